Background: an optimization exercise with open tools, aiming at small area, a short achievable clock period and few clock cycles per item. Do not read the settings as production practice. Where RTL was checked, it was by simulation tests only, not by an equivalence proof against the original. Order is by start time. A run may have started before the one above it ended, and the first run may already hold edits. The series may have gaps, and a smaller design here may also do less where the tests do not look. The RTL of runs 2, 4, 5 and 9 to 13 was laid out without a check of its function. Power and IR drop assume default switching activity.

===== flow/config.mk =====
export PLATFORM = sky130hd
export DESIGN_NAME = dither_stream
export DESIGN_NICKNAME = dither_stream
export VERILOG_FILES = /design/flow/design.v
export SDC_FILE = /design/flow/constraint.sdc
export NUM_CORES = 4
export LEC_CHECK = 0
export CAP_MARGIN = 20
export CORE_MARGIN = 2
export CORE_UTILIZATION = 40
export SLEW_MARGIN = 20

===== flow/constraint.sdc =====
create_clock -name core_clock -period 32.0 [get_ports {clk}]
set_input_delay 6.4000 -clock core_clock [delete_from_list [all_inputs] [get_ports {clk}]]
set_output_delay 6.4000 -clock core_clock [all_outputs]
set_load 0.01 [all_outputs]

===== flow/design.v =====
module dither_stream (
    input  wire        clk,
    input  wire        rst,
    input  wire        start,
    input  wire        mode,
    input  wire [6:0]  width,
    input  wire [15:0] height,
    output reg         busy,
    input  wire        in_valid,
    output wire        in_ready,
    input  wire [7:0]  in_r,
    input  wire [7:0]  in_g,
    input  wire [7:0]  in_b,
    input  wire [7:0]  in_a,
    output reg         out_valid,
    input  wire        out_ready,
    output wire [7:0]  out_r,
    output wire [7:0]  out_g,
    output wire [7:0]  out_b,
    output reg  [7:0]  out_a
);
    localparam MAXW = 64;    
    reg        mode_r;
    reg [6:0]  w_r;
    reg [15:0] h_r;
    reg [6:0]  x;
    reg [15:0] y;
    reg        in_done;     
    reg        out_last;    
    wire out_free = !out_valid || out_ready;
    assign in_ready = busy && !in_done && out_free;
    wire take = in_valid && in_ready;
    wire last_col = (x == w_r - 7'd1);
    wire last_row = (y == h_r - 16'd1);
    reg signed [8:0] prev  [0:MAXW-1];
    reg signed [8:0] prev2 [0:MAXW-1];
    reg signed [8:0] e1, e2, pm1;
    wire has_up   = (y != 16'd0);
    wire has_up2  = (y > 16'd1);
    wire has_l1   = (x != 7'd0);
    wire has_l2   = (x > 7'd1);
    wire has_r1   = (x + 7'd1 < w_r);
    wire [6:0] xr = has_r1 ? x + 7'd1 : x;
    wire signed [8:0] s_up    = has_up  ? prev[x[5:0]]   : 9'sd0;   
    wire signed [8:0] s_upl   = (has_up && has_l1) ? pm1 : 9'sd0;   
    wire signed [8:0] s_upr   = (has_up && has_r1) ? prev[xr[5:0]] : 9'sd0;   
    wire signed [8:0] s_up2   = has_up2 ? prev2[x[5:0]] : 9'sd0;   
    wire signed [8:0] s_l1    = has_l1  ? e1 : 9'sd0;         
    wire signed [8:0] s_l2    = has_l2  ? e2 : 9'sd0;         
    function [7:0] fs_add;
        input [7:0]        old;
        input signed [8:0] err;
        input [3:0]        num;
        reg signed [15:0]  t;
        reg signed [15:0]  q;
        begin
            t = $signed({8'd0, old}) * 16 + err * $signed({1'b0, num});
            if (t < 0)
                q = -((-t) / 16);
            else
                q = t / 16;
            fs_add = q[7:0];
        end
    endfunction
    function [7:0] fs_cell;
        input [7:0]        c;
        input signed [8:0] e_upl, e_up, e_upr, e_l1;
        reg [7:0] v;
        begin
            v = fs_add(c, e_upl, 4'd1);
            v = fs_add(v, e_up,  4'd5);
            v = fs_add(v, e_upr, 4'd3);
            v = fs_add(v, e_l1,  4'd7);
            fs_cell = v;
        end
    endfunction
    function [7:0] atk_cell;
        input [7:0]        c;
        input signed [8:0] e_upl, e_up, e_upr, e_up2, e_l1, e_l2;
        reg signed [11:0] s;
        begin
            s = $signed({4'd0, c}) + e_upl + e_up + e_upr + e_up2 + e_l1 + e_l2;
            atk_cell = s[7:0];
        end
    endfunction
    wire [7:0] cur_r = mode_r ? fs_cell(in_r, s_upl, s_up, s_upr, s_l1)
                              : atk_cell(in_r, s_upl, s_up, s_upr, s_up2, s_l1, s_l2);
    wire [7:0] cur_g = mode_r ? fs_cell(in_g, s_upl, s_up, s_upr, s_l1)
                              : atk_cell(in_g, s_upl, s_up, s_upr, s_up2, s_l1, s_l2);
    wire [7:0] cur_b = mode_r ? fs_cell(in_b, s_upl, s_up, s_upr, s_l1)
                              : atk_cell(in_b, s_upl, s_up, s_upr, s_up2, s_l1, s_l2);
    wire [19:0] wsum = 20'd299 * cur_r + 20'd587 * cur_g + 20'd114 * cur_b + 20'd500;
    wire [19:0] gray_w = wsum / 20'd1000;
    wire [7:0]  gray = gray_w[7:0];
    wire        q_hi = (gray > 8'd128);
    wire signed [8:0] diff = $signed({1'b0, gray}) - (q_hi ? 9'sd255 : 9'sd0);
    wire signed [8:0] err  = mode_r ? diff : (diff >>> 3);
    reg out_ink;
    assign out_r = 8'd0;
    assign out_g = out_ink ? 8'd0 : 8'd255;
    assign out_b = out_ink ? 8'd0 : 8'd156;
    integer i;
    always @(posedge clk) begin
        if (rst) begin
            busy      <= 1'b0;
            in_done   <= 1'b0;
            out_valid <= 1'b0;
            out_last  <= 1'b0;
        end else begin
            if (out_valid && out_ready) begin
                out_valid <= 1'b0;
                if (out_last)
                    busy <= 1'b0;
            end
            if (!busy && start) begin
                busy    <= 1'b1;
                mode_r  <= mode;
                w_r     <= width;
                h_r     <= height;
                x       <= 7'd0;
                y       <= 16'd0;
                in_done <= 1'b0;
            end
            if (take) begin
                out_valid <= 1'b1;
                out_last  <= last_col && last_row;
                out_ink   <= q_hi;
                out_a     <= in_a;
                prev[x[5:0]]  <= err;
                prev2[x[5:0]] <= prev[x[5:0]];
                pm1      <= prev[x[5:0]];
                e1       <= err;
                e2       <= e1;
                if (last_col) begin
                    x <= 7'd0;
                    y <= y + 16'd1;
                    if (last_row)
                        in_done <= 1'b1;
                end else begin
                    x <= x + 7'd1;
                end
            end
        end
    end
endmodule

===== flow/run.sh =====
#!/bin/bash
# synth_recipe.tcl (not shown) runs the flow's synth.tcl, then flattens the netlist and writes it again
# the make line also repeats each setting of config.mk as NAME=value (left out here)
make -C /OpenROAD-flow-scripts/flow DESIGN_CONFIG=/design/flow/config.mk WORK_HOME=/design/flow/orfs CLKGATE_MAP_FILE= SYNTH_SCRIPT=/design/flow/synth_recipe.tcl finish

==> notes.md, run 1 <==
die height: 429 um
DR vias: 46300
H-tree Lvls: 3
Finished Layout Cells: 8130
Crit Path Max Fanout: 5
Routed wire per std cell: 25.1 um
element type at the critical path start: input port
clock skew: 0.0601 ns
Multi-input gate area: 0.0367 sq mm
cells after synthesis: 5074
main combinational cell family by area after synthesis: multiplexers
number of global-route vias before repair: 46400
gr ovfl total: 0
Initial Util: 40.1%
WP buf/inv: 19
Clock Tree Root: clkbuf_16
Synth Area per Inst: 14.2 sq um
share of the synthesized area in the top cell type: 48.6%
clock buffer count from CTS: 120
synth top area cells: edfxtp_1, mux4_2, ha_1, fa_1, xnor2_1
Setup CP Type: in -> reg
antenna violations before repair: 9
largest net degree at the start of global routing: 100
Async SR Flop Fraction: 0%
Core Region: 0.180 sq mm
predominant post-synthesis flop cell: edfxtp_1
clock tree buffer depth: 3
Final nets: 6310
Yosys warning count: 1
fmax: 32.5 MHz
Crit-path slowest cell: a2111o_1
Clock Pin Slew Worst Setup and Hold Paths: 0.06 ns
post-route minimum period: 30.79 ns
Total Wirelength: 204 mm
post-synthesis adder-cell area fraction: 12.4%
crit path DAT: 31.39 ns
HPWL after DPL: 139 mm
Synth area leader: edfxtp_1
status: finished clean
CTS tree: done
count of input and output buffers: 83
dpl cells: 7854
Pre-antenna DRT Iters: 8
#FFs+latches synth: 1180
maxcap violations: 0
simple-gate share of the synthesized area: 6.53%
GRT Resource Usage Total: 21.7%
synthesized area: 0.0723 sq mm
post-synthesis compound-gate area fraction: 6.25%
sequential standard cell area: 0.0353 sq mm
HP Class: reg -> reg
CP delay by family, top: compound AO/OA/AOI/OAI gates
worst endpoint required time: 32.59 ns
GP Congestion: 0.881
Seq/Total Area, Yosys: 48.9%
CP dominant cell by count: buf_4
worst stage delay on the critical path: 0.54 ns
DRT iter0 DRCs: 4797
post-synthesis mux area share: 17.2%
Ports: 96
Vias per Instance: 5.70
Clock Sinks: 1180
worst slew pin tran: 1.19 ns
share of layout cells above drive strength 1: 30.1%
period utilization: 96.2%
die area: 0.184 sq mm
fin. max-slew vios: 0
Routed Antenna Nets: 0
first-pass GRT wire length: 300 mm
Row Count: 156
Die Wd: 429 um
final setup fails: 0
Slew Limit Headroom: 20.2%
endpoints failing hold: 0
Worst-Skew Late Latency: 0.77 ns
post-synthesis xor/xnor area fraction: 5.44%
Post-synth EDFFs: 1170
Area growth, synth to finish: 19.4%
Post-route DRC: 0
crit path capture type: flip-flop
Fillers: 15300
Yosys cell types: 109
kinds of logic (layout without fill, tap and decap cells):
group                    Yosys count  after routing
flip-flops                      1180           1180
AND/OR/NAND/NOR                  957            957
AO/OA/AOI/OAI                    677            677
adder cells (fa/ha/maj)          614            614
buffers and inverters            614           1284
multiplexers                     585            585
XOR/XNOR                         446            446
other                              1             17
synth_stat cells (11+ instances only):
master,count
a21o_1,71
o21bai_1,47
o21ai_0,120
mux4_2,521
nor2_1,206
maj3_1,21
o22ai_1,14
edfxtp_1,1170
nor4_1,26
xor2_1,155
nor3_1,54
o211ai_1,19
nand4_1,22
o21a_1,11
ha_1,420
or3_1,27
a21oi_1,197
a31oi_1,24
or2_2,15
fa_1,173
nor2b_1,57
clkbuf_1,151
and2_1,48
or4_1,11
buf_4,24
inv_1,382
o31ai_1,15
xnor2_1,288
buf_1,41
a211oi_1,32
nand2b_1,48
and3_1,38
mux2_2,28
mux2i_1,31
nand3_1,75
nand2_1,284
final cells by class:
cell class / instances / area share (%)
inverter: 387 / 1.68
clock inverter: 89 / 1.25
clock buffer: 132 / 3.56
sequential: 1180 / 41.0
antenna: 5 / 0.0145
timing repair buffer: 676 / 6.53
multi-input combinational: 3291 / 42.6
tap: 2370 / 3.44
cell usage in the layout (no fill, tap or decap), types with 20 or more instances in the layout:
cell type	n
or3_1	20
clkinv_2	30
nand2_1	280
nor3_1	47
mux2_2	22
a21oi_1	149
edfxtp_1	1170
buf_4	558
clkbuf_16	122
clkinv_1	21
nand3_1	72
ha_4	23
a211oi_1	26
nor2_1	134
nand4_1	22
o21ai_0	100
a21oi_2	49
xor2_1	142
bufinv_16	21
nor2_2	52
buf_12	22
nand2b_1	47
and3_1	34
ha_2	22
a21o_1	68
o21bai_1	47
ha_1	375
mux2i_1	25
clkdlybuf4s50_1	79
nor2b_1	53
and2_1	46
nor2_4	22
a31oi_1	21
mux4_2	521
xnor2_1	267
fa_1	168
inv_1	373
through the flow:
stage | setup TNS, ns | hold WS (ns) | cell area, sq um | utilization (%) | setup slack (ns)
floorplan | -10.72 | 0.426 | 73100 | - | -0.165
detailed placement | -317.84 | 0.449 | 80500 | 44.7 | -0.811
finish | 0 | 0.466 | 86300 | 47.9 | 1.21
global route | -17.82 | 0.498 | 86300 | 47.9 | -0.161
CTS | 0 | 0.464 | 84700 | 47.0 | 0.0354
global placement | -198.85 | 0.438 | 80500 | 44.7 | -0.589
layer usage:
layer	GRT usage [%]	wire [um]	up-vias
met2	35.3	97400	1846
met1	29.6	82900	23700
met4	6.84	6510	2
met5	0	9	-
li1	-	-	20500
met3	4.00	17100	281
state kept, by name (all words and copies together) (netlist names), named ones only:
register,cells
x,7
e2,8
in_done,1
out_a,8
h_r,16
prev,576
y,16
out_ink,1
busy,1
w_r,7
out_last,1
e1,9
pm1,9
out_valid,1
prev2,512
mode_r,1
what timing repair did:
item                                    in CTS  in global routing
hold buffers                                 0                  0
pin swaps                                    0                113
resized for setup                            2                238
endpoints found under the setup margin      65                585
cloned                                       0                  5
setup buffers                                0                 45
worst reg2reg max path: cells and delay by family (launching register included):
kind / cells / cell delay [ns]
AND/OR/NAND/NOR: 21 / 4.17
buffers and inverters: 22 / 3.60
AO/OA/AOI/OAI: 39 / 8.58
multiplexers: 9 / 2.64
adder cells (fa/ha/maj): 23 / 7.74
flip-flops: 1 / 0.66
XOR/XNOR: 4 / 0.73
worst paths after layout:
path	cells after the start	from	end	slack, ns
setup / recovery	127	in_g[1]	prev[57][6]	1.21
hold / removal	2	out_last	out_last	0.47
setup reg to reg	118	x[0]	prev[57][6]	3.71
hold reg to reg	2	out_last	out_last	0.47
Testbench counts, summed over its fixed seeds: cycles 32,832, pixels 32,768.
Power of run 1 is left out: the tool's default activity adds up to more than one toggle a clock period on the data nets, which glitch-free logic cannot reach.
==> run 2: changes to the inputs <==
==> flow/design.v (replaced) <==
module dither_stream (
    input  wire        clk,
    input  wire        rst,
    input  wire        start,
    input  wire        mode,
    input  wire [6:0]  width,
    input  wire [15:0] height,
    output reg         busy,
    input  wire        in_valid,
    output wire        in_ready,
    input  wire [7:0]  in_r,
    input  wire [7:0]  in_g,
    input  wire [7:0]  in_b,
    input  wire [7:0]  in_a,
    output reg         out_valid,
    input  wire        out_ready,
    output wire [7:0]  out_r,
    output wire [7:0]  out_g,
    output wire [7:0]  out_b,
    output wire [7:0]  out_a
);
    reg        mode_r;
    reg [6:0]  w_r;
    reg        w_is1, w_is2, w_ge3;
    reg        sg30, sg16, sg8, sg4, sg2, sg1;    
    wire [6:0] wm1 = w_r - 7'd1;
    wire [6:0] wm2 = w_r - 7'd2;
    wire [6:0] dl  = (w_r >= 7'd3) ? w_r - 7'd3 : 7'd0;
    wire       dl30 = (dl >= 7'd30);
    wire [6:0] dlr = dl30 ? dl - 7'd30 : dl;
    always @(posedge clk) begin
        if (!busy) begin
            mode_r <= mode;
            w_r    <= width;
        end
        w_is1 <= (w_r == 7'd1);
        w_is2 <= (w_r == 7'd2);
        w_ge3 <= (w_r >= 7'd3);
        sg30  <= dl30;
        sg16  <= dlr[4];
        sg8   <= dlr[3];
        sg4   <= dlr[2];
        sg2   <= dlr[1];
        sg1   <= dlr[0];
    end
    reg        in_ready_r;
    reg        in_done;
    reg        ir_v;        
    reg        p_v;         
    reg [2:0]  na;          
    reg [2:0]  nq;          
    assign in_ready = in_ready_r;
    wire take  = in_valid && in_ready_r;
    wire pop   = out_valid && out_ready;
    wire start_ok = !busy && start;
    reg [6:0]  px;
    reg [15:0] rows;        
    reg [1:0]  rsat;        
    wire px_last  = (px == wm1);
    wire row_last = (rows == 16'd1);
    wire is_last   = px_last && row_last;
    wire is_penult = w_is1 ? (rows == 16'd2) : ((px == wm2) && row_last);
    wire take_last = ir_v ? is_penult : is_last;
    wire last_pop = pop && in_done && (na == 3'd1);
    wire busy_n   = start_ok ? 1'b1 : (busy && !last_pop);
    wire done_n   = start_ok ? 1'b0 : (in_done || (take && take_last));
    wire [2:0] na_n = na + {2'b0, take} - {2'b0, pop};
    always @(posedge clk) begin
        if (rst) begin
            busy       <= 1'b0;
            in_ready_r <= 1'b0;
            in_done    <= 1'b0;
            ir_v       <= 1'b0;
            p_v        <= 1'b0;
            na         <= 3'd0;
        end else begin
            busy       <= busy_n;
            in_done    <= done_n;
            in_ready_r <= busy_n && !done_n && (na_n <= 3'd3);
            ir_v       <= take;
            p_v        <= ir_v;
            na         <= na_n;
        end
    end
    always @(posedge clk) begin
        if (!busy) begin
            px   <= 7'd0;
            rows <= height;
            rsat <= 2'd0;
        end else if (ir_v) begin
            if (px_last) begin
                px   <= 7'd0;
                rows <= rows - 16'd1;
                if (!rsat[1]) rsat <= rsat + 2'd1;
            end else begin
                px <= px + 7'd1;
            end
        end
    end
    reg [7:0] ir_r, ir_g, ir_b;
    always @(posedge clk) begin
        ir_r <= in_r;
        ir_g <= in_g;
        ir_b <= in_b;
    end
    reg signed [8:0] h1;
    reg        [7:0] h2;
    wire [7:0] pos0 = p_v ? h1[7:0] : h2;
    reg [7:0] r1a, r2a;
    reg [5:0] r1b, r3a;
    function [10:0] enc;
        input       fs;
        input [7:0] a;
        input [5:0] b;
        reg a16, b16;
        begin
            a16 = (a[5:0] == 6'b010000);
            b16 = (b == 6'b010000);
            if (fs)
                enc = {3'b000, a};
            else if (!a16 && !b16)
                enc = {1'b0, a[4:0], b[4:0]};
            else if (a16)
                enc = {2'b10, 3'b000, b};
            else
                enc = {2'b11, 4'b0000, a[4:0]};
        end
    endfunction
    wire [10:0] head = enc(mode_r, pos0, r3a);
    reg [10:0] s30 [0:29];
    reg [10:0] s16 [0:15];
    reg [10:0] s8  [0:7];
    reg [10:0] s4  [0:3];
    reg [10:0] s2  [0:1];
    reg [10:0] s1;
    wire [10:0] y30 = sg30 ? s30[29] : head;
    wire [10:0] y16 = sg16 ? s16[15] : y30;
    wire [10:0] y8  = sg8  ? s8[7]   : y16;
    wire [10:0] y4  = sg4  ? s4[3]   : y8;
    wire [10:0] y2  = sg2  ? s2[1]   : y4;
    wire [10:0] lo  = sg1  ? s1      : y2;
    integer i;
    always @(posedge clk) begin
        if (ir_v) begin
            s30[0] <= head;
            for (i = 1; i < 30; i = i + 1) s30[i] <= s30[i-1];
            s16[0] <= y30;
            for (i = 1; i < 16; i = i + 1) s16[i] <= s16[i-1];
            s8[0] <= y16;
            for (i = 1; i < 8; i = i + 1) s8[i] <= s8[i-1];
            s4[0] <= y8;
            for (i = 1; i < 4; i = i + 1) s4[i] <= s4[i-1];
            s2[0] <= y4;
            s2[1] <= s2[0];
            s1 <= y2;
        end
    end
    wire [5:0] lo_a6 = lo[10] ? (lo[9] ? {lo[4], lo[4:0]} : 6'b010000)
                              : {lo[9], lo[9:5]};
    wire [5:0] lo_b6 = lo[10] ? (lo[9] ? 6'b010000 : lo[5:0])
                              : {lo[4], lo[4:0]};
    wire [7:0] lo_a  = mode_r ? lo[7:0] : {{2{lo_a6[5]}}, lo_a6};
    always @(posedge clk) begin
        if (ir_v) begin
            r1a <= lo_a;
            r1b <= lo_b6;
            r2a <= r1a;
            r3a <= r2a[5:0];
        end
    end
    wire has_up  = (rsat != 2'd0);
    wire has_up2 = rsat[1];
    wire has_l1  = (px != 7'd0);
    wire has_l2  = (px[6:1] != 6'd0);
    wire has_r1  = !px_last;
    wire [7:0] c_upr = lo_a;
    wire [7:0] c_up  = w_is2 ? lo_a : r1a;
    wire [7:0] c_upl = w_is2 ? r1a  : r2a;
    wire [5:0] c_up2 = w_is1 ? pos0[5:0] : (w_is2 ? r2a[5:0] : r1b);
    wire [7:0] c_l2  = pos0;
    wire m_upl = has_up && has_l1;
    wire m_up  = has_up && !w_is1;
    wire m_upr = has_up && has_r1 && w_ge3;
    function signed [8:0] val;
        input       fs;
        input [7:0] c;
        begin
            if (fs) val = {c[7] & (c[6:0] != 7'd0), c};
            else    val = {c[7], c};
        end
    endfunction
    wire signed [8:0] e_upl = m_upl ? val(mode_r, c_upl) : 9'sd0;
    wire signed [8:0] e_up  = m_up  ? val(mode_r, c_up)  : 9'sd0;
    wire signed [8:0] e_upr = m_upr ? val(mode_r, c_upr) : 9'sd0;
    function [7:0] fs_add;
        input [7:0]        old;
        input signed [8:0] err;
        input [3:0]        num;
        reg signed [15:0]  t;
        reg signed [15:0]  q;
        begin
            t = $signed({8'd0, old}) * 16 + err * $signed({1'b0, num});
            if (t < 0)
                q = -((-t) / 16);
            else
                q = t / 16;
            fs_add = q[7:0];
        end
    endfunction
    function [7:0] fs_cell;
        input [7:0]        c;
        input signed [8:0] e_upl, e_up, e_upr;
        reg [7:0] v;
        begin
            v = fs_add(c, e_upl, 4'd1);
            v = fs_add(v, e_up,  4'd5);
            v = fs_add(v, e_upr, 4'd3);
            fs_cell = v;
        end
    endfunction
    wire [7:0] atk_t = (m_upl ? c_upl : 8'd0) + (m_up ? c_up : 8'd0) + (m_upr ? c_upr : 8'd0)
                     + (has_up2 ? {{2{c_up2[5]}}, c_up2} : 8'd0) + (has_l2 ? c_l2 : 8'd0);
    wire [7:0] pv_r = mode_r ? fs_cell(ir_r, e_upl, e_up, e_upr) : ir_r + atk_t;
    wire [7:0] pv_g = mode_r ? fs_cell(ir_g, e_upl, e_up, e_upr) : ir_g + atk_t;
    wire [7:0] pv_b = mode_r ? fs_cell(ir_b, e_upl, e_up, e_upr) : ir_b + atk_t;
    wire [1:0] pk_n = has_l1 ? 2'd3 : (has_up && w_is1) ? 2'd2 : (has_up && w_is2) ? 2'd1 : 2'd0;
    reg [7:0] v_r, v_g, v_b;
    reg [1:0] pk;
    always @(posedge clk) begin
        v_r <= pv_r;
        v_g <= pv_g;
        v_b <= pv_b;
        pk  <= pk_n;
    end
    wire signed [12:0] fe   = h1;
    wire signed [12:0] fe3  = (fe <<< 1) + fe;
    wire signed [12:0] fe5  = (fe <<< 2) + fe;
    wire signed [12:0] fe7  = (fe <<< 3) - fe;
    wire signed [12:0] prod = (pk == 2'd3) ? fe7 : (pk == 2'd2) ? fe5 : (pk == 2'd1) ? fe3 : 13'sd0;
    wire signed [8:0]  d_fs = prod[12:4];
    wire signed [8:0]  d    = mode_r ? d_fs : ((pk != 2'd0) ? h1 : 9'sd0);
    wire               cen  = mode_r && (pk != 2'd0) && (h1[3:0] != 4'd0);
    function [7:0] fcell;
        input [7:0]        v;
        input signed [8:0] dd;
        input              ce;
        reg signed [9:0]   s;
        begin
            s = $signed({2'b00, v}) + dd;
            fcell = s[7:0] + {7'd0, ce & s[9]};
        end
    endfunction
    wire [7:0] c_r = fcell(v_r, d, cen);
    wire [7:0] c_g = fcell(v_g, d, cen);
    wire [7:0] c_b = fcell(v_b, d, cen);
    wire [17:0] xr = {10'd0, c_r};
    wire [17:0] xg = {10'd0, c_g};
    wire [17:0] xb = {10'd0, c_b};
    wire [26:0] lsum =
          {9'd0, xr} - (xr << 2) - (xr << 4) + (xr << 6) + (xr << 9) - (xr << 12) + (xr << 14) + (xr << 16)
        - (xg << 1) - (xg << 3) + (xg << 5) + (xg << 8) - (xg << 11) - (xg << 13) + (xg << 15) + (xg << 17)
        - (xb << 2) - (xb << 6) + (xb << 8) + (xb << 10) - (xb << 12) + (xb << 15)
        + 27'd131330;
    wire [7:0] gray = lsum[25:18];
    wire       q_hi = (gray > 8'd128);
    wire signed [8:0] diff = $signed({1'b0, gray}) - (q_hi ? 9'sd255 : 9'sd0);
    wire signed [8:0] e_n  = mode_r ? diff : (diff >>> 3);
    always @(posedge clk) begin
        if (p_v) begin
            h1 <= e_n;
            h2 <= h1[7:0];
        end
    end
    reg [7:0] qa [0:3];
    reg [3:0] qk;
    wire [2:0] nq_n = nq + {2'b0, p_v} - {2'b0, pop};
    always @(posedge clk) begin
        for (i = 0; i < 4; i = i + 1) begin
            if (take && (pop ? (na == i + 1) : (na == i)))
                qa[i] <= in_a;
            else if (pop)
                qa[i] <= (i < 3) ? qa[(i + 1) % 4] : qa[i];
            if (p_v && (pop ? (nq == i + 1) : (nq == i)))
                qk[i] <= q_hi;
            else if (pop)
                qk[i] <= (i < 3) ? qk[(i + 1) % 4] : qk[i];
        end
    end
    always @(posedge clk) begin
        if (rst) begin
            nq        <= 3'd0;
            out_valid <= 1'b0;
        end else begin
            nq        <= nq_n;
            out_valid <= (nq_n != 3'd0);
        end
    end
    assign out_r = 8'd0;
    assign out_g = qk[0] ? 8'd0 : 8'd255;
    assign out_b = qk[0] ? 8'd0 : 8'd156;
    assign out_a = qa[0];
endmodule
==> notes.md, run 2 <==
Initial Util: 40.3% (was 40.1%)
post-synthesis xor/xnor area fraction: 6.92% (was 5.44%)
CTS tree: done (unchanged)
Yosys warning count: 7 (was 1)
post-route minimum period: 15.89 ns (was 30.79 ns)
antenna violations before repair: 3 (was 9)
crit path capture type: flip-flop (unchanged)
Yosys cell types: 97 (was 109)
worst endpoint required time: 32.47 ns (was 32.59 ns)
die height: 351 um (was 429 um)
post-synthesis compound-gate area fraction: 8.55% (was 6.25%)
commonest non-fill, non-tap cell in the layout: edfxtp_1 (unchanged)
CP dominant cell by count: nor2_1 (was buf_4)
Routed Antenna Nets: 0 (unchanged)
post-synthesis adder-cell area fraction: 18.6% (was 12.4%)
maxcap violations: 0 (unchanged)
period utilization: 49.7% (was 96.2%)
Hold-fix buffers, CTS: 0 (unchanged)
#FFs+latches synth: 856 (was 1180)
clock skew: 0.0723 ns (was 0.0601 ns)
post-synthesis mux area share: 2.57% (was 17.2%)
main combinational cell family by area after synthesis: adder cells (was multiplexers)
Async SR Flop Fraction: 0% (unchanged)
RSZ-0062 raised after global routing: no
CP delay by family, top: adder cells (was compound AO/OA/AOI/OAI gates)
Post-synth EDFFs: 768 (was 1170)
DR vias: 28300 (was 46300)
clock buffer count from CTS: 88 (was 120)
fmax: 62.9 MHz (was 32.5 MHz)
Slew Limit Headroom: 28.1% (was 20.2%)
Crit-path slowest cell: xor2_1 (was a2111o_1)
Final nets: 4671 (was 6310)
Die Wd: 351 um (was 429 um)
status: finished clean (unchanged)
max FFs per register: 330 (was 576)
GP Congestion: 0.874 (was 0.881)
most frequent cells after synthesis: edfxtp_1, ha_1, inv_1, nor2_1, xnor2_1 (was edfxtp_1, mux4_2, ha_1, inv_1, xnor2_1)
share of layout cells above drive strength 1: 7.27% (was 30.1%)
H-tree Lvls: 3 (unchanged)
element type at the critical path start: flip-flop (was input port)
Post-route DRC: 0 (unchanged)
largest net degree at the start of global routing: 91 (was 100)
cells after synthesis: 3870 (was 5074)
Antenna diodes: 0 (was 5)
Core Region: 0.120 sq mm (was 0.180 sq mm)
Worst-Skew Late Latency: 0.69 ns (was 0.77 ns)
Ports: 96 (unchanged)
Clock Tree Root: clkbuf_16 (unchanged)
endpoints failing hold: 0 (unchanged)
DRT iter0 DRCs: 1942 (was 4797)
worst slew pin tran: 1.08 ns (was 1.19 ns)
Total Wirelength: 99.4 mm (was 204 mm)
fin. max-slew vios: 0 (unchanged)
worst stage delay on the critical path: 0.67 ns (was 0.54 ns)
GRT Resource Usage Total: 16.2% (was 21.7%)
clock tree buffer depth: 3 (unchanged)
Clock Sinks: 856 (was 1180)
final setup TNS: 0 ns (unchanged)
simple-gate share of the synthesized area: 7.71% (was 6.53%)
final setup fails: 0 (unchanged)
HP Class: reg -> reg (unchanged)
PostCTS Resize Cnt: 0 (was 2)
Vias per Instance: 4.97 (was 5.70)
gr ovfl total: 0 (unchanged)
WP buf/inv: 8 (was 19)
Seq/Total Area, Yosys: 51.4% (was 48.9%)
predominant post-synthesis flop cell: edfxtp_1 (unchanged)
Hold Slack: 0.400 ns (was 0.466 ns)
HPWL after DPL: 72.9 mm (was 139 mm)
Crit Path Max Fanout: 12 (was 5)
Routed wire per std cell: 17.5 um (was 25.1 um)
commonest non-fill, non-tap cells in the layout: edfxtp_1, ha_1, inv_1, nor2_1, xnor2_1 (was edfxtp_1, buf_4, mux4_2, ha_1, inv_1)
die area: 0.124 sq mm (was 0.184 sq mm)
r2r setup slk: 16.11 ns (was 3.71 ns)
Synth Area per Inst: 12.5 sq um (was 14.2 sq um)
crit path DAT: 16.36 ns (was 31.39 ns)
count leader, synth: edfxtp_1 (unchanged)
Area growth, synth to finish: 11.4% (was 19.4%)
number of global-route vias before repair: 27700 (was 46400)
Synth area leader: edfxtp_1 (unchanged)
count of input and output buffers: 83 (unchanged)
synthesized area: 0.0483 sq mm (was 0.0723 sq mm)
Pre-antenna DRT Iters: 5 (was 8)
share of the synthesized area in the top cell type: 47.8% (was 48.6%)
Row Count: 127 (was 156)
Setup CP Type: reg -> reg (was in -> reg)
Clock Pin Slew Worst Setup and Hold Paths: 0.06 ns (about the same)
post-CTS setup buffers: 0 (unchanged)
synth top area cells: edfxtp_1, ha_1, fa_1, xnor2_1, dfxtp_1 (was edfxtp_1, mux4_2, ha_1, fa_1, xnor2_1)
first-pass GRT wire length: 156 mm (was 300 mm)
[run 2: cell count changes after synthesis, sizes merged, moves of 31 or more]
| cell | previous run | this run |
|---|---|---|
| mux2 | 29 | 73 |
| xnor2 | 289 | 236 |
| edfxtp | 1170 | 768 |
| mux4 | 521 | 0 |
| nand2 | 284 | 187 |
| inv | 385 | 418 |
| buf | 76 | 43 |
| nor2 | 208 | 258 |
| clkbuf | 151 | 55 |
| a21oi | 203 | 172 |
| dfxtp | 10 | 88 |
[run 2: final timing paths]
path	endpoint	start	cells past startpoint
setup reg to reg	h1[6]	h1[3]	62
hold / removal	s16[3][8]	s16[2][8]	0
hold reg to reg	s16[3][8]	s16[2][8]	0
setup / recovery	h1[6]	h1[3]	62
[run 2: metal layers]
layer	GRT usage (%)	up-vias	wire, um
met5	0	-	11
met4	4.60	2	2270
met3	2.48	130	4320
met2	25.1	528	44100
met1	23.7	13700	48700
li1	-	13900	-
[run 2: cell families after synthesis]
family	after synthesis
buffers and inverters	518
flip-flops	856
AND/OR/NAND/NOR	778
other	1
XOR/XNOR	377
adder cells (fa/ha/maj)	608
AO/OA/AOI/OAI	618
multiplexers	114
[run 2: final cells by class]
type | instances | area [sq um]
Clock inverter | 42 | 360
Multi-Input combinational cell | 2507 | 21400
Clock buffer | 118 | 2360
Timing Repair Buffer | 130 | 1220
Inverter | 420 | 1580
Tap cell | 1612 | 2020
Sequential cell | 856 | 24800
Fill cell | 11000 | 66000
[run 2: metrics by stage]
| stage | instance area (sq um) | util (%) | setup WS, ns | std cells |
|---|---|---|---|---|
| finish | 53800 | 44.9 | 16.11 | 5685 |
| global route | 53800 | 44.9 | 14.51 | 5685 |
| CTS | 53800 | 44.9 | 16.06 | 5683 |
| detailed placement | 51000 | 42.6 | 16.08 | 5523 |
| global placement | 51000 | 42.6 | 16.51 | 5523 |
| floorplan | 48300 | - | 14.74 | 3881 |
Power of run 2 is left out for the same reason.
==> run 3: changes to the inputs <==
--- a/flow/design.v
+++ b/flow/design.v
@@ -191,39 +191,43 @@
     endfunction
-    wire signed [8:0] e_upl = m_upl ? val(mode_r, c_upl) : 9'sd0;
-    wire signed [8:0] e_up  = m_up  ? val(mode_r, c_up)  : 9'sd0;
-    wire signed [8:0] e_upr = m_upr ? val(mode_r, c_upr) : 9'sd0;
-    function [7:0] fs_add;
-        input [7:0]        old;
-        input signed [8:0] err;
-        input [3:0]        num;
-        reg signed [15:0]  t;
-        reg signed [15:0]  q;
+    wire signed [8:0] e_upl = val(mode_r, c_upl);
+    wire signed [8:0] e_up  = val(mode_r, c_up);
+    wire signed [8:0] e_upr = val(mode_r, c_upr);
+    wire signed [10:0] p5 = (e_up <<< 2) + e_up;
+    wire signed [10:0] p3 = (e_upr <<< 1) + e_upr;
+    wire [6:0] a1 = (m_upl ? c_upl[6:0] : 7'd0) + (has_up2 ? {c_up2[5], c_up2} : 7'd0);
+    wire [6:0] a2 = (m_up  ? c_up[6:0]  : 7'd0) + (has_l2 ? c_l2[6:0] : 7'd0);
+    wire [6:0] a3 = (m_upr ? c_upr[6:0] : 7'd0);
+    wire [6:0] q1 = mode_r ? (m_upl ? {{2{e_upl[8]}}, e_upl[8:4]} : 7'd0) : a1;
+    wire [6:0] q2 = mode_r ? (m_up  ? p5[10:4] : 7'd0) : a2;
+    wire [6:0] q3 = mode_r ? (m_upr ? p3[10:4] : 7'd0) : a3;
+    wire k1 = mode_r && m_upl && (e_upl[3:0] != 4'd0);
+    wire k2 = mode_r && m_up  && (e_up[3:0]  != 4'd0);
+    wire k3 = mode_r && m_upr && (e_upr[3:0] != 4'd0);
+    function [7:0] pchain;
+        input [7:0] c;
+        input [6:0] q1, q2, q3;
+        input       k1, k2, k3;
+        reg [9:0] s1, s2, s3;
+        reg       i1, i2, i3, z1, z2;
         begin
-            t = $signed({8'd0, old}) * 16 + err * $signed({1'b0, num});
-            if (t < 0)
-                q = -((-t) / 16);
-            else
-                q = t / 16;
-            fs_add = q[7:0];
+            s1 = {2'b00, c} + {{3{q1[6]}}, q1};
+            i1 = s1[9] & k1;
+            z1 = i1 & (s1[7:0] == 8'hff);
+            s2 = {2'b00, s1[7:0]} + {{3{q2[6]}}, q2} + {9'd0, i1};
+            i2 = (z1 ? q2[6] : s2[9]) & k2;
+            z2 = i2 & (s2[7:0] == 8'hff);
+            s3 = {2'b00, s2[7:0]} + {{3{q3[6]}}, q3} + {9'd0, i2};
+            i3 = (z2 ? q3[6] : s3[9]) & k3;
+            pchain = s3[7:0] + {7'd0, i3};
         end
     endfunction
-    function [7:0] fs_cell;
-        input [7:0]        c;
-        input signed [8:0] e_upl, e_up, e_upr;
-        reg [7:0] v;
-        begin
-            v = fs_add(c, e_upl, 4'd1);
-            v = fs_add(v, e_up,  4'd5);
-            v = fs_add(v, e_upr, 4'd3);
-            fs_cell = v;
-        end
-    endfunction
-    wire [7:0] atk_t = (m_upl ? c_upl : 8'd0) + (m_up ? c_up : 8'd0) + (m_upr ? c_upr : 8'd0)
-                     + (has_up2 ? {{2{c_up2[5]}}, c_up2} : 8'd0) + (has_l2 ? c_l2 : 8'd0);
-    wire [7:0] pv_r = mode_r ? fs_cell(ir_r, e_upl, e_up, e_upr) : ir_r + atk_t;
-    wire [7:0] pv_g = mode_r ? fs_cell(ir_g, e_upl, e_up, e_upr) : ir_g + atk_t;
-    wire [7:0] pv_b = mode_r ? fs_cell(ir_b, e_upl, e_up, e_upr) : ir_b + atk_t;
-    wire [1:0] pk_n = has_l1 ? 2'd3 : (has_up && w_is1) ? 2'd2 : (has_up && w_is2) ? 2'd1 : 2'd0;
+    wire [7:0] pv_r = pchain(ir_r, q1, q2, q3, k1, k2, k3);
+    wire [7:0] pv_g = pchain(ir_g, q1, q2, q3, k1, k2, k3);
+    wire [7:0] pv_b = pchain(ir_b, q1, q2, q3, k1, k2, k3);
+    wire f_l  = has_l1;
+    wire f_u1 = !has_l1 && has_up && w_is1;
+    wire f_u2 = !has_l1 && has_up && w_is2;
+    wire f_on = f_l || f_u1 || f_u2;
     reg [7:0] v_r, v_g, v_b;
-    reg [1:0] pk;
+    reg       fx1, fx2, fx3, fx4, fy, fyn, fc;
     always @(posedge clk) begin
@@ -232,30 +236,26 @@
         v_b <= pv_b;
-        pk  <= pk_n;
+        fx1 <= mode_r && f_u2;            
+        fx2 <= mode_r && f_u1;            
+        fx3 <= mode_r && f_l;             
+        fx4 <= !mode_r && f_on;           
+        fy  <= mode_r && (f_u1 || f_u2);  
+        fyn <= mode_r && f_l;             
+        fc  <= mode_r && f_on;
     end
-    wire signed [12:0] fe   = h1;
-    wire signed [12:0] fe3  = (fe <<< 1) + fe;
-    wire signed [12:0] fe5  = (fe <<< 2) + fe;
-    wire signed [12:0] fe7  = (fe <<< 3) - fe;
-    wire signed [12:0] prod = (pk == 2'd3) ? fe7 : (pk == 2'd2) ? fe5 : (pk == 2'd1) ? fe3 : 13'sd0;
-    wire signed [8:0]  d_fs = prod[12:4];
-    wire signed [8:0]  d    = mode_r ? d_fs : ((pk != 2'd0) ? h1 : 9'sd0);
-    wire               cen  = mode_r && (pk != 2'd0) && (h1[3:0] != 4'd0);
-    function [7:0] fcell;
-        input [7:0]        v;
-        input signed [8:0] dd;
-        input              ce;
-        reg signed [9:0]   s;
-        begin
-            s = $signed({2'b00, v}) + dd;
-            fcell = s[7:0] + {7'd0, ce & s[9]};
-        end
-    endfunction
-    wire [7:0] c_r = fcell(v_r, d, cen);
-    wire [7:0] c_g = fcell(v_g, d, cen);
-    wire [7:0] c_b = fcell(v_b, d, cen);
-    wire [17:0] xr = {10'd0, c_r};
-    wire [17:0] xg = {10'd0, c_g};
-    wire [17:0] xb = {10'd0, c_b};
+    wire [13:0] fe14 = {{5{h1[8]}}, h1};
+    wire [13:0] xs = ({14{fx1}} & (fe14 << 1)) | ({14{fx2}} & (fe14 << 2))
+                   | ({14{fx3}} & (fe14 << 3)) | ({14{fx4}} & (fe14 << 4));
+    wire [13:0] ys = ({14{fy}} & fe14) | ({14{fyn}} & ~fe14);
+    wire        fcor = fc && (h1[3:0] != 4'd0);
+    wire [13:0] t_r = {2'b00, v_r, 4'b0000} + xs + ys + {13'd0, fyn};
+    wire [13:0] t_g = {2'b00, v_g, 4'b0000} + xs + ys + {13'd0, fyn};
+    wire [13:0] t_b = {2'b00, v_b, 4'b0000} + xs + ys + {13'd0, fyn};
+    wire [7:0]  c_r = t_r[11:4] + {7'd0, t_r[13] & fcor};
+    wire [7:0]  c_g = t_g[11:4] + {7'd0, t_g[13] & fcor};
+    wire [7:0]  c_b = t_b[11:4] + {7'd0, t_b[13] & fcor};
+    wire [26:0] xr = {19'd0, c_r};
+    wire [26:0] xg = {19'd0, c_g};
+    wire [26:0] xb = {19'd0, c_b};
     wire [26:0] lsum =
-          {9'd0, xr} - (xr << 2) - (xr << 4) + (xr << 6) + (xr << 9) - (xr << 12) + (xr << 14) + (xr << 16)
+          xr - (xr << 2) - (xr << 4) + (xr << 6) + (xr << 9) - (xr << 12) + (xr << 14) + (xr << 16)
         - (xg << 1) - (xg << 3) + (xg << 5) + (xg << 8) - (xg << 11) - (xg << 13) + (xg << 15) + (xg << 17)
@@ -264,3 +264,3 @@
     wire [7:0] gray = lsum[25:18];
-    wire       q_hi = (gray > 8'd128);
+    wire       q_hi = gray[7] && (gray[6:0] != 7'd0);
     wire signed [8:0] diff = $signed({1'b0, gray}) - (q_hi ? 9'sd255 : 9'sd0);
==> notes.md, run 3 <==
#FFs+latches synth: 860 (was 856)
Vias per Instance: 4.90 (was 4.97)
Worst-Skew Late Latency: 0.65 ns (was 0.69 ns)
endpoints failing hold: 0 (unchanged)
die area: 0.110 sq mm (was 0.124 sq mm)
gr ovfl total: 0 (unchanged)
final setup fails: 0 (unchanged)
sequential standard cell area: 0.0249 sq mm (was 0.0248 sq mm)
crit path capture type: flip-flop (unchanged)
Seq/Total Area, Yosys: 57.9% (was 51.4%)
Crit Path Max Fanout: 9 (was 12)
count of input and output buffers: 83 (unchanged)
maxcap violations: 0 (unchanged)
clock buffer count from CTS: 86 (was 88)
commonest non-fill, non-tap cells in the layout: edfxtp_1, inv_1, ha_1, fa_1, nor2_1 (was edfxtp_1, ha_1, inv_1, nor2_1, xnor2_1)
Crit-path slowest cell: nor3_1 (was xor2_1)
status: finished clean (unchanged)
worst slew pin tran: 1.17 ns (was 1.08 ns)
Clock Pin Slew Worst Setup and Hold Paths: 0.06 ns (about the same)
HP Class: reg -> reg (unchanged)
first-pass GRT wire length: 130 mm (was 156 mm)
Setup CP Type: reg -> reg (unchanged)
Post-synth EDFFs: 768 (unchanged)
share of layout cells above drive strength 1: 8.07% (was 7.27%)
Slew Limit Headroom: 21.9% (was 28.1%)
Synth Area per Inst: 13.7 sq um (was 12.5 sq um)
Die Wd: 332 um (was 351 um)
clock skew: 0.0595 ns (was 0.0723 ns)
largest net degree at the start of global routing: 215 (was 91)
DR vias: 23300 (was 28300)
RSZ-0062 raised after global routing: no (unchanged)
Hold-fix buffers, CTS: 0 (unchanged)
number of global-route vias before repair: 23000 (was 27700)
Antenna diodes: 0 (unchanged)
worst stage delay on the critical path: 0.71 ns (was 0.67 ns)
Multi-input gate area: 0.0161 sq mm (was 0.0214 sq mm)
count leader, synth: edfxtp_1 (unchanged)
fmax: 64.0 MHz (was 62.9 MHz)
Row Count: 120 (was 127)
design area: 0.0483 sq mm (was 0.0538 sq mm)
Final nets: 3813 (was 4671)
worst endpoint required time: 32.45 ns (was 32.47 ns)
commonest non-fill, non-tap cell in the layout: edfxtp_1 (unchanged)
cells after synthesis: 3148 (was 3870)
synthesized area: 0.0430 sq mm (was 0.0483 sq mm)
max FFs per register: 330 (unchanged)
most frequent cells after synthesis: edfxtp_1, inv_1, ha_1, fa_1, nor2_1 (was edfxtp_1, ha_1, inv_1, nor2_1, xnor2_1)
Synth area leader: edfxtp_1 (unchanged)
Fillers: 9645 (was 11000)
Yosys cell types: 96 (was 97)
Area growth, synth to finish: 12.2% (was 11.4%)
CP dominant cell by count: fa_1 (was nor2_1)
H-tree Lvls: 3 (unchanged)
element type at the critical path start: flip-flop (unchanged)
PostCTS Resize Cnt: 0 (unchanged)
Placed Area: 0.0454 sq mm (was 0.0510 sq mm)
Routed Antenna Nets: 0 (unchanged)
post-route minimum period: 15.63 ns (was 15.89 ns)
crit path DAT: 16.08 ns (was 16.36 ns)
share of the synthesized area in the top cell type: 53.6% (was 47.8%)
DRT iter0 DRCs: 1563 (was 1942)
final setup TNS: 0 ns (unchanged)
HPWL after DPL: 59.0 mm (was 72.9 mm)
Yosys warning count: 7 (unchanged)
CTS tree: done (unchanged)
fin. max-slew vios: 0 (unchanged)
Routed wire per std cell: 17.2 um (was 17.5 um)
Total Wirelength: 81.9 mm (was 99.4 mm)
Clock Tree Root: clkbuf_16 (unchanged)
predominant post-synthesis flop cell: edfxtp_1 (unchanged)
GP Congestion: 0.862 (was 0.874)
Pre-antenna DRT Iters: 5 (unchanged)
Ports: 96 (unchanged)
Initial Util: 40.2% (was 40.3%)
Clock Sinks: 860 (was 856)
synth top area cells: edfxtp_1, ha_1, fa_1, dfxtp_1, inv_1 (was edfxtp_1, ha_1, fa_1, xnor2_1, dfxtp_1)
GRT Resource Usage Total: 14.8% (was 16.2%)
die height: 332 um (was 351 um)
period utilization: 48.8% (was 49.7%)
clock tree buffer depth: 3 (unchanged)
post-CTS setup buffers: 0 (unchanged)
Core Region: 0.107 sq mm (was 0.120 sq mm)
antenna violations before repair: 2 (was 3)
Post-route DRC: 0 (unchanged)
Async SR Flop Fraction: 0% (unchanged)
[run 3: changes by cell type after synthesis, sizes merged, moves of 27 or more]
cell / delta
nor2: -81
nand3: -27
xor2: -61
xnor2: -104
a21oi: -48
o21ai: -36
nand2: -64
ha: -131
[run 3: path summary, 6_finish.rpt]
| path | from | to | slack (ns) | cells past startpoint |
|---|---|---|---|---|
| max reg2reg | h1[4] | h1[7] | 16.37 | 56 |
| max | h1[4] | h1[7] | 16.37 | 56 |
| min | s16[4][9] | s16[5][9] | 0.36 | 0 |
| min reg2reg | s16[4][9] | s16[5][9] | 0.36 | 0 |
[run 3: metal layers]
layer  vias up  global-route usage (%)  part of all wire, %
met3        97                    2.31                  3.9
met1     11400                    21.8                   49
met4         0                    3.43                  1.7
li1      11400                       -                    -
met2       419                    23.0                   45
met5         -                       0                    0
[run 3: area by class of cell]
cell class	instances	share of cell area, %
clock buffers	105	4.67
clock inverters	53	1.14
inverters	410	3.19
multi-input cells	1801	33.4
flip-flops and latches	860	51.6
well taps	1403	3.64
repair buffers	118	2.30
[run 3: kinds of logic (layout without fill, tap and decap cells)]
group | after synthesis | after routing | share of synthesized area, %
simple gates | 538 | 538 | 6.15
xor+xnor | 212 | 212 | 4.32
fa+ha+maj | 475 | 475 | 17.0
other cells | 1 | 12 | 0.00872
compound gates | 471 | 471 | 7.62
mux | 93 | 93 | 2.36
buf+inv | 498 | 686 | 4.65
flops | 860 | 860 | 57.9
[run 3: critical path: cells and delay by family, from the launching register on]
kind                     cells  cell delay (ns)
buffers and inverters        7             0.84
XOR/XNOR                     1             0.70
AND/OR/NAND/NOR             12             2.60
flip-flops                   1             0.51
AO/OA/AOI/OAI               20             4.87
adder cells (fa/ha/maj)     14             5.31
multiplexers                 2             0.62
[run 3: stage by stage]
step / setup slack [ns] / hold WS [ns] / utilization, % / instances
floorplan: 14.74 / 0.400 / - / 3159
global placement: 16.75 / 0.400 / 42.5 / 4591
detailed placement: 16.40 / 0.405 / 42.5 / 4591
CTS: 16.33 / 0.354 / 45.1 / 4749
global route: 15.13 / 0.359 / 45.1 / 4750
finish: 16.37 / 0.361 / 45.1 / 4750
Testbench counts for the RTL of run 3, summed over its fixed seeds: cycles 32,896, pixels 32,768.
Power of run 3 is left out for the same reason.
==> run 4: changes to the inputs <==
--- a/flow/design.v
+++ b/flow/design.v
@@ -249,5 +249,17 @@
     wire        fcor = fc && (h1[3:0] != 4'd0);
-    wire [13:0] t_r = {2'b00, v_r, 4'b0000} + xs + ys + {13'd0, fyn};
-    wire [13:0] t_g = {2'b00, v_g, 4'b0000} + xs + ys + {13'd0, fyn};
-    wire [13:0] t_b = {2'b00, v_b, 4'b0000} + xs + ys + {13'd0, fyn};
+    function [13:0] t16;
+        input [7:0]  v;
+        input [13:0] x, y;
+        input        ci;
+        reg   [13:0] a, s, c;
+        begin
+            a = {2'b00, v, 4'b0000};
+            s = a ^ x ^ y;
+            c = (a & x) | (a & y) | (x & y);
+            t16 = s + {c[12:0], ci};
+        end
+    endfunction
+    wire [13:0] t_r = t16(v_r, xs, ys, fyn);
+    wire [13:0] t_g = t16(v_g, xs, ys, fyn);
+    wire [13:0] t_b = t16(v_b, xs, ys, fyn);
     wire [7:0]  c_r = t_r[11:4] + {7'd0, t_r[13] & fcor};
@@ -255,10 +267,323 @@
     wire [7:0]  c_b = t_b[11:4] + {7'd0, t_b[13] & fcor};
-    wire [26:0] xr = {19'd0, c_r};
-    wire [26:0] xg = {19'd0, c_g};
-    wire [26:0] xb = {19'd0, c_b};
-    wire [26:0] lsum =
-          xr - (xr << 2) - (xr << 4) + (xr << 6) + (xr << 9) - (xr << 12) + (xr << 14) + (xr << 16)
-        - (xg << 1) - (xg << 3) + (xg << 5) + (xg << 8) - (xg << 11) - (xg << 13) + (xg << 15) + (xg << 17)
-        - (xb << 2) - (xb << 6) + (xb << 8) + (xb << 10) - (xb << 12) + (xb << 15)
-        + 27'd131330;
+    wire lt1 = c_r[6] ^ ~c_r[4];
+    wire lt2 = c_r[6] & ~c_r[4];
+    wire lt3 = c_r[7] ^ ~c_r[5];
+    wire lt4 = c_r[7] & ~c_r[5];
+    wire lt5 = ~c_r[6] ^ ~c_r[4] ^ c_r[2];
+    wire lt6 = (~c_r[6] & ~c_r[4]) | (~c_r[6] & c_r[2]) | (~c_r[4] & c_r[2]);
+    wire lt7 = ~c_g[7] ^ ~c_g[5];
+    wire lt8 = ~c_g[7] & ~c_g[5];
+    wire lt9 = ~c_r[7] ^ ~c_r[5] ^ c_r[3];
+    wire lt10 = (~c_r[7] & ~c_r[5]) | (~c_r[7] & c_r[3]) | (~c_r[5] & c_r[3]);
+    wire lt11 = c_r[0] ^ ~c_g[6] ^ c_g[4];
+    wire lt12 = (c_r[0] & ~c_g[6]) | (c_r[0] & c_g[4]) | (~c_g[6] & c_g[4]);
+    wire lt13 = ~c_r[6] ^ c_r[4] ^ c_r[1];
+    wire lt14 = (~c_r[6] & c_r[4]) | (~c_r[6] & c_r[1]) | (c_r[4] & c_r[1]);
+    wire lt15 = ~c_g[7] ^ c_g[5];
+    wire lt16 = ~c_g[7] & c_g[5];
+    wire lt17 = ~c_r[7] ^ c_r[5] ^ c_r[2];
+    wire lt18 = (~c_r[7] & c_r[5]) | (~c_r[7] & c_r[2]) | (c_r[5] & c_r[2]);
+    wire lt19 = c_r[6] ^ c_r[3] ^ ~c_r[0];
+    wire lt20 = (c_r[6] & c_r[3]) | (c_r[6] & ~c_r[0]) | (c_r[3] & ~c_r[0]);
+    wire lt21 = c_r[7] ^ c_r[4] ^ ~c_r[1];
+    wire lt22 = (c_r[7] & c_r[4]) | (c_r[7] & ~c_r[1]) | (c_r[4] & ~c_r[1]);
+    wire lt23 = c_g[5] ^ ~c_g[2];
+    wire lt24 = c_g[5] & ~c_g[2];
+    wire lt25 = c_r[5] ^ ~c_r[2] ^ c_r[0];
+    wire lt26 = (c_r[5] & ~c_r[2]) | (c_r[5] & c_r[0]) | (~c_r[2] & c_r[0]);
+    wire lt27 = c_g[6] ^ ~c_g[3];
+    wire lt28 = c_g[6] & ~c_g[3];
+    wire lt29 = c_r[6] ^ ~c_r[3] ^ c_r[1];
+    wire lt30 = (c_r[6] & ~c_r[3]) | (c_r[6] & c_r[1]) | (~c_r[3] & c_r[1]);
+    wire lt31 = c_g[7] ^ ~c_g[4] ^ ~c_g[2];
+    wire lt32 = (c_g[7] & ~c_g[4]) | (c_g[7] & ~c_g[2]) | (~c_g[4] & ~c_g[2]);
+    wire lt33 = c_g[0] ^ c_b[7];
+    wire lt34 = c_g[0] & c_b[7];
+    wire lt35 = c_r[7] ^ ~c_r[4] ^ c_r[2];
+    wire lt36 = (c_r[7] & ~c_r[4]) | (c_r[7] & c_r[2]) | (~c_r[4] & c_r[2]);
+    wire lt37 = c_r[0] ^ ~c_g[5] ^ ~c_g[3];
+    wire lt38 = (c_r[0] & ~c_g[5]) | (c_r[0] & ~c_g[3]) | (~c_g[5] & ~c_g[3]);
+    wire lt39 = c_g[1] ^ c_b[6];
+    wire lt40 = c_g[1] & c_b[6];
+    wire lt41 = ~c_r[5] ^ c_r[3] ^ c_r[1];
+    wire lt42 = (~c_r[5] & c_r[3]) | (~c_r[5] & c_r[1]) | (c_r[3] & c_r[1]);
+    wire lt43 = ~c_g[6] ^ ~c_g[4] ^ c_g[2];
+    wire lt44 = (~c_g[6] & ~c_g[4]) | (~c_g[6] & c_g[2]) | (~c_g[4] & c_g[2]);
+    wire lt45 = ~c_r[6] ^ c_r[4] ^ c_r[2];
+    wire lt46 = (~c_r[6] & c_r[4]) | (~c_r[6] & c_r[2]) | (c_r[4] & c_r[2]);
+    wire lt47 = ~c_r[7] ^ c_r[5];
+    wire lt48 = ~c_r[7] & c_r[5];
+    wire lt49 = c_r[5] ^ ~c_r[3] ^ ~c_r[1];
+    wire lt50 = (c_r[5] & ~c_r[3]) | (c_r[5] & ~c_r[1]) | (~c_r[3] & ~c_r[1]);
+    wire lt51 = ~c_r[2] ^ c_r[0] ^ ~c_g[5];
+    wire lt52 = (~c_r[2] & c_r[0]) | (~c_r[2] & ~c_g[5]) | (c_r[0] & ~c_g[5]);
+    wire lt53 = ~c_g[3] ^ c_g[1] ^ ~c_b[4];
+    wire lt54 = (~c_g[3] & c_g[1]) | (~c_g[3] & ~c_b[4]) | (c_g[1] & ~c_b[4]);
+    wire lt55 = ~c_r[3] ^ c_r[1] ^ ~c_g[6];
+    wire lt56 = (~c_r[3] & c_r[1]) | (~c_r[3] & ~c_g[6]) | (c_r[1] & ~c_g[6]);
+    wire lt57 = ~c_g[4] ^ c_g[2] ^ ~c_b[5];
+    wire lt58 = (~c_g[4] & c_g[2]) | (~c_g[4] & ~c_b[5]) | (c_g[2] & ~c_b[5]);
+    wire lt59 = ~c_b[1] ^ lt3;
+    wire lt60 = ~c_b[1] & lt3;
+    wire lt61 = c_g[3] ^ c_g[0] ^ ~c_b[6];
+    wire lt62 = (c_g[3] & c_g[0]) | (c_g[3] & ~c_b[6]) | (c_g[0] & ~c_b[6]);
+    wire lt63 = ~c_b[2] ^ c_b[0] ^ 1'b1;
+    wire lt64 = (~c_b[2] & c_b[0]) | (~c_b[2] & 1'b1) | (c_b[0] & 1'b1);
+    wire lt65 = lt5 ^ lt7 ^ lt4;
+    wire lt66 = (lt5 & lt7) | (lt5 & lt4) | (lt7 & lt4);
+    wire lt67 = c_g[1] ^ ~c_b[7] ^ ~c_b[3];
+    wire lt68 = (c_g[1] & ~c_b[7]) | (c_g[1] & ~c_b[3]) | (~c_b[7] & ~c_b[3]);
+    wire lt69 = c_b[1] ^ 1'b1 ^ lt9;
+    wire lt70 = (c_b[1] & 1'b1) | (c_b[1] & lt9) | (1'b1 & lt9);
+    wire lt71 = lt11 ^ lt6 ^ lt8;
+    wire lt72 = (lt11 & lt6) | (lt11 & lt8) | (lt6 & lt8);
+    wire lt73 = c_g[2] ^ ~c_b[4] ^ c_b[2];
+    wire lt74 = (c_g[2] & ~c_b[4]) | (c_g[2] & c_b[2]) | (~c_b[4] & c_b[2]);
+    wire lt75 = c_b[0] ^ 1'b1 ^ lt13;
+    wire lt76 = (c_b[0] & 1'b1) | (c_b[0] & lt13) | (1'b1 & lt13);
+    wire lt77 = lt15 ^ lt10 ^ lt12;
+    wire lt78 = (lt15 & lt10) | (lt15 & lt12) | (lt10 & lt12);
+    wire lt79 = c_g[6] ^ c_g[3] ^ ~c_g[0];
+    wire lt80 = (c_g[6] & c_g[3]) | (c_g[6] & ~c_g[0]) | (c_g[3] & ~c_g[0]);
+    wire lt81 = ~c_b[5] ^ c_b[3] ^ c_b[1];
+    wire lt82 = (~c_b[5] & c_b[3]) | (~c_b[5] & c_b[1]) | (c_b[3] & c_b[1]);
+    wire lt83 = lt17 ^ lt14 ^ lt16;
+    wire lt84 = (lt17 & lt14) | (lt17 & lt16) | (lt14 & lt16);
+    wire lt85 = c_g[7] ^ c_g[4] ^ ~c_g[1];
+    wire lt86 = (c_g[7] & c_g[4]) | (c_g[7] & ~c_g[1]) | (c_g[4] & ~c_g[1]);
+    wire lt87 = ~c_b[6] ^ c_b[4] ^ c_b[2];
+    wire lt88 = (~c_b[6] & c_b[4]) | (~c_b[6] & c_b[2]) | (c_b[4] & c_b[2]);
+    wire lt89 = ~c_b[0] ^ lt19 ^ lt18;
+    wire lt90 = (~c_b[0] & lt19) | (~c_b[0] & lt18) | (lt19 & lt18);
+    wire lt91 = ~c_g[0] ^ ~c_b[7] ^ c_b[5];
+    wire lt92 = (~c_g[0] & ~c_b[7]) | (~c_g[0] & c_b[5]) | (~c_b[7] & c_b[5]);
+    wire lt93 = c_b[3] ^ ~c_b[1] ^ 1'b1;
+    wire lt94 = (c_b[3] & ~c_b[1]) | (c_b[3] & 1'b1) | (~c_b[1] & 1'b1);
+    wire lt95 = lt21 ^ lt23 ^ lt20;
+    wire lt96 = (lt21 & lt23) | (lt21 & lt20) | (lt23 & lt20);
+    wire lt97 = ~c_g[1] ^ c_b[6] ^ c_b[4];
+    wire lt98 = (~c_g[1] & c_b[6]) | (~c_g[1] & c_b[4]) | (c_b[6] & c_b[4]);
+    wire lt99 = ~c_b[2] ^ 1'b1 ^ lt25;
+    wire lt100 = (~c_b[2] & 1'b1) | (~c_b[2] & lt25) | (1'b1 & lt25);
+    wire lt101 = lt27 ^ lt22 ^ lt24;
+    wire lt102 = (lt27 & lt22) | (lt27 & lt24) | (lt22 & lt24);
+    wire lt103 = c_b[5] ^ ~c_b[3] ^ c_b[0];
+    wire lt104 = (c_b[5] & ~c_b[3]) | (c_b[5] & c_b[0]) | (~c_b[3] & c_b[0]);
+    wire lt105 = 1'b1 ^ lt29 ^ lt31;
+    wire lt106 = (1'b1 & lt29) | (1'b1 & lt31) | (lt29 & lt31);
+    wire lt107 = lt33 ^ lt26 ^ lt28;
+    wire lt108 = (lt33 & lt26) | (lt33 & lt28) | (lt26 & lt28);
+    wire lt109 = ~c_b[4] ^ c_b[1] ^ 1'b1;
+    wire lt110 = (~c_b[4] & c_b[1]) | (~c_b[4] & 1'b1) | (c_b[1] & 1'b1);
+    wire lt111 = lt35 ^ lt37 ^ lt39;
+    wire lt112 = (lt35 & lt37) | (lt35 & lt39) | (lt37 & lt39);
+    wire lt113 = lt30 ^ lt32 ^ lt34;
+    wire lt114 = (lt30 & lt32) | (lt30 & lt34) | (lt32 & lt34);
+    wire lt115 = c_g[0] ^ c_b[7] ^ ~c_b[5];
+    wire lt116 = (c_g[0] & c_b[7]) | (c_g[0] & ~c_b[5]) | (c_b[7] & ~c_b[5]);
+    wire lt117 = c_b[2] ^ lt41 ^ lt43;
+    wire lt118 = (c_b[2] & lt41) | (c_b[2] & lt43) | (lt41 & lt43);
+    wire lt119 = lt36 ^ lt38 ^ lt40;
+    wire lt120 = (lt36 & lt38) | (lt36 & lt40) | (lt38 & lt40);
+    wire lt121 = ~c_g[7] ^ ~c_g[5] ^ c_g[3];
+    wire lt122 = (~c_g[7] & ~c_g[5]) | (~c_g[7] & c_g[3]) | (~c_g[5] & c_g[3]);
+    wire lt123 = c_g[1] ^ ~c_b[6] ^ c_b[3];
+    wire lt124 = (c_g[1] & ~c_b[6]) | (c_g[1] & c_b[3]) | (~c_b[6] & c_b[3]);
+    wire lt125 = lt45 ^ lt42 ^ lt44;
+    wire lt126 = (lt45 & lt42) | (lt45 & lt44) | (lt42 & lt44);
+    wire lt127 = c_r[3] ^ ~c_g[6] ^ c_g[4];
+    wire lt128 = (c_r[3] & ~c_g[6]) | (c_r[3] & c_g[4]) | (~c_g[6] & c_g[4]);
+    wire lt129 = c_g[2] ^ ~c_b[7] ^ c_b[4];
+    wire lt130 = (c_g[2] & ~c_b[7]) | (c_g[2] & c_b[4]) | (~c_b[7] & c_b[4]);
+    wire lt131 = 1'b1 ^ lt47 ^ lt46;
+    wire lt132 = (1'b1 & lt47) | (1'b1 & lt46) | (lt47 & lt46);
+    wire lt133 = c_r[6] ^ c_r[4] ^ ~c_g[7];
+    wire lt134 = (c_r[6] & c_r[4]) | (c_r[6] & ~c_g[7]) | (c_r[4] & ~c_g[7]);
+    wire lt135 = c_g[5] ^ c_g[3] ^ c_b[5];
+    wire lt136 = (c_g[5] & c_g[3]) | (c_g[5] & c_b[5]) | (c_g[3] & c_b[5]);
+    wire lt137 = 1'b1 ^ lt48;
+    wire lt138 = 1'b1 & lt48;
+    wire lt139 = c_r[7] ^ c_r[5] ^ c_g[6];
+    wire lt140 = (c_r[7] & c_r[5]) | (c_r[7] & c_g[6]) | (c_r[5] & c_g[6]);
+    wire lt141 = c_g[4] ^ c_b[6];
+    wire lt142 = c_g[4] & c_b[6];
+    wire lt143 = c_r[2] ^ ~c_r[0];
+    wire lt144 = c_r[2] & ~c_r[0];
+    wire lt145 = c_r[3] ^ ~c_r[1] ^ ~c_g[2];
+    wire lt146 = (c_r[3] & ~c_r[1]) | (c_r[3] & ~c_g[2]) | (~c_r[1] & ~c_g[2]);
+    wire lt147 = c_r[4] ^ ~c_r[2] ^ ~c_r[0];
+    wire lt148 = (c_r[4] & ~c_r[2]) | (c_r[4] & ~c_r[0]) | (~c_r[2] & ~c_r[0]);
+    wire lt149 = ~c_g[3] ^ ~c_g[1];
+    wire lt150 = ~c_g[3] & ~c_g[1];
+    wire lt151 = ~c_g[4] ^ ~c_g[2] ^ c_g[0];
+    wire lt152 = (~c_g[4] & ~c_g[2]) | (~c_g[4] & c_g[0]) | (~c_g[2] & c_g[0]);
+    wire lt153 = ~c_b[3] ^ 1'b1 ^ lt49;
+    wire lt154 = (~c_b[3] & 1'b1) | (~c_b[3] & lt49) | (1'b1 & lt49);
+    wire lt155 = ~c_b[0] ^ 1'b1 ^ lt1;
+    wire lt156 = (~c_b[0] & 1'b1) | (~c_b[0] & lt1) | (1'b1 & lt1);
+    wire lt157 = lt51 ^ lt53 ^ lt50;
+    wire lt158 = (lt51 & lt53) | (lt51 & lt50) | (lt53 & lt50);
+    wire lt159 = lt2 ^ lt55 ^ lt57;
+    wire lt160 = (lt2 & lt55) | (lt2 & lt57) | (lt55 & lt57);
+    wire lt161 = lt59 ^ lt52 ^ lt54;
+    wire lt162 = (lt59 & lt52) | (lt59 & lt54) | (lt52 & lt54);
+    wire lt163 = lt61 ^ lt63 ^ lt65;
+    wire lt164 = (lt61 & lt63) | (lt61 & lt65) | (lt63 & lt65);
+    wire lt165 = lt56 ^ lt58 ^ lt60;
+    wire lt166 = (lt56 & lt58) | (lt56 & lt60) | (lt58 & lt60);
+    wire lt167 = lt67 ^ lt69 ^ lt71;
+    wire lt168 = (lt67 & lt69) | (lt67 & lt71) | (lt69 & lt71);
+    wire lt169 = lt62 ^ lt64 ^ lt66;
+    wire lt170 = (lt62 & lt64) | (lt62 & lt66) | (lt64 & lt66);
+    wire lt171 = lt73 ^ lt75 ^ lt77;
+    wire lt172 = (lt73 & lt75) | (lt73 & lt77) | (lt75 & lt77);
+    wire lt173 = lt68 ^ lt70 ^ lt72;
+    wire lt174 = (lt68 & lt70) | (lt68 & lt72) | (lt70 & lt72);
+    wire lt175 = lt79 ^ lt81 ^ lt83;
+    wire lt176 = (lt79 & lt81) | (lt79 & lt83) | (lt81 & lt83);
+    wire lt177 = lt74 ^ lt76 ^ lt78;
+    wire lt178 = (lt74 & lt76) | (lt74 & lt78) | (lt76 & lt78);
+    wire lt179 = lt85 ^ lt87 ^ lt89;
+    wire lt180 = (lt85 & lt87) | (lt85 & lt89) | (lt87 & lt89);
+    wire lt181 = lt80 ^ lt82 ^ lt84;
+    wire lt182 = (lt80 & lt82) | (lt80 & lt84) | (lt82 & lt84);
+    wire lt183 = lt91 ^ lt93 ^ lt95;
+    wire lt184 = (lt91 & lt93) | (lt91 & lt95) | (lt93 & lt95);
+    wire lt185 = lt86 ^ lt88 ^ lt90;
+    wire lt186 = (lt86 & lt88) | (lt86 & lt90) | (lt88 & lt90);
+    wire lt187 = lt97 ^ lt99 ^ lt101;
+    wire lt188 = (lt97 & lt99) | (lt97 & lt101) | (lt99 & lt101);
+    wire lt189 = lt92 ^ lt94 ^ lt96;
+    wire lt190 = (lt92 & lt94) | (lt92 & lt96) | (lt94 & lt96);
+    wire lt191 = lt103 ^ lt105 ^ lt107;
+    wire lt192 = (lt103 & lt105) | (lt103 & lt107) | (lt105 & lt107);
+    wire lt193 = lt98 ^ lt100 ^ lt102;
+    wire lt194 = (lt98 & lt100) | (lt98 & lt102) | (lt100 & lt102);
+    wire lt195 = lt109 ^ lt111 ^ lt113;
+    wire lt196 = (lt109 & lt111) | (lt109 & lt113) | (lt111 & lt113);
+    wire lt197 = lt104 ^ lt106 ^ lt108;
+    wire lt198 = (lt104 & lt106) | (lt104 & lt108) | (lt106 & lt108);
+    wire lt199 = lt115 ^ lt117 ^ lt119;
+    wire lt200 = (lt115 & lt117) | (lt115 & lt119) | (lt117 & lt119);
+    wire lt201 = lt110 ^ lt112 ^ lt114;
+    wire lt202 = (lt110 & lt112) | (lt110 & lt114) | (lt112 & lt114);
+    wire lt203 = lt121 ^ lt123 ^ lt125;
+    wire lt204 = (lt121 & lt123) | (lt121 & lt125) | (lt123 & lt125);
+    wire lt205 = lt116 ^ lt118 ^ lt120;
+    wire lt206 = (lt116 & lt118) | (lt116 & lt120) | (lt118 & lt120);
+    wire lt207 = lt127 ^ lt129 ^ lt131;
+    wire lt208 = (lt127 & lt129) | (lt127 & lt131) | (lt129 & lt131);
+    wire lt209 = lt122 ^ lt124 ^ lt126;
+    wire lt210 = (lt122 & lt124) | (lt122 & lt126) | (lt124 & lt126);
+    wire lt211 = lt133 ^ lt135 ^ lt137;
+    wire lt212 = (lt133 & lt135) | (lt133 & lt137) | (lt135 & lt137);
+    wire lt213 = lt128 ^ lt130 ^ lt132;
+    wire lt214 = (lt128 & lt130) | (lt128 & lt132) | (lt130 & lt132);
+    wire lt215 = 1'b1 ^ lt139 ^ lt141;
+    wire lt216 = (1'b1 & lt139) | (1'b1 & lt141) | (lt139 & lt141);
+    wire lt217 = lt134 ^ lt136 ^ lt138;
+    wire lt218 = (lt134 & lt136) | (lt134 & lt138) | (lt136 & lt138);
+    wire lt219 = c_r[6] ^ c_g[7] ^ c_g[5];
+    wire lt220 = (c_r[6] & c_g[7]) | (c_r[6] & c_g[5]) | (c_g[7] & c_g[5]);
+    wire lt221 = c_b[7] ^ lt140 ^ lt142;
+    wire lt222 = (c_b[7] & lt140) | (c_b[7] & lt142) | (lt140 & lt142);
+    wire lt223 = c_r[7] ^ c_g[6];
+    wire lt224 = c_r[7] & c_g[6];
+    wire lt225 = ~c_g[1] ^ ~c_b[0];
+    wire lt226 = ~c_g[1] & ~c_b[0];
+    wire lt227 = ~c_g[0] ^ ~c_b[1] ^ lt145;
+    wire lt228 = (~c_g[0] & ~c_b[1]) | (~c_g[0] & lt145) | (~c_b[1] & lt145);
+    wire lt229 = ~c_b[2] ^ lt147 ^ lt149;
+    wire lt230 = (~c_b[2] & lt147) | (~c_b[2] & lt149) | (lt147 & lt149);
+    wire lt231 = lt151 ^ lt153 ^ lt148;
+    wire lt232 = (lt151 & lt153) | (lt151 & lt148) | (lt153 & lt148);
+    wire lt233 = lt155 ^ lt157 ^ lt152;
+    wire lt234 = (lt155 & lt157) | (lt155 & lt152) | (lt157 & lt152);
+    wire lt235 = lt159 ^ lt161 ^ lt156;
+    wire lt236 = (lt159 & lt161) | (lt159 & lt156) | (lt161 & lt156);
+    wire lt237 = lt163 ^ lt165 ^ lt160;
+    wire lt238 = (lt163 & lt165) | (lt163 & lt160) | (lt165 & lt160);
+    wire lt239 = lt167 ^ lt169 ^ lt164;
+    wire lt240 = (lt167 & lt169) | (lt167 & lt164) | (lt169 & lt164);
+    wire lt241 = lt171 ^ lt173 ^ lt168;
+    wire lt242 = (lt171 & lt173) | (lt171 & lt168) | (lt173 & lt168);
+    wire lt243 = lt175 ^ lt177 ^ lt172;
+    wire lt244 = (lt175 & lt177) | (lt175 & lt172) | (lt177 & lt172);
+    wire lt245 = lt179 ^ lt181 ^ lt176;
+    wire lt246 = (lt179 & lt181) | (lt179 & lt176) | (lt181 & lt176);
+    wire lt247 = lt183 ^ lt185 ^ lt180;
+    wire lt248 = (lt183 & lt185) | (lt183 & lt180) | (lt185 & lt180);
+    wire lt249 = lt187 ^ lt189 ^ lt184;
+    wire lt250 = (lt187 & lt189) | (lt187 & lt184) | (lt189 & lt184);
+    wire lt251 = lt191 ^ lt193 ^ lt188;
+    wire lt252 = (lt191 & lt193) | (lt191 & lt188) | (lt193 & lt188);
+    wire lt253 = lt195 ^ lt197 ^ lt192;
+    wire lt254 = (lt195 & lt197) | (lt195 & lt192) | (lt197 & lt192);
+    wire lt255 = lt199 ^ lt201 ^ lt196;
+    wire lt256 = (lt199 & lt201) | (lt199 & lt196) | (lt201 & lt196);
+    wire lt257 = lt203 ^ lt205 ^ lt200;
+    wire lt258 = (lt203 & lt205) | (lt203 & lt200) | (lt205 & lt200);
+    wire lt259 = lt207 ^ lt209 ^ lt204;
+    wire lt260 = (lt207 & lt209) | (lt207 & lt204) | (lt209 & lt204);
+    wire lt261 = lt211 ^ lt213 ^ lt208;
+    wire lt262 = (lt211 & lt213) | (lt211 & lt208) | (lt213 & lt208);
+    wire lt263 = lt215 ^ lt217 ^ lt212;
+    wire lt264 = (lt215 & lt217) | (lt215 & lt212) | (lt217 & lt212);
+    wire lt265 = lt219 ^ lt221 ^ lt216;
+    wire lt266 = (lt219 & lt221) | (lt219 & lt216) | (lt221 & lt216);
+    wire lt267 = 1'b1 ^ lt223 ^ lt220;
+    wire lt268 = (1'b1 & lt223) | (1'b1 & lt220) | (lt223 & lt220);
+    wire lt269 = c_g[7] ^ 1'b1;
+    wire lt270 = c_g[7] & 1'b1;
+    wire lt271 = 1'b1 ^ lt143;
+    wire lt272 = 1'b1 & lt143;
+    wire lt273 = lt144 ^ lt227 ^ lt226;
+    wire lt274 = (lt144 & lt227) | (lt144 & lt226) | (lt227 & lt226);
+    wire lt275 = lt146 ^ lt229 ^ lt228;
+    wire lt276 = (lt146 & lt229) | (lt146 & lt228) | (lt229 & lt228);
+    wire lt277 = lt150 ^ lt231 ^ lt230;
+    wire lt278 = (lt150 & lt231) | (lt150 & lt230) | (lt231 & lt230);
+    wire lt279 = lt154 ^ lt233 ^ lt232;
+    wire lt280 = (lt154 & lt233) | (lt154 & lt232) | (lt233 & lt232);
+    wire lt281 = lt158 ^ lt235 ^ lt234;
+    wire lt282 = (lt158 & lt235) | (lt158 & lt234) | (lt235 & lt234);
+    wire lt283 = lt162 ^ lt237 ^ lt236;
+    wire lt284 = (lt162 & lt237) | (lt162 & lt236) | (lt237 & lt236);
+    wire lt285 = lt166 ^ lt239 ^ lt238;
+    wire lt286 = (lt166 & lt239) | (lt166 & lt238) | (lt239 & lt238);
+    wire lt287 = lt170 ^ lt241 ^ lt240;
+    wire lt288 = (lt170 & lt241) | (lt170 & lt240) | (lt241 & lt240);
+    wire lt289 = lt174 ^ lt243 ^ lt242;
+    wire lt290 = (lt174 & lt243) | (lt174 & lt242) | (lt243 & lt242);
+    wire lt291 = lt178 ^ lt245 ^ lt244;
+    wire lt292 = (lt178 & lt245) | (lt178 & lt244) | (lt245 & lt244);
+    wire lt293 = lt182 ^ lt247 ^ lt246;
+    wire lt294 = (lt182 & lt247) | (lt182 & lt246) | (lt247 & lt246);
+    wire lt295 = lt186 ^ lt249 ^ lt248;
+    wire lt296 = (lt186 & lt249) | (lt186 & lt248) | (lt249 & lt248);
+    wire lt297 = lt190 ^ lt251 ^ lt250;
+    wire lt298 = (lt190 & lt251) | (lt190 & lt250) | (lt251 & lt250);
+    wire lt299 = lt194 ^ lt253 ^ lt252;
+    wire lt300 = (lt194 & lt253) | (lt194 & lt252) | (lt253 & lt252);
+    wire lt301 = lt198 ^ lt255 ^ lt254;
+    wire lt302 = (lt198 & lt255) | (lt198 & lt254) | (lt255 & lt254);
+    wire lt303 = lt202 ^ lt257 ^ lt256;
+    wire lt304 = (lt202 & lt257) | (lt202 & lt256) | (lt257 & lt256);
+    wire lt305 = lt206 ^ lt259 ^ lt258;
+    wire lt306 = (lt206 & lt259) | (lt206 & lt258) | (lt259 & lt258);
+    wire lt307 = lt210 ^ lt261 ^ lt260;
+    wire lt308 = (lt210 & lt261) | (lt210 & lt260) | (lt261 & lt260);
+    wire lt309 = lt214 ^ lt263 ^ lt262;
+    wire lt310 = (lt214 & lt263) | (lt214 & lt262) | (lt263 & lt262);
+    wire lt311 = lt218 ^ lt265 ^ lt264;
+    wire lt312 = (lt218 & lt265) | (lt218 & lt264) | (lt265 & lt264);
+    wire lt313 = lt222 ^ lt267 ^ lt266;
+    wire lt314 = (lt222 & lt267) | (lt222 & lt266) | (lt267 & lt266);
+    wire lt315 = lt224 ^ lt269 ^ lt268;
+    wire lt316 = (lt224 & lt269) | (lt224 & lt268) | (lt269 & lt268);
+    wire lt317 = 1'b1 ^ lt270;
+    wire lt318 = 1'b1 & lt270;
+    wire [25:0] lt_a = {lt317, lt315, lt313, lt311, lt309, lt307, lt305, lt303, lt301, lt299, lt297, lt295, lt293, lt291, lt289, lt287, lt285, lt283, lt281, lt279, lt277, lt275, lt273, lt225, c_r[1], c_r[0]};
+    wire [25:0] lt_b = {lt316, lt314, lt312, lt310, lt308, lt306, lt304, lt302, lt300, lt298, lt296, lt294, lt292, lt290, lt288, lt286, lt284, lt282, lt280, lt278, lt276, lt274, lt272, lt271, ~c_g[0], 1'b0};
+    wire [25:0] lsum = lt_a + lt_b;
     wire [7:0] gray = lsum[25:18];
==> notes.md, run 4 <==
clock skew: 0.0476 ns (was 0.0595 ns)
count leader, synth: edfxtp_1 (unchanged)
Total Wirelength: 83.0 mm (was 81.9 mm)
commonest non-fill, non-tap cell in the layout: edfxtp_1 (unchanged)
WP buf/inv: 5 (was 7)
Die Wd: 327 um (was 332 um)
Final nets: 3639 (was 3813)
max FFs per register: 330 (unchanged)
GP Congestion: 0.902 (was 0.862)
post-synthesis compound-gate area fraction: 8.47% (was 7.62%)
final setup fails: 0 (unchanged)
Post-synth EDFFs: 768 (unchanged)
Crit-path slowest cell: a221oi_1 (was nor3_1)
Area growth, synth to finish: 12.8% (was 12.2%)
most frequent cells after synthesis: edfxtp_1, inv_1, ha_1, nor2_1, fa_1 (was edfxtp_1, inv_1, ha_1, fa_1, nor2_1)
#FFs+latches synth: 860 (unchanged)
Clock Pin Slew Worst Setup and Hold Paths: 0.06 ns (about the same)
maxcap violations: 0 (unchanged)
Pre-antenna DRT Iters: 6 (was 5)
predominant post-synthesis flop cell: edfxtp_1 (unchanged)
Ports: 96 (unchanged)
Seq/Total Area, Yosys: 59.5% (was 57.9%)
HP Class: reg -> reg (unchanged)
Routed Antenna Nets: 0 (unchanged)
H-tree Lvls: 3 (unchanged)
crit path capture type: flip-flop (unchanged)
worst endpoint required time: 32.36 ns (was 32.45 ns)
Row Count: 118 (was 120)
crit path DAT: 14.19 ns (was 16.08 ns)
post-synthesis adder-cell area fraction: 14.4% (was 17.0%)
worst stage delay on the critical path: 0.68 ns (was 0.71 ns)
die area: 0.107 sq mm (was 0.110 sq mm)
gr ovfl total: 0 (unchanged)
count of input and output buffers: 83 (unchanged)
simple-gate share of the synthesized area: 6.82% (was 6.15%)
Vias per Instance: 4.98 (was 4.90)
Clock Tree Root: clkbuf_16 (unchanged)
Post-route DRC: 0 (unchanged)
Synth Area per Inst: 13.7 sq um (about the same)
post-synthesis mux area share: 2.20% (was 2.36%)
clock buffer count from CTS: 88 (was 86)
DRT iter0 DRCs: 1665 (was 1563)
worst slew pin tran: 1.07 ns (was 1.17 ns)
Initial Util: 40.4% (was 40.2%)
period utilization: 43.2% (was 48.8%)
antenna violations before repair: 0 (was 2)
Hold-fix buffers, CTS: 0 (unchanged)
Yosys warning count: 7 (unchanged)
post-route minimum period: 13.83 ns (was 15.63 ns)
Synth area leader: edfxtp_1 (unchanged)
post-synthesis xor/xnor area fraction: 4.45% (was 4.32%)
Layout Utilization: 45.5% (was 45.1%)
CP delay by family, top: compound AO/OA/AOI/OAI gates (was adder cells)
cells after synthesis: 3063 (was 3148)
synthesized area: 0.0418 sq mm (was 0.0430 sq mm)
CP dominant cell by count: fa_1 (unchanged)
share of the synthesized area in the top cell type: 55.1% (was 53.6%)
Async SR Flop Fraction: 0% (unchanged)
endpoints failing hold: 0 (unchanged)
status: finished clean (unchanged)
Antenna diodes: 0 (unchanged)
Slew Limit Headroom: 28.5% (was 21.9%)
Routed wire per std cell: 17.9 um (was 17.2 um)
DR vias: 23100 (was 23300)
fin. max-slew vios: 0 (unchanged)
synth top area cells: edfxtp_1, fa_1, ha_1, dfxtp_1, inv_1 (was edfxtp_1, ha_1, fa_1, dfxtp_1, inv_1)
CTS tree: done (unchanged)
Core Region: 0.104 sq mm (was 0.107 sq mm)
post-CTS setup buffers: 0 (unchanged)
HPWL after DPL: 58.8 mm (was 59.0 mm)
GRT Resource Usage Total: 15.5% (was 14.8%)
Yosys cell types: 99 (was 96)
PostCTS Resize Cnt: 0 (unchanged)
first-pass GRT wire length: 130 mm (about the same)
largest net degree at the start of global routing: 202 (was 215)
main combinational cell family by area after synthesis: adder cells (unchanged)
share of layout cells above drive strength 1: 8.47% (was 8.07%)
die height: 327 um (was 332 um)
number of global-route vias before repair: 22800 (was 23000)
RSZ-0062 raised after global routing: no (unchanged)
final setup TNS: 0 ns (unchanged)
clock tree buffer depth: 3 (unchanged)
Clock Sinks: 860 (unchanged)
fmax: 72.3 MHz (was 64.0 MHz)
Crit Path Max Fanout: 10 (was 9)
Setup CP Type: reg -> reg (unchanged)
element type at the critical path start: flip-flop (unchanged)
commonest non-fill, non-tap cells in the layout: edfxtp_1, inv_1, ha_1, nor2_1, fa_1 (was edfxtp_1, inv_1, ha_1, fa_1, nor2_1)
Worst-Skew Late Latency: 0.67 ns (was 0.65 ns)
-- run 4: changes by cell type after synthesis, sizes merged, moves of 7 or more --
cell,change
a31oi,-14
and2,+8
xnor2,-7
ha,-57
o21ai,+21
o21a,+9
a22oi,+8
fa,-28
a21oi,+25
nand3,+10
mux2i,-8
and4,+7
inv,-72
-- run 4: through the flow --
| stage | worst slack (ns) | cells | instance area, sq um | hold WS, ns |
|---|---|---|---|---|
| after detailed placement | 18.38 | 4477 | 44200 | 0.405 |
| after global placement | 18.69 | 4477 | 44200 | 0.400 |
| final | 18.17 | 4639 | 47200 | 0.397 |
| after global routing | 17.23 | 4639 | 47200 | 0.397 |
| after CTS | 18.33 | 4638 | 47100 | 0.388 |
| after floorplan | 14.66 | 3074 | 41900 | 0.400 |
-- run 4: path summary, 6_finish.rpt --
path,cells after the start,slack (ns),startpoint,endpoint
max,50,18.17,h1[5],h1[4]
min,0,0.40,s30[2][2],s30[3][2]
max reg2reg,50,18.17,h1[5],h1[4]
min reg2reg,0,0.40,s30[2][2],s30[3][2]
-- run 4: final cells by class --
cell class / instances / area, sq um
multi-input combinational: 1783 / 15300
clock inverter: 51 / 546
clock buffer: 110 / 2360
tap: 1380 / 1730
fill: 9271 / 56500
timing repair buffer: 117 / 1120
sequential: 860 / 24900
inverter: 338 / 1270
-- run 4: per-layer routing --
layer,share of wire [%],vias up,track usage [%]
met5,0,-,0
met2,44,482,23.3
met3,4.2,123,2.21
li1,-,11200,-
met4,2.6,0,4.86
met1,50,11300,23.1
-- run 4: cell families (layout without fill, tap and decap cells) --
logic type	Yosys count	in the layout
and+or+nand+nor	566	566
muxes	84	84
buffers and inverters	431	616
AOI/OAI and AO/OA	524	524
DFF	860	860
xor gates and xnor gates	207	207
other	1	12
adders and majority gates	390	390
-- run 4: worst register-to-register path, delay by kind of cell, from the launching register on --
| family | cells | cell delay, ns |
|---|---|---|
| AOI/OAI and AO/OA | 19 | 4.97 |
| adders and majority gates | 10 | 4.05 |
| and+or+nand+nor | 10 | 1.72 |
| xor gates and xnor gates | 4 | 1.10 |
| buffers and inverters | 5 | 0.68 |
| DFF | 1 | 0.54 |
| muxes | 2 | 0.51 |
Power of run 4 is left out for the same reason.
==> run 5: changes to the inputs <==
--- a/flow/design.v
+++ b/flow/design.v
@@ -21,11 +21,12 @@
 );
+    integer i;
     reg        mode_r;
     reg [6:0]  w_r;
-    reg        w_is1, w_is2, w_ge3;
-    reg        sg30, sg16, sg8, sg4, sg2, sg1;    
+    reg        w_is1, w_is2, w_is3, w_ge3, w_ge4;
+    reg        sg29, sg16, sg8, sg4, sg2, sg1;    
     wire [6:0] wm1 = w_r - 7'd1;
     wire [6:0] wm2 = w_r - 7'd2;
-    wire [6:0] dl  = (w_r >= 7'd3) ? w_r - 7'd3 : 7'd0;
-    wire       dl30 = (dl >= 7'd30);
-    wire [6:0] dlr = dl30 ? dl - 7'd30 : dl;
+    wire [6:0] dl  = (w_r >= 7'd4) ? w_r - 7'd4 : 7'd0;
+    wire       dl29 = (dl >= 7'd29);
+    wire [6:0] dlr = dl29 ? dl - 7'd29 : dl;
     always @(posedge clk) begin
@@ -37,4 +38,6 @@
         w_is2 <= (w_r == 7'd2);
+        w_is3 <= (w_r == 7'd3);
         w_ge3 <= (w_r >= 7'd3);
-        sg30  <= dl30;
+        w_ge4 <= (w_r >= 7'd4);
+        sg29  <= dl29;
         sg16  <= dlr[4];
@@ -105,7 +108,9 @@
     end
-    reg signed [8:0] h1;
-    reg        [7:0] h2;
-    wire [7:0] pos0 = p_v ? h1[7:0] : h2;
-    reg [7:0] r1a, r2a;
-    reg [5:0] r1b, r3a;
+    reg       hq;
+    reg [7:0] hg;
+    reg [7:0] h2;
+    wire [7:0] h1c = mode_r ? hg + {7'd0, hq} : {{2{hg[5]}}, hg[5:0]};
+    wire [7:0] pos0 = p_v ? h1c : h2;
+    reg [7:0] r0a, r1a, r2a;
+    reg [5:0] r0b, r1b, r3a;
     function [10:0] enc;
@@ -128,4 +133,5 @@
     endfunction
-    wire [10:0] head = enc(mode_r, pos0, r3a);
-    reg [10:0] s30 [0:29];
+    wire [5:0]  bpush = w_is3 ? r2a[5:0] : r3a;
+    wire [10:0] head = enc(mode_r, pos0, bpush);
+    reg [10:0] s29 [0:28];
     reg [10:0] s16 [0:15];
@@ -135,4 +141,4 @@
     reg [10:0] s1;
-    wire [10:0] y30 = sg30 ? s30[29] : head;
-    wire [10:0] y16 = sg16 ? s16[15] : y30;
+    wire [10:0] y29 = sg29 ? s29[28] : head;
+    wire [10:0] y16 = sg16 ? s16[15] : y29;
     wire [10:0] y8  = sg8  ? s8[7]   : y16;
@@ -141,8 +147,7 @@
     wire [10:0] lo  = sg1  ? s1      : y2;
-    integer i;
     always @(posedge clk) begin
         if (ir_v) begin
-            s30[0] <= head;
-            for (i = 1; i < 30; i = i + 1) s30[i] <= s30[i-1];
-            s16[0] <= y30;
+            s29[0] <= head;
+            for (i = 1; i < 29; i = i + 1) s29[i] <= s29[i-1];
+            s16[0] <= y29;
             for (i = 1; i < 16; i = i + 1) s16[i] <= s16[i-1];
@@ -164,4 +169,6 @@
         if (ir_v) begin
-            r1a <= lo_a;
-            r1b <= lo_b6;
+            r0a <= lo_a;
+            r0b <= lo_b6;
+            r1a <= r0a;
+            r1b <= r0b;
             r2a <= r1a;
@@ -175,6 +182,6 @@
     wire has_r1  = !px_last;
-    wire [7:0] c_upr = lo_a;
-    wire [7:0] c_up  = w_is2 ? lo_a : r1a;
-    wire [7:0] c_upl = w_is2 ? r1a  : r2a;
-    wire [5:0] c_up2 = w_is1 ? pos0[5:0] : (w_is2 ? r2a[5:0] : r1b);
+    wire [7:0] c_upr = w_is3 ? pos0 : r0a;
+    wire [7:0] c_up  = w_is2 ? pos0 : (w_is3 ? r0a : r1a);
+    wire [7:0] c_upl = w_is2 ? r0a  : (w_is3 ? r1a : r2a);
+    wire [5:0] c_up2 = w_is1 ? pos0[5:0] : w_is2 ? r1a[5:0] : (w_is3 ? r0b : r1b);
     wire [7:0] c_l2  = pos0;
@@ -240,29 +247,34 @@
         fx4 <= !mode_r && f_on;           
-        fy  <= mode_r && (f_u1 || f_u2);  
-        fyn <= mode_r && f_l;             
+        fy  <= mode_r && (f_u1 || f_u2);
+        fyn <= mode_r && f_l;
         fc  <= mode_r && f_on;
     end
-    wire [13:0] fe14 = {{5{h1[8]}}, h1};
-    wire [13:0] xs = ({14{fx1}} & (fe14 << 1)) | ({14{fx2}} & (fe14 << 2))
-                   | ({14{fx3}} & (fe14 << 3)) | ({14{fx4}} & (fe14 << 4));
-    wire [13:0] ys = ({14{fy}} & fe14) | ({14{fyn}} & ~fe14);
-    wire        fcor = fc && (h1[3:0] != 4'd0);
-    function [13:0] t16;
+    wire [13:0] g14 = {6'd0, hg};
+    wire [13:0] a14 = {{8{hg[5]}}, hg[5:0]};
+    wire [13:0] xs = ({14{fx1}} & (g14 << 1)) | ({14{fx2}} & (g14 << 2))
+                   | ({14{fx3}} & (g14 << 3)) | ({14{fx4}} & (a14 << 4));
+    wire [13:0] ys = ({14{fy}} & g14) | ({14{fyn}} & ~g14);
+    wire [13:0] cs = ({14{fx1 & hq}} & 14'h3d03)       
+                   | ({14{fx2 & hq}} & 14'h3b05)       
+                   | ({14{fx3 & hq}} & 14'h3908)       
+                   | {13'd0, fx3 & !hq};
+    wire        fcor = fc && (hq ? (hg[3:0] != 4'hf) : (hg[3:0] != 4'h0));
+    function [7:0] fcell;
         input [7:0]  v;
-        input [13:0] x, y;
-        input        ci;
-        reg   [13:0] a, s, c;
+        input [13:0] x, y, z;
+        input        fc;
+        reg   [13:0] a, s1, c1, s2, c2, t;
         begin
-            a = {2'b00, v, 4'b0000};
-            s = a ^ x ^ y;
-            c = (a & x) | (a & y) | (x & y);
-            t16 = s + {c[12:0], ci};
+            a  = {2'b00, v, 4'b0000};
+            s1 = a ^ x ^ y;
+            c1 = ((a & x) | (a & y) | (x & y)) << 1;
+            s2 = s1 ^ c1 ^ z;
+            c2 = ((s1 & c1) | (s1 & z) | (c1 & z)) << 1;
+            t  = s2 + c2;
+            fcell = t[11:4] + {7'd0, t[13] & fc};
         end
     endfunction
-    wire [13:0] t_r = t16(v_r, xs, ys, fyn);
-    wire [13:0] t_g = t16(v_g, xs, ys, fyn);
-    wire [13:0] t_b = t16(v_b, xs, ys, fyn);
-    wire [7:0]  c_r = t_r[11:4] + {7'd0, t_r[13] & fcor};
-    wire [7:0]  c_g = t_g[11:4] + {7'd0, t_g[13] & fcor};
-    wire [7:0]  c_b = t_b[11:4] + {7'd0, t_b[13] & fcor};
+    wire [7:0] c_r = fcell(v_r, xs, ys, cs, fcor);
+    wire [7:0] c_g = fcell(v_g, xs, ys, cs, fcor);
+    wire [7:0] c_b = fcell(v_b, xs, ys, cs, fcor);
     wire lt1 = c_r[6] ^ ~c_r[4];
@@ -590,8 +602,9 @@
     wire       q_hi = gray[7] && (gray[6:0] != 7'd0);
-    wire signed [8:0] diff = $signed({1'b0, gray}) - (q_hi ? 9'sd255 : 9'sd0);
-    wire signed [8:0] e_n  = mode_r ? diff : (diff >>> 3);
+    wire [4:0] g5p = gray[7:3] + {4'd0, gray[2:0] == 3'd7};
+    wire [5:0] e_atk = q_hi ? {g5p != 5'd0, g5p} : {1'b0, gray[7:3]};
     always @(posedge clk) begin
         if (p_v) begin
-            h1 <= e_n;
-            h2 <= h1[7:0];
+            hq <= q_hi;
+            hg <= mode_r ? gray : {2'b00, e_atk};
+            h2 <= h1c;
         end
@@ -599,3 +612,3 @@
     reg [7:0] qa [0:3];
-    reg [3:0] qk;
+    reg [3:0] qkn;           
     wire [2:0] nq_n = nq + {2'b0, p_v} - {2'b0, pop};
@@ -603,3 +616,3 @@
         for (i = 0; i < 4; i = i + 1) begin
-            if (take && (pop ? (na == i + 1) : (na == i)))
+            if (pop ? (na == i + 1) : (na == i))
                 qa[i] <= in_a;
@@ -608,5 +621,5 @@
             if (p_v && (pop ? (nq == i + 1) : (nq == i)))
-                qk[i] <= q_hi;
+                qkn[i] <= !q_hi;
             else if (pop)
-                qk[i] <= (i < 3) ? qk[(i + 1) % 4] : qk[i];
+                qkn[i] <= (i < 3) ? qkn[(i + 1) % 4] : qkn[i];
         end
@@ -623,4 +636,4 @@
     assign out_r = 8'd0;
-    assign out_g = qk[0] ? 8'd0 : 8'd255;
-    assign out_b = qk[0] ? 8'd0 : 8'd156;
+    assign out_g = {8{qkn[0]}};
+    assign out_b = {qkn[0], 2'b00, qkn[0], qkn[0], qkn[0], 2'b00};
     assign out_a = qa[0];
==> notes.md, run 5 <==
Pre-antenna DRT Iters: 5 (was 6)
clock buffer count from CTS: 85 (was 88)
Synth Area per Inst: 13.7 sq um (about the same)
Initial Util: 40.4% (about the same)
largest net degree at the start of global routing: 185 (was 202)
GP Congestion: 0.885 (was 0.902)
synth top area cells: edfxtp_1, fa_1, ha_1, dfxtp_1, inv_1 (unchanged)
DRT iter0 DRCs: 1798 (was 1665)
Core Region: 0.105 sq mm (was 0.104 sq mm)
endpoints failing hold: 0 (unchanged)
Die Wd: 330 um (was 327 um)
Hold Slack: 0.398 ns (was 0.397 ns)
Clock Tree Root: clkbuf_16 (unchanged)
share of the synthesized area in the top cell type: 54.5% (was 55.1%)
GRT Resource Usage Total: 15.1% (was 15.5%)
Post-synth EDFFs: 771 (was 768)
commonest non-fill, non-tap cells in the layout: edfxtp_1, inv_1, ha_1, fa_1, nor2_1 (was edfxtp_1, inv_1, ha_1, nor2_1, fa_1)
fmax: 74.1 MHz (was 72.3 MHz)
WP buf/inv: 5 (unchanged)
Post-route DRC: 0 (unchanged)
clock tree buffer depth: 3 (unchanged)
CP dominant cell by count: ha_1 (was fa_1)
Worst-Skew Late Latency: 0.66 ns (was 0.67 ns)
sequential standard cell area: 0.0250 sq mm (was 0.0249 sq mm)
final setup TNS: 0 ns (unchanged)
crit path DAT: 13.86 ns (was 14.19 ns)
final setup fails: 0 (unchanged)
Routed wire per std cell: 17.5 um (was 17.9 um)
Crit-path slowest cell: dfxtp_1 (was a221oi_1)
commonest non-fill, non-tap cell in the layout: edfxtp_1 (unchanged)
Antenna diodes: 0 (unchanged)
max FFs per register: 319 (was 330)
HP Class: reg -> reg (unchanged)
Finished Layout Cells: 4677 (was 4639)
cells after synthesis: 3101 (was 3063)
Ports: 96 (unchanged)
period utilization: 42.2% (was 43.2%)
design area: 0.0478 sq mm (was 0.0472 sq mm)
share of layout cells above drive strength 1: 8.43% (was 8.47%)
#FFs+latches synth: 864 (was 860)
Routed Antenna Nets: 0 (unchanged)
Clock Sinks: 864 (was 860)
gr ovfl total: 0 (unchanged)
DR vias: 23200 (was 23100)
Placed Area: 0.0449 sq mm (was 0.0442 sq mm)
Total Wirelength: 81.8 mm (was 83.0 mm)
fin. max-slew vios: 0 (unchanged)
status: finished clean (unchanged)
HPWL after DPL: 58.2 mm (was 58.8 mm)
crit path capture type: flip-flop (unchanged)
element type at the critical path start: flip-flop (unchanged)
Yosys warning count: 7 (unchanged)
Area growth, synth to finish: 12.6% (was 12.8%)
clock skew: 0.0414 ns (was 0.0476 ns)
worst slew pin tran: 1.16 ns (was 1.07 ns)
CP delay by family, top: adder cells (was compound AO/OA/AOI/OAI gates)
Slew Limit Headroom: 22.5% (was 28.5%)
die area: 0.109 sq mm (was 0.107 sq mm)
synthesized area: 0.0425 sq mm (was 0.0418 sq mm)
Async SR Flop Fraction: 0% (unchanged)
Setup CP Type: reg -> reg (unchanged)
Final nets: 3694 (was 3639)
CTS tree: done (unchanged)
post-route minimum period: 13.49 ns (was 13.83 ns)
Multi-input gate area: 0.0157 sq mm (was 0.0153 sq mm)
Yosys cell types: 93 (was 99)
Crit Path Max Fanout: 17 (was 10)
first-pass GRT wire length: 128 mm (was 130 mm)
count leader, synth: edfxtp_1 (unchanged)
post-CTS setup buffers: 0 (unchanged)
H-tree Lvls: 3 (unchanged)
count of input and output buffers: 83 (unchanged)
number of global-route vias before repair: 23100 (was 22800)
Row Count: 119 (was 118)
Seq/Total Area, Yosys: 58.9% (was 59.5%)
die height: 330 um (was 327 um)
most frequent cells after synthesis: edfxtp_1, inv_1, ha_1, fa_1, nor2_1 (was edfxtp_1, inv_1, ha_1, nor2_1, fa_1)
PostCTS Resize Cnt: 0 (unchanged)
antenna violations before repair: 1 (was 0)
maxcap violations: 0 (unchanged)
Hold-fix buffers, CTS: 0 (unchanged)
predominant post-synthesis flop cell: edfxtp_1 (unchanged)
Synth area leader: edfxtp_1 (unchanged)
Vias per Instance: 4.97 (was 4.98)
worst stage delay on the critical path: 0.80 ns (was 0.68 ns)
Fillers: 9303 (was 9271)
Clock Pin Slew Worst Setup and Hold Paths: 0.07 ns (was 0.06 ns)
dpl cells: 4520 (was 4477)
RSZ-0062 raised after global routing: no (unchanged)
worst endpoint required time: 32.37 ns (was 32.36 ns)
run 5: area by class of cell:
type,count,area share [%]
Timing Repair Buffer,112,2.23
Clock inverter,56,1.42
Tap cell,1391,3.64
Sequential cell,864,52.3
Clock buffer,101,4.73
Inverter,359,2.82
Multi-Input combinational cell,1794,32.8
run 5: path summary, 6_finish.rpt:
kind	startpoint	endpoint	slack, ns	cells after the start
setup / recovery	fyn	hg[1]	18.51	46
hold / removal	s2[0][8]	s2[1][8]	0.40	0
setup reg to reg	fyn	hg[1]	18.51	46
hold reg to reg	s2[0][8]	s2[1][8]	0.40	0
run 5: metal layers:
metal  GRT usage, %  vias to the layer above  share of wire [%]
met5              0                        -                  0
met4           5.01                        0                2.8
met3           2.13                      130                4.1
met2           22.7                      492                 43
met1           22.6                    11300                 50
li1               -                    11300                  -
run 5: cell families (layout without fill, tap and decap cells):
family                     after synthesis  count (layout)  share of synthesized area, %
xor gates and xnor gates               210             210                          4.44
other                                    1              12                       0.00883
buffers and inverters                  454             628                          4.27
adders and majority gates              420             420                          15.4
muxes                                  113             113                          2.86
AOI/OAI and AO/OA                      470             470                          7.35
and+or+nand+nor                        569             569                          6.75
DFF                                    864             864                          58.9
run 5: metrics by stage:
stage               worst slack, ns  util [%]
finish                        18.51      45.4
global route                  17.45      45.4
CTS                           18.33      45.4
detailed placement            18.36      42.6
global placement              18.62      42.6
floorplan                     14.67         -
Power of run 5 is left out for the same reason.
==> run 6: changes to the inputs <==
==> flow/design.v (replaced) <==
module dither_stream (
    input  wire        clk,
    input  wire        rst,
    input  wire        start,
    input  wire        mode,
    input  wire [6:0]  width,
    input  wire [15:0] height,
    output reg         busy,
    input  wire        in_valid,
    output wire        in_ready,
    input  wire [7:0]  in_r,
    input  wire [7:0]  in_g,
    input  wire [7:0]  in_b,
    input  wire [7:0]  in_a,
    output reg         out_valid,
    input  wire        out_ready,
    output wire [7:0]  out_r,
    output wire [7:0]  out_g,
    output wire [7:0]  out_b,
    output wire [7:0]  out_a
);
    integer i;
    reg        mode_r;
    reg [6:0]  w_r;
    reg        w_is1, w_is2, w_is3, w_is4, w_ge3;
    reg        sg28, sg16, sg8, sg4, sg2, sg1;    
    wire [6:0] wm1 = w_r - 7'd1;
    wire [6:0] wm2 = w_r - 7'd2;
    wire [6:0] dl  = (w_r >= 7'd5) ? w_r - 7'd5 : 7'd0;
    wire       dl28 = (dl >= 7'd28);
    wire [6:0] dlr = dl28 ? dl - 7'd28 : dl;
    wire       slow = (w_r < 7'd4);
    always @(posedge clk) begin
        if (!busy) begin
            mode_r <= mode;
            w_r    <= width;
        end
        w_is1 <= (w_r == 7'd1);
        w_is2 <= (w_r == 7'd2);
        w_is3 <= (w_r == 7'd3);
        w_is4 <= (w_r == 7'd4);
        w_ge3 <= (w_r >= 7'd3);
        sg28  <= dl28;
        sg16  <= dlr[4];
        sg8   <= dlr[3];
        sg4   <= dlr[2];
        sg2   <= dlr[1];
        sg1   <= dlr[0];
    end
    reg        in_ready_r;
    reg        in_done;
    reg        ir_v;        
    reg        r1_v;        
    reg        r2_v;        
    reg [2:0]  na;          
    reg [2:0]  nq;          
    assign in_ready = in_ready_r;
    wire take  = in_valid && in_ready_r;
    wire pop   = out_valid && out_ready;
    wire start_ok = !busy && start;
    reg [6:0]  px;
    reg [15:0] rows;        
    reg [1:0]  rsat;        
    wire px_last  = (px == wm1);
    wire row_last = (rows == 16'd1);
    wire is_last   = px_last && row_last;
    wire is_penult = w_is1 ? (rows == 16'd2) : ((px == wm2) && row_last);
    wire take_last = ir_v ? is_penult : is_last;
    wire last_pop = pop && in_done && (na == 3'd1);
    wire busy_n   = start_ok ? 1'b1 : (busy && !last_pop);
    wire done_n   = start_ok ? 1'b0 : (in_done || (take && take_last));
    wire [2:0] na_n = na + {2'b0, take} - {2'b0, pop};
    wire throttle = slow && (take || ir_v);
    always @(posedge clk) begin
        if (rst) begin
            busy       <= 1'b0;
            in_ready_r <= 1'b0;
            in_done    <= 1'b0;
            ir_v       <= 1'b0;
            r1_v       <= 1'b0;
            r2_v       <= 1'b0;
            na         <= 3'd0;
        end else begin
            busy       <= busy_n;
            in_done    <= done_n;
            in_ready_r <= busy_n && !done_n && (na_n <= 3'd4) && !(throttle && !start_ok);
            ir_v       <= take;
            r1_v       <= ir_v;
            r2_v       <= r1_v;
            na         <= na_n;
        end
    end
    always @(posedge clk) begin
        if (!busy) begin
            px   <= 7'd0;
            rows <= height;
            rsat <= 2'd0;
        end else if (ir_v) begin
            if (px_last) begin
                px   <= 7'd0;
                rows <= rows - 16'd1;
                if (!rsat[1]) rsat <= rsat + 2'd1;
            end else begin
                px <= px + 7'd1;
            end
        end
    end
    reg [7:0] ir_r, ir_g, ir_b;
    always @(posedge clk) begin
        ir_r <= in_r;
        ir_g <= in_g;
        ir_b <= in_b;
    end
    reg       hq;
    reg [7:0] hg;
    reg [7:0] h2, h3;
    wire [7:0] h1c = mode_r ? hg + {7'd0, hq} : {{2{hg[5]}}, hg[5:0]};
    wire [7:0] pos0 = (r1_v && r2_v) ? h1c : (r1_v || r2_v) ? h2 : h3;
    reg [7:0] r0a, r1a, r2a;
    reg [5:0] r0b, r1b, r3a, r4a;
    function [10:0] enc;
        input       fs;
        input [7:0] a;
        input [5:0] b;
        reg a16, b16;
        begin
            a16 = (a[5:0] == 6'b010000);
            b16 = (b == 6'b010000);
            if (fs)
                enc = {3'b000, a};
            else if (!a16 && !b16)
                enc = {1'b0, a[4:0], b[4:0]};
            else if (a16)
                enc = {2'b10, 3'b000, b};
            else
                enc = {2'b11, 4'b0000, a[4:0]};
        end
    endfunction
    wire [5:0]  bpush = w_is4 ? r3a : (w_is3 ? r2a[5:0] : r4a);
    wire [10:0] head = enc(mode_r, pos0, bpush);
    reg [10:0] s28 [0:27];
    reg [10:0] s16 [0:15];
    reg [10:0] s8  [0:7];
    reg [10:0] s4  [0:3];
    reg [10:0] s2  [0:1];
    reg [10:0] s1;
    wire [10:0] y28 = sg28 ? s28[27] : head;
    wire [10:0] y16 = sg16 ? s16[15] : y28;
    wire [10:0] y8  = sg8  ? s8[7]   : y16;
    wire [10:0] y4  = sg4  ? s4[3]   : y8;
    wire [10:0] y2  = sg2  ? s2[1]   : y4;
    wire [10:0] lo  = sg1  ? s1      : y2;
    always @(posedge clk) begin
        if (ir_v) begin
            s28[0] <= head;
            for (i = 1; i < 28; i = i + 1) s28[i] <= s28[i-1];
            s16[0] <= y28;
            for (i = 1; i < 16; i = i + 1) s16[i] <= s16[i-1];
            s8[0] <= y16;
            for (i = 1; i < 8; i = i + 1) s8[i] <= s8[i-1];
            s4[0] <= y8;
            for (i = 1; i < 4; i = i + 1) s4[i] <= s4[i-1];
            s2[0] <= y4;
            s2[1] <= s2[0];
            s1 <= y2;
        end
    end
    wire [5:0] lo_a6 = lo[10] ? (lo[9] ? {lo[4], lo[4:0]} : 6'b010000)
                              : {lo[9], lo[9:5]};
    wire [5:0] lo_b6 = lo[10] ? (lo[9] ? 6'b010000 : lo[5:0])
                              : {lo[4], lo[4:0]};
    wire [7:0] lo_a  = mode_r ? lo[7:0] : {{2{lo_a6[5]}}, lo_a6};
    always @(posedge clk) begin
        if (ir_v) begin
            r0a <= lo_a;
            r0b <= lo_b6;
            r1a <= r0a;
            r1b <= r0b;
            r2a <= r1a;
            r3a <= r2a[5:0];
            r4a <= r3a;
        end
    end
    wire has_up  = (rsat != 2'd0);
    wire has_up2 = rsat[1];
    wire has_l1  = (px != 7'd0);
    wire has_l2  = (px[6:1] != 6'd0);
    wire has_r1  = !px_last;
    wire [7:0] c_upr = w_is4 ? pos0 : (w_is3 ? h2 : r0a);
    wire [7:0] c_up  = w_is4 ? r0a  : (w_is3 ? pos0 : (w_is2 ? h2 : r1a));
    wire [7:0] c_upl = w_is4 ? r1a  : (w_is3 ? r0a  : (w_is2 ? pos0 : r2a));
    wire [5:0] c_up2 = w_is4 ? r0b  : (w_is3 ? r2a[5:0] : (w_is2 ? r0a[5:0]
                     : (w_is1 ? h2[5:0] : r1b)));
    wire m_upl = has_up && has_l1;
    wire m_up  = has_up && !w_is1;
    wire m_upr = has_up && has_r1 && w_ge3;
    function signed [8:0] val;
        input       fs;
        input [7:0] c;
        begin
            if (fs) val = {c[7] & (c[6:0] != 7'd0), c};
            else    val = {c[7], c};
        end
    endfunction
    wire signed [8:0] e_upl = val(mode_r, c_upl);
    wire signed [8:0] e_up  = val(mode_r, c_up);
    wire signed [8:0] e_upr = val(mode_r, c_upr);
    wire signed [10:0] p5 = (e_up <<< 2) + e_up;
    wire signed [10:0] p3 = (e_upr <<< 1) + e_upr;
    wire [6:0] a1 = (m_upl ? c_upl[6:0] : 7'd0) + (has_up2 ? {c_up2[5], c_up2} : 7'd0);
    wire [6:0] a2 = (m_up  ? c_up[6:0]  : 7'd0);
    wire [6:0] a3 = (m_upr ? c_upr[6:0] : 7'd0);
    wire [6:0] q1 = mode_r ? (m_upl ? {{2{e_upl[8]}}, e_upl[8:4]} : 7'd0) : a1;
    wire [6:0] q2 = mode_r ? (m_up  ? p5[10:4] : 7'd0) : a2;
    wire [6:0] q3 = mode_r ? (m_upr ? p3[10:4] : 7'd0) : a3;
    wire k1 = mode_r && m_upl && (e_upl[3:0] != 4'd0);
    wire k2 = mode_r && m_up  && (e_up[3:0]  != 4'd0);
    wire k3 = mode_r && m_upr && (e_upr[3:0] != 4'd0);
    function [7:0] pchain;
        input [7:0] c;
        input [6:0] q1, q2, q3;
        input       k1, k2, k3;
        reg [9:0] s1, s2, s3;
        reg       i1, i2, i3, z1, z2;
        begin
            s1 = {2'b00, c} + {{3{q1[6]}}, q1};
            i1 = s1[9] & k1;
            z1 = i1 & (s1[7:0] == 8'hff);
            s2 = {2'b00, s1[7:0]} + {{3{q2[6]}}, q2} + {9'd0, i1};
            i2 = (z1 ? q2[6] : s2[9]) & k2;
            z2 = i2 & (s2[7:0] == 8'hff);
            s3 = {2'b00, s2[7:0]} + {{3{q3[6]}}, q3} + {9'd0, i2};
            i3 = (z2 ? q3[6] : s3[9]) & k3;
            pchain = s3[7:0] + {7'd0, i3};
        end
    endfunction
    wire [7:0] pv_r = pchain(ir_r, q1, q2, q3, k1, k2, k3);
    wire [7:0] pv_g = pchain(ir_g, q1, q2, q3, k1, k2, k3);
    wire [7:0] pv_b = pchain(ir_b, q1, q2, q3, k1, k2, k3);
    wire f_l  = has_l1;
    wire f_u1 = !has_l1 && has_up && w_is1;
    wire f_u2 = !has_l1 && has_up && w_is2;
    wire f_on = f_l || f_u1 || f_u2;
    reg [7:0] v1_r, v1_g, v1_b;
    reg [7:0] fc1;
    always @(posedge clk) begin
        v1_r <= pv_r;
        v1_g <= pv_g;
        v1_b <= pv_b;
        fc1  <= {mode_r && f_u2,                  
                 mode_r && f_u1,                  
                 mode_r && f_l,                   
                 !mode_r && f_on,                 
                 !mode_r && has_l2,               
                 mode_r && (f_u1 || f_u2),        
                 mode_r && f_on,                  
                 1'b0};
    end
    wire a0s_t1 = v1_r[6] ^ ~v1_r[4];
    wire a0s_t2 = v1_r[6] & ~v1_r[4];
    wire a0s_t3 = v1_r[7] ^ ~v1_r[5];
    wire a0s_t4 = v1_r[7] & ~v1_r[5];
    wire a0s_t5 = ~v1_r[6] ^ ~v1_r[4] ^ v1_r[2];
    wire a0s_t6 = (~v1_r[6] & ~v1_r[4]) | (~v1_r[6] & v1_r[2]) | (~v1_r[4] & v1_r[2]);
    wire a0s_t7 = ~v1_g[7] ^ ~v1_g[5];
    wire a0s_t8 = ~v1_g[7] & ~v1_g[5];
    wire a0s_t9 = ~v1_r[7] ^ ~v1_r[5] ^ v1_r[3];
    wire a0s_t10 = (~v1_r[7] & ~v1_r[5]) | (~v1_r[7] & v1_r[3]) | (~v1_r[5] & v1_r[3]);
    wire a0s_t11 = v1_r[0] ^ ~v1_g[6] ^ v1_g[4];
    wire a0s_t12 = (v1_r[0] & ~v1_g[6]) | (v1_r[0] & v1_g[4]) | (~v1_g[6] & v1_g[4]);
    wire a0s_t13 = ~v1_r[6] ^ v1_r[4] ^ v1_r[1];
    wire a0s_t14 = (~v1_r[6] & v1_r[4]) | (~v1_r[6] & v1_r[1]) | (v1_r[4] & v1_r[1]);
    wire a0s_t15 = ~v1_g[7] ^ v1_g[5];
    wire a0s_t16 = ~v1_g[7] & v1_g[5];
    wire a0s_t17 = ~v1_r[7] ^ v1_r[5] ^ v1_r[2];
    wire a0s_t18 = (~v1_r[7] & v1_r[5]) | (~v1_r[7] & v1_r[2]) | (v1_r[5] & v1_r[2]);
    wire a0s_t19 = v1_r[6] ^ v1_r[3] ^ ~v1_r[0];
    wire a0s_t20 = (v1_r[6] & v1_r[3]) | (v1_r[6] & ~v1_r[0]) | (v1_r[3] & ~v1_r[0]);
    wire a0s_t21 = v1_r[7] ^ v1_r[4] ^ ~v1_r[1];
    wire a0s_t22 = (v1_r[7] & v1_r[4]) | (v1_r[7] & ~v1_r[1]) | (v1_r[4] & ~v1_r[1]);
    wire a0s_t23 = v1_g[5] ^ ~v1_g[2];
    wire a0s_t24 = v1_g[5] & ~v1_g[2];
    wire a0s_t25 = v1_r[5] ^ ~v1_r[2] ^ v1_r[0];
    wire a0s_t26 = (v1_r[5] & ~v1_r[2]) | (v1_r[5] & v1_r[0]) | (~v1_r[2] & v1_r[0]);
    wire a0s_t27 = v1_g[6] ^ ~v1_g[3];
    wire a0s_t28 = v1_g[6] & ~v1_g[3];
    wire a0s_t29 = v1_r[6] ^ ~v1_r[3] ^ v1_r[1];
    wire a0s_t30 = (v1_r[6] & ~v1_r[3]) | (v1_r[6] & v1_r[1]) | (~v1_r[3] & v1_r[1]);
    wire a0s_t31 = v1_g[7] ^ ~v1_g[4] ^ ~v1_g[2];
    wire a0s_t32 = (v1_g[7] & ~v1_g[4]) | (v1_g[7] & ~v1_g[2]) | (~v1_g[4] & ~v1_g[2]);
    wire a0s_t33 = v1_g[0] ^ v1_b[7];
    wire a0s_t34 = v1_g[0] & v1_b[7];
    wire a0s_t35 = v1_r[7] ^ ~v1_r[4] ^ v1_r[2];
    wire a0s_t36 = (v1_r[7] & ~v1_r[4]) | (v1_r[7] & v1_r[2]) | (~v1_r[4] & v1_r[2]);
    wire a0s_t37 = v1_r[0] ^ ~v1_g[5] ^ ~v1_g[3];
    wire a0s_t38 = (v1_r[0] & ~v1_g[5]) | (v1_r[0] & ~v1_g[3]) | (~v1_g[5] & ~v1_g[3]);
    wire a0s_t39 = v1_g[1] ^ v1_b[6];
    wire a0s_t40 = v1_g[1] & v1_b[6];
    wire a0s_t41 = ~v1_r[5] ^ v1_r[3] ^ v1_r[1];
    wire a0s_t42 = (~v1_r[5] & v1_r[3]) | (~v1_r[5] & v1_r[1]) | (v1_r[3] & v1_r[1]);
    wire a0s_t43 = ~v1_g[6] ^ ~v1_g[4] ^ v1_g[2];
    wire a0s_t44 = (~v1_g[6] & ~v1_g[4]) | (~v1_g[6] & v1_g[2]) | (~v1_g[4] & v1_g[2]);
    wire a0s_t45 = ~v1_r[6] ^ v1_r[4] ^ v1_r[2];
    wire a0s_t46 = (~v1_r[6] & v1_r[4]) | (~v1_r[6] & v1_r[2]) | (v1_r[4] & v1_r[2]);
    wire a0s_t47 = ~v1_r[7] ^ v1_r[5];
    wire a0s_t48 = ~v1_r[7] & v1_r[5];
    wire a0s_t49 = v1_r[5] ^ ~v1_r[3] ^ ~v1_r[1];
    wire a0s_t50 = (v1_r[5] & ~v1_r[3]) | (v1_r[5] & ~v1_r[1]) | (~v1_r[3] & ~v1_r[1]);
    wire a0s_t51 = ~v1_r[2] ^ v1_r[0] ^ ~v1_g[5];
    wire a0s_t52 = (~v1_r[2] & v1_r[0]) | (~v1_r[2] & ~v1_g[5]) | (v1_r[0] & ~v1_g[5]);
    wire a0s_t53 = ~v1_g[3] ^ v1_g[1] ^ ~v1_b[4];
    wire a0s_t54 = (~v1_g[3] & v1_g[1]) | (~v1_g[3] & ~v1_b[4]) | (v1_g[1] & ~v1_b[4]);
    wire a0s_t55 = ~v1_r[3] ^ v1_r[1] ^ ~v1_g[6];
    wire a0s_t56 = (~v1_r[3] & v1_r[1]) | (~v1_r[3] & ~v1_g[6]) | (v1_r[1] & ~v1_g[6]);
    wire a0s_t57 = ~v1_g[4] ^ v1_g[2] ^ ~v1_b[5];
    wire a0s_t58 = (~v1_g[4] & v1_g[2]) | (~v1_g[4] & ~v1_b[5]) | (v1_g[2] & ~v1_b[5]);
    wire a0s_t59 = ~v1_b[1] ^ a0s_t3;
    wire a0s_t60 = ~v1_b[1] & a0s_t3;
    wire a0s_t61 = v1_g[3] ^ v1_g[0] ^ ~v1_b[6];
    wire a0s_t62 = (v1_g[3] & v1_g[0]) | (v1_g[3] & ~v1_b[6]) | (v1_g[0] & ~v1_b[6]);
    wire a0s_t63 = ~v1_b[2] ^ v1_b[0] ^ 1'b1;
    wire a0s_t64 = (~v1_b[2] & v1_b[0]) | (~v1_b[2] & 1'b1) | (v1_b[0] & 1'b1);
    wire a0s_t65 = a0s_t5 ^ a0s_t7 ^ a0s_t4;
    wire a0s_t66 = (a0s_t5 & a0s_t7) | (a0s_t5 & a0s_t4) | (a0s_t7 & a0s_t4);
    wire a0s_t67 = v1_g[1] ^ ~v1_b[7] ^ ~v1_b[3];
    wire a0s_t68 = (v1_g[1] & ~v1_b[7]) | (v1_g[1] & ~v1_b[3]) | (~v1_b[7] & ~v1_b[3]);
    wire a0s_t69 = v1_b[1] ^ 1'b1 ^ a0s_t9;
    wire a0s_t70 = (v1_b[1] & 1'b1) | (v1_b[1] & a0s_t9) | (1'b1 & a0s_t9);
    wire a0s_t71 = a0s_t11 ^ a0s_t6 ^ a0s_t8;
    wire a0s_t72 = (a0s_t11 & a0s_t6) | (a0s_t11 & a0s_t8) | (a0s_t6 & a0s_t8);
    wire a0s_t73 = v1_g[2] ^ ~v1_b[4] ^ v1_b[2];
    wire a0s_t74 = (v1_g[2] & ~v1_b[4]) | (v1_g[2] & v1_b[2]) | (~v1_b[4] & v1_b[2]);
    wire a0s_t75 = v1_b[0] ^ 1'b1 ^ a0s_t13;
    wire a0s_t76 = (v1_b[0] & 1'b1) | (v1_b[0] & a0s_t13) | (1'b1 & a0s_t13);
    wire a0s_t77 = a0s_t15 ^ a0s_t10 ^ a0s_t12;
    wire a0s_t78 = (a0s_t15 & a0s_t10) | (a0s_t15 & a0s_t12) | (a0s_t10 & a0s_t12);
    wire a0s_t79 = v1_g[6] ^ v1_g[3] ^ ~v1_g[0];
    wire a0s_t80 = (v1_g[6] & v1_g[3]) | (v1_g[6] & ~v1_g[0]) | (v1_g[3] & ~v1_g[0]);
    wire a0s_t81 = ~v1_b[5] ^ v1_b[3] ^ v1_b[1];
    wire a0s_t82 = (~v1_b[5] & v1_b[3]) | (~v1_b[5] & v1_b[1]) | (v1_b[3] & v1_b[1]);
    wire a0s_t83 = a0s_t17 ^ a0s_t14 ^ a0s_t16;
    wire a0s_t84 = (a0s_t17 & a0s_t14) | (a0s_t17 & a0s_t16) | (a0s_t14 & a0s_t16);
    wire a0s_t85 = v1_g[7] ^ v1_g[4] ^ ~v1_g[1];
    wire a0s_t86 = (v1_g[7] & v1_g[4]) | (v1_g[7] & ~v1_g[1]) | (v1_g[4] & ~v1_g[1]);
    wire a0s_t87 = ~v1_b[6] ^ v1_b[4] ^ v1_b[2];
    wire a0s_t88 = (~v1_b[6] & v1_b[4]) | (~v1_b[6] & v1_b[2]) | (v1_b[4] & v1_b[2]);
    wire a0s_t89 = ~v1_b[0] ^ a0s_t19 ^ a0s_t18;
    wire a0s_t90 = (~v1_b[0] & a0s_t19) | (~v1_b[0] & a0s_t18) | (a0s_t19 & a0s_t18);
    wire a0s_t91 = ~v1_g[0] ^ ~v1_b[7] ^ v1_b[5];
    wire a0s_t92 = (~v1_g[0] & ~v1_b[7]) | (~v1_g[0] & v1_b[5]) | (~v1_b[7] & v1_b[5]);
    wire a0s_t93 = v1_b[3] ^ ~v1_b[1] ^ 1'b1;
    wire a0s_t94 = (v1_b[3] & ~v1_b[1]) | (v1_b[3] & 1'b1) | (~v1_b[1] & 1'b1);
    wire a0s_t95 = a0s_t21 ^ a0s_t23 ^ a0s_t20;
    wire a0s_t96 = (a0s_t21 & a0s_t23) | (a0s_t21 & a0s_t20) | (a0s_t23 & a0s_t20);
    wire a0s_t97 = ~v1_g[1] ^ v1_b[6] ^ v1_b[4];
    wire a0s_t98 = (~v1_g[1] & v1_b[6]) | (~v1_g[1] & v1_b[4]) | (v1_b[6] & v1_b[4]);
    wire a0s_t99 = ~v1_b[2] ^ 1'b1 ^ a0s_t25;
    wire a0s_t100 = (~v1_b[2] & 1'b1) | (~v1_b[2] & a0s_t25) | (1'b1 & a0s_t25);
    wire a0s_t101 = a0s_t27 ^ a0s_t22 ^ a0s_t24;
    wire a0s_t102 = (a0s_t27 & a0s_t22) | (a0s_t27 & a0s_t24) | (a0s_t22 & a0s_t24);
    wire a0s_t103 = v1_b[5] ^ ~v1_b[3] ^ v1_b[0];
    wire a0s_t104 = (v1_b[5] & ~v1_b[3]) | (v1_b[5] & v1_b[0]) | (~v1_b[3] & v1_b[0]);
    wire a0s_t105 = 1'b1 ^ a0s_t29 ^ a0s_t31;
    wire a0s_t106 = (1'b1 & a0s_t29) | (1'b1 & a0s_t31) | (a0s_t29 & a0s_t31);
    wire a0s_t107 = a0s_t33 ^ a0s_t26 ^ a0s_t28;
    wire a0s_t108 = (a0s_t33 & a0s_t26) | (a0s_t33 & a0s_t28) | (a0s_t26 & a0s_t28);
    wire a0s_t109 = ~v1_b[4] ^ v1_b[1] ^ 1'b1;
    wire a0s_t110 = (~v1_b[4] & v1_b[1]) | (~v1_b[4] & 1'b1) | (v1_b[1] & 1'b1);
    wire a0s_t111 = a0s_t35 ^ a0s_t37 ^ a0s_t39;
    wire a0s_t112 = (a0s_t35 & a0s_t37) | (a0s_t35 & a0s_t39) | (a0s_t37 & a0s_t39);
    wire a0s_t113 = a0s_t30 ^ a0s_t32 ^ a0s_t34;
    wire a0s_t114 = (a0s_t30 & a0s_t32) | (a0s_t30 & a0s_t34) | (a0s_t32 & a0s_t34);
    wire a0s_t115 = v1_g[0] ^ v1_b[7] ^ ~v1_b[5];
    wire a0s_t116 = (v1_g[0] & v1_b[7]) | (v1_g[0] & ~v1_b[5]) | (v1_b[7] & ~v1_b[5]);
    wire a0s_t117 = v1_b[2] ^ a0s_t41 ^ a0s_t43;
    wire a0s_t118 = (v1_b[2] & a0s_t41) | (v1_b[2] & a0s_t43) | (a0s_t41 & a0s_t43);
    wire a0s_t119 = a0s_t36 ^ a0s_t38 ^ a0s_t40;
    wire a0s_t120 = (a0s_t36 & a0s_t38) | (a0s_t36 & a0s_t40) | (a0s_t38 & a0s_t40);
    wire a0s_t121 = ~v1_g[7] ^ ~v1_g[5] ^ v1_g[3];
    wire a0s_t122 = (~v1_g[7] & ~v1_g[5]) | (~v1_g[7] & v1_g[3]) | (~v1_g[5] & v1_g[3]);
    wire a0s_t123 = v1_g[1] ^ ~v1_b[6] ^ v1_b[3];
    wire a0s_t124 = (v1_g[1] & ~v1_b[6]) | (v1_g[1] & v1_b[3]) | (~v1_b[6] & v1_b[3]);
    wire a0s_t125 = a0s_t45 ^ a0s_t42 ^ a0s_t44;
    wire a0s_t126 = (a0s_t45 & a0s_t42) | (a0s_t45 & a0s_t44) | (a0s_t42 & a0s_t44);
    wire a0s_t127 = v1_r[3] ^ ~v1_g[6] ^ v1_g[4];
    wire a0s_t128 = (v1_r[3] & ~v1_g[6]) | (v1_r[3] & v1_g[4]) | (~v1_g[6] & v1_g[4]);
    wire a0s_t129 = v1_g[2] ^ ~v1_b[7] ^ v1_b[4];
    wire a0s_t130 = (v1_g[2] & ~v1_b[7]) | (v1_g[2] & v1_b[4]) | (~v1_b[7] & v1_b[4]);
    wire a0s_t131 = 1'b1 ^ a0s_t47 ^ a0s_t46;
    wire a0s_t132 = (1'b1 & a0s_t47) | (1'b1 & a0s_t46) | (a0s_t47 & a0s_t46);
    wire a0s_t133 = v1_r[6] ^ v1_r[4] ^ ~v1_g[7];
    wire a0s_t134 = (v1_r[6] & v1_r[4]) | (v1_r[6] & ~v1_g[7]) | (v1_r[4] & ~v1_g[7]);
    wire a0s_t135 = v1_g[5] ^ v1_g[3] ^ v1_b[5];
    wire a0s_t136 = (v1_g[5] & v1_g[3]) | (v1_g[5] & v1_b[5]) | (v1_g[3] & v1_b[5]);
    wire a0s_t137 = 1'b1 ^ a0s_t48;
    wire a0s_t138 = 1'b1 & a0s_t48;
    wire a0s_t139 = v1_r[7] ^ v1_r[5] ^ v1_g[6];
    wire a0s_t140 = (v1_r[7] & v1_r[5]) | (v1_r[7] & v1_g[6]) | (v1_r[5] & v1_g[6]);
    wire a0s_t141 = v1_g[4] ^ v1_b[6];
    wire a0s_t142 = v1_g[4] & v1_b[6];
    wire a0s_t143 = v1_r[2] ^ ~v1_r[0];
    wire a0s_t144 = v1_r[2] & ~v1_r[0];
    wire a0s_t145 = v1_r[3] ^ ~v1_r[1] ^ ~v1_g[2];
    wire a0s_t146 = (v1_r[3] & ~v1_r[1]) | (v1_r[3] & ~v1_g[2]) | (~v1_r[1] & ~v1_g[2]);
    wire a0s_t147 = v1_r[4] ^ ~v1_r[2] ^ ~v1_r[0];
    wire a0s_t148 = (v1_r[4] & ~v1_r[2]) | (v1_r[4] & ~v1_r[0]) | (~v1_r[2] & ~v1_r[0]);
    wire a0s_t149 = ~v1_g[3] ^ ~v1_g[1];
    wire a0s_t150 = ~v1_g[3] & ~v1_g[1];
    wire a0s_t151 = ~v1_g[4] ^ ~v1_g[2] ^ v1_g[0];
    wire a0s_t152 = (~v1_g[4] & ~v1_g[2]) | (~v1_g[4] & v1_g[0]) | (~v1_g[2] & v1_g[0]);
    wire a0s_t153 = ~v1_b[3] ^ 1'b1 ^ a0s_t49;
    wire a0s_t154 = (~v1_b[3] & 1'b1) | (~v1_b[3] & a0s_t49) | (1'b1 & a0s_t49);
    wire a0s_t155 = ~v1_b[0] ^ 1'b1 ^ a0s_t1;
    wire a0s_t156 = (~v1_b[0] & 1'b1) | (~v1_b[0] & a0s_t1) | (1'b1 & a0s_t1);
    wire a0s_t157 = a0s_t51 ^ a0s_t53 ^ a0s_t50;
    wire a0s_t158 = (a0s_t51 & a0s_t53) | (a0s_t51 & a0s_t50) | (a0s_t53 & a0s_t50);
    wire a0s_t159 = a0s_t2 ^ a0s_t55 ^ a0s_t57;
    wire a0s_t160 = (a0s_t2 & a0s_t55) | (a0s_t2 & a0s_t57) | (a0s_t55 & a0s_t57);
    wire a0s_t161 = a0s_t59 ^ a0s_t52 ^ a0s_t54;
    wire a0s_t162 = (a0s_t59 & a0s_t52) | (a0s_t59 & a0s_t54) | (a0s_t52 & a0s_t54);
    wire a0s_t163 = a0s_t61 ^ a0s_t63 ^ a0s_t65;
    wire a0s_t164 = (a0s_t61 & a0s_t63) | (a0s_t61 & a0s_t65) | (a0s_t63 & a0s_t65);
    wire a0s_t165 = a0s_t56 ^ a0s_t58 ^ a0s_t60;
    wire a0s_t166 = (a0s_t56 & a0s_t58) | (a0s_t56 & a0s_t60) | (a0s_t58 & a0s_t60);
    wire a0s_t167 = a0s_t67 ^ a0s_t69 ^ a0s_t71;
    wire a0s_t168 = (a0s_t67 & a0s_t69) | (a0s_t67 & a0s_t71) | (a0s_t69 & a0s_t71);
    wire a0s_t169 = a0s_t62 ^ a0s_t64 ^ a0s_t66;
    wire a0s_t170 = (a0s_t62 & a0s_t64) | (a0s_t62 & a0s_t66) | (a0s_t64 & a0s_t66);
    wire a0s_t171 = a0s_t73 ^ a0s_t75 ^ a0s_t77;
    wire a0s_t172 = (a0s_t73 & a0s_t75) | (a0s_t73 & a0s_t77) | (a0s_t75 & a0s_t77);
    wire a0s_t173 = a0s_t68 ^ a0s_t70 ^ a0s_t72;
    wire a0s_t174 = (a0s_t68 & a0s_t70) | (a0s_t68 & a0s_t72) | (a0s_t70 & a0s_t72);
    wire a0s_t175 = a0s_t79 ^ a0s_t81 ^ a0s_t83;
    wire a0s_t176 = (a0s_t79 & a0s_t81) | (a0s_t79 & a0s_t83) | (a0s_t81 & a0s_t83);
    wire a0s_t177 = a0s_t74 ^ a0s_t76 ^ a0s_t78;
    wire a0s_t178 = (a0s_t74 & a0s_t76) | (a0s_t74 & a0s_t78) | (a0s_t76 & a0s_t78);
    wire a0s_t179 = a0s_t85 ^ a0s_t87 ^ a0s_t89;
    wire a0s_t180 = (a0s_t85 & a0s_t87) | (a0s_t85 & a0s_t89) | (a0s_t87 & a0s_t89);
    wire a0s_t181 = a0s_t80 ^ a0s_t82 ^ a0s_t84;
    wire a0s_t182 = (a0s_t80 & a0s_t82) | (a0s_t80 & a0s_t84) | (a0s_t82 & a0s_t84);
    wire a0s_t183 = a0s_t91 ^ a0s_t93 ^ a0s_t95;
    wire a0s_t184 = (a0s_t91 & a0s_t93) | (a0s_t91 & a0s_t95) | (a0s_t93 & a0s_t95);
    wire a0s_t185 = a0s_t86 ^ a0s_t88 ^ a0s_t90;
    wire a0s_t186 = (a0s_t86 & a0s_t88) | (a0s_t86 & a0s_t90) | (a0s_t88 & a0s_t90);
    wire a0s_t187 = a0s_t97 ^ a0s_t99 ^ a0s_t101;
    wire a0s_t188 = (a0s_t97 & a0s_t99) | (a0s_t97 & a0s_t101) | (a0s_t99 & a0s_t101);
    wire a0s_t189 = a0s_t92 ^ a0s_t94 ^ a0s_t96;
    wire a0s_t190 = (a0s_t92 & a0s_t94) | (a0s_t92 & a0s_t96) | (a0s_t94 & a0s_t96);
    wire a0s_t191 = a0s_t103 ^ a0s_t105 ^ a0s_t107;
    wire a0s_t192 = (a0s_t103 & a0s_t105) | (a0s_t103 & a0s_t107) | (a0s_t105 & a0s_t107);
    wire a0s_t193 = a0s_t98 ^ a0s_t100 ^ a0s_t102;
    wire a0s_t194 = (a0s_t98 & a0s_t100) | (a0s_t98 & a0s_t102) | (a0s_t100 & a0s_t102);
    wire a0s_t195 = a0s_t109 ^ a0s_t111 ^ a0s_t113;
    wire a0s_t196 = (a0s_t109 & a0s_t111) | (a0s_t109 & a0s_t113) | (a0s_t111 & a0s_t113);
    wire a0s_t197 = a0s_t104 ^ a0s_t106 ^ a0s_t108;
    wire a0s_t198 = (a0s_t104 & a0s_t106) | (a0s_t104 & a0s_t108) | (a0s_t106 & a0s_t108);
    wire a0s_t199 = a0s_t115 ^ a0s_t117 ^ a0s_t119;
    wire a0s_t200 = (a0s_t115 & a0s_t117) | (a0s_t115 & a0s_t119) | (a0s_t117 & a0s_t119);
    wire a0s_t201 = a0s_t110 ^ a0s_t112 ^ a0s_t114;
    wire a0s_t202 = (a0s_t110 & a0s_t112) | (a0s_t110 & a0s_t114) | (a0s_t112 & a0s_t114);
    wire a0s_t203 = a0s_t121 ^ a0s_t123 ^ a0s_t125;
    wire a0s_t204 = (a0s_t121 & a0s_t123) | (a0s_t121 & a0s_t125) | (a0s_t123 & a0s_t125);
    wire a0s_t205 = a0s_t116 ^ a0s_t118 ^ a0s_t120;
    wire a0s_t206 = (a0s_t116 & a0s_t118) | (a0s_t116 & a0s_t120) | (a0s_t118 & a0s_t120);
    wire a0s_t207 = a0s_t127 ^ a0s_t129 ^ a0s_t131;
    wire a0s_t208 = (a0s_t127 & a0s_t129) | (a0s_t127 & a0s_t131) | (a0s_t129 & a0s_t131);
    wire a0s_t209 = a0s_t122 ^ a0s_t124 ^ a0s_t126;
    wire a0s_t210 = (a0s_t122 & a0s_t124) | (a0s_t122 & a0s_t126) | (a0s_t124 & a0s_t126);
    wire a0s_t211 = a0s_t133 ^ a0s_t135 ^ a0s_t137;
    wire a0s_t212 = (a0s_t133 & a0s_t135) | (a0s_t133 & a0s_t137) | (a0s_t135 & a0s_t137);
    wire a0s_t213 = a0s_t128 ^ a0s_t130 ^ a0s_t132;
    wire a0s_t214 = (a0s_t128 & a0s_t130) | (a0s_t128 & a0s_t132) | (a0s_t130 & a0s_t132);
    wire a0s_t215 = 1'b1 ^ a0s_t139 ^ a0s_t141;
    wire a0s_t216 = (1'b1 & a0s_t139) | (1'b1 & a0s_t141) | (a0s_t139 & a0s_t141);
    wire a0s_t217 = a0s_t134 ^ a0s_t136 ^ a0s_t138;
    wire a0s_t218 = (a0s_t134 & a0s_t136) | (a0s_t134 & a0s_t138) | (a0s_t136 & a0s_t138);
    wire a0s_t219 = v1_r[6] ^ v1_g[7] ^ v1_g[5];
    wire a0s_t220 = (v1_r[6] & v1_g[7]) | (v1_r[6] & v1_g[5]) | (v1_g[7] & v1_g[5]);
    wire a0s_t221 = v1_b[7] ^ a0s_t140 ^ a0s_t142;
    wire a0s_t222 = (v1_b[7] & a0s_t140) | (v1_b[7] & a0s_t142) | (a0s_t140 & a0s_t142);
    wire a0s_t223 = v1_r[7] ^ v1_g[6];
    wire a0s_t224 = v1_r[7] & v1_g[6];
    wire a0s_t225 = ~v1_g[1] ^ ~v1_b[0];
    wire a0s_t226 = ~v1_g[1] & ~v1_b[0];
    wire a0s_t227 = ~v1_g[0] ^ ~v1_b[1] ^ a0s_t145;
    wire a0s_t228 = (~v1_g[0] & ~v1_b[1]) | (~v1_g[0] & a0s_t145) | (~v1_b[1] & a0s_t145);
    wire a0s_t229 = ~v1_b[2] ^ a0s_t147 ^ a0s_t149;
    wire a0s_t230 = (~v1_b[2] & a0s_t147) | (~v1_b[2] & a0s_t149) | (a0s_t147 & a0s_t149);
    wire a0s_t231 = a0s_t151 ^ a0s_t153 ^ a0s_t148;
    wire a0s_t232 = (a0s_t151 & a0s_t153) | (a0s_t151 & a0s_t148) | (a0s_t153 & a0s_t148);
    wire a0s_t233 = a0s_t155 ^ a0s_t157 ^ a0s_t152;
    wire a0s_t234 = (a0s_t155 & a0s_t157) | (a0s_t155 & a0s_t152) | (a0s_t157 & a0s_t152);
    wire a0s_t235 = a0s_t159 ^ a0s_t161 ^ a0s_t156;
    wire a0s_t236 = (a0s_t159 & a0s_t161) | (a0s_t159 & a0s_t156) | (a0s_t161 & a0s_t156);
    wire a0s_t237 = a0s_t163 ^ a0s_t165 ^ a0s_t160;
    wire a0s_t238 = (a0s_t163 & a0s_t165) | (a0s_t163 & a0s_t160) | (a0s_t165 & a0s_t160);
    wire a0s_t239 = a0s_t167 ^ a0s_t169 ^ a0s_t164;
    wire a0s_t240 = (a0s_t167 & a0s_t169) | (a0s_t167 & a0s_t164) | (a0s_t169 & a0s_t164);
    wire a0s_t241 = a0s_t171 ^ a0s_t173 ^ a0s_t168;
    wire a0s_t242 = (a0s_t171 & a0s_t173) | (a0s_t171 & a0s_t168) | (a0s_t173 & a0s_t168);
    wire a0s_t243 = a0s_t175 ^ a0s_t177 ^ a0s_t172;
    wire a0s_t244 = (a0s_t175 & a0s_t177) | (a0s_t175 & a0s_t172) | (a0s_t177 & a0s_t172);
    wire a0s_t245 = a0s_t179 ^ a0s_t181 ^ a0s_t176;
    wire a0s_t246 = (a0s_t179 & a0s_t181) | (a0s_t179 & a0s_t176) | (a0s_t181 & a0s_t176);
    wire a0s_t247 = a0s_t183 ^ a0s_t185 ^ a0s_t180;
    wire a0s_t248 = (a0s_t183 & a0s_t185) | (a0s_t183 & a0s_t180) | (a0s_t185 & a0s_t180);
    wire a0s_t249 = a0s_t187 ^ a0s_t189 ^ a0s_t184;
    wire a0s_t250 = (a0s_t187 & a0s_t189) | (a0s_t187 & a0s_t184) | (a0s_t189 & a0s_t184);
    wire a0s_t251 = a0s_t191 ^ a0s_t193 ^ a0s_t188;
    wire a0s_t252 = (a0s_t191 & a0s_t193) | (a0s_t191 & a0s_t188) | (a0s_t193 & a0s_t188);
    wire a0s_t253 = a0s_t195 ^ a0s_t197 ^ a0s_t192;
    wire a0s_t254 = (a0s_t195 & a0s_t197) | (a0s_t195 & a0s_t192) | (a0s_t197 & a0s_t192);
    wire a0s_t255 = a0s_t199 ^ a0s_t201 ^ a0s_t196;
    wire a0s_t256 = (a0s_t199 & a0s_t201) | (a0s_t199 & a0s_t196) | (a0s_t201 & a0s_t196);
    wire a0s_t257 = a0s_t203 ^ a0s_t205 ^ a0s_t200;
    wire a0s_t258 = (a0s_t203 & a0s_t205) | (a0s_t203 & a0s_t200) | (a0s_t205 & a0s_t200);
    wire a0s_t259 = a0s_t207 ^ a0s_t209 ^ a0s_t204;
    wire a0s_t260 = (a0s_t207 & a0s_t209) | (a0s_t207 & a0s_t204) | (a0s_t209 & a0s_t204);
    wire a0s_t261 = a0s_t211 ^ a0s_t213 ^ a0s_t208;
    wire a0s_t262 = (a0s_t211 & a0s_t213) | (a0s_t211 & a0s_t208) | (a0s_t213 & a0s_t208);
    wire a0s_t263 = a0s_t215 ^ a0s_t217 ^ a0s_t212;
    wire a0s_t264 = (a0s_t215 & a0s_t217) | (a0s_t215 & a0s_t212) | (a0s_t217 & a0s_t212);
    wire a0s_t265 = a0s_t219 ^ a0s_t221 ^ a0s_t216;
    wire a0s_t266 = (a0s_t219 & a0s_t221) | (a0s_t219 & a0s_t216) | (a0s_t221 & a0s_t216);
    wire a0s_t267 = 1'b1 ^ a0s_t223 ^ a0s_t220;
    wire a0s_t268 = (1'b1 & a0s_t223) | (1'b1 & a0s_t220) | (a0s_t223 & a0s_t220);
    wire a0s_t269 = v1_g[7] ^ 1'b1;
    wire a0s_t270 = v1_g[7] & 1'b1;
    wire a0s_t271 = 1'b1 ^ a0s_t143;
    wire a0s_t272 = 1'b1 & a0s_t143;
    wire a0s_t273 = a0s_t144 ^ a0s_t227 ^ a0s_t226;
    wire a0s_t274 = (a0s_t144 & a0s_t227) | (a0s_t144 & a0s_t226) | (a0s_t227 & a0s_t226);
    wire a0s_t275 = a0s_t146 ^ a0s_t229 ^ a0s_t228;
    wire a0s_t276 = (a0s_t146 & a0s_t229) | (a0s_t146 & a0s_t228) | (a0s_t229 & a0s_t228);
    wire a0s_t277 = a0s_t150 ^ a0s_t231 ^ a0s_t230;
    wire a0s_t278 = (a0s_t150 & a0s_t231) | (a0s_t150 & a0s_t230) | (a0s_t231 & a0s_t230);
    wire a0s_t279 = a0s_t154 ^ a0s_t233 ^ a0s_t232;
    wire a0s_t280 = (a0s_t154 & a0s_t233) | (a0s_t154 & a0s_t232) | (a0s_t233 & a0s_t232);
    wire a0s_t281 = a0s_t158 ^ a0s_t235 ^ a0s_t234;
    wire a0s_t282 = (a0s_t158 & a0s_t235) | (a0s_t158 & a0s_t234) | (a0s_t235 & a0s_t234);
    wire a0s_t283 = a0s_t162 ^ a0s_t237 ^ a0s_t236;
    wire a0s_t284 = (a0s_t162 & a0s_t237) | (a0s_t162 & a0s_t236) | (a0s_t237 & a0s_t236);
    wire a0s_t285 = a0s_t166 ^ a0s_t239 ^ a0s_t238;
    wire a0s_t286 = (a0s_t166 & a0s_t239) | (a0s_t166 & a0s_t238) | (a0s_t239 & a0s_t238);
    wire a0s_t287 = a0s_t170 ^ a0s_t241 ^ a0s_t240;
    wire a0s_t288 = (a0s_t170 & a0s_t241) | (a0s_t170 & a0s_t240) | (a0s_t241 & a0s_t240);
    wire a0s_t289 = a0s_t174 ^ a0s_t243 ^ a0s_t242;
    wire a0s_t290 = (a0s_t174 & a0s_t243) | (a0s_t174 & a0s_t242) | (a0s_t243 & a0s_t242);
    wire a0s_t291 = a0s_t178 ^ a0s_t245 ^ a0s_t244;
    wire a0s_t292 = (a0s_t178 & a0s_t245) | (a0s_t178 & a0s_t244) | (a0s_t245 & a0s_t244);
    wire a0s_t293 = a0s_t182 ^ a0s_t247 ^ a0s_t246;
    wire a0s_t294 = (a0s_t182 & a0s_t247) | (a0s_t182 & a0s_t246) | (a0s_t247 & a0s_t246);
    wire a0s_t295 = a0s_t186 ^ a0s_t249 ^ a0s_t248;
    wire a0s_t296 = (a0s_t186 & a0s_t249) | (a0s_t186 & a0s_t248) | (a0s_t249 & a0s_t248);
    wire a0s_t297 = a0s_t190 ^ a0s_t251 ^ a0s_t250;
    wire a0s_t298 = (a0s_t190 & a0s_t251) | (a0s_t190 & a0s_t250) | (a0s_t251 & a0s_t250);
    wire a0s_t299 = a0s_t194 ^ a0s_t253 ^ a0s_t252;
    wire a0s_t300 = (a0s_t194 & a0s_t253) | (a0s_t194 & a0s_t252) | (a0s_t253 & a0s_t252);
    wire a0s_t301 = a0s_t198 ^ a0s_t255 ^ a0s_t254;
    wire a0s_t302 = (a0s_t198 & a0s_t255) | (a0s_t198 & a0s_t254) | (a0s_t255 & a0s_t254);
    wire a0s_t303 = a0s_t202 ^ a0s_t257 ^ a0s_t256;
    wire a0s_t304 = (a0s_t202 & a0s_t257) | (a0s_t202 & a0s_t256) | (a0s_t257 & a0s_t256);
    wire a0s_t305 = a0s_t206 ^ a0s_t259 ^ a0s_t258;
    wire a0s_t306 = (a0s_t206 & a0s_t259) | (a0s_t206 & a0s_t258) | (a0s_t259 & a0s_t258);
    wire a0s_t307 = a0s_t210 ^ a0s_t261 ^ a0s_t260;
    wire a0s_t308 = (a0s_t210 & a0s_t261) | (a0s_t210 & a0s_t260) | (a0s_t261 & a0s_t260);
    wire a0s_t309 = a0s_t214 ^ a0s_t263 ^ a0s_t262;
    wire a0s_t310 = (a0s_t214 & a0s_t263) | (a0s_t214 & a0s_t262) | (a0s_t263 & a0s_t262);
    wire a0s_t311 = a0s_t218 ^ a0s_t265 ^ a0s_t264;
    wire a0s_t312 = (a0s_t218 & a0s_t265) | (a0s_t218 & a0s_t264) | (a0s_t265 & a0s_t264);
    wire a0s_t313 = a0s_t222 ^ a0s_t267 ^ a0s_t266;
    wire a0s_t314 = (a0s_t222 & a0s_t267) | (a0s_t222 & a0s_t266) | (a0s_t267 & a0s_t266);
    wire a0s_t315 = a0s_t224 ^ a0s_t269 ^ a0s_t268;
    wire a0s_t316 = (a0s_t224 & a0s_t269) | (a0s_t224 & a0s_t268) | (a0s_t269 & a0s_t268);
    wire a0s_t317 = 1'b1 ^ a0s_t270;
    wire a0s_t318 = 1'b1 & a0s_t270;
    wire [25:0] a0s_a = {a0s_t317, a0s_t315, a0s_t313, a0s_t311, a0s_t309, a0s_t307, a0s_t305, a0s_t303, a0s_t301, a0s_t299, a0s_t297, a0s_t295, a0s_t293, a0s_t291, a0s_t289, a0s_t287, a0s_t285, a0s_t283, a0s_t281, a0s_t279, a0s_t277, a0s_t275, a0s_t273, a0s_t225, v1_r[1], v1_r[0]};
    wire [25:0] a0s_b = {a0s_t316, a0s_t314, a0s_t312, a0s_t310, a0s_t308, a0s_t306, a0s_t304, a0s_t302, a0s_t300, a0s_t298, a0s_t296, a0s_t294, a0s_t292, a0s_t290, a0s_t288, a0s_t286, a0s_t284, a0s_t282, a0s_t280, a0s_t278, a0s_t276, a0s_t274, a0s_t272, a0s_t271, ~v1_g[0], 1'b1};
    wire [25:0] a0s = a0s_a + a0s_b;
    reg [25:0] a0k;
    reg [7:0]  v2_r, v2_g, v2_b;
    reg [7:0]  fc2;
    always @(posedge clk) begin
        a0k  <= a0s;
        v2_r <= v1_r;
        v2_g <= v1_g;
        v2_b <= v1_b;
        fc2  <= fc1;
    end
    wire fx1 = fc2[7], fx2 = fc2[6], fx3 = fc2[5], fa1 = fc2[4], fa2 = fc2[3];
    wire fy  = fc2[2], fc = fc2[1];
    wire [11:0] g12 = {4'd0, hg};
    wire [11:0] ea1 = {{2{hg[5]}}, hg[5:0], 4'd0};
    wire [11:0] ea2 = {{2{h2[5]}}, h2[5:0], 4'd0};
    wire [11:0] kx = ({12{fx1}} & (g12 << 1)) | ({12{fx2}} & (g12 << 2))
                   | ({12{fx3}} & (g12 << 3)) | ({12{fa1}} & ea1);
    wire [11:0] ky = ({12{fy}} & g12) | ({12{fx3}} & ~g12) | ({12{fa2}} & ea2);
    wire [11:0] kz = ({12{fx1 & hq}} & 12'hd03)       
                   | ({12{fx2 & hq}} & 12'hb05)       
                   | ({12{fx3 & hq}} & 12'h908)       
                   | {11'd0, fx3 & !hq};
    wire [11:0] ks = kx ^ ky ^ kz;
    wire [11:0] kc = ((kx & ky) | (kx & kz) | (ky & kz)) << 1;
    wire [11:0] ke = ks + kc;
    wire [7:0]  d  = ke[11:4];
    wire        fcor = fc && (hq ? (hg[3:0] != 4'hf) : (hg[3:0] != 4'h0));
    function [25:0] adj;
        input [7:0]  v;
        input [7:0]  dd;
        input        fcr;
        input [25:0] a256n, a1, a257, a256;
        reg   [9:0]  u;
        reg          hi, ng, m1;
        begin
            u  = {2'b00, v} + {{2{dd[7]}}, dd};
            hi = !u[9] && u[8];
            ng = u[9];
            m1 = (u == 10'h3ff);
            adj = ({26{hi}} & a256n)
                | ({26{ng && m1 && fcr}} & a1)
                | ({26{ng && !m1 && fcr}} & a257)
                | ({26{ng && !fcr}} & a256);
        end
    endfunction
    wire [25:0] j_r = adj(v2_r, d, fcor, 26'h2cdd300, 26'h001322d, 26'h1335f2d, 26'h1322d00);
    wire [25:0] j_g = adj(v2_g, d, fcor, 26'h1a6ea00, 26'h0025916, 26'h25b6f16, 26'h2591600);
    wire [25:0] j_b = adj(v2_b, d, fcor, 26'h38b4400, 26'h00074bc, 26'h07530bc, 26'h074bc00);
    wire [25:0] t_d  = {d, 18'd0};
    wire [25:0] t_nd = ~{{18{d[7]}}, d};
    wire [25:0] fs1a = a0k ^ t_d ^ t_nd;
    wire [25:0] fc1a = ((a0k & t_d) | (a0k & t_nd) | (t_d & t_nd)) << 1;
    wire [25:0] fs1b = j_r ^ j_g ^ j_b;
    wire [25:0] fc1b = ((j_r & j_g) | (j_r & j_b) | (j_g & j_b)) << 1;
    wire [25:0] fs2  = fs1a ^ fc1a ^ fs1b;
    wire [25:0] fc2x  = ((fs1a & fc1a) | (fs1a & fs1b) | (fc1a & fs1b)) << 1;
    wire [25:0] fs3  = fs2 ^ fc2x ^ fc1b;
    wire [25:0] fc3  = ((fs2 & fc2x) | (fs2 & fc1b) | (fc2x & fc1b)) << 1;
    wire [25:0] lsum = fs3 + fc3;
    wire [7:0] gray = lsum[25:18];
    wire       q_hi = gray[7] && (gray[6:0] != 7'd0);
    wire [4:0] g5p = gray[7:3] + {4'd0, gray[2:0] == 3'd7};
    wire [5:0] e_atk = q_hi ? {g5p != 5'd0, g5p} : {1'b0, gray[7:3]};
    always @(posedge clk) begin
        if (r2_v) begin
            hq <= q_hi;
            hg <= mode_r ? gray : {2'b00, e_atk};
            h2 <= h1c;
            h3 <= h2;
        end
    end
    reg [7:0] qa [0:4];
    reg [4:0] qkn;           
    wire [2:0] nq_n = nq + {2'b0, r2_v} - {2'b0, pop};
    always @(posedge clk) begin
        for (i = 0; i < 5; i = i + 1) begin
            if (pop ? (na == i + 1) : (na == i))
                qa[i] <= in_a;
            else if (pop)
                qa[i] <= (i < 4) ? qa[(i + 1) % 5] : qa[i];
            if (r2_v && (pop ? (nq == i + 1) : (nq == i)))
                qkn[i] <= !q_hi;
            else if (pop)
                qkn[i] <= (i < 4) ? qkn[(i + 1) % 5] : qkn[i];
        end
    end
    always @(posedge clk) begin
        if (rst) begin
            nq        <= 3'd0;
            out_valid <= 1'b0;
        end else begin
            nq        <= nq_n;
            out_valid <= (nq_n != 3'd0);
        end
    end
    assign out_r = 8'd0;
    assign out_g = {8{qkn[0]}};
    assign out_b = {qkn[0], 2'b00, qkn[0], qkn[0], qkn[0], 2'b00};
    assign out_a = qa[0];
endmodule
==> notes.md, run 6 <==
status: finished clean (unchanged)
HP Class: reg -> reg (unchanged)
r2r setup slk: 20.51 ns (was 18.51 ns)
GRT Resource Usage Total: 15.3% (was 15.1%)
grt peak-use layer: met2 (unchanged)
clock buffer count from CTS: 93 (was 85)
Hold EP: fc2[7] (was s2[1][8])
Post-route DRC: 0 (unchanged)
Final nets: 4193 (was 3694)
Hold-fix buffers, CTS: 0 (unchanged)
Hold Path Origin: fc1[7] (was s2[0][8])
cells after synthesis: 3521 (was 3101)
synth top area cells: edfxtp_1, fa_1, ha_1, dfxtp_1, inv_1 (unchanged)
DRT iter0 DRCs: 1938 (was 1798)
Crit-path slowest cell: a2111oi_1 (was dfxtp_1)
clock skew: 0.0519 ns (was 0.0414 ns)
Yosys cell types: 98 (was 93)
largest net degree at the start of global routing: 202 (was 185)
first-pass GRT wire length: 145 mm (was 128 mm)
Routed wire per std cell: 17.6 um (was 17.5 um)
Row Count: 125 (was 119)
dpl cells: 5068 (was 4520)
met1 usage: 22.1% (was 22.6%)
post-route minimum period: 11.49 ns (was 13.49 ns)
crit path capture type: flip-flop (unchanged)
share of layout cells above drive strength 1: 7.51% (was 8.43%)
most frequent cells after synthesis: edfxtp_1, inv_1, ha_1, fa_1, nor2_1 (unchanged)
final setup TNS: 0 ns (unchanged)
Core Region: 0.116 sq mm (was 0.105 sq mm)
share of the synthesized area in the top cell type: 50.9% (was 54.5%)
Clock Pin Slew Worst Setup and Hold Paths: 0.06 ns (was 0.07 ns)
count leader, synth: edfxtp_1 (unchanged)
Pre-antenna DRT Iters: 5 (unchanged)
antenna violations before repair: 1 (unchanged)
Layout Utilization: 45.3% (was 45.4%)
Fillers: 10300 (was 9303)
Setup CP Type: reg -> reg (unchanged)
Die Wd: 346 um (was 330 um)
Area growth, synth to finish: 12.4% (was 12.6%)
number of global-route vias before repair: 25700 (was 23100)
Clock Sinks: 936 (was 864)
post-CTS setup buffers: 0 (unchanged)
Yosys warning count: 7 (unchanged)
GP Congestion: 0.894 (was 0.885)
clock tree buffer depth: 3 (unchanged)
Post-synth EDFFs: 791 (was 771)
fmax: 87.0 MHz (was 74.1 MHz)
endpoints failing hold: 0 (unchanged)
HPWL after DPL: 66.1 mm (was 58.2 mm)
count of input and output buffers: 83 (unchanged)
Async SR Flop Fraction: 0% (unchanged)
Finished Layout Cells: 5239 (was 4677)
Crit Reg-Reg Endpoint: hg[5] (was hg[1])
RR Startpoint: fc2[5] (was fyn)
worst hold stages: 0 (unchanged)
Initial Util: 40.3% (was 40.4%)
crit path DAT: 11.86 ns (was 13.86 ns)
design area: 0.0524 sq mm (was 0.0478 sq mm)
CTS tree: done (unchanged)
worst endpoint required time: 32.36 ns (was 32.37 ns)
predominant post-synthesis flop cell: edfxtp_1 (unchanged)
worst r2r path cells: 39 (was 46)
Total Wirelength: 92.4 mm (was 81.8 mm)
max FFs per register: 308 (was 319)
element type at the critical path start: flip-flop (unchanged)
Antenna diodes: 0 (unchanged)
period utilization: 35.9% (was 42.2%)
GRT met2 Usage: 23.6% (was 22.7%)
DR vias: 26200 (was 23200)
H-tree Lvls: 3 (unchanged)
PostCTS Resize Cnt: 0 (unchanged)
commonest non-fill, non-tap cells in the layout: edfxtp_1, inv_1, ha_1, fa_1, nor2_1 (unchanged)
Synth Area per Inst: 13.3 sq um (was 13.7 sq um)
Vias per Instance: 5.00 (was 4.97)
final setup fails: 0 (unchanged)
maxcap violations: 0 (unchanged)
Slew Limit Headroom: 23.4% (was 22.5%)
gr ovfl total: 0 (unchanged)
commonest non-fill, non-tap cell in the layout: edfxtp_1 (unchanged)
RSZ-0062 raised after global routing: no (unchanged)
die area: 0.119 sq mm (was 0.109 sq mm)
#FFs+latches synth: 936 (was 864)
fin. max-slew vios: 0 (unchanged)
Routed Antenna Nets: 0 (unchanged)
die height: 346 um (was 330 um)
Placed Area: 0.0492 sq mm (was 0.0449 sq mm)
worst stage delay on the critical path: 0.78 ns (was 0.80 ns)
Crit Path Max Fanout: 13 (was 17)
Ports: 96 (unchanged)
Seq/Total Area, Yosys: 57.1% (was 58.9%)
worst slew pin tran: 1.15 ns (was 1.16 ns)
GR Util met3: 2.71% (was 2.13%)
Worst-Skew Late Latency: 0.67 ns (was 0.66 ns)
synthesized area: 0.0467 sq mm (was 0.0425 sq mm)
Synth area leader: edfxtp_1 (unchanged)
Clock Tree Root: clkbuf_16 (unchanged)
==> run 6: cell types whose count changed after synthesis, sizes merged, moves of 31 or more <==
cell | previous run | this run
inv | 356 | 447
fa | 174 | 219
o21ai | 65 | 99
dfxtp | 93 | 145
ha | 243 | 274
nand2 | 109 | 153
==> run 6: kinds of logic (layout without fill, tap and decap cells) <==
group	Yosys count	count (layout)	synth area share [%]
flops	936	936	57.1
simple gates	668	668	7.01
compound gates	573	573	8.18
buf+inv	543	726	4.62
fa+ha+maj	493	493	16.7
xor+xnor	191	191	3.63
mux	116	116	2.71
other cells	1	12	0.00804
==> run 6: through the flow <==
stage | hold slack (ns) | worst slack (ns)
after CTS | 0.327 | 20.30
after global routing | 0.336 | 19.57
final | 0.326 | 20.51
after global placement | 0.312 | 20.66
after detailed placement | 0.312 | 20.41
after floorplan | 0.310 | 13.75
==> run 6: worst max-delay path, delay by kind of cell, from the launching register on <==
| family | cells | cell delay [ns] |
|---|---|---|
| adders and majority gates | 9 | 3.51 |
| DFF | 1 | 0.58 |
| buffers and inverters | 4 | 0.63 |
| AOI/OAI and AO/OA | 20 | 5.27 |
| and+or+nand+nor | 4 | 0.57 |
| xor gates and xnor gates | 2 | 0.64 |
==> run 6: routing by layer <==
layer  vias to the layer above  part of all wire, %
li1                      12700                    -
met1                     12800                   48
met2                       571                   45
met3                       123                  5.0
met4                         0                  2.5
met5                         -                    0
==> run 6: area by class of cell <==
type | count | area, sq um | share of cell area (%)
sequential | 936 | 26700 | 50.8
multi-input combinational | 2053 | 17900 | 34.2
clock buffer | 115 | 2460 | 4.69
tap | 1524 | 1910 | 3.64
inverter | 452 | 1700 | 3.24
timing repair buffer | 103 | 993 | 1.89
clock inverter | 56 | 790 | 1.51
==> run 6: how the worst max path moves through the flow <==
stage	from	endpoint	slack (ns)	depth (start not counted)
finish	fc2[5]	hg[5]	20.51	39
global route	fc2[5]	hg[2]	19.57	40
CTS	fc2[5]	hg[5]	20.30	39
detailed placement	fc2[5]	hg[5]	20.41	39
global placement	hg[2]	hg[5]	20.66	37
floorplan	ir_v	rows[0]	13.75	2
Testbench counts for the RTL of run 6, summed over its fixed seeds: cycles 32,928, pixels 32,768.
Power of run 6 is not shown: the default activity estimate is doubtful for this run.
==> run 7: changes to the inputs <==
==> flow/flow/run.sh (new file) <==
#!/bin/bash
# Layout flow: the standard synthesis and ORFS flow, with the timing
# repair steps (floorplan, CTS, global route) aiming for a setup slack of
# MARGIN ns instead of 0, so that they size and buffer the critical paths
# for a shorter period than the design's (the constraints are unchanged).
set -euo pipefail
W=$(pwd)
MARGIN=$(cat "$W/flow/margin.txt")
bash standard.sh synth > "$W/synth.log" 2>&1
make -C "$FLOW_HOME" DESIGN_CONFIG="$W/config.mk" WORK_HOME="$W/orfs" CLKGATE_MAP_FILE= \
    SYNTH_SCRIPT="$W/synth_recipe.tcl" SETUP_SLACK_MARGIN="$MARGIN" finish > "$W/layout.log" 2>&1
bash standard.sh finish > "$W/final_def.log" 2>&1
==> flow/flow/margin.txt (new file) <==
24
==> flow/standard.sh (new file) <==
#!/bin/bash
# synth_recipe.tcl (not shown) runs the flow's synth.tcl, then flattens the netlist and writes it again
# the make line also repeats each setting of config.mk as NAME=value (left out here)
make -C /OpenROAD-flow-scripts/flow DESIGN_CONFIG=/design/flow/config.mk WORK_HOME=/design/flow/orfs CLKGATE_MAP_FILE= SYNTH_SCRIPT=/design/flow/synth_recipe.tcl "${@:-finish}"
removed: flow/run.sh
==> notes.md, run 7 <==
commonest non-fill, non-tap cell in the layout: edfxtp_1 (unchanged)
status: finished clean (unchanged)
fmax: 106 MHz (was 87.0 MHz)
predominant post-synthesis flop cell: edfxtp_1 (unchanged)
most frequent cells after synthesis: edfxtp_1, inv_1, ha_1, fa_1, nor2_1 (unchanged)
Antenna diodes: 0 (unchanged)
Clock Pin Slew Worst Setup and Hold Paths: 0.07 ns (was 0.06 ns)
post-route minimum period: 9.44 ns (was 11.49 ns)
Multi-input gate area: 0.0198 sq mm (was 0.0179 sq mm)
Yosys cell types: 98 (unchanged)
HPWL after DPL: 66.8 mm (was 66.1 mm)
period utilization: 29.5% (was 35.9%)
Area growth, synth to finish: 20.4% (was 12.4%)
clock tree buffer depth: 3 (unchanged)
Setup CP Type: reg -> reg (unchanged)
gr ovfl total: 0 (unchanged)
Hold-fix buffers, CTS: 0 (unchanged)
Fillers: 9994 (was 10300)
max FFs per register: 308 (unchanged)
Yosys warning count: 7 (unchanged)
cells after synthesis: 3521 (unchanged)
element type at the critical path start: flip-flop (unchanged)
count leader, synth: edfxtp_1 (unchanged)
simple-gate share of the synthesized area: 7.01% (unchanged)
met1 usage: 22.8% (was 22.1%)
count of input and output buffers: 83 (unchanged)
Slew Limit Headroom: 25.3% (was 23.4%)
Placed Area: 0.0498 sq mm (was 0.0492 sq mm)
Seq/Total Area, Yosys: 57.1% (unchanged)
largest net degree at the start of global routing: 199 (was 202)
DR vias: 27600 (was 26200)
Row Count: 125 (unchanged)
post-synthesis mux area share: 2.71% (unchanged)
CP dominant cell by count: buf_4
GR Util met3: 2.84% (was 2.71%)
Crit-path slowest cell: fa_1 (was a2111oi_1)
grt peak-use layer: met2 (unchanged)
synthesized area: 0.0467 sq mm (unchanged)
Clock Sinks: 936 (unchanged)
share of the synthesized area in the top cell type: 50.9% (unchanged)
first-pass GRT wire length: 154 mm (was 145 mm)
Vias per Instance: 5.04 (was 5.00)
post-synthesis xor/xnor area fraction: 3.63% (unchanged)
number of global-route vias before repair: 27600 (was 25700)
crit path DAT: 9.82 ns (was 11.86 ns)
crit path capture type: flip-flop (unchanged)
CTS tree: done (unchanged)
fin. max-slew vios: 0 (unchanged)
Worst-Skew Late Latency: 0.68 ns (was 0.67 ns)
clock skew: 0.0664 ns (was 0.0519 ns)
Layout Utilization: 48.5% (was 45.3%)
GRT met2 Usage: 25.7% (was 23.6%)
worst slew pin tran: 1.12 ns (was 1.15 ns)
main combinational cell family by area after synthesis: adder cells (unchanged)
clock buffer count from CTS: 92 (was 93)
Async SR Flop Fraction: 0% (unchanged)
RSZ-0062 raised after global routing: yes (was no)
final setup fails: 0 (unchanged)
DRT iter0 DRCs: 1868 (was 1938)
Ports: 96 (unchanged)
worst stage delay on the critical path: 0.56 ns (was 0.78 ns)
Pre-antenna DRT Iters: 5 (unchanged)
sequential standard cell area: 0.0267 sq mm (about the same)
Routed wire per std cell: 17.9 um (was 17.6 um)
design area: 0.0562 sq mm (was 0.0524 sq mm)
synth top area cells: edfxtp_1, fa_1, ha_1, dfxtp_1, inv_1 (unchanged)
#FFs+latches synth: 936 (unchanged)
endpoints failing hold: 0 (unchanged)
Crit Path Max Fanout: 22 (was 13)
Routed Antenna Nets: 0 (unchanged)
GRT Resource Usage Total: 16.3% (was 15.3%)
share of layout cells above drive strength 1: 19.8% (was 7.51%)
commonest non-fill, non-tap cells in the layout: edfxtp_1, inv_1, ha_1, buf_4, fa_1 (was edfxtp_1, inv_1, ha_1, fa_1, nor2_1)
post-synthesis compound-gate area fraction: 8.18% (unchanged)
Synth area leader: edfxtp_1 (unchanged)
worst endpoint required time: 32.38 ns (was 32.36 ns)
post-synthesis adder-cell area fraction: 16.7% (unchanged)
final setup TNS: 0 ns (unchanged)
Initial Util: 40.3% (unchanged)
antenna violations before repair: 2 (was 1)
Clock Tree Root: clkbuf_16 (unchanged)
Post-route DRC: 0 (unchanged)
Final nets: 4431 (was 4193)
GP Congestion: 0.886 (was 0.894)
HP Class: reg -> reg (unchanged)
die area: 0.119 sq mm (unchanged)
maxcap violations: 0 (unchanged)
Die Wd: 346 um (unchanged)
Post-synth EDFFs: 791 (unchanged)
Core Region: 0.116 sq mm (unchanged)
H-tree Lvls: 3 (unchanged)
die height: 346 um (unchanged)
Synth Area per Inst: 13.3 sq um (unchanged)
Total Wirelength: 98.3 mm (was 92.4 mm)
## run 7: cell counts after synthesis
Identical to the previous run, type by type.
## run 7: area by class of cell
class / instances / share of cell area [%]
Timing Repair Buffer: 342 / 5.27
Inverter: 452 / 3.08
Sequential cell: 936 / 47.5
Clock inverter: 54 / 1.15
Multi-Input combinational cell: 2053 / 35.2
Tap cell: 1524 / 3.39
Clock buffer: 119 / 4.42
## run 7: per-stage QoR
step                      setup WS (ns)  hold WS (ns)  std cells
after detailed placement          21.77         0.312       5069
after global placement            21.95         0.312       5069
after global routing              22.07         0.328       5480
after floorplan                   22.73         0.310       3532
after CTS                         22.55         0.327       5421
final                             22.56         0.327       5480
## run 7: final timing paths
| check | start | to | slack (ns) | cells after the start |
|---|---|---|---|---|
| setup / recovery | hg[0] | hq | 22.56 | 36 |
| hold / removal | fc1[4] | fc2[4] | 0.33 | 0 |
| setup reg to reg | hg[0] | hq | 22.56 | 36 |
| hold reg to reg | fc1[4] | fc2[4] | 0.33 | 0 |
## run 7: what timing repair did
action,in CTS,in global routing
endpoints found under the setup margin,63,43
resized for setup,168,144
setup buffers,179,59
pin swaps,150,107
## run 7: routing by layer
metal	part of all wire, %	wire (um)
met1	47	45800
met2	46	45200
met3	4.6	4570
met4	2.7	2690
met5	0	0
## run 7: worst max-delay path, delay by kind of cell (launching register included)
kind	cells	cell delay (ns)
compound gates	14	3.24
buf+inv	9	1.27
xor+xnor	2	0.32
fa+ha+maj	7	2.83
flops	1	0.41
simple gates	4	1.09
## run 7: cell families after synthesis
group | Yosys count
AOI/OAI and AO/OA | 573
muxes | 116
DFF | 936
adders and majority gates | 493
xor gates and xnor gates | 191
and+or+nand+nor | 668
other | 1
buffers and inverters | 543
Power of run 7 is not shown: the default activity estimate is doubtful for this run.
==> run 8: changes to the inputs <==
==> flow/flow/margin.txt (replaced) <==
22
==> notes.md, run 8 <==
count of input and output buffers: 83 (unchanged)
Yosys cell types: 98 (unchanged)
fmax: 103 MHz (was 106 MHz)
H-tree Lvls: 3 (unchanged)
HPWL after DPL: 66.3 mm (was 66.8 mm)
die area: 0.119 sq mm (unchanged)
commonest non-fill, non-tap cell in the layout: edfxtp_1 (unchanged)
number of global-route vias before repair: 26400 (was 27600)
share of layout cells above drive strength 1: 12.0% (was 19.8%)
Total Wirelength: 94.9 mm (was 98.3 mm)
CTS tree: done (unchanged)
final setup TNS: 0 ns (unchanged)
Clock Pin Slew Worst Setup and Hold Paths: 0.07 ns (about the same)
Crit Path Max Fanout: 6 (was 22)
synthesized area: 0.0467 sq mm (unchanged)
WP buf/inv: 8 (was 9)
Pre-antenna DRT Iters: 5 (unchanged)
fin. max-slew vios: 0 (unchanged)
final setup fails: 0 (unchanged)
element type at the critical path start: flip-flop (unchanged)
Routed wire per std cell: 17.9 um (about the same)
maxcap violations: 0 (unchanged)
Initial Util: 40.3% (unchanged)
period utilization: 30.2% (was 29.5%)
gr ovfl total: 0 (unchanged)
antenna violations before repair: 2 (unchanged)
Seq/Total Area, Yosys: 57.1% (unchanged)
die height: 346 um (unchanged)
post-route minimum period: 9.68 ns (was 9.44 ns)
cells after synthesis: 3521 (unchanged)
crit path capture type: flip-flop (unchanged)
Post-synth EDFFs: 791 (unchanged)
worst stage delay on the critical path: 0.62 ns (was 0.56 ns)
#FFs+latches synth: 936 (unchanged)
first-pass GRT wire length: 147 mm (was 154 mm)
Crit-path slowest cell: or4b_4 (was fa_1)
Setup CP Type: reg -> reg (unchanged)
Async SR Flop Fraction: 0% (unchanged)
synth top area cells: edfxtp_1, fa_1, ha_1, dfxtp_1, inv_1 (unchanged)
Ports: 96 (unchanged)
Layout Utilization: 46.4% (was 48.5%)
RSZ-0062 raised after global routing: yes (unchanged)
CP dominant cell by count: a21o_1 (was buf_4)
endpoints failing hold: 0 (unchanged)
Row Count: 125 (unchanged)
Synth area leader: edfxtp_1 (unchanged)
Final nets: 4250 (was 4431)
clock buffer count from CTS: 92 (unchanged)
most frequent cells after synthesis: edfxtp_1, inv_1, ha_1, fa_1, nor2_1 (unchanged)
max FFs per register: 308 (unchanged)
Fillers: 10200 (was 9994)
Worst-Skew Late Latency: 0.68 ns (about the same)
HP Class: reg -> reg (unchanged)
Die Wd: 346 um (unchanged)
worst endpoint required time: 32.39 ns (was 32.38 ns)
worst slew pin tran: 1.03 ns (was 1.12 ns)
Synth Area per Inst: 13.3 sq um (unchanged)
Yosys warning count: 7 (unchanged)
commonest non-fill, non-tap cells in the layout: edfxtp_1, inv_1, ha_1, fa_1, nor2_1 (was edfxtp_1, inv_1, ha_1, buf_4, fa_1)
largest net degree at the start of global routing: 87 (was 199)
GRT Resource Usage Total: 15.6% (was 16.3%)
Vias per Instance: 5.02 (was 5.04)
predominant post-synthesis flop cell: edfxtp_1 (unchanged)
count leader, synth: edfxtp_1 (unchanged)
crit path DAT: 10.07 ns (was 9.82 ns)
DR vias: 26600 (was 27600)
Core Region: 0.116 sq mm (unchanged)
Clock Sinks: 936 (unchanged)
clock tree buffer depth: 3 (unchanged)
status: finished clean (unchanged)
Post-route DRC: 0 (unchanged)
Antenna diodes: 0 (unchanged)
Clock Tree Root: clkbuf_16 (unchanged)
CP delay by family, top: compound AO/OA/AOI/OAI gates (unchanged)
Routed Antenna Nets: 0 (unchanged)
Area growth, synth to finish: 15.3% (was 20.4%)
GP Congestion: 0.899 (was 0.886)
DRT iter0 DRCs: 1769 (was 1868)
clock skew: 0.0574 ns (was 0.0664 ns)
Slew Limit Headroom: 31.0% (was 25.3%)
share of the synthesized area in the top cell type: 50.9% (unchanged)
-- run 8: cell counts after synthesis --
Identical to the previous run, type by type.
-- run 8: path summary, 6_finish.rpt --
path	slack, ns	start	cells after the start	endpoint
min	0.33	fc1[4]	0	fc2[4]
min reg2reg	0.33	fc1[4]	0	fc2[4]
max	22.32	hg[0]	40	hq
max reg2reg	22.32	hg[0]	40	hq
-- run 8: layout make-up --
| type | count | area (sq um) | share of cell area (%) |
|---|---|---|---|
| clock inverters | 58 | 746 | 1.39 |
| flip-flops and latches | 936 | 26700 | 49.6 |
| inverters | 452 | 1710 | 3.17 |
| repair buffers | 161 | 1500 | 2.79 |
| multi-input cells | 2053 | 18800 | 35.0 |
| clock buffers | 114 | 2470 | 4.58 |
| well taps | 1524 | 1910 | 3.54 |
-- run 8: repair_timing --
action | CTS | global route
setup buffers | 25 | 28
hold buffers | 0 | 0
gates cloned | 0 | 1
setup endpoints to repair | 38 | 36
resized for setup | 65 | 118
pin swaps | 14 | 54
-- run 8: logic make-up (layout without fill, tap and decap cells) --
| family | count (synthesis) | in the layout | share of synthesized area (%) |
|---|---|---|---|
| AND/OR/NAND/NOR | 668 | 668 | 7.01 |
| other | 1 | 12 | 0.00804 |
| adder cells (fa/ha/maj) | 493 | 493 | 16.7 |
| buffers and inverters | 543 | 785 | 4.62 |
| multiplexers | 116 | 116 | 2.71 |
| XOR/XNOR | 191 | 191 | 3.63 |
| flip-flops | 936 | 936 | 57.1 |
| AO/OA/AOI/OAI | 573 | 573 | 8.18 |
-- run 8: routing by layer --
layer  GRT usage [%]  vias up  share of wire, %
li1                -    12800                 -
met1            22.1    13100                47
met2            24.9      593                46
met3            2.35      151               4.6
met4            4.43        0               2.5
met5               0        -                 0
-- run 8: stage by stage --
stage | setup WS [ns] | hold WS, ns | std cells | instance area, sq um
global placement | 20.92 | 0.312 | 5070 | 49200
global route | 21.89 | 0.343 | 5298 | 53800
detailed placement | 20.66 | 0.312 | 5071 | 49200
CTS | 22.02 | 0.328 | 5268 | 52900
floorplan | 22.08 | 0.310 | 3532 | 46700
finish | 22.32 | 0.327 | 5298 | 53800
Power of run 8 is not shown: the default activity estimate is doubtful for this run.
==> run 9: changes to the inputs <==
==> flow/design.v (replaced) <==
module dither_stream (
    input  wire        clk,
    input  wire        rst,
    input  wire        start,
    input  wire        mode,
    input  wire [6:0]  width,
    input  wire [15:0] height,
    output reg         busy,
    input  wire        in_valid,
    output wire        in_ready,
    input  wire [7:0]  in_r,
    input  wire [7:0]  in_g,
    input  wire [7:0]  in_b,
    input  wire [7:0]  in_a,
    output reg         out_valid,
    input  wire        out_ready,
    output wire [7:0]  out_r,
    output wire [7:0]  out_g,
    output wire [7:0]  out_b,
    output wire [7:0]  out_a
);
    integer i;
    reg        mode_r;
    reg [6:0]  w_r;
    reg        w_is1, w_is2, w_is3, w_is4, w_ge3;
    reg        sg28, sg16, sg8, sg4, sg2, sg1;    
    wire [6:0] wm1 = w_r - 7'd1;
    wire [6:0] wm2 = w_r - 7'd2;
    wire [6:0] dl  = (w_r >= 7'd5) ? w_r - 7'd5 : 7'd0;
    wire       dl28 = (dl >= 7'd28);
    wire [6:0] dlr = dl28 ? dl - 7'd28 : dl;
    wire       slow = (w_r < 7'd4);
    always @(posedge clk) begin
        if (!busy) begin
            mode_r <= mode;
            w_r    <= width;
        end
        w_is1 <= (w_r == 7'd1);
        w_is2 <= (w_r == 7'd2);
        w_is3 <= (w_r == 7'd3);
        w_is4 <= (w_r == 7'd4);
        w_ge3 <= (w_r >= 7'd3);
        sg28  <= dl28;
        sg16  <= dlr[4];
        sg8   <= dlr[3];
        sg4   <= dlr[2];
        sg2   <= dlr[1];
        sg1   <= dlr[0];
    end
    reg        in_ready_r;
    reg        in_done;
    reg        ir_v;        
    reg        r1_v;        
    reg        r2_v;        
    reg [2:0]  na;          
    reg [2:0]  nq;          
    assign in_ready = in_ready_r;
    wire take  = in_valid && in_ready_r;
    wire pop   = out_valid && out_ready;
    wire start_ok = !busy && start;
    reg [6:0]  px;
    reg [15:0] rows;        
    reg [1:0]  rsat;        
    wire px_last  = (px == wm1);
    wire row_last = (rows == 16'd1);
    wire is_last   = px_last && row_last;
    wire is_penult = w_is1 ? (rows == 16'd2) : ((px == wm2) && row_last);
    wire take_last = ir_v ? is_penult : is_last;
    wire last_pop = pop && in_done && (na == 3'd1);
    wire busy_n   = start_ok ? 1'b1 : (busy && !last_pop);
    wire done_n   = start_ok ? 1'b0 : (in_done || (take && take_last));
    wire [2:0] na_n = na + {2'b0, take} - {2'b0, pop};
    wire throttle = slow && (take || ir_v);
    always @(posedge clk) begin
        if (rst) begin
            busy       <= 1'b0;
            in_ready_r <= 1'b0;
            in_done    <= 1'b0;
            ir_v       <= 1'b0;
            r1_v       <= 1'b0;
            r2_v       <= 1'b0;
            na         <= 3'd0;
        end else begin
            busy       <= busy_n;
            in_done    <= done_n;
            in_ready_r <= busy_n && !done_n && (na_n <= 3'd4) && !(throttle && !start_ok);
            ir_v       <= take;
            r1_v       <= ir_v;
            r2_v       <= r1_v;
            na         <= na_n;
        end
    end
    always @(posedge clk) begin
        if (!busy) begin
            px   <= 7'd0;
            rows <= height;
            rsat <= 2'd0;
        end else if (ir_v) begin
            if (px_last) begin
                px   <= 7'd0;
                rows <= rows - 16'd1;
                if (!rsat[1]) rsat <= rsat + 2'd1;
            end else begin
                px <= px + 7'd1;
            end
        end
    end
    reg [7:0] ir_r, ir_g, ir_b;
    always @(posedge clk) begin
        ir_r <= in_r;
        ir_g <= in_g;
        ir_b <= in_b;
    end
    reg       hq;
    reg [7:0] hg;
    reg [7:0] h2, h3;
    wire [4:0] hg5p = hg[7:3] + {4'd0, hg[2:0] == 3'd7};
    wire [5:0] h1a  = hq ? {hg5p != 5'd0, hg5p} : {1'b0, hg[7:3]};
    wire [7:0] h1c  = mode_r ? hg + {7'd0, hq} : {{2{h1a[5]}}, h1a};
    wire [7:0] pos0 = (r1_v && r2_v) ? h1c : (r1_v || r2_v) ? h2 : h3;
    reg [7:0] r0a, r1a, r2a;
    reg [5:0] r0b, r1b, r3a, r4a;
    function [10:0] enc;
        input       fs;
        input [7:0] a;
        input [5:0] b;
        reg a16, b16;
        begin
            a16 = (a[5:0] == 6'b010000);
            b16 = (b == 6'b010000);
            if (fs)
                enc = {3'b000, a};
            else if (!a16 && !b16)
                enc = {1'b0, a[4:0], b[4:0]};
            else if (a16)
                enc = {2'b10, 3'b000, b};
            else
                enc = {2'b11, 4'b0000, a[4:0]};
        end
    endfunction
    wire [5:0]  bpush = w_is4 ? r3a : (w_is3 ? r2a[5:0] : r4a);
    wire [10:0] head = enc(mode_r, pos0, bpush);
    reg [10:0] s28 [0:27];
    reg [10:0] s16 [0:15];
    reg [10:0] s8  [0:7];
    reg [10:0] s4  [0:3];
    reg [10:0] s2  [0:1];
    reg [10:0] s1;
    wire [10:0] y28 = sg28 ? s28[27] : head;
    wire [10:0] y16 = sg16 ? s16[15] : y28;
    wire [10:0] y8  = sg8  ? s8[7]   : y16;
    wire [10:0] y4  = sg4  ? s4[3]   : y8;
    wire [10:0] y2  = sg2  ? s2[1]   : y4;
    wire [10:0] lo  = sg1  ? s1      : y2;
    always @(posedge clk) begin
        if (ir_v) begin
            s28[0] <= head;
            for (i = 1; i < 28; i = i + 1) s28[i] <= s28[i-1];
            s16[0] <= y28;
            for (i = 1; i < 16; i = i + 1) s16[i] <= s16[i-1];
            s8[0] <= y16;
            for (i = 1; i < 8; i = i + 1) s8[i] <= s8[i-1];
            s4[0] <= y8;
            for (i = 1; i < 4; i = i + 1) s4[i] <= s4[i-1];
            s2[0] <= y4;
            s2[1] <= s2[0];
            s1 <= y2;
        end
    end
    wire [5:0] lo_a6 = lo[10] ? (lo[9] ? {lo[4], lo[4:0]} : 6'b010000)
                              : {lo[9], lo[9:5]};
    wire [5:0] lo_b6 = lo[10] ? (lo[9] ? 6'b010000 : lo[5:0])
                              : {lo[4], lo[4:0]};
    wire [7:0] lo_a  = mode_r ? lo[7:0] : {{2{lo_a6[5]}}, lo_a6};
    always @(posedge clk) begin
        if (ir_v) begin
            r0a <= lo_a;
            r0b <= lo_b6;
            r1a <= r0a;
            r1b <= r0b;
            r2a <= r1a;
            r3a <= r2a[5:0];
            r4a <= r3a;
        end
    end
    wire has_up  = (rsat != 2'd0);
    wire has_up2 = rsat[1];
    wire has_l1  = (px != 7'd0);
    wire has_l2  = (px[6:1] != 6'd0);
    wire has_r1  = !px_last;
    wire [7:0] c_upr = w_is4 ? pos0 : (w_is3 ? h2 : r0a);
    wire [7:0] c_up  = w_is4 ? r0a  : (w_is3 ? pos0 : (w_is2 ? h2 : r1a));
    wire [7:0] c_upl = w_is4 ? r1a  : (w_is3 ? r0a  : (w_is2 ? pos0 : r2a));
    wire [5:0] c_up2 = w_is4 ? r0b  : (w_is3 ? r2a[5:0] : (w_is2 ? r0a[5:0]
                     : (w_is1 ? h2[5:0] : r1b)));
    wire m_upl = has_up && has_l1;
    wire m_up  = has_up && !w_is1;
    wire m_upr = has_up && has_r1 && w_ge3;
    function signed [8:0] val;
        input       fs;
        input [7:0] c;
        begin
            if (fs) val = {c[7] & (c[6:0] != 7'd0), c};
            else    val = {c[7], c};
        end
    endfunction
    wire signed [8:0] e_upl = val(mode_r, c_upl);
    wire signed [8:0] e_up  = val(mode_r, c_up);
    wire signed [8:0] e_upr = val(mode_r, c_upr);
    wire signed [10:0] p5 = (e_up <<< 2) + e_up;
    wire signed [10:0] p3 = (e_upr <<< 1) + e_upr;
    wire [6:0] a1 = (m_upl ? c_upl[6:0] : 7'd0) + (has_up2 ? {c_up2[5], c_up2} : 7'd0);
    wire [6:0] a2 = (m_up  ? c_up[6:0]  : 7'd0);
    wire [6:0] a3 = (m_upr ? c_upr[6:0] : 7'd0);
    wire [6:0] q1 = mode_r ? (m_upl ? {{2{e_upl[8]}}, e_upl[8:4]} : 7'd0) : a1;
    wire [6:0] q2 = mode_r ? (m_up  ? p5[10:4] : 7'd0) : a2;
    wire [6:0] q3 = mode_r ? (m_upr ? p3[10:4] : 7'd0) : a3;
    wire k1 = mode_r && m_upl && (e_upl[3:0] != 4'd0);
    wire k2 = mode_r && m_up  && (e_up[3:0]  != 4'd0);
    wire k3 = mode_r && m_upr && (e_upr[3:0] != 4'd0);
    function [8:0] pchain;
        input [7:0] c;
        input [6:0] q1, q2, q3;
        input       k1, k2, k3;
        reg [9:0] s1, s2, s3;
        reg       i1, i2, i3, z1, z2;
        begin
            s1 = {2'b00, c} + {{3{q1[6]}}, q1};
            i1 = s1[9] & k1;
            z1 = i1 & (s1[7:0] == 8'hff);
            s2 = {2'b00, s1[7:0]} + {{3{q2[6]}}, q2} + {9'd0, i1};
            i2 = (z1 ? q2[6] : s2[9]) & k2;
            z2 = i2 & (s2[7:0] == 8'hff);
            s3 = {2'b00, s2[7:0]} + {{3{q3[6]}}, q3} + {9'd0, i2};
            i3 = (z2 ? q3[6] : s3[9]) & k3;
            pchain = {i3, s3[7:0]};
        end
    endfunction
    wire [8:0] pv_r = pchain(ir_r, q1, q2, q3, k1, k2, k3);
    wire [8:0] pv_g = pchain(ir_g, q1, q2, q3, k1, k2, k3);
    wire [8:0] pv_b = pchain(ir_b, q1, q2, q3, k1, k2, k3);
    wire f_l  = has_l1;
    wire f_u1 = !has_l1 && has_up && w_is1;
    wire f_u2 = !has_l1 && has_up && w_is2;
    wire f_on = f_l || f_u1 || f_u2;
    reg [8:0] v1_r, v1_g, v1_b;
    reg [7:0] fc1;
    always @(posedge clk) begin
        v1_r <= pv_r;
        v1_g <= pv_g;
        v1_b <= pv_b;
        fc1  <= {mode_r && f_u2,                  
                 mode_r && f_u1,                  
                 mode_r && f_l,                   
                 !mode_r && f_on,                 
                 !mode_r && has_l2,               
                 mode_r && (f_u1 || f_u2),        
                 mode_r && f_on,                  
                 1'b0};
    end
    wire [7:0] pv2_r = v1_r[7:0] + {7'd0, v1_r[8]};
    wire [7:0] pv2_g = v1_g[7:0] + {7'd0, v1_g[8]};
    wire [7:0] pv2_b = v1_b[7:0] + {7'd0, v1_b[8]};
    wire a0s_t1 = pv2_r[6] ^ ~pv2_r[4];
    wire a0s_t2 = pv2_r[6] & ~pv2_r[4];
    wire a0s_t3 = pv2_r[7] ^ ~pv2_r[5] ^ ~pv2_r[3];
    wire a0s_t4 = (pv2_r[7] & ~pv2_r[5]) | (pv2_r[7] & ~pv2_r[3]) | (~pv2_r[5] & ~pv2_r[3]);
    wire a0s_t5 = ~pv2_r[6] ^ ~pv2_r[4] ^ pv2_r[2];
    wire a0s_t6 = (~pv2_r[6] & ~pv2_r[4]) | (~pv2_r[6] & pv2_r[2]) | (~pv2_r[4] & pv2_r[2]);
    wire a0s_t7 = ~pv2_r[7] ^ ~pv2_r[5] ^ pv2_r[3];
    wire a0s_t8 = (~pv2_r[7] & ~pv2_r[5]) | (~pv2_r[7] & pv2_r[3]) | (~pv2_r[5] & pv2_r[3]);
    wire a0s_t9 = pv2_r[0] ^ ~pv2_g[6];
    wire a0s_t10 = pv2_r[0] & ~pv2_g[6];
    wire a0s_t11 = ~pv2_r[6] ^ pv2_r[4] ^ pv2_r[1];
    wire a0s_t12 = (~pv2_r[6] & pv2_r[4]) | (~pv2_r[6] & pv2_r[1]) | (pv2_r[4] & pv2_r[1]);
    wire a0s_t13 = ~pv2_g[7] ^ pv2_g[5];
    wire a0s_t14 = ~pv2_g[7] & pv2_g[5];
    wire a0s_t15 = ~pv2_r[7] ^ pv2_r[5] ^ pv2_r[2];
    wire a0s_t16 = (~pv2_r[7] & pv2_r[5]) | (~pv2_r[7] & pv2_r[2]) | (pv2_r[5] & pv2_r[2]);
    wire a0s_t17 = pv2_r[6] ^ pv2_r[3] ^ ~pv2_r[0];
    wire a0s_t18 = (pv2_r[6] & pv2_r[3]) | (pv2_r[6] & ~pv2_r[0]) | (pv2_r[3] & ~pv2_r[0]);
    wire a0s_t19 = pv2_r[7] ^ pv2_r[4] ^ ~pv2_r[1];
    wire a0s_t20 = (pv2_r[7] & pv2_r[4]) | (pv2_r[7] & ~pv2_r[1]) | (pv2_r[4] & ~pv2_r[1]);
    wire a0s_t21 = pv2_g[5] ^ ~pv2_g[2];
    wire a0s_t22 = pv2_g[5] & ~pv2_g[2];
    wire a0s_t23 = pv2_r[5] ^ ~pv2_r[2] ^ pv2_r[0];
    wire a0s_t24 = (pv2_r[5] & ~pv2_r[2]) | (pv2_r[5] & pv2_r[0]) | (~pv2_r[2] & pv2_r[0]);
    wire a0s_t25 = pv2_g[6] ^ ~pv2_g[3];
    wire a0s_t26 = pv2_g[6] & ~pv2_g[3];
    wire a0s_t27 = pv2_r[6] ^ ~pv2_r[3] ^ pv2_r[1];
    wire a0s_t28 = (pv2_r[6] & ~pv2_r[3]) | (pv2_r[6] & pv2_r[1]) | (~pv2_r[3] & pv2_r[1]);
    wire a0s_t29 = pv2_g[7] ^ ~pv2_g[4] ^ ~pv2_g[2];
    wire a0s_t30 = (pv2_g[7] & ~pv2_g[4]) | (pv2_g[7] & ~pv2_g[2]) | (~pv2_g[4] & ~pv2_g[2]);
    wire a0s_t31 = pv2_g[0] ^ pv2_b[7];
    wire a0s_t32 = pv2_g[0] & pv2_b[7];
    wire a0s_t33 = pv2_r[7] ^ ~pv2_r[4] ^ pv2_r[2];
    wire a0s_t34 = (pv2_r[7] & ~pv2_r[4]) | (pv2_r[7] & pv2_r[2]) | (~pv2_r[4] & pv2_r[2]);
    wire a0s_t35 = pv2_r[0] ^ ~pv2_g[5] ^ ~pv2_g[3];
    wire a0s_t36 = (pv2_r[0] & ~pv2_g[5]) | (pv2_r[0] & ~pv2_g[3]) | (~pv2_g[5] & ~pv2_g[3]);
    wire a0s_t37 = pv2_g[1] ^ pv2_b[6];
    wire a0s_t38 = pv2_g[1] & pv2_b[6];
    wire a0s_t39 = ~pv2_r[5] ^ pv2_r[3] ^ pv2_r[1];
    wire a0s_t40 = (~pv2_r[5] & pv2_r[3]) | (~pv2_r[5] & pv2_r[1]) | (pv2_r[3] & pv2_r[1]);
    wire a0s_t41 = ~pv2_g[6] ^ ~pv2_g[4] ^ pv2_g[2];
    wire a0s_t42 = (~pv2_g[6] & ~pv2_g[4]) | (~pv2_g[6] & pv2_g[2]) | (~pv2_g[4] & pv2_g[2]);
    wire a0s_t43 = ~pv2_r[6] ^ pv2_r[4] ^ pv2_r[2];
    wire a0s_t44 = (~pv2_r[6] & pv2_r[4]) | (~pv2_r[6] & pv2_r[2]) | (pv2_r[4] & pv2_r[2]);
    wire a0s_t45 = ~pv2_r[7] ^ pv2_r[5];
    wire a0s_t46 = ~pv2_r[7] & pv2_r[5];
    wire a0s_t47 = pv2_r[5] ^ ~pv2_r[3] ^ ~pv2_r[1];
    wire a0s_t48 = (pv2_r[5] & ~pv2_r[3]) | (pv2_r[5] & ~pv2_r[1]) | (~pv2_r[3] & ~pv2_r[1]);
    wire a0s_t49 = ~pv2_r[2] ^ pv2_r[0] ^ ~pv2_g[6];
    wire a0s_t50 = (~pv2_r[2] & pv2_r[0]) | (~pv2_r[2] & ~pv2_g[6]) | (pv2_r[0] & ~pv2_g[6]);
    wire a0s_t51 = ~pv2_g[3] ^ pv2_g[1] ^ ~pv2_b[4];
    wire a0s_t52 = (~pv2_g[3] & pv2_g[1]) | (~pv2_g[3] & ~pv2_b[4]) | (pv2_g[1] & ~pv2_b[4]);
    wire a0s_t53 = pv2_r[1] ^ ~pv2_g[7] ^ ~pv2_g[4];
    wire a0s_t54 = (pv2_r[1] & ~pv2_g[7]) | (pv2_r[1] & ~pv2_g[4]) | (~pv2_g[7] & ~pv2_g[4]);
    wire a0s_t55 = pv2_g[2] ^ ~pv2_b[5] ^ ~pv2_b[1];
    wire a0s_t56 = (pv2_g[2] & ~pv2_b[5]) | (pv2_g[2] & ~pv2_b[1]) | (~pv2_b[5] & ~pv2_b[1]);
    wire a0s_t57 = 1'b1 ^ a0s_t3;
    wire a0s_t58 = 1'b1 & a0s_t3;
    wire a0s_t59 = ~pv2_g[5] ^ pv2_g[3] ^ pv2_g[0];
    wire a0s_t60 = (~pv2_g[5] & pv2_g[3]) | (~pv2_g[5] & pv2_g[0]) | (pv2_g[3] & pv2_g[0]);
    wire a0s_t61 = ~pv2_b[6] ^ ~pv2_b[2] ^ pv2_b[0];
    wire a0s_t62 = (~pv2_b[6] & ~pv2_b[2]) | (~pv2_b[6] & pv2_b[0]) | (~pv2_b[2] & pv2_b[0]);
    wire a0s_t63 = 1'b1 ^ a0s_t5 ^ a0s_t4;
    wire a0s_t64 = (1'b1 & a0s_t5) | (1'b1 & a0s_t4) | (a0s_t5 & a0s_t4);
    wire a0s_t65 = pv2_g[4] ^ pv2_g[1] ^ ~pv2_b[7];
    wire a0s_t66 = (pv2_g[4] & pv2_g[1]) | (pv2_g[4] & ~pv2_b[7]) | (pv2_g[1] & ~pv2_b[7]);
    wire a0s_t67 = ~pv2_b[3] ^ pv2_b[1] ^ 1'b1;
    wire a0s_t68 = (~pv2_b[3] & pv2_b[1]) | (~pv2_b[3] & 1'b1) | (pv2_b[1] & 1'b1);
    wire a0s_t69 = a0s_t7 ^ a0s_t9 ^ a0s_t6;
    wire a0s_t70 = (a0s_t7 & a0s_t9) | (a0s_t7 & a0s_t6) | (a0s_t9 & a0s_t6);
    wire a0s_t71 = pv2_g[2] ^ ~pv2_b[4] ^ pv2_b[2];
    wire a0s_t72 = (pv2_g[2] & ~pv2_b[4]) | (pv2_g[2] & pv2_b[2]) | (~pv2_b[4] & pv2_b[2]);
    wire a0s_t73 = pv2_b[0] ^ 1'b1 ^ a0s_t11;
    wire a0s_t74 = (pv2_b[0] & 1'b1) | (pv2_b[0] & a0s_t11) | (1'b1 & a0s_t11);
    wire a0s_t75 = a0s_t13 ^ a0s_t8 ^ a0s_t10;
    wire a0s_t76 = (a0s_t13 & a0s_t8) | (a0s_t13 & a0s_t10) | (a0s_t8 & a0s_t10);
    wire a0s_t77 = pv2_g[6] ^ pv2_g[3] ^ ~pv2_g[0];
    wire a0s_t78 = (pv2_g[6] & pv2_g[3]) | (pv2_g[6] & ~pv2_g[0]) | (pv2_g[3] & ~pv2_g[0]);
    wire a0s_t79 = ~pv2_b[5] ^ pv2_b[3] ^ pv2_b[1];
    wire a0s_t80 = (~pv2_b[5] & pv2_b[3]) | (~pv2_b[5] & pv2_b[1]) | (pv2_b[3] & pv2_b[1]);
    wire a0s_t81 = a0s_t15 ^ a0s_t12 ^ a0s_t14;
    wire a0s_t82 = (a0s_t15 & a0s_t12) | (a0s_t15 & a0s_t14) | (a0s_t12 & a0s_t14);
    wire a0s_t83 = pv2_g[7] ^ pv2_g[4] ^ ~pv2_g[1];
    wire a0s_t84 = (pv2_g[7] & pv2_g[4]) | (pv2_g[7] & ~pv2_g[1]) | (pv2_g[4] & ~pv2_g[1]);
    wire a0s_t85 = ~pv2_b[6] ^ pv2_b[4] ^ pv2_b[2];
    wire a0s_t86 = (~pv2_b[6] & pv2_b[4]) | (~pv2_b[6] & pv2_b[2]) | (pv2_b[4] & pv2_b[2]);
    wire a0s_t87 = ~pv2_b[0] ^ a0s_t17 ^ a0s_t16;
    wire a0s_t88 = (~pv2_b[0] & a0s_t17) | (~pv2_b[0] & a0s_t16) | (a0s_t17 & a0s_t16);
    wire a0s_t89 = ~pv2_g[0] ^ ~pv2_b[7] ^ pv2_b[5];
    wire a0s_t90 = (~pv2_g[0] & ~pv2_b[7]) | (~pv2_g[0] & pv2_b[5]) | (~pv2_b[7] & pv2_b[5]);
    wire a0s_t91 = pv2_b[3] ^ ~pv2_b[1] ^ 1'b1;
    wire a0s_t92 = (pv2_b[3] & ~pv2_b[1]) | (pv2_b[3] & 1'b1) | (~pv2_b[1] & 1'b1);
    wire a0s_t93 = a0s_t19 ^ a0s_t21 ^ a0s_t18;
    wire a0s_t94 = (a0s_t19 & a0s_t21) | (a0s_t19 & a0s_t18) | (a0s_t21 & a0s_t18);
    wire a0s_t95 = ~pv2_g[1] ^ pv2_b[6] ^ pv2_b[4];
    wire a0s_t96 = (~pv2_g[1] & pv2_b[6]) | (~pv2_g[1] & pv2_b[4]) | (pv2_b[6] & pv2_b[4]);
    wire a0s_t97 = ~pv2_b[2] ^ 1'b1 ^ a0s_t23;
    wire a0s_t98 = (~pv2_b[2] & 1'b1) | (~pv2_b[2] & a0s_t23) | (1'b1 & a0s_t23);
    wire a0s_t99 = a0s_t25 ^ a0s_t20 ^ a0s_t22;
    wire a0s_t100 = (a0s_t25 & a0s_t20) | (a0s_t25 & a0s_t22) | (a0s_t20 & a0s_t22);
    wire a0s_t101 = pv2_b[5] ^ ~pv2_b[3] ^ pv2_b[0];
    wire a0s_t102 = (pv2_b[5] & ~pv2_b[3]) | (pv2_b[5] & pv2_b[0]) | (~pv2_b[3] & pv2_b[0]);
    wire a0s_t103 = 1'b1 ^ a0s_t27 ^ a0s_t29;
    wire a0s_t104 = (1'b1 & a0s_t27) | (1'b1 & a0s_t29) | (a0s_t27 & a0s_t29);
    wire a0s_t105 = a0s_t31 ^ a0s_t24 ^ a0s_t26;
    wire a0s_t106 = (a0s_t31 & a0s_t24) | (a0s_t31 & a0s_t26) | (a0s_t24 & a0s_t26);
    wire a0s_t107 = ~pv2_b[4] ^ pv2_b[1] ^ 1'b1;
    wire a0s_t108 = (~pv2_b[4] & pv2_b[1]) | (~pv2_b[4] & 1'b1) | (pv2_b[1] & 1'b1);
    wire a0s_t109 = a0s_t33 ^ a0s_t35 ^ a0s_t37;
    wire a0s_t110 = (a0s_t33 & a0s_t35) | (a0s_t33 & a0s_t37) | (a0s_t35 & a0s_t37);
    wire a0s_t111 = a0s_t28 ^ a0s_t30 ^ a0s_t32;
    wire a0s_t112 = (a0s_t28 & a0s_t30) | (a0s_t28 & a0s_t32) | (a0s_t30 & a0s_t32);
    wire a0s_t113 = pv2_g[0] ^ pv2_b[7] ^ ~pv2_b[5];
    wire a0s_t114 = (pv2_g[0] & pv2_b[7]) | (pv2_g[0] & ~pv2_b[5]) | (pv2_b[7] & ~pv2_b[5]);
    wire a0s_t115 = pv2_b[2] ^ a0s_t39 ^ a0s_t41;
    wire a0s_t116 = (pv2_b[2] & a0s_t39) | (pv2_b[2] & a0s_t41) | (a0s_t39 & a0s_t41);
    wire a0s_t117 = a0s_t34 ^ a0s_t36 ^ a0s_t38;
    wire a0s_t118 = (a0s_t34 & a0s_t36) | (a0s_t34 & a0s_t38) | (a0s_t36 & a0s_t38);
    wire a0s_t119 = ~pv2_g[7] ^ ~pv2_g[5] ^ pv2_g[3];
    wire a0s_t120 = (~pv2_g[7] & ~pv2_g[5]) | (~pv2_g[7] & pv2_g[3]) | (~pv2_g[5] & pv2_g[3]);
    wire a0s_t121 = pv2_g[1] ^ ~pv2_b[6] ^ pv2_b[3];
    wire a0s_t122 = (pv2_g[1] & ~pv2_b[6]) | (pv2_g[1] & pv2_b[3]) | (~pv2_b[6] & pv2_b[3]);
    wire a0s_t123 = a0s_t43 ^ a0s_t40 ^ a0s_t42;
    wire a0s_t124 = (a0s_t43 & a0s_t40) | (a0s_t43 & a0s_t42) | (a0s_t40 & a0s_t42);
    wire a0s_t125 = pv2_r[3] ^ ~pv2_g[6] ^ pv2_g[4];
    wire a0s_t126 = (pv2_r[3] & ~pv2_g[6]) | (pv2_r[3] & pv2_g[4]) | (~pv2_g[6] & pv2_g[4]);
    wire a0s_t127 = pv2_g[2] ^ ~pv2_b[7] ^ pv2_b[4];
    wire a0s_t128 = (pv2_g[2] & ~pv2_b[7]) | (pv2_g[2] & pv2_b[4]) | (~pv2_b[7] & pv2_b[4]);
    wire a0s_t129 = 1'b1 ^ a0s_t45 ^ a0s_t44;
    wire a0s_t130 = (1'b1 & a0s_t45) | (1'b1 & a0s_t44) | (a0s_t45 & a0s_t44);
    wire a0s_t131 = pv2_r[6] ^ pv2_r[4] ^ ~pv2_g[7];
    wire a0s_t132 = (pv2_r[6] & pv2_r[4]) | (pv2_r[6] & ~pv2_g[7]) | (pv2_r[4] & ~pv2_g[7]);
    wire a0s_t133 = pv2_g[5] ^ pv2_g[3] ^ pv2_b[5];
    wire a0s_t134 = (pv2_g[5] & pv2_g[3]) | (pv2_g[5] & pv2_b[5]) | (pv2_g[3] & pv2_b[5]);
    wire a0s_t135 = 1'b1 ^ a0s_t46;
    wire a0s_t136 = 1'b1 & a0s_t46;
    wire a0s_t137 = pv2_r[7] ^ pv2_r[5] ^ pv2_g[6];
    wire a0s_t138 = (pv2_r[7] & pv2_r[5]) | (pv2_r[7] & pv2_g[6]) | (pv2_r[5] & pv2_g[6]);
    wire a0s_t139 = pv2_g[4] ^ pv2_b[6];
    wire a0s_t140 = pv2_g[4] & pv2_b[6];
    wire a0s_t141 = pv2_r[3] ^ ~pv2_r[1];
    wire a0s_t142 = pv2_r[3] & ~pv2_r[1];
    wire a0s_t143 = pv2_r[4] ^ ~pv2_r[2] ^ ~pv2_r[0];
    wire a0s_t144 = (pv2_r[4] & ~pv2_r[2]) | (pv2_r[4] & ~pv2_r[0]) | (~pv2_r[2] & ~pv2_r[0]);
    wire a0s_t145 = ~pv2_g[4] ^ ~pv2_g[1];
    wire a0s_t146 = ~pv2_g[4] & ~pv2_g[1];
    wire a0s_t147 = ~pv2_g[5] ^ ~pv2_g[2] ^ pv2_g[0];
    wire a0s_t148 = (~pv2_g[5] & ~pv2_g[2]) | (~pv2_g[5] & pv2_g[0]) | (~pv2_g[2] & pv2_g[0]);
    wire a0s_t149 = ~pv2_b[3] ^ 1'b1 ^ a0s_t47;
    wire a0s_t150 = (~pv2_b[3] & 1'b1) | (~pv2_b[3] & a0s_t47) | (1'b1 & a0s_t47);
    wire a0s_t151 = ~pv2_b[0] ^ 1'b1 ^ a0s_t1;
    wire a0s_t152 = (~pv2_b[0] & 1'b1) | (~pv2_b[0] & a0s_t1) | (1'b1 & a0s_t1);
    wire a0s_t153 = a0s_t49 ^ a0s_t51 ^ a0s_t48;
    wire a0s_t154 = (a0s_t49 & a0s_t51) | (a0s_t49 & a0s_t48) | (a0s_t51 & a0s_t48);
    wire a0s_t155 = a0s_t2 ^ a0s_t53 ^ a0s_t55;
    wire a0s_t156 = (a0s_t2 & a0s_t53) | (a0s_t2 & a0s_t55) | (a0s_t53 & a0s_t55);
    wire a0s_t157 = a0s_t57 ^ a0s_t50 ^ a0s_t52;
    wire a0s_t158 = (a0s_t57 & a0s_t50) | (a0s_t57 & a0s_t52) | (a0s_t50 & a0s_t52);
    wire a0s_t159 = a0s_t59 ^ a0s_t61 ^ a0s_t63;
    wire a0s_t160 = (a0s_t59 & a0s_t61) | (a0s_t59 & a0s_t63) | (a0s_t61 & a0s_t63);
    wire a0s_t161 = a0s_t54 ^ a0s_t56 ^ a0s_t58;
    wire a0s_t162 = (a0s_t54 & a0s_t56) | (a0s_t54 & a0s_t58) | (a0s_t56 & a0s_t58);
    wire a0s_t163 = a0s_t65 ^ a0s_t67 ^ a0s_t69;
    wire a0s_t164 = (a0s_t65 & a0s_t67) | (a0s_t65 & a0s_t69) | (a0s_t67 & a0s_t69);
    wire a0s_t165 = a0s_t60 ^ a0s_t62 ^ a0s_t64;
    wire a0s_t166 = (a0s_t60 & a0s_t62) | (a0s_t60 & a0s_t64) | (a0s_t62 & a0s_t64);
    wire a0s_t167 = a0s_t71 ^ a0s_t73 ^ a0s_t75;
    wire a0s_t168 = (a0s_t71 & a0s_t73) | (a0s_t71 & a0s_t75) | (a0s_t73 & a0s_t75);
    wire a0s_t169 = a0s_t66 ^ a0s_t68 ^ a0s_t70;
    wire a0s_t170 = (a0s_t66 & a0s_t68) | (a0s_t66 & a0s_t70) | (a0s_t68 & a0s_t70);
    wire a0s_t171 = a0s_t77 ^ a0s_t79 ^ a0s_t81;
    wire a0s_t172 = (a0s_t77 & a0s_t79) | (a0s_t77 & a0s_t81) | (a0s_t79 & a0s_t81);
    wire a0s_t173 = a0s_t72 ^ a0s_t74 ^ a0s_t76;
    wire a0s_t174 = (a0s_t72 & a0s_t74) | (a0s_t72 & a0s_t76) | (a0s_t74 & a0s_t76);
    wire a0s_t175 = a0s_t83 ^ a0s_t85 ^ a0s_t87;
    wire a0s_t176 = (a0s_t83 & a0s_t85) | (a0s_t83 & a0s_t87) | (a0s_t85 & a0s_t87);
    wire a0s_t177 = a0s_t78 ^ a0s_t80 ^ a0s_t82;
    wire a0s_t178 = (a0s_t78 & a0s_t80) | (a0s_t78 & a0s_t82) | (a0s_t80 & a0s_t82);
    wire a0s_t179 = a0s_t89 ^ a0s_t91 ^ a0s_t93;
    wire a0s_t180 = (a0s_t89 & a0s_t91) | (a0s_t89 & a0s_t93) | (a0s_t91 & a0s_t93);
    wire a0s_t181 = a0s_t84 ^ a0s_t86 ^ a0s_t88;
    wire a0s_t182 = (a0s_t84 & a0s_t86) | (a0s_t84 & a0s_t88) | (a0s_t86 & a0s_t88);
    wire a0s_t183 = a0s_t95 ^ a0s_t97 ^ a0s_t99;
    wire a0s_t184 = (a0s_t95 & a0s_t97) | (a0s_t95 & a0s_t99) | (a0s_t97 & a0s_t99);
    wire a0s_t185 = a0s_t90 ^ a0s_t92 ^ a0s_t94;
    wire a0s_t186 = (a0s_t90 & a0s_t92) | (a0s_t90 & a0s_t94) | (a0s_t92 & a0s_t94);
    wire a0s_t187 = a0s_t101 ^ a0s_t103 ^ a0s_t105;
    wire a0s_t188 = (a0s_t101 & a0s_t103) | (a0s_t101 & a0s_t105) | (a0s_t103 & a0s_t105);
    wire a0s_t189 = a0s_t96 ^ a0s_t98 ^ a0s_t100;
    wire a0s_t190 = (a0s_t96 & a0s_t98) | (a0s_t96 & a0s_t100) | (a0s_t98 & a0s_t100);
    wire a0s_t191 = a0s_t107 ^ a0s_t109 ^ a0s_t111;
    wire a0s_t192 = (a0s_t107 & a0s_t109) | (a0s_t107 & a0s_t111) | (a0s_t109 & a0s_t111);
    wire a0s_t193 = a0s_t102 ^ a0s_t104 ^ a0s_t106;
    wire a0s_t194 = (a0s_t102 & a0s_t104) | (a0s_t102 & a0s_t106) | (a0s_t104 & a0s_t106);
    wire a0s_t195 = a0s_t113 ^ a0s_t115 ^ a0s_t117;
    wire a0s_t196 = (a0s_t113 & a0s_t115) | (a0s_t113 & a0s_t117) | (a0s_t115 & a0s_t117);
    wire a0s_t197 = a0s_t108 ^ a0s_t110 ^ a0s_t112;
    wire a0s_t198 = (a0s_t108 & a0s_t110) | (a0s_t108 & a0s_t112) | (a0s_t110 & a0s_t112);
    wire a0s_t199 = a0s_t119 ^ a0s_t121 ^ a0s_t123;
    wire a0s_t200 = (a0s_t119 & a0s_t121) | (a0s_t119 & a0s_t123) | (a0s_t121 & a0s_t123);
    wire a0s_t201 = a0s_t114 ^ a0s_t116 ^ a0s_t118;
    wire a0s_t202 = (a0s_t114 & a0s_t116) | (a0s_t114 & a0s_t118) | (a0s_t116 & a0s_t118);
    wire a0s_t203 = a0s_t125 ^ a0s_t127 ^ a0s_t129;
    wire a0s_t204 = (a0s_t125 & a0s_t127) | (a0s_t125 & a0s_t129) | (a0s_t127 & a0s_t129);
    wire a0s_t205 = a0s_t120 ^ a0s_t122 ^ a0s_t124;
    wire a0s_t206 = (a0s_t120 & a0s_t122) | (a0s_t120 & a0s_t124) | (a0s_t122 & a0s_t124);
    wire a0s_t207 = a0s_t131 ^ a0s_t133 ^ a0s_t135;
    wire a0s_t208 = (a0s_t131 & a0s_t133) | (a0s_t131 & a0s_t135) | (a0s_t133 & a0s_t135);
    wire a0s_t209 = a0s_t126 ^ a0s_t128 ^ a0s_t130;
    wire a0s_t210 = (a0s_t126 & a0s_t128) | (a0s_t126 & a0s_t130) | (a0s_t128 & a0s_t130);
    wire a0s_t211 = 1'b1 ^ a0s_t137 ^ a0s_t139;
    wire a0s_t212 = (1'b1 & a0s_t137) | (1'b1 & a0s_t139) | (a0s_t137 & a0s_t139);
    wire a0s_t213 = a0s_t132 ^ a0s_t134 ^ a0s_t136;
    wire a0s_t214 = (a0s_t132 & a0s_t134) | (a0s_t132 & a0s_t136) | (a0s_t134 & a0s_t136);
    wire a0s_t215 = pv2_r[6] ^ pv2_g[7] ^ pv2_g[5];
    wire a0s_t216 = (pv2_r[6] & pv2_g[7]) | (pv2_r[6] & pv2_g[5]) | (pv2_g[7] & pv2_g[5]);
    wire a0s_t217 = pv2_b[7] ^ a0s_t138 ^ a0s_t140;
    wire a0s_t218 = (pv2_b[7] & a0s_t138) | (pv2_b[7] & a0s_t140) | (a0s_t138 & a0s_t140);
    wire a0s_t219 = pv2_r[7] ^ pv2_g[6];
    wire a0s_t220 = pv2_r[7] & pv2_g[6];
    wire a0s_t221 = pv2_r[2] ^ ~pv2_r[0];
    wire a0s_t222 = pv2_r[2] & ~pv2_r[0];
    wire a0s_t223 = ~pv2_g[3] ^ ~pv2_g[0] ^ ~pv2_b[1];
    wire a0s_t224 = (~pv2_g[3] & ~pv2_g[0]) | (~pv2_g[3] & ~pv2_b[1]) | (~pv2_g[0] & ~pv2_b[1]);
    wire a0s_t225 = ~pv2_b[2] ^ a0s_t143 ^ a0s_t145;
    wire a0s_t226 = (~pv2_b[2] & a0s_t143) | (~pv2_b[2] & a0s_t145) | (a0s_t143 & a0s_t145);
    wire a0s_t227 = a0s_t147 ^ a0s_t149 ^ a0s_t144;
    wire a0s_t228 = (a0s_t147 & a0s_t149) | (a0s_t147 & a0s_t144) | (a0s_t149 & a0s_t144);
    wire a0s_t229 = a0s_t151 ^ a0s_t153 ^ a0s_t148;
    wire a0s_t230 = (a0s_t151 & a0s_t153) | (a0s_t151 & a0s_t148) | (a0s_t153 & a0s_t148);
    wire a0s_t231 = a0s_t155 ^ a0s_t157 ^ a0s_t152;
    wire a0s_t232 = (a0s_t155 & a0s_t157) | (a0s_t155 & a0s_t152) | (a0s_t157 & a0s_t152);
    wire a0s_t233 = a0s_t159 ^ a0s_t161 ^ a0s_t156;
    wire a0s_t234 = (a0s_t159 & a0s_t161) | (a0s_t159 & a0s_t156) | (a0s_t161 & a0s_t156);
    wire a0s_t235 = a0s_t163 ^ a0s_t165 ^ a0s_t160;
    wire a0s_t236 = (a0s_t163 & a0s_t165) | (a0s_t163 & a0s_t160) | (a0s_t165 & a0s_t160);
    wire a0s_t237 = a0s_t167 ^ a0s_t169 ^ a0s_t164;
    wire a0s_t238 = (a0s_t167 & a0s_t169) | (a0s_t167 & a0s_t164) | (a0s_t169 & a0s_t164);
    wire a0s_t239 = a0s_t171 ^ a0s_t173 ^ a0s_t168;
    wire a0s_t240 = (a0s_t171 & a0s_t173) | (a0s_t171 & a0s_t168) | (a0s_t173 & a0s_t168);
    wire a0s_t241 = a0s_t175 ^ a0s_t177 ^ a0s_t172;
    wire a0s_t242 = (a0s_t175 & a0s_t177) | (a0s_t175 & a0s_t172) | (a0s_t177 & a0s_t172);
    wire a0s_t243 = a0s_t179 ^ a0s_t181 ^ a0s_t176;
    wire a0s_t244 = (a0s_t179 & a0s_t181) | (a0s_t179 & a0s_t176) | (a0s_t181 & a0s_t176);
    wire a0s_t245 = a0s_t183 ^ a0s_t185 ^ a0s_t180;
    wire a0s_t246 = (a0s_t183 & a0s_t185) | (a0s_t183 & a0s_t180) | (a0s_t185 & a0s_t180);
    wire a0s_t247 = a0s_t187 ^ a0s_t189 ^ a0s_t184;
    wire a0s_t248 = (a0s_t187 & a0s_t189) | (a0s_t187 & a0s_t184) | (a0s_t189 & a0s_t184);
    wire a0s_t249 = a0s_t191 ^ a0s_t193 ^ a0s_t188;
    wire a0s_t250 = (a0s_t191 & a0s_t193) | (a0s_t191 & a0s_t188) | (a0s_t193 & a0s_t188);
    wire a0s_t251 = a0s_t195 ^ a0s_t197 ^ a0s_t192;
    wire a0s_t252 = (a0s_t195 & a0s_t197) | (a0s_t195 & a0s_t192) | (a0s_t197 & a0s_t192);
    wire a0s_t253 = a0s_t199 ^ a0s_t201 ^ a0s_t196;
    wire a0s_t254 = (a0s_t199 & a0s_t201) | (a0s_t199 & a0s_t196) | (a0s_t201 & a0s_t196);
    wire a0s_t255 = a0s_t203 ^ a0s_t205 ^ a0s_t200;
    wire a0s_t256 = (a0s_t203 & a0s_t205) | (a0s_t203 & a0s_t200) | (a0s_t205 & a0s_t200);
    wire a0s_t257 = a0s_t207 ^ a0s_t209 ^ a0s_t204;
    wire a0s_t258 = (a0s_t207 & a0s_t209) | (a0s_t207 & a0s_t204) | (a0s_t209 & a0s_t204);
    wire a0s_t259 = a0s_t211 ^ a0s_t213 ^ a0s_t208;
    wire a0s_t260 = (a0s_t211 & a0s_t213) | (a0s_t211 & a0s_t208) | (a0s_t213 & a0s_t208);
    wire a0s_t261 = a0s_t215 ^ a0s_t217 ^ a0s_t212;
    wire a0s_t262 = (a0s_t215 & a0s_t217) | (a0s_t215 & a0s_t212) | (a0s_t217 & a0s_t212);
    wire a0s_t263 = 1'b1 ^ a0s_t219 ^ a0s_t216;
    wire a0s_t264 = (1'b1 & a0s_t219) | (1'b1 & a0s_t216) | (a0s_t219 & a0s_t216);
    wire a0s_t265 = pv2_g[7] ^ 1'b1;
    wire a0s_t266 = pv2_g[7] & 1'b1;
    wire a0s_t267 = pv2_r[0] ^ ~pv2_g[0];
    wire a0s_t268 = pv2_r[0] & ~pv2_g[0];
    wire a0s_t269 = pv2_r[1] ^ ~pv2_g[1] ^ 1'b1;
    wire a0s_t270 = (pv2_r[1] & ~pv2_g[1]) | (pv2_r[1] & 1'b1) | (~pv2_g[1] & 1'b1);
    wire a0s_t271 = ~pv2_g[2] ^ ~pv2_b[0] ^ a0s_t221;
    wire a0s_t272 = (~pv2_g[2] & ~pv2_b[0]) | (~pv2_g[2] & a0s_t221) | (~pv2_b[0] & a0s_t221);
    wire a0s_t273 = a0s_t141 ^ a0s_t223 ^ a0s_t222;
    wire a0s_t274 = (a0s_t141 & a0s_t223) | (a0s_t141 & a0s_t222) | (a0s_t223 & a0s_t222);
    wire a0s_t275 = a0s_t142 ^ a0s_t225 ^ a0s_t224;
    wire a0s_t276 = (a0s_t142 & a0s_t225) | (a0s_t142 & a0s_t224) | (a0s_t225 & a0s_t224);
    wire a0s_t277 = a0s_t146 ^ a0s_t227 ^ a0s_t226;
    wire a0s_t278 = (a0s_t146 & a0s_t227) | (a0s_t146 & a0s_t226) | (a0s_t227 & a0s_t226);
    wire a0s_t279 = a0s_t150 ^ a0s_t229 ^ a0s_t228;
    wire a0s_t280 = (a0s_t150 & a0s_t229) | (a0s_t150 & a0s_t228) | (a0s_t229 & a0s_t228);
    wire a0s_t281 = a0s_t154 ^ a0s_t231 ^ a0s_t230;
    wire a0s_t282 = (a0s_t154 & a0s_t231) | (a0s_t154 & a0s_t230) | (a0s_t231 & a0s_t230);
    wire a0s_t283 = a0s_t158 ^ a0s_t233 ^ a0s_t232;
    wire a0s_t284 = (a0s_t158 & a0s_t233) | (a0s_t158 & a0s_t232) | (a0s_t233 & a0s_t232);
    wire a0s_t285 = a0s_t162 ^ a0s_t235 ^ a0s_t234;
    wire a0s_t286 = (a0s_t162 & a0s_t235) | (a0s_t162 & a0s_t234) | (a0s_t235 & a0s_t234);
    wire a0s_t287 = a0s_t166 ^ a0s_t237 ^ a0s_t236;
    wire a0s_t288 = (a0s_t166 & a0s_t237) | (a0s_t166 & a0s_t236) | (a0s_t237 & a0s_t236);
    wire a0s_t289 = a0s_t170 ^ a0s_t239 ^ a0s_t238;
    wire a0s_t290 = (a0s_t170 & a0s_t239) | (a0s_t170 & a0s_t238) | (a0s_t239 & a0s_t238);
    wire a0s_t291 = a0s_t174 ^ a0s_t241 ^ a0s_t240;
    wire a0s_t292 = (a0s_t174 & a0s_t241) | (a0s_t174 & a0s_t240) | (a0s_t241 & a0s_t240);
    wire a0s_t293 = a0s_t178 ^ a0s_t243 ^ a0s_t242;
    wire a0s_t294 = (a0s_t178 & a0s_t243) | (a0s_t178 & a0s_t242) | (a0s_t243 & a0s_t242);
    wire a0s_t295 = a0s_t182 ^ a0s_t245 ^ a0s_t244;
    wire a0s_t296 = (a0s_t182 & a0s_t245) | (a0s_t182 & a0s_t244) | (a0s_t245 & a0s_t244);
    wire a0s_t297 = a0s_t186 ^ a0s_t247 ^ a0s_t246;
    wire a0s_t298 = (a0s_t186 & a0s_t247) | (a0s_t186 & a0s_t246) | (a0s_t247 & a0s_t246);
    wire a0s_t299 = a0s_t190 ^ a0s_t249 ^ a0s_t248;
    wire a0s_t300 = (a0s_t190 & a0s_t249) | (a0s_t190 & a0s_t248) | (a0s_t249 & a0s_t248);
    wire a0s_t301 = a0s_t194 ^ a0s_t251 ^ a0s_t250;
    wire a0s_t302 = (a0s_t194 & a0s_t251) | (a0s_t194 & a0s_t250) | (a0s_t251 & a0s_t250);
    wire a0s_t303 = a0s_t198 ^ a0s_t253 ^ a0s_t252;
    wire a0s_t304 = (a0s_t198 & a0s_t253) | (a0s_t198 & a0s_t252) | (a0s_t253 & a0s_t252);
    wire a0s_t305 = a0s_t202 ^ a0s_t255 ^ a0s_t254;
    wire a0s_t306 = (a0s_t202 & a0s_t255) | (a0s_t202 & a0s_t254) | (a0s_t255 & a0s_t254);
    wire a0s_t307 = a0s_t206 ^ a0s_t257 ^ a0s_t256;
    wire a0s_t308 = (a0s_t206 & a0s_t257) | (a0s_t206 & a0s_t256) | (a0s_t257 & a0s_t256);
    wire a0s_t309 = a0s_t210 ^ a0s_t259 ^ a0s_t258;
    wire a0s_t310 = (a0s_t210 & a0s_t259) | (a0s_t210 & a0s_t258) | (a0s_t259 & a0s_t258);
    wire a0s_t311 = a0s_t214 ^ a0s_t261 ^ a0s_t260;
    wire a0s_t312 = (a0s_t214 & a0s_t261) | (a0s_t214 & a0s_t260) | (a0s_t261 & a0s_t260);
    wire a0s_t313 = a0s_t218 ^ a0s_t263 ^ a0s_t262;
    wire a0s_t314 = (a0s_t218 & a0s_t263) | (a0s_t218 & a0s_t262) | (a0s_t263 & a0s_t262);
    wire a0s_t315 = a0s_t220 ^ a0s_t265 ^ a0s_t264;
    wire a0s_t316 = (a0s_t220 & a0s_t265) | (a0s_t220 & a0s_t264) | (a0s_t265 & a0s_t264);
    wire a0s_t317 = 1'b1 ^ a0s_t266;
    wire a0s_t318 = 1'b1 & a0s_t266;
    wire [25:0] a0s_a = {a0s_t317, a0s_t315, a0s_t313, a0s_t311, a0s_t309, a0s_t307, a0s_t305, a0s_t303, a0s_t301, a0s_t299, a0s_t297, a0s_t295, a0s_t293, a0s_t291, a0s_t289, a0s_t287, a0s_t285, a0s_t283, a0s_t281, a0s_t279, a0s_t277, a0s_t275, a0s_t273, a0s_t271, a0s_t269, 1'b1};
    wire [25:0] a0s_b = {a0s_t316, a0s_t314, a0s_t312, a0s_t310, a0s_t308, a0s_t306, a0s_t304, a0s_t302, a0s_t300, a0s_t298, a0s_t296, a0s_t294, a0s_t292, a0s_t290, a0s_t288, a0s_t286, a0s_t284, a0s_t282, a0s_t280, a0s_t278, a0s_t276, a0s_t274, a0s_t272, a0s_t270, a0s_t268, a0s_t267};
    wire [25:0] a0s = a0s_a + a0s_b;
    reg [25:0] a0k;
    reg [7:0]  v2_r, v2_g, v2_b;
    reg [7:0]  fc2;
    always @(posedge clk) begin
        a0k  <= a0s;
        v2_r <= pv2_r;
        v2_g <= pv2_g;
        v2_b <= pv2_b;
        fc2  <= fc1;
    end
    wire fx1 = fc2[7], fx2 = fc2[6], fx3 = fc2[5], fa1 = fc2[4], fa2 = fc2[3];
    wire fy  = fc2[2], fc = fc2[1];
    wire [13:0] g14 = {6'd0, hg};
    wire [2:0]  am  = hg[2:0] + {2'b00, hq};
    wire [13:0] za  = (hq ? 14'h3e02 : 14'h0000) - {10'd0, am, 1'b0};
    wire [13:0] ea2 = {{4{h2[5]}}, h2[5:0], 4'd0};
    wire [13:0] kx = ({14{fx1 | fa1}} & (g14 << 1)) | ({14{fx2}} & (g14 << 2))
                   | ({14{fx3}} & (g14 << 3));
    wire [13:0] ky = ({14{fy}} & g14) | ({14{fx3}} & ~g14) | ({14{fa2}} & ea2);
    wire [13:0] kz = ({14{fx1 & hq}} & 14'h3d03)       
                   | ({14{fx2 & hq}} & 14'h3b05)       
                   | ({14{fx3 & hq}} & 14'h3908)       
                   | {13'd0, fx3 & !hq}
                   | ({14{fa1}} & za);
    wire [13:0] ks = kx ^ ky ^ kz;
    wire [13:0] kc = ((kx & ky) | (kx & kz) | (ky & kz)) << 1;
    wire [4:0]  k4 = {1'b0, ks[3:0]} + {1'b0, kc[3:0]};
    wire        c4 = k4[4];
    wire        fcor = fc && (hq ? (hg[3:0] != 4'hf) : (hg[3:0] != 4'h0));
    function [25:0] adj;
        input [7:0]  v;
        input [13:0] xs, xc;
        input        fcr;
        input [25:0] a256n, a1, a257, a256;
        reg   [13:0] a, s, c, t;
        reg          hi, ng, m1;
        begin
            a  = {2'b00, v, 4'b0000};
            s  = a ^ xs ^ xc;
            c  = ((a & xs) | (a & xc) | (xs & xc)) << 1;
            t  = s + c;
            hi = !t[13] && t[12];
            ng = t[13];
            m1 = (t[13:4] == 10'h3ff);
            adj = ({26{hi}} & a256n)
                | ({26{ng && m1 && fcr}} & a1)
                | ({26{ng && !m1 && fcr}} & a257)
                | ({26{ng && !fcr}} & a256);
        end
    endfunction
    wire [25:0] j_r = adj(v2_r, ks, kc, fcor, 26'h2cdd300, 26'h001322d, 26'h1335f2d, 26'h1322d00);
    wire [25:0] j_g = adj(v2_g, ks, kc, fcor, 26'h1a6e900, 26'h0025917, 26'h25b7017, 26'h2591700);
    wire [25:0] j_b = adj(v2_b, ks, kc, fcor, 26'h38b4400, 26'h00074bc, 26'h07530bc, 26'h074bc00);
    wire [25:0] t_ks = {ks[11:4], 18'd0};
    wire [25:0] t_kc = {kc[11:4], 18'd0};
    wire [25:0] fs1a = a0k ^ t_ks ^ t_kc;
    wire [25:0] fc1a = (((a0k & t_ks) | (a0k & t_kc) | (t_ks & t_kc)) << 1) | {7'd0, c4, 18'd0};
    wire [25:0] fs1b = j_r ^ j_g ^ j_b;
    wire [25:0] fc1b = ((j_r & j_g) | (j_r & j_b) | (j_g & j_b)) << 1;
    wire [25:0] fs2  = fs1a ^ fc1a ^ fs1b;
    wire [25:0] fc2x = ((fs1a & fc1a) | (fs1a & fs1b) | (fc1a & fs1b)) << 1;
    wire [25:0] fs3  = fs2 ^ fc2x ^ fc1b;
    wire [25:0] fc3  = ((fs2 & fc2x) | (fs2 & fc1b) | (fc2x & fc1b)) << 1;
    wire [25:0] lsum = fs3 + fc3;
    wire [7:0] gray = lsum[25:18];
    wire       q_hi = gray[7] && (gray[6:0] != 7'd0);
    always @(posedge clk) begin
        if (r2_v) begin
            hq <= q_hi;
            hg <= gray;
            h2 <= h1c;
            h3 <= h2;
        end
    end
    reg [7:0] qa [0:4];
    reg [4:0] qkn;           
    wire [2:0] nq_n = nq + {2'b0, r2_v} - {2'b0, pop};
    always @(posedge clk) begin
        for (i = 0; i < 5; i = i + 1) begin
            if (pop ? (na == i + 1) : (na == i))
                qa[i] <= in_a;
            else if (pop)
                qa[i] <= (i < 4) ? qa[(i + 1) % 5] : qa[i];
            if (r2_v && (pop ? (nq == i + 1) : (nq == i)))
                qkn[i] <= !q_hi;
            else if (pop)
                qkn[i] <= (i < 4) ? qkn[(i + 1) % 5] : qkn[i];
        end
    end
    always @(posedge clk) begin
        if (rst) begin
            nq        <= 3'd0;
            out_valid <= 1'b0;
        end else begin
            nq        <= nq_n;
            out_valid <= (nq_n != 3'd0);
        end
    end
    assign out_r = 8'd0;
    assign out_g = {8{qkn[0]}};
    assign out_b = {qkn[0], 2'b00, qkn[0], qkn[0], qkn[0], 2'b00};
    assign out_a = qa[0];
endmodule
==> flow/flow/margin.txt (replaced) <==
23
==> notes.md, run 9 <==
status: finished clean (unchanged)
post-route minimum period: 8.86 ns (was 9.68 ns)
Slew Limit Headroom: 32.2% (was 31.0%)
Post-synth EDFFs: 791 (unchanged)
Clock power frac: 29.1%
Core Region: 0.116 sq mm (about the same)
Worst VDD drop: 61.1 uV
P_leak: 0.0209 uW
RSZ-0062 raised after global routing: yes (unchanged)
Antenna diodes: 0 (unchanged)
worst endpoint required time: 32.48 ns (was 32.39 ns)
Final nets: 4200 (was 4250)
HPWL after DPL: 67.8 mm (was 66.3 mm)
count of input and output buffers: 83 (unchanged)
clock skew: 0.0472 ns (was 0.0574 ns)
Power Density: 71.7 mW/mm^2
Routed Antenna Nets: 0 (unchanged)
number of global-route vias before repair: 26300 (was 26400)
Worst-Skew Late Latency: 0.69 ns (was 0.68 ns)
Yosys cell types: 111 (was 98)
cells after synthesis: 3439 (was 3521)
CTS tree: done (unchanged)
Fillers: 10400 (was 10200)
synth top area cells: edfxtp_1, fa_1, ha_1, dfxtp_1, inv_1 (unchanged)
predominant post-synthesis flop cell: edfxtp_1 (unchanged)
period utilization: 27.7% (was 30.2%)
Clock Sinks: 939 (was 936)
gr ovfl total: 0 (unchanged)
Seq pwr share: 40.1%
Int Pwr: 2650 uW
Initial Util: 40.2% (was 40.3%)
clock buffer count from CTS: 97 (was 92)
Hold Slack: 0.323 ns (was 0.327 ns)
DRT iter0 DRCs: 2016 (was 1769)
Routed wire per std cell: 18.4 um (was 17.9 um)
Row Count: 125 (unchanged)
DR vias: 26500 (was 26600)
antenna violations before repair: 0 (was 2)
GRT Resource Usage Total: 16.0% (was 15.6%)
H-tree Lvls: 3 (unchanged)
die area: 0.119 sq mm (about the same)
Post-route DRC: 0 (unchanged)
Die Wd: 346 um (about the same)
fin. max-slew vios: 0 (unchanged)
Clock Tree Root: clkbuf_16 (unchanged)
Yosys warning count: 7 (unchanged)
worst stage delay on the critical path: 0.59 ns (was 0.62 ns)
synthesized area: 0.0467 sq mm (about the same)
die height: 346 um (about the same)
crit path DAT: 9.34 ns (was 10.07 ns)
met1 usage: 23.0% (was 22.1%)
Async SR Flop Fraction: 0% (unchanged)
Ports: 96 (unchanged)
Vias per Instance: 5.04 (was 5.02)
GP Congestion: 0.864 (was 0.899)
#FFs+latches synth: 939 (was 936)
Comb pwr share: 30.8%
share of the synthesized area in the top cell type: 50.9% (about the same)
Synth area leader: edfxtp_1 (unchanged)
worst slew pin tran: 1.02 ns (was 1.03 ns)
Area growth, synth to finish: 15.4% (was 15.3%)
Seq/Total Area, Yosys: 57.2% (was 57.1%)
share of layout cells above drive strength 1: 14.0% (was 12.0%)
HP Class: reg -> reg (unchanged)
Synth Area per Inst: 13.6 sq um (was 13.3 sq um)
Total Wirelength: 96.6 mm (was 94.9 mm)
first-pass GRT wire length: 151 mm (was 147 mm)
most frequent cells after synthesis: edfxtp_1, inv_1, ha_1, fa_1, nor2_1 (unchanged)
endpoints failing hold: 0 (unchanged)
max FFs per register: 308 (unchanged)
maxcap violations: 0 (unchanged)
fmax: 113 MHz (was 103 MHz)
Crit-path slowest cell: fa_1 (was or4b_4)
final setup TNS: 0 ns (unchanged)
Setup CP Type: reg -> reg (unchanged)
Clock Pin Slew Worst Setup and Hold Paths: 0.06 ns (was 0.07 ns)
Overall Power: 3870 uW
GR Util met3: 2.16% (was 2.35%)
Pre-antenna DRT Iters: 5 (unchanged)
count leader, synth: edfxtp_1 (unchanged)
Crit Path Max Fanout: 4 (was 6)
largest net degree at the start of global routing: 184 (was 87)
CP dominant cell by count: ha_4 (was a21o_1)
commonest non-fill, non-tap cell in the layout: edfxtp_1 (unchanged)
NetSw: 1220 uW
grt peak-use layer: met2 (unchanged)
final setup fails: 0 (unchanged)
element type at the critical path start: flip-flop (unchanged)
Sw Ratio: 31.4%
commonest non-fill, non-tap cells in the layout: edfxtp_1, inv_1, ha_1, fa_1, nor2_1 (unchanged)
clock tree buffer depth: 3 (unchanged)
Hold-fix buffers, CTS: 0 (unchanged)
GRT met2 Usage: 25.4% (was 24.9%)
crit path capture type: flip-flop (unchanged)
run 9: worst paths after layout:
path               start     end  slack (ns)  cells after the start
setup / recovery   hg[0]  qkn[1]       23.14                     35
hold / removal    fc1[1]  fc2[1]        0.32                      0
setup reg to reg   hg[0]  qkn[1]       23.14                     35
hold reg to reg   fc1[1]  fc2[1]        0.32                      0
run 9: critical path: cells and delay by family (launching register included):
| family | cells | cell delay, ns |
|---|---|---|
| flip-flops | 1 | 0.42 |
| multiplexers | 1 | 0.31 |
| AO/OA/AOI/OAI | 9 | 1.83 |
| XOR/XNOR | 2 | 0.39 |
| AND/OR/NAND/NOR | 7 | 1.89 |
| buffers and inverters | 6 | 0.59 |
| adder cells (fa/ha/maj) | 10 | 3.26 |
run 9: layout make-up:
| class | count | area (sq um) | area share, % |
|---|---|---|---|
| sequential | 939 | 26700 | 49.6 |
| clock buffer | 135 | 2660 | 4.94 |
| inverter | 365 | 1380 | 2.56 |
| clock inverter | 48 | 576 | 1.07 |
| multi-input combinational | 2046 | 18900 | 35.1 |
| timing repair buffer | 195 | 1720 | 3.18 |
| tap | 1524 | 1910 | 3.54 |
run 9: power by group through the flow:
| stage | clock, uW | sequential [uW] | combinational, uW |
|---|---|---|---|
| 2_1_floorplan | 0 | 1580 | 825 |
| 3_3_place_gp | 0 | 1570 | 1130 |
| 3_5_place_dp | 0 | 1580 | 1140 |
| 4_1_cts | 1160 | 1550 | 1160 |
| 5_1_grt | 1210 | 1560 | 1360 |
| 6_report | 1120 | 1550 | 1190 |
run 9: cells by family after synthesis:
family | Yosys count | share of synthesized area [%]
XOR/XNOR | 209 | 3.95
AO/OA/AOI/OAI | 549 | 8.02
AND/OR/NAND/NOR | 663 | 7.06
other | 1 | 0.00803
multiplexers | 118 | 2.74
adder cells (fa/ha/maj) | 495 | 16.8
buffers and inverters | 465 | 4.16
flip-flops | 939 | 57.2
run 9: stage by stage:
stage                     setup slack, ns  util (%)  area, sq um  std cells
final                               23.14      46.4        53900       5252
after detailed placement            21.73      42.5        49300       4993
after floorplan                     23.04         -        46800       3450
after global placement              21.89      42.5        49300       4993
after CTS                           22.97      45.7        53000       5205
after global routing                22.85      46.4        53900       5252
run 9: what timing repair did:
item / 4_1_cts / 5_1_grt
setup endpoints to repair: 27 / 19
pin swaps: 22 / 74
setup buffers: 29 / 47
endpoints found under the hold margin: 0 / 0
gates resized for setup: 66 / 101
run 9: per-layer routing:
layer	wire [um]	vias up
met5	0	-
met4	2020	0
met3	3560	134
met2	44600	529
met1	46400	13200
li1	-	12600
==> run 10: changes to the inputs <==
--- a/flow/config.mk
+++ b/flow/config.mk
@@ -9,3 +9,3 @@
 export CORE_MARGIN = 2
-export CORE_UTILIZATION = 40
+export CORE_UTILIZATION = 60
 export SLEW_MARGIN = 20
==> notes.md, run 10 <==
status: finished clean (unchanged)
Seq pwr share: 40.6% (was 40.1%)
Post-synth EDFFs: 791 (unchanged)
worst r2r path cells: 35 (unchanged)
crit path capture type: flip-flop (unchanged)
count of input and output buffers: 83 (unchanged)
DR vias: 27100 (was 26500)
Clock Sinks: 939 (unchanged)
number of global-route vias before repair: 27500 (was 26300)
Yosys cell types: 111 (unchanged)
maxcap violations: 0 (unchanged)
count leader, synth: edfxtp_1 (unchanged)
largest net degree at the start of global routing: 183 (was 184)
die height: 283 um (was 346 um)
P_leak: 0.0207 uW (was 0.0209 uW)
max FFs per register: 308 (unchanged)
final setup fails: 0 (unchanged)
synth top area cells: edfxtp_1, fa_1, ha_1, dfxtp_1, inv_1 (unchanged)
crit path DAT: 9.55 ns (was 9.34 ns)
DRT iter0 DRCs: 2175 (was 2016)
Total Wirelength: 102 mm (was 96.6 mm)
clock tree buffer depth: 3 (unchanged)
dpl cells: 4505 (was 4993)
Worst VDD drop: 63.6 uV (was 61.1 uV)
GP Congestion: 0.911 (was 0.864)
Synth Area per Inst: 13.6 sq um (unchanged)
Hold Path Origin: fc1[5] (was fc1[1])
Crit Path Max Fanout: 4 (unchanged)
RR Startpoint: hg[0] (unchanged)
share of the synthesized area in the top cell type: 50.9% (unchanged)
predominant post-synthesis flop cell: edfxtp_1 (unchanged)
Clock Pin Slew Worst Setup and Hold Paths: 0.06 ns (about the same)
Finished Layout Cells: 4742 (was 5252)
period utilization: 28.7% (was 27.7%)
Seq/Total Area, Yosys: 57.2% (unchanged)
worst hold stages: 0 (unchanged)
Post-route DRC: 0 (unchanged)
fin. max-slew vios: 0 (unchanged)
Row Count: 102 (was 125)
Routed Antenna Nets: 0 (unchanged)
#FFs+latches synth: 939 (unchanged)
synthesized area: 0.0467 sq mm (unchanged)
element type at the critical path start: flip-flop (unchanged)
commonest non-fill, non-tap cell in the layout: edfxtp_1 (unchanged)
endpoints failing hold: 0 (unchanged)
WP buf/inv: 6 (unchanged)
post-route minimum period: 9.19 ns (was 8.86 ns)
Clock power frac: 27.8% (was 29.1%)
Worst-Skew Late Latency: 0.69 ns (about the same)
commonest non-fill, non-tap cells in the layout: edfxtp_1, inv_1, ha_1, fa_1, nor2_1 (unchanged)
antenna violations before repair: 1 (was 0)
worst stage delay on the critical path: 0.60 ns (was 0.59 ns)
gr ovfl total: 0 (unchanged)
Async SR Flop Fraction: 0% (unchanged)
Slew Limit Headroom: 34.7% (was 32.2%)
H-tree Lvls: 3 (unchanged)
RSZ-0062 raised after global routing: yes (unchanged)
Placed Area: 0.0486 sq mm (was 0.0493 sq mm)
worst slew pin tran: 0.979 ns (was 1.02 ns)
CP dominant cell by count: ha_4 (unchanged)
Comb pwr share: 31.6% (was 30.8%)
CP delay by family, top: adder cells (unchanged)
die area: 0.0801 sq mm (was 0.119 sq mm)
HPWL after DPL: 70.8 mm (was 67.8 mm)
Setup CP Type: reg -> reg (unchanged)
Clock Tree Root: clkbuf_16 (unchanged)
CTS tree: done (unchanged)
Initial Util: 60.5% (was 40.2%)
worst endpoint required time: 32.36 ns (was 32.48 ns)
NetSw: 1240 uW (was 1220 uW)
Power Density: 72.3 mW/mm^2 (was 71.7 mW/mm^2)
HP Class: reg -> reg (unchanged)
Core Region: 0.0772 sq mm (was 0.116 sq mm)
GRT Resource Usage Total: 25.4% (was 16.0%)
Crit Reg-Reg Endpoint: qkn[1] (unchanged)
cells after synthesis: 3439 (unchanged)
Synth area leader: edfxtp_1 (unchanged)
clock skew: 0.0690 ns (was 0.0472 ns)
Ports: 96 (unchanged)
Die Wd: 283 um (was 346 um)
fmax: 109 MHz (was 113 MHz)
clock buffer count from CTS: 92 (was 97)
share of layout cells above drive strength 1: 13.8% (was 14.0%)
Routed wire per std cell: 21.6 um (was 18.4 um)
Layout Utilization: 68.7% (was 46.4%)
most frequent cells after synthesis: edfxtp_1, inv_1, ha_1, fa_1, nor2_1 (unchanged)
r2r setup slk: 22.81 ns (was 23.14 ns)
Hold EP: fc2[5] (was fc2[1])
Yosys warning count: 7 (unchanged)
first-pass GRT wire length: 156 mm (was 151 mm)
Crit-path slowest cell: fa_2 (was fa_1)
Area growth, synth to finish: 13.6% (was 15.4%)
Pre-antenna DRT Iters: 5 (unchanged)
Int Pwr: 2590 uW (was 2650 uW)
Overall Power: 3840 uW (was 3870 uW)
final setup TNS: 0 ns (unchanged)
Hold-fix buffers, CTS: 0 (unchanged)
Vias per Instance: 5.71 (was 5.04)
Final nets: 4187 (was 4200)
design area: 0.0530 sq mm (was 0.0539 sq mm)
Sw Ratio: 32.4% (was 31.4%)
==> run 10: cell counts after synthesis <==
No cell type changed its count.
==> run 10: cell type report <==
type                            instances  area [sq um]
Tap cell                             1040          1300
Inverter                              365          1390
Timing Repair Buffer                  187          1660
Antenna cell                            1          2.50
Fill cell                            5344         24200
Clock inverter                         50           582
Sequential cell                       939         26700
Multi-Input combinational cell       2046         18900
Clock buffer                          114          2450
==> run 10: cell families (layout without fill, tap and decap cells) <==
family	Yosys count	count (layout)	synth area share [%]
flops	939	939	57.2
xor+xnor	209	209	3.95
fa+ha+maj	495	495	16.8
other cells	1	13	0.00803
buf+inv	465	716	4.16
mux	118	118	2.74
compound gates	549	549	8.02
simple gates	663	663	7.06
==> run 10: worst reg2reg max path: cells and delay by family (launching register included) <==
kind | cells | cell delay (ns)
AOI/OAI and AO/OA | 13 | 2.74
DFF | 1 | 0.46
adders and majority gates | 11 | 3.65
xor gates and xnor gates | 2 | 0.35
and+or+nand+nor | 3 | 0.98
buffers and inverters | 6 | 0.77
==> run 10: layer usage <==
layer	part of all wire, %	GRT usage, %
met5	0	0
met1	44	35.7
met2	48	41.5
met4	2.5	6.85
met3	5.8	3.83
==> run 10: power groups by stage <==
| stage | clock network [uW] | logic [uW] | registers, uW |
|---|---|---|---|
| finish | 1070 | 1210 | 1560 |
| global route | 1140 | 1360 | 1570 |
| CTS | 1090 | 1170 | 1560 |
| detailed placement | 0 | 1140 | 1580 |
| global placement | 0 | 1110 | 1580 |
| floorplan | 0 | 825 | 1580 |
==> run 10: per-stage QoR <==
stage / setup WS, ns / hold slack, ns
floorplan: 23.04 / 0.310
global placement: 21.54 / 0.312
detailed placement: 21.40 / 0.312
CTS: 22.98 / 0.326
global route: 22.56 / 0.333
finish: 22.81 / 0.325
==> run 10: how the worst max path moves through the flow <==
stage          slack [ns]  endpoint  depth (start not counted)  startpoint
2_1_floorplan       23.04    qkn[1]                         33       hg[0]
3_3_place_gp        21.54    qkn[1]                         32          hq
3_5_place_dp        21.40    qkn[1]                         34          hq
4_1_cts             22.98    qkn[1]                         34          hq
5_1_grt             22.56    qkn[1]                         35          hq
6_report            22.81    qkn[1]                         35       hg[0]
==> run 10: what timing repair did <==
action,in CTS,in global routing
pin swaps,30,47
setup buffers,36,35
resized for setup,91,73
setup endpoints to repair,34,20
==> run 11: changes to the inputs <==
--- a/flow/design.v
+++ b/flow/design.v
@@ -54,4 +54,4 @@
     reg        r2_v;        
-    reg [2:0]  na;          
-    reg [2:0]  nq;          
+    reg [4:0]  na;          
+    reg [4:0]  nq;          
     assign in_ready = in_ready_r;
@@ -68,7 +68,10 @@
     wire take_last = ir_v ? is_penult : is_last;
-    wire last_pop = pop && in_done && (na == 3'd1);
-    wire busy_n   = start_ok ? 1'b1 : (busy && !last_pop);
-    wire done_n   = start_ok ? 1'b0 : (in_done || (take && take_last));
-    wire [2:0] na_n = na + {2'b0, take} - {2'b0, pop};
+    wire na1      = na[0] && !na[1];
+    wire last_pop = pop && in_done && na1;
+    wire busy_n   = start_ok || (busy && !last_pop);
+    wire done_n   = !start_ok && (in_done || (take && take_last));
+    wire full_n   = !pop && (na[4] || (na[3] && take));
     wire throttle = slow && (take || ir_v);
+    wire na_up    = take && !pop;
+    wire na_dn    = pop && !take;
     always @(posedge clk) begin
@@ -81,3 +84,3 @@
             r2_v       <= 1'b0;
-            na         <= 3'd0;
+            na         <= 5'd0;
         end else begin
@@ -85,3 +88,3 @@
             in_done    <= done_n;
-            in_ready_r <= busy_n && !done_n && (na_n <= 3'd4) && !(throttle && !start_ok);
+            in_ready_r <= busy_n && !done_n && !full_n && !throttle;
             ir_v       <= take;
@@ -89,3 +92,6 @@
             r2_v       <= r1_v;
-            na         <= na_n;
+            if (na_up)
+                na <= {na[3:0], 1'b1};
+            else if (na_dn)
+                na <= {1'b0, na[4:1]};
         end
@@ -660,6 +666,9 @@
     reg [4:0] qkn;           
-    wire [2:0] nq_n = nq + {2'b0, r2_v} - {2'b0, pop};
+    wire [5:0] nae = {na, 1'b1} & ~{1'b0, na};    
+    wire [5:0] nqe = {nq, 1'b1} & ~{1'b0, nq};
+    wire nq_up = r2_v && !pop;
+    wire nq_dn = pop && !r2_v;
     always @(posedge clk) begin
         for (i = 0; i < 5; i = i + 1) begin
-            if (pop ? (na == i + 1) : (na == i))
+            if (pop ? nae[i + 1] : nae[i])
                 qa[i] <= in_a;
@@ -667,3 +676,3 @@
                 qa[i] <= (i < 4) ? qa[(i + 1) % 5] : qa[i];
-            if (r2_v && (pop ? (nq == i + 1) : (nq == i)))
+            if (r2_v && (pop ? nqe[i + 1] : nqe[i]))
                 qkn[i] <= !q_hi;
@@ -675,7 +684,10 @@
         if (rst) begin
-            nq        <= 3'd0;
+            nq        <= 5'd0;
             out_valid <= 1'b0;
         end else begin
-            nq        <= nq_n;
-            out_valid <= (nq_n != 3'd0);
+            if (nq_up)
+                nq <= {nq[3:0], 1'b1};
+            else if (nq_dn)
+                nq <= {1'b0, nq[4:1]};
+            out_valid <= r2_v || nq[1] || (nq[0] && !pop);
         end
==> flow/flow/run.sh (replaced) <==
#!/bin/bash
# Layout flow: the standard synthesis and ORFS flow, with
#  - the timing repair steps (floorplan, CTS, global route) aiming for a
#    setup slack of MARGIN ns instead of 0, so that they size and buffer
#    the critical paths for a shorter period than the design's (the
#    constraints themselves are unchanged);
#  - the port buffers made of buf_2 cells instead of the delay buffers
#    buffer_ports picks by default (every port still gets its buffer).
set -euo pipefail
W=$(pwd)
MARGIN=$(cat "$W/flow/margin.txt")
bash standard.sh synth > "$W/synth.log" 2>&1
make -C "$FLOW_HOME" DESIGN_CONFIG="$W/config.mk" WORK_HOME="$W/orfs" CLKGATE_MAP_FILE= \
    SYNTH_SCRIPT="$W/synth_recipe.tcl" SETUP_SLACK_MARGIN="$MARGIN" \
    BUFFER_PORTS_ARGS="-buffer_cell sky130_fd_sc_hd__buf_2" finish > "$W/layout.log" 2>&1
bash standard.sh finish > "$W/final_def.log" 2>&1
--- a/flow/config.mk
+++ b/flow/config.mk
@@ -9,3 +9,3 @@
 export CORE_MARGIN = 2
-export CORE_UTILIZATION = 60
+export CORE_UTILIZATION = 40
 export SLEW_MARGIN = 20
==> notes.md, run 11 <==
post-route minimum period: 8.64 ns (was 9.19 ns)
worst endpoint required time: 32.41 ns (was 32.36 ns)
count leader, synth: edfxtp_1 (unchanged)
crit path DAT: 9.04 ns (was 9.55 ns)
routed wl met3: 4.18 mm (was 5.92 mm)
Row Count: 124 (was 102)
Routed Antenna Nets: 0 (unchanged)
WL met1: 45.8 mm (was 44.8 mm)
fin. max-slew vios: 0 (unchanged)
met2 routed WL: 42.7 mm (was 49.2 mm)
Setup CP Type: reg -> reg (unchanged)
final setup fails: 0 (unchanged)
Ports: 96 (unchanged)
maxcap violations: 0 (unchanged)
status: finished clean (unchanged)
Finished Layout Cells: 5182 (was 4742)
fmax: 116 MHz (was 109 MHz)
commonest non-fill, non-tap cell in the layout: edfxtp_1 (unchanged)
worst slew pin tran: 1.07 ns (was 0.979 ns)
Seq/Total Area, Yosys: 57.8% (was 57.2%)
Pre-antenna DRT Iters: 7 (was 5)
endpoints failing hold: 0 (unchanged)
Final nets: 4145 (was 4187)
clock buffer count from CTS: 94 (was 92)
Yosys cell types: 89 (was 111)
Post-route DRC: 0 (unchanged)
largest net degree at the start of global routing: 200 (was 183)
commonest non-fill, non-tap cells in the layout: edfxtp_1, inv_1, ha_1, fa_1, nor2_1 (unchanged)
DR vias: 25900 (was 27100)
antenna violations before repair: 0 (was 1)
share of layout cells above drive strength 1: 14.2% (was 13.8%)
first-pass GRT wire length: 147 mm (was 156 mm)
cells after synthesis: 3425 (was 3439)
synthesized area: 0.0464 sq mm (was 0.0467 sq mm)
HPWL after DPL: 66.9 mm (was 70.8 mm)
Hold Slack: 0.318 ns (was 0.325 ns)
CTS tree: done (unchanged)
max FFs per register: 308 (unchanged)
DP Worst Slack: 22.14 ns (was 21.40 ns)
clock tree buffer depth: 3 (unchanged)
period utilization: 27.0% (was 28.7%)
GRT Resource Usage Total: 16.0% (was 25.4%)
Clock Sinks: 943 (was 939)
RSZ-0062 raised after global routing: yes (unchanged)
P_leak: 0.0207 uW (about the same)
CP dominant cell by count: fa_1 (was ha_4)
Area growth, synth to finish: 13.5% (was 13.6%)
Total Wirelength: 94.6 mm (was 102 mm)
Clock Tree Root: clkbuf_16 (unchanged)
Antenna diodes: 0 (was 1)
H-tree Lvls: 3 (unchanged)
gr ovfl total: 0 (unchanged)
final setup TNS: 0 ns (unchanged)
count of input and output buffers: 83 (unchanged)
most frequent cells after synthesis: edfxtp_1, inv_1, ha_1, fa_1, nor2_1 (unchanged)
worst stage delay on the critical path: 0.59 ns (was 0.60 ns)
DRT iter0 DRCs: 1894 (was 2175)
Synth Area per Inst: 13.5 sq um (was 13.6 sq um)
die area: 0.119 sq mm (was 0.0801 sq mm)
clock skew: 0.0416 ns (was 0.0690 ns)
Worst Slack Setup Final: 23.36 ns (was 22.81 ns)
Synth area leader: edfxtp_1 (unchanged)
number of global-route vias before repair: 25400 (was 27500)
Async SR Flop Fraction: 0% (unchanged)
HP Class: reg -> reg (unchanged)
Core Region: 0.115 sq mm (was 0.0772 sq mm)
predominant post-synthesis flop cell: edfxtp_1 (unchanged)
die height: 344 um (was 283 um)
Overall Power: 3650 uW (was 3840 uW)
Clock Pin Slew Worst Setup and Hold Paths: 0.06 ns (about the same)
Power Density: 69.4 mW/mm^2 (was 72.3 mW/mm^2)
Worst-Skew Late Latency: 0.68 ns (was 0.69 ns)
Crit Path Max Fanout: 6 (was 4)
Crit-path slowest cell: fa_1 (was fa_2)
Worst VDD drop: 76.0 uV (was 63.6 uV)
synth top area cells: edfxtp_1, fa_1, ha_1, dfxtp_1, inv_1 (unchanged)
Hold-fix buffers, CTS: 0 (unchanged)
dpl cells: 4971 (was 4505)
Vias per Instance: 4.99 (was 5.71)
Initial Util: 40.4% (was 60.5%)
uppermost routed layer: met4 (unchanged)
crit path capture type: flip-flop (unchanged)
element type at the critical path start: flip-flop (unchanged)
Slew Limit Headroom: 28.4% (was 34.7%)
Routed wire per std cell: 18.3 um (was 21.6 um)
#FFs+latches synth: 943 (was 939)
GP Congestion: 0.871 (was 0.911)
share of the synthesized area in the top cell type: 51.2% (was 50.9%)
Die Wd: 344 um (was 283 um)
Post-synth EDFFs: 791 (unchanged)
Yosys warning count: 7 (unchanged)
## run 11: changes by cell type in the layout (fill, tap and decap cells not counted), sizes merged, moves of 11 or more
cell,previous run,this run
a21oi,144,161
a31oi,29,17
and3,31,17
buf,104,161
clkdlybuf4s50,83,0
clkinv,39,25
inv,368,382
mux2,74,88
nor2,213,202
o21ai,114,100
## run 11: critical path, delay by kind of cell (launching register included)
| kind | cells | cell delay [ns] |
|---|---|---|
| DFF | 1 | 0.48 |
| buffers and inverters | 4 | 0.29 |
| AOI/OAI and AO/OA | 6 | 0.97 |
| xor gates and xnor gates | 2 | 0.43 |
| adders and majority gates | 12 | 4.46 |
| muxes | 1 | 0.26 |
| and+or+nand+nor | 7 | 1.47 |
## run 11: layout make-up
type,count,area [sq um]
clock inverters,54,801
fillers,10100,62000
clock buffers,122,2550
well taps,1512,1890
repair buffers,161,1020
multi-input cells,2014,18100
inverters,376,1410
flip-flops and latches,943,26800
## run 11: path summary, 6_finish.rpt
| check | from | endpoint | slack (ns) | cells after the start |
|---|---|---|---|---|
| worst max-delay path | hg[0] | qkn[3] | 23.36 | 32 |
| worst min register to register | fc1[5] | fc2[5] | 0.32 | 0 |
| worst min-delay path | fc1[5] | fc2[5] | 0.32 | 0 |
| worst max register to register | hg[0] | qkn[3] | 23.36 | 32 |
## run 11: kinds of logic after synthesis
kind of cell,share of synthesized area (%)
flip-flops,57.8
AND/OR/NAND/NOR,6.65
AO/OA/AOI/OAI,7.43
adder cells (fa/ha/maj),16.9
buffers and inverters,4.11
XOR/XNOR,3.85
multiplexers,3.25
other,0.00809
## run 11: repair_timing
action / 4_1_cts / 5_1_grt
cloned: 0 / 0
resized for setup: 27 / 90
pin swaps: 1 / 42
setup endpoints to repair: 29 / 23
setup buffers: 10 / 25
## run 11: layer usage
| layer | global-route usage (%) | vias to the layer above |
|---|---|---|
| met5 | 0 | - |
| met4 | 4.28 | 0 |
| met3 | 2.37 | 122 |
| met2 | 24.6 | 538 |
| met1 | 23.7 | 12800 |
| li1 | - | 12500 |
## run 11: power breakdown
| group | internal, uW | switching (uW) |
|---|---|---|
| combinational | 428 | 624 |
| clock | 685 | 482 |
| sequential | 1400 | 30.9 |
## run 11: metrics by stage
| step | area [sq um] | util [%] |
|---|---|---|
| floorplan | 46400 | - |
| global placement | 48600 | 42.3 |
| detailed placement | 48600 | 42.3 |
| CTS | 52100 | 45.4 |
| global route | 52600 | 45.9 |
| finish | 52600 | 45.9 |
==> run 12: changes to the inputs <==
==> flow/flow/margin.txt (replaced) <==
24
==> notes.md, run 12 <==
status: finished clean (unchanged)
Setup CP Type: reg -> reg (unchanged)
share of the synthesized area in the top cell type: 51.2% (unchanged)
gr ovfl total: 0 (unchanged)
Core Region: 0.115 sq mm (unchanged)
die height: 344 um (unchanged)
Clock Tree Root: clkbuf_16 (unchanged)
post-route minimum period: 8.47 ns (was 8.64 ns)
synth top area cells: edfxtp_1, fa_1, ha_1, dfxtp_1, inv_1 (unchanged)
met1 usage: 21.7% (was 23.7%)
P_leak: 0.0213 uW (was 0.0207 uW)
GRT Resource Usage Total: 15.6% (was 16.0%)
worst r2r path cells: 34 (was 32)
Crit Path Max Fanout: 5 (was 6)
HP Class: reg -> reg (unchanged)
period utilization: 26.5% (was 27.0%)
Seq/Total Area, Yosys: 57.8% (unchanged)
count leader, synth: edfxtp_1 (unchanged)
Hold Slack: 0.323 ns (was 0.318 ns)
Synth Area per Inst: 13.5 sq um (unchanged)
GRT met2 Usage: 25.2% (was 24.6%)
cells after synthesis: 3425 (unchanged)
most frequent cells after synthesis: edfxtp_1, inv_1, ha_1, fa_1, nor2_1 (unchanged)
predominant post-synthesis flop cell: edfxtp_1 (unchanged)
CP dominant cell by count: ha_4 (was fa_1)
maxcap violations: 0 (unchanged)
CTS tree: done (unchanged)
count of input and output buffers: 83 (unchanged)
Row Count: 124 (unchanged)
worst stage delay on the critical path: 0.57 ns (was 0.59 ns)
commonest non-fill, non-tap cells in the layout: edfxtp_1, inv_1, ha_1, fa_1, nor2_1 (unchanged)
dpl cells: 4963 (was 4971)
Clock Pin Slew Worst Setup and Hold Paths: 0.06 ns (about the same)
Routed Antenna Nets: 0 (unchanged)
Async SR Flop Fraction: 0% (unchanged)
Yosys warning count: 7 (unchanged)
Pre-antenna DRT Iters: 6 (was 7)
clock skew: 0.0565 ns (was 0.0416 ns)
Crit-path slowest cell: fa_1 (unchanged)
largest net degree at the start of global routing: 191 (was 200)
Multi-input gate area: 0.0188 sq mm (was 0.0181 sq mm)
Worst-Skew Late Latency: 0.68 ns (about the same)
Int Pwr: 2510 uW (was 2520 uW)
Yosys cell types: 89 (unchanged)
synthesized area: 0.0464 sq mm (unchanged)
Post-route DRC: 0 (unchanged)
worst endpoint required time: 32.51 ns (was 32.41 ns)
Overall Power: 3640 uW (was 3650 uW)
crit path capture type: flip-flop (unchanged)
Clock Sinks: 943 (unchanged)
Final nets: 4267 (was 4145)
fmax: 118 MHz (was 116 MHz)
worst hold stages: 0 (unchanged)
die area: 0.119 sq mm (unchanged)
Seq pwr share: 39.5% (was 39.2%)
Finished Layout Cells: 5307 (was 5182)
H-tree Lvls: 3 (unchanged)
clock buffer count from CTS: 95 (was 94)
Worst VDD drop: 68.0 uV (was 76.0 uV)
share of layout cells above drive strength 1: 19.2% (was 14.2%)
Die Wd: 344 um (unchanged)
RSZ-0062 raised after global routing: yes (unchanged)
GR Util met3: 2.49% (was 2.37%)
sequential standard cell area: 0.0268 sq mm (unchanged)
endpoints failing hold: 0 (unchanged)
Total Wirelength: 93.2 mm (was 94.6 mm)
Initial Util: 40.4% (unchanged)
element type at the critical path start: flip-flop (unchanged)
Area growth, synth to finish: 16.6% (was 13.5%)
Ports: 96 (unchanged)
Comb pwr share: 30.4% (was 28.8%)
DRT iter0 DRCs: 1764 (was 1894)
Routed wire per std cell: 17.6 um (was 18.3 um)
GP Congestion: 0.838 (was 0.871)
Clock power frac: 30.1% (was 32.0%)
clock tree buffer depth: 3 (unchanged)
max FFs per register: 308 (unchanged)
fin. max-slew vios: 0 (unchanged)
commonest non-fill, non-tap cell in the layout: edfxtp_1 (unchanged)
Slew Limit Headroom: 25.2% (was 28.4%)
Sw Ratio: 31.2% (was 31.1%)
final setup TNS: 0 ns (unchanged)
Synth area leader: edfxtp_1 (unchanged)
Layout Utilization: 47.1% (was 45.9%)
DR vias: 26400 (was 25900)
Fillers: 10000 (was 10100)
Vias per Instance: 4.97 (was 4.99)
HPWL after DPL: 64.1 mm (was 66.9 mm)
Power Density: 67.5 mW/mm^2 (was 69.4 mW/mm^2)
number of global-route vias before repair: 26100 (was 25400)
first-pass GRT wire length: 145 mm (was 147 mm)
Post-synth EDFFs: 791 (unchanged)
final setup fails: 0 (unchanged)
grt peak-use layer: met2 (unchanged)
worst slew pin tran: 1.11 ns (was 1.07 ns)
crit path DAT: 8.98 ns (was 9.04 ns)
NetSw: 1140 uW (about the same)
antenna violations before repair: 2 (was 0)
#FFs+latches synth: 943 (unchanged)
[run 12: changes by cell type in the layout (fill, tap and decap cells not counted), sizes merged]
cell	previous run	this run
buf	161	282
clkbuf	122	133
bufinv	14	5
clkinv	25	33
clkinvlp	9	3
diode	0	2
inv	382	380
[run 12: worst max-delay path: cells and delay by family, from the launching register on]
| family | cells | cell delay [ns] |
|---|---|---|
| compound gates | 4 | 1.01 |
| xor+xnor | 2 | 0.18 |
| fa+ha+maj | 12 | 4.18 |
| buf+inv | 7 | 0.73 |
| flops | 1 | 0.47 |
| mux | 1 | 0.14 |
| simple gates | 8 | 1.61 |
[run 12: path summary, 6_finish.rpt]
check,from,end,slack (ns)
max,hg[0],qkn[2],23.53
min,fc1[2],fc2[2],0.32
max reg2reg,hg[0],qkn[2],23.53
min reg2reg,fc1[2],fc2[2],0.32
[run 12: layout make-up]
class | instances | share of cell area (%)
Antenna cell | 2 | 0.00926
Clock buffer | 133 | 4.90
Clock inverter | 45 | 0.889
Inverter | 376 | 2.64
Multi-Input combinational cell | 2014 | 34.7
Sequential cell | 943 | 49.6
Tap cell | 1512 | 3.50
Timing Repair Buffer | 282 | 3.72
[run 12: kinds of logic (layout without fill, tap and decap cells)]
family	count (synthesis)	after routing	share of synthesized area, %
xor+xnor	204	204	3.85
flops	943	943	57.8
simple gates	639	639	6.65
other cells	1	14	0.00809
mux	139	139	3.25
buf+inv	479	836	4.11
compound gates	526	526	7.43
fa+ha+maj	494	494	16.9
[run 12: routing by layer]
metal / share of wire, % / up-vias
li1: - / 12700
met1: 46 / 13100
met2: 47 / 416
met3: 3.5 / 160
met4: 2.9 / 0
met5: 0 / -
[run 12: stage by stage]
step                setup slack [ns]  area [sq um]
floorplan                      23.97         46700
global placement               22.63         48800
detailed placement             22.52         48800
CTS                            23.60         53300
global route                   23.15         54000
finish                         23.53         54000
[run 12: timing repair]
| item | CTS | global route |
|---|---|---|
| pin swaps | 99 | 62 |
| gates resized for setup | 128 | 79 |
| endpoints found under the hold margin | 0 | 0 |
| setup buffers | 122 | 42 |
| setup endpoints to repair | 51 | 39 |
| hold buffers | 0 | 0 |
[run 12: power groups by stage]
stage	registers [uW]	clock network, uW	logic, uW
5_1_grt	1440	1170	1260
3_3_place_gp	1470	0	1030
3_5_place_dp	1470	0	1050
6_report	1440	1100	1110
2_1_floorplan	1460	0	768
4_1_cts	1440	1130	1110
==> run 13: changes to the inputs <==
--- a/flow/design.v
+++ b/flow/design.v
@@ -31,3 +31,3 @@
     wire [6:0] dlr = dl28 ? dl - 7'd28 : dl;
-    wire       slow = (w_r < 7'd4);
+    wire       slow = (w_r < 7'd5);
     always @(posedge clk) begin
@@ -196,5 +196,5 @@
     wire has_r1  = !px_last;
-    wire [7:0] c_upr = w_is4 ? pos0 : (w_is3 ? h2 : r0a);
-    wire [7:0] c_up  = w_is4 ? r0a  : (w_is3 ? pos0 : (w_is2 ? h2 : r1a));
-    wire [7:0] c_upl = w_is4 ? r1a  : (w_is3 ? r0a  : (w_is2 ? pos0 : r2a));
+    wire [7:0] c_upr = w_is4 ? h3  : (w_is3 ? h2 : r0a);
+    wire [7:0] c_up  = w_is4 ? r0a : (w_is3 ? h3 : (w_is2 ? h2 : r1a));
+    wire [7:0] c_upl = w_is4 ? r1a : (w_is3 ? r0a : (w_is2 ? h3 : r2a));
     wire [5:0] c_up2 = w_is4 ? r0b  : (w_is3 ? r2a[5:0] : (w_is2 ? r0a[5:0]
@@ -603,7 +603,6 @@
     wire [13:0] g14 = {6'd0, hg};
-    wire [2:0]  am  = hg[2:0] + {2'b00, hq};
-    wire [13:0] za  = (hq ? 14'h3e02 : 14'h0000) - {10'd0, am, 1'b0};
+    wire        g7  = (hg[2:0] == 3'd7);
     wire [13:0] ea2 = {{4{h2[5]}}, h2[5:0], 4'd0};
-    wire [13:0] kx = ({14{fx1 | fa1}} & (g14 << 1)) | ({14{fx2}} & (g14 << 2))
-                   | ({14{fx3}} & (g14 << 3));
+    wire [13:0] kx = ({14{fx1}} & (g14 << 1)) | ({14{fx2}} & (g14 << 2))
+                   | ({14{fx3}} & (g14 << 3)) | ({14{fa1}} & {5'd0, hg[7:3], 4'd0});
     wire [13:0] ky = ({14{fy}} & g14) | ({14{fx3}} & ~g14) | ({14{fa2}} & ea2);
@@ -613,3 +612,3 @@
                    | {13'd0, fx3 & !hq}
-                   | ({14{fa1}} & za);
+                   | ({14{fa1 & hq}} & (g7 ? 14'h3e10 : 14'h3e00));    
     wire [13:0] ks = kx ^ ky ^ kz;
==> flow/flow/margin.txt (replaced) <==
23
==> notes.md, run 13 <==
synth top area cells: edfxtp_1, fa_1, ha_1, dfxtp_1, inv_1 (unchanged)
Clock power frac: 30.2% (was 30.1%)
Vias per Instance: 5.01 (was 4.97)
Die Wd: 345 um (was 344 um)
endpoints failing hold: 0 (unchanged)
Ports: 96 (unchanged)
commonest non-fill, non-tap cell in the layout: edfxtp_1 (unchanged)
Total Wirelength: 94.3 mm (was 93.2 mm)
CTS tree: done (unchanged)
HP Class: reg -> reg (unchanged)
RSZ-0062 raised after global routing: yes (unchanged)
first-pass GRT wire length: 147 mm (was 145 mm)
synthesized area: 0.0465 sq mm (was 0.0464 sq mm)
Crit Path Max Fanout: 7 (was 5)
status: finished clean (unchanged)
Comb pwr share: 32.9% (was 30.4%)
clock buffer count from CTS: 97 (was 95)
Setup CP Type: reg -> reg (unchanged)
clock skew: 0.0778 ns (was 0.0565 ns)
fin. max-slew vios: 0 (unchanged)
Seq/Total Area, Yosys: 57.6% (was 57.8%)
Post-route DRC: 0 (unchanged)
Area growth, synth to finish: 12.7% (was 16.6%)
final setup fails: 0 (unchanged)
share of layout cells above drive strength 1: 11.7% (was 19.2%)
HPWL after DPL: 66.7 mm (was 64.1 mm)
Power Density: 74.7 mW/mm^2 (was 67.5 mW/mm^2)
Seq pwr share: 36.9% (was 39.5%)
Initial Util: 40.2% (was 40.4%)
Pre-antenna DRT Iters: 6 (unchanged)
Slew Limit Headroom: 29.7% (was 25.2%)
DR vias: 26100 (was 26400)
H-tree Lvls: 3 (unchanged)
Worst-Skew Late Latency: 0.71 ns (was 0.68 ns)
gr ovfl total: 0 (unchanged)
r2r setup slk: 23.28 ns (was 23.53 ns)
worst hold stages: 0 (unchanged)
DRT iter0 DRCs: 1930 (was 1764)
P_leak: 0.0206 uW (was 0.0213 uW)
Worst Slack Setup Final: 23.28 ns (was 23.53 ns)
count leader, synth: edfxtp_1 (unchanged)
die height: 345 um (was 344 um)
Sw Ratio: 32.6% (was 31.2%)
fmax: 115 MHz (was 118 MHz)
Routed Antenna Nets: 0 (unchanged)
element type at the critical path start: flip-flop (unchanged)
met2 routed WL: 41.9 mm (was 43.9 mm)
clock tree buffer depth: 3 (unchanged)
#FFs+latches synth: 943 (unchanged)
cells after synthesis: 3470 (was 3425)
final setup TNS: 0 ns (unchanged)
crit path capture type: flip-flop (unchanged)
antenna violations before repair: 1 (was 2)
Clock Sinks: 943 (unchanged)
Crit-path slowest cell: fa_1 (unchanged)
WL met1: 46.3 mm (was 43.3 mm)
Clock Tree Root: clkbuf_16 (unchanged)
worst stage delay on the critical path: 0.55 ns (was 0.57 ns)
crit path DAT: 9.13 ns (was 8.98 ns)
Synth Area per Inst: 13.4 sq um (was 13.5 sq um)
post-route minimum period: 8.72 ns (was 8.47 ns)
Yosys cell types: 99 (was 89)
Clock Pin Slew Worst Setup and Hold Paths: 0.06 ns (about the same)
Final nets: 4156 (was 4267)
Row Count: 125 (was 124)
Async SR Flop Fraction: 0% (unchanged)
Overall Power: 3910 uW (was 3640 uW)
Core Region: 0.116 sq mm (was 0.115 sq mm)
GRT Resource Usage Total: 15.7% (was 15.6%)
Post-synth EDFFs: 791 (unchanged)
uppermost routed layer: met5 (was met4)
period utilization: 27.3% (was 26.5%)
die area: 0.119 sq mm (about the same)
maxcap violations: 0 (unchanged)
Worst VDD drop: 91.7 uV (was 68.0 uV)
share of the synthesized area in the top cell type: 51.1% (was 51.2%)
routed wl met3: 3.87 mm (was 3.25 mm)
NetSw: 1280 uW (was 1140 uW)
Int Pwr: 2640 uW (was 2510 uW)
worst slew pin tran: 1.05 ns (was 1.11 ns)
Routed wire per std cell: 18.1 um (was 17.6 um)
commonest non-fill, non-tap cells in the layout: edfxtp_1, inv_1, ha_1, nor2_1, fa_1 (was edfxtp_1, inv_1, ha_1, fa_1, nor2_1)
number of global-route vias before repair: 25500 (was 26100)
largest net degree at the start of global routing: 182 (was 191)
most frequent cells after synthesis: edfxtp_1, inv_1, ha_1, nor2_1, fa_1 (was edfxtp_1, inv_1, ha_1, fa_1, nor2_1)
max FFs per register: 308 (unchanged)
worst endpoint required time: 32.41 ns (was 32.51 ns)
DP Worst Slack: 22.42 ns (was 22.52 ns)
worst r2r path cells: 31 (was 34)
predominant post-synthesis flop cell: edfxtp_1 (unchanged)
count of input and output buffers: 83 (unchanged)
Synth area leader: edfxtp_1 (unchanged)
Yosys warning count: 7 (unchanged)
GP Congestion: 0.871 (was 0.838)
-- run 13: cell types whose count changed after synthesis, moves of 12 or more --
cell / change
nor2_1: +19
inv_1: +28
nand2_1: +12
nand2b_1: -12
-- run 13: critical path: cells and delay by family (launching register included) --
kind	cells	cell delay, ns
XOR/XNOR	1	0.20
AO/OA/AOI/OAI	12	2.59
adder cells (fa/ha/maj)	7	2.93
buffers and inverters	4	0.23
flip-flops	1	0.47
AND/OR/NAND/NOR	7	2.05
-- run 13: final timing paths --
| check | startpoint | end |
|---|---|---|
| max | hq | hq |
| min | fc1[1] | fc2[1] |
| max reg2reg | hq | hq |
| min reg2reg | fc1[1] | fc2[1] |
-- run 13: final cells by class --
cell class | instances | area (sq um)
fillers | 10400 | 63300
flip-flops and latches | 943 | 26800
multi-input cells | 2033 | 17900
clock buffers | 108 | 2490
well taps | 1524 | 1910
inverters | 402 | 1520
clock inverters | 71 | 940
repair buffers | 132 | 825
repair inverters | 1 | 7.51
diodes | 2 | 5.00
-- run 13: cells by family (layout without fill, tap and decap cells) --
family | after synthesis | in the layout | share of synthesized area (%)
fa+ha+maj | 486 | 486 | 16.6
simple gates | 670 | 670 | 6.94
compound gates | 524 | 524 | 7.44
xor+xnor | 200 | 200 | 3.77
other cells | 1 | 14 | 0.00806
mux | 141 | 141 | 3.28
flops | 943 | 943 | 57.6
buf+inv | 505 | 714 | 4.36
-- run 13: through the flow --
stage / std cells / utilization, % / hold slack (ns) / instance area [sq um]
finish: 5216 / 45.3 / 0.325 / 52400
global route: 5214 / 45.3 / 0.331 / 52400
CTS: 5200 / 45.0 / 0.328 / 52100
detailed placement: 5015 / 42.0 / 0.314 / 48600
global placement: 5015 / 42.0 / 0.313 / 48600
floorplan: 3481 / - / 0.310 / 46600
-- run 13: what timing repair did --
item	4_1_cts	5_1_grt
hold buffers	0	0
resized for setup	3	33
endpoints found under the setup margin	6	13
gates cloned	0	1
pin swaps	0	12
setup buffers	6	13
-- run 13: power by group through the flow --
stage	registers (uW)	clock network [uW]	logic, uW
2_1_floorplan	1460	0	942
3_3_place_gp	1470	0	1280
3_5_place_dp	1470	0	1280
4_1_cts	1450	1220	1310
5_1_grt	1450	1270	1470
6_report	1440	1180	1290
-- run 13: metal layers --
metal  vias up  track usage [%]
li1      12500                -
met1     13000             23.4
met2       519             23.7
met3       144             2.47
met4         2             4.24
met5         -                0
==> run 14: changes to the inputs <==
==> flow/design.v (replaced) <==
module dither_stream (
    input  wire        clk,
    input  wire        rst,
    input  wire        start,
    input  wire        mode,
    input  wire [6:0]  width,
    input  wire [15:0] height,
    output reg         busy,
    input  wire        in_valid,
    output wire        in_ready,
    input  wire [7:0]  in_r,
    input  wire [7:0]  in_g,
    input  wire [7:0]  in_b,
    input  wire [7:0]  in_a,
    output reg         out_valid,
    input  wire        out_ready,
    output wire [7:0]  out_r,
    output wire [7:0]  out_g,
    output wire [7:0]  out_b,
    output wire [7:0]  out_a
);
    integer i;
    reg        mode_r;
    reg [6:0]  w_r;
    reg        w_is1, w_is2, w_is3, w_is4, w_ge3;
    reg        sg28, sg16, sg8, sg4, sg2, sg1;    
    wire [6:0] wm1 = w_r - 7'd1;
    wire [6:0] wm2 = w_r - 7'd2;
    wire [6:0] dl  = (w_r >= 7'd5) ? w_r - 7'd5 : 7'd0;
    wire       dl28 = (dl >= 7'd28);
    wire [6:0] dlr = dl28 ? dl - 7'd28 : dl;
    wire       slow = (w_r < 7'd5);
    always @(posedge clk) begin
        if (!busy) begin
            mode_r <= mode;
            w_r    <= width;
        end
        w_is1 <= (w_r == 7'd1);
        w_is2 <= (w_r == 7'd2);
        w_is3 <= (w_r == 7'd3);
        w_is4 <= (w_r == 7'd4);
        w_ge3 <= (w_r >= 7'd3);
        sg28  <= dl28;
        sg16  <= dlr[4];
        sg8   <= dlr[3];
        sg4   <= dlr[2];
        sg2   <= dlr[1];
        sg1   <= dlr[0];
    end
    reg        in_ready_r;
    reg        in_done;
    reg        ir_v;        
    reg        r1_v;        
    reg        r2_v;        
    reg [4:0]  na;          
    reg [4:0]  nq;          
    assign in_ready = in_ready_r;
    wire take  = in_valid && in_ready_r;
    wire pop   = out_valid && out_ready;
    wire start_ok = !busy && start;
    reg [6:0]  px;
    reg [15:0] rows;        
    reg [1:0]  rsat;        
    wire px_last  = (px == wm1);
    wire row_last = (rows == 16'd1);
    wire is_last   = px_last && row_last;
    wire is_penult = w_is1 ? (rows == 16'd2) : ((px == wm2) && row_last);
    wire take_last = ir_v ? is_penult : is_last;
    wire na1      = na[0] && !na[1];
    wire last_pop = pop && in_done && na1;
    wire busy_n   = start_ok || (busy && !last_pop);
    wire done_n   = !start_ok && (in_done || (take && take_last));
    wire full_n   = !pop && (na[4] || (na[3] && take));
    wire throttle = slow && (take || ir_v);
    wire na_up    = take && !pop;
    wire na_dn    = pop && !take;
    always @(posedge clk) begin
        if (rst) begin
            busy       <= 1'b0;
            in_ready_r <= 1'b0;
            in_done    <= 1'b0;
            ir_v       <= 1'b0;
            r1_v       <= 1'b0;
            r2_v       <= 1'b0;
            na         <= 5'd0;
        end else begin
            busy       <= busy_n;
            in_done    <= done_n;
            in_ready_r <= busy_n && !done_n && !full_n && !throttle;
            ir_v       <= take;
            r1_v       <= ir_v;
            r2_v       <= r1_v;
            if (na_up)
                na <= {na[3:0], 1'b1};
            else if (na_dn)
                na <= {1'b0, na[4:1]};
        end
    end
    always @(posedge clk) begin
        if (!busy) begin
            px   <= 7'd0;
            rows <= height;
            rsat <= 2'd0;
        end else if (ir_v) begin
            if (px_last) begin
                px   <= 7'd0;
                rows <= rows - 16'd1;
                if (!rsat[1]) rsat <= rsat + 2'd1;
            end else begin
                px <= px + 7'd1;
            end
        end
    end
    reg [7:0] ir_r, ir_g, ir_b;
    always @(posedge clk) begin
        ir_r <= in_r;
        ir_g <= in_g;
        ir_b <= in_b;
    end
    reg       hq;
    reg [8:0] hg;
    reg [7:0] h2, h3;
    wire       hc  = (hg[2:0] == 3'd7) || (hq && hg[2:0] == 3'd6);
    wire [5:0] h1a = hg[8:3] + {5'd0, hc} - {hq, 5'd0};
    wire [7:0] h1c = mode_r ? hg[7:0] + {6'd0, hq, !hq}
                            : {{2{h1a[5]}}, h1a};
    wire [7:0] pos0 = (r1_v && r2_v) ? h1c : (r1_v || r2_v) ? h2 : h3;
    reg [7:0] r0a, r1a, r2a;
    reg [5:0] r0b, r1b, r3a, r4a;
    function [10:0] enc;
        input       fs;
        input [7:0] a;
        input [5:0] b;
        reg a16, b16;
        begin
            a16 = (a[5:0] == 6'b010000);
            b16 = (b == 6'b010000);
            if (fs)
                enc = {3'b000, a};
            else if (!a16 && !b16)
                enc = {1'b0, a[4:0], b[4:0]};
            else if (a16)
                enc = {2'b10, 3'b000, b};
            else
                enc = {2'b11, 4'b0000, a[4:0]};
        end
    endfunction
    wire [5:0]  bpush = w_is4 ? r3a : (w_is3 ? r2a[5:0] : r4a);
    wire [10:0] head = enc(mode_r, pos0, bpush);
    reg [10:0] s28 [0:27];
    reg [10:0] s16 [0:15];
    reg [10:0] s8  [0:7];
    reg [10:0] s4  [0:3];
    reg [10:0] s2  [0:1];
    reg [10:0] s1;
    wire [10:0] y28 = sg28 ? s28[27] : head;
    wire [10:0] y16 = sg16 ? s16[15] : y28;
    wire [10:0] y8  = sg8  ? s8[7]   : y16;
    wire [10:0] y4  = sg4  ? s4[3]   : y8;
    wire [10:0] y2  = sg2  ? s2[1]   : y4;
    wire [10:0] lo  = sg1  ? s1      : y2;
    always @(posedge clk) begin
        if (ir_v) begin
            s28[0] <= head;
            for (i = 1; i < 28; i = i + 1) s28[i] <= s28[i-1];
            s16[0] <= y28;
            for (i = 1; i < 16; i = i + 1) s16[i] <= s16[i-1];
            s8[0] <= y16;
            for (i = 1; i < 8; i = i + 1) s8[i] <= s8[i-1];
            s4[0] <= y8;
            for (i = 1; i < 4; i = i + 1) s4[i] <= s4[i-1];
            s2[0] <= y4;
            s2[1] <= s2[0];
            s1 <= y2;
        end
    end
    wire [5:0] lo_a6 = lo[10] ? (lo[9] ? {lo[4], lo[4:0]} : 6'b010000)
                              : {lo[9], lo[9:5]};
    wire [5:0] lo_b6 = lo[10] ? (lo[9] ? 6'b010000 : lo[5:0])
                              : {lo[4], lo[4:0]};
    wire [7:0] lo_a  = mode_r ? lo[7:0] : {{2{lo_a6[5]}}, lo_a6};
    always @(posedge clk) begin
        if (ir_v) begin
            r0a <= lo_a;
            r0b <= lo_b6;
            r1a <= r0a;
            r1b <= r0b;
            r2a <= r1a;
            r3a <= r2a[5:0];
            r4a <= r3a;
        end
    end
    wire has_up  = (rsat != 2'd0);
    wire has_up2 = rsat[1];
    wire has_l1  = (px != 7'd0);
    wire has_l2  = (px[6:1] != 6'd0);
    wire has_r1  = !px_last;
    wire [7:0] c_upr = w_is4 ? h3  : (w_is3 ? h2 : r0a);
    wire [7:0] c_up  = w_is4 ? r0a : (w_is3 ? h3 : (w_is2 ? h2 : r1a));
    wire [7:0] c_upl = w_is4 ? r1a : (w_is3 ? r0a : (w_is2 ? h3 : r2a));
    wire [5:0] c_up2 = w_is4 ? r0b  : (w_is3 ? r2a[5:0] : (w_is2 ? r0a[5:0]
                     : (w_is1 ? h2[5:0] : r1b)));
    wire m_upl = has_up && has_l1;
    wire m_up  = has_up && !w_is1;
    wire m_upr = has_up && has_r1 && w_ge3;
    function signed [8:0] val;
        input       fs;
        input [7:0] c;
        begin
            if (fs) val = {c[7] & (c[6:0] != 7'd0), c};
            else    val = {c[7], c};
        end
    endfunction
    wire signed [8:0] e_upl = val(mode_r, c_upl);
    wire signed [8:0] e_up  = val(mode_r, c_up);
    wire signed [8:0] e_upr = val(mode_r, c_upr);
    wire signed [10:0] p5 = (e_up <<< 2) + e_up;
    wire signed [10:0] p3 = (e_upr <<< 1) + e_upr;
    wire [6:0] a1 = (m_upl ? c_upl[6:0] : 7'd0) + (has_up2 ? {c_up2[5], c_up2} : 7'd0);
    wire [6:0] a2 = (m_up  ? c_up[6:0]  : 7'd0);
    wire [6:0] a3 = (m_upr ? c_upr[6:0] : 7'd0);
    wire [6:0] q1 = mode_r ? (m_upl ? {{2{e_upl[8]}}, e_upl[8:4]} : 7'd0) : a1;
    wire [6:0] q2 = mode_r ? (m_up  ? p5[10:4] : 7'd0) : a2;
    wire [6:0] q3 = mode_r ? (m_upr ? p3[10:4] : 7'd0) : a3;
    wire k1 = mode_r && m_upl && (e_upl[3:0] != 4'd0);
    wire k2 = mode_r && m_up  && (e_up[3:0]  != 4'd0);
    wire k3 = mode_r && m_upr && (e_upr[3:0] != 4'd0);
    function [8:0] pchain;
        input [7:0] c;
        input [6:0] q1, q2, q3;
        input       k1, k2, k3;
        reg [9:0] s1, s2, s3;
        reg       i1, i2, i3, z1, z2;
        begin
            s1 = {2'b00, c} + {{3{q1[6]}}, q1};
            i1 = s1[9] & k1;
            z1 = i1 & (s1[7:0] == 8'hff);
            s2 = {2'b00, s1[7:0]} + {{3{q2[6]}}, q2} + {9'd0, i1};
            i2 = (z1 ? q2[6] : s2[9]) & k2;
            z2 = i2 & (s2[7:0] == 8'hff);
            s3 = {2'b00, s2[7:0]} + {{3{q3[6]}}, q3} + {9'd0, i2};
            i3 = (z2 ? q3[6] : s3[9]) & k3;
            pchain = {i3, s3[7:0]};
        end
    endfunction
    wire [8:0] pv_r = pchain(ir_r, q1, q2, q3, k1, k2, k3);
    wire [8:0] pv_g = pchain(ir_g, q1, q2, q3, k1, k2, k3);
    wire [8:0] pv_b = pchain(ir_b, q1, q2, q3, k1, k2, k3);
    wire f_l  = has_l1;
    wire f_u1 = !has_l1 && has_up && w_is1;
    wire f_u2 = !has_l1 && has_up && w_is2;
    wire f_on = f_l || f_u1 || f_u2;
    reg [8:0] v1_r, v1_g, v1_b;
    reg [7:0] fc1;
    always @(posedge clk) begin
        v1_r <= pv_r;
        v1_g <= pv_g;
        v1_b <= pv_b;
        fc1  <= {mode_r && f_u2,                  
                 mode_r && f_u1,                  
                 mode_r && f_l,                   
                 !mode_r && f_on,                 
                 !mode_r && has_l2,               
                 mode_r && (f_u1 || f_u2),        
                 mode_r && f_on,                  
                 1'b0};
    end
    wire [7:0] pv2_r = v1_r[7:0] + {7'd0, v1_r[8]};
    wire [7:0] pv2_g = v1_g[7:0] + {7'd0, v1_g[8]};
    wire [7:0] pv2_b = v1_b[7:0] + {7'd0, v1_b[8]};
    wire a0s_t1 = pv2_r[6] ^ ~pv2_r[4];
    wire a0s_t2 = pv2_r[6] & ~pv2_r[4];
    wire a0s_t3 = pv2_r[7] ^ ~pv2_r[5] ^ ~pv2_r[3];
    wire a0s_t4 = (pv2_r[7] & ~pv2_r[5]) | (pv2_r[7] & ~pv2_r[3]) | (~pv2_r[5] & ~pv2_r[3]);
    wire a0s_t5 = ~pv2_r[6] ^ ~pv2_r[4] ^ pv2_r[2];
    wire a0s_t6 = (~pv2_r[6] & ~pv2_r[4]) | (~pv2_r[6] & pv2_r[2]) | (~pv2_r[4] & pv2_r[2]);
    wire a0s_t7 = ~pv2_r[7] ^ ~pv2_r[5] ^ pv2_r[3];
    wire a0s_t8 = (~pv2_r[7] & ~pv2_r[5]) | (~pv2_r[7] & pv2_r[3]) | (~pv2_r[5] & pv2_r[3]);
    wire a0s_t9 = pv2_r[0] ^ ~pv2_g[6];
    wire a0s_t10 = pv2_r[0] & ~pv2_g[6];
    wire a0s_t11 = ~pv2_r[6] ^ pv2_r[4] ^ pv2_r[1];
    wire a0s_t12 = (~pv2_r[6] & pv2_r[4]) | (~pv2_r[6] & pv2_r[1]) | (pv2_r[4] & pv2_r[1]);
    wire a0s_t13 = ~pv2_g[7] ^ pv2_g[5];
    wire a0s_t14 = ~pv2_g[7] & pv2_g[5];
    wire a0s_t15 = ~pv2_r[7] ^ pv2_r[5] ^ pv2_r[2];
    wire a0s_t16 = (~pv2_r[7] & pv2_r[5]) | (~pv2_r[7] & pv2_r[2]) | (pv2_r[5] & pv2_r[2]);
    wire a0s_t17 = pv2_r[6] ^ pv2_r[3] ^ ~pv2_r[0];
    wire a0s_t18 = (pv2_r[6] & pv2_r[3]) | (pv2_r[6] & ~pv2_r[0]) | (pv2_r[3] & ~pv2_r[0]);
    wire a0s_t19 = pv2_r[7] ^ pv2_r[4] ^ ~pv2_r[1];
    wire a0s_t20 = (pv2_r[7] & pv2_r[4]) | (pv2_r[7] & ~pv2_r[1]) | (pv2_r[4] & ~pv2_r[1]);
    wire a0s_t21 = pv2_g[5] ^ ~pv2_g[2];
    wire a0s_t22 = pv2_g[5] & ~pv2_g[2];
    wire a0s_t23 = pv2_r[5] ^ ~pv2_r[2] ^ pv2_r[0];
    wire a0s_t24 = (pv2_r[5] & ~pv2_r[2]) | (pv2_r[5] & pv2_r[0]) | (~pv2_r[2] & pv2_r[0]);
    wire a0s_t25 = pv2_g[6] ^ ~pv2_g[3];
    wire a0s_t26 = pv2_g[6] & ~pv2_g[3];
    wire a0s_t27 = pv2_r[6] ^ ~pv2_r[3] ^ pv2_r[1];
    wire a0s_t28 = (pv2_r[6] & ~pv2_r[3]) | (pv2_r[6] & pv2_r[1]) | (~pv2_r[3] & pv2_r[1]);
    wire a0s_t29 = pv2_g[7] ^ ~pv2_g[4] ^ ~pv2_g[2];
    wire a0s_t30 = (pv2_g[7] & ~pv2_g[4]) | (pv2_g[7] & ~pv2_g[2]) | (~pv2_g[4] & ~pv2_g[2]);
    wire a0s_t31 = pv2_g[0] ^ pv2_b[7];
    wire a0s_t32 = pv2_g[0] & pv2_b[7];
    wire a0s_t33 = pv2_r[7] ^ ~pv2_r[4] ^ pv2_r[2];
    wire a0s_t34 = (pv2_r[7] & ~pv2_r[4]) | (pv2_r[7] & pv2_r[2]) | (~pv2_r[4] & pv2_r[2]);
    wire a0s_t35 = pv2_r[0] ^ ~pv2_g[5] ^ ~pv2_g[3];
    wire a0s_t36 = (pv2_r[0] & ~pv2_g[5]) | (pv2_r[0] & ~pv2_g[3]) | (~pv2_g[5] & ~pv2_g[3]);
    wire a0s_t37 = pv2_g[1] ^ pv2_b[6];
    wire a0s_t38 = pv2_g[1] & pv2_b[6];
    wire a0s_t39 = ~pv2_r[5] ^ pv2_r[3] ^ pv2_r[1];
    wire a0s_t40 = (~pv2_r[5] & pv2_r[3]) | (~pv2_r[5] & pv2_r[1]) | (pv2_r[3] & pv2_r[1]);
    wire a0s_t41 = ~pv2_g[6] ^ ~pv2_g[4] ^ pv2_g[2];
    wire a0s_t42 = (~pv2_g[6] & ~pv2_g[4]) | (~pv2_g[6] & pv2_g[2]) | (~pv2_g[4] & pv2_g[2]);
    wire a0s_t43 = ~pv2_r[6] ^ pv2_r[4] ^ pv2_r[2];
    wire a0s_t44 = (~pv2_r[6] & pv2_r[4]) | (~pv2_r[6] & pv2_r[2]) | (pv2_r[4] & pv2_r[2]);
    wire a0s_t45 = ~pv2_g[7] ^ ~pv2_g[5];
    wire a0s_t46 = ~pv2_g[7] & ~pv2_g[5];
    wire a0s_t47 = ~pv2_r[7] ^ pv2_r[5];
    wire a0s_t48 = ~pv2_r[7] & pv2_r[5];
    wire a0s_t49 = pv2_r[5] ^ ~pv2_r[3] ^ ~pv2_r[1];
    wire a0s_t50 = (pv2_r[5] & ~pv2_r[3]) | (pv2_r[5] & ~pv2_r[1]) | (~pv2_r[3] & ~pv2_r[1]);
    wire a0s_t51 = ~pv2_r[2] ^ pv2_r[0] ^ ~pv2_g[6];
    wire a0s_t52 = (~pv2_r[2] & pv2_r[0]) | (~pv2_r[2] & ~pv2_g[6]) | (pv2_r[0] & ~pv2_g[6]);
    wire a0s_t53 = ~pv2_g[3] ^ pv2_g[1] ^ ~pv2_b[4];
    wire a0s_t54 = (~pv2_g[3] & pv2_g[1]) | (~pv2_g[3] & ~pv2_b[4]) | (pv2_g[1] & ~pv2_b[4]);
    wire a0s_t55 = pv2_r[1] ^ ~pv2_g[7] ^ ~pv2_g[4];
    wire a0s_t56 = (pv2_r[1] & ~pv2_g[7]) | (pv2_r[1] & ~pv2_g[4]) | (~pv2_g[7] & ~pv2_g[4]);
    wire a0s_t57 = pv2_g[2] ^ ~pv2_b[5] ^ ~pv2_b[1];
    wire a0s_t58 = (pv2_g[2] & ~pv2_b[5]) | (pv2_g[2] & ~pv2_b[1]) | (~pv2_b[5] & ~pv2_b[1]);
    wire a0s_t59 = 1'b1 ^ a0s_t3;
    wire a0s_t60 = 1'b1 & a0s_t3;
    wire a0s_t61 = ~pv2_g[5] ^ pv2_g[3] ^ pv2_g[0];
    wire a0s_t62 = (~pv2_g[5] & pv2_g[3]) | (~pv2_g[5] & pv2_g[0]) | (pv2_g[3] & pv2_g[0]);
    wire a0s_t63 = ~pv2_b[6] ^ ~pv2_b[2] ^ pv2_b[0];
    wire a0s_t64 = (~pv2_b[6] & ~pv2_b[2]) | (~pv2_b[6] & pv2_b[0]) | (~pv2_b[2] & pv2_b[0]);
    wire a0s_t65 = 1'b1 ^ a0s_t5 ^ a0s_t4;
    wire a0s_t66 = (1'b1 & a0s_t5) | (1'b1 & a0s_t4) | (a0s_t5 & a0s_t4);
    wire a0s_t67 = pv2_g[4] ^ pv2_g[1] ^ ~pv2_b[7];
    wire a0s_t68 = (pv2_g[4] & pv2_g[1]) | (pv2_g[4] & ~pv2_b[7]) | (pv2_g[1] & ~pv2_b[7]);
    wire a0s_t69 = ~pv2_b[3] ^ pv2_b[1] ^ 1'b1;
    wire a0s_t70 = (~pv2_b[3] & pv2_b[1]) | (~pv2_b[3] & 1'b1) | (pv2_b[1] & 1'b1);
    wire a0s_t71 = a0s_t7 ^ a0s_t9 ^ a0s_t6;
    wire a0s_t72 = (a0s_t7 & a0s_t9) | (a0s_t7 & a0s_t6) | (a0s_t9 & a0s_t6);
    wire a0s_t73 = pv2_g[2] ^ ~pv2_b[4] ^ pv2_b[2];
    wire a0s_t74 = (pv2_g[2] & ~pv2_b[4]) | (pv2_g[2] & pv2_b[2]) | (~pv2_b[4] & pv2_b[2]);
    wire a0s_t75 = pv2_b[0] ^ 1'b1 ^ a0s_t11;
    wire a0s_t76 = (pv2_b[0] & 1'b1) | (pv2_b[0] & a0s_t11) | (1'b1 & a0s_t11);
    wire a0s_t77 = a0s_t13 ^ a0s_t8 ^ a0s_t10;
    wire a0s_t78 = (a0s_t13 & a0s_t8) | (a0s_t13 & a0s_t10) | (a0s_t8 & a0s_t10);
    wire a0s_t79 = pv2_g[6] ^ pv2_g[3] ^ ~pv2_g[0];
    wire a0s_t80 = (pv2_g[6] & pv2_g[3]) | (pv2_g[6] & ~pv2_g[0]) | (pv2_g[3] & ~pv2_g[0]);
    wire a0s_t81 = ~pv2_b[5] ^ pv2_b[3] ^ pv2_b[1];
    wire a0s_t82 = (~pv2_b[5] & pv2_b[3]) | (~pv2_b[5] & pv2_b[1]) | (pv2_b[3] & pv2_b[1]);
    wire a0s_t83 = a0s_t15 ^ a0s_t12 ^ a0s_t14;
    wire a0s_t84 = (a0s_t15 & a0s_t12) | (a0s_t15 & a0s_t14) | (a0s_t12 & a0s_t14);
    wire a0s_t85 = pv2_g[7] ^ pv2_g[4] ^ ~pv2_g[1];
    wire a0s_t86 = (pv2_g[7] & pv2_g[4]) | (pv2_g[7] & ~pv2_g[1]) | (pv2_g[4] & ~pv2_g[1]);
    wire a0s_t87 = ~pv2_b[6] ^ pv2_b[4] ^ pv2_b[2];
    wire a0s_t88 = (~pv2_b[6] & pv2_b[4]) | (~pv2_b[6] & pv2_b[2]) | (pv2_b[4] & pv2_b[2]);
    wire a0s_t89 = ~pv2_b[0] ^ a0s_t17 ^ a0s_t16;
    wire a0s_t90 = (~pv2_b[0] & a0s_t17) | (~pv2_b[0] & a0s_t16) | (a0s_t17 & a0s_t16);
    wire a0s_t91 = ~pv2_g[0] ^ ~pv2_b[7] ^ pv2_b[5];
    wire a0s_t92 = (~pv2_g[0] & ~pv2_b[7]) | (~pv2_g[0] & pv2_b[5]) | (~pv2_b[7] & pv2_b[5]);
    wire a0s_t93 = pv2_b[3] ^ ~pv2_b[1] ^ 1'b1;
    wire a0s_t94 = (pv2_b[3] & ~pv2_b[1]) | (pv2_b[3] & 1'b1) | (~pv2_b[1] & 1'b1);
    wire a0s_t95 = a0s_t19 ^ a0s_t21 ^ a0s_t18;
    wire a0s_t96 = (a0s_t19 & a0s_t21) | (a0s_t19 & a0s_t18) | (a0s_t21 & a0s_t18);
    wire a0s_t97 = ~pv2_g[1] ^ pv2_b[6] ^ pv2_b[4];
    wire a0s_t98 = (~pv2_g[1] & pv2_b[6]) | (~pv2_g[1] & pv2_b[4]) | (pv2_b[6] & pv2_b[4]);
    wire a0s_t99 = ~pv2_b[2] ^ 1'b1 ^ a0s_t23;
    wire a0s_t100 = (~pv2_b[2] & 1'b1) | (~pv2_b[2] & a0s_t23) | (1'b1 & a0s_t23);
    wire a0s_t101 = a0s_t25 ^ a0s_t20 ^ a0s_t22;
    wire a0s_t102 = (a0s_t25 & a0s_t20) | (a0s_t25 & a0s_t22) | (a0s_t20 & a0s_t22);
    wire a0s_t103 = pv2_b[5] ^ ~pv2_b[3] ^ pv2_b[0];
    wire a0s_t104 = (pv2_b[5] & ~pv2_b[3]) | (pv2_b[5] & pv2_b[0]) | (~pv2_b[3] & pv2_b[0]);
    wire a0s_t105 = 1'b1 ^ a0s_t27 ^ a0s_t29;
    wire a0s_t106 = (1'b1 & a0s_t27) | (1'b1 & a0s_t29) | (a0s_t27 & a0s_t29);
    wire a0s_t107 = a0s_t31 ^ a0s_t24 ^ a0s_t26;
    wire a0s_t108 = (a0s_t31 & a0s_t24) | (a0s_t31 & a0s_t26) | (a0s_t24 & a0s_t26);
    wire a0s_t109 = ~pv2_b[4] ^ pv2_b[1] ^ 1'b1;
    wire a0s_t110 = (~pv2_b[4] & pv2_b[1]) | (~pv2_b[4] & 1'b1) | (pv2_b[1] & 1'b1);
    wire a0s_t111 = a0s_t33 ^ a0s_t35 ^ a0s_t37;
    wire a0s_t112 = (a0s_t33 & a0s_t35) | (a0s_t33 & a0s_t37) | (a0s_t35 & a0s_t37);
    wire a0s_t113 = a0s_t28 ^ a0s_t30 ^ a0s_t32;
    wire a0s_t114 = (a0s_t28 & a0s_t30) | (a0s_t28 & a0s_t32) | (a0s_t30 & a0s_t32);
    wire a0s_t115 = pv2_g[0] ^ pv2_b[7] ^ ~pv2_b[5];
    wire a0s_t116 = (pv2_g[0] & pv2_b[7]) | (pv2_g[0] & ~pv2_b[5]) | (pv2_b[7] & ~pv2_b[5]);
    wire a0s_t117 = pv2_b[2] ^ a0s_t39 ^ a0s_t41;
    wire a0s_t118 = (pv2_b[2] & a0s_t39) | (pv2_b[2] & a0s_t41) | (a0s_t39 & a0s_t41);
    wire a0s_t119 = a0s_t34 ^ a0s_t36 ^ a0s_t38;
    wire a0s_t120 = (a0s_t34 & a0s_t36) | (a0s_t34 & a0s_t38) | (a0s_t36 & a0s_t38);
    wire a0s_t121 = pv2_g[3] ^ pv2_g[1] ^ ~pv2_b[6];
    wire a0s_t122 = (pv2_g[3] & pv2_g[1]) | (pv2_g[3] & ~pv2_b[6]) | (pv2_g[1] & ~pv2_b[6]);
    wire a0s_t123 = pv2_b[3] ^ 1'b1 ^ a0s_t43;
    wire a0s_t124 = (pv2_b[3] & 1'b1) | (pv2_b[3] & a0s_t43) | (1'b1 & a0s_t43);
    wire a0s_t125 = a0s_t45 ^ a0s_t40 ^ a0s_t42;
    wire a0s_t126 = (a0s_t45 & a0s_t40) | (a0s_t45 & a0s_t42) | (a0s_t40 & a0s_t42);
    wire a0s_t127 = pv2_r[3] ^ ~pv2_g[6] ^ pv2_g[4];
    wire a0s_t128 = (pv2_r[3] & ~pv2_g[6]) | (pv2_r[3] & pv2_g[4]) | (~pv2_g[6] & pv2_g[4]);
    wire a0s_t129 = pv2_g[2] ^ ~pv2_b[7] ^ pv2_b[4];
    wire a0s_t130 = (pv2_g[2] & ~pv2_b[7]) | (pv2_g[2] & pv2_b[4]) | (~pv2_b[7] & pv2_b[4]);
    wire a0s_t131 = a0s_t47 ^ a0s_t44 ^ a0s_t46;
    wire a0s_t132 = (a0s_t47 & a0s_t44) | (a0s_t47 & a0s_t46) | (a0s_t44 & a0s_t46);
    wire a0s_t133 = pv2_r[6] ^ pv2_r[4] ^ ~pv2_g[7];
    wire a0s_t134 = (pv2_r[6] & pv2_r[4]) | (pv2_r[6] & ~pv2_g[7]) | (pv2_r[4] & ~pv2_g[7]);
    wire a0s_t135 = pv2_g[5] ^ pv2_g[3] ^ pv2_b[5];
    wire a0s_t136 = (pv2_g[5] & pv2_g[3]) | (pv2_g[5] & pv2_b[5]) | (pv2_g[3] & pv2_b[5]);
    wire a0s_t137 = 1'b1 ^ a0s_t48;
    wire a0s_t138 = 1'b1 & a0s_t48;
    wire a0s_t139 = pv2_r[7] ^ pv2_r[5] ^ pv2_g[6];
    wire a0s_t140 = (pv2_r[7] & pv2_r[5]) | (pv2_r[7] & pv2_g[6]) | (pv2_r[5] & pv2_g[6]);
    wire a0s_t141 = pv2_g[4] ^ pv2_b[6];
    wire a0s_t142 = pv2_g[4] & pv2_b[6];
    wire a0s_t143 = pv2_r[3] ^ ~pv2_r[1];
    wire a0s_t144 = pv2_r[3] & ~pv2_r[1];
    wire a0s_t145 = pv2_r[4] ^ ~pv2_r[2] ^ ~pv2_r[0];
    wire a0s_t146 = (pv2_r[4] & ~pv2_r[2]) | (pv2_r[4] & ~pv2_r[0]) | (~pv2_r[2] & ~pv2_r[0]);
    wire a0s_t147 = ~pv2_g[4] ^ ~pv2_g[1];
    wire a0s_t148 = ~pv2_g[4] & ~pv2_g[1];
    wire a0s_t149 = ~pv2_g[5] ^ ~pv2_g[2] ^ pv2_g[0];
    wire a0s_t150 = (~pv2_g[5] & ~pv2_g[2]) | (~pv2_g[5] & pv2_g[0]) | (~pv2_g[2] & pv2_g[0]);
    wire a0s_t151 = ~pv2_b[3] ^ 1'b1 ^ a0s_t49;
    wire a0s_t152 = (~pv2_b[3] & 1'b1) | (~pv2_b[3] & a0s_t49) | (1'b1 & a0s_t49);
    wire a0s_t153 = ~pv2_b[0] ^ 1'b1 ^ a0s_t1;
    wire a0s_t154 = (~pv2_b[0] & 1'b1) | (~pv2_b[0] & a0s_t1) | (1'b1 & a0s_t1);
    wire a0s_t155 = a0s_t51 ^ a0s_t53 ^ a0s_t50;
    wire a0s_t156 = (a0s_t51 & a0s_t53) | (a0s_t51 & a0s_t50) | (a0s_t53 & a0s_t50);
    wire a0s_t157 = a0s_t2 ^ a0s_t55 ^ a0s_t57;
    wire a0s_t158 = (a0s_t2 & a0s_t55) | (a0s_t2 & a0s_t57) | (a0s_t55 & a0s_t57);
    wire a0s_t159 = a0s_t59 ^ a0s_t52 ^ a0s_t54;
    wire a0s_t160 = (a0s_t59 & a0s_t52) | (a0s_t59 & a0s_t54) | (a0s_t52 & a0s_t54);
    wire a0s_t161 = a0s_t61 ^ a0s_t63 ^ a0s_t65;
    wire a0s_t162 = (a0s_t61 & a0s_t63) | (a0s_t61 & a0s_t65) | (a0s_t63 & a0s_t65);
    wire a0s_t163 = a0s_t56 ^ a0s_t58 ^ a0s_t60;
    wire a0s_t164 = (a0s_t56 & a0s_t58) | (a0s_t56 & a0s_t60) | (a0s_t58 & a0s_t60);
    wire a0s_t165 = a0s_t67 ^ a0s_t69 ^ a0s_t71;
    wire a0s_t166 = (a0s_t67 & a0s_t69) | (a0s_t67 & a0s_t71) | (a0s_t69 & a0s_t71);
    wire a0s_t167 = a0s_t62 ^ a0s_t64 ^ a0s_t66;
    wire a0s_t168 = (a0s_t62 & a0s_t64) | (a0s_t62 & a0s_t66) | (a0s_t64 & a0s_t66);
    wire a0s_t169 = a0s_t73 ^ a0s_t75 ^ a0s_t77;
    wire a0s_t170 = (a0s_t73 & a0s_t75) | (a0s_t73 & a0s_t77) | (a0s_t75 & a0s_t77);
    wire a0s_t171 = a0s_t68 ^ a0s_t70 ^ a0s_t72;
    wire a0s_t172 = (a0s_t68 & a0s_t70) | (a0s_t68 & a0s_t72) | (a0s_t70 & a0s_t72);
    wire a0s_t173 = a0s_t79 ^ a0s_t81 ^ a0s_t83;
    wire a0s_t174 = (a0s_t79 & a0s_t81) | (a0s_t79 & a0s_t83) | (a0s_t81 & a0s_t83);
    wire a0s_t175 = a0s_t74 ^ a0s_t76 ^ a0s_t78;
    wire a0s_t176 = (a0s_t74 & a0s_t76) | (a0s_t74 & a0s_t78) | (a0s_t76 & a0s_t78);
    wire a0s_t177 = a0s_t85 ^ a0s_t87 ^ a0s_t89;
    wire a0s_t178 = (a0s_t85 & a0s_t87) | (a0s_t85 & a0s_t89) | (a0s_t87 & a0s_t89);
    wire a0s_t179 = a0s_t80 ^ a0s_t82 ^ a0s_t84;
    wire a0s_t180 = (a0s_t80 & a0s_t82) | (a0s_t80 & a0s_t84) | (a0s_t82 & a0s_t84);
    wire a0s_t181 = a0s_t91 ^ a0s_t93 ^ a0s_t95;
    wire a0s_t182 = (a0s_t91 & a0s_t93) | (a0s_t91 & a0s_t95) | (a0s_t93 & a0s_t95);
    wire a0s_t183 = a0s_t86 ^ a0s_t88 ^ a0s_t90;
    wire a0s_t184 = (a0s_t86 & a0s_t88) | (a0s_t86 & a0s_t90) | (a0s_t88 & a0s_t90);
    wire a0s_t185 = a0s_t97 ^ a0s_t99 ^ a0s_t101;
    wire a0s_t186 = (a0s_t97 & a0s_t99) | (a0s_t97 & a0s_t101) | (a0s_t99 & a0s_t101);
    wire a0s_t187 = a0s_t92 ^ a0s_t94 ^ a0s_t96;
    wire a0s_t188 = (a0s_t92 & a0s_t94) | (a0s_t92 & a0s_t96) | (a0s_t94 & a0s_t96);
    wire a0s_t189 = a0s_t103 ^ a0s_t105 ^ a0s_t107;
    wire a0s_t190 = (a0s_t103 & a0s_t105) | (a0s_t103 & a0s_t107) | (a0s_t105 & a0s_t107);
    wire a0s_t191 = a0s_t98 ^ a0s_t100 ^ a0s_t102;
    wire a0s_t192 = (a0s_t98 & a0s_t100) | (a0s_t98 & a0s_t102) | (a0s_t100 & a0s_t102);
    wire a0s_t193 = a0s_t109 ^ a0s_t111 ^ a0s_t113;
    wire a0s_t194 = (a0s_t109 & a0s_t111) | (a0s_t109 & a0s_t113) | (a0s_t111 & a0s_t113);
    wire a0s_t195 = a0s_t104 ^ a0s_t106 ^ a0s_t108;
    wire a0s_t196 = (a0s_t104 & a0s_t106) | (a0s_t104 & a0s_t108) | (a0s_t106 & a0s_t108);
    wire a0s_t197 = a0s_t115 ^ a0s_t117 ^ a0s_t119;
    wire a0s_t198 = (a0s_t115 & a0s_t117) | (a0s_t115 & a0s_t119) | (a0s_t117 & a0s_t119);
    wire a0s_t199 = a0s_t110 ^ a0s_t112 ^ a0s_t114;
    wire a0s_t200 = (a0s_t110 & a0s_t112) | (a0s_t110 & a0s_t114) | (a0s_t112 & a0s_t114);
    wire a0s_t201 = a0s_t121 ^ a0s_t123 ^ a0s_t125;
    wire a0s_t202 = (a0s_t121 & a0s_t123) | (a0s_t121 & a0s_t125) | (a0s_t123 & a0s_t125);
    wire a0s_t203 = a0s_t116 ^ a0s_t118 ^ a0s_t120;
    wire a0s_t204 = (a0s_t116 & a0s_t118) | (a0s_t116 & a0s_t120) | (a0s_t118 & a0s_t120);
    wire a0s_t205 = a0s_t127 ^ a0s_t129 ^ a0s_t131;
    wire a0s_t206 = (a0s_t127 & a0s_t129) | (a0s_t127 & a0s_t131) | (a0s_t129 & a0s_t131);
    wire a0s_t207 = a0s_t122 ^ a0s_t124 ^ a0s_t126;
    wire a0s_t208 = (a0s_t122 & a0s_t124) | (a0s_t122 & a0s_t126) | (a0s_t124 & a0s_t126);
    wire a0s_t209 = a0s_t133 ^ a0s_t135 ^ a0s_t137;
    wire a0s_t210 = (a0s_t133 & a0s_t135) | (a0s_t133 & a0s_t137) | (a0s_t135 & a0s_t137);
    wire a0s_t211 = a0s_t128 ^ a0s_t130 ^ a0s_t132;
    wire a0s_t212 = (a0s_t128 & a0s_t130) | (a0s_t128 & a0s_t132) | (a0s_t130 & a0s_t132);
    wire a0s_t213 = 1'b1 ^ a0s_t139 ^ a0s_t141;
    wire a0s_t214 = (1'b1 & a0s_t139) | (1'b1 & a0s_t141) | (a0s_t139 & a0s_t141);
    wire a0s_t215 = a0s_t134 ^ a0s_t136 ^ a0s_t138;
    wire a0s_t216 = (a0s_t134 & a0s_t136) | (a0s_t134 & a0s_t138) | (a0s_t136 & a0s_t138);
    wire a0s_t217 = pv2_r[6] ^ pv2_g[7] ^ pv2_g[5];
    wire a0s_t218 = (pv2_r[6] & pv2_g[7]) | (pv2_r[6] & pv2_g[5]) | (pv2_g[7] & pv2_g[5]);
    wire a0s_t219 = pv2_b[7] ^ a0s_t140 ^ a0s_t142;
    wire a0s_t220 = (pv2_b[7] & a0s_t140) | (pv2_b[7] & a0s_t142) | (a0s_t140 & a0s_t142);
    wire a0s_t221 = pv2_r[7] ^ pv2_g[6];
    wire a0s_t222 = pv2_r[7] & pv2_g[6];
    wire a0s_t223 = pv2_r[2] ^ ~pv2_r[0];
    wire a0s_t224 = pv2_r[2] & ~pv2_r[0];
    wire a0s_t225 = ~pv2_g[3] ^ ~pv2_g[0] ^ ~pv2_b[1];
    wire a0s_t226 = (~pv2_g[3] & ~pv2_g[0]) | (~pv2_g[3] & ~pv2_b[1]) | (~pv2_g[0] & ~pv2_b[1]);
    wire a0s_t227 = ~pv2_b[2] ^ a0s_t145 ^ a0s_t147;
    wire a0s_t228 = (~pv2_b[2] & a0s_t145) | (~pv2_b[2] & a0s_t147) | (a0s_t145 & a0s_t147);
    wire a0s_t229 = a0s_t149 ^ a0s_t151 ^ a0s_t146;
    wire a0s_t230 = (a0s_t149 & a0s_t151) | (a0s_t149 & a0s_t146) | (a0s_t151 & a0s_t146);
    wire a0s_t231 = a0s_t153 ^ a0s_t155 ^ a0s_t150;
    wire a0s_t232 = (a0s_t153 & a0s_t155) | (a0s_t153 & a0s_t150) | (a0s_t155 & a0s_t150);
    wire a0s_t233 = a0s_t157 ^ a0s_t159 ^ a0s_t154;
    wire a0s_t234 = (a0s_t157 & a0s_t159) | (a0s_t157 & a0s_t154) | (a0s_t159 & a0s_t154);
    wire a0s_t235 = a0s_t161 ^ a0s_t163 ^ a0s_t158;
    wire a0s_t236 = (a0s_t161 & a0s_t163) | (a0s_t161 & a0s_t158) | (a0s_t163 & a0s_t158);
    wire a0s_t237 = a0s_t165 ^ a0s_t167 ^ a0s_t162;
    wire a0s_t238 = (a0s_t165 & a0s_t167) | (a0s_t165 & a0s_t162) | (a0s_t167 & a0s_t162);
    wire a0s_t239 = a0s_t169 ^ a0s_t171 ^ a0s_t166;
    wire a0s_t240 = (a0s_t169 & a0s_t171) | (a0s_t169 & a0s_t166) | (a0s_t171 & a0s_t166);
    wire a0s_t241 = a0s_t173 ^ a0s_t175 ^ a0s_t170;
    wire a0s_t242 = (a0s_t173 & a0s_t175) | (a0s_t173 & a0s_t170) | (a0s_t175 & a0s_t170);
    wire a0s_t243 = a0s_t177 ^ a0s_t179 ^ a0s_t174;
    wire a0s_t244 = (a0s_t177 & a0s_t179) | (a0s_t177 & a0s_t174) | (a0s_t179 & a0s_t174);
    wire a0s_t245 = a0s_t181 ^ a0s_t183 ^ a0s_t178;
    wire a0s_t246 = (a0s_t181 & a0s_t183) | (a0s_t181 & a0s_t178) | (a0s_t183 & a0s_t178);
    wire a0s_t247 = a0s_t185 ^ a0s_t187 ^ a0s_t182;
    wire a0s_t248 = (a0s_t185 & a0s_t187) | (a0s_t185 & a0s_t182) | (a0s_t187 & a0s_t182);
    wire a0s_t249 = a0s_t189 ^ a0s_t191 ^ a0s_t186;
    wire a0s_t250 = (a0s_t189 & a0s_t191) | (a0s_t189 & a0s_t186) | (a0s_t191 & a0s_t186);
    wire a0s_t251 = a0s_t193 ^ a0s_t195 ^ a0s_t190;
    wire a0s_t252 = (a0s_t193 & a0s_t195) | (a0s_t193 & a0s_t190) | (a0s_t195 & a0s_t190);
    wire a0s_t253 = a0s_t197 ^ a0s_t199 ^ a0s_t194;
    wire a0s_t254 = (a0s_t197 & a0s_t199) | (a0s_t197 & a0s_t194) | (a0s_t199 & a0s_t194);
    wire a0s_t255 = a0s_t201 ^ a0s_t203 ^ a0s_t198;
    wire a0s_t256 = (a0s_t201 & a0s_t203) | (a0s_t201 & a0s_t198) | (a0s_t203 & a0s_t198);
    wire a0s_t257 = a0s_t205 ^ a0s_t207 ^ a0s_t202;
    wire a0s_t258 = (a0s_t205 & a0s_t207) | (a0s_t205 & a0s_t202) | (a0s_t207 & a0s_t202);
    wire a0s_t259 = a0s_t209 ^ a0s_t211 ^ a0s_t206;
    wire a0s_t260 = (a0s_t209 & a0s_t211) | (a0s_t209 & a0s_t206) | (a0s_t211 & a0s_t206);
    wire a0s_t261 = a0s_t213 ^ a0s_t215 ^ a0s_t210;
    wire a0s_t262 = (a0s_t213 & a0s_t215) | (a0s_t213 & a0s_t210) | (a0s_t215 & a0s_t210);
    wire a0s_t263 = a0s_t217 ^ a0s_t219 ^ a0s_t214;
    wire a0s_t264 = (a0s_t217 & a0s_t219) | (a0s_t217 & a0s_t214) | (a0s_t219 & a0s_t214);
    wire a0s_t265 = 1'b1 ^ a0s_t221 ^ a0s_t218;
    wire a0s_t266 = (1'b1 & a0s_t221) | (1'b1 & a0s_t218) | (a0s_t221 & a0s_t218);
    wire a0s_t267 = pv2_g[7] ^ 1'b1;
    wire a0s_t268 = pv2_g[7] & 1'b1;
    wire a0s_t269 = pv2_r[0] ^ ~pv2_g[0];
    wire a0s_t270 = pv2_r[0] & ~pv2_g[0];
    wire a0s_t271 = pv2_r[1] ^ ~pv2_g[1] ^ 1'b1;
    wire a0s_t272 = (pv2_r[1] & ~pv2_g[1]) | (pv2_r[1] & 1'b1) | (~pv2_g[1] & 1'b1);
    wire a0s_t273 = ~pv2_g[2] ^ ~pv2_b[0] ^ a0s_t223;
    wire a0s_t274 = (~pv2_g[2] & ~pv2_b[0]) | (~pv2_g[2] & a0s_t223) | (~pv2_b[0] & a0s_t223);
    wire a0s_t275 = a0s_t143 ^ a0s_t225 ^ a0s_t224;
    wire a0s_t276 = (a0s_t143 & a0s_t225) | (a0s_t143 & a0s_t224) | (a0s_t225 & a0s_t224);
    wire a0s_t277 = a0s_t144 ^ a0s_t227 ^ a0s_t226;
    wire a0s_t278 = (a0s_t144 & a0s_t227) | (a0s_t144 & a0s_t226) | (a0s_t227 & a0s_t226);
    wire a0s_t279 = a0s_t148 ^ a0s_t229 ^ a0s_t228;
    wire a0s_t280 = (a0s_t148 & a0s_t229) | (a0s_t148 & a0s_t228) | (a0s_t229 & a0s_t228);
    wire a0s_t281 = a0s_t152 ^ a0s_t231 ^ a0s_t230;
    wire a0s_t282 = (a0s_t152 & a0s_t231) | (a0s_t152 & a0s_t230) | (a0s_t231 & a0s_t230);
    wire a0s_t283 = a0s_t156 ^ a0s_t233 ^ a0s_t232;
    wire a0s_t284 = (a0s_t156 & a0s_t233) | (a0s_t156 & a0s_t232) | (a0s_t233 & a0s_t232);
    wire a0s_t285 = a0s_t160 ^ a0s_t235 ^ a0s_t234;
    wire a0s_t286 = (a0s_t160 & a0s_t235) | (a0s_t160 & a0s_t234) | (a0s_t235 & a0s_t234);
    wire a0s_t287 = a0s_t164 ^ a0s_t237 ^ a0s_t236;
    wire a0s_t288 = (a0s_t164 & a0s_t237) | (a0s_t164 & a0s_t236) | (a0s_t237 & a0s_t236);
    wire a0s_t289 = a0s_t168 ^ a0s_t239 ^ a0s_t238;
    wire a0s_t290 = (a0s_t168 & a0s_t239) | (a0s_t168 & a0s_t238) | (a0s_t239 & a0s_t238);
    wire a0s_t291 = a0s_t172 ^ a0s_t241 ^ a0s_t240;
    wire a0s_t292 = (a0s_t172 & a0s_t241) | (a0s_t172 & a0s_t240) | (a0s_t241 & a0s_t240);
    wire a0s_t293 = a0s_t176 ^ a0s_t243 ^ a0s_t242;
    wire a0s_t294 = (a0s_t176 & a0s_t243) | (a0s_t176 & a0s_t242) | (a0s_t243 & a0s_t242);
    wire a0s_t295 = a0s_t180 ^ a0s_t245 ^ a0s_t244;
    wire a0s_t296 = (a0s_t180 & a0s_t245) | (a0s_t180 & a0s_t244) | (a0s_t245 & a0s_t244);
    wire a0s_t297 = a0s_t184 ^ a0s_t247 ^ a0s_t246;
    wire a0s_t298 = (a0s_t184 & a0s_t247) | (a0s_t184 & a0s_t246) | (a0s_t247 & a0s_t246);
    wire a0s_t299 = a0s_t188 ^ a0s_t249 ^ a0s_t248;
    wire a0s_t300 = (a0s_t188 & a0s_t249) | (a0s_t188 & a0s_t248) | (a0s_t249 & a0s_t248);
    wire a0s_t301 = a0s_t192 ^ a0s_t251 ^ a0s_t250;
    wire a0s_t302 = (a0s_t192 & a0s_t251) | (a0s_t192 & a0s_t250) | (a0s_t251 & a0s_t250);
    wire a0s_t303 = a0s_t196 ^ a0s_t253 ^ a0s_t252;
    wire a0s_t304 = (a0s_t196 & a0s_t253) | (a0s_t196 & a0s_t252) | (a0s_t253 & a0s_t252);
    wire a0s_t305 = a0s_t200 ^ a0s_t255 ^ a0s_t254;
    wire a0s_t306 = (a0s_t200 & a0s_t255) | (a0s_t200 & a0s_t254) | (a0s_t255 & a0s_t254);
    wire a0s_t307 = a0s_t204 ^ a0s_t257 ^ a0s_t256;
    wire a0s_t308 = (a0s_t204 & a0s_t257) | (a0s_t204 & a0s_t256) | (a0s_t257 & a0s_t256);
    wire a0s_t309 = a0s_t208 ^ a0s_t259 ^ a0s_t258;
    wire a0s_t310 = (a0s_t208 & a0s_t259) | (a0s_t208 & a0s_t258) | (a0s_t259 & a0s_t258);
    wire a0s_t311 = a0s_t212 ^ a0s_t261 ^ a0s_t260;
    wire a0s_t312 = (a0s_t212 & a0s_t261) | (a0s_t212 & a0s_t260) | (a0s_t261 & a0s_t260);
    wire a0s_t313 = a0s_t216 ^ a0s_t263 ^ a0s_t262;
    wire a0s_t314 = (a0s_t216 & a0s_t263) | (a0s_t216 & a0s_t262) | (a0s_t263 & a0s_t262);
    wire a0s_t315 = a0s_t220 ^ a0s_t265 ^ a0s_t264;
    wire a0s_t316 = (a0s_t220 & a0s_t265) | (a0s_t220 & a0s_t264) | (a0s_t265 & a0s_t264);
    wire a0s_t317 = a0s_t222 ^ a0s_t267 ^ a0s_t266;
    wire a0s_t318 = (a0s_t222 & a0s_t267) | (a0s_t222 & a0s_t266) | (a0s_t267 & a0s_t266);
    wire a0s_t319 = 1'b1 ^ a0s_t268;
    wire a0s_t320 = 1'b1 & a0s_t268;
    wire [26:0] a0s_a = {1'b1, a0s_t319, a0s_t317, a0s_t315, a0s_t313, a0s_t311, a0s_t309, a0s_t307, a0s_t305, a0s_t303, a0s_t301, a0s_t299, a0s_t297, a0s_t295, a0s_t293, a0s_t291, a0s_t289, a0s_t287, a0s_t285, a0s_t283, a0s_t281, a0s_t279, a0s_t277, a0s_t275, a0s_t273, a0s_t271, 1'b1};
    wire [26:0] a0s_b = {a0s_t320, a0s_t318, a0s_t316, a0s_t314, a0s_t312, a0s_t310, a0s_t308, a0s_t306, a0s_t304, a0s_t302, a0s_t300, a0s_t298, a0s_t296, a0s_t294, a0s_t292, a0s_t290, a0s_t288, a0s_t286, a0s_t284, a0s_t282, a0s_t280, a0s_t278, a0s_t276, a0s_t274, a0s_t272, a0s_t270, a0s_t269};
    wire [26:0] a0s = a0s_a + a0s_b;
    reg [26:0] a0k;
    reg [7:0]  v2_r, v2_g, v2_b;
    reg [7:0]  fc2;
    always @(posedge clk) begin
        a0k  <= a0s;
        v2_r <= pv2_r;
        v2_g <= pv2_g;
        v2_b <= pv2_b;
        fc2  <= fc1;
    end
    wire fx1 = fc2[7], fx2 = fc2[6], fx3 = fc2[5], fa1 = fc2[4], fa2 = fc2[3];
    wire fy  = fc2[2], fc = fc2[1];
    wire [13:0] g14 = {{5{hg[8]}}, hg};
    wire [13:0] ea2 = {{4{h2[5]}}, h2[5:0], 4'd0};
    wire [13:0] kx = ({14{fx1}} & (g14 << 1)) | ({14{fx2}} & (g14 << 2))
                   | ({14{fx3}} & (g14 << 3)) | ({14{fa1}} & {g14[12:3], 4'd0});
    wire [13:0] ky = ({14{fy}} & g14) | ({14{fx3}} & ~g14) | ({14{fa2}} & ea2);
    wire [13:0] kz = ({14{fx1}} & (hq ? 14'h3d06 : 14'h0003))    
                   | ({14{fx2}} & (hq ? 14'h3b0a : 14'h0005))    
                   | ({14{fx3}} & (hq ? 14'h390f : 14'h0008))    
                   | ({14{fa1}} & ({hq, hq, hq, hq, hq, 9'd0} | {9'd0, hc, 4'd0}));   
    wire [13:0] ks = kx ^ ky ^ kz;
    wire [13:0] kc = ((kx & ky) | (kx & kz) | (ky & kz)) << 1;
    wire [4:0]  k4 = {1'b0, ks[3:0]} + {1'b0, kc[3:0]};
    wire        c4 = k4[4];
    wire        fcor = fc && (hq ? (hg[3:0] != 4'he) : (hg[3:0] != 4'hf));
    function [26:0] adj;
        input [7:0]  v;
        input [13:0] xs, xc;
        input        fcr;
        input [26:0] a256n, a1, a257, a256;
        reg   [13:0] a, s, c, t;
        reg          hi, ng, m1;
        begin
            a  = {2'b00, v, 4'b0000};
            s  = a ^ xs ^ xc;
            c  = ((a & xs) | (a & xc) | (xs & xc)) << 1;
            t  = s + c;
            hi = !t[13] && t[12];
            ng = t[13];
            m1 = (t[13:4] == 10'h3ff);
            adj = ({27{hi}} & a256n)
                | ({27{ng && m1 && fcr}} & a1)
                | ({27{ng && !m1 && fcr}} & a257)
                | ({27{ng && !fcr}} & a256);
        end
    endfunction
    wire [26:0] j_r = adj(v2_r, ks, kc, fcor, 27'h6cdd300, 27'h001322d, 27'h1335f2d, 27'h1322d00);
    wire [26:0] j_g = adj(v2_g, ks, kc, fcor, 27'h5a6e900, 27'h0025917, 27'h25b7017, 27'h2591700);
    wire [26:0] j_b = adj(v2_b, ks, kc, fcor, 27'h78b4400, 27'h00074bc, 27'h07530bc, 27'h074bc00);
    wire [26:0] t_ks = {ks[12:4], 18'd0};
    wire [26:0] t_kc = {kc[12:4], 18'd0};
    wire [26:0] fs1a = a0k ^ t_ks ^ t_kc;
    wire [26:0] fc1a = (((a0k & t_ks) | (a0k & t_kc) | (t_ks & t_kc)) << 1) | {8'd0, c4, 18'd0};
    wire [26:0] fs1b = j_r ^ j_g ^ j_b;
    wire [26:0] fc1b = ((j_r & j_g) | (j_r & j_b) | (j_g & j_b)) << 1;
    wire [26:0] fs2  = fs1a ^ fc1a ^ fs1b;
    wire [26:0] fc2x = ((fs1a & fc1a) | (fs1a & fs1b) | (fc1a & fs1b)) << 1;
    wire [26:0] fs3  = fs2 ^ fc2x ^ fc1b;
    wire [26:0] fc3  = ((fs2 & fc2x) | (fs2 & fc1b) | (fc2x & fc1b)) << 1;
    wire [26:0] lsum = fs3 + fc3;
    wire [8:0] gm1  = lsum[26:18];
    wire       q_hi = !gm1[8] && gm1[7];
    always @(posedge clk) begin
        if (r2_v) begin
            hq <= q_hi;
            hg <= gm1;
            h2 <= h1c;
            h3 <= h2;
        end
    end
    reg [7:0] qa [0:4];
    reg [4:0] qkn;           
    wire [5:0] nae = {na, 1'b1} & ~{1'b0, na};    
    wire [5:0] nqe = {nq, 1'b1} & ~{1'b0, nq};
    wire nq_up = r2_v && !pop;
    wire nq_dn = pop && !r2_v;
    always @(posedge clk) begin
        for (i = 0; i < 5; i = i + 1) begin
            if (pop ? nae[i + 1] : nae[i])
                qa[i] <= in_a;
            else if (pop)
                qa[i] <= (i < 4) ? qa[(i + 1) % 5] : qa[i];
            if (r2_v && (pop ? nqe[i + 1] : nqe[i]))
                qkn[i] <= !q_hi;
            else if (pop)
                qkn[i] <= (i < 4) ? qkn[(i + 1) % 5] : qkn[i];
        end
    end
    always @(posedge clk) begin
        if (rst) begin
            nq        <= 5'd0;
            out_valid <= 1'b0;
        end else begin
            if (nq_up)
                nq <= {nq[3:0], 1'b1};
            else if (nq_dn)
                nq <= {1'b0, nq[4:1]};
            out_valid <= r2_v || nq[1] || (nq[0] && !pop);
        end
    end
    assign out_r = 8'd0;
    assign out_g = {8{qkn[0]}};
    assign out_b = {qkn[0], 2'b00, qkn[0], qkn[0], qkn[0], 2'b00};
    assign out_a = qa[0];
endmodule
--- a/flow/config.mk
+++ b/flow/config.mk
@@ -9,3 +9,5 @@
 export CORE_MARGIN = 2
-export CORE_UTILIZATION = 40
+export CORE_UTILIZATION = 50
+export CTS_CLUSTER_DIAMETER = 60
+export CTS_CLUSTER_SIZE = 20
 export SLEW_MARGIN = 20
==> notes.md, run 14 <==
status: finished clean (unchanged)
Initial Util: 50.3% (was 40.2%)
Clock Pin Slew Worst Setup and Hold Paths: 0.07 ns (was 0.06 ns)
element type at the critical path start: flip-flop (unchanged)
commonest non-fill, non-tap cell in the layout: edfxtp_1 (unchanged)
HP Class: reg -> reg (unchanged)
#FFs+latches synth: 945 (was 943)
Clock Tree Root: clkbuf_16 (unchanged)
Routed Antenna Nets: 0 (unchanged)
Die Wd: 310 um (was 345 um)
share of layout cells above drive strength 1: 10.2% (was 11.7%)
met1 usage: 28.0% (was 23.4%)
cells after synthesis: 3488 (was 3470)
Worst-Skew Late Latency: 0.66 ns (was 0.71 ns)
final setup TNS: 0 ns (unchanged)
Core Region: 0.0930 sq mm (was 0.116 sq mm)
worst slew pin tran: 1.11 ns (was 1.05 ns)
HPWL after DPL: 69.6 mm (was 66.7 mm)
antenna violations before repair: 1 (unchanged)
count leader, synth: edfxtp_1 (unchanged)
Fillers: 7646 (was 10400)
Final nets: 4158 (was 4156)
Pre-antenna DRT Iters: 7 (was 6)
GRT Resource Usage Total: 20.5% (was 15.7%)
crit path capture type: flip-flop (unchanged)
max FFs per register: 308 (unchanged)
Slew Limit Headroom: 25.4% (was 29.7%)
Multi-input gate area: 0.0181 sq mm (was 0.0179 sq mm)
fin. max-slew vios: 0 (unchanged)
Yosys warning count: 7 (unchanged)
worst endpoint required time: 32.56 ns (was 32.41 ns)
Routed wire per std cell: 19.7 um (was 18.1 um)
Antenna diodes: 0 (was 2)
clock tree buffer depth: 3 (unchanged)
maxcap violations: 0 (unchanged)
die height: 310 um (was 345 um)
grt peak-use layer: met2 (unchanged)
GRT met2 Usage: 33.8% (was 23.7%)
Hold-fix buffers, CTS: 0 (unchanged)
Vias per Instance: 5.41 (was 5.01)
fmax: 118 MHz (was 115 MHz)
Crit Path Max Fanout: 10 (was 7)
Worst VDD drop: 74.7 uV (was 91.7 uV)
H-tree Lvls: 3 (unchanged)
sequential standard cell area: 0.0269 sq mm (was 0.0268 sq mm)
predominant post-synthesis flop cell: edfxtp_1 (unchanged)
crit path DAT: 9.04 ns (was 9.13 ns)
Area growth, synth to finish: 9.78% (was 12.7%)
synthesized area: 0.0468 sq mm (was 0.0465 sq mm)
P_leak: 0.0201 uW (was 0.0206 uW)
endpoints failing hold: 0 (unchanged)
die area: 0.0960 sq mm (was 0.119 sq mm)
RSZ-0062 raised after global routing: no (was yes)
most frequent cells after synthesis: edfxtp_1, inv_1, ha_1, fa_1, nor2_1 (was edfxtp_1, inv_1, ha_1, nor2_1, fa_1)
Finished Layout Cells: 4908 (was 5216)
Async SR Flop Fraction: 0% (unchanged)
CP delay by family, top: simple AND/OR/NAND/NOR gates (was adder cells)
Seq/Total Area, Yosys: 57.4% (was 57.6%)
WP buf/inv: 3 (was 4)
final setup fails: 0 (unchanged)
GR Util met3: 2.53% (was 2.47%)
post-route minimum period: 8.48 ns (was 8.72 ns)
share of the synthesized area in the top cell type: 50.8% (was 51.1%)
Post-synth EDFFs: 792 (was 791)
Post-route DRC: 0 (unchanged)
DRT iter0 DRCs: 2019 (was 1930)
clock skew: 0.0509 ns (was 0.0778 ns)
Row Count: 112 (was 125)
gr ovfl total: 0 (unchanged)
dpl cells: 4766 (was 5015)
Power Density: 67.5 mW/mm^2 (was 74.7 mW/mm^2)
Synth Area per Inst: 13.4 sq um (about the same)
DR vias: 26500 (was 26100)
count of input and output buffers: 83 (unchanged)
largest net degree at the start of global routing: 179 (was 182)
Setup CP Type: reg -> reg (unchanged)
first-pass GRT wire length: 151 mm (was 147 mm)
worst stage delay on the critical path: 0.59 ns (was 0.55 ns)
CTS tree: done (unchanged)
period utilization: 26.5% (was 27.3%)
Ports: 96 (unchanged)
number of global-route vias before repair: 27000 (was 25500)
commonest non-fill, non-tap cells in the layout: edfxtp_1, inv_1, ha_1, fa_1, nor2_1 (was edfxtp_1, inv_1, ha_1, nor2_1, fa_1)
Crit-path slowest cell: or4_4 (was fa_1)
Clock Sinks: 945 (was 943)
GP Congestion: 0.895 (was 0.871)
Yosys cell types: 85 (was 99)
synth top area cells: edfxtp_1, fa_1, ha_1, dfxtp_1, inv_1 (unchanged)
Synth area leader: edfxtp_1 (unchanged)
Total Wirelength: 96.7 mm (was 94.3 mm)
clock buffer count from CTS: 77 (was 97)
run 14: worst reg2reg max path, delay by kind of cell (launching register included):
family | cells | cell delay, ns
buffers and inverters | 3 | 0.37
adders and majority gates | 5 | 1.52
and+or+nand+nor | 13 | 2.93
AOI/OAI and AO/OA | 17 | 2.68
muxes | 1 | 0.20
DFF | 1 | 0.40
xor gates and xnor gates | 2 | 0.26
run 14: worst paths after layout:
kind	start	endpoint	slack [ns]	cells after the start
setup reg to reg	px[2]	v1_b[8]	23.52	41
setup / recovery	px[2]	v1_b[8]	23.52	41
hold reg to reg	fc1[2]	fc2[2]	0.33	0
hold / removal	fc1[2]	fc2[2]	0.33	0
run 14: final cells by class:
class	instances	area share (%)
flip-flops and latches	945	52.3
multi-input cells	2074	35.3
clock buffers	85	3.87
well taps	1254	3.06
inverters	376	2.76
repair buffers	122	1.44
clock inverters	52	1.30
run 14: logic make-up (layout without fill, tap and decap cells):
| group | Yosys count | count (layout) | share of synthesized area, % |
|---|---|---|---|
| DFF | 945 | 945 | 57.4 |
| and+or+nand+nor | 672 | 672 | 6.93 |
| AOI/OAI and AO/OA | 568 | 568 | 7.91 |
| adders and majority gates | 501 | 501 | 17.1 |
| buffers and inverters | 480 | 635 | 4.10 |
| xor gates and xnor gates | 186 | 186 | 3.48 |
| muxes | 135 | 135 | 3.09 |
| other | 1 | 12 | 0.00802 |
run 14: layer usage:
layer  share of wire, %  vias up  routed length (um)
met5                  0        -                   0
met4                3.3        0                3180
met3                3.3      158                3210
met2                 48      483               46600
met1                 45    13300               43700
li1                   -    12600                   -
run 14: metrics by stage:
step                      cell area [sq um]  power (uW)  utilization, %  hold slack (ns)  setup slack [ns]
after detailed placement              48600        2530            52.2            0.317             22.94
after floorplan                       46800        2230               -            0.310             23.56
final                                 51300        3470            55.2            0.331             23.52
after global routing                  51300        3700            55.2            0.336             22.99
after global placement                48600        2510            52.2            0.318             23.13
after CTS                             51200        3520            55.1            0.333             23.04
run 14: what timing repair did:
item | in CTS | in global routing
resized for setup | 1 | 13
pin swaps | 0 | 1
endpoints found under the setup margin | 5 | 17
setup buffers | 0 | 5
run 14: where the power goes:
group,switching [uW],internal [uW],total (uW)
Combinational,626,428,1050
Sequential,34.6,1410,1440
Clock,477,494,971
Testbench counts for the RTL of run 14, summed over its fixed seeds: cycles 32,928, pixels 32,768.
==> run 15: changes to the inputs <==
--- a/flow/config.mk
+++ b/flow/config.mk
@@ -10,4 +10,2 @@
 export CORE_UTILIZATION = 50
-export CTS_CLUSTER_DIAMETER = 60
-export CTS_CLUSTER_SIZE = 20
 export SLEW_MARGIN = 20
==> notes.md, run 15 <==
max FFs per register: 308 (unchanged)
sequential standard cell area: 0.0269 sq mm (unchanged)
Routed wire per std cell: 19.7 um (about the same)
predominant post-synthesis flop cell: edfxtp_1 (unchanged)
share of layout cells above drive strength 1: 10.7% (was 10.2%)
CTS tree: done (unchanged)
GRT Resource Usage Total: 20.6% (was 20.5%)
clock buffer count from CTS: 97 (was 77)
number of global-route vias before repair: 27300 (was 27000)
Slew Limit Headroom: 30.5% (was 25.4%)
HPWL after DPL: 69.6 mm (unchanged)
status: finished clean (unchanged)
Crit-path slowest cell: or4_4 (unchanged)
Yosys cell types: 85 (unchanged)
Async SR Flop Fraction: 0% (unchanged)
Ports: 96 (unchanged)
Antenna diodes: 0 (unchanged)
P_leak: 0.0205 uW (was 0.0201 uW)
Synth Area per Inst: 13.4 sq um (unchanged)
clock skew: 0.0524 ns (was 0.0509 ns)
Post-route DRC: 0 (unchanged)
Total Wirelength: 97.5 mm (was 96.7 mm)
Clock Pin Slew Worst Setup and Hold Paths: 0.06 ns (was 0.07 ns)
crit path DAT: 9.09 ns (was 9.04 ns)
commonest non-fill, non-tap cell in the layout: edfxtp_1 (unchanged)
Worst VDD drop: 75.2 uV (was 74.7 uV)
origin of the worst setup path: px[2] (unchanged)
final setup fails: 0 (unchanged)
RSZ-0062 raised after global routing: no (unchanged)
Yosys warning count: 7 (unchanged)
antenna violations before repair: 1 (unchanged)
worst slew pin tran: 1.04 ns (was 1.11 ns)
r2r setup slk: 23.48 ns (was 23.52 ns)
#FFs+latches synth: 945 (unchanged)
worst endpoint required time: 32.57 ns (was 32.56 ns)
Hold Path Origin: fc1[5] (was fc1[2])
CP endpoint: v1_b[8] (unchanged)
Row Count: 112 (unchanged)
Crit Reg-Reg Endpoint: v1_b[8] (unchanged)
cells after synthesis: 3488 (unchanged)
commonest non-fill, non-tap cells in the layout: edfxtp_1, inv_1, ha_1, fa_1, nor2_1 (unchanged)
Post-synth EDFFs: 792 (unchanged)
Setup CP Type: reg -> reg (unchanged)
share of the synthesized area in the top cell type: 50.8% (unchanged)
element type at the critical path start: flip-flop (unchanged)
Routed Antenna Nets: 0 (unchanged)
Initial Util: 50.3% (unchanged)
worst r2r path cells: 41 (unchanged)
GP Congestion: 0.895 (unchanged)
Final nets: 4178 (was 4158)
synthesized area: 0.0468 sq mm (unchanged)
Crit Path Max Fanout: 10 (unchanged)
Area growth, synth to finish: 11.4% (was 9.78%)
Hold-fix buffers, CTS: 0 (unchanged)
Vias per Instance: 5.36 (was 5.41)
Clock Tree Root: clkbuf_16 (unchanged)
Power Density: 70.8 mW/mm^2 (was 67.5 mW/mm^2)
HP Class: reg -> reg (unchanged)
Layout Utilization: 56.0% (was 55.2%)
Core Region: 0.0930 sq mm (unchanged)
Synth area leader: edfxtp_1 (unchanged)
count leader, synth: edfxtp_1 (unchanged)
Die Wd: 310 um (unchanged)
Multi-input gate area: 0.0181 sq mm (about the same)
most frequent cells after synthesis: edfxtp_1, inv_1, ha_1, fa_1, nor2_1 (unchanged)
synth top area cells: edfxtp_1, fa_1, ha_1, dfxtp_1, inv_1 (unchanged)
Pre-antenna DRT Iters: 5 (was 7)
maxcap violations: 0 (unchanged)
endpoints failing hold: 0 (unchanged)
fmax: 117 MHz (was 118 MHz)
Seq/Total Area, Yosys: 57.4% (unchanged)
post-route minimum period: 8.52 ns (was 8.48 ns)
first-pass GRT wire length: 152 mm (was 151 mm)
DR vias: 26600 (was 26500)
Fillers: 7582 (was 7646)
die area: 0.0960 sq mm (unchanged)
count of input and output buffers: 83 (unchanged)
DRT iter0 DRCs: 2002 (was 2019)
RR Startpoint: px[2] (unchanged)
clock tree buffer depth: 3 (unchanged)
period utilization: 26.6% (was 26.5%)
Worst-Skew Late Latency: 0.68 ns (was 0.66 ns)
fin. max-slew vios: 0 (unchanged)
worst stage delay on the critical path: 0.60 ns (was 0.59 ns)
largest net degree at the start of global routing: 179 (unchanged)
Clock Sinks: 945 (unchanged)
H-tree Lvls: 3 (unchanged)
gr ovfl total: 0 (unchanged)
final setup TNS: 0 ns (unchanged)
die height: 310 um (unchanged)
crit path capture type: flip-flop (unchanged)
## run 15: layout make-up
type                    instances  share of cell area (%)
repair buffers                122                    1.41
multi-input cells            2074                    34.8
inverters                     376                    2.72
clock buffers                 124                    5.05
well taps                    1254                    3.01
flip-flops and latches        945                    51.5
clock inverters                58                    1.51
## run 15: power breakdown
group | internal, uW | switching [uW]
clock network | 716 | 474
logic | 428 | 630
registers | 1410 | 34.2
total | 2550 | 1140
## run 15: stage by stage
stage	cells	hold WS, ns	cell area [sq um]	setup WS, ns	power (uW)
floorplan	3499	0.310	46800	23.56	2230
global placement	4765	0.318	48600	23.13	2510
detailed placement	4766	0.317	48600	22.94	2530
CTS	4948	0.334	52000	23.02	3740
global route	4953	0.346	52100	22.97	3920
finish	4953	0.332	52100	23.48	3690
## run 15: worst max-delay path, delay by kind of cell, from the launching register on
| kind | cells | cell delay (ns) |
|---|---|---|
| XOR/XNOR | 2 | 0.27 |
| AO/OA/AOI/OAI | 17 | 2.70 |
| flip-flops | 1 | 0.39 |
| multiplexers | 1 | 0.20 |
| buffers and inverters | 3 | 0.37 |
| adder cells (fa/ha/maj) | 5 | 1.52 |
| AND/OR/NAND/NOR | 13 | 2.96 |
## run 15: logic make-up after synthesis
group	Yosys count	share of synthesized area, %
other	1	0.00802
AOI/OAI and AO/OA	568	7.91
adders and majority gates	501	17.1
buffers and inverters	480	4.10
xor gates and xnor gates	186	3.48
and+or+nand+nor	672	6.93
muxes	135	3.09
DFF	945	57.4
## run 15: routing by layer
metal  GRT usage, %  part of all wire (%)  vias up
met3           2.39                   3.0      193
li1               -                     -    12600
met2           34.0                    48      442
met4           8.27                   3.6        0
met5              0                     0        -
met1           28.0                    46    13300
## run 15: repair_timing
action | 4_1_cts | 5_1_grt
pin swaps | 0 | 1
endpoints found under the setup margin | 4 | 17
gates cloned | 0 | 0
resized for setup | 1 | 13
setup buffers | 0 | 5
## run 15: worst min-delay path by stage
stage                         to  cells after the start
after detailed placement  fc2[2]                      0
after global routing      fc2[2]                      0
after CTS                 fc2[5]                      0
final                     fc2[5]                      0
after global placement    fc2[1]                      0
after floorplan           fc2[1]                      0
==> run 16: changes to the inputs <==
--- a/flow/design.v
+++ b/flow/design.v
@@ -63,3 +63,4 @@
     reg [1:0]  rsat;        
-    wire px_last  = (px == wm1);
+    reg  pl1, pl2, plast;   
+    wire px_last  = plast;
     wire row_last = (rows == 16'd1);
@@ -100,12 +101,21 @@
         if (!busy) begin
-            px   <= 7'd0;
-            rows <= height;
-            rsat <= 2'd0;
+            px    <= 7'd0;
+            rows  <= height;
+            rsat  <= 2'd0;
+            pl1   <= 1'b0;
+            pl2   <= 1'b0;
+            plast <= (width == 7'd1);
         end else if (ir_v) begin
             if (px_last) begin
-                px   <= 7'd0;
-                rows <= rows - 16'd1;
+                px    <= 7'd0;
+                rows  <= rows - 16'd1;
                 if (!rsat[1]) rsat <= rsat + 2'd1;
+                pl1   <= 1'b0;
+                pl2   <= 1'b0;
+                plast <= w_is1;
             end else begin
-                px <= px + 7'd1;
+                px    <= px + 7'd1;
+                pl1   <= 1'b1;
+                pl2   <= pl1;
+                plast <= (px == wm2);
             end
@@ -194,4 +204,4 @@
     wire has_up2 = rsat[1];
-    wire has_l1  = (px != 7'd0);
-    wire has_l2  = (px[6:1] != 6'd0);
+    wire has_l1  = pl1;
+    wire has_l2  = pl2;
     wire has_r1  = !px_last;
==> notes.md, run 16 <==
status: finished clean (unchanged)
gr ovfl total: 0 (unchanged)
Setup CP Type: reg -> reg (unchanged)
Multi-input gate area: 0.0182 sq mm (was 0.0181 sq mm)
share of layout cells above drive strength 1: 11.0% (was 10.7%)
Hold Path Origin: fc1[2] (was fc1[5])
worst stage delay on the critical path: 0.65 ns (was 0.60 ns)
synthesized area: 0.0470 sq mm (was 0.0468 sq mm)
origin of the worst setup path: fc2[7] (was px[2])
clock tree buffer depth: 3 (unchanged)
DR vias: 26800 (was 26600)
HPWL after DPL: 71.5 mm (was 69.6 mm)
commonest non-fill, non-tap cells in the layout: edfxtp_1, inv_1, ha_1, nor2_1, fa_1 (was edfxtp_1, inv_1, ha_1, fa_1, nor2_1)
DRT iter0 DRCs: 1903 (was 2002)
Crit-path slowest cell: fa_2 (was or4_4)
die height: 311 um (was 310 um)
Total Wirelength: 98.9 mm (was 97.5 mm)
fmax: 117 MHz (about the same)
count of input and output buffers: 83 (unchanged)
Worst-Skew Late Latency: 0.68 ns (about the same)
final setup TNS: 0 ns (unchanged)
Die Wd: 311 um (was 310 um)
CTS tree: done (unchanged)
Routed wire per std cell: 19.8 um (was 19.7 um)
Post-synth EDFFs: 793 (was 792)
final setup fails: 0 (unchanged)
P_leak: 0.0204 uW (was 0.0205 uW)
fin. max-slew vios: 0 (unchanged)
GRT Resource Usage Total: 20.6% (about the same)
Core Region: 0.0932 sq mm (was 0.0930 sq mm)
clock buffer count from CTS: 95 (was 97)
post-route minimum period: 8.53 ns (was 8.52 ns)
RSZ-0062 raised after global routing: yes (was no)
Synth Area per Inst: 13.3 sq um (was 13.4 sq um)
worst slew pin tran: 1.06 ns (was 1.04 ns)
number of global-route vias before repair: 27500 (was 27300)
Yosys warning count: 7 (unchanged)
Clock Tree Root: clkbuf_16 (unchanged)
Ports: 96 (unchanged)
cells after synthesis: 3524 (was 3488)
Post-route DRC: 0 (unchanged)
commonest non-fill, non-tap cell in the layout: edfxtp_1 (unchanged)
crit path capture type: flip-flop (unchanged)
Routed Antenna Nets: 0 (unchanged)
Synth area leader: edfxtp_1 (unchanged)
HP Class: reg -> reg (unchanged)
most frequent cells after synthesis: edfxtp_1, inv_1, ha_1, nor2_1, fa_1 (was edfxtp_1, inv_1, ha_1, fa_1, nor2_1)
Power Density: 78.6 mW/mm^2 (was 70.8 mW/mm^2)
Pre-antenna DRT Iters: 7 (was 5)
Seq/Total Area, Yosys: 57.3% (was 57.4%)
Worst VDD drop: 112 uV (was 75.2 uV)
Yosys cell types: 98 (was 85)
share of the synthesized area in the top cell type: 50.7% (was 50.8%)
maxcap violations: 0 (unchanged)
#FFs+latches synth: 948 (was 945)
element type at the critical path start: flip-flop (unchanged)
Final nets: 4227 (was 4178)
max FFs per register: 308 (unchanged)
H-tree Lvls: 3 (unchanged)
Async SR Flop Fraction: 0% (unchanged)
sequential standard cell area: 0.0269 sq mm (about the same)
GP Congestion: 0.906 (was 0.895)
synth top area cells: edfxtp_1, fa_1, ha_1, dfxtp_1, inv_1 (unchanged)
Initial Util: 50.4% (was 50.3%)
Slew Limit Headroom: 29.6% (was 30.5%)
Area growth, synth to finish: 11.1% (was 11.4%)
Layout Utilization: 56.0% (about the same)
RR Startpoint: fc2[7] (was px[2])
period utilization: 26.7% (was 26.6%)
crit path DAT: 8.92 ns (was 9.09 ns)
DP Worst Slack: 22.75 ns (was 22.94 ns)
count leader, synth: edfxtp_1 (unchanged)
largest net degree at the start of global routing: 89 (was 179)
Crit Path Max Fanout: 11 (was 10)
Clock Sinks: 948 (was 945)
clock skew: 0.0313 ns (was 0.0524 ns)
Antenna diodes: 0 (unchanged)
endpoints failing hold: 0 (unchanged)
die area: 0.0964 sq mm (was 0.0960 sq mm)
Clock Pin Slew Worst Setup and Hold Paths: 0.06 ns (about the same)
first-pass GRT wire length: 155 mm (was 152 mm)
Row Count: 112 (unchanged)
Fillers: 7611 (was 7582)
predominant post-synthesis flop cell: edfxtp_1 (unchanged)
worst endpoint required time: 32.39 ns (was 32.57 ns)
antenna violations before repair: 0 (was 1)
Worst Slack Setup Final: 23.47 ns (was 23.48 ns)
Vias per Instance: 5.36 (about the same)
==> run 16: cell types whose count changed after synthesis, sizes merged, moves of 9 or more <==
cell / delta
a211oi: -9
clkbuf: -10
inv: +9
nor2: +35
o21ai: +31
o22ai: -9
xor2: -22
==> run 16: final timing paths <==
path / end / slack, ns / cells after the start
setup / recovery: qkn[1] / 23.47 / 28
hold / removal: fc2[2] / 0.33 / 0
setup reg to reg: qkn[1] / 23.47 / 28
hold reg to reg: fc2[2] / 0.33 / 0
==> run 16: through the flow <==
step | hold slack (ns) | power, uW | instance area [sq um] | std cells
after floorplan | 0.310 | 2620 | 47000 | 3535
after global placement | 0.314 | 3000 | 48800 | 4812
after detailed placement | 0.316 | 3020 | 48800 | 4812
after CTS | 0.329 | 4160 | 52000 | 4991
after global routing | 0.347 | 4390 | 52200 | 5004
final | 0.328 | 4100 | 52200 | 5004
==> run 16: cells by family after synthesis <==
logic type | synth area share [%]
buffers and inverters | 4.15
AND/OR/NAND/NOR | 7.11
XOR/XNOR | 3.19
AO/OA/AOI/OAI | 8.12
multiplexers | 3.22
other | 0.00798
adder cells (fa/ha/maj) | 16.9
flip-flops | 57.3
==> run 16: repair_timing <==
| action | in CTS | in global routing |
|---|---|---|
| pin swaps | 0 | 6 |
| hold buffers | 0 | 0 |
| setup buffers | 0 | 12 |
| resized for setup | 3 | 21 |
| endpoints found under the setup margin | 8 | 16 |
| hold endpoints to repair | 0 | 0 |
==> run 16: cell type report <==
type                    instances  area share [%]
flip-flops and latches        948            51.6
multi-input cells            2105            34.9
clock buffers                 121            4.95
well taps                    1254            3.01
inverters                     383            2.76
repair buffers                135            1.62
clock inverters                58            1.13
==> run 16: critical path, delay by kind of cell (launching register included) <==
family,cells,cell delay (ns)
buffers and inverters,2,0.14
and+or+nand+nor,4,1.41
AOI/OAI and AO/OA,13,2.64
xor gates and xnor gates,2,0.71
DFF,1,0.40
adders and majority gates,7,2.94
==> run 16: power by group <==
group / leakage [uW] / total [uW] / switching (uW) / internal (uW)
sequential: 0.00855 / 1460 / 38.6 / 1420
combinational: 0.0103 / 1530 / 877 / 656
clock: 0.00154 / 1110 / 467 / 641
==> run 16: per-layer routing <==
layer  global-route usage [%]  wire length, um
met5                        0                0
met1                     27.4            43900
met3                     2.74             3260
met4                     6.64             2990
met2                     35.1            48700
Testbench counts for the RTL of run 16, summed over its fixed seeds: cycles 32,928, pixels 32,768.
==> run 17: changes to the inputs <==
--- a/flow/config.mk
+++ b/flow/config.mk
@@ -10,2 +10,4 @@
 export CORE_UTILIZATION = 50
+export CTS_CLUSTER_DIAMETER = 60
+export CTS_CLUSTER_SIZE = 20
 export SLEW_MARGIN = 20
==> notes.md, run 17 <==
number of global-route vias before repair: 27200 (was 27500)
fin. max-slew vios: 0 (unchanged)
final setup TNS: 0 ns (unchanged)
maxcap violations: 0 (unchanged)
final setup fails: 0 (unchanged)
Synth area leader: edfxtp_1 (unchanged)
cells after synthesis: 3524 (unchanged)
Area growth, synth to finish: 9.84% (was 11.1%)
largest net degree at the start of global routing: 89 (unchanged)
r2r setup slk: 23.53 ns (was 23.47 ns)
Crit Path Max Fanout: 7 (was 11)
RSZ-0062 raised after global routing: no (was yes)
crit path DAT: 8.82 ns (was 8.92 ns)
die height: 311 um (unchanged)
Hold Path Origin: fc1[2] (unchanged)
Async SR Flop Fraction: 0% (unchanged)
Slew Limit Headroom: 28.8% (was 29.6%)
synth top area cells: edfxtp_1, fa_1, ha_1, dfxtp_1, inv_1 (unchanged)
#FFs+latches synth: 948 (unchanged)
Worst-Skew Late Latency: 0.65 ns (was 0.68 ns)
worst hold stages: 0 (unchanged)
commonest non-fill, non-tap cell in the layout: edfxtp_1 (unchanged)
Row Count: 112 (unchanged)
max FFs per register: 308 (unchanged)
clock tree buffer depth: 3 (unchanged)
Placed Area: 0.0488 sq mm (unchanged)
synthesized area: 0.0470 sq mm (unchanged)
Vias per Instance: 5.39 (was 5.36)
endpoints failing hold: 0 (unchanged)
Die Wd: 311 um (unchanged)
count of input and output buffers: 83 (unchanged)
Worst Slack Setup Final: 23.53 ns (was 23.47 ns)
gr ovfl total: 0 (unchanged)
Crit-path slowest cell: fa_2 (unchanged)
worst stage delay on the critical path: 0.68 ns (was 0.65 ns)
Total Wirelength: 98.0 mm (was 98.9 mm)
Initial Util: 50.4% (unchanged)
Post-route DRC: 0 (unchanged)
Hold Slack: 0.329 ns (was 0.328 ns)
DP Worst Slack: 22.75 ns (unchanged)
DRT iter0 DRCs: 1899 (was 1903)
element type at the critical path start: flip-flop (unchanged)
Ports: 96 (unchanged)
design area: 0.0516 sq mm (was 0.0522 sq mm)
GRT Resource Usage Total: 20.4% (was 20.6%)
first-pass GRT wire length: 154 mm (was 155 mm)
Clock Sinks: 948 (unchanged)
crit path capture type: flip-flop (unchanged)
Yosys warning count: 7 (unchanged)
post-route minimum period: 8.47 ns (was 8.53 ns)
HP Class: reg -> reg (unchanged)
antenna violations before repair: 0 (unchanged)
Clock Tree Root: clkbuf_16 (unchanged)
status: finished clean (unchanged)
worst slew pin tran: 1.07 ns (was 1.06 ns)
fmax: 118 MHz (was 117 MHz)
share of the synthesized area in the top cell type: 50.7% (unchanged)
Clock Pin Slew Worst Setup and Hold Paths: 0.06 ns (about the same)
worst r2r path cells: 28 (unchanged)
share of layout cells above drive strength 1: 10.5% (was 11.0%)
H-tree Lvls: 3 (unchanged)
Antenna diodes: 0 (unchanged)
Setup CP Type: reg -> reg (unchanged)
Synth Area per Inst: 13.3 sq um (unchanged)
Yosys cell types: 98 (unchanged)
Power Density: 76.8 mW/mm^2 (was 78.6 mW/mm^2)
GP Congestion: 0.906 (unchanged)
Hold-fix buffers, CTS: 0 (unchanged)
Routed wire per std cell: 19.8 um (about the same)
predominant post-synthesis flop cell: edfxtp_1 (unchanged)
most frequent cells after synthesis: edfxtp_1, inv_1, ha_1, nor2_1, fa_1 (unchanged)
Post-synth EDFFs: 793 (unchanged)
HPWL after DPL: 71.5 mm (unchanged)
Core Region: 0.0932 sq mm (unchanged)
die area: 0.0964 sq mm (unchanged)
Crit Reg-Reg Endpoint: qkn[0] (was qkn[1])
RR Startpoint: hq (was fc2[7])
clock skew: 0.0546 ns (was 0.0313 ns)
period utilization: 26.5% (was 26.7%)
Pre-antenna DRT Iters: 8 (was 7)
commonest non-fill, non-tap cells in the layout: edfxtp_1, inv_1, ha_1, nor2_1, fa_1 (unchanged)
Layout Utilization: 55.4% (was 56.0%)
P_leak: 0.0201 uW (was 0.0204 uW)
Hold EP: fc2[2] (unchanged)
DR vias: 26700 (was 26800)
Final nets: 4206 (was 4227)
worst endpoint required time: 32.36 ns (was 32.39 ns)
count leader, synth: edfxtp_1 (unchanged)
Seq/Total Area, Yosys: 57.3% (unchanged)
clock buffer count from CTS: 74 (was 95)
Routed Antenna Nets: 0 (unchanged)
CTS tree: done (unchanged)
Worst VDD drop: 114 uV (was 112 uV)
-- run 17: timing repair --
| item | 4_1_cts | 5_1_grt |
|---|---|---|
| setup buffers | 0 | 12 |
| gates resized for setup | 3 | 21 |
| endpoints found under the setup margin | 8 | 16 |
| pin swaps | 0 | 6 |
-- run 17: where the power goes --
part | internal [uW] | switching (uW) | leakage [uW]
Clock | 514 | 456 | 0.00124
Sequential | 1420 | 38.2 | 0.00855
Combinational | 656 | 878 | 0.0103
Total | 2590 | 1370 | 0.0201
-- run 17: cell families (layout without fill, tap and decap cells) --
| group | after synthesis | in the layout | synth area share, % |
|---|---|---|---|
| flip-flops | 948 | 948 | 57.3 |
| other | 1 | 12 | 0.00798 |
| AO/OA/AOI/OAI | 584 | 584 | 8.12 |
| buffers and inverters | 482 | 650 | 4.15 |
| XOR/XNOR | 170 | 170 | 3.19 |
| adder cells (fa/ha/maj) | 498 | 498 | 16.9 |
| multiplexers | 136 | 136 | 3.22 |
| AND/OR/NAND/NOR | 705 | 705 | 7.11 |
-- run 17: how the worst max path moves through the flow --
stage,start,to,slack [ns]
floorplan,fc2[7],qkn[0],23.81
global placement,fc2[5],qkn[0],22.96
detailed placement,fc2[5],qkn[1],22.75
CTS,fc2[7],qkn[1],23.15
global route,w_is2,v1_g[8],23.02
finish,hq,qkn[0],23.53
-- run 17: final cells by class --
type	count	area (sq um)
Clock inverter	48	692
Timing Repair Buffer	135	843
Multi-Input combinational cell	2105	18200
Sequential cell	948	26900
Tap cell	1254	1570
Clock buffer	84	1900
Fill cell	7667	41600
Inverter	383	1440
-- run 17: worst max-delay path, delay by kind of cell, from the launching register on --
| kind | cells | cell delay, ns |
|---|---|---|
| AOI/OAI and AO/OA | 13 | 2.63 |
| xor gates and xnor gates | 2 | 0.71 |
| adders and majority gates | 7 | 2.97 |
| buffers and inverters | 2 | 0.22 |
| DFF | 1 | 0.46 |
| and+or+nand+nor | 4 | 1.17 |
-- run 17: layer usage --
| metal | up-vias | track usage [%] | share of wire (%) |
|---|---|---|---|
| li1 | 12700 | - | - |
| met1 | 13300 | 27.2 | 44 |
| met2 | 534 | 34.9 | 49 |
| met3 | 163 | 2.63 | 3.4 |
| met4 | 0 | 6.22 | 2.9 |
| met5 | - | 0 | 0 |
-- run 17: through the flow --
stage	power [uW]	cells
after detailed placement	3020	4812
after floorplan	2620	3535
after global placement	3000	4812
after global routing	4240	4957
after CTS	4020	4944
final	3970	4957
==> run 18: changes to the inputs <==
--- a/flow/config.mk
+++ b/flow/config.mk
@@ -9,5 +9,6 @@
 export CORE_MARGIN = 2
-export CORE_UTILIZATION = 50
-export CTS_CLUSTER_DIAMETER = 60
-export CTS_CLUSTER_SIZE = 20
+export CORE_UTILIZATION = 60
+export CTS_CLUSTER_DIAMETER = 80
+export CTS_CLUSTER_SIZE = 25
+export PLACE_DENSITY = 0.7
 export SLEW_MARGIN = 20
==> notes.md, run 18 <==
DP Worst Slack: 22.78 ns (was 22.75 ns)
Row Count: 102 (was 112)
commonest non-fill, non-tap cell in the layout: edfxtp_1 (unchanged)
P_leak: 0.0196 uW (was 0.0201 uW)
share of the synthesized area in the top cell type: 50.7% (unchanged)
gr ovfl total: 0 (unchanged)
commonest non-fill, non-tap cells in the layout: edfxtp_1, inv_1, ha_1, nor2_1, fa_1 (unchanged)
crit path DAT: 8.87 ns (was 8.82 ns)
synth top area cells: edfxtp_1, fa_1, ha_1, dfxtp_1, inv_1 (unchanged)
share of layout cells above drive strength 1: 9.23% (was 10.5%)
Slew Limit Headroom: 25.8% (was 28.8%)
Antenna diodes: 0 (unchanged)
CTS tree: done (unchanged)
Yosys cell types: 98 (unchanged)
Seq/Total Area, Yosys: 57.3% (unchanged)
largest net degree at the start of global routing: 94 (was 89)
Total Wirelength: 94.9 mm (was 98.0 mm)
Pre-antenna DRT Iters: 6 (was 8)
synthesized area: 0.0470 sq mm (unchanged)
post-route minimum period: 8.54 ns (was 8.47 ns)
Worst-Skew Late Latency: 0.64 ns (was 0.65 ns)
max FFs per register: 308 (unchanged)
maxcap violations: 0 (unchanged)
die area: 0.0806 sq mm (was 0.0964 sq mm)
HP Class: reg -> reg (unchanged)
Clock Sinks: 948 (unchanged)
Core Region: 0.0775 sq mm (was 0.0932 sq mm)
Worst VDD drop: 113 uV (was 114 uV)
H-tree Lvls: 2 (was 3)
Initial Util: 60.7% (was 50.4%)
count of input and output buffers: 83 (unchanged)
final setup fails: 0 (unchanged)
antenna violations before repair: 1 (was 0)
Post-synth EDFFs: 793 (unchanged)
DRT iter0 DRCs: 1887 (was 1899)
Power Density: 73.2 mW/mm^2 (was 76.8 mW/mm^2)
Yosys warning count: 7 (unchanged)
Routed wire per std cell: 20.2 um (was 19.8 um)
count leader, synth: edfxtp_1 (unchanged)
Final nets: 4179 (was 4206)
RSZ-0062 raised after global routing: no (unchanged)
Area growth, synth to finish: 7.22% (was 9.84%)
Post-route DRC: 0 (unchanged)
cells after synthesis: 3524 (unchanged)
worst stage delay on the critical path: 0.68 ns (about the same)
Overall Power: 3690 uW (was 3970 uW)
GRT Resource Usage Total: 23.6% (was 20.4%)
design area: 0.0504 sq mm (was 0.0516 sq mm)
#FFs+latches synth: 948 (unchanged)
Die Wd: 284 um (was 311 um)
DR vias: 26600 (was 26700)
clock buffer count from CTS: 50 (was 74)
final setup TNS: 0 ns (unchanged)
Crit Path Max Fanout: 11 (was 7)
endpoints failing hold: 0 (unchanged)
Hold Slack: 0.327 ns (was 0.329 ns)
Ports: 96 (unchanged)
status: finished clean (unchanged)
Async SR Flop Fraction: 0% (unchanged)
Setup CP Type: reg -> reg (unchanged)
crit path capture type: flip-flop (unchanged)
fin. max-slew vios: 0 (unchanged)
Worst Slack Setup Final: 23.46 ns (was 23.53 ns)
Vias per Instance: 5.65 (was 5.39)
period utilization: 26.7% (was 26.5%)
Placed Area: 0.0485 sq mm (was 0.0488 sq mm)
Synth area leader: edfxtp_1 (unchanged)
Clock Pin Slew Worst Setup and Hold Paths: 0.09 ns (was 0.06 ns)
most frequent cells after synthesis: edfxtp_1, inv_1, ha_1, nor2_1, fa_1 (unchanged)
number of global-route vias before repair: 27000 (was 27200)
Clock Tree Root: clkbuf_16 (unchanged)
clock tree buffer depth: 3 (unchanged)
GP Congestion: 0.944 (was 0.906)
clock skew: 0.0575 ns (was 0.0546 ns)
worst endpoint required time: 32.34 ns (was 32.36 ns)
Hold-fix buffers, CTS: 0 (unchanged)
Routed Antenna Nets: 0 (unchanged)
HPWL after DPL: 70.2 mm (was 71.5 mm)
die height: 284 um (was 311 um)
Crit-path slowest cell: fa_2 (unchanged)
predominant post-synthesis flop cell: edfxtp_1 (unchanged)
Synth Area per Inst: 13.3 sq um (unchanged)
worst slew pin tran: 1.11 ns (was 1.07 ns)
fmax: 117 MHz (was 118 MHz)
element type at the critical path start: flip-flop (unchanged)
first-pass GRT wire length: 149 mm (was 154 mm)
[run 18: logic make-up (layout without fill, tap and decap cells)]
family | Yosys count | count (layout) | synth area share [%]
xor+xnor | 170 | 170 | 3.19
simple gates | 705 | 705 | 7.11
buf+inv | 482 | 608 | 4.15
flops | 948 | 948 | 57.3
compound gates | 584 | 584 | 8.12
other cells | 1 | 12 | 0.00798
fa+ha+maj | 498 | 498 | 16.9
mux | 136 | 136 | 3.22
[run 18: path summary, 6_finish.rpt]
check / from / endpoint / slack (ns) / cells after the start
worst max-delay path: fc2[7] / qkn[0] / 23.46 / 29
worst min-delay path: fc1[7] / fc2[7] / 0.33 / 0
worst max register to register: fc2[7] / qkn[0] / 23.46 / 29
worst min register to register: fc1[7] / fc2[7] / 0.33 / 0
[run 18: final cells by class]
type                            instances  area [sq um]
Fill cell                            5797         27100
Sequential cell                       948         26900
Multi-Input combinational cell       2105         18300
Inverter                              383          1440
Clock buffer                           79          1370
Tap cell                             1040          1300
Timing Repair Buffer                  132           796
Clock inverter                         14           270
[run 18: repair_timing]
| item | in CTS | in global routing |
|---|---|---|
| endpoints found under the setup margin | 7 | 15 |
| endpoints found under the hold margin | 0 | 0 |
| pin swaps | 0 | 6 |
| resized for setup | 3 | 31 |
| setup buffers | 0 | 13 |
[run 18: routing by layer]
metal,track usage [%],wire length [um],vias up
met5,0,0,-
met4,7.88,3100,0
met3,2.30,3230,173
met2,40.1,46200,574
met1,32.1,42300,13200
li1,-,-,12600
[run 18: report_power, final]
group / leakage, uW / internal, uW / switching, uW
Clock: 0.000766 / 313 / 389
Combinational: 0.0103 / 654 / 874
Sequential: 0.00855 / 1420 / 35.5
[run 18: worst max-delay path: cells and delay by family (launching register included)]
kind	cells	cell delay, ns
compound gates	12	2.31
xor+xnor	2	0.50
fa+ha+maj	7	2.83
buf+inv	2	0.24
flops	1	0.41
simple gates	6	1.92
[run 18: per-stage QoR]
stage / util, % / std cells
after floorplan: - / 3535
after CTS: 64.8 / 4688
after global placement: 62.6 / 4594
final: 65.0 / 4701
after detailed placement: 62.6 / 4595
after global routing: 65.0 / 4701
==> run 19: changes to the inputs <==
--- a/flow/config.mk
+++ b/flow/config.mk
@@ -9,6 +9,5 @@
 export CORE_MARGIN = 2
-export CORE_UTILIZATION = 60
-export CTS_CLUSTER_DIAMETER = 80
-export CTS_CLUSTER_SIZE = 25
-export PLACE_DENSITY = 0.7
+export CORE_UTILIZATION = 55
+export CTS_CLUSTER_DIAMETER = 100
+export CTS_CLUSTER_SIZE = 30
 export SLEW_MARGIN = 20
==> notes.md, run 19 <==
Yosys warning count: 7 (unchanged)
predominant post-synthesis flop cell: edfxtp_1 (unchanged)
Worst VDD drop: 157 uV (was 113 uV)
uppermost routed layer: met4 (unchanged)
WP buf/inv: 2 (unchanged)
count of input and output buffers: 83 (unchanged)
fmax: 117 MHz (about the same)
antenna violations before repair: 0 (was 1)
Hold-fix buffers, CTS: 0 (unchanged)
commonest non-fill, non-tap cells in the layout: edfxtp_1, inv_1, ha_1, nor2_1, fa_1 (unchanged)
Routed wire per std cell: 20.2 um (about the same)
maxcap violations: 0 (unchanged)
synthesized area: 0.0470 sq mm (unchanged)
Crit-path slowest cell: fa_2 (unchanged)
CP delay by family, top: adder cells (unchanged)
Synth area leader: edfxtp_1 (unchanged)
clock tree buffer depth: 3 (unchanged)
Core Region: 0.0849 sq mm (was 0.0775 sq mm)
Area growth, synth to finish: 6.75% (was 7.22%)
synth top area cells: edfxtp_1, fa_1, ha_1, dfxtp_1, inv_1 (unchanged)
GRT Resource Usage Total: 22.2% (was 23.6%)
Vias per Instance: 5.55 (was 5.65)
Layout Utilization: 59.1% (was 65.0%)
Initial Util: 55.4% (was 60.7%)
status: finished clean (unchanged)
#FFs+latches synth: 948 (unchanged)
CTS tree: done (unchanged)
Clock Sinks: 948 (unchanged)
DRT iter0 DRCs: 1900 (was 1887)
number of global-route vias before repair: 26700 (was 27000)
Seq pwr share: 40.3% (was 39.5%)
die area: 0.0878 sq mm (was 0.0806 sq mm)
worst stage delay on the critical path: 0.66 ns (was 0.68 ns)
largest net degree at the start of global routing: 202 (was 94)
share of the synthesized area in the top cell type: 50.7% (unchanged)
Power Density: 72.2 mW/mm^2 (was 73.2 mW/mm^2)
clock buffer count from CTS: 41 (was 50)
routed wl met3: 2.86 mm (was 3.23 mm)
Clock Tree Root: clkbuf_16 (unchanged)
HP Class: reg -> reg (unchanged)
Seq/Total Area, Yosys: 57.3% (unchanged)
commonest non-fill, non-tap cell in the layout: edfxtp_1 (unchanged)
r2r setup slk: 23.48 ns (was 23.46 ns)
Routed Antenna Nets: 0 (unchanged)
RSZ-0062 raised after global routing: no (unchanged)
first-pass GRT wire length: 150 mm (was 149 mm)
Clock power frac: 17.7% (was 19.0%)
H-tree Lvls: 2 (unchanged)
max FFs per register: 308 (unchanged)
cells after synthesis: 3524 (unchanged)
DR vias: 26500 (was 26600)
Pre-antenna DRT Iters: 8 (was 6)
Antenna diodes: 0 (unchanged)
gr ovfl total: 0 (unchanged)
met2 routed WL: 47.7 mm (was 46.2 mm)
post-route minimum period: 8.52 ns (was 8.54 ns)
element type at the critical path start: flip-flop (unchanged)
period utilization: 26.6% (was 26.7%)
Comb pwr share: 42.0% (was 41.4%)
die height: 296 um (was 284 um)
endpoints failing hold: 0 (unchanged)
fin. max-slew vios: 0 (unchanged)
Yosys cell types: 98 (unchanged)
Post-route DRC: 0 (unchanged)
NetSw: 1280 uW (was 1300 uW)
Crit Path Max Fanout: 11 (unchanged)
final setup TNS: 0 ns (unchanged)
Async SR Flop Fraction: 0% (unchanged)
Setup CP Type: reg -> reg (unchanged)
WL met1: 42.8 mm (was 42.3 mm)
Post-synth EDFFs: 793 (unchanged)
crit path capture type: flip-flop (unchanged)
Row Count: 107 (was 102)
Sw Ratio: 35.2% (about the same)
worst slew pin tran: 1.09 ns (was 1.11 ns)
Synth Area per Inst: 13.3 sq um (unchanged)
Int Pwr: 2350 uW (was 2390 uW)
clock skew: 0.0540 ns (was 0.0575 ns)
HPWL after DPL: 71.5 mm (was 70.2 mm)
final setup fails: 0 (unchanged)
Slew Limit Headroom: 26.7% (was 25.8%)
worst endpoint required time: 32.34 ns (about the same)
Ports: 96 (unchanged)
Worst-Skew Late Latency: 0.63 ns (was 0.64 ns)
GP Congestion: 0.887 (was 0.944)
Total Wirelength: 96.6 mm (was 94.9 mm)
most frequent cells after synthesis: edfxtp_1, inv_1, ha_1, nor2_1, fa_1 (unchanged)
Final nets: 4159 (was 4179)
count leader, synth: edfxtp_1 (unchanged)
Clock Pin Slew Worst Setup and Hold Paths: 0.12 ns (was 0.09 ns)
crit path DAT: 8.86 ns (was 8.87 ns)
Die Wd: 296 um (was 284 um)
P_leak: 0.0195 uW (was 0.0196 uW)
share of layout cells above drive strength 1: 8.65% (was 9.23%)
==> run 19: cell families after synthesis <==
family                     Yosys count  share of synthesized area (%)
DFF                                948                           57.3
buffers and inverters              482                           4.15
AOI/OAI and AO/OA                  584                           8.12
adders and majority gates          498                           16.9
other                                1                        0.00798
muxes                              136                           3.22
xor gates and xnor gates           170                           3.19
and+or+nand+nor                    705                           7.11
==> run 19: layout make-up <==
| class | instances | area [sq um] |
|---|---|---|
| Clock buffer | 64 | 1120 |
| Clock inverter | 11 | 228 |
| Fill cell | 6817 | 34700 |
| Inverter | 383 | 1450 |
| Multi-Input combinational cell | 2105 | 18300 |
| Sequential cell | 948 | 26900 |
| Tap cell | 1144 | 1430 |
| Timing Repair Buffer | 121 | 731 |
==> run 19: path summary, 6_finish.rpt <==
kind,end,start,cells after the start
max,qkn[0],fc2[7],29
min,fc2[4],fc1[4],0
max reg2reg,qkn[0],fc2[7],29
min reg2reg,fc2[4],fc1[4],0
==> run 19: through the flow <==
step	power, uW	cell area (sq um)	hold slack [ns]	instances	setup slack, ns
finish	3620	50200	0.320	4776	23.48
detailed placement	3010	48600	0.312	4695	22.99
global route	3900	50200	0.329	4776	23.01
global placement	2990	48600	0.312	4695	23.06
CTS	3660	50000	0.331	4770	23.07
floorplan	2620	47000	0.310	3535	23.81
==> run 19: routing by layer <==
metal	vias up	GRT usage, %
met5	-	0
met4	0	6.91
met3	158	2.23
met2	481	38.2
met1	13300	29.9
li1	12600	-
==> run 19: repair_timing <==
action | 4_1_cts | 5_1_grt
pin swaps | 0 | 1
gates resized for setup | 1 | 29
setup buffers | 0 | 6
setup endpoints to repair | 4 | 18
==> run 19: worst reg2reg max path, delay by kind of cell, from the launching register on <==
family | cells | cell delay (ns)
adder cells (fa/ha/maj) | 7 | 2.88
flip-flops | 1 | 0.42
AO/OA/AOI/OAI | 12 | 2.29
AND/OR/NAND/NOR | 6 | 1.91
XOR/XNOR | 2 | 0.51
buffers and inverters | 2 | 0.25
==> run 19: power by group through the flow <==
stage                     Clock (uW)  Combinational, uW  Sequential [uW]
after floorplan                    0               1140             1480
after global placement             0               1500             1490
after detailed placement           0               1520             1490
after CTS                        667               1530             1460
after global routing             707               1730             1470
final                            643               1520             1460
==> run 20: changes to the inputs <==
==> flow/flow/margin.txt (replaced) <==
24
--- a/flow/config.mk
+++ b/flow/config.mk
@@ -9,5 +9,6 @@
 export CORE_MARGIN = 2
-export CORE_UTILIZATION = 55
-export CTS_CLUSTER_DIAMETER = 100
-export CTS_CLUSTER_SIZE = 30
+export CORE_UTILIZATION = 60
+export CTS_CLUSTER_DIAMETER = 80
+export CTS_CLUSTER_SIZE = 25
+export PLACE_DENSITY = 0.7
 export SLEW_MARGIN = 20
==> notes.md, run 20 <==
status: finished clean (unchanged)
Pre-antenna DRT Iters: 8 (unchanged)
CTS tree: done (unchanged)
Yosys warning count: 7 (unchanged)
final setup TNS: 0 ns (unchanged)
antenna violations before repair: 1 (was 0)
Ports: 96 (unchanged)
Clock Sinks: 948 (unchanged)
period utilization: 24.6% (was 26.6%)
RR Startpoint: hq (was fc2[7])
Setup CP Type: reg -> out (was reg -> reg)
Worst-Skew Late Latency: 0.64 ns (was 0.63 ns)
synthesized area: 0.0470 sq mm (unchanged)
H-tree Lvls: 2 (unchanged)
clock tree buffer depth: 3 (unchanged)
Seq/Total Area, Yosys: 57.3% (unchanged)
maxcap violations: 0 (unchanged)
final setup fails: 0 (unchanged)
CP Cell Sequence: buf_4, buf_2
Total Wirelength: 95.9 mm (was 96.6 mm)
DR vias: 27000 (was 26500)
Power Density: 72.1 mW/mm^2 (was 72.2 mW/mm^2)
Row Count: 102 (was 107)
GRT Resource Usage Total: 23.8% (was 22.2%)
DP Worst Slack: 22.87 ns (was 22.99 ns)
predominant post-synthesis flop cell: edfxtp_1 (unchanged)
Hold-fix buffers, CTS: 0 (unchanged)
Crit Reg-Reg Endpoint: qkn[2] (was qkn[0])
worst stage delay on the critical path: 0.32 ns (was 0.66 ns)
die height: 284 um (was 296 um)
fin. max-slew vios: 0 (unchanged)
post-route minimum period: 7.87 ns (was 8.52 ns)
Final nets: 4232 (was 4159)
worst r2r path cells: 31 (was 29)
worst hold stages: 0 (unchanged)
GRT met2 Usage: 41.3% (was 38.2%)
Synth area leader: edfxtp_1 (unchanged)
Vias per Instance: 5.68 (was 5.55)
count leader, synth: edfxtp_1 (unchanged)
CP endpoint: busy (was qkn[0])
Core Region: 0.0775 sq mm (was 0.0849 sq mm)
largest net degree at the start of global routing: 180 (was 202)
origin of the worst setup path: busy (was fc2[7])
GP Congestion: 0.951 (was 0.887)
Worst VDD drop: 120 uV (was 157 uV)
Crit-path slowest cell: dfxtp_1 (was fa_2)
worst endpoint required time: 25.60 ns (was 32.34 ns)
HP Class: reg -> reg (unchanged)
most frequent cells after synthesis: edfxtp_1, inv_1, ha_1, nor2_1, fa_1 (unchanged)
max FFs per register: 308 (unchanged)
commonest non-fill, non-tap cell in the layout: edfxtp_1 (unchanged)
Routed wire per std cell: 20.2 um (about the same)
Synth Area per Inst: 13.3 sq um (unchanged)
endpoints failing hold: 0 (unchanged)
#FFs+latches synth: 948 (unchanged)
Post-synth EDFFs: 793 (unchanged)
clock buffer count from CTS: 49 (was 41)
Antenna diodes: 0 (unchanged)
crit path capture type: output pin (was flip-flop)
first-pass GRT wire length: 150 mm (about the same)
met1 usage: 32.4% (was 29.9%)
fmax: 127 MHz (was 117 MHz)
Area growth, synth to finish: 9.34% (was 6.75%)
HPWL after DPL: 69.5 mm (was 71.5 mm)
Die Wd: 284 um (was 296 um)
Routed Antenna Nets: 0 (unchanged)
Yosys cell types: 98 (unchanged)
count of input and output buffers: 83 (unchanged)
P_leak: 0.0200 uW (was 0.0195 uW)
commonest non-fill, non-tap cells in the layout: edfxtp_1, inv_1, ha_1, nor2_1, fa_1 (unchanged)
GR Util met3: 2.08% (was 2.23%)
Worst Slack Setup Final: 24.13 ns (was 23.48 ns)
Clock Pin Slew Worst Setup and Hold Paths: 0.10 ns (was 0.12 ns)
worst slew pin tran: 1.10 ns (was 1.09 ns)
Post-route DRC: 0 (unchanged)
clock skew: 0.0598 ns (was 0.0540 ns)
Slew Limit Headroom: 26.2% (was 26.7%)
number of global-route vias before repair: 27300 (was 26700)
share of the synthesized area in the top cell type: 50.7% (unchanged)
RSZ-0062 raised after global routing: yes (was no)
Clock Tree Root: clkbuf_16 (unchanged)
r2r setup slk: 24.18 ns (was 23.48 ns)
grt peak-use layer: met2 (unchanged)
cells after synthesis: 3524 (unchanged)
Async SR Flop Fraction: 0% (unchanged)
element type at the critical path start: flip-flop (unchanged)
synth top area cells: edfxtp_1, fa_1, ha_1, dfxtp_1, inv_1 (unchanged)
DRT iter0 DRCs: 1844 (was 1900)
gr ovfl total: 0 (unchanged)
Initial Util: 60.7% (was 55.4%)
share of layout cells above drive strength 1: 12.9% (was 8.65%)
die area: 0.0806 sq mm (was 0.0878 sq mm)
Crit Path Max Fanout: 34 (was 11)
crit path DAT: 1.47 ns (was 8.86 ns)
run 20: cell counts after synthesis:
Identical to the previous run, type by type.
run 20: repair_timing:
action | CTS | global route
cloned | 1 | 1
pin swaps | 21 | 63
setup endpoints to repair | 25 | 44
gates resized for setup | 62 | 124
setup buffers | 21 | 45
run 20: worst min-delay path by stage:
stage	from	endpoint	slack (ns)
floorplan	fc1[1]	fc2[1]	0.31
global placement	fc1[1]	fc2[1]	0.32
detailed placement	fc1[1]	fc2[1]	0.32
CTS	fc1[2]	fc2[2]	0.28
global route	fc1[2]	fc2[2]	0.28
finish	fc1[2]	fc2[2]	0.28
run 20: cell families after synthesis:
family          synth area share [%]
compound gates                  8.12
xor+xnor                        3.19
fa+ha+maj                       16.9
buf+inv                         4.15
flops                           57.3
mux                             3.22
other cells                  0.00798
simple gates                    7.11
run 20: final cells by class:
class                   instances  area (sq um)
flip-flops and latches        948         26900
inverters                     383          1470
multi-input cells            2106         18800
fillers                      5651         26100
clock inverters                13           235
repair buffers                185          1290
well taps                    1040          1300
clock buffers                  79          1360
run 20: through the flow:
stage	power [uW]	cell area, sq um	cells	utilization (%)	hold WS (ns)
after floorplan	2620	47000	3535	-	0.310
after global placement	2980	48500	4593	62.6	0.315
after detailed placement	3000	48500	4593	62.6	0.319
after CTS	3720	50600	4707	65.3	0.278
after global routing	3980	51400	4754	66.3	0.282
final	3700	51400	4754	66.3	0.277
run 20: worst max-delay path: cells and delay by family, from the launching register on:
kind,cells,cell delay (ns)
buffers and inverters,2,0.51
DFF,1,0.32
run 20: per-layer routing:
metal / routed length (um) / share of wire, %
met1: 41900 / 44
met2: 47900 / 50
met3: 3460 / 3.6
met4: 2680 / 2.8
met5: 0 / 0
run 20: power breakdown:
group	switching (uW)	internal (uW)
Clock	391	308
Sequential	38.4	1420
Combinational	879	664
==> run 21: changes to the inputs <==
==> flow/flow/margin.txt (replaced) <==
25
==> notes.md, run 21 <==
Routed wire per std cell: 19.9 um (was 20.2 um)
commonest non-fill, non-tap cells in the layout: edfxtp_1, inv_1, ha_1, nor2_1, fa_1 (unchanged)
simple-gate share of the synthesized area: 7.11% (unchanged)
maxcap violations: 0 (unchanged)
Post-synth EDFFs: 793 (unchanged)
r2r setup slk: 24.13 ns (was 24.18 ns)
RR Startpoint: fc2[4] (was hq)
worst slew pin tran: 1.06 ns (was 1.10 ns)
post-synthesis adder-cell area fraction: 16.9% (unchanged)
Hold-fix buffers, CTS: 0 (unchanged)
RSZ-0062 raised after global routing: yes (unchanged)
Core Region: 0.0775 sq mm (unchanged)
post-synthesis xor/xnor area fraction: 3.19% (unchanged)
GP Congestion: 0.920 (was 0.951)
element type at the critical path start: flip-flop (unchanged)
dpl cells: 4590 (was 4593)
clock buffer count from CTS: 49 (unchanged)
Die Wd: 284 um (unchanged)
share of the synthesized area in the top cell type: 50.7% (unchanged)
predominant post-synthesis flop cell: edfxtp_1 (unchanged)
clock tree buffer depth: 3 (unchanged)
most frequent cells after synthesis: edfxtp_1, inv_1, ha_1, nor2_1, fa_1 (unchanged)
period utilization: 24.6% (about the same)
commonest non-fill, non-tap cell in the layout: edfxtp_1 (unchanged)
Synth Area per Inst: 13.3 sq um (unchanged)
HPWL after DPL: 67.9 mm (was 69.5 mm)
post-synthesis compound-gate area fraction: 8.12% (unchanged)
Async SR Flop Fraction: 0% (unchanged)
Row Count: 102 (unchanged)
synth top area cells: edfxtp_1, fa_1, ha_1, dfxtp_1, inv_1 (unchanged)
Clock Sinks: 948 (unchanged)
Fillers: 5473 (was 5651)
clock skew: 0.0504 ns (was 0.0598 ns)
CTS tree: done (unchanged)
crit path capture type: flip-flop (was output pin)
max FFs per register: 308 (unchanged)
Yosys warning count: 7 (unchanged)
CP endpoint: qkn[1] (was busy)
final setup fails: 0 (unchanged)
endpoints failing hold: 0 (unchanged)
GRT Resource Usage Total: 23.7% (was 23.8%)
number of global-route vias before repair: 27600 (was 27300)
worst r2r path cells: 28 (was 31)
crit path DAT: 8.24 ns (was 1.47 ns)
gr ovfl total: 0 (unchanged)
count leader, synth: edfxtp_1 (unchanged)
HP Class: reg -> reg (unchanged)
DRT iter0 DRCs: 2032 (was 1844)
Worst-Skew Late Latency: 0.65 ns (was 0.64 ns)
Clock Pin Slew Worst Setup and Hold Paths: 0.09 ns (was 0.10 ns)
Clock Tree Root: clkbuf_16 (unchanged)
Yosys cell types: 98 (unchanged)
Vias per Instance: 5.63 (was 5.68)
worst hold stages: 0 (unchanged)
Crit Reg-Reg Endpoint: qkn[1] (was qkn[2])
post-route minimum period: 7.87 ns (about the same)
Crit Path Max Fanout: 7 (was 34)
H-tree Lvls: 2 (unchanged)
largest net degree at the start of global routing: 194 (was 180)
cells after synthesis: 3524 (unchanged)
final setup TNS: 0 ns (unchanged)
count of input and output buffers: 83 (unchanged)
Power Density: 71.6 mW/mm^2 (was 72.1 mW/mm^2)
die area: 0.0806 sq mm (unchanged)
P_leak: 0.0208 uW (was 0.0200 uW)
Crit-path slowest cell: fa_1 (was dfxtp_1)
first-pass GRT wire length: 150 mm (about the same)
#FFs+latches synth: 948 (unchanged)
Finished Layout Cells: 4833 (was 4754)
Ports: 96 (unchanged)
Pre-antenna DRT Iters: 8 (unchanged)
Antenna diodes: 0 (unchanged)
worst stage delay on the critical path: 0.53 ns (was 0.32 ns)
fmax: 127 MHz (about the same)
share of layout cells above drive strength 1: 16.9% (was 12.9%)
die height: 284 um (unchanged)
CP dominant cell by count: fa_1
Worst VDD drop: 111 uV (was 120 uV)
Post-route DRC: 0 (unchanged)
status: finished clean (unchanged)
Setup CP Type: reg -> reg (was reg -> out)
Synth area leader: edfxtp_1 (unchanged)
Slew Limit Headroom: 29.1% (was 26.2%)
Seq/Total Area, Yosys: 57.3% (unchanged)
post-synthesis mux area share: 3.22% (unchanged)
synthesized area: 0.0470 sq mm (unchanged)
Routed Antenna Nets: 0 (unchanged)
Hold Slack: 0.329 ns (was 0.277 ns)
worst endpoint required time: 32.37 ns (was 25.60 ns)
Initial Util: 60.7% (unchanged)
Final nets: 4311 (was 4232)
main combinational cell family by area after synthesis: adder cells (unchanged)
origin of the worst setup path: fc2[4] (was busy)
fin. max-slew vios: 0 (unchanged)
Total Wirelength: 96.1 mm (was 95.9 mm)
Area growth, synth to finish: 12.5% (was 9.34%)
antenna violations before repair: 0 (was 1)
DR vias: 27200 (was 27000)
run 21: changes by cell type in the layout (fill, tap and decap cells not counted), moves of 8 or more:
cell,delta
buf_6,+56
buf_4,+33
mux2_2,-32
mux2_4,+32
buf_2,-16
a21oi_1,-10
nor2_1,-10
a21oi_2,+9
nand2_1,-8
run 21: per-stage QoR:
stage	power, uW	setup slack, ns	area, sq um	utilization (%)
floorplan	2620	24.23	47700	-
global placement	3030	23.80	48900	63.2
detailed placement	3070	23.68	48900	63.2
CTS	3790	24.25	52000	67.1
global route	4050	23.91	52900	68.2
finish	3780	24.13	52900	68.2
run 21: area by class of cell:
class	count	area, sq um	share of cell area [%]
flip-flops and latches	948	26900	51.0
multi-input cells	2105	19300	36.6
repair buffers	264	2210	4.18
inverters	383	1470	2.78
clock buffers	77	1330	2.52
well taps	1040	1300	2.46
clock inverters	15	273	0.516
repair inverters	1	11.3	0.0213
run 21: cell families after synthesis:
| group | Yosys count |
|---|---|
| AOI/OAI and AO/OA | 584 |
| xor gates and xnor gates | 170 |
| adders and majority gates | 498 |
| buffers and inverters | 482 |
| DFF | 948 |
| muxes | 136 |
| other | 1 |
| and+or+nand+nor | 705 |
run 21: report_power, final:
group	internal [uW]	switching [uW]	leakage, uW
logic	687	937	0.0114
registers	1420	41.1	0.00855
clock network	305	392	0.000756
run 21: what timing repair did:
item	CTS	global route
gates resized for setup	142	135
setup buffers	106	43
endpoints found under the setup margin	90	107
cloned	2	0
pin swaps	75	83
hold endpoints to repair	0	0
run 21: critical path, delay by kind of cell, from the launching register on:
| kind | cells | cell delay, ns |
|---|---|---|
| xor+xnor | 1 | 0.29 |
| fa+ha+maj | 7 | 2.75 |
| flops | 1 | 0.35 |
| simple gates | 7 | 1.41 |
| compound gates | 10 | 2.25 |
| mux | 1 | 0.30 |
| buf+inv | 2 | 0.25 |
run 21: how the worst min path moves through the flow:
stage | startpoint | to | slack [ns]
after CTS | fc1[3] | fc2[3] | 0.33
after global placement | fc1[1] | fc2[1] | 0.31
final | fc1[4] | fc2[4] | 0.33
after global routing | fc1[3] | fc2[3] | 0.34
after detailed placement | fc1[3] | fc2[3] | 0.32
after floorplan | fc1[1] | fc2[1] | 0.31
run 21: layer usage:
metal	share of wire, %	global-route usage, %	wire, um
met5	0	0	0
met4	3.7	8.36	3540
met3	3.3	2.39	3220
met2	50	40.5	47600
met1	43	31.9	41700
==> run 22: changes to the inputs <==
==> flow/flow/margin.txt (replaced) <==
24
--- a/flow/config.mk
+++ b/flow/config.mk
@@ -9,6 +9,6 @@
 export CORE_MARGIN = 2
-export CORE_UTILIZATION = 60
+export CORE_UTILIZATION = 65
 export CTS_CLUSTER_DIAMETER = 80
 export CTS_CLUSTER_SIZE = 25
-export PLACE_DENSITY = 0.7
+export PLACE_DENSITY = 0.78
 export SLEW_MARGIN = 20
==> notes.md, run 22 <==
status: finished clean (unchanged)
count leader, synth: edfxtp_1 (unchanged)
final setup fails: 0 (unchanged)
crit path DAT: 1.47 ns (was 8.24 ns)
Fillers: 4668 (was 5473)
Routed Antenna Nets: 0 (unchanged)
Async SR Flop Fraction: 0% (unchanged)
Synth Area per Inst: 13.3 sq um (unchanged)
fin. max-slew vios: 0 (unchanged)
Vias per Instance: 5.91 (was 5.63)
r2r setup slk: 24.20 ns (was 24.13 ns)
synthesized area: 0.0470 sq mm (unchanged)
Clock Tree Root: clkbuf_16 (unchanged)
worst slew pin tran: 1.09 ns (was 1.06 ns)
CTS tree: done (unchanged)
RR Startpoint: fc2[7] (was fc2[4])
Core Region: 0.0715 sq mm (was 0.0775 sq mm)
element type at the critical path start: flip-flop (unchanged)
CP Cell Sequence: buf_4, buf_2
Yosys cell types: 98 (unchanged)
worst endpoint required time: 25.60 ns (was 32.37 ns)
Crit Path Max Fanout: 34 (was 7)
commonest non-fill, non-tap cell in the layout: edfxtp_1 (unchanged)
CP delay by family, top: buffers and inverters (was adder cells)
DRT iter0 DRCs: 2468 (was 2032)
Die Wd: 273 um (was 284 um)
count of input and output buffers: 83 (unchanged)
Pre-antenna DRT Iters: 6 (was 8)
H-tree Lvls: 2 (unchanged)
worst r2r path cells: 30 (was 28)
Synth area leader: edfxtp_1 (unchanged)
die height: 273 um (was 284 um)
DR vias: 27400 (was 27200)
HPWL after DPL: 70.1 mm (was 67.9 mm)
CP endpoint: busy (was qkn[1])
RSZ-0062 raised after global routing: yes (unchanged)
Initial Util: 65.7% (was 60.7%)
Clock Sinks: 948 (unchanged)
CP Depth: 2 (was 28)
GP Congestion: 0.915 (was 0.920)
Crit-path slowest cell: dfxtp_1 (was fa_1)
final setup TNS: 0 ns (unchanged)
fmax: 127 MHz (about the same)
Clock Pin Slew Worst Setup and Hold Paths: 0.09 ns (about the same)
period utilization: 24.6% (about the same)
origin of the worst setup path: busy (was fc2[4])
Post-synth EDFFs: 793 (unchanged)
Antenna diodes: 0 (unchanged)
#FFs+latches synth: 948 (unchanged)
Post-route DRC: 0 (unchanged)
Final nets: 4213 (was 4311)
share of layout cells above drive strength 1: 11.9% (was 16.9%)
max FFs per register: 308 (unchanged)
Worst VDD drop: 221 uV (was 111 uV)
Hold Path Origin: fc1[1] (was fc1[4])
Crit Reg-Reg Endpoint: qkn[2] (was qkn[1])
Hold-fix buffers, CTS: 0 (unchanged)
Area growth, synth to finish: 8.50% (was 12.5%)
post-route minimum period: 7.87 ns (about the same)
largest net degree at the start of global routing: 215 (was 194)
endpoints failing hold: 0 (unchanged)
first-pass GRT wire length: 155 mm (was 150 mm)
predominant post-synthesis flop cell: edfxtp_1 (unchanged)
Power Density: 72.7 mW/mm^2 (was 71.6 mW/mm^2)
Setup CP Type: reg -> out (was reg -> reg)
Row Count: 98 (was 102)
P_leak: 0.0198 uW (was 0.0208 uW)
HP Class: reg -> reg (unchanged)
clock buffer count from CTS: 48 (was 49)
maxcap violations: 0 (unchanged)
GRT Resource Usage Total: 27.1% (was 23.7%)
Seq/Total Area, Yosys: 57.3% (unchanged)
worst hold stages: 0 (unchanged)
Ports: 96 (unchanged)
commonest non-fill, non-tap cells in the layout: edfxtp_1, inv_1, ha_1, nor2_1, fa_1 (unchanged)
Yosys warning count: 7 (unchanged)
Layout Utilization: 71.3% (was 68.2%)
Routed wire per std cell: 21.7 um (was 19.9 um)
WP buf/inv: 2 (unchanged)
Slew Limit Headroom: 27.1% (was 29.1%)
share of the synthesized area in the top cell type: 50.7% (unchanged)
clock tree buffer depth: 3 (unchanged)
clock skew: 0.0699 ns (was 0.0504 ns)
cells after synthesis: 3524 (unchanged)
Worst-Skew Late Latency: 0.65 ns (about the same)
antenna violations before repair: 1 (was 0)
synth top area cells: edfxtp_1, fa_1, ha_1, dfxtp_1, inv_1 (unchanged)
worst stage delay on the critical path: 0.33 ns (was 0.53 ns)
gr ovfl total: 0 (unchanged)
crit path capture type: output pin (was flip-flop)
number of global-route vias before repair: 27900 (was 27600)
Total Wirelength: 101 mm (was 96.1 mm)
die area: 0.0744 sq mm (was 0.0806 sq mm)
most frequent cells after synthesis: edfxtp_1, inv_1, ha_1, nor2_1, fa_1 (unchanged)
## run 22: metal layers
metal / wire [um] / GRT usage [%]
met1: 41400 / 36.3
met2: 50900 / 46.9
met3: 4950 / 2.75
met4: 3340 / 8.79
met5: 0 / 0
## run 22: worst reg2reg max path: cells and delay by family, from the launching register on
family                   cells  cell delay, ns
adder cells (fa/ha/maj)      7            2.74
AND/OR/NAND/NOR              7            1.93
AO/OA/AOI/OAI               11            1.90
flip-flops                   1            0.38
buffers and inverters        3            0.32
XOR/XNOR                     2            0.25
## run 22: worst min-delay path by stage
stage                        end  slack (ns)
after floorplan           fc2[1]        0.31
after global placement    fc2[1]        0.31
after detailed placement  fc2[6]        0.32
after CTS                 fc2[1]        0.34
after global routing      fc2[6]        0.34
final                     fc2[1]        0.34
## run 22: kinds of logic (layout without fill, tap and decap cells)
logic type	count (synthesis)	after routing	synth area share, %
DFF	948	948	57.3
and+or+nand+nor	705	705	7.11
AOI/OAI and AO/OA	584	584	8.12
adders and majority gates	498	498	16.9
buffers and inverters	482	641	4.15
xor gates and xnor gates	170	170	3.19
muxes	136	136	3.22
other	1	12	0.00798
## run 22: power by group
part | leakage, uW | internal, uW | switching (uW)
clock | 0.000730 | 304 | 391
sequential | 0.00855 | 1420 | 37.8
combinational | 0.0106 | 668 | 883
total | 0.0198 | 2390 | 1310
## run 22: repair_timing
item                                    in CTS  in global routing
gates cloned                                 0                  1
setup buffers                               19                 31
resized for setup                           59                 89
pin swaps                                   18                 53
endpoints found under the setup margin      22                 24
## run 22: layout make-up
| type | count | area, sq um | share of cell area [%] |
|---|---|---|---|
| clock buffer | 76 | 1310 | 2.56 |
| clock inverter | 14 | 235 | 0.461 |
| inverter | 383 | 1460 | 2.86 |
| multi-input combinational | 2105 | 18700 | 36.7 |
| sequential | 948 | 26900 | 52.8 |
| tap | 950 | 1190 | 2.33 |
| timing repair buffer | 168 | 1160 | 2.28 |
## run 22: stage by stage
| stage | cells | power [uW] | worst slack, ns | hold WS (ns) | instance area [sq um] |
|---|---|---|---|---|---|
| 6_report | 4644 | 3710 | 24.13 | 0.335 | 51000 |
| 5_1_grt | 4644 | 3970 | 23.91 | 0.336 | 51000 |
| 4_1_cts | 4611 | 3710 | 23.98 | 0.341 | 50300 |
| 3_5_place_dp | 4502 | 3000 | 22.97 | 0.316 | 48400 |
| 3_3_place_gp | 4502 | 2970 | 23.16 | 0.313 | 48400 |
| 2_1_floorplan | 3535 | 2620 | 24.05 | 0.310 | 47000 |
==> run 23: changes to the inputs <==
--- a/flow/config.mk
+++ b/flow/config.mk
@@ -9,6 +9,6 @@
 export CORE_MARGIN = 2
-export CORE_UTILIZATION = 65
+export CORE_UTILIZATION = 70
 export CTS_CLUSTER_DIAMETER = 80
 export CTS_CLUSTER_SIZE = 25
-export PLACE_DENSITY = 0.78
+export PLACE_DENSITY = 0.85
 export SLEW_MARGIN = 20
==> notes.md, run 23 <==
status: finished clean (unchanged)
Hold-fix buffers, CTS: 0 (unchanged)
die area: 0.0692 sq mm (was 0.0744 sq mm)
P_leak: 0.0200 uW (was 0.0198 uW)
Yosys cell types: 98 (unchanged)
Async SR Flop Fraction: 0% (unchanged)
synthesized area: 0.0470 sq mm (unchanged)
synth top area cells: edfxtp_1, fa_1, ha_1, dfxtp_1, inv_1 (unchanged)
HP Class: reg -> reg (unchanged)
share of the synthesized area in the top cell type: 50.7% (unchanged)
Worst VDD drop: 129 uV (was 221 uV)
Setup CP Type: reg -> reg (was reg -> out)
Vias per Instance: 6.34 (was 5.91)
cells after synthesis: 3524 (unchanged)
Total Wirelength: 113 mm (was 101 mm)
max FFs per register: 308 (unchanged)
Initial Util: 71.1% (was 65.7%)
worst r2r path cells: 43 (was 30)
Power Density: 73.3 mW/mm^2 (was 72.7 mW/mm^2)
Yosys warning count: 7 (unchanged)
gr ovfl total: 0 (unchanged)
Worst-Skew Late Latency: 0.67 ns (was 0.65 ns)
clock buffer count from CTS: 50 (was 48)
worst endpoint required time: 32.47 ns (was 25.60 ns)
fmax: 126 MHz (was 127 MHz)
Worst Slack Setup Final: 24.06 ns (was 24.13 ns)
H-tree Lvls: 2 (unchanged)
Antenna diodes: 0 (unchanged)
Post-synth EDFFs: 793 (unchanged)
Routed wire per std cell: 24.7 um (was 21.7 um)
worst hold stages: 0 (unchanged)
worst slew pin tran: 1.15 ns (was 1.09 ns)
Slew Limit Headroom: 23.3% (was 27.1%)
most frequent cells after synthesis: edfxtp_1, inv_1, ha_1, nor2_1, fa_1 (unchanged)
maxcap violations: 0 (unchanged)
Area growth, synth to finish: 8.98% (was 8.50%)
post-route minimum period: 7.94 ns (was 7.87 ns)
period utilization: 24.8% (was 24.6%)
number of global-route vias before repair: 28900 (was 27900)
crit path capture type: flip-flop (was output pin)
Row Count: 94 (was 98)
Crit-path slowest cell: fa_2 (was dfxtp_1)
largest net degree at the start of global routing: 206 (was 215)
Synth Area per Inst: 13.3 sq um (unchanged)
Clock Pin Slew Worst Setup and Hold Paths: 0.10 ns (was 0.09 ns)
DRT iter0 DRCs: 3441 (was 2468)
Synth area leader: edfxtp_1 (unchanged)
DP Worst Slack: 23.01 ns (was 22.97 ns)
GRT Resource Usage Total: 32.1% (was 27.1%)
CTS tree: done (unchanged)
worst stage delay on the critical path: 0.41 ns (was 0.33 ns)
die height: 263 um (was 273 um)
endpoints failing hold: 0 (unchanged)
share of layout cells above drive strength 1: 13.0% (was 11.9%)
commonest non-fill, non-tap cell in the layout: edfxtp_1 (unchanged)
final setup fails: 0 (unchanged)
Ports: 96 (unchanged)
Crit Path Max Fanout: 13 (was 34)
HPWL after DPL: 73.9 mm (was 70.1 mm)
Final nets: 4228 (was 4213)
Die Wd: 263 um (was 273 um)
Clock Tree Root: clkbuf_16 (unchanged)
Seq/Total Area, Yosys: 57.3% (unchanged)
Fillers: 3747 (was 4668)
#FFs+latches synth: 948 (unchanged)
final setup TNS: 0 ns (unchanged)
antenna violations before repair: 1 (unchanged)
Clock Sinks: 948 (unchanged)
Routed Antenna Nets: 0 (unchanged)
Pre-antenna DRT Iters: 9 (was 6)
count of input and output buffers: 83 (unchanged)
element type at the critical path start: flip-flop (unchanged)
RSZ-0062 raised after global routing: yes (unchanged)
Core Region: 0.0661 sq mm (was 0.0715 sq mm)
commonest non-fill, non-tap cells in the layout: edfxtp_1, inv_1, ha_1, nor2_1, fa_1 (unchanged)
crit path DAT: 8.41 ns (was 1.47 ns)
GP Congestion: 0.928 (was 0.915)
clock tree buffer depth: 3 (unchanged)
Post-route DRC: 0 (unchanged)
fin. max-slew vios: 0 (unchanged)
count leader, synth: edfxtp_1 (unchanged)
predominant post-synthesis flop cell: edfxtp_1 (unchanged)
CP dominant cell by count: a21oi_1
clock skew: 0.0692 ns (was 0.0699 ns)
first-pass GRT wire length: 169 mm (was 155 mm)
DR vias: 29000 (was 27400)
[run 23: cells by family (layout without fill, tap and decap cells)]
logic type	Yosys count	after routing	share of synthesized area, %
compound gates	584	584	8.12
xor+xnor	170	170	3.19
fa+ha+maj	498	498	16.9
buf+inv	482	656	4.15
flops	948	948	57.3
mux	136	136	3.22
other cells	1	12	0.00798
simple gates	705	705	7.11
[run 23: metrics by stage]
stage	util, %	power, uW	hold WS (ns)	instances	instance area [sq um]
2_1_floorplan	-	2620	0.310	3535	47000
3_3_place_gp	73.0	2940	0.311	4414	48300
3_5_place_dp	73.0	3000	0.312	4414	48300
4_1_cts	76.2	3730	0.334	4530	50300
5_1_grt	77.5	3990	0.326	4573	51200
6_report	77.5	3750	0.324	4573	51200
[run 23: timing repair]
action / in CTS / in global routing
gates resized for setup: 64 / 120
setup buffers: 24 / 42
pin swaps: 23 / 74
endpoints found under the setup margin: 30 / 43
[run 23: path summary, 6_finish.rpt]
path,from,to,slack (ns)
min reg2reg,fc1[7],fc2[7],0.32
min,fc1[7],fc2[7],0.32
max,w_is1,v1_g[8],24.06
max reg2reg,w_is1,v1_g[8],24.06
[run 23: where the power goes]
part           leakage [uW]  total, uW  internal [uW]  switching, uW
Clock              0.000777        735            318            417
Sequential          0.00855       1460           1420           41.6
Combinational        0.0107       1550            665            890
Total                0.0200       3750           2410           1350
[run 23: critical path, delay by kind of cell (launching register included)]
kind / cells / cell delay, ns
buffers and inverters: 4 / 0.39
flip-flops: 1 / 0.39
adder cells (fa/ha/maj): 5 / 1.45
AO/OA/AOI/OAI: 18 / 3.04
XOR/XNOR: 1 / 0.14
multiplexers: 2 / 0.26
AND/OR/NAND/NOR: 13 / 2.11
[run 23: final cells by class]
cell class	count	area [sq um]	share of cell area, %
sequential	948	26900	52.6
multi-input combinational	2105	18800	36.8
inverter	383	1460	2.85
clock buffer	79	1390	2.72
timing repair buffer	181	1220	2.38
tap	864	1080	2.11
clock inverter	13	268	0.523
[run 23: layer usage]
layer	part of all wire (%)	GRT usage (%)
met3	7.3	4.29
met4	5.1	13.9
met1	38	41.2
met2	49	55.2
met5	0	0
==> run 24: changes to the inputs <==
--- a/flow/config.mk
+++ b/flow/config.mk
@@ -9,6 +9,6 @@
 export CORE_MARGIN = 2
-export CORE_UTILIZATION = 70
+export CORE_UTILIZATION = 60
 export CTS_CLUSTER_DIAMETER = 80
 export CTS_CLUSTER_SIZE = 25
-export PLACE_DENSITY = 0.85
+export PLACE_DENSITY = 0.78
 export SLEW_MARGIN = 20
==> notes.md, run 24 <==
share of layout cells above drive strength 1: 12.3% (was 13.0%)
fmax: 127 MHz (was 126 MHz)
#FFs+latches synth: 948 (unchanged)
gr ovfl total: 0 (unchanged)
Fillers: 5426 (was 3747)
Synth Area per Inst: 13.3 sq um (unchanged)
Placed Area: 0.0485 sq mm (was 0.0483 sq mm)
final setup TNS: 0 ns (unchanged)
Finished Layout Cells: 4747 (was 4573)
Power Density: 72.1 mW/mm^2 (was 73.3 mW/mm^2)
clock skew: 0.0282 ns (was 0.0692 ns)
RSZ-0062 raised after global routing: yes (unchanged)
share of the synthesized area in the top cell type: 50.7% (unchanged)
CTS tree: done (unchanged)
final setup fails: 0 (unchanged)
WP buf/inv: 2 (was 4)
crit path DAT: 1.50 ns (was 8.41 ns)
dpl cells: 4594 (was 4414)
crit path capture type: output pin (was flip-flop)
Crit-path slowest cell: dfxtp_1 (was fa_2)
CP endpoint: busy (was v1_g[8])
RR Startpoint: hg[1] (was w_is1)
GRT Resource Usage Total: 23.3% (was 32.1%)
Yosys cell types: 98 (unchanged)
commonest non-fill, non-tap cells in the layout: edfxtp_1, inv_1, ha_1, nor2_1, fa_1 (unchanged)
Clock Tree Root: clkbuf_16 (unchanged)
H-tree Lvls: 2 (unchanged)
HPWL after DPL: 67.7 mm (was 73.9 mm)
count leader, synth: edfxtp_1 (unchanged)
Clock power frac: 19.0% (was 19.6%)
worst stage delay on the critical path: 0.35 ns (was 0.41 ns)
Routed Antenna Nets: 0 (unchanged)
worst endpoint required time: 25.60 ns (was 32.47 ns)
maxcap violations: 0 (unchanged)
Int Pwr: 2390 uW (was 2410 uW)
Initial Util: 60.7% (was 71.1%)
period utilization: 24.7% (was 24.8%)
commonest non-fill, non-tap cell in the layout: edfxtp_1 (unchanged)
Post-route DRC: 0 (unchanged)
Total Wirelength: 94.6 mm (was 113 mm)
Synth area leader: edfxtp_1 (unchanged)
max FFs per register: 308 (unchanged)
CP Cell Sequence: buf_6, buf_2
clock buffer count from CTS: 49 (was 50)
Post-synth EDFFs: 793 (unchanged)
Seq pwr share: 39.7% (was 39.0%)
worst slew pin tran: 1.15 ns (about the same)
cells after synthesis: 3524 (unchanged)
NetSw: 1300 uW (was 1350 uW)
synthesized area: 0.0470 sq mm (unchanged)
predominant post-synthesis flop cell: edfxtp_1 (unchanged)
Clock Sinks: 948 (unchanged)
first-pass GRT wire length: 146 mm (was 169 mm)
Final nets: 4226 (was 4228)
Seq/Total Area, Yosys: 57.3% (unchanged)
synth top area cells: edfxtp_1, fa_1, ha_1, dfxtp_1, inv_1 (unchanged)
GP Congestion: 0.949 (was 0.928)
die area: 0.0806 sq mm (was 0.0692 sq mm)
Ports: 96 (unchanged)
worst r2r path cells: 28 (was 43)
Hold Slack: 0.325 ns (was 0.324 ns)
fin. max-slew vios: 0 (unchanged)
Crit Path Max Fanout: 34 (was 13)
die height: 284 um (was 263 um)
Async SR Flop Fraction: 0% (unchanged)
design area: 0.0512 sq mm (about the same)
largest net degree at the start of global routing: 100 (was 206)
Worst VDD drop: 107 uV (was 129 uV)
Routed wire per std cell: 19.9 um (was 24.7 um)
status: finished clean (unchanged)
count of input and output buffers: 83 (unchanged)
P_leak: 0.0199 uW (was 0.0200 uW)
antenna violations before repair: 1 (unchanged)
Yosys warning count: 7 (unchanged)
element type at the critical path start: flip-flop (unchanged)
Antenna diodes: 0 (unchanged)
Sw Ratio: 35.2% (was 35.9%)
Setup CP Type: reg -> out (was reg -> reg)
Clock Pin Slew Worst Setup and Hold Paths: 0.10 ns (about the same)
post-route minimum period: 7.90 ns (was 7.94 ns)
Pre-antenna DRT Iters: 7 (was 9)
Layout Utilization: 66.1% (was 77.5%)
Core Region: 0.0775 sq mm (was 0.0661 sq mm)
Crit Reg-Reg Endpoint: qkn[1] (was v1_g[8])
endpoints failing hold: 0 (unchanged)
Area growth, synth to finish: 8.97% (was 8.98%)
Slew Limit Headroom: 22.9% (was 23.3%)
Row Count: 102 (was 94)
number of global-route vias before repair: 26300 (was 28900)
Worst-Skew Late Latency: 0.64 ns (was 0.67 ns)
most frequent cells after synthesis: edfxtp_1, inv_1, ha_1, nor2_1, fa_1 (unchanged)
Comb pwr share: 41.3% (was 41.4%)
Vias per Instance: 5.70 (was 6.34)
origin of the worst setup path: busy (was w_is1)
DR vias: 27100 (was 29000)
HP Class: reg -> reg (unchanged)
Die Wd: 284 um (was 263 um)
r2r setup slk: 24.28 ns (was 24.06 ns)
Hold-fix buffers, CTS: 0 (unchanged)
DRT iter0 DRCs: 2520 (was 3441)
CP Depth: 2 (was 43)
CP delay by family, top: buffers and inverters (was compound AO/OA/AOI/OAI gates)
clock tree buffer depth: 3 (unchanged)
run 24: power groups by stage:
stage	clock, uW	combinational, uW	sequential, uW
after floorplan	0	1140	1480
after global placement	0	1450	1490
final	701	1530	1460
after global routing	757	1720	1470
after CTS	721	1500	1460
after detailed placement	0	1480	1490
run 24: cells by family (layout without fill, tap and decap cells):
| family | count (synthesis) | after routing | share of synthesized area (%) |
|---|---|---|---|
| AO/OA/AOI/OAI | 584 | 584 | 8.12 |
| adder cells (fa/ha/maj) | 498 | 498 | 16.9 |
| flip-flops | 948 | 948 | 57.3 |
| other | 1 | 12 | 0.00798 |
| buffers and inverters | 482 | 653 | 4.15 |
| AND/OR/NAND/NOR | 705 | 706 | 7.11 |
| multiplexers | 136 | 136 | 3.22 |
| XOR/XNOR | 170 | 170 | 3.19 |
run 24: metrics by stage:
step	setup WS, ns	power, uW
2_1_floorplan	24.05	2620
3_3_place_gp	23.18	2940
3_5_place_dp	22.96	2970
4_1_cts	24.00	3690
5_1_grt	23.90	3940
6_report	24.10	3690
run 24: timing repair:
item | 4_1_cts | 5_1_grt
pin swaps | 17 | 47
gates resized for setup | 57 | 100
gates cloned | 0 | 2
endpoints found under the setup margin | 31 | 42
setup buffers | 21 | 39
run 24: worst reg2reg max path: cells and delay by family (launching register included):
family / cells / cell delay [ns]
compound gates: 13 / 2.38
xor+xnor: 2 / 0.33
fa+ha+maj: 7 / 2.82
buf+inv: 2 / 0.29
flops: 1 / 0.52
simple gates: 4 / 1.13
run 24: how the worst min path moves through the flow:
stage | startpoint | end | slack (ns) | cells after the start
2_1_floorplan | fc1[1] | fc2[1] | 0.31 | 0
3_3_place_gp | fc1[2] | fc2[2] | 0.32 | 0
3_5_place_dp | fc1[3] | fc2[3] | 0.31 | 0
4_1_cts | fc1[3] | fc2[3] | 0.34 | 0
5_1_grt | fc1[3] | fc2[3] | 0.34 | 0
6_report | fc1[2] | fc2[2] | 0.32 | 0
run 24: layout make-up:
| cell class | instances | area (sq um) | share of cell area, % |
|---|---|---|---|
| inverters | 383 | 1470 | 2.86 |
| flip-flops and latches | 948 | 26900 | 52.6 |
| repair buffers | 179 | 1210 | 2.37 |
| clock inverters | 13 | 239 | 0.467 |
| clock buffers | 78 | 1340 | 2.61 |
| multi-input cells | 2106 | 18700 | 36.5 |
| well taps | 1040 | 1300 | 2.54 |
run 24: layer usage:
layer | GRT usage (%) | vias up | wire length (um)
met2 | 36.9 | 902 | 43300
met1 | 34.4 | 13300 | 42600
li1 | - | 12700 | -
met4 | 5.45 | 0 | 2160
met3 | 3.34 | 127 | 6470
met5 | 0 | - | 0
==> run 25: changes to the inputs <==
--- a/flow/config.mk
+++ b/flow/config.mk
@@ -9,5 +9,5 @@
 export CORE_MARGIN = 2
-export CORE_UTILIZATION = 60
-export CTS_CLUSTER_DIAMETER = 80
-export CTS_CLUSTER_SIZE = 25
+export CORE_UTILIZATION = 65
+export CTS_CLUSTER_DIAMETER = 90
+export CTS_CLUSTER_SIZE = 28
 export PLACE_DENSITY = 0.78
==> notes.md, run 25 <==
Clock Sinks: 948 (unchanged)
worst slew pin tran: 1.16 ns (was 1.15 ns)
GRT Resource Usage Total: 27.0% (was 23.3%)
Synth Area per Inst: 13.3 sq um (unchanged)
CTS tree: done (unchanged)
Initial Util: 65.7% (was 60.7%)
cells after synthesis: 3524 (unchanged)
commonest non-fill, non-tap cell in the layout: edfxtp_1 (unchanged)
DR vias: 27400 (was 27100)
Power Density: 72.2 mW/mm^2 (was 72.1 mW/mm^2)
crit path capture type: output pin (unchanged)
P_leak: 0.0198 uW (was 0.0199 uW)
gr ovfl total: 0 (unchanged)
antenna violations before repair: 0 (was 1)
worst endpoint required time: 25.60 ns (about the same)
final setup TNS: 0 ns (unchanged)
Async SR Flop Fraction: 0% (unchanged)
Row Count: 98 (was 102)
Yosys warning count: 7 (unchanged)
Placed Area: 0.0484 sq mm (was 0.0485 sq mm)
Synth area leader: edfxtp_1 (unchanged)
Vias per Instance: 5.92 (was 5.70)
endpoints failing hold: 0 (unchanged)
H-tree Lvls: 2 (unchanged)
Area growth, synth to finish: 8.42% (was 8.97%)
status: finished clean (unchanged)
maxcap violations: 0 (unchanged)
largest net degree at the start of global routing: 215 (was 100)
fin. max-slew vios: 0 (unchanged)
count leader, synth: edfxtp_1 (unchanged)
most frequent cells after synthesis: edfxtp_1, inv_1, ha_1, nor2_1, fa_1 (unchanged)
Worst VDD drop: 221 uV (was 107 uV)
clock tree buffer depth: 3 (unchanged)
Crit Path Max Fanout: 34 (unchanged)
Routed wire per std cell: 21.6 um (was 19.9 um)
RSZ-0062 raised after global routing: yes (unchanged)
commonest non-fill, non-tap cells in the layout: edfxtp_1, inv_1, ha_1, nor2_1, fa_1 (unchanged)
Final nets: 4213 (was 4226)
design area: 0.0509 sq mm (was 0.0512 sq mm)
element type at the critical path start: flip-flop (unchanged)
Overall Power: 3680 uW (was 3690 uW)
DRT iter0 DRCs: 2377 (was 2520)
die area: 0.0744 sq mm (was 0.0806 sq mm)
clock buffer count from CTS: 44 (was 49)
crit path DAT: 1.47 ns (was 1.50 ns)
synth top area cells: edfxtp_1, fa_1, ha_1, dfxtp_1, inv_1 (unchanged)
clock skew: 0.0406 ns (was 0.0282 ns)
post-route minimum period: 7.87 ns (was 7.90 ns)
Clock Tree Root: clkbuf_16 (unchanged)
#FFs+latches synth: 948 (unchanged)
grt peak-use layer: met2 (unchanged)
number of global-route vias before repair: 27900 (was 26300)
final setup fails: 0 (unchanged)
Worst-Skew Late Latency: 0.64 ns (about the same)
first-pass GRT wire length: 154 mm (was 146 mm)
GP Congestion: 0.915 (was 0.949)
Fillers: 4677 (was 5426)
Core Region: 0.0715 sq mm (was 0.0775 sq mm)
Total Wirelength: 100 mm (was 94.6 mm)
fmax: 127 MHz (about the same)
r2r setup slk: 24.25 ns (was 24.28 ns)
die height: 273 um (was 284 um)
predominant post-synthesis flop cell: edfxtp_1 (unchanged)
share of the synthesized area in the top cell type: 50.7% (unchanged)
HP Class: reg -> reg (unchanged)
GRT met2 Usage: 46.6% (was 36.9%)
Yosys cell types: 98 (unchanged)
Clock Pin Slew Worst Setup and Hold Paths: 0.11 ns (was 0.10 ns)
Antenna diodes: 0 (unchanged)
synthesized area: 0.0470 sq mm (unchanged)
HPWL after DPL: 70.1 mm (was 67.7 mm)
Ports: 96 (unchanged)
Pre-antenna DRT Iters: 6 (was 7)
Die Wd: 273 um (was 284 um)
Setup CP Type: reg -> out (unchanged)
count of input and output buffers: 83 (unchanged)
Slew Limit Headroom: 22.9% (about the same)
met1 usage: 36.2% (was 34.4%)
period utilization: 24.6% (was 24.7%)
share of layout cells above drive strength 1: 12.1% (was 12.3%)
Post-route DRC: 0 (unchanged)
Post-synth EDFFs: 793 (unchanged)
Seq/Total Area, Yosys: 57.3% (unchanged)
max FFs per register: 308 (unchanged)
Routed Antenna Nets: 0 (unchanged)
GR Util met3: 2.57% (was 3.34%)
run 25: timing repair:
action | CTS | global route
endpoints found under the setup margin | 25 | 24
hold buffers | 0 | 0
gates resized for setup | 59 | 96
pin swaps | 20 | 55
setup buffers | 20 | 34
cloned | 0 | 2
run 25: cell type report:
type / count / area [sq um] / share of cell area [%]
tap: 950 / 1190 / 2.33
multi-input combinational: 2106 / 18700 / 36.7
timing repair buffer: 171 / 1170 / 2.29
sequential: 948 / 26900 / 52.9
inverter: 383 / 1460 / 2.87
clock buffer: 67 / 1190 / 2.33
clock inverter: 13 / 275 / 0.540
run 25: metrics by stage:
step | setup slack (ns) | hold WS [ns] | util (%) | std cells
finish | 24.13 | 0.333 | 71.3 | 4638
floorplan | 24.05 | 0.310 | - | 3535
global route | 23.90 | 0.339 | 71.3 | 4638
detailed placement | 22.97 | 0.316 | 67.7 | 4502
CTS | 24.02 | 0.344 | 70.3 | 4602
global placement | 23.16 | 0.313 | 67.7 | 4502
run 25: critical path: stages (launching register included):
cell     delay [ns]
dfxtp_1        0.33
buf_4          0.32
buf_2          0.20
run 25: metal layers:
layer	wire, um	vias up
met1	41800	13700
met4	3390	0
met3	4460	194
met5	0	-
li1	-	12700
met2	50400	817
run 25: power breakdown:
part | total (uW) | internal, uW | switching [uW]
sequential | 1460 | 1420 | 38.0
combinational | 1550 | 668 | 877
clock | 673 | 284 | 389
total | 3680 | 2370 | 1300
run 25: path summary, 6_finish.rpt:
path | end | depth (start not counted) | startpoint
worst min-delay path | fc2[6] | 0 | fc1[6]
worst min register to register | fc2[6] | 0 | fc1[6]
worst max register to register | qkn[2] | 32 | hq
worst max-delay path | busy | 2 | busy
run 25: logic make-up after synthesis:
kind of cell / count (synthesis) / share of synthesized area (%)
other cells: 1 / 0.00798
compound gates: 584 / 8.12
flops: 948 / 57.3
xor+xnor: 170 / 3.19
buf+inv: 482 / 4.15
mux: 136 / 3.22
simple gates: 705 / 7.11
fa+ha+maj: 498 / 16.9

static timing again, ports no longer ideal:
How much do the figures lean on ideal ports? The routed layouts below were timed once more, with nothing changed but the port constraints. Step 1 (the two cells are an assumption about what drives the block):
set clk [get_ports {clk}]
set_driving_cell -lib_cell sky130_fd_sc_hd__clkbuf_16 $clk
set_driving_cell -lib_cell sky130_fd_sc_hd__buf_2 [delete_from_list [all_inputs] $clk]
Step 2, shift: input delay + t, output delay - t, t = (earliest + latest rising clock arrival at the registers) / 2. This alone moves slack from input paths to output paths. Slacks: ideal / step 1 / step 2; pairs: ideal / step 1.
run	t, ns	slack for setup (ns)	hold WS [ns]	worst setup path at the end	worst data-port slew with drivers (ns)
run 1	0.812	1.205 / 1.252 / 0.440	0.466 / 0.466 / 0.466	input to register	0.07
run 2	0.730	16.109 / 16.109 / 16.109	0.400 / 0.400 / 0.400	register to register	0.08
run 3	0.688	16.374 / 16.374 / 16.374	0.361 / 0.361 / 0.361	register to register	0.06
run 4	0.705	18.171 / 18.171 / 18.171	0.397 / 0.397 / 0.397	register to register	0.08
run 5	0.702	18.509 / 18.509 / 18.509	0.398 / 0.398 / 0.398	register to register	0.09
run 6	0.718	20.506 / 20.506 / 20.506	0.326 / 0.326 / 0.326	register to register	0.06
run 7	0.712	22.556 / 22.556 / 22.556	0.327 / 0.327 / 0.327	register to register	0.08
run 8	0.717	22.325 / 22.325 / 22.325	0.327 / 0.327 / 0.327	register to register	0.07
run 9	0.738	23.139 / 23.139 / 22.523	0.323 / 0.323 / 0.323	input to register	0.11
run 10	0.722	22.809 / 22.809 / 22.629	0.325 / 0.325 / 0.325	input to register	0.10
run 11	0.730	23.365 / 23.365 / 23.365	0.318 / 0.318 / 0.318	register to register	0.08
run 12	0.718	23.526 / 23.526 / 23.526	0.323 / 0.323 / 0.323	register to register	0.06
run 13	0.742	23.278 / 23.278 / 23.260	0.325 / 0.325 / 0.325	input to register	0.07
run 14	0.717	23.522 / 23.522 / 23.070	0.331 / 0.331 / 0.331	input to register	0.05
run 15	0.730	23.478 / 23.478 / 23.080	0.332 / 0.332 / 0.332	input to register	0.04
run 16	0.730	23.472 / 23.472 / 23.299	0.328 / 0.328 / 0.328	input to register	0.04
run 17	0.700	23.534 / 23.534 / 23.340	0.329 / 0.329 / 0.329	input to register	0.04
run 18	0.679	23.465 / 23.465 / 23.341	0.327 / 0.327 / 0.327	input to register	0.04
run 19	0.672	23.476 / 23.476 / 23.320	0.320 / 0.320 / 0.320	input to register	0.04
run 20	0.676	24.134 / 24.066 / 23.626	0.277 / 0.277 / 0.277	input to register	0.04
run 21	0.689	24.133 / 24.133 / 24.133	0.329 / 0.329 / 0.329	register to register	0.06
run 22	0.683	24.126 / 24.057 / 23.558	0.335 / 0.335 / 0.335	input to register	0.05
run 23	0.696	24.061 / 24.061 / 23.517	0.324 / 0.324 / 0.324	input to register	0.06
run 24	0.698	24.103 / 24.035 / 23.578	0.325 / 0.325 / 0.325	input to register	0.07
run 25	0.687	24.129 / 24.063 / 23.555	0.333 / 0.333 / 0.333	input to register	0.05
After both steps setup and hold are still met in every run listed. The setup slack of run 1, which loses most, moves by +0.047 ns with the drivers and by -0.765 ns with both steps.
